Context: an optimization exercise on an open-source flow, tuned for small area, a short achievable clock period and few clock cycles per item. The choices shown serve that exercise and are no tape-out recipe. Where RTL was checked, it was by simulation tests only, not by an equivalence proof against the original. Order is by start time. A run may have started before the one above it ended, and the first run may already hold edits. Some runs may be left out. An edit can pass the tests and still lose a function that they never use. The RTL of runs 10, 11 and 24 was laid out without a check of its function.

==> flow/design.v <==
module cffu_chk (
    input  wire        clk,
    input  wire        rst,           
    input  wire        cmd_valid,
    output wire        cmd_ready,
    input  wire        cmd_crc32,     
    input  wire [19:0] cmd_len,       
    input  wire [31:0] cmd_expect,    
    input  wire        in_valid,
    output wire        in_ready,
    input  wire [31:0] in_data,
    output reg         done,
    output reg  [31:0] result,
    output reg         match
);
    localparam [1:0] S_IDLE = 2'd0, S_RUN = 2'd1, S_FIN = 2'd2;
    localparam [31:0] CRC_POLY = 32'hEDB88320;
    localparam [16:0] ADLER_MOD = 17'd65521;
    reg  [1:0]  state;
    reg         alg_crc;
    reg  [31:0] expect_q;
    reg  [19:0] bytes_left;    
    reg  [17:0] words_left;    
    reg  [31:0] word_q;        
    reg         have_word;
    reg  [1:0]  byte_idx;
    reg  [31:0] crc;
    reg  [15:0] adler_a;
    reg  [15:0] adler_b;
    wire [7:0] cur_byte = word_q[8*byte_idx +: 8];
    function [31:0] crc32_byte(input [31:0] r_in, input [7:0] d);
        integer i;
        reg [31:0] r;
        begin
            r = r_in ^ {24'd0, d};
            for (i = 0; i < 8; i = i + 1)
                r = r[0] ? ((r >> 1) ^ CRC_POLY) : (r >> 1);
            crc32_byte = r;
        end
    endfunction
    wire [16:0] a_sum  = {1'b0, adler_a} + {9'd0, cur_byte};
    wire [15:0] a_next = (a_sum >= ADLER_MOD) ? a_sum - ADLER_MOD : a_sum[15:0];
    wire [16:0] b_sum  = {1'b0, adler_b} + {1'b0, a_next};
    wire [15:0] b_next = (b_sum >= ADLER_MOD) ? b_sum - ADLER_MOD : b_sum[15:0];
    wire [31:0] crc_next = crc32_byte(crc, cur_byte);
    wire consume   = (state == S_RUN) && have_word;
    wire last_byte = (bytes_left == 20'd1);
    wire word_end  = (byte_idx == 2'd3) || last_byte;
    assign cmd_ready = (state == S_IDLE);
    assign in_ready  = (state == S_RUN) && (words_left != 18'd0) &&
                       (!have_word || (byte_idx == 2'd3));
    wire accept = in_valid && in_ready;
    wire [31:0] final_sum = alg_crc ? ~crc : {adler_b, adler_a};
    always @(posedge clk) begin
        if (rst) begin
            state      <= S_IDLE;
            have_word  <= 1'b0;
            done       <= 1'b0;
            result     <= 32'd0;
            match      <= 1'b0;
            alg_crc    <= 1'b0;
            expect_q   <= 32'd0;
            bytes_left <= 20'd0;
            words_left <= 18'd0;
            word_q     <= 32'd0;
            byte_idx   <= 2'd0;
            crc        <= 32'hFFFFFFFF;
            adler_a    <= 16'd1;
            adler_b    <= 16'd0;
        end else begin
            done <= 1'b0;
            case (state)
                S_IDLE: begin
                    if (cmd_valid) begin
                        alg_crc    <= cmd_crc32;
                        expect_q   <= cmd_expect;
                        bytes_left <= cmd_len;
                        words_left <= cmd_len[19:2] + {17'd0, |cmd_len[1:0]};
                        have_word  <= 1'b0;
                        byte_idx   <= 2'd0;
                        crc        <= 32'hFFFFFFFF;
                        adler_a    <= 16'd1;
                        adler_b    <= 16'd0;
                        state      <= (cmd_len == 20'd0) ? S_FIN : S_RUN;
                    end
                end
                S_RUN: begin
                    if (consume) begin
                        if (alg_crc)
                            crc <= crc_next;
                        else begin
                            adler_a <= a_next;
                            adler_b <= b_next;
                        end
                        bytes_left <= bytes_left - 20'd1;
                        byte_idx   <= byte_idx + 2'd1;
                        if (word_end && !accept)
                            have_word <= 1'b0;
                        if (last_byte)
                            state <= S_FIN;
                    end
                    if (accept) begin
                        word_q     <= in_data;
                        have_word  <= 1'b1;
                        byte_idx   <= 2'd0;
                        words_left <= words_left - 18'd1;
                    end
                end
                S_FIN: begin
                    done   <= 1'b1;
                    result <= final_sum;
                    match  <= (final_sum == expect_q);
                    state  <= S_IDLE;
                end
                default: state <= S_IDLE;
            endcase
        end
    end
endmodule
==> flow/run.sh <==
#!/bin/bash
# synth_recipe.tcl (not shown) runs the flow's synth.tcl, then flattens the netlist and writes it again
# the make line also repeats each setting of config.mk as NAME=value (left out here)
make -C /OpenROAD-flow-scripts/flow DESIGN_CONFIG=/design/flow/config.mk WORK_HOME=/design/flow/orfs CLKGATE_MAP_FILE= SYNTH_SCRIPT=/design/flow/synth_recipe.tcl finish
==> flow/config.mk <==
export PLATFORM = sky130hd
export DESIGN_NAME = cffu_chk
export DESIGN_NICKNAME = cffu_chk
export VERILOG_FILES = /design/flow/design.v
export SDC_FILE = /design/flow/constraint.sdc
export NUM_CORES = 4
export LEC_CHECK = 0
export CAP_MARGIN = 20
export CORE_MARGIN = 2
export CORE_UTILIZATION = 40
export SLEW_MARGIN = 20
==> flow/constraint.sdc <==
create_clock -name core_clock -period 8.0 [get_ports {clk}]
set_input_delay 1.6000 -clock core_clock [delete_from_list [all_inputs] [get_ports {clk}]]
set_output_delay 1.6000 -clock core_clock [all_outputs]
set_load 0.01 [all_outputs]
==> reports/metrics.csv, run 1 <==
metric,value,unit
met2 routed WL,17550,µm
largest net degree at the start of global routing,93,
status,timing/DRC/antenna clean,
post-CTS resize count,0,
Detailed Route Iter0 Violations,717,
gr ovfl total,0,
CTS tree,done,
Post-Route Setup TNS,0,ns
Met3 Routed Length,1609,µm
fin nets,1760,
synthesized area per cell,7.881,µm²
antenna-violating nets left,0,
area of the core,30350,µm²
most frequent cell after synthesis,nand2_1,
ANT cells,0,
f_max,134.6,MHz
pre-CTS WS,0.4829,ns
Netlist cell types,82,
RSZ-0062 raised after global routing,false,
clk_skew,0.01227,ns
"EDFF count, synth",0,
WL per Instance,18.18,µm
final core area utilization,0.4814,
"CTS clk-pin slew, worst paths",0.06,ns
H-tree Lvls,1,
Final Hold Vio Count,0,
final period utilization,0.9286,
Root Driver,clkbuf_16,
Placer Congestion,0.8983,
fillcell total,2987,
Met1 Routed Length,17020,µm
Max-slew headroom,0.2596,
"FF+latch count, synth",206,
Crit Path Max Fanout,9,
WL final,37190,µm
Hold Path Origin,word_q[8],
Clock Path Buffers,3,
fraction of layout cells with a size suffix above 1,0.05882,
TritonCTS buffer count,24,
Gate Count Post-Synth,1553,
Synth async-reset ratio,0,
crit path kind,flop to flop,
Rows,64,
Yosys warning total,1,
Syn Std Cell Area,12240,µm²
Commonest cells post-synth,"nand2_1, dfxtp_1, a21oi_1",
share of the synthesized area in the top cell type,0.3369,
post-DP HPWL,27300,µm
Clock Latency Late Sink,0.52,ns
routed vias/inst,5.554,
DIE AREA,32010,µm²
Hold Path Class,flop to flop,
DRT Pass-1 Iters,5,
Slew @ Worst Pin,1.108,ns
I/O Buffers,124,
Final min period,7.428,ns
Layout area overhead,19.36,%
Initial Util,0.4033,
Post-CTS Setup Bufs,0,
Die Height,178.9,µm
Synth area leaders,"dfxtp_1, xnor2_1, nand2_1",
crit path launch,byte_idx[0],
clock sink count,206,
Die X,178.9,µm
vias in the first global route,10864,
GRT Overall Usage,0.2301,
fin worst setup slack,0.5716,ns
CP Data Arrival Time,7.84,ns
RR Startpoint,byte_idx[0],
final setup violating endpoints,0,
routed via count,11358,
top sig layer,met4,
hold_buf cts,0,
CP Launch Type,flop,
Final Max Tran Viols,0,
ys flop type,dfxtp_1,
initial antenna violation count,0,
kind of end point of the critical path,flop,
global-route wire length before repair,58570,µm
I/O pins,125,
Critical Path RT,8.41,ns
maxcap violations,0,
post-synthesis sequential area ratio,0.3369,
drt drc,0,
Synth area leader,dfxtp_1,
area by class of cell:
| class | count | area, µm² | area share |
|---|---|---|---|
| Multi-Input combinational cell | 1224 | 7656 | 0.5241 |
| Sequential cell | 206 | 4126 | 0.2825 |
| Timing Repair Buffer | 139 | 1351 | 0.09250 |
| Clock buffer | 31 | 668.1 | 0.04573 |
| Tap cell | 396 | 495.5 | 0.03392 |
| Clock inverter | 11 | 168.9 | 0.01156 |
| Inverter | 38 | 142.6 | 0.009764 |
routing by layer:
| metal | vias up | GRT usage |
|---|---|---|
| met4 | 0 | 0.06335 |
| met1 | 5407 | 0.3107 |
| met2 | 269 | 0.3896 |
| met3 | 57 | 0.02354 |
| met5 | - | 0 |
| li1 | 5625 | - |
worst max-delay path, stage by stage, from the launching register on:
cell and delay (ns):
dfxtp_2 0.47, mux4_2 0.61, ha_1 0.24, fa_1 0.42, a21o_1 0.19, a21oi_2 0.26, o211ai_1 0.24, nand2_1 0.24
or3b_1 0.36, and3_1 0.20, o32a_1 0.46, xnor2_1 0.26, ha_1 0.24, inv_1 0.06, fa_1 0.41, nand3b_1 0.23
a221oi_1 0.50, or3_1 0.20, nand4b_1 0.20, and4b_1 0.37, nand4_1 0.15, o311ai_4 0.47, o211ai_1 0.16, xor2_1 0.16
a22o_1 0.21
registers in the layout, summed over array words and instances (netlist names), 2 cells and up:
register and cells:
crc 32, expect_q 32, result 32, word_q 32
bytes_left 20, words_left 18, adler_a 16, adler_b 16
byte_idx 2, state 2
per-stage QoR:
| step | cells | cell area, µm² | hold WS (ns) |
|---|---|---|---|
| after floorplan | 1553 | 12240 | 0.4331 |
| after global placement | 2003 | 13770 | 0.4462 |
| after detailed placement | 2003 | 13770 | 0.4475 |
| after CTS | 2045 | 14610 | 0.4577 |
| after global routing | 2045 | 14610 | 0.4727 |
| final | 2045 | 14610 | 0.4548 |
worst paths after layout:
kind,cells after the start,to,slack [ns]
hold reg to reg,2,word_q[8],0.45
setup / recovery,24,adler_b[11],0.57
hold / removal,2,word_q[8],0.45
setup reg to reg,24,adler_b[11],0.57
layout by cell type, fill, tap and decap left out, types with 6 or more instances in the layout:
cell	n
mux2i_1	30
a21o_1	10
a22o_1	12
nand3_1	40
inv_1	38
nor2b_1	6
nor4_1	12
nor3_1	38
nand2_1	242
dfxtp_1	204
o22ai_1	40
clkbuf_16	25
ha_1	36
nor2_1	128
or3_1	17
a22oi_1	9
mux4_2	8
a31oi_1	9
o21ai_0	65
nand3b_1	6
a211oi_1	26
and2_1	11
xnor2_1	107
or2_2	6
and3_1	11
buf_4	16
nand2b_1	37
xor2_1	43
o211ai_1	7
nand4_1	17
clkdlybuf4s50_1	123
a21oi_1	167
logic make-up (layout without fill, tap and decap cells):
| kind of cell | Yosys count | after routing | share of synthesized area |
|---|---|---|---|
| flip-flops | 206 | 206 | 0.3369 |
| adder cells (fa/ha/maj) | 38 | 38 | 0.04007 |
| AO/OA/AOI/OAI | 399 | 399 | 0.2072 |
| AND/OR/NAND/NOR | 596 | 596 | 0.2262 |
| XOR/XNOR | 153 | 153 | 0.1113 |
| multiplexers | 38 | 38 | 0.03926 |
| buffers and inverters | 123 | 219 | 0.03895 |
Testbench counts, summed over its fixed seeds: cycles 184,369, bytes 184,073.
Power of run 1 is not shown: the default activity estimate is doubtful for this run.
==> run 2, diff against run 1 <==
==> flow/design.v (replaced) <==
module cffu_chk (
    input  wire        clk,
    input  wire        rst,           
    input  wire        cmd_valid,
    output wire        cmd_ready,
    input  wire        cmd_crc32,     
    input  wire [19:0] cmd_len,       
    input  wire [31:0] cmd_expect,    
    input  wire        in_valid,
    output wire        in_ready,
    input  wire [31:0] in_data,
    output reg         done,
    output wire [31:0] result,
    output reg         match
);
    localparam [31:0] CRC_POLY = 32'hEDB88320;
    reg         cr_q;         
    reg         rdy_q;        
    reg         st_ini;       
    reg         st_run;       
    reg         st_f1;        
    reg         st_f2;        
    reg         st_inv;       
    reg         st_fin;       
    reg  [4:0]  icnt;         
    reg         empty;        
    reg         alg_crc;
    reg  [1:0]  zpad;         
    reg  [31:0] expect_q;
    reg  [17:0] wcnt;         
    reg         wpart;        
    reg         last1;        
    reg  [31:0] in_q;
    reg         in_v, in_l;
    reg  [9:0]  sw_s;
    reg  [16:0] sw_w;
    reg         sw_v, sw_l;
    reg  [15:0] lo, hi;       
    reg         a16;          
    reg  [1:0]  bh;           
    assign cmd_ready = cr_q;
    assign in_ready  = rdy_q;
    assign result    = {hi, lo};
    wire accept = cmd_valid & cr_q;
    wire take   = in_valid & rdy_q;
    wire [17:0] len_w  = cmd_len[19:2];
    wire        len_p  = |cmd_len[1:0];
    wire        wc0    = (wcnt == 18'd0);
    wire        wc1    = (wcnt == 18'd1);
    wire        wc2    = (wcnt == 18'd2);
    reg [31:0] tmask;
    always @(*) begin
        case (zpad)
            2'd1:    tmask = 32'h00FFFFFF;
            2'd2:    tmask = 32'h0000FFFF;
            2'd3:    tmask = 32'h000000FF;
            default: tmask = 32'hFFFFFFFF;
        endcase
    end
    wire [31:0] in_m = in_data & (last1 ? tmask : 32'hFFFFFFFF);
    wire [7:0] d0 = in_q[7:0], d1 = in_q[15:8], d2 = in_q[23:16], d3 = in_q[31:24];
    wire [9:0]  s_sum = {2'd0, d0} + {2'd0, d1} + {2'd0, d2} + {2'd0, d3};
    reg  [16:0] v_sum;
    always @(*) begin
        case (zpad)
            2'd0: v_sum = {7'd0, d0, 2'd0} + {8'd0, d1, 1'b0} + {9'd0, d1} + {8'd0, d2, 1'b0} + {9'd0, d3};
            2'd1: v_sum = 17'd65521 + {8'd0, d0, 1'b0} + {9'd0, d0} + {8'd0, d1, 1'b0} + {9'd0, d2};
            2'd2: v_sum = 17'd65521 + {8'd0, d0, 1'b0} + {9'd0, d1} - {9'd0, d3};
            default: v_sum = 17'd65521 + {9'd0, d0} - {9'd0, d2} - {8'd0, d3, 1'b0};
        endcase
    end
    wire ge_a = (&lo[15:4]) & (|lo[3:0]);
    wire ge_b = (&hi[15:4]) & (|hi[3:0]);
    wire fa   = a16   | (st_f2 & ge_a);
    wire fb0  = bh[0] | (st_f2 & ge_b);
    wire fb1  = bh[1];
    wire [16:0] a_fold = {13'd0, fa, fa, fa, fa};
    wire [17:0] b_fold = {12'd0, fb1, fb0, 4'd0} - {16'd0, fb1, fb0};         
    wire [2:0]  a_top  = {a16, lo[15:14]};
    wire [17:0] a4_lo  = sw_v ? {2'd0, lo[13:0], 2'd0} : 18'd0;
    wire [17:0] a4_hi  = sw_v ? {11'd0, a_top, 4'd0} - {15'd0, a_top} : 18'd0;  
    wire [16:0] a_nx   = {1'b0, lo} + a_fold + {7'd0, sw_s};
    wire [17:0] b_nx   = {2'd0, hi} + b_fold + a4_lo + a4_hi + {1'b0, sw_w};
    function [31:0] crc32_word(input [31:0] r_in, input [31:0] d);
        integer i;
        reg [31:0] r;
        begin
            r = r_in ^ d;
            for (i = 0; i < 32; i = i + 1)
                r = r[0] ? ((r >> 1) ^ CRC_POLY) : (r >> 1);
            crc32_word = r;
        end
    endfunction
    function [31:0] crc32_unbit(input [31:0] r);
        reg [31:0] t;
        begin
            t = r[31] ? (r ^ CRC_POLY) : r;
            crc32_unbit = {t[30:0], r[31]};
        end
    endfunction
    wire [31:0] crc_c  = {hi, lo};
    wire [31:0] crc_nx = ~crc32_word(~crc_c, in_q);
    wire [31:0] crc_iv = ~crc32_unbit(~crc_c);
    wire crc_last   = st_run & alg_crc & in_v & in_l;
    wire adl_last   = st_run & !alg_crc & sw_v & sw_l;
    wire inv_last   = st_inv & (icnt == 5'd0);
    wire to_fin     = (crc_last & (zpad == 2'd0)) | (st_ini & empty & alg_crc) | st_f2 | inv_last;
    always @(posedge clk) begin
        if (cr_q) begin
            alg_crc  <= cmd_crc32;
            zpad     <= -cmd_len[1:0];
            expect_q <= cmd_expect;
            empty    <= (cmd_len == 20'd0);
        end
        if (cr_q) begin
            wcnt  <= len_w;
            wpart <= len_p;
            last1 <= (len_w == 18'd1 && !len_p) || (len_w == 18'd0 && len_p);
        end else if (take) begin
            if (!wc0) wcnt <= wcnt - 18'd1;
            else      wpart <= 1'b0;
            last1 <= (wc2 && !wpart) || (wc1 && wpart);
        end
        in_q <= in_m;
        sw_s <= in_v ? s_sum : 10'd0;
        sw_w <= in_v ? v_sum : 17'd0;
        if (st_ini) begin
            lo  <= alg_crc ? 16'd0 : 16'd1;
            hi  <= alg_crc ? 16'd0 : 16'hFFF1 - {14'd0, zpad};
            a16 <= 1'b0;
            bh  <= 2'd0;
        end else if (alg_crc) begin
            if (st_run & in_v)
                {hi, lo} <= crc_nx;
            else if (st_inv)
                {hi, lo} <= crc_iv;
        end else if ((st_run & sw_v) | st_f1 | st_f2) begin
            {a16, lo} <= a_nx;
            {bh, hi}  <= b_nx;
        end
        if (st_ini)
            icnt <= {zpad, 3'b000} - 5'd1;
        else if (st_inv)
            icnt <= icnt - 5'd1;
        if (rst) begin
            cr_q   <= 1'b1;
            rdy_q  <= 1'b0;
            st_ini <= 1'b0;
            st_run <= 1'b0;
            st_f1  <= 1'b0;
            st_f2  <= 1'b0;
            st_inv <= 1'b0;
            st_fin <= 1'b0;
            done   <= 1'b0;
            match  <= 1'b0;
            in_v   <= 1'b0;
            in_l   <= 1'b0;
            sw_v   <= 1'b0;
            sw_l   <= 1'b0;
        end else begin
            in_v <= take;
            in_l <= take & last1;
            sw_v <= in_v;
            sw_l <= in_l;
            done  <= st_fin;
            match <= ({hi, lo} == expect_q);
            st_ini <= accept;
            st_run <= (st_ini & !empty) | (st_run & !crc_last & !adl_last);
            st_f1  <= adl_last | (st_ini & empty & !alg_crc);
            st_f2  <= st_f1;
            st_inv <= (crc_last & (zpad != 2'd0)) | (st_inv & !inv_last);
            st_fin <= to_fin;
            cr_q   <= to_fin | (cr_q & !accept);
            if (accept)
                rdy_q <= (cmd_len != 20'd0);
            else if (take & last1)
                rdy_q <= 1'b0;
        end
    end
endmodule
==> run 2 against run 1 <==
  * Hold slack better by 0.017 ns
  * Core utilization down 1.3 points
  * Worst setup slack better by 0.85 ns
  * Area after synthesis is 37% higher
  * Die area rose by 36%
  * Flip-flop and latch count shrank 37
  * Maximum frequency increased by 13%
  * Clock-buffer cell count down 13
  * Highest routed layer unchanged
==> reports/metrics.csv, run 2 <==
metric,value,unit,change
CTS tree,done,,unchanged
GRT Overall Usage,0.2442,,was 0.2301
TritonCTS buffer count,17,,was 24
"CTS clk-pin slew, worst paths",0.08,ns,was 0.06 ns
share of the synthesized area in the top cell type,0.1668,,was 0.3369
f_max,152.1,MHz,was 134.6 MHz
Initial Util,0.4072,,was 0.4033
Final Max Tran Viols,0,,unchanged
CP Data Arrival Time,6.93,ns,was 7.84 ns
clk_skew,0.01319,ns,was 0.01227 ns
RSZ-0062 raised after global routing,false,,unchanged
area of the core,41110,µm²,was 30350 µm²
Post-Route Setup TNS,0,ns,unchanged
Hold Path Class,flop to flop,,unchanged
post-CTS resize count,0,,unchanged
Synth area leader,edfxtp_1,,was dfxtp_1
fin nets,2086,,was 1760
ANT cells,0,,unchanged
post-synthesis sequential area ratio,0.2577,,was 0.3369
Die Height,208.6,µm,was 178.9 µm
Max-slew headroom,0.2996,,was 0.2596
status,timing/DRC/antenna clean,,unchanged
synthesized area per cell,10.31,µm²,was 7.881 µm²
global-route wire length before repair,78640,µm,was 58570 µm
DRT Pass-1 Iters,5,,unchanged
H-tree Lvls,4,,was 1
drt drc,0,,unchanged
Layout area overhead,14.93,%,was 19.36%
crit path cell chain,"nor4_1, nor4_1, or2_2, inv_1, ha_1, inv_1, fa_1, inv_1, fa_1, inv_1, fa_1, inv_1, ha_1, a21oi_1, o21bai_1, a21oi_1, o21bai_1, a21oi_1, o21bai_1, a2111oi_0, o31ai_1, a21oi_1, mux2i_1, a211oi_1",,"was mux4_2, ha_1, fa_1, a21o_1, a21oi_2, o211ai_1, nand2_1, or3b_1, and3_1, o32a_1, xnor2_1, ha_1, inv_1, fa_1, nand3b_1, a221oi_1, or3_1, nand4b_1, and4b_1, nand4_1, o311ai_4, o211ai_1, xor2_1, a22o_1"
Final min period,6.575,ns,was 7.428 ns
Detailed Route Iter0 Violations,938,,was 717
"Slowest-stage cell, CP",a2111oi_0,,was mux4_2
dpl cells,2258,,was 2003
gr ovfl total,0,,unchanged
Largest regs,"expect_q x32, in_q x32, wcnt x18",,
Slew @ Worst Pin,1.051,ns,was 1.108 ns
Netlist cell types,70,,was 82
routed via count,12244,,was 11.36k
largest net degree at the start of global routing,45,,was 93
CP Launch Type,flop,,unchanged
clock sink count,169,,was 206
final core area utilization,0.4680,,was 0.4814
final setup violating endpoints,0,,unchanged
ys flop type,edfxtp_1,,was dfxtp_1
WL per Instance,22.60,µm,was 18.18 µm
most frequent cell after synthesis,xnor2_1,,was nand2_1
Yosys warning total,1,,unchanged
kind of end point of the critical path,flop,,unchanged
Final Hold Vio Count,0,,unchanged
crit path kind,flop to flop,,unchanged
Synth async-reset ratio,0,,unchanged
Rows,74,,was 64
Gate Count Post-Synth,1623,,was 1553
Die X,208.6,µm,was 178.9 µm
DIE AREA,43510,µm²,was 32010 µm²
Syn Std Cell Area,16740,µm²,was 12240 µm²
"commonest non-fill, non-tap cell in the layout",xnor2_1,,was nand2_1
"FF+latch count, synth",169,,was 206
CP most frequent cell,inv_1,,
final period utilization,0.8218,,was 0.9286
Final Non-Filler Cells,2290,,was 2045
WL final,51760,µm,was 37190 µm
Post-CTS Setup Bufs,0,,unchanged
CP bufs+invs,5,,was 1
initial antenna violation count,0,,unchanged
routed vias/inst,5.347,,was 5.554
"slowest stage delay, CP",0.86,ns,was 0.61 ns
vias in the first global route,12608,,was 10.86k
placed inst area,18620,µm²,was 13770 µm²
antenna-violating nets left,0,,unchanged
"commonest cells after routing, fill and taps aside","xnor2_1, inv_1, ha_1, clkdlybuf4s50_1, fa_1",,"was nand2_1, dfxtp_1, a21oi_1, nor2_1, clkdlybuf4s50_1"
Synth area leaders,"edfxtp_1, xnor2_1, fa_1",,"was dfxtp_1, xnor2_1, nand2_1"
maxcap violations,0,,unchanged
Clock Latency Late Sink,0.49,ns,was 0.52 ns
fraction of layout cells with a size suffix above 1,0.06314,,was 0.05882
Commonest cells post-synth,"xnor2_1, inv_1, ha_1",,"was nand2_1, dfxtp_1, a21oi_1"
I/O Buffers,124,,unchanged
Root Driver,clkbuf_16,,unchanged
Critical Path RT,8.36,ns,was 8.41 ns
hold_buf cts,0,,unchanged
post-DP HPWL,41250,µm,was 27300 µm
Clock Path Buffers,2,,was 3
I/O pins,125,,unchanged
Placer Congestion,0.9321,,was 0.8983
"EDFF count, synth",93,,was 0
Crit Path Max Fanout,5,,was 9
final instance area,19240,µm²,was 14610 µm²
Top delay family on crit path,compound AO/OA/AOI/OAI gates,,unchanged
-- run 2: final timing paths --
kind / slack (ns) / endpoint / start / depth (start not counted)
worst max-delay path: 1.43 / bh[1] / hi[1] / 24
worst min-delay path: 0.47 / st_f2 / st_f1 / 1
worst max register to register: 1.43 / bh[1] / hi[1] / 24
worst min register to register: 0.47 / st_f2 / st_f1 / 1
-- run 2: through the flow --
stage                     worst slack (ns)  hold WS [ns]
after floorplan                      2.372        0.4138
after global placement               1.617        0.4549
after detailed placement             1.538        0.4650
after CTS                            1.514        0.4761
after global routing                0.9612        0.4923
final                                1.426        0.4719
-- run 2: logic make-up after synthesis --
logic type,after synthesis,synth area share
compound gates,278,0.1064
xor+xnor,404,0.2539
fa+ha+maj,252,0.2372
buf+inv,204,0.04619
flops,169,0.2577
mux,7,0.004410
other cells,2,0.0004486
simple gates,307,0.09372
-- run 2: area by class of cell --
| class | count | area (µm²) |
|---|---|---|
| inverter | 156 | 585.6 |
| timing repair buffer | 140 | 1361 |
| tap | 532 | 665.6 |
| clock inverter | 14 | 167.7 |
| sequential | 169 | 4315 |
| clock buffer | 18 | 450.4 |
| multi-input combinational | 1261 | 11700 |
| fill | 3912 | 21870 |
-- run 2: layer usage --
metal  up-vias  global-route usage  routed length (µm)
met3        95             0.04509                3208
met2       405              0.4125               25020
li1       5705                   -                   -
met5         -                   0                   0
met1      6039              0.3066               21390
met4         0              0.1047                2146
Testbench counts for the RTL of run 2, summed over its fixed seeds: cycles 46,872, bytes 184,073.
Power of run 2 is not shown: default switching activity piles up to over one toggle a cycle in this logic, so the estimate is an artifact.
==> run 3, diff against run 2 <==
--- a/flow/design.v
+++ b/flow/design.v
@@ -20,6 +20,7 @@
     reg         st_run;       
     reg         st_f1;        
     reg         st_f2;        
+    reg         st_n;         
     reg         st_inv;       
     reg         st_fin;       
     reg  [4:0]  icnt;         
@@ -33,7 +34,7 @@
     reg  [31:0] in_q;
     reg         in_v, in_l;
     reg  [9:0]  sw_s;
-    reg  [16:0] sw_w;
+    reg  [15:0] sw_w;
     reg         sw_v, sw_l;
     reg  [15:0] lo, hi;       
     reg         a16;          
@@ -60,15 +61,7 @@
     wire [31:0] in_m = in_data & (last1 ? tmask : 32'hFFFFFFFF);
     wire [7:0] d0 = in_q[7:0], d1 = in_q[15:8], d2 = in_q[23:16], d3 = in_q[31:24];
     wire [9:0]  s_sum = {2'd0, d0} + {2'd0, d1} + {2'd0, d2} + {2'd0, d3};
-    reg  [16:0] v_sum;
-    always @(*) begin
-        case (zpad)
-            2'd0: v_sum = {7'd0, d0, 2'd0} + {8'd0, d1, 1'b0} + {9'd0, d1} + {8'd0, d2, 1'b0} + {9'd0, d3};
-            2'd1: v_sum = 17'd65521 + {8'd0, d0, 1'b0} + {9'd0, d0} + {8'd0, d1, 1'b0} + {9'd0, d2};
-            2'd2: v_sum = 17'd65521 + {8'd0, d0, 1'b0} + {9'd0, d1} - {9'd0, d3};
-            default: v_sum = 17'd65521 + {9'd0, d0} - {9'd0, d2} - {8'd0, d3, 1'b0};
-        endcase
-    end
+    wire [11:0] v_sum = {2'd0, d0, 2'd0} + {3'd0, d1, 1'b0} + {4'd0, d1} + {3'd0, d2, 1'b0} + {4'd0, d3};
     wire ge_a = (&lo[15:4]) & (|lo[3:0]);
     wire ge_b = (&hi[15:4]) & (|hi[3:0]);
     wire fa   = a16   | (st_f2 & ge_a);
@@ -77,10 +70,10 @@
     wire [16:0] a_fold = {13'd0, fa, fa, fa, fa};
     wire [17:0] b_fold = {12'd0, fb1, fb0, 4'd0} - {16'd0, fb1, fb0};         
     wire [2:0]  a_top  = {a16, lo[15:14]};
-    wire [17:0] a4_lo  = sw_v ? {2'd0, lo[13:0], 2'd0} : 18'd0;
+    wire [17:0] a4_lo  = sw_v ? {2'd0, lo[13:0], 2'd0} : st_n ? {2'd0, ~lo} : 18'd0;
     wire [17:0] a4_hi  = sw_v ? {11'd0, a_top, 4'd0} - {15'd0, a_top} : 18'd0;  
     wire [16:0] a_nx   = {1'b0, lo} + a_fold + {7'd0, sw_s};
-    wire [17:0] b_nx   = {2'd0, hi} + b_fold + a4_lo + a4_hi + {1'b0, sw_w};
+    wire [17:0] b_nx   = {2'd0, hi} + b_fold + a4_lo + a4_hi + {2'd0, sw_w};
     function [31:0] crc32_word(input [31:0] r_in, input [31:0] d);
         integer i;
         reg [31:0] r;
@@ -104,7 +97,9 @@
     wire crc_last   = st_run & alg_crc & in_v & in_l;
     wire adl_last   = st_run & !alg_crc & sw_v & sw_l;
     wire inv_last   = st_inv & (icnt == 5'd0);
-    wire to_fin     = (crc_last & (zpad == 2'd0)) | (st_ini & empty & alg_crc) | st_f2 | inv_last;
+    wire icnt0      = (icnt == 5'd0);
+    wire n_next     = (st_f2 & !icnt0) | (st_n & (icnt != 5'd1));
+    wire to_fin     = (crc_last & (zpad == 2'd0)) | (st_ini & empty & alg_crc) | (st_f2 & icnt0) | inv_last;
     always @(posedge clk) begin
         if (cr_q) begin
             alg_crc  <= cmd_crc32;
@@ -123,10 +118,10 @@
         end
         in_q <= in_m;
         sw_s <= in_v ? s_sum : 10'd0;
-        sw_w <= in_v ? v_sum : 17'd0;
+        sw_w <= in_v ? {4'd0, v_sum} : n_next ? 16'd65507 : 16'd0;
         if (st_ini) begin
             lo  <= alg_crc ? 16'd0 : 16'd1;
-            hi  <= alg_crc ? 16'd0 : 16'hFFF1 - {14'd0, zpad};
+            hi  <= 16'd0;
             a16 <= 1'b0;
             bh  <= 2'd0;
         end else if (alg_crc) begin
@@ -134,13 +129,17 @@
                 {hi, lo} <= crc_nx;
             else if (st_inv)
                 {hi, lo} <= crc_iv;
-        end else if ((st_run & sw_v) | st_f1 | st_f2) begin
+        end else if ((st_run & sw_v) | st_f1 | st_f2 | st_n) begin
             {a16, lo} <= a_nx;
             {bh, hi}  <= b_nx;
+            if (st_f2) begin
+                a16 <= 1'b0;
+                bh  <= 2'd0;
+            end
         end
         if (st_ini)
-            icnt <= {zpad, 3'b000} - 5'd1;
-        else if (st_inv)
+            icnt <= alg_crc ? {zpad, 3'b000} - 5'd1 : {3'd0, zpad};
+        else if (st_inv | st_n)
             icnt <= icnt - 5'd1;
         if (rst) begin
             cr_q   <= 1'b1;
@@ -150,6 +149,7 @@
             st_f1  <= 1'b0;
             st_f2  <= 1'b0;
             st_inv <= 1'b0;
+            st_n   <= 1'b0;
             st_fin <= 1'b0;
             done   <= 1'b0;
             match  <= 1'b0;
@@ -166,7 +166,8 @@
             match <= ({hi, lo} == expect_q);
             st_ini <= accept;
             st_run <= (st_ini & !empty) | (st_run & !crc_last & !adl_last);
-            st_f1  <= adl_last | (st_ini & empty & !alg_crc);
+            st_f1  <= adl_last | (st_ini & empty & !alg_crc) | (st_n & (icnt == 5'd1));
+            st_n   <= n_next;
             st_f2  <= st_f1;
             st_inv <= (crc_last & (zpad != 2'd0)) | (st_inv & !inv_last);
             st_fin <= to_fin;
==> run 3 against run 2 <==
  * Critical path depth is 2 higher
  * Die area down 15%
  * Clock-buffer cell count did not move
  * Global-route usage shrank 0.60 points
  * Flip-flop and latch count down 3
  * Design area is 14% lower
  * Largest cell class unchanged
  * First-iteration DRC count shrank 23%
  * Core utilization is 0.19 points higher
  * Hold slack worse by 0.0034 ns
  * Clock skew rose by 0.0023 ns
  * Critical endpoint unchanged
==> reports/metrics.csv, run 3 <==
metric,value,unit,change
status,timing/DRC/antenna clean,,unchanged
f_max,156.2,MHz,was 152.1 MHz
met2 routed WL,19420,µm,was 25020 µm
Clock Path Buffers,2,,unchanged
Slew @ Worst Pin,1.035,ns,was 1.051 ns
clk_skew,0.01551,ns,was 0.01319 ns
Synth area leader,edfxtp_1,,unchanged
Met3 Routed Length,2781,µm,was 3208 µm
Post-Route Setup TNS,0,ns,unchanged
DRT Pass-1 Iters,5,,unchanged
I/O Buffers,124,,unchanged
Rows,69,,was 74
"FF+latch count, synth",166,,was 169
Netlist cell types,67,,was 70
Synth area leaders,"edfxtp_1, xnor2_1, dfxtp_1",,"was edfxtp_1, xnor2_1, fa_1"
CP Data Arrival Time,6.73,ns,was 6.93 ns
Crit Path Max Fanout,19,,was 5
post-DP HPWL,34360,µm,was 41250 µm
Syn Std Cell Area,14240,µm²,was 16740 µm²
Clock Latency Late Sink,0.45,ns,was 0.49 ns
final setup violating endpoints,0,,unchanged
Met1 Routed Length,18990,µm,was 21390 µm
TritonCTS buffer count,17,,unchanged
most frequent cell after synthesis,xnor2_1,,unchanged
CTS tree,done,,unchanged
final period utilization,0.8004,,was 0.8218
I/O pins,125,,unchanged
maxcap violations,0,,unchanged
gr ovfl total,0,,unchanged
Hold Path Class,flop to flop,,unchanged
Synth async-reset ratio,0,,unchanged
crit path kind,flop to flop,,unchanged
"EDFF count, synth",77,,was 93
Yosys warning total,1,,unchanged
post-synthesis sequential area ratio,0.2874,,was 0.2577
WL final,42570,µm,was 51760 µm
"commonest non-fill, non-tap cell in the layout",xnor2_1,,unchanged
"CTS clk-pin slew, worst paths",0.08,ns,about the same
Max-slew headroom,0.3102,,was 0.2996
routed vias/inst,5.145,,was 5.347
top sig layer,met4,,unchanged
Die Height,192.7,µm,was 208.6 µm
GRT Overall Usage,0.2382,,was 0.2442
routed via count,10217,,was 12.24k
fin nets,1769,,was 2086
RSZ-0062 raised after global routing,false,,unchanged
clock sink count,166,,was 169
DIE AREA,37130,µm²,was 43510 µm²
post-CTS resize count,0,,unchanged
Final Max Tran Viols,0,,unchanged
vias in the first global route,10459,,was 12.61k
Layout area overhead,16.51,%,was 14.93%
largest net degree at the start of global routing,79,,was 45
Commonest cells post-synth,"xnor2_1, inv_1, dfxtp_1",,"was xnor2_1, inv_1, ha_1"
antenna-violating nets left,0,,unchanged
Largest regs,"expect_q x32, in_q x32, wcnt x18",,unchanged
area of the core,35310,µm²,was 41110 µm²
synthesized area per cell,10.17,µm²,was 10.31 µm²
ANT cells,0,,unchanged
fillcell total,3292,,was 3912
ys flop type,dfxtp_1,,was edfxtp_1
kind of end point of the critical path,flop,,unchanged
drt drc,0,,unchanged
share of the synthesized area in the top cell type,0.1623,,was 0.1668
Final Hold Vio Count,0,,unchanged
Critical Path RT,8.33,ns,was 8.36 ns
initial antenna violation count,1,,was 0
global-route wire length before repair,63950,µm,was 78640 µm
Initial Util,0.4034,,was 0.4072
Gate Count Post-Synth,1401,,was 1623
H-tree Lvls,4,,unchanged
Final min period,6.403,ns,was 6.575 ns
CP Launch Type,flop,,unchanged
Placer Congestion,0.9148,,was 0.9321
Root Driver,clkbuf_16,,unchanged
Detailed Route Iter0 Violations,724,,was 938
fraction of layout cells with a size suffix above 1,0.06492,,was 0.06314
Post-CTS Setup Bufs,0,,unchanged
hold_buf cts,0,,unchanged
WL per Instance,21.44,µm,was 22.60 µm
"commonest cells after routing, fill and taps aside","xnor2_1, inv_1, clkdlybuf4s50_1, dfxtp_1, ha_1",,"was xnor2_1, inv_1, ha_1, clkdlybuf4s50_1, fa_1"
Die X,192.7,µm,was 208.6 µm
run 3: changes by cell type in the layout (fill, tap and decap cells not counted), moves of 16 or more:
| cell | change |
|---|---|
| a21oi_1 | -16 |
| a221oi_1 | -18 |
| edfxtp_1 | -16 |
| fa_1 | -28 |
| ha_1 | -56 |
| inv_1 | -22 |
| xnor2_1 | -27 |
run 3: cell families (layout without fill, tap and decap cells):
logic type	Yosys count	after routing	synth area share
xor gates and xnor gates	368	368	0.2759
buffers and inverters	194	308	0.05166
DFF	166	166	0.2874
and+or+nand+nor	288	288	0.09848
adders and majority gates	168	168	0.1903
muxes	5	5	0.003690
AOI/OAI and AO/OA	210	210	0.09207
other	2	12	0.0005273
run 3: through the flow:
step	cell area [µm²]	hold WS, ns	util	instances	setup WS [ns]
floorplan	14280	0.4138	-	1411	2.582
global placement	16000	0.4480	0.4532	1954	1.810
detailed placement	16000	0.4559	0.4532	1954	1.736
CTS	16590	0.4680	0.4699	1986	1.724
global route	16590	0.4874	0.4699	1986	1.224
finish	16590	0.4684	0.4699	1986	1.597
run 3: final cells by class:
class | instances | area [µm²] | area share
Clock buffer | 18 | 429.2 | 0.02586
Inverter | 134 | 503.0 | 0.03031
Multi-Input combinational cell | 1051 | 9450 | 0.5695
Sequential cell | 166 | 4095 | 0.2468
Tap cell | 461 | 576.8 | 0.03476
Clock inverter | 14 | 162.7 | 0.009802
Timing Repair Buffer | 142 | 1376 | 0.08294
run 3: worst max-delay path, cell delays in order (launching register included):
cell	delay [ns]
dfxtp_1	0.31
buf_4	0.31
ha_1	0.22
nand4_1	0.09
nor4_1	0.42
nor2_1	0.17
ha_1	0.31
inv_1	0.05
fa_1	0.46
fa_1	0.51
fa_1	0.47
inv_1	0.07
ha_1	0.17
inv_1	0.06
fa_1	0.39
nor2b_1	0.12
o21ai_0	0.09
a21boi_0	0.22
o21ai_0	0.13
a21boi_0	0.26
o21ai_0	0.17
a21boi_0	0.30
o21ai_0	0.20
a211oi_1	0.27
o21ai_0	0.19
a31oi_1	0.19
o21ai_0	0.10
run 3: path summary, 6_finish.rpt:
| kind | start | cells after the start | slack (ns) | to |
|---|---|---|---|---|
| worst min register to register | st_f1 | 1 | 0.47 | st_f2 |
| worst min-delay path | st_f1 | 1 | 0.47 | st_f2 |
| worst max register to register | hi[15] | 26 | 1.60 | bh[1] |
| worst max-delay path | hi[15] | 26 | 1.60 | bh[1] |
run 3: metal layers:
layer  GRT usage  vias to the layer above
li1            -                     4831
met1      0.3290                     4964
met2      0.3776                      351
met3     0.03601                       71
met4     0.08749                        0
met5           0                        -
Testbench counts for the RTL of run 3, summed over its fixed seeds: cycles 47,024, bytes 184,073.
Power of run 3 is left out for the same reason.
==> run 4, diff against run 3 <==
--- a/flow/config.mk
+++ b/flow/config.mk
@@ -5,7 +5,9 @@
 export SDC_FILE = /design/flow/constraint.sdc
 export NUM_CORES = 4
 export LEC_CHECK = 0
+export ABC_CLOCK_PERIOD_IN_PS = 2500
 export CAP_MARGIN = 20
 export CORE_MARGIN = 2
 export CORE_UTILIZATION = 40
+export SETUP_SLACK_MARGIN = 5
 export SLEW_MARGIN = 20
==> run 4 against run 3 <==
  * Worst setup slack better by 1.2 ns
  * Critical path depth shrank 2
  * Global-route usage grew 1.3 points
  * First-iteration DRC count grew 4.7%
  * Final cell count up 9.3%
  * Via count rose by 10%
  * Register-to-register slack gained 1.2 ns
  * Wire length up 11%
  * Non-clock buffer count rose by 185
  * Flip-flop and latch count unchanged
  * Die area unchanged
==> reports/metrics.csv, run 4 <==
metric,value,unit,change
status,timing/DRC/antenna clean,,unchanged
Rows,69,,unchanged
CP most frequent cell,o21ai_2,,was o21ai_0
WL per Instance,21.81,µm,was 21.44 µm
Final Non-Filler Cells,2171,,was 1986
"slowest stage delay, CP",0.55,ns,was 0.51 ns
DIE AREA,37130,µm²,unchanged
f_max,192.2,MHz,was 156.2 MHz
fin nets,1954,,was 1769
pre-CTS WS,2.355,ns,was 1.736 ns
CP bufs+invs,3,,was 4
Synth async-reset ratio,0,,unchanged
I/O Buffers,124,,unchanged
Slew @ Worst Pin,0.9692,ns,was 1.035 ns
final period utilization,0.6504,,was 0.8004
CTS tree,done,,unchanged
Synth area leader,edfxtp_1,,unchanged
routed vias/inst,5.181,,was 5.145
Critical Path RT,8.36,ns,was 8.33 ns
GRT Overall Usage,0.2510,,was 0.2382
Hold Path Class,flop to flop,,unchanged
global-route wire length before repair,67820,µm,was 63950 µm
Initial Util,0.4034,,unchanged
final setup violating endpoints,0,,unchanged
clk_skew,0.02286,ns,was 0.01551 ns
Clock Latency Late Sink,0.44,ns,was 0.45 ns
most frequent cell after synthesis,xnor2_1,,unchanged
Die X,192.7,µm,unchanged
vias in the first global route,11230,,was 10.46k
largest net degree at the start of global routing,79,,unchanged
fillcell total,2964,,was 3292
initial antenna violation count,0,,was 1
Root Driver,clkbuf_16,,unchanged
area of the multi-input gates,10790,µm²,was 9450 µm²
share of the synthesized area in the top cell type,0.1623,,unchanged
dpl cells,1952,,was 1954
ys flop type,dfxtp_1,,unchanged
kind of end point of the critical path,flop,,unchanged
antenna-violating nets left,0,,unchanged
TritonCTS buffer count,17,,unchanged
synthesized area per cell,10.17,µm²,unchanged
Synth area leaders,"edfxtp_1, xnor2_1, dfxtp_1",,unchanged
area of the core,35310,µm²,unchanged
post-DP HPWL,34160,µm,was 34360 µm
DRT Pass-1 Iters,5,,unchanged
Post-Route Setup TNS,0,ns,unchanged
Netlist cell types,67,,unchanged
I/O pins,125,,unchanged
Layout area overhead,38.27,%,was 16.51%
Crit Path Max Fanout,7,,was 19
crit path kind,flop to flop,,unchanged
Final Max Tran Viols,0,,unchanged
fraction of layout cells with a size suffix above 1,0.2860,,was 0.06492
crit path cell chain,"nand4_1, nor4_4, nor2_2, ha_1, inv_1, fa_1, fa_2, fa_1, inv_2, ha_4, inv_2, fa_2, nor2b_2, o21ai_2, a21boi_2, o21ai_2, a21boi_2, o21ai_2, a21boi_2, o21ai_2, a211oi_2, or3_1, nand3_1, a311oi_1",,
clock sink count,166,,unchanged
Max-slew headroom,0.3530,,was 0.3102
Placer Congestion,0.9291,,was 0.9148
RSZ-0062 raised after global routing,true,,was false
fin worst setup slack,2.797,ns,was 1.597 ns
"CTS clk-pin slew, worst paths",0.09,ns,was 0.08 ns
Top delay family on crit path,adder cells,,unchanged
WL final,47360,µm,was 42570 µm
"Slowest-stage cell, CP",fa_2,,was fa_1
maxcap violations,0,,unchanged
Yosys warning total,1,,unchanged
final instance area,19690,µm²,was 16590 µm²
Gate Count Post-Synth,1401,,unchanged
drt drc,0,,unchanged
"commonest cells after routing, fill and taps aside","xnor2_1, buf_4, inv_1, clkdlybuf4s50_1, ha_1",,"was xnor2_1, inv_1, clkdlybuf4s50_1, dfxtp_1, ha_1"
Syn Std Cell Area,14240,µm²,unchanged
gr ovfl total,0,,unchanged
post-synthesis sequential area ratio,0.2874,,unchanged
Detailed Route Iter0 Violations,758,,was 724
"FF+latch count, synth",166,,unchanged
"commonest non-fill, non-tap cell in the layout",xnor2_1,,unchanged
register area,4172,µm²,was 4095 µm²
CP Launch Type,flop,,unchanged
Largest regs,"expect_q x32, in_q x32, wcnt x18",,unchanged
Final Hold Vio Count,0,,unchanged
placed inst area,16370,µm²,was 16000 µm²
Commonest cells post-synth,"xnor2_1, inv_1, dfxtp_1",,unchanged
ANT cells,0,,unchanged
Die Height,192.7,µm,unchanged
H-tree Lvls,4,,unchanged
CP Data Arrival Time,5.56,ns,was 6.73 ns
"EDFF count, synth",77,,unchanged
routed via count,11247,,was 10.22k
Clock Path Buffers,2,,unchanged
Final min period,5.203,ns,was 6.403 ns
run 4: changes by cell type in the layout (fill, tap and decap cells not counted), moves of 23 or more:
| cell | delta |
|---|---|
| buf_4 | +122 |
| buf_6 | +52 |
| xnor2_1 | -49 |
| clkdlybuf4s50_1 | -33 |
| o21ai_0 | -32 |
| dfxtp_1 | -31 |
| xnor2_4 | +26 |
| dlygate4sd2_1 | +24 |
| xnor2_2 | +23 |
run 4: layout make-up:
class	instances	share of cell area
inverters	134	0.02567
repair buffers	327	0.1566
well taps	461	0.02929
multi-input cells	1051	0.5479
flip-flops and latches	166	0.2118
clock buffers	18	0.02179
clock inverters	14	0.006862
run 4: kinds of logic after synthesis:
group,share of synthesized area
muxes,0.003690
DFF,0.2874
xor gates and xnor gates,0.2759
and+or+nand+nor,0.09848
other,0.0005273
AOI/OAI and AO/OA,0.09207
adders and majority gates,0.1903
buffers and inverters,0.05166
run 4: what timing repair did:
action                                  CTS  global route
endpoints found under the setup margin   95            58
hold buffers                              0             0
gates resized for setup                 180           142
pin swaps                                82           128
setup buffers                           129            58
run 4: worst reg2reg max path, stage by stage, from the launching register on:
cell,delay [ns]
dfxtp_4,0.43
nand4_1,0.20
nor4_4,0.36
nor2_2,0.07
ha_1,0.28
inv_1,0.05
fa_1,0.47
fa_2,0.55
fa_1,0.43
inv_2,0.08
ha_4,0.13
inv_2,0.04
fa_2,0.35
nor2b_2,0.13
o21ai_2,0.07
a21boi_2,0.17
o21ai_2,0.09
a21boi_2,0.17
o21ai_2,0.09
a21boi_2,0.17
o21ai_2,0.11
a211oi_2,0.24
or3_1,0.14
nand3_1,0.07
a311oi_1,0.25
run 4: final timing paths:
path | start | endpoint | slack, ns | depth (start not counted)
worst max-delay path | hi[11] | hi[15] | 2.80 | 24
worst min-delay path | st_fin | done | 0.44 | 1
worst max register to register | hi[11] | hi[15] | 2.80 | 24
worst min register to register | st_fin | done | 0.44 | 1
run 4: metrics by stage:
step / hold WS [ns] / util
after CTS: 0.4436 / 0.5253
after detailed placement: 0.4390 / 0.4637
after global routing: 0.4668 / 0.5577
after global placement: 0.4375 / 0.4637
after floorplan: 0.4138 / -
final: 0.4430 / 0.5577
run 4: layer usage:
layer	track usage	wire length [µm]	up-vias
li1	-	-	5195
met1	0.3393	20540	5531
met2	0.3945	21510	427
met3	0.06074	3465	94
met4	0.08103	1848	0
met5	0	0	-
Power of run 4 is left out for the same reason.
==> run 5, diff against run 4 <==
--- a/flow/config.mk
+++ b/flow/config.mk
@@ -5,7 +5,6 @@
 export SDC_FILE = /design/flow/constraint.sdc
 export NUM_CORES = 4
 export LEC_CHECK = 0
-export ABC_CLOCK_PERIOD_IN_PS = 2500
 export CAP_MARGIN = 20
 export CORE_MARGIN = 2
 export CORE_UTILIZATION = 40
==> run 5 against run 4 <==
  * Via count is the same
  * Design area unchanged
  * Register-to-register slack about the same
  * Final cell count did not move
  * Global-route usage unchanged
  * Hold slack is the same
  * Critical path depth unchanged
  * Area after synthesis is the same
  * Still clean
  * Core utilization stayed put
==> reports/metrics.csv, run 5 <==
metric,value,unit,change
share of the synthesized area in the top cell type,0.1623,,unchanged
RR Startpoint,hi[11],,unchanged
Yosys warning total,1,,unchanged
RSZ-0062 raised after global routing,true,,unchanged
Synth area leaders,"edfxtp_1, xnor2_1, dfxtp_1",,unchanged
Hold Path Class,flop to flop,,unchanged
Detailed Route Iter0 Violations,758,,unchanged
Rows,69,,unchanged
initial antenna violation count,0,,unchanged
vias in the first global route,11230,,unchanged
kind of end point of the critical path,flop,,unchanged
fin worst setup slack,2.797,ns,unchanged
fillcell total,2964,,unchanged
I/O pins,125,,unchanged
hold path endpoint,done,,unchanged
r2r setup slk,2.80,ns,about the same
global-route wire length before repair,67820,µm,unchanged
Die X,192.7,µm,unchanged
drt drc,0,,unchanged
most frequent cell after synthesis,xnor2_1,,unchanged
Initial Util,0.4034,,unchanged
gr ovfl total,0,,unchanged
DRT Pass-1 Iters,5,,unchanged
final setup violating endpoints,0,,unchanged
Clock Latency Late Sink,0.44,ns,about the same
antenna-violating nets left,0,,unchanged
Die Height,192.7,µm,unchanged
Max-slew headroom,0.3530,,unchanged
crit path kind,flop to flop,,unchanged
WL per Instance,21.81,µm,unchanged
area of the multi-input gates,10790,µm²,unchanged
Final Max Tran Viols,0,,unchanged
DIE AREA,37130,µm²,unchanged
H-tree Lvls,4,,unchanged
Synth async-reset ratio,0,,unchanged
ys flop type,dfxtp_1,,unchanged
CP Launch Type,flop,,unchanged
Layout area overhead,38.27,%,unchanged
"EDFF count, synth",77,,unchanged
routed vias/inst,5.181,,unchanged
Final min period,5.203,ns,unchanged
f_max,192.2,MHz,unchanged
Critical Path RT,8.36,ns,about the same
clock sink count,166,,unchanged
Largest regs,"expect_q x32, in_q x32, wcnt x18",,unchanged
"CTS clk-pin slew, worst paths",0.09,ns,about the same
CTS tree,done,,unchanged
fraction of layout cells with a size suffix above 1,0.2860,,unchanged
post-synthesis sequential area ratio,0.2874,,unchanged
status,timing/DRC/antenna clean,,unchanged
r2r endpoint,hi[15],,unchanged
Root Driver,clkbuf_16,,unchanged
WL final,47360,µm,unchanged
Hold Path Origin,st_fin,,unchanged
largest net degree at the start of global routing,79,,unchanged
Syn Std Cell Area,14240,µm²,unchanged
"commonest cells after routing, fill and taps aside","xnor2_1, buf_4, inv_1, clkdlybuf4s50_1, ha_1",,unchanged
final period utilization,0.6504,,unchanged
routed via count,11247,,unchanged
I/O Buffers,124,,unchanged
"FF+latch count, synth",166,,unchanged
TritonCTS buffer count,17,,unchanged
Netlist cell types,67,,unchanged
pre-CTS WS,2.355,ns,unchanged
maxcap violations,0,,unchanged
Commonest cells post-synth,"xnor2_1, inv_1, dfxtp_1",,unchanged
Clock Path Buffers,2,,unchanged
Slew @ Worst Pin,0.9692,ns,unchanged
CP Data Arrival Time,5.56,ns,about the same
Crit Path Max Fanout,7,,unchanged
Synth area leader,edfxtp_1,,unchanged
register area,4172,µm²,unchanged
Worst R2R Path Depth,24,,unchanged
Placer Congestion,0.9291,,unchanged
ANT cells,0,,unchanged
Final Hold Vio Count,0,,unchanged
post-DP HPWL,34160,µm,unchanged
Post-Route Setup TNS,0,ns,unchanged
area of the core,35310,µm²,unchanged
GRT Overall Usage,0.2510,,unchanged
hold path depth,1,,unchanged
fin nets,1954,,unchanged
"commonest non-fill, non-tap cell in the layout",xnor2_1,,unchanged
clk_skew,0.02286,ns,unchanged
synthesized area per cell,10.17,µm²,unchanged
Gate Count Post-Synth,1401,,unchanged
run 5: cell counts after synthesis:
Identical to the previous run, type by type.
run 5: routing by layer:
metal / GRT usage / vias to the layer above / part of all wire
met5: 0 / - / 0
met4: 0.08103 / 0 / 0.039
met3: 0.06074 / 94 / 0.073
met2: 0.3945 / 427 / 0.45
met1: 0.3393 / 5531 / 0.43
li1: - / 5195 / -
run 5: final cells by class:
class                   count  area share
clock buffers              18     0.02179
clock inverters            14    0.006862
inverters                 134     0.02567
multi-input cells        1051      0.5479
flip-flops and latches    166      0.2118
well taps                 461     0.02929
repair buffers            327      0.1566
run 5: critical path, stage by stage (launching register included):
cell,delay (ns)
dfxtp_4,0.43
nand4_1,0.19
nor4_4,0.36
nor2_2,0.07
ha_1,0.28
inv_1,0.05
fa_1,0.47
fa_2,0.55
fa_1,0.43
inv_2,0.08
ha_4,0.13
inv_2,0.04
fa_2,0.35
nor2b_2,0.13
o21ai_2,0.07
a21boi_2,0.17
o21ai_2,0.09
a21boi_2,0.17
o21ai_2,0.09
a21boi_2,0.17
o21ai_2,0.11
a211oi_2,0.24
or3_1,0.14
nand3_1,0.07
a311oi_1,0.25
run 5: what timing repair did:
item / 4_1_cts / 5_1_grt
endpoints found under the setup margin: 95 / 58
gates resized for setup: 180 / 142
hold buffers: 0 / 0
setup buffers: 129 / 58
pin swaps: 82 / 128
run 5: cells by family after synthesis:
logic type | Yosys count | synth area share
AO/OA/AOI/OAI | 210 | 0.09207
XOR/XNOR | 368 | 0.2759
adder cells (fa/ha/maj) | 168 | 0.1903
buffers and inverters | 194 | 0.05166
flip-flops | 166 | 0.2874
multiplexers | 5 | 0.003690
other | 2 | 0.0005273
AND/OR/NAND/NOR | 288 | 0.09848
run 5: through the flow:
step                instance area (µm²)  utilization  cells  hold WS (ns)
floorplan                         14750            -   1411        0.4138
global placement                  16370       0.4637   1952        0.4375
detailed placement                16370       0.4637   1952        0.4390
CTS                               18550       0.5253   2113        0.4436
global route                      19690       0.5577   2171        0.4668
finish                            19690       0.5577   2171        0.4430
run 5: worst max-delay path by stage:
stage                   to    from
finish              hi[15]  hi[11]
global route         bh[1]  hi[15]
CTS                 hi[15]  hi[15]
floorplan           hi[15]   hi[8]
detailed placement  hi[15]  hi[15]
global placement    hi[15]  hi[15]
Power of run 5 is left out for the same reason.
==> run 6, diff against run 5 <==
==> flow/design.v (replaced) <==
module cffu_chk (
    input  wire        clk,
    input  wire        rst,           
    input  wire        cmd_valid,
    output wire        cmd_ready,
    input  wire        cmd_crc32,     
    input  wire [19:0] cmd_len,       
    input  wire [31:0] cmd_expect,    
    input  wire        in_valid,
    output wire        in_ready,
    input  wire [31:0] in_data,
    output reg         done,
    output wire [31:0] result,
    output reg         match
);
    localparam [31:0] CRC_POLY = 32'hEDB88320;
    reg         cr_q;         
    reg         rdy_q;        
    reg         st_ini;       
    reg         st_run;       
    reg         st_afin;      
    reg         st_inv;       
    reg         st_fin;       
    reg  [3:0]  kcnt;
    reg  [4:0]  icnt;
    reg         empty;        
    reg         alg_crc;
    reg  [1:0]  zpad;         
    reg  [31:0] expect_q;
    reg  [17:0] wcnt;         
    reg         wpart;        
    reg         last1;        
    reg  [31:0] in_q;
    reg         in_v, in_l;
    reg  [9:0]  sw_s;
    reg  [11:0] sw_w;
    reg         sw_v, sw_l;
    reg  [16:0] xq;           
    reg         ga_q, gb_q;   
    reg  [15:0] lo, hi;       
    reg         a16;          
    reg  [1:0]  bh;           
    assign cmd_ready = cr_q;
    assign in_ready  = rdy_q;
    assign result    = {hi, lo};
    wire accept = cmd_valid & cr_q;
    wire take   = in_valid & rdy_q;
    function [17:0] ks_add(input [17:0] a, input [17:0] b);
        integer i, d;
        reg [17:0] g, p, gg, pp;
        begin
            p  = a ^ b;
            g  = a & b;
            gg = g;
            pp = p;
            for (d = 1; d < 18; d = d * 2)
                for (i = 17; i >= d; i = i - 1) begin
                    gg[i] = gg[i] | (pp[i] & gg[i-d]);
                    pp[i] = pp[i] & pp[i-d];
                end
            ks_add = p ^ {gg[16:0], 1'b0};
        end
    endfunction
    function [17:0] csa_s(input [17:0] a, input [17:0] b, input [17:0] c);
        csa_s = a ^ b ^ c;
    endfunction
    function [17:0] csa_c(input [17:0] a, input [17:0] b, input [17:0] c);
        csa_c = {(a[16:0] & b[16:0]) | (a[16:0] & c[16:0]) | (b[16:0] & c[16:0]), 1'b0};
    endfunction
    function [17:0] add3(input [17:0] a, input [17:0] b, input [17:0] c);
        add3 = ks_add(csa_s(a, b, c), csa_c(a, b, c));
    endfunction
    function [6:0] mul15(input [2:0] x);
        case (x)
            3'd0: mul15 = 7'd0;
            3'd1: mul15 = 7'd15;
            3'd2: mul15 = 7'd30;
            3'd3: mul15 = 7'd45;
            3'd4: mul15 = 7'd60;
            3'd5: mul15 = 7'd75;
            3'd6: mul15 = 7'd90;
            default: mul15 = 7'd105;
        endcase
    endfunction
    wire [17:0] len_w  = cmd_len[19:2];
    wire        len_p  = |cmd_len[1:0];
    wire        wc0    = (wcnt == 18'd0);
    wire        wc1    = (wcnt == 18'd1);
    wire        wc2    = (wcnt == 18'd2);
    reg  [17:0] wdec;
    integer     k;
    always @(*) begin
        for (k = 0; k < 18; k = k + 1)
            wdec[k] = wcnt[k] ^ ~(|(wcnt & ((18'd1 << k) - 18'd1)));
    end
    reg [31:0] tmask;
    always @(*) begin
        case (zpad)
            2'd1:    tmask = 32'h00FFFFFF;
            2'd2:    tmask = 32'h0000FFFF;
            2'd3:    tmask = 32'h000000FF;
            default: tmask = 32'hFFFFFFFF;
        endcase
    end
    wire [31:0] in_m = in_data & (last1 ? tmask : 32'hFFFFFFFF);
    wire [7:0]  d0 = in_q[7:0], d1 = in_q[15:8], d2 = in_q[23:16], d3 = in_q[31:24];
    wire [17:0] e0 = {10'd0, d0}, e1 = {10'd0, d1}, e2 = {10'd0, d2}, e3 = {10'd0, d3};
    wire [17:0] s_a = csa_s(e0, e1, e2), s_b = csa_c(e0, e1, e2);
    wire [17:0] s_sum18 = add3(s_a, s_b, e3);
    wire [9:0]  s_sum = s_sum18[9:0];
    wire [17:0] w_a = csa_s(e0 << 2, e1 << 1, e1), w_b = csa_c(e0 << 2, e1 << 1, e1);
    wire [17:0] w_c = csa_s(w_a, w_b, e2 << 1), w_d = csa_c(w_a, w_b, e2 << 1);
    wire [17:0] w_sum18 = add3(w_c, w_d, e3);
    wire [11:0] w_sum = w_sum18[11:0];
    wire [3:0]  zk     = {2'd0, zpad};
    wire        qstep  = st_afin & (zpad != 2'd0) & (kcnt >= 4'd2) & (kcnt <= zk + 4'd1);
    wire        a_ex   = st_afin & (kcnt == 4'd2);
    wire        b_ex   = st_afin & (kcnt == ((zpad == 2'd0) ? 4'd3 : zk + 4'd5));
    wire        ga_set = st_afin & (kcnt == 4'd1);
    wire        gb_set = st_afin & (kcnt == ((zpad == 2'd0) ? 4'd2 : zk + 4'd4));
    wire        ge_a   = (&lo[15:4]) & (|lo[3:0]);
    wire        ge_b   = (&hi[15:4]) & (|hi[3:0]);
    wire        fa     = a16 | ga_q;
    wire [1:0]  fb     = {bh[1], bh[0] | gb_q};
    wire [2:0]  a_top  = {a16, lo[15:14]};
    wire [17:0] a_nx18 = add3({2'd0, lo}, {14'd0, fa, fa, fa, fa}, {8'd0, sw_s});
    wire [16:0] a_nx   = a_nx18[16:0];
    wire [17:0] b_nx   = add3({2'd0, hi}, {11'd0, mul15({1'b0, fb})}, {1'b0, xq});
    wire [16:0] x_op1  = sw_v ? {1'b0, lo[13:0], 2'd0} : qstep ? {1'b0, ~lo} : 17'd0;
    wire [16:0] x_op2  = sw_v ? {10'd0, mul15(a_top)} : 17'd0;
    wire [16:0] x_op3  = {5'd0, sw_w} | (qstep ? 17'd65507 : 17'd0);
    wire [17:0] x_nx18 = add3({1'b0, x_op1}, {1'b0, x_op2}, {1'b0, x_op3});
    wire [16:0] x_nx   = x_nx18[16:0];
    function [31:0] crc32_word(input [31:0] r_in, input [31:0] d);
        integer i;
        reg [31:0] r;
        begin
            r = r_in ^ d;
            for (i = 0; i < 32; i = i + 1)
                r = r[0] ? ((r >> 1) ^ CRC_POLY) : (r >> 1);
            crc32_word = r;
        end
    endfunction
    function [31:0] crc32_unbit(input [31:0] r);
        reg [31:0] t;
        begin
            t = r[31] ? (r ^ CRC_POLY) : r;
            crc32_unbit = {t[30:0], r[31]};
        end
    endfunction
    wire [31:0] crc_c  = {hi, lo};
    wire [31:0] crc_nx = ~crc32_word(~crc_c, in_q);
    wire [31:0] crc_iv = ~crc32_unbit(~crc_c);
    wire crc_last   = st_run & alg_crc & in_v & in_l;
    wire adl_last   = st_run & !alg_crc & sw_v & sw_l;
    wire inv_last   = st_inv & (icnt == 5'd0);
    wire to_fin     = (crc_last & (zpad == 2'd0)) | (st_ini & empty & alg_crc) | b_ex | inv_last;
    always @(posedge clk) begin
        if (cr_q) begin
            alg_crc  <= cmd_crc32;
            zpad     <= -cmd_len[1:0];
            expect_q <= cmd_expect;
            empty    <= (cmd_len == 20'd0);
        end
        if (cr_q) begin
            wcnt  <= len_w;
            wpart <= len_p;
            last1 <= (len_w == 18'd1 && !len_p) || (len_w == 18'd0 && len_p);
        end else if (take) begin
            if (!wc0) wcnt <= wdec;
            else      wpart <= 1'b0;
            last1 <= (wc2 && !wpart) || (wc1 && wpart);
        end
        in_q <= in_m;
        sw_s <= in_v ? s_sum : 10'd0;
        sw_w <= in_v ? w_sum : 12'd0;
        xq   <= x_nx;
        ga_q <= ga_set & ge_a & !a16;
        gb_q <= gb_set & ge_b & !bh[0];
        if (st_ini) begin
            lo  <= alg_crc ? 16'd0 : 16'd1;
            hi  <= 16'd0;
            a16 <= 1'b0;
            bh  <= 2'd0;
        end else if (alg_crc) begin
            if (st_run & in_v)
                {hi, lo} <= crc_nx;
            else if (st_inv)
                {hi, lo} <= crc_iv;
        end else if (st_run | st_afin) begin
            {a16, lo} <= a_nx;
            {bh, hi}  <= b_nx;
            if (a_ex) a16 <= 1'b0;
            if (b_ex) bh  <= 2'd0;
        end
        if (st_ini)
            icnt <= {zpad, 3'b000} - 5'd1;
        else if (st_inv)
            icnt <= icnt - 5'd1;
        if (!st_afin)
            kcnt <= 4'd0;
        else
            kcnt <= kcnt + 4'd1;
        if (rst) begin
            cr_q    <= 1'b1;
            rdy_q   <= 1'b0;
            st_ini  <= 1'b0;
            st_run  <= 1'b0;
            st_afin <= 1'b0;
            st_inv  <= 1'b0;
            st_fin  <= 1'b0;
            done    <= 1'b0;
            match   <= 1'b0;
            in_v    <= 1'b0;
            in_l    <= 1'b0;
            sw_v    <= 1'b0;
            sw_l    <= 1'b0;
        end else begin
            in_v <= take;
            in_l <= take & last1;
            sw_v <= in_v;
            sw_l <= in_l;
            done  <= st_fin;
            match <= ({hi, lo} == expect_q);
            st_ini  <= accept;
            st_run  <= (st_ini & !empty) | (st_run & !crc_last & !adl_last);
            st_afin <= adl_last | (st_ini & empty & !alg_crc) | (st_afin & !b_ex);
            st_inv  <= (crc_last & (zpad != 2'd0)) | (st_inv & !inv_last);
            st_fin  <= to_fin;
            cr_q    <= to_fin | (cr_q & !accept);
            if (accept)
                rdy_q <= (cmd_len != 20'd0);
            else if (take & last1)
                rdy_q <= 1'b0;
        end
    end
endmodule
==> run 6 against run 5 <==
  * Synthesized cell count up 6.1%
  * Die area is 4.5% higher
  * Core utilization grew 5.5 points
  * Clock skew fell by 0.0079 ns
  * Largest cell class unchanged
  * Clock-buffer cell count unchanged
  * Global-route usage increased by 1.5 points
  * First-iteration DRC count up 19%
  * Register-to-register slack gained 0.31 ns
==> reports/metrics.csv, run 6 <==
metric,value,unit,change
status,timing/DRC/antenna clean,,unchanged
Final Non-Filler Cells,2355,,was 2171
placed inst area,17500,µm²,was 16370 µm²
final setup violating endpoints,0,,unchanged
Synth area leader,edfxtp_1,,unchanged
Clock Path Buffers,2,,unchanged
global-route wire length before repair,76390,µm,was 67820 µm
I/O Buffers,124,,unchanged
antenna-violating nets left,0,,unchanged
"FF+latch count, synth",186,,was 166
post-synthesis sequential area ratio,0.3018,,was 0.2874
"commonest non-fill, non-tap cell in the layout",buf_4,,was xnor2_1
WL per Instance,22.45,µm,was 21.81 µm
Commonest cells post-synth,"xnor2_1, ha_1, dfxtp_1",,"was xnor2_1, inv_1, dfxtp_1"
routed vias/inst,5.323,,was 5.181
initial antenna violation count,0,,unchanged
final instance area,22440,µm²,was 19690 µm²
met2 routed WL,24040,µm,was 21510 µm
hold_buf cts,0,,unchanged
ANT cells,0,,unchanged
I/O pins,125,,unchanged
"EDFF count, synth",77,,unchanged
Detailed Route Iter0 Violations,904,,was 758
Yosys warning total,1,,unchanged
Critical Path RT,8.39,ns,was 8.36 ns
routed via count,12536,,was 11.25k
Initial Util,0.4068,,was 0.4034
maxcap violations,0,,unchanged
f_max,204.6,MHz,was 192.2 MHz
GRT Overall Usage,0.2659,,was 0.2510
Final min period,4.889,ns,was 5.203 ns
WL final,52860,µm,was 47360 µm
Gate Count Post-Synth,1486,,was 1401
CP bufs+invs,2,,was 3
Hold Path Class,flop to flop,,unchanged
Placer Congestion,0.8786,,was 0.9291
DIE AREA,38790,µm²,was 37130 µm²
Synth async-reset ratio,0,,unchanged
Root Driver,clkbuf_16,,unchanged
CP Launch Type,flop,,unchanged
Netlist cell types,72,,was 67
gr ovfl total,0,,unchanged
"slowest stage delay, CP",0.50,ns,was 0.55 ns
vias in the first global route,12668,,was 11.23k
Crit Path Max Fanout,5,,was 7
"CTS clk-pin slew, worst paths",0.08,ns,was 0.09 ns
fin nets,2141,,was 1954
Rows,70,,was 69
register area,4562,µm²,was 4172 µm²
Synth area leaders,"edfxtp_1, dfxtp_1, xnor2_1",,"was edfxtp_1, xnor2_1, dfxtp_1"
dpl cells,2045,,was 1952
Top delay family on crit path,compound AO/OA/AOI/OAI gates,,was adder cells
Final Max Tran Viols,0,,unchanged
Final Hold Vio Count,0,,unchanged
Largest regs,"expect_q x32, in_q x32, wcnt x18",,unchanged
Layout area overhead,50.70,%,was 38.27%
largest net degree at the start of global routing,44,,was 79
Die X,197.0,µm,was 192.7 µm
top sig layer,met4,,unchanged
Clock Latency Late Sink,0.45,ns,was 0.44 ns
share of the synthesized area in the top cell type,0.1553,,was 0.1623
area of the multi-input gates,11980,µm²,was 10790 µm²
TritonCTS buffer count,17,,unchanged
H-tree Lvls,4,,unchanged
Max-slew headroom,0.3199,,was 0.3530
area of the core,36610,µm²,was 35310 µm²
Met3 Routed Length,4333,µm,was 3465 µm
drt drc,0,,unchanged
CP most frequent cell,a21oi_2,,was o21ai_2
fraction of layout cells with a size suffix above 1,0.3471,,was 0.2860
Slew @ Worst Pin,1.016,ns,was 0.9692 ns
final period utilization,0.6111,,was 0.6504
Syn Std Cell Area,14890,µm²,was 14240 µm²
post-DP HPWL,34680,µm,was 34160 µm
ys flop type,dfxtp_1,,unchanged
Met1 Routed Length,22530,µm,was 20540 µm
most frequent cell after synthesis,xnor2_1,,unchanged
crit path cell chain,"inv_2, ha_4, inv_2, ha_4, a21o_1, a21oi_2, a31oi_1, or4_4, o31ai_4, fa_1, ha_1, a21o_1, a21oi_2, o21ai_2, a21oi_2, o21ai_2, a21oi_2, o21ai_2, a21oi_2, o21ai_2, a211o_1, a2111oi_2, nand3b_1",,"was nand4_1, nor4_4, nor2_2, ha_1, inv_1, fa_1, fa_2, fa_1, inv_2, ha_4, inv_2, fa_2, nor2b_2, o21ai_2, a21boi_2, o21ai_2, a21boi_2, o21ai_2, a21boi_2, o21ai_2, a211oi_2, or3_1, nand3_1, a311oi_1"
DRT Pass-1 Iters,6,,was 5
fillcell total,2845,,was 2964
"commonest cells after routing, fill and taps aside","buf_4, xnor2_1, ha_1, buf_6, inv_1",,"was xnor2_1, buf_4, inv_1, clkdlybuf4s50_1, ha_1"
clk_skew,0.01494,ns,was 0.02286 ns
synthesized area per cell,10.02,µm²,was 10.17 µm²
kind of end point of the critical path,flop,,unchanged
RSZ-0062 raised after global routing,true,,unchanged
"Slowest-stage cell, CP",or4_4,,was fa_2
final core area utilization,0.6130,,was 0.5577
clock sink count,186,,was 166
crit path kind,flop to flop,,unchanged
Die Height,197.0,µm,was 192.7 µm
Post-Route Setup TNS,0,ns,unchanged
CP Data Arrival Time,5.28,ns,was 5.56 ns
CTS tree,done,,unchanged
run 6: stage by stage:
step                hold WS (ns)  setup WS [ns]
floorplan                 0.4138          3.155
global placement          0.4305          2.346
global route              0.4678          2.909
CTS                       0.4535          3.069
detailed placement        0.4279          2.177
finish                    0.4445          3.111
run 6: final timing paths:
path                            startpoint     end  slack (ns)  cells after the start
worst max-delay path               zpad[1]  xq[16]        3.11                     23
worst min-delay path                st_fin    done        0.44                      1
worst min register to register      st_fin    done        0.44                      1
worst max register to register     zpad[1]  xq[16]        3.11                     23
run 6: layer usage:
layer	vias up	track usage
met2	532	0.4145
met4	0	0.09747
li1	5819	-
met3	121	0.06383
met1	6064	0.3597
met5	-	0
run 6: cells by family after synthesis:
group                      Yosys count  share of synthesized area
AOI/OAI and AO/OA                  241                     0.1044
muxes                                9                   0.006134
buffers and inverters              164                    0.04243
and+or+nand+nor                    338                     0.1129
adders and majority gates          178                     0.1773
DFF                                186                     0.3018
xor gates and xnor gates           370                     0.2551
run 6: final cells by class:
type | count | area share
Timing Repair Buffer | 422 | 0.1918
Clock inverter | 14 | 0.006802
Sequential cell | 186 | 0.2033
Multi-Input combinational cell | 1137 | 0.5337
Tap cell | 468 | 0.02609
Clock buffer | 18 | 0.01912
Inverter | 110 | 0.01918
run 6: worst reg2reg max path, stage by stage, from the launching register on:
cell	delay (ns)
edfxtp_1	0.41
inv_2	0.10
ha_4	0.21
inv_2	0.06
ha_4	0.19
a21o_1	0.16
a21oi_2	0.11
a31oi_1	0.06
or4_4	0.50
o31ai_4	0.29
fa_1	0.47
ha_1	0.29
a21o_1	0.20
a21oi_2	0.20
o21ai_2	0.08
a21oi_2	0.17
o21ai_2	0.07
a21oi_2	0.16
o21ai_2	0.07
a21oi_2	0.16
o21ai_2	0.08
a211o_1	0.29
a2111oi_2	0.34
nand3b_1	0.16
run 6: what timing repair did:
item	4_1_cts	5_1_grt
resized for setup	302	139
setup endpoints to repair	98	95
setup buffers	221	54
gates cloned	3	0
pin swaps	127	122
Testbench counts for the RTL of run 6, summed over its fixed seeds: cycles 47,128, bytes 184,073.
Power of run 6 is left out for the same reason.
==> run 7, diff against run 6 <==
--- a/flow/config.mk
+++ b/flow/config.mk
@@ -8,5 +8,4 @@
 export CAP_MARGIN = 20
 export CORE_MARGIN = 2
 export CORE_UTILIZATION = 40
-export SETUP_SLACK_MARGIN = 5
 export SLEW_MARGIN = 20
==> run 7 against run 6 <==
  * Synthesized cell count unchanged
  * Final cell count decreased by 12%
  * Largest cell class unchanged
  * Clock-buffer cell count stayed put
  * Die area is the same
  * Clock skew grew 0.0051 ns
  * Global-route usage is 2.9 points lower
  * Non-clock buffer count fell by 279
==> reports/metrics.csv, run 7 <==
metric,value,unit,change
status,timing/DRC/antenna clean,,unchanged
"CTS clk-pin slew, worst paths",0.08,ns,about the same
routed vias/inst,5.311,,was 5.323
Post-Route Setup TNS,0,ns,unchanged
Layout area overhead,16.08,%,was 50.70%
final setup violating endpoints,0,,unchanged
Max-slew headroom,0.3556,,was 0.3199
crit path kind,flop to flop,,unchanged
kind of end point of the critical path,flop,,unchanged
final core area utilization,0.4722,,was 0.6130
Die Height,197.0,µm,unchanged
Crit Path Max Fanout,25,,was 5
gr ovfl total,0,,unchanged
maxcap violations,0,,unchanged
ys flop type,dfxtp_1,,unchanged
routed via count,11021,,was 12.54k
"Slowest-stage cell, CP",or4_1,,was or4_4
Netlist cell types,72,,unchanged
clock sink count,186,,unchanged
f_max,157.8,MHz,was 204.6 MHz
WL per Instance,21.62,µm,was 22.45 µm
global-route wire length before repair,67740,µm,was 76390 µm
"EDFF count, synth",77,,unchanged
area of the multi-input gates,9769,µm²,was 11980 µm²
post-DP HPWL,34790,µm,was 34680 µm
H-tree Lvls,4,,unchanged
I/O pins,125,,unchanged
RSZ-0062 raised after global routing,false,,was true
DRT Pass-1 Iters,5,,was 6
TritonCTS buffer count,17,,unchanged
"FF+latch count, synth",186,,unchanged
Root Driver,clkbuf_16,,unchanged
Synth area leaders,"edfxtp_1, dfxtp_1, xnor2_1",,unchanged
"commonest non-fill, non-tap cell in the layout",xnor2_1,,was buf_4
fraction of layout cells with a size suffix above 1,0.05849,,was 0.3471
Final Max Tran Viols,0,,unchanged
pre-CTS WS,1.784,ns,was 2.177 ns
Final min period,6.339,ns,was 4.889 ns
CP Launch Type,flop,,unchanged
drt drc,0,,unchanged
Die X,197.0,µm,unchanged
I/O Buffers,124,,unchanged
antenna-violating nets left,0,,unchanged
post-synthesis sequential area ratio,0.3018,,unchanged
CTS tree,done,,unchanged
worst hold slack,0.4498,ns,was 0.4445 ns
Post-CTS Setup Bufs,0,,was 221
WL final,44870,µm,was 52860 µm
largest net degree at the start of global routing,76,,was 44
Commonest cells post-synth,"xnor2_1, ha_1, dfxtp_1",,unchanged
Critical Path RT,8.30,ns,was 8.39 ns
fin worst setup slack,1.661,ns,was 3.111 ns
Synth area leader,edfxtp_1,,unchanged
"commonest cells after routing, fill and taps aside","xnor2_1, clkdlybuf4s50_1, ha_1, inv_1, dfxtp_1",,"was buf_4, xnor2_1, ha_1, buf_6, inv_1"
area of the core,36610,µm²,unchanged
Clock Path Buffers,2,,unchanged
Slew @ Worst Pin,0.9631,ns,was 1.016 ns
ANT cells,0,,unchanged
Synth async-reset ratio,0,,unchanged
clk_skew,0.02000,ns,was 0.01494 ns
Hold Path Class,flop to flop,,unchanged
GRT Overall Usage,0.2367,,was 0.2659
Syn Std Cell Area,14890,µm²,unchanged
"slowest stage delay, CP",0.68,ns,was 0.50 ns
CP Data Arrival Time,6.64,ns,was 5.28 ns
Yosys warning total,1,,unchanged
Placer Congestion,0.8786,,unchanged
share of the synthesized area in the top cell type,0.1553,,unchanged
r2r setup slk,1.66,ns,was 3.11 ns
hold_buf cts,0,,unchanged
vias in the first global route,10839,,was 12.67k
fin nets,1861,,was 2141
Detailed Route Iter0 Violations,1047,,was 904
Gate Count Post-Synth,1486,,unchanged
initial antenna violation count,0,,unchanged
final period utilization,0.7924,,was 0.6111
DIE AREA,38790,µm²,unchanged
Final Hold Vio Count,0,,unchanged
Initial Util,0.4068,,unchanged
Clock Latency Late Sink,0.46,ns,was 0.45 ns
Rows,70,,unchanged
most frequent cell after synthesis,xnor2_1,,unchanged
synthesized area per cell,10.02,µm²,unchanged
register area,4496,µm²,was 4562 µm²
fillcell total,3512,,was 2845
Largest regs,"expect_q x32, in_q x32, wcnt x18",,unchanged
post-CTS resize count,0,,was 302
## run 7: worst max-delay path: cells and delay by family, from the launching register on
| kind | cells | cell delay [ns] |
|---|---|---|
| compound gates | 16 | 2.81 |
| buf+inv | 4 | 0.76 |
| simple gates | 3 | 0.90 |
| fa+ha+maj | 4 | 1.28 |
| flops | 1 | 0.44 |
## run 7: layer usage
metal / vias to the layer above / GRT usage / part of all wire
met5: - / 0 / 0
met4: 0 / 0.05737 / 0.017
met3: 50 / 0.03953 / 0.075
met2: 409 / 0.3662 / 0.44
met1: 5313 / 0.3444 / 0.47
li1: 5249 / - / -
## run 7: final timing paths
path,start,end,depth (start not counted)
hold / removal,st_fin,done,1
setup / recovery,zpad[0],xq[15],27
setup reg to reg,zpad[0],xq[15],27
hold reg to reg,st_fin,done,1
## run 7: final cells by class
cell class,count,share of cell area
inverter,110,0.02389
multi-input combinational,1136,0.5651
clock inverter,14,0.01093
sequential,186,0.2601
timing repair buffer,143,0.08005
tap,468,0.03387
clock buffer,18,0.02606
## run 7: stage by stage
step / area (µm²) / std cells
after CTS: 17290 / 2075
after floorplan: 14890 / 1486
after detailed placement: 16650 / 2043
after global placement: 16650 / 2043
after global routing: 17290 / 2075
final: 17290 / 2075
## run 7: kinds of logic after synthesis
kind of cell    count (synthesis)  share of synthesized area
xor+xnor                      370                     0.2551
simple gates                  338                     0.1129
compound gates                241                     0.1044
flops                         186                     0.3018
fa+ha+maj                     178                     0.1773
buf+inv                       164                    0.04243
mux                             9                   0.006134
Power of run 7 is left out for the same reason.
==> run 8, diff against run 7 <==
==> flow/flow/run.sh (new file) <==
#!/bin/bash
# Standard synthesis, then the combinational logic between the standard
# synthesis's registers is re-mapped by ABC for delay (registers, their names
# and cell types are kept as they are), then the standard layout.
set -euo pipefail
W=$(pwd)
R=$W/orfs/results/$FLOW_PLATFORM/cffu_chk/base
LIB=$FLOW_HOME/platforms/$FLOW_PLATFORM/lib/sky130_fd_sc_hd__tt_025C_1v80.lib

bash standard.sh synth > $W/flow_synth.log 2>&1

cp $R/1_2_yosys.v $W/standard_synth.v
DUARGS=""
for c in $(cat $W/flow/dontuse.txt); do DUARGS="$DUARGS -dont_use $c"; done
sed -e "s#@LIB@#$LIB#g" -e "s#@IN@#$W/standard_synth.v#" -e "s#@OUT@#$W/remapped.v#" \
    -e "s#@SCRIPT@#$W/flow/remap.abc#" -e "s#@DU@#$DUARGS#" $W/flow/remap.ys > $W/remap_run.ys
yosys -l $W/flow_remap.log -q $W/remap_run.ys > /dev/null 2>&1
cp $W/remapped.v $R/1_2_yosys.v
rm -f $R/1_synth.odb $R/1_synth.sdc

bash standard.sh > $W/flow_layout.log 2>&1
==> flow/flow/dontuse.txt (new file) <==
sky130_fd_sc_hd__probe_p_8 sky130_fd_sc_hd__probec_p_8 sky130_fd_sc_hd__lpflow_bleeder_1 sky130_fd_sc_hd__lpflow_clkbufkapwr_1 sky130_fd_sc_hd__lpflow_clkbufkapwr_16 sky130_fd_sc_hd__lpflow_clkbufkapwr_2 sky130_fd_sc_hd__lpflow_clkbufkapwr_4 sky130_fd_sc_hd__lpflow_clkbufkapwr_8 sky130_fd_sc_hd__lpflow_clkinvkapwr_1 sky130_fd_sc_hd__lpflow_clkinvkapwr_16 sky130_fd_sc_hd__lpflow_clkinvkapwr_2 sky130_fd_sc_hd__lpflow_clkinvkapwr_4 sky130_fd_sc_hd__lpflow_clkinvkapwr_8 sky130_fd_sc_hd__lpflow_decapkapwr_12 sky130_fd_sc_hd__lpflow_decapkapwr_3 sky130_fd_sc_hd__lpflow_decapkapwr_4 sky130_fd_sc_hd__lpflow_decapkapwr_6 sky130_fd_sc_hd__lpflow_decapkapwr_8 sky130_fd_sc_hd__lpflow_inputiso0n_1 sky130_fd_sc_hd__lpflow_inputiso0p_1 sky130_fd_sc_hd__lpflow_inputiso1n_1 sky130_fd_sc_hd__lpflow_inputiso1p_1 sky130_fd_sc_hd__lpflow_inputisolatch_1 sky130_fd_sc_hd__lpflow_isobufsrc_1 sky130_fd_sc_hd__lpflow_isobufsrc_16 sky130_fd_sc_hd__lpflow_isobufsrc_2 sky130_fd_sc_hd__lpflow_isobufsrc_4 sky130_fd_sc_hd__lpflow_isobufsrc_8 sky130_fd_sc_hd__lpflow_isobufsrckapwr_16 sky130_fd_sc_hd__lpflow_lsbuf_lh_hl_isowell_tap_1 sky130_fd_sc_hd__lpflow_lsbuf_lh_hl_isowell_tap_2 sky130_fd_sc_hd__lpflow_lsbuf_lh_hl_isowell_tap_4 sky130_fd_sc_hd__lpflow_lsbuf_lh_isowell_4 sky130_fd_sc_hd__lpflow_lsbuf_lh_isowell_tap_1 sky130_fd_sc_hd__lpflow_lsbuf_lh_isowell_tap_2 sky130_fd_sc_hd__lpflow_lsbuf_lh_isowell_tap_4
==> flow/flow/remap.abc (new file) <==
strash; dch; map -D 2000
==> flow/flow/remap.ys (new file) <==
read_liberty -ignore_miss_func @LIB@
blackbox sky130_fd_sc_hd__df* sky130_fd_sc_hd__edf* sky130_fd_sc_hd__sdf* sky130_fd_sc_hd__dl* sky130_fd_sc_hd__sed*
read_verilog @IN@
hierarchy -top cffu_chk
flatten
opt -purge
abc -script @SCRIPT@ -liberty @LIB@ @DU@
opt_clean
hilomap -singleton -hicell sky130_fd_sc_hd__conb_1 HI -locell sky130_fd_sc_hd__conb_1 LO
splitnets
opt_clean -purge
stat -liberty @LIB@
write_verilog -noattr -noexpr -nohex -nodec @OUT@
==> flow/standard.sh (new file) <==
#!/bin/bash
# synth_recipe.tcl (not shown) runs the flow's synth.tcl, then flattens the netlist and writes it again
# the make line also repeats each setting of config.mk as NAME=value (left out here)
make -C /OpenROAD-flow-scripts/flow DESIGN_CONFIG=/design/flow/config.mk WORK_HOME=/design/flow/orfs CLKGATE_MAP_FILE= SYNTH_SCRIPT=/design/flow/synth_recipe.tcl "${@:-finish}"
--- a/flow/config.mk
+++ b/flow/config.mk
@@ -8,4 +8,5 @@
 export CAP_MARGIN = 20
 export CORE_MARGIN = 2
 export CORE_UTILIZATION = 40
+export SETUP_SLACK_MARGIN = 5
 export SLEW_MARGIN = 20
removed: flow/run.sh
==> run 8 against run 7 <==
  * Sequential share of layout area shrank 6.9 points
  * Register-to-register slack better by 2.9 ns
  * Via count is 69% higher
  * Critical path type unchanged
  * Largest cell class unchanged
==> reports/metrics.csv, run 8 <==
metric,value,unit,change
Initial Util,0.4026,,was 0.4068
Yosys warning total,1,,unchanged
kind of end point of the critical path,flop,,unchanged
gr ovfl total,0,,unchanged
crit path kind,flop to flop,,unchanged
H-tree Lvls,4,,unchanged
Placer Congestion,0.9993,,was 0.8786
routed via count,18637,,was 11.02k
Final Hold Vio Count,0,,unchanged
drt drc,0,,unchanged
fin worst setup slack,4.572,ns,was 1.661 ns
antenna-violating nets left,0,,unchanged
Final min period,3.428,ns,was 6.339 ns
"Slowest-stage cell, CP",edfxtp_1,,was or4_1
Hold Path Class,flop to flop,,unchanged
DRT Pass-1 Iters,7,,was 5
vias in the first global route,17516,,was 10.84k
worst hold slack,0.4009,ns,was 0.4498 ns
f_max,291.7,MHz,was 157.8 MHz
Final Non-Filler Cells,3353,,was 2075
Final Max Tran Viols,0,,unchanged
largest net degree at the start of global routing,34,,was 76
Rows,72,,was 70
I/O Buffers,124,,unchanged
"slowest stage delay, CP",0.44,ns,was 0.68 ns
clock sink count,186,,unchanged
Layout area overhead,55.36,%,was 16.08%
TritonCTS buffer count,17,,unchanged
Largest regs,"expect_q x32, in_q x32, wcnt x18",,unchanged
Syn Std Cell Area,15490,µm²,was 14890 µm²
Gate Count Post-Synth,2388,,was 1486
post-DP HPWL,50770,µm,was 34790 µm
ANT cells,0,,unchanged
Max-slew headroom,0.2726,,was 0.3556
synthesized area per cell,6.485,µm²,was 10.02 µm²
Critical Path RT,8.21,ns,was 8.30 ns
crit path cell chain,"buf_12, xor2_4, nand2_1, nand3_2, and2_4, nand2_2, nand2_8, xnor2_2, nand2_1, nand3_4, nand2_8, nand3_4, nand4_1, buf_6, and3_4, o21ai_2, nand3_2, o2bb2ai_2",,
GRT Overall Usage,0.3350,,was 0.2367
Die Height,200.8,µm,was 197.0 µm
CTS tree,done,,unchanged
Clock Path Buffers,2,,unchanged
Crit Path Max Fanout,8,,was 25
routed vias/inst,5.558,,was 5.311
Die X,200.8,µm,was 197.0 µm
DIE AREA,40300,µm²,was 38790 µm²
RSZ-0062 raised after global routing,true,,was false
global-route wire length before repair,102500,µm,was 67740 µm
initial antenna violation count,1,,was 0
CP Launch Type,flop,,unchanged
Post-Route Setup TNS,0,ns,unchanged
CP Data Arrival Time,3.64,ns,was 6.64 ns
Slew @ Worst Pin,1.087,ns,was 0.9631 ns
I/O pins,125,,unchanged
r2r endpoint,lo[5],,was xq[15]
final setup violating endpoints,0,,unchanged
WL final,69460,µm,was 44870 µm
r2r setup slk,4.57,ns,was 1.66 ns
status,timing/DRC/antenna clean,,unchanged
Detailed Route Iter0 Violations,1760,,was 1047
final period utilization,0.4285,,was 0.7924
"CTS clk-pin slew, worst paths",0.08,ns,about the same
clk_skew,0.01689,ns,was 0.02000 ns
WL per Instance,20.72,µm,was 21.62 µm
crit path capture,lo[5],,was xq[15]
maxcap violations,0,,unchanged
Top delay family on crit path,simple AND/OR/NAND/NOR gates,,was compound AO/OA/AOI/OAI gates
path length in cells of the critical path,18,,was 27
Worst R2R Path Depth,18,,was 27
"commonest cells after routing, fill and taps aside","nand2_1, nor2_1, clkinv_1, buf_4, nand2_2",,"was xnor2_1, clkdlybuf4s50_1, ha_1, inv_1, dfxtp_1"
Clock Latency Late Sink,0.46,ns,about the same
dpl cells,3039,,was 2043
crit path launch,lo[3],,was zpad[0]
area of the core,38470,µm²,was 36610 µm²
Root Driver,clkbuf_16,,unchanged
pre-CTS WS,3.067,ns,was 1.784 ns
fraction of layout cells with a size suffix above 1,0.3252,,was 0.05849
CP bufs+invs,2,,was 4
"commonest non-fill, non-tap cell in the layout",nand2_1,,was xnor2_1
fin nets,2911,,was 1861
RR Startpoint,lo[3],,was zpad[0]
run 8: worst min path at each step:
| stage | start | endpoint | slack, ns | cells past startpoint |
|---|---|---|---|---|
| after floorplan | st_fin | done | 0.38 | 2 |
| after global placement | st_fin | done | 0.39 | 2 |
| after detailed placement | st_fin | done | 0.39 | 2 |
| after CTS | st_fin | done | 0.40 | 2 |
| after global routing | st_fin | done | 0.43 | 2 |
| final | st_fin | done | 0.40 | 2 |
run 8: cell type report:
class	count	area (µm²)
fill	3469	14410
inverter	282	1141
sequential	186	4599
multi-input combinational	1921	13290
tap	518	648.1
clock buffer	18	429.2
timing repair buffer	414	3776
clock inverter	14	178.9
run 8: timing repair:
item | CTS | global route
hold buffers | 0 | 0
gates resized for setup | 500 | 329
setup buffers | 220 | 59
pin swaps | 121 | 147
hold endpoints to repair | 0 | 0
setup endpoints to repair | 111 | 97
gates cloned | 2 | 0
run 8: worst reg2reg max path, cell delays in order, from the launching register on:
cell and delay [ns]:
edfxtp_1 0.44, buf_12 0.18, xor2_4 0.16, nand2_1 0.17, nand3_2 0.16, and2_4 0.23, nand2_2 0.12, nand2_8 0.11
xnor2_2 0.22, nand2_1 0.12, nand3_4 0.18, nand2_8 0.11, nand3_4 0.09, nand4_1 0.12, buf_6 0.17, and3_4 0.18
o21ai_2 0.12, nand3_2 0.13, o2bb2ai_2 0.16
run 8: stage by stage:
step | area [µm²] | util
floorplan | 15910 | -
global placement | 17870 | 0.4644
detailed placement | 17870 | 0.4645
CTS | 22190 | 0.5768
global route | 24060 | 0.6255
finish | 24060 | 0.6255
run 8: routing by layer:
metal / GRT usage / vias up / part of all wire
li1: - / 8776 / -
met1: 0.4332 / 8831 / 0.41
met2: 0.5518 / 805 / 0.46
met3: 0.05893 / 225 / 0.081
met4: 0.1426 / 0 / 0.057
met5: 0 / - / 0
Power of run 8 is not shown: the default activity estimate is doubtful for this run.
==> run 9, diff against run 8 <==
==> flow/flow/remap.abc (replaced) <==
strash; dch; map -D 1500; topo; buffer -p; upsize -D 1500; dnsize -D 1500
==> run 9 against run 8 <==
  * Still clean on timing, DRC and antenna
  * Die area grew 11%
  * Worst setup slack gained 0.0071 ns
  * Hold slack gained 0.044 ns
  * Final cell count grew 7.9%
  * Non-clock buffer count shrank 23
  * Design area grew 3.2%
  * Flip-flop and latch count is the same
  * Critical path depth shrank 2
  * Synthesized cell count grew 12%
  * Sequential share of layout area shrank 0.70 points
  * Core utilization shrank 3.6 points
  * Maximum frequency grew 0.21%
  * Critical endpoint is now lo[8]
  * Highest routed layer is now met5
==> reports/metrics.csv, run 9 <==
metric,value,unit,change
Placer Congestion,1.012,,was 0.9993
Rows,75,,was 72
Largest regs,"expect_q x32, in_q x32, wcnt x18",,unchanged
DIE AREA,44550,µm²,was 40300 µm²
WL final,85070,µm,was 69460 µm
worst hold slack,0.4445,ns,was 0.4009 ns
final setup violating endpoints,0,,unchanged
final period utilization,0.4276,,was 0.4285
Final Max Tran Viols,0,,unchanged
GRT Overall Usage,0.3755,,was 0.3350
antenna-violating nets left,0,,unchanged
Final Hold Vio Count,0,,unchanged
gr ovfl total,0,,unchanged
fin nets,3155,,was 2911
Layout area overhead,44.78,%,was 55.36%
"CTS clk-pin slew, worst paths",0.08,ns,about the same
Crit Path Max Fanout,6,,was 8
crit path kind,flop to flop,,unchanged
fraction of layout cells with a size suffix above 1,0.2839,,was 0.3252
Max-slew headroom,0.2649,,was 0.2726
pre-CTS WS,3.673,ns,was 3.067 ns
Post-Route Setup TNS,0,ns,unchanged
Final min period,3.421,ns,was 3.428 ns
DRT Pass-1 Iters,6,,was 7
"commonest cells after routing, fill and taps aside","nand2_1, nor2_1, inv_1, buf_4, nand3_1",,"was nand2_1, nor2_1, clkinv_1, buf_4, nand2_2"
Clock Latency Late Sink,0.50,ns,was 0.46 ns
post-DP HPWL,63630,µm,was 50770 µm
initial antenna violation count,2,,was 1
register area,4573,µm²,was 4599 µm²
I/O Buffers,124,,unchanged
area of the core,42130,µm²,was 38470 µm²
Yosys warning total,1,,unchanged
Initial Util,0.4071,,was 0.4026
fin worst setup slack,4.579,ns,was 4.572 ns
area of the multi-input gates,14310,µm²,was 13290 µm²
Syn Std Cell Area,17150,µm²,was 15490 µm²
fillcell total,3880,,was 3469
Die X,211.1,µm,was 200.8 µm
clk_skew,0.02322,ns,was 0.01689 ns
H-tree Lvls,4,,unchanged
Root Driver,clkbuf_16,,unchanged
Detailed Route Iter0 Violations,2299,,was 1760
hold_buf cts,0,,unchanged
"commonest non-fill, non-tap cell in the layout",nand2_1,,unchanged
CP Data Arrival Time,3.66,ns,was 3.64 ns
Die Height,211.1,µm,was 200.8 µm
vias in the first global route,19744,,was 17.52k
f_max,292.3,MHz,was 291.7 MHz
WL per Instance,23.51,µm,was 20.72 µm
clock sink count,186,,unchanged
largest net degree at the start of global routing,51,,was 34
drt drc,0,,unchanged
routed via count,21520,,was 18.64k
CTS tree,done,,unchanged
global-route wire length before repair,122500,µm,was 102500 µm
final core area utilization,0.5894,,was 0.6255
CP Launch Type,flop,,unchanged
synthesized area per cell,6.431,µm²,was 6.485 µm²
Critical Path RT,8.24,ns,was 8.21 ns
TritonCTS buffer count,17,,unchanged
Slew @ Worst Pin,1.099,ns,was 1.087 ns
kind of end point of the critical path,flop,,unchanged
status,timing/DRC/antenna clean,,unchanged
Hold Path Class,flop to flop,,unchanged
Gate Count Post-Synth,2667,,was 2388
RSZ-0062 raised after global routing,true,,unchanged
I/O pins,125,,unchanged
Clock Path Buffers,2,,unchanged
maxcap violations,0,,unchanged
routed vias/inst,5.946,,was 5.558
[run 9: repair_timing]
item / in CTS / in global routing
gates resized for setup: 504 / 249
setup buffers: 174 / 78
pin swaps: 115 / 122
cloned: 3 / 0
endpoints found under the setup margin: 100 / 76
[run 9: path summary, 6_finish.rpt]
kind	start	depth (start not counted)	slack, ns	endpoint
max	lo[1]	16	4.58	lo[8]
min	st_fin	2	0.44	done
max reg2reg	lo[1]	16	4.58	lo[8]
min reg2reg	st_fin	2	0.44	done
[run 9: layer usage]
layer | global-route usage | routed length, µm | up-vias | share of wire
met5 | 0 | 40 | - | 0.00047
li1 | - | - | 9856 | -
met4 | 0.2205 | 5771 | 2 | 0.068
met2 | 0.5767 | 37070 | 1136 | 0.44
met1 | 0.4894 | 34000 | 10246 | 0.40
met3 | 0.07464 | 8182 | 280 | 0.096
[run 9: worst max-delay path: stages, from the launching register on]
cell and delay, ns:
edfxtp_1 0.52, buf_6 0.18, xnor2_4 0.27, nand2_1 0.11, nand2_2 0.16, xnor3_1 0.34
nor2_1 0.20, nand3b_1 0.22, nand2_1 0.13, nand3_4 0.17, nand2_4 0.13, nand3_2 0.11
nand4_1 0.13, nand2_1 0.09, o21ai_0 0.10, a21oi_2 0.20, o22ai_1 0.10
[run 9: final cells by class]
| class | count | area share |
|---|---|---|
| clock inverter | 13 | 0.004384 |
| multi-input combinational | 2181 | 0.5763 |
| inverter | 287 | 0.04575 |
| timing repair inverter | 2 | 0.0004031 |
| sequential | 186 | 0.1842 |
| clock buffer | 19 | 0.01834 |
| timing repair buffer | 391 | 0.1434 |
| antenna | 1 | 0.0001008 |
| tap | 539 | 0.02716 |
[run 9: through the flow]
step,std cells,area (µm²)
after floorplan,2667,17150
after global placement,3331,19110
after detailed placement,3331,19120
after CTS,3540,23140
after global routing,3618,24830
final,3619,24830
Power of run 9 is not shown: the default activity estimate is doubtful for this run.
==> run 10, diff against run 9 <==
--- a/flow/design.v
+++ b/flow/design.v
@@ -22,6 +22,7 @@
     reg         st_inv;       
     reg         st_fin;       
     reg  [3:0]  kcnt;
+    reg         qstep, a_ex, b_ex;
     reg  [4:0]  icnt;
     reg         empty;        
     reg         alg_crc;
@@ -44,6 +45,8 @@
     assign in_ready  = rdy_q;
     assign result    = {hi, lo};
     wire accept = cmd_valid & cr_q;
+    wire crc_last = st_run & alg_crc & in_v & in_l;
+    wire adl_last = st_run & !alg_crc & sw_v & sw_l;
     wire take   = in_valid & rdy_q;
     function [17:0] ks_add(input [17:0] a, input [17:0] b);
         integer i, d;
@@ -113,9 +116,11 @@
     wire [17:0] w_sum18 = add3(w_c, w_d, e3);
     wire [11:0] w_sum = w_sum18[11:0];
     wire [3:0]  zk     = {2'd0, zpad};
-    wire        qstep  = st_afin & (zpad != 2'd0) & (kcnt >= 4'd2) & (kcnt <= zk + 4'd1);
-    wire        a_ex   = st_afin & (kcnt == 4'd2);
-    wire        b_ex   = st_afin & (kcnt == ((zpad == 2'd0) ? 4'd3 : zk + 4'd5));
+    wire        afin_n = adl_last | (st_ini & empty & !alg_crc) | (st_afin & !b_ex);
+    wire [3:0]  kcnt_n = st_afin ? kcnt + 4'd1 : 4'd0;
+    wire        qstep_n = afin_n & (zpad != 2'd0) & (kcnt_n >= 4'd2) & (kcnt_n <= zk + 4'd1);
+    wire        a_ex_n  = afin_n & (kcnt_n == 4'd2);
+    wire        b_ex_n  = afin_n & (kcnt_n == ((zpad == 2'd0) ? 4'd3 : zk + 4'd5));
     wire        ga_set = st_afin & (kcnt == 4'd1);
     wire        gb_set = st_afin & (kcnt == ((zpad == 2'd0) ? 4'd2 : zk + 4'd4));
     wire        ge_a   = (&lo[15:4]) & (|lo[3:0]);
@@ -151,8 +156,6 @@
     wire [31:0] crc_c  = {hi, lo};
     wire [31:0] crc_nx = ~crc32_word(~crc_c, in_q);
     wire [31:0] crc_iv = ~crc32_unbit(~crc_c);
-    wire crc_last   = st_run & alg_crc & in_v & in_l;
-    wire adl_last   = st_run & !alg_crc & sw_v & sw_l;
     wire inv_last   = st_inv & (icnt == 5'd0);
     wire to_fin     = (crc_last & (zpad == 2'd0)) | (st_ini & empty & alg_crc) | b_ex | inv_last;
     always @(posedge clk) begin
@@ -197,16 +200,16 @@
             icnt <= {zpad, 3'b000} - 5'd1;
         else if (st_inv)
             icnt <= icnt - 5'd1;
-        if (!st_afin)
-            kcnt <= 4'd0;
-        else
-            kcnt <= kcnt + 4'd1;
+        kcnt <= kcnt_n;
         if (rst) begin
             cr_q    <= 1'b1;
             rdy_q   <= 1'b0;
             st_ini  <= 1'b0;
             st_run  <= 1'b0;
             st_afin <= 1'b0;
+            qstep   <= 1'b0;
+            a_ex    <= 1'b0;
+            b_ex    <= 1'b0;
             st_inv  <= 1'b0;
             st_fin  <= 1'b0;
             done    <= 1'b0;
@@ -224,7 +227,10 @@
             match <= ({hi, lo} == expect_q);
             st_ini  <= accept;
             st_run  <= (st_ini & !empty) | (st_run & !crc_last & !adl_last);
-            st_afin <= adl_last | (st_ini & empty & !alg_crc) | (st_afin & !b_ex);
+            st_afin <= afin_n;
+            qstep   <= qstep_n;
+            a_ex    <= a_ex_n;
+            b_ex    <= b_ex_n;
             st_inv  <= (crc_last & (zpad != 2'd0)) | (st_inv & !inv_last);
             st_fin  <= to_fin;
             cr_q    <= to_fin | (cr_q & !accept);
==> flow/flow/remap.abc (replaced) <==
strash; dch; map -D 2000
--- a/flow/config.mk
+++ b/flow/config.mk
@@ -8,5 +8,5 @@
 export CAP_MARGIN = 20
 export CORE_MARGIN = 2
 export CORE_UTILIZATION = 40
-export SETUP_SLACK_MARGIN = 5
+export SETUP_SLACK_MARGIN = 3
 export SLEW_MARGIN = 20
==> run 10 against run 9 <==
  * Clock-buffer cell count down 1
  * Hold slack worse by 0.041 ns
  * Sequential share of layout area up 6.8 points
  * Worst setup slack worse by 1.3 ns
  * Maximum frequency down 27%
  * Via count down 24%
  * Largest cell class unchanged
  * Highest routed layer unchanged
==> reports/metrics.csv, run 10 <==
metric,value,unit,change
I/O pins,125,,unchanged
Root Driver,clkbuf_16,,unchanged
Final min period,4.686,ns,was 3.421 ns
Detailed Route Iter0 Violations,1367,,was 2299
Final Max Tran Viols,0,,unchanged
Syn Std Cell Area,15400,µm²,was 17150 µm²
"commonest non-fill, non-tap cell in the layout",nand2_1,,unchanged
Clock Path Buffers,2,,unchanged
register area,4556,µm²,was 4573 µm²
crit path kind,flop to flop,,unchanged
crit path cell chain,"clkinvlp_4, nand2_1, nand2_2, nand3_1, nand4_1, xnor2_2, nand2_1, nand2_1, clkinv_1, nand2_1, nand3_1, nand2_1, nand2_1, nand2_1, nand2_1, nand3_1, a21oi_1, o311a_2",,"was buf_6, xnor2_4, nand2_1, nand2_2, xnor3_1, nor2_1, nand3b_1, nand2_1, nand3_4, nand2_4, nand3_2, nand4_1, nand2_1, o21ai_0, a21oi_2, o22ai_1"
final period utilization,0.5857,,was 0.4276
CP Launch Type,flop,,unchanged
Crit Path Max Fanout,10,,was 6
met1 GRT Util,0.3929,,was 0.4894
largest net degree at the start of global routing,42,,was 51
WL per Instance,19.20,µm,was 23.51 µm
Die X,200.2,µm,was 211.1 µm
Largest regs,"expect_q x32, in_q x32, wcnt x18",,unchanged
Post-Route Setup TNS,0,ns,unchanged
Rows,71,,was 75
busiest grt layer,met2,,unchanged
vias in the first global route,14889,,was 19.74k
fraction of layout cells with a size suffix above 1,0.04493,,was 0.2839
CP Data Arrival Time,5.03,ns,was 3.66 ns
worst hold slack,0.4033,ns,was 0.4445 ns
drt drc,0,,unchanged
DIE AREA,40080,µm²,was 44550 µm²
Hold Path Class,flop to flop,,unchanged
status,timing/DRC/antenna clean,,unchanged
Critical Path RT,8.35,ns,was 8.24 ns
ANT cells,0,,was 1
Yosys warning total,1,,unchanged
RSZ-0062 raised after global routing,false,,was true
met2 GRT Util,0.4606,,was 0.5767
"CTS clk-pin slew, worst paths",0.08,ns,about the same
CP most frequent cell,nand2_1,,unchanged
post-DP HPWL,47200,µm,was 63630 µm
Final Hold Vio Count,0,,unchanged
GRT Overall Usage,0.2840,,was 0.3755
final setup violating endpoints,0,,unchanged
Slew @ Worst Pin,0.9750,ns,was 1.099 ns
Initial Util,0.4078,,was 0.4071
met3 usage,0.03628,,was 0.07464
"commonest cells after routing, fill and taps aside","nand2_1, nor2_1, clkinv_1, xor2_1, nand3_1",,"was nand2_1, nor2_1, inv_1, buf_4, nand3_1"
Max-slew headroom,0.3460,,was 0.2649
maxcap violations,0,,unchanged
TritonCTS buffer count,17,,unchanged
DRT Pass-1 Iters,6,,unchanged
fin nets,2591,,was 3155
CTS tree,done,,unchanged
initial antenna violation count,2,,unchanged
Placer Congestion,0.9588,,was 1.012
I/O Buffers,124,,unchanged
fillcell total,3912,,was 3880
Layout area overhead,17.24,%,was 44.78%
area of the multi-input gates,9784,µm²,was 14310 µm²
global-route wire length before repair,87370,µm,was 122500 µm
H-tree Lvls,4,,unchanged
Die Height,200.2,µm,was 211.1 µm
Clock Latency Late Sink,0.46,ns,was 0.50 ns
synthesized area per cell,6.577,µm²,was 6.431 µm²
"Slowest-stage cell, CP",edfxtp_1,,unchanged
routed vias/inst,5.412,,was 5.946
kind of end point of the critical path,flop,,unchanged
Gate Count Post-Synth,2341,,was 2667
f_max,213.4,MHz,was 292.3 MHz
clk_skew,0.01447,ns,was 0.02322 ns
antenna-violating nets left,0,,unchanged
WL final,58100,µm,was 85070 µm
routed via count,16377,,was 21.52k
"slowest stage delay, CP",0.62,ns,was 0.52 ns
clock sink count,189,,was 186
area of the core,37760,µm²,was 42130 µm²
gr ovfl total,0,,unchanged
run 10: worst paths after layout:
path,slack (ns),endpoint,cells past startpoint,start
worst max-delay path,3.31,hi[12],18,lo[3]
worst min register to register,0.40,done,2,st_fin
worst max register to register,3.31,hi[12],18,lo[3]
worst min-delay path,0.40,done,2,st_fin
run 10: stage by stage:
| step | utilization | instance area [µm²] | setup WS [ns] | cells |
|---|---|---|---|---|
| 2_1_floorplan | - | 15400 | 4.136 | 2341 |
| 3_3_place_gp | 0.4608 | 17400 | 3.074 | 2992 |
| 3_5_place_dp | 0.4608 | 17400 | 2.978 | 2992 |
| 4_1_cts | 0.4765 | 17990 | 3.069 | 3024 |
| 5_1_grt | 0.4781 | 18050 | 3.029 | 3026 |
| 6_report | 0.4781 | 18050 | 3.314 | 3026 |
run 10: timing repair:
action | 4_1_cts | 5_1_grt
endpoints found under the hold margin | 0 | 0
setup buffers | 0 | 2
hold buffers | 0 | 0
endpoints found under the setup margin | 4 | 40
resized for setup | 1 | 10
run 10: layout make-up:
type / count / area share
clock buffer: 18 / 0.02433
clock inverter: 14 / 0.008388
inverter: 293 / 0.06114
multi-input combinational: 1859 / 0.5421
sequential: 189 / 0.2524
tap: 511 / 0.03542
timing repair buffer: 142 / 0.07625
run 10: per-layer routing:
layer  share of wire  wire [µm]
met1            0.45      26110
met2            0.45      25990
met3           0.077       4452
met4           0.026       1531
met5         0.00022         13
run 10: worst max-delay path: cells and delay by family (launching register included):
family | cells | cell delay, ns
AND/OR/NAND/NOR | 13 | 2.39
flip-flops | 1 | 0.62
XOR/XNOR | 1 | 0.53
buffers and inverters | 2 | 0.51
AO/OA/AOI/OAI | 2 | 0.51
Power of run 10 is not shown: the default activity estimate is doubtful for this run.
==> run 11, diff against run 10 <==
--- a/flow/config.mk
+++ b/flow/config.mk
@@ -8,5 +8,5 @@
 export CAP_MARGIN = 20
 export CORE_MARGIN = 2
 export CORE_UTILIZATION = 40
-export SETUP_SLACK_MARGIN = 3
+export SETUP_SLACK_MARGIN = 4
 export SLEW_MARGIN = 20
==> run 11 against run 10 <==
  * Via count rose by 0.59%
  * First-iteration DRC count rose by 3.0%
  * Sequential share of layout area fell by 0.81 points
  * Design area rose by 3.5%
  * Worst setup slack improved by 0.81 ns
  * Maximum frequency rose by 21%
  * Final cell count rose by 0.83%
  * Clock-buffer cell count did not move
  * Synthesized cell count did not move
  * Register-to-register slack improved by 0.81 ns
  * Largest cell class unchanged
  * Highest routed layer unchanged
==> reports/metrics.csv, run 11 <==
metric,value,unit,change
WL per Instance,19.24,µm,was 19.20 µm
routed via count,16474,,was 16.38k
Final Hold Vio Count,0,,unchanged
Rows,71,,unchanged
r2r setup slk,4.12,ns,was 3.31 ns
largest net degree at the start of global routing,42,,unchanged
Largest regs,"expect_q x32, in_q x32, wcnt x18",,unchanged
vias in the first global route,14976,,was 14.89k
Final Max Tran Viols,0,,unchanged
fillcell total,3847,,was 3912
fin worst setup slack,4.121,ns,was 3.314 ns
r2r endpoint,hi[12],,unchanged
GRT Overall Usage,0.2858,,was 0.2840
Critical Path RT,8.35,ns,about the same
Layout area overhead,21.31,%,was 17.24%
I/O pins,125,,unchanged
clk_skew,0.01592,ns,was 0.01447 ns
Slew @ Worst Pin,0.9700,ns,was 0.9750 ns
fin nets,2616,,was 2591
drt drc,0,,unchanged
global-route wire length before repair,87940,µm,was 87370 µm
Max-slew headroom,0.3494,,was 0.3460
Syn Std Cell Area,15400,µm²,unchanged
CP Data Arrival Time,4.23,ns,was 5.03 ns
gr ovfl total,0,,unchanged
post-DP HPWL,47200,µm,unchanged
H-tree Lvls,4,,unchanged
Hold Path Class,flop to flop,,unchanged
Hold Path Origin,st_fin,,unchanged
ANT cells,0,,unchanged
hold path endpoint,done,,unchanged
final period utilization,0.4848,,was 0.5857
I/O Buffers,124,,unchanged
"CTS clk-pin slew, worst paths",0.08,ns,about the same
"commonest non-fill, non-tap cell in the layout",nand2_1,,unchanged
Root Driver,clkbuf_16,,unchanged
CTS tree,done,,unchanged
status,timing/DRC/antenna clean,,unchanged
clock sink count,189,,unchanged
Final min period,3.879,ns,was 4.686 ns
CP Launch Type,flop,,unchanged
Gate Count Post-Synth,2341,,unchanged
initial antenna violation count,2,,unchanged
hold_buf cts,0,,unchanged
Clock Latency Late Sink,0.46,ns,about the same
DRT Pass-1 Iters,6,,unchanged
hold path depth,2,,unchanged
TritonCTS buffer count,17,,unchanged
DIE AREA,40080,µm²,unchanged
maxcap violations,0,,unchanged
pre-CTS WS,2.978,ns,unchanged
register area,4563,µm²,was 4556 µm²
crit path kind,flop to flop,,unchanged
kind of end point of the critical path,flop,,unchanged
"commonest cells after routing, fill and taps aside","nand2_1, nor2_1, clkinv_1, xor2_1, nand3_1",,unchanged
final setup violating endpoints,0,,unchanged
Placer Congestion,0.9588,,unchanged
fraction of layout cells with a size suffix above 1,0.08268,,was 0.04493
Crit Path Max Fanout,9,,was 10
synthesized area per cell,6.577,µm²,unchanged
Yosys warning total,1,,unchanged
Post-Route Setup TNS,0,ns,unchanged
antenna-violating nets left,0,,unchanged
WL final,58700,µm,was 58100 µm
Initial Util,0.4078,,unchanged
f_max,257.8,MHz,was 213.4 MHz
RR Startpoint,lo[9],,was lo[3]
Detailed Route Iter0 Violations,1408,,was 1367
Clock Path Buffers,2,,unchanged
RSZ-0062 raised after global routing,false,,unchanged
routed vias/inst,5.400,,was 5.412
area of the core,37760,µm²,unchanged
Worst R2R Path Depth,15,,was 18
Die Height,200.2,µm,unchanged
Die X,200.2,µm,unchanged
area of the multi-input gates,10160,µm²,was 9784 µm²
[run 11: area by class of cell]
type                            instances  area share
Clock buffer                           18     0.02351
Clock inverter                         14    0.008106
Multi-Input combinational cell       1859      0.5442
Inverter                              293     0.06076
Sequential cell                       189      0.2443
Timing Repair Buffer                  167     0.08481
Tap cell                              511     0.03423
[run 11: metal layers]
metal	routed length, µm	GRT usage	vias to the layer above
met5	13	0	-
met1	26440	0.3926	7672
li1	-	-	8122
met4	1454	0.08342	2
met3	4234	0.04100	75
met2	26560	0.4654	603
[run 11: repair_timing]
action                                  in CTS  in global routing
pin swaps                                    3                  1
cloned                                       0                  1
endpoints found under the setup margin      64                 75
setup buffers                               13                 13
resized for setup                           38                 70
[run 11: through the flow]
step	util	hold slack, ns	cells	cell area, µm²
after floorplan	-	0.3833	2341	15400
after global placement	0.4608	0.3908	2992	17400
after detailed placement	0.4608	0.3970	2992	17400
after CTS	0.4837	0.4068	3037	18260
after global routing	0.4947	0.4236	3051	18680
final	0.4947	0.4034	3051	18680
[run 11: worst max path at each step]
stage	startpoint	to	cells past startpoint
3_5_place_dp	lo[3]	lo[15]	20
3_3_place_gp	lo[3]	hi[10]	21
6_report	lo[9]	hi[12]	15
2_1_floorplan	wcnt[1]	wcnt[0]	19
5_1_grt	in_q[3]	lo[4]	19
4_1_cts	lo[5]	hi[12]	17
[run 11: worst max-delay path, stage by stage, from the launching register on]
cell	delay, ns
edfxtp_1	0.69
xnor2_1	0.23
xnor2_2	0.43
nand2_1	0.09
nand2_1	0.22
nand3_1	0.18
and3_2	0.34
nand2_1	0.10
nand3_1	0.21
nand2_1	0.20
nand2_1	0.08
nand2_2	0.18
nand2_1	0.10
nand3_1	0.21
a21oi_1	0.15
o311a_2	0.34
Power of run 11 is not shown: the default activity estimate is doubtful for this run.
==> run 12, diff against run 11 <==
--- a/flow/design.v
+++ b/flow/design.v
@@ -136,16 +136,6 @@
     wire [16:0] x_op3  = {5'd0, sw_w} | (qstep ? 17'd65507 : 17'd0);
     wire [17:0] x_nx18 = add3({1'b0, x_op1}, {1'b0, x_op2}, {1'b0, x_op3});
     wire [16:0] x_nx   = x_nx18[16:0];
-    function [31:0] crc32_word(input [31:0] r_in, input [31:0] d);
-        integer i;
-        reg [31:0] r;
-        begin
-            r = r_in ^ d;
-            for (i = 0; i < 32; i = i + 1)
-                r = r[0] ? ((r >> 1) ^ CRC_POLY) : (r >> 1);
-            crc32_word = r;
-        end
-    endfunction
     function [31:0] crc32_unbit(input [31:0] r);
         reg [31:0] t;
         begin
@@ -154,7 +144,41 @@
         end
     endfunction
     wire [31:0] crc_c  = {hi, lo};
-    wire [31:0] crc_nx = ~crc32_word(~crc_c, in_q);
+    wire [31:0] crc_x  = ~crc_c ^ in_q;
+    wire [31:0] crc_t;
+    assign crc_t[0] = ((((crc_x[0] ^ crc_x[1]) ^ (crc_x[2] ^ crc_x[3])) ^ ((crc_x[4] ^ crc_x[6]) ^ (crc_x[7] ^ crc_x[8]))) ^ (((crc_x[16] ^ crc_x[20]) ^ (crc_x[22] ^ crc_x[23])) ^ crc_x[26]));
+    assign crc_t[1] = ((((crc_x[1] ^ crc_x[2]) ^ (crc_x[3] ^ crc_x[4])) ^ ((crc_x[5] ^ crc_x[7]) ^ (crc_x[8] ^ crc_x[9]))) ^ (((crc_x[17] ^ crc_x[21]) ^ (crc_x[23] ^ crc_x[24])) ^ crc_x[27]));
+    assign crc_t[2] = ((((crc_x[0] ^ crc_x[2]) ^ (crc_x[3] ^ crc_x[4])) ^ ((crc_x[5] ^ crc_x[6]) ^ (crc_x[8] ^ crc_x[9]))) ^ (((crc_x[10] ^ crc_x[18]) ^ (crc_x[22] ^ crc_x[24])) ^ (crc_x[25] ^ crc_x[28])));
+    assign crc_t[3] = ((((crc_x[1] ^ crc_x[3]) ^ (crc_x[4] ^ crc_x[5])) ^ ((crc_x[6] ^ crc_x[7]) ^ (crc_x[9] ^ crc_x[10]))) ^ (((crc_x[11] ^ crc_x[19]) ^ (crc_x[23] ^ crc_x[25])) ^ (crc_x[26] ^ crc_x[29])));
+    assign crc_t[4] = ((((crc_x[2] ^ crc_x[4]) ^ (crc_x[5] ^ crc_x[6])) ^ ((crc_x[7] ^ crc_x[8]) ^ (crc_x[10] ^ crc_x[11]))) ^ (((crc_x[12] ^ crc_x[20]) ^ (crc_x[24] ^ crc_x[26])) ^ (crc_x[27] ^ crc_x[30])));
+    assign crc_t[5] = ((((crc_x[0] ^ crc_x[3]) ^ (crc_x[5] ^ crc_x[6])) ^ ((crc_x[7] ^ crc_x[8]) ^ (crc_x[9] ^ crc_x[11]))) ^ (((crc_x[12] ^ crc_x[13]) ^ (crc_x[21] ^ crc_x[25])) ^ ((crc_x[27] ^ crc_x[28]) ^ crc_x[31])));
+    assign crc_t[6] = ((((crc_x[0] ^ crc_x[2]) ^ (crc_x[3] ^ crc_x[9])) ^ ((crc_x[10] ^ crc_x[12]) ^ (crc_x[13] ^ crc_x[14]))) ^ (((crc_x[16] ^ crc_x[20]) ^ (crc_x[23] ^ crc_x[28])) ^ crc_x[29]));
+    assign crc_t[7] = ((((crc_x[1] ^ crc_x[3]) ^ (crc_x[4] ^ crc_x[10])) ^ ((crc_x[11] ^ crc_x[13]) ^ (crc_x[14] ^ crc_x[15]))) ^ (((crc_x[17] ^ crc_x[21]) ^ (crc_x[24] ^ crc_x[29])) ^ crc_x[30]));
+    assign crc_t[8] = ((((crc_x[0] ^ crc_x[2]) ^ (crc_x[4] ^ crc_x[5])) ^ ((crc_x[11] ^ crc_x[12]) ^ (crc_x[14] ^ crc_x[15]))) ^ (((crc_x[16] ^ crc_x[18]) ^ (crc_x[22] ^ crc_x[25])) ^ (crc_x[30] ^ crc_x[31])));
+    assign crc_t[9] = ((((crc_x[0] ^ crc_x[2]) ^ (crc_x[4] ^ crc_x[5])) ^ ((crc_x[7] ^ crc_x[8]) ^ (crc_x[12] ^ crc_x[13]))) ^ (((crc_x[15] ^ crc_x[17]) ^ (crc_x[19] ^ crc_x[20])) ^ (crc_x[22] ^ crc_x[31])));
+    assign crc_t[10] = ((((crc_x[0] ^ crc_x[2]) ^ (crc_x[4] ^ crc_x[5])) ^ ((crc_x[7] ^ crc_x[9]) ^ (crc_x[13] ^ crc_x[14]))) ^ ((crc_x[18] ^ crc_x[21]) ^ (crc_x[22] ^ crc_x[26])));
+    assign crc_t[11] = ((((crc_x[1] ^ crc_x[3]) ^ (crc_x[5] ^ crc_x[6])) ^ ((crc_x[8] ^ crc_x[10]) ^ (crc_x[14] ^ crc_x[15]))) ^ ((crc_x[19] ^ crc_x[22]) ^ (crc_x[23] ^ crc_x[27])));
+    assign crc_t[12] = ((((crc_x[2] ^ crc_x[4]) ^ (crc_x[6] ^ crc_x[7])) ^ ((crc_x[9] ^ crc_x[11]) ^ (crc_x[15] ^ crc_x[16]))) ^ ((crc_x[20] ^ crc_x[23]) ^ (crc_x[24] ^ crc_x[28])));
+    assign crc_t[13] = ((((crc_x[0] ^ crc_x[3]) ^ (crc_x[5] ^ crc_x[7])) ^ ((crc_x[8] ^ crc_x[10]) ^ (crc_x[12] ^ crc_x[16]))) ^ (((crc_x[17] ^ crc_x[21]) ^ (crc_x[24] ^ crc_x[25])) ^ crc_x[29]));
+    assign crc_t[14] = ((((crc_x[0] ^ crc_x[1]) ^ (crc_x[4] ^ crc_x[6])) ^ ((crc_x[8] ^ crc_x[9]) ^ (crc_x[11] ^ crc_x[13]))) ^ (((crc_x[17] ^ crc_x[18]) ^ (crc_x[22] ^ crc_x[25])) ^ (crc_x[26] ^ crc_x[30])));
+    assign crc_t[15] = ((((crc_x[1] ^ crc_x[2]) ^ (crc_x[5] ^ crc_x[7])) ^ ((crc_x[9] ^ crc_x[10]) ^ (crc_x[12] ^ crc_x[14]))) ^ (((crc_x[18] ^ crc_x[19]) ^ (crc_x[23] ^ crc_x[26])) ^ (crc_x[27] ^ crc_x[31])));
+    assign crc_t[16] = ((((crc_x[1] ^ crc_x[4]) ^ (crc_x[7] ^ crc_x[10])) ^ ((crc_x[11] ^ crc_x[13]) ^ (crc_x[15] ^ crc_x[16]))) ^ (((crc_x[19] ^ crc_x[22]) ^ (crc_x[23] ^ crc_x[24])) ^ ((crc_x[26] ^ crc_x[27]) ^ crc_x[28])));
+    assign crc_t[17] = ((((crc_x[2] ^ crc_x[5]) ^ (crc_x[8] ^ crc_x[11])) ^ ((crc_x[12] ^ crc_x[14]) ^ (crc_x[16] ^ crc_x[17]))) ^ (((crc_x[20] ^ crc_x[23]) ^ (crc_x[24] ^ crc_x[25])) ^ ((crc_x[27] ^ crc_x[28]) ^ crc_x[29])));
+    assign crc_t[18] = ((((crc_x[0] ^ crc_x[3]) ^ (crc_x[6] ^ crc_x[9])) ^ ((crc_x[12] ^ crc_x[13]) ^ (crc_x[15] ^ crc_x[17]))) ^ (((crc_x[18] ^ crc_x[21]) ^ (crc_x[24] ^ crc_x[25])) ^ ((crc_x[26] ^ crc_x[28]) ^ (crc_x[29] ^ crc_x[30]))));
+    assign crc_t[19] = (((((crc_x[0] ^ crc_x[1]) ^ (crc_x[4] ^ crc_x[7])) ^ ((crc_x[10] ^ crc_x[13]) ^ (crc_x[14] ^ crc_x[16]))) ^ (((crc_x[18] ^ crc_x[19]) ^ (crc_x[22] ^ crc_x[25])) ^ ((crc_x[26] ^ crc_x[27]) ^ (crc_x[29] ^ crc_x[30])))) ^ crc_x[31]);
+    assign crc_t[20] = (((((crc_x[0] ^ crc_x[3]) ^ (crc_x[4] ^ crc_x[5])) ^ ((crc_x[6] ^ crc_x[7]) ^ (crc_x[11] ^ crc_x[14]))) ^ (((crc_x[15] ^ crc_x[16]) ^ (crc_x[17] ^ crc_x[19])) ^ ((crc_x[22] ^ crc_x[27]) ^ (crc_x[28] ^ crc_x[30])))) ^ crc_x[31]);
+    assign crc_t[21] = ((((crc_x[0] ^ crc_x[2]) ^ (crc_x[3] ^ crc_x[5])) ^ ((crc_x[12] ^ crc_x[15]) ^ (crc_x[17] ^ crc_x[18]))) ^ (((crc_x[22] ^ crc_x[26]) ^ (crc_x[28] ^ crc_x[29])) ^ crc_x[31]));
+    assign crc_t[22] = ((((crc_x[2] ^ crc_x[7]) ^ (crc_x[8] ^ crc_x[13])) ^ ((crc_x[18] ^ crc_x[19]) ^ (crc_x[20] ^ crc_x[22]))) ^ ((crc_x[26] ^ crc_x[27]) ^ (crc_x[29] ^ crc_x[30])));
+    assign crc_t[23] = ((((crc_x[0] ^ crc_x[3]) ^ (crc_x[8] ^ crc_x[9])) ^ ((crc_x[14] ^ crc_x[19]) ^ (crc_x[20] ^ crc_x[21]))) ^ (((crc_x[23] ^ crc_x[27]) ^ (crc_x[28] ^ crc_x[30])) ^ crc_x[31]));
+    assign crc_t[24] = ((((crc_x[2] ^ crc_x[3]) ^ (crc_x[6] ^ crc_x[7])) ^ ((crc_x[8] ^ crc_x[9]) ^ (crc_x[10] ^ crc_x[15]))) ^ (((crc_x[16] ^ crc_x[21]) ^ (crc_x[23] ^ crc_x[24])) ^ ((crc_x[26] ^ crc_x[28]) ^ (crc_x[29] ^ crc_x[31]))));
+    assign crc_t[25] = ((((crc_x[1] ^ crc_x[2]) ^ (crc_x[6] ^ crc_x[9])) ^ ((crc_x[10] ^ crc_x[11]) ^ (crc_x[17] ^ crc_x[20]))) ^ (((crc_x[23] ^ crc_x[24]) ^ (crc_x[25] ^ crc_x[26])) ^ ((crc_x[27] ^ crc_x[29]) ^ crc_x[30])));
+    assign crc_t[26] = ((((crc_x[2] ^ crc_x[3]) ^ (crc_x[7] ^ crc_x[10])) ^ ((crc_x[11] ^ crc_x[12]) ^ (crc_x[18] ^ crc_x[21]))) ^ (((crc_x[24] ^ crc_x[25]) ^ (crc_x[26] ^ crc_x[27])) ^ ((crc_x[28] ^ crc_x[30]) ^ crc_x[31])));
+    assign crc_t[27] = (((((crc_x[0] ^ crc_x[1]) ^ (crc_x[2] ^ crc_x[6])) ^ ((crc_x[7] ^ crc_x[11]) ^ (crc_x[12] ^ crc_x[13]))) ^ (((crc_x[16] ^ crc_x[19]) ^ (crc_x[20] ^ crc_x[23])) ^ ((crc_x[25] ^ crc_x[27]) ^ (crc_x[28] ^ crc_x[29])))) ^ crc_x[31]);
+    assign crc_t[28] = ((((crc_x[0] ^ crc_x[4]) ^ (crc_x[6] ^ crc_x[12])) ^ ((crc_x[13] ^ crc_x[14]) ^ (crc_x[16] ^ crc_x[17]))) ^ (((crc_x[21] ^ crc_x[22]) ^ (crc_x[23] ^ crc_x[24])) ^ ((crc_x[28] ^ crc_x[29]) ^ crc_x[30])));
+    assign crc_t[29] = ((((crc_x[0] ^ crc_x[1]) ^ (crc_x[5] ^ crc_x[7])) ^ ((crc_x[13] ^ crc_x[14]) ^ (crc_x[15] ^ crc_x[17]))) ^ (((crc_x[18] ^ crc_x[22]) ^ (crc_x[23] ^ crc_x[24])) ^ ((crc_x[25] ^ crc_x[29]) ^ (crc_x[30] ^ crc_x[31]))));
+    assign crc_t[30] = ((((crc_x[3] ^ crc_x[4]) ^ (crc_x[7] ^ crc_x[14])) ^ ((crc_x[15] ^ crc_x[18]) ^ (crc_x[19] ^ crc_x[20]))) ^ (((crc_x[22] ^ crc_x[24]) ^ (crc_x[25] ^ crc_x[30])) ^ crc_x[31]));
+    assign crc_t[31] = ((((crc_x[0] ^ crc_x[1]) ^ (crc_x[2] ^ crc_x[3])) ^ ((crc_x[5] ^ crc_x[6]) ^ (crc_x[7] ^ crc_x[15]))) ^ (((crc_x[19] ^ crc_x[21]) ^ (crc_x[22] ^ crc_x[25])) ^ crc_x[31]));
+    wire [31:0] crc_nx = ~crc_t;
     wire [31:0] crc_iv = ~crc32_unbit(~crc_c);
     wire inv_last   = st_inv & (icnt == 5'd0);
     wire to_fin     = (crc_last & (zpad == 2'd0)) | (st_ini & empty & alg_crc) | b_ex | inv_last;
==> flow/run.sh (new file) <==
#!/bin/bash
# synth_recipe.tcl (not shown) runs the flow's synth.tcl, then flattens the netlist and writes it again
# the make line also repeats each setting of config.mk as NAME=value (left out here)
make -C /OpenROAD-flow-scripts/flow DESIGN_CONFIG=/design/flow/config.mk WORK_HOME=/design/flow/orfs CLKGATE_MAP_FILE= SYNTH_SCRIPT=/design/flow/synth_recipe.tcl finish
--- a/flow/config.mk
+++ b/flow/config.mk
@@ -8,5 +8,5 @@
 export CAP_MARGIN = 20
 export CORE_MARGIN = 2
 export CORE_UTILIZATION = 40
-export SETUP_SLACK_MARGIN = 4
+export SETUP_SLACK_MARGIN = 5
 export SLEW_MARGIN = 20
removed: flow/flow/run.sh
removed: flow/flow/dontuse.txt
removed: flow/flow/remap.abc
removed: flow/flow/remap.ys
removed: flow/standard.sh
==> run 12 against run 11 <==
  * Via count decreased by 30%
  * Die area fell by 2.7%
  * Register-to-register slack gained 0.35 ns
  * Non-clock buffer count grew 83
  * Hold slack improved by 0.053 ns
  * Still clean on timing, DRC and antenna
  * Critical path depth decreased by 1
  * Sequential share of layout area down 0.23 points
  * Global-route usage is 3.4 points lower
  * Clock skew increased by 0.0033 ns
==> reports/metrics.csv, run 12 <==
metric,value,unit,change
status,timing/DRC/antenna clean,,unchanged
post-synthesis sequential area ratio,0.3042,,
Final Hold Vio Count,0,,unchanged
fillcell total,3252,,was 3847
H-tree Lvls,4,,unchanged
Clock Path Buffers,2,,unchanged
gr ovfl total,0,,unchanged
"EDFF count, synth",77,,
Placer Congestion,1.015,,was 0.9588
antenna-violating nets left,0,,unchanged
Yosys warning total,1,,unchanged
maxcap violations,0,,unchanged
Max-slew headroom,0.4263,,was 0.3494
Initial Util,0.4079,,was 0.4078
synthesized area per cell,10.07,µm²,was 6.577 µm²
final period utilization,0.4406,,was 0.4848
Commonest cells post-synth,"xnor2_1, ha_1, dfxtp_1",,
Crit Path Max Fanout,2,,was 9
hold_buf cts,0,,unchanged
drt drc,0,,unchanged
clk_skew,0.01925,ns,was 0.01592 ns
area of the multi-input gates,10670,µm²,was 10160 µm²
Clock Latency Late Sink,0.46,ns,about the same
CP Data Arrival Time,3.92,ns,was 4.23 ns
share of the synthesized area in the top cell type,0.1545,,
crit path kind,flop to flop,,unchanged
register area,4632,µm²,was 4563 µm²
Final min period,3.524,ns,was 3.879 ns
global-route wire length before repair,71850,µm,was 87940 µm
ANT cells,0,,unchanged
most frequent cell after synthesis,xnor2_1,,
Netlist cell types,71,,
"FF+latch count, synth",189,,
vias in the first global route,11486,,was 14.98k
initial antenna violation count,4,,was 2
Die Height,197.5,µm,was 200.2 µm
Die X,197.5,µm,was 200.2 µm
Hold Path Class,flop to flop,,unchanged
DIE AREA,38990,µm²,was 40080 µm²
"Slowest-stage cell, CP",fa_1,,was edfxtp_1
CTS tree,done,,unchanged
routed vias/inst,5.252,,was 5.400
Gate Count Post-Synth,1487,,was 2341
Final Max Tran Viols,0,,unchanged
TritonCTS buffer count,17,,unchanged
DRT Pass-1 Iters,5,,was 6
"slowest stage delay, CP",0.49,ns,was 0.69 ns
Post-Route Setup TNS,0,ns,unchanged
Detailed Route Iter0 Violations,771,,was 1408
post-DP HPWL,36190,µm,was 47200 µm
"CTS clk-pin slew, worst paths",0.08,ns,about the same
GRT Overall Usage,0.2523,,was 0.2858
I/O pins,125,,unchanged
"commonest cells after routing, fill and taps aside","xnor2_1, ha_1, buf_4, nor2_1",,"was nand2_1, nor2_1, clkinv_1, xor2_1, nand3_1"
kind of end point of the critical path,flop,,unchanged
Slew @ Worst Pin,0.8606,ns,was 0.9700 ns
Root Driver,clkbuf_16,,unchanged
Layout area overhead,27.81,%,was 21.31%
Syn Std Cell Area,14970,µm²,was 15400 µm²
fin nets,1966,,was 2616
ys flop type,dfxtp_1,,
WL per Instance,22.21,µm,was 19.24 µm
CP Launch Type,flop,,unchanged
final setup violating endpoints,0,,unchanged
Synth area leader,edfxtp_1,,
I/O Buffers,124,,unchanged
largest net degree at the start of global routing,75,,was 42
WL final,48450,µm,was 58700 µm
f_max,283.7,MHz,was 257.8 MHz
area of the core,36700,µm²,was 37760 µm²
"commonest non-fill, non-tap cell in the layout",xnor2_1,,was nand2_1
RSZ-0062 raised after global routing,true,,was false
dpl cells,2032,,was 2992
crit path cell chain,"fa_1, fa_1, inv_1, fa_1, inv_2, ha_4, a21o_1, a21o_1, a21o_1, a21oi_2, o21ai_2, a31oi_1, xor2_1, and2_1",,"was xnor2_1, xnor2_2, nand2_1, nand2_1, nand3_1, and3_2, nand2_1, nand3_1, nand2_1, nand2_1, nand2_2, nand2_1, nand3_1, a21oi_1, o311a_2"
routed via count,11454,,was 16.47k
Largest regs,"expect_q x32, in_q x32, wcnt x18",,unchanged
Synth area leaders,"edfxtp_1, dfxtp_1, xnor2_1",,
fraction of layout cells with a size suffix above 1,0.2253,,was 0.08268
Final Non-Filler Cells,2181,,was 3051
Synth async-reset ratio,0,,
Critical Path RT,8.40,ns,was 8.35 ns
Rows,70,,was 71
clock sink count,189,,unchanged
run 12: layout make-up:
| class | count | share of cell area |
|---|---|---|
| Inverter | 105 | 0.02125 |
| Tap cell | 468 | 0.03060 |
| Clock inverter | 12 | 0.004512 |
| Multi-Input combinational cell | 1137 | 0.5576 |
| Clock buffer | 20 | 0.02393 |
| Sequential cell | 189 | 0.2421 |
| Timing Repair Buffer | 250 | 0.1201 |
run 12: timing repair:
action                                  in CTS  in global routing
pin swaps                                   64                 75
endpoints found under the setup margin      79                 74
setup buffers                               93                 24
resized for setup                          152                103
endpoints found under the hold margin        0                  0
run 12: routing by layer:
metal,share of wire,wire [µm],track usage,vias up
met3,0.054,2628,0.04012,72
met5,0.00017,8,0,-
li1,-,-,-,5453
met4,0.033,1582,0.09914,2
met2,0.47,22730,0.4071,363
met1,0.44,21500,0.3386,5564
run 12: kinds of logic after synthesis:
kind of cell	Yosys count	share of synthesized area
compound gates	235	0.1022
fa+ha+maj	177	0.1755
buf+inv	161	0.04856
simple gates	348	0.1161
xor+xnor	369	0.2481
flops	189	0.3042
mux	8	0.005349
run 12: metrics by stage:
step | hold slack, ns | instance area, µm² | util | worst slack (ns)
2_1_floorplan | 0.4138 | 15190 | - | 4.510
3_3_place_gp | 0.4538 | 16740 | 0.4561 | 4.349
3_5_place_dp | 0.4386 | 16740 | 0.4561 | 4.211
4_1_cts | 0.4655 | 18410 | 0.5016 | 4.448
5_1_grt | 0.4809 | 19130 | 0.5214 | 4.313
6_report | 0.4563 | 19130 | 0.5214 | 4.476
run 12: worst max-delay path, delay by kind of cell (launching register included):
| kind | cells | cell delay [ns] |
|---|---|---|
| AO/OA/AOI/OAI | 6 | 0.96 |
| XOR/XNOR | 1 | 0.23 |
| adder cells (fa/ha/maj) | 4 | 1.67 |
| buffers and inverters | 2 | 0.11 |
| flip-flops | 1 | 0.35 |
| AND/OR/NAND/NOR | 1 | 0.16 |
run 12: path summary, 6_finish.rpt:
| check | startpoint | to | slack (ns) | cells past startpoint |
|---|---|---|---|---|
| setup / recovery | in_q[9] | sw_w[10] | 4.48 | 14 |
| hold / removal | st_fin | done | 0.46 | 1 |
| setup reg to reg | in_q[9] | sw_w[10] | 4.48 | 14 |
| hold reg to reg | st_fin | done | 0.46 | 1 |
Testbench counts for the RTL of run 12, summed over its fixed seeds: cycles 47,128, bytes 184,073.
Power of run 12 is not shown: the default activity estimate is doubtful for this run.
==> run 13, diff against run 12 <==
==> flow/flow/run.sh (new file) <==
#!/bin/bash
# Standard synthesis, then the combinational logic between the standard
# synthesis's registers is re-mapped by ABC for delay (registers, their names
# and cell types are kept as they are), then the standard layout.
set -euo pipefail
W=$(pwd)
R=$W/orfs/results/$FLOW_PLATFORM/cffu_chk/base
LIB=$FLOW_HOME/platforms/$FLOW_PLATFORM/lib/sky130_fd_sc_hd__tt_025C_1v80.lib

bash standard.sh synth > $W/flow_synth.log 2>&1

cp $R/1_2_yosys.v $W/standard_synth.v
DUARGS=""
for c in $(cat $W/flow/dontuse.txt); do DUARGS="$DUARGS -dont_use $c"; done
sed -e "s#@LIB@#$LIB#g" -e "s#@IN@#$W/standard_synth.v#" -e "s#@OUT@#$W/remapped.v#" \
    -e "s#@SCRIPT@#$W/flow/remap.abc#" -e "s#@DU@#$DUARGS#" $W/flow/remap.ys > $W/remap_run.ys
yosys -l $W/flow_remap.log -q $W/remap_run.ys > /dev/null 2>&1
cp $W/remapped.v $R/1_2_yosys.v
rm -f $R/1_synth.odb $R/1_synth.sdc

bash standard.sh > $W/flow_layout.log 2>&1
==> flow/flow/dontuse.txt (new file) <==
sky130_fd_sc_hd__probe_p_8 sky130_fd_sc_hd__probec_p_8 sky130_fd_sc_hd__lpflow_bleeder_1 sky130_fd_sc_hd__lpflow_clkbufkapwr_1 sky130_fd_sc_hd__lpflow_clkbufkapwr_16 sky130_fd_sc_hd__lpflow_clkbufkapwr_2 sky130_fd_sc_hd__lpflow_clkbufkapwr_4 sky130_fd_sc_hd__lpflow_clkbufkapwr_8 sky130_fd_sc_hd__lpflow_clkinvkapwr_1 sky130_fd_sc_hd__lpflow_clkinvkapwr_16 sky130_fd_sc_hd__lpflow_clkinvkapwr_2 sky130_fd_sc_hd__lpflow_clkinvkapwr_4 sky130_fd_sc_hd__lpflow_clkinvkapwr_8 sky130_fd_sc_hd__lpflow_decapkapwr_12 sky130_fd_sc_hd__lpflow_decapkapwr_3 sky130_fd_sc_hd__lpflow_decapkapwr_4 sky130_fd_sc_hd__lpflow_decapkapwr_6 sky130_fd_sc_hd__lpflow_decapkapwr_8 sky130_fd_sc_hd__lpflow_inputiso0n_1 sky130_fd_sc_hd__lpflow_inputiso0p_1 sky130_fd_sc_hd__lpflow_inputiso1n_1 sky130_fd_sc_hd__lpflow_inputiso1p_1 sky130_fd_sc_hd__lpflow_inputisolatch_1 sky130_fd_sc_hd__lpflow_isobufsrc_1 sky130_fd_sc_hd__lpflow_isobufsrc_16 sky130_fd_sc_hd__lpflow_isobufsrc_2 sky130_fd_sc_hd__lpflow_isobufsrc_4 sky130_fd_sc_hd__lpflow_isobufsrc_8 sky130_fd_sc_hd__lpflow_isobufsrckapwr_16 sky130_fd_sc_hd__lpflow_lsbuf_lh_hl_isowell_tap_1 sky130_fd_sc_hd__lpflow_lsbuf_lh_hl_isowell_tap_2 sky130_fd_sc_hd__lpflow_lsbuf_lh_hl_isowell_tap_4 sky130_fd_sc_hd__lpflow_lsbuf_lh_isowell_4 sky130_fd_sc_hd__lpflow_lsbuf_lh_isowell_tap_1 sky130_fd_sc_hd__lpflow_lsbuf_lh_isowell_tap_2 sky130_fd_sc_hd__lpflow_lsbuf_lh_isowell_tap_4
==> flow/flow/remap.abc (new file) <==
strash; dch; map -D 2000
==> flow/flow/remap.ys (new file) <==
read_liberty -ignore_miss_func @LIB@
blackbox sky130_fd_sc_hd__df* sky130_fd_sc_hd__edf* sky130_fd_sc_hd__sdf* sky130_fd_sc_hd__dl* sky130_fd_sc_hd__sed*
read_verilog @IN@
hierarchy -top cffu_chk
flatten
opt -purge
abc -script @SCRIPT@ -liberty @LIB@ @DU@
opt_clean
hilomap -singleton -hicell sky130_fd_sc_hd__conb_1 HI -locell sky130_fd_sc_hd__conb_1 LO
splitnets
opt_clean -purge
stat -liberty @LIB@
write_verilog -noattr -noexpr -nohex -nodec @OUT@
==> flow/standard.sh (new file) <==
#!/bin/bash
# synth_recipe.tcl (not shown) runs the flow's synth.tcl, then flattens the netlist and writes it again
# the make line also repeats each setting of config.mk as NAME=value (left out here)
make -C /OpenROAD-flow-scripts/flow DESIGN_CONFIG=/design/flow/config.mk WORK_HOME=/design/flow/orfs CLKGATE_MAP_FILE= SYNTH_SCRIPT=/design/flow/synth_recipe.tcl "${@:-finish}"
removed: flow/run.sh
==> run 13 against run 12 <==
  * Clock skew hardly changed
  * Wire length is 24% higher
  * Maximum frequency is 9.8% higher
  * Non-clock buffer count is 48 higher
  * Clock-buffer cell count is 2 lower
  * Critical path depth is 6 higher
  * Sequential share of layout area is 0.15 points lower
  * First-iteration DRC count is 79% higher
  * Highest routed layer unchanged
  * Core utilization is 3.7 points higher
  * Design area is 1.1% higher
  * Final cell count is 30% higher
  * Still clean
==> reports/metrics.csv, run 13 <==
metric,value,unit,change
status,timing/DRC/antenna clean,,unchanged
I/O Buffers,124,,unchanged
Slew @ Worst Pin,0.9651,ns,was 0.8606 ns
Die X,191.8,µm,was 197.5 µm
final setup violating endpoints,0,,unchanged
Met1 Routed Length,24520,µm,was 21500 µm
crit path kind,flop to flop,,unchanged
Yosys warning total,1,,unchanged
f_max,311.4,MHz,was 283.7 MHz
fin nets,2459,,was 1966
Largest regs,"expect_q x32, in_q x32, wcnt x18",,unchanged
routed via count,15409,,was 11.45k
Layout area overhead,37.24,%,was 27.81%
area of the multi-input gates,9681,µm²,was 10670 µm²
Placer Congestion,0.9690,,was 1.015
register area,4656,µm²,was 4632 µm²
DIE AREA,36770,µm²,was 38990 µm²
final period utilization,0.4014,,was 0.4406
kind of end point of the critical path,flop,,unchanged
WL final,59850,µm,was 48450 µm
routed vias/inst,5.430,,was 5.252
I/O pins,125,,unchanged
RSZ-0062 raised after global routing,true,,unchanged
post-DP HPWL,44450,µm,was 36190 µm
synthesized area per cell,6.881,µm²,was 10.07 µm²
H-tree Lvls,4,,unchanged
met2 routed WL,26610,µm,was 22730 µm
CP Data Arrival Time,3.51,ns,was 3.92 ns
initial antenna violation count,4,,unchanged
TritonCTS buffer count,17,,unchanged
drt drc,0,,unchanged
hold_buf cts,0,,unchanged
fillcell total,3241,,was 3252
Max-slew headroom,0.3507,,was 0.4263
Final Max Tran Viols,0,,unchanged
DRT Pass-1 Iters,6,,was 5
"commonest non-fill, non-tap cell in the layout",nand2_1,,was xnor2_1
Final Hold Vio Count,0,,unchanged
Crit Path Max Fanout,4,,was 2
clk_skew,0.01907,ns,was 0.01925 ns
area of the core,34630,µm²,was 36700 µm²
Detailed Route Iter0 Violations,1378,,was 771
GRT Overall Usage,0.3178,,was 0.2523
Met3 Routed Length,5549,µm,was 2628 µm
CP Launch Type,flop,,unchanged
"commonest cells after routing, fill and taps aside","nand2_1, nor2_1, clkinv_1, buf_4, xor2_1",,"was xnor2_1, ha_1, buf_4, nor2_1"
CTS tree,done,,unchanged
Final min period,3.211,ns,was 3.524 ns
top sig layer,met5,,unchanged
Hold Path Class,flop to flop,,unchanged
Syn Std Cell Area,14100,µm²,was 14970 µm²
Root Driver,clkbuf_16,,unchanged
Rows,68,,was 70
Clock Latency Late Sink,0.47,ns,was 0.46 ns
Clock Path Buffers,2,,unchanged
ANT cells,0,,unchanged
fraction of layout cells with a size suffix above 1,0.2232,,was 0.2253
global-route wire length before repair,84610,µm,was 71850 µm
vias in the first global route,13853,,was 11.49k
maxcap violations,0,,unchanged
"CTS clk-pin slew, worst paths",0.08,ns,about the same
Initial Util,0.4072,,was 0.4079
Die Height,191.8,µm,was 197.5 µm
largest net degree at the start of global routing,49,,was 75
WL per Instance,21.09,µm,was 22.21 µm
Critical Path RT,8.30,ns,was 8.40 ns
Gate Count Post-Synth,2049,,was 1487
antenna-violating nets left,0,,unchanged
gr ovfl total,0,,unchanged
Post-Route Setup TNS,0,ns,unchanged
clock sink count,189,,unchanged
==> run 13: stage by stage <==
step / instances / area [µm²] / setup WS [ns] / hold WS [ns] / util
global placement: 2642 / 16080 / 4.151 / 0.3882 / 0.4644
finish: 2838 / 19350 / 4.789 / 0.4068 / 0.5588
detailed placement: 2642 / 16090 / 4.051 / 0.4022 / 0.4645
CTS: 2786 / 17970 / 4.920 / 0.4138 / 0.5190
global route: 2838 / 19350 / 4.612 / 0.4290 / 0.5588
floorplan: 2049 / 14160 / 4.813 / 0.3833 / -
==> run 13: cell type report <==
type                            count  share of cell area
Multi-Input combinational cell   1569              0.5003
Sequential cell                   189              0.2406
Timing Repair Buffer              298              0.1365
Inverter                          294             0.06401
Tap cell                          455             0.02942
Clock buffer                       18             0.02218
Clock inverter                     14            0.006724
Timing Repair inverter              1           0.0003233
==> run 13: worst paths after layout <==
kind / slack, ns / startpoint / cells after the start / end
max: 4.79 / lo[1] / 20 / lo[3]
min: 0.41 / st_fin / 2 / done
max reg2reg: 4.79 / lo[1] / 20 / lo[3]
min reg2reg: 0.41 / st_fin / 2 / done
==> run 13: critical path, cell delays in order, from the launching register on <==
cell      delay (ns)
edfxtp_1        0.43
buf_6           0.16
nor2_4          0.13
nor2_2          0.06
xor2_1          0.19
nand2_1         0.13
o21ai_2         0.09
nand2_2         0.09
buf_4           0.14
buf_4           0.12
buf_4           0.12
buf_4           0.12
buf_4           0.13
buf_4           0.12
buf_4           0.12
buf_4           0.12
buf_4           0.12
buf_4           0.12
buf_4           0.14
xnor2_2         0.14
a221oi_2        0.25
==> run 13: metal layers <==
layer / track usage / vias up
met5: 0 / -
met1: 0.4087 / 7191
li1: - / 7329
met2: 0.4892 / 706
met3: 0.09318 / 177
met4: 0.1485 / 6
==> run 13: timing repair <==
item                                    in CTS  in global routing
pin swaps                                   42                 74
gates resized for setup                    198                262
setup buffers                              108                 52
endpoints found under the setup margin     126                101
cloned                                       4                  0
Power of run 13 is not shown: the default activity estimate is doubtful for this run.
==> run 14, diff against run 13 <==
--- a/flow/config.mk
+++ b/flow/config.mk
@@ -7,6 +7,6 @@
 export LEC_CHECK = 0
 export CAP_MARGIN = 20
 export CORE_MARGIN = 2
-export CORE_UTILIZATION = 40
+export CORE_UTILIZATION = 65
 export SETUP_SLACK_MARGIN = 5
 export SLEW_MARGIN = 20
==> run 14 against run 13 <==
  * The flow now stops in 5_1_grt
  * Area after synthesis stayed put
  * Synthesized cell count stayed put
==> reports/metrics.csv, run 14 <==
metric,value,unit,change
status,did not finish,,was timing/DRC/antenna clean
Fail Step,5_1_grt,,
tool error,[ERROR GRT-0232] Routing congestion too high. Check the congestion heatmap in the GUI.,,
I/O pins,125,,unchanged
Placer Congestion,1.090,,was 0.9690
Root Driver,clkbuf_16,,unchanged
Die X,151.3,µm,was 191.8 µm
dpl cells,2458,,was 2642
hold_buf cts,0,,unchanged
synthesized area per cell,6.881,µm²,unchanged
H-tree Lvls,4,,unchanged
post-DP HPWL,40770,µm,was 44450 µm
Yosys warning total,1,,unchanged
Clock Path Buffers,2,,unchanged
I/O Buffers,124,,unchanged
GRT worst endpoint,lo[14]$_SDFFCE_PP0P_/D,,
Die Height,151.3,µm,was 191.8 µm
TritonCTS buffer count,17,,unchanged
Syn Std Cell Area,14100,µm²,unchanged
worst ep type,sequential cell input,,
GRT Overall Usage,0.7584,,
largest net degree at the start of global routing,38,,
Initial Util,0.6665,,was 0.4072
gr ovfl total,132,,
Gate Count Post-Synth,2049,,unchanged
Rows,53,,was 68
run 14: worst max-delay path by stage:
| stage | from | to | slack (ns) | depth (start not counted) |
|---|---|---|---|---|
| 3_3_place_gp | qstep | xq[10] | 4.38 | 16 |
| 4_1_cts | lo[1] | lo[14] | 4.83 | 19 |
| 3_5_place_dp | wcnt[1] | wcnt[10] | 4.27 | 19 |
| 2_1_floorplan | wcnt[1] | wcnt[0] | 4.81 | 19 |
run 14: through the flow:
stage,setup slack [ns],instance area (µm²)
2_1_floorplan,4.813,14160
3_3_place_gp,4.383,15830
3_5_place_dp,4.270,15830
4_1_cts,4.832,17360
run 14: timing repair:
item	in CTS
pin swaps	32
gates resized for setup	160
setup endpoints to repair	126
setup buffers	68
gates cloned	3
run 14: layer usage:
metal	GRT overflow	track usage
met1	1	0.7479
met2	68	0.9344
met3	2	0.5937
met4	61	0.7785
met5	0	0.2614
==> run 15, diff against run 14 <==
--- a/flow/flow/run.sh
+++ b/flow/flow/run.sh
@@ -1,7 +1,8 @@
 #!/bin/bash
 # Standard synthesis, then the combinational logic between the standard
 # synthesis's registers is re-mapped by ABC for delay (registers, their names
-# and cell types are kept as they are), then the standard layout.
+# and cell types are kept as they are), then the standard layout with
+# port buffers of our choosing.
 set -euo pipefail
 W=$(pwd)
 R=$W/orfs/results/$FLOW_PLATFORM/cffu_chk/base
@@ -18,4 +19,7 @@
 cp $W/remapped.v $R/1_2_yosys.v
 rm -f $R/1_synth.odb $R/1_synth.sdc
 
+# port buffers: see flow/ports.tcl
+export DONT_BUFFER_PORTS=1
+export PRE_GLOBAL_PLACE_TCL=$W/flow/ports.tcl
 bash standard.sh > $W/flow_layout.log 2>&1
==> flow/flow/ports.tcl (new file) <==
# Port buffers (one per input and output port, as the standard flow makes):
# small buffers on the inputs, a stronger one on the outputs.
buffer_ports -inputs -buffer_cell sky130_fd_sc_hd__buf_1
buffer_ports -outputs -buffer_cell sky130_fd_sc_hd__buf_2
--- a/flow/config.mk
+++ b/flow/config.mk
@@ -7,6 +7,6 @@
 export LEC_CHECK = 0
 export CAP_MARGIN = 20
 export CORE_MARGIN = 2
-export CORE_UTILIZATION = 65
+export CORE_UTILIZATION = 40
 export SETUP_SLACK_MARGIN = 5
 export SLEW_MARGIN = 20
==> run 15 against run 14 <==
  * The run now finishes clean
  * Area after synthesis is the same
  * Synthesized cell count is the same
==> reports/metrics.csv, run 15 <==
metric,value,unit,change
Largest regs,"expect_q x32, in_q x32, wcnt x18",,
Hold Path Class,flop to flop,,
WL per Instance,21.38,µm,
vias in the first global route,13538,,
final setup violating endpoints,0,,
Worst R2R Path Depth,18,,
global-route wire length before repair,83030,µm,
area of the core,34630,µm²,
TritonCTS buffer count,17,,unchanged
CP most frequent cell,nor2_2,,
CTS tree,done,,
CP Launch Type,flop,,
Clock Path Buffers,2,,unchanged
RSZ-0062 raised after global routing,true,,
Final min period,3.359,ns,
Detailed Route Iter0 Violations,1403,,
status,timing/DRC/antenna clean,,was did not finish
Final Max Tran Viols,0,,
f_max,297.7,MHz,
crit path cell chain,"clkinv_2, nor2_4, nor2_2, xor2_1, o21bai_4, buf_4, clkinv_1, nor2_2, nor2_2, nor2_2, nor2_2, nor3_2, o31ai_2, nand3_1, o211ai_1, nand3_1, a21oi_1, a21oi_1",,
routed via count,14885,,
"commonest non-fill, non-tap cell in the layout",nor2_1,,
"Slowest-stage cell, CP",edfxtp_1,,
"CTS clk-pin slew, worst paths",0.09,ns,
"commonest cells after routing, fill and taps aside","nor2_1, nand2_1, clkinv_1, xor2_1, buf_4",,
H-tree Lvls,4,,unchanged
Max-slew headroom,0.4446,,
GRT Overall Usage,0.3078,,
Die X,191.8,µm,was 151.3 µm
Slew @ Worst Pin,0.8272,ns,
hold path depth,2,,
Root Driver,clkbuf_16,,unchanged
Die Height,191.8,µm,was 151.3 µm
Gate Count Post-Synth,2049,,unchanged
Clock Latency Late Sink,0.48,ns,
Yosys warning total,1,,unchanged
largest net degree at the start of global routing,48,,
Critical Path RT,8.24,ns,
Crit Path Max Fanout,7,,
met3 usage,0.04550,,
clock sink count,189,,
Hold Path Origin,st_fin,,
r2r endpoint,lo[14],,
RR Startpoint,lo[3],,
busiest grt layer,met2,,
WL final,57580,µm,
I/O Buffers,124,,unchanged
Syn Std Cell Area,14100,µm²,unchanged
met1 GRT Util,0.4155,,
Layout area overhead,28.16,%,
hold path endpoint,done,,
fillcell total,3348,,
r2r setup slk,4.64,ns,
maxcap violations,0,,
Placer Congestion,0.9762,,was 1.090
initial antenna violation count,0,,
Final Hold Vio Count,0,,
met2 GRT Util,0.4963,,
post-DP HPWL,43340,µm,was 40770 µm
"slowest stage delay, CP",0.74,ns,
Post-Route Setup TNS,0,ns,
Rows,68,,was 53
clk_skew,0.01841,ns,
crit path kind,flop to flop,,
I/O pins,125,,unchanged
drt drc,0,,
gr ovfl total,0,,
DRT Pass-1 Iters,6,,
kind of end point of the critical path,flop,,
final period utilization,0.4199,,
hold_buf cts,0,,unchanged
CP Data Arrival Time,3.60,ns,
synthesized area per cell,6.881,µm²,unchanged
fin nets,2313,,
antenna-violating nets left,0,,
Final Non-Filler Cells,2693,,
dpl cells,2517,,was 2458
routed vias/inst,5.527,,
fraction of layout cells with a size suffix above 1,0.2181,,
DIE AREA,36770,µm²,
Initial Util,0.4072,,was 0.6665
## run 15: cell type report
type,count,area [µm²],area share
multi-input combinational,1569,9731,0.5385
timing repair inverter,1,5.005,0.0002770
sequential,189,4607,0.2550
clock buffer,17,425.4,0.02354
inverter,294,1226,0.06786
tap,455,569.3,0.03151
antenna,1,2.502,0.0001385
timing repair buffer,152,1289,0.07132
clock inverter,15,215.2,0.01191
## run 15: worst max-delay path by stage
stage | depth (start not counted) | slack [ns] | endpoint | from
after floorplan | 19 | 4.81 | wcnt[0] | wcnt[1]
after global placement | 16 | 4.04 | xq[10] | lo[15]
after detailed placement | 16 | 3.96 | xq[10] | lo[15]
after CTS | 19 | 4.68 | lo[14] | lo[1]
after global routing | 18 | 4.34 | lo[14] | lo[3]
final | 18 | 4.64 | lo[14] | lo[3]
## run 15: worst max-delay path: cells and delay by family, from the launching register on
family,cells,cell delay (ns)
AO/OA/AOI/OAI,5,0.94
XOR/XNOR,1,0.15
buffers and inverters,3,0.36
flip-flops,1,0.74
AND/OR/NAND/NOR,9,0.94
## run 15: per-layer routing
layer,share of wire,vias up
met4,0.039,0
met3,0.079,134
met5,0,-
met2,0.46,690
li1,-,7051
met1,0.43,7010
## run 15: timing repair
action / in CTS / in global routing
setup endpoints to repair: 92 / 97
gates resized for setup: 178 / 221
setup buffers: 106 / 33
gates cloned: 4 / 0
pin swaps: 46 / 64
## run 15: metrics by stage
stage,instance area (µm²),worst slack (ns),utilization,hold WS (ns)
after global placement,14830,4.038,0.4283,0.4035
after floorplan,14160,4.813,-,0.3833
after global routing,18070,4.338,0.5218,0.4339
after detailed placement,14830,3.956,0.4283,0.4082
after CTS,16930,4.680,0.4889,0.4191
final,18070,4.641,0.5218,0.4177
Power of run 15 is not shown: the default activity estimate is doubtful for this run.
==> run 16, diff against run 15 <==
--- a/flow/design.v
+++ b/flow/design.v
@@ -29,8 +29,6 @@
     reg  [1:0]  zpad;         
     reg  [31:0] expect_q;
     reg  [17:0] wcnt;         
-    reg         wpart;        
-    reg         last1;        
     reg  [31:0] in_q;
     reg         in_v, in_l;
     reg  [9:0]  sw_s;
@@ -87,14 +85,16 @@
     endfunction
     wire [17:0] len_w  = cmd_len[19:2];
     wire        len_p  = |cmd_len[1:0];
-    wire        wc0    = (wcnt == 18'd0);
     wire        wc1    = (wcnt == 18'd1);
     wire        wc2    = (wcnt == 18'd2);
-    reg  [17:0] wdec;
+    wire        last1  = in_v ? wc2 : wc1;
+    reg  [17:0] nwords, wdec;
     integer     k;
     always @(*) begin
-        for (k = 0; k < 18; k = k + 1)
-            wdec[k] = wcnt[k] ^ ~(|(wcnt & ((18'd1 << k) - 18'd1)));
+        for (k = 0; k < 18; k = k + 1) begin
+            nwords[k] = len_w[k] ^ (len_p & (&(len_w | ~((18'd1 << k) - 18'd1))));
+            wdec[k]   = wcnt[k] ^ ~(|(wcnt & ((18'd1 << k) - 18'd1)));
+        end
     end
     reg [31:0] tmask;
     always @(*) begin
@@ -189,15 +189,10 @@
             expect_q <= cmd_expect;
             empty    <= (cmd_len == 20'd0);
         end
-        if (cr_q) begin
-            wcnt  <= len_w;
-            wpart <= len_p;
-            last1 <= (len_w == 18'd1 && !len_p) || (len_w == 18'd0 && len_p);
-        end else if (take) begin
-            if (!wc0) wcnt <= wdec;
-            else      wpart <= 1'b0;
-            last1 <= (wc2 && !wpart) || (wc1 && wpart);
-        end
+        if (cr_q)
+            wcnt <= nwords;
+        else if (in_v)
+            wcnt <= wdec;
         in_q <= in_m;
         sw_s <= in_v ? s_sum : 10'd0;
         sw_w <= in_v ? w_sum : 12'd0;
==> run 16 against run 15 <==
  * Clock skew grew 0.0093 ns
  * Maximum frequency grew 1.0%
  * Synthesized cell count is 2.0% higher
  * Critical endpoint is now lo[4]
  * Still clean on timing, DRC and antenna
  * Hold slack got worse by 0.016 ns
  * Critical path depth increased by 2
  * Via count grew 0.31%
  * Flip-flop and latch count down 2
  * Sequential share of layout area fell by 0.31 points
==> reports/metrics.csv, run 16 <==
metric,value,unit,change
status,timing/DRC/antenna clean,,unchanged
DRT Pass-1 Iters,5,,was 6
pre-CTS WS,3.734,ns,was 3.956 ns
ANT cells,0,,was 1
fraction of layout cells with a size suffix above 1,0.2096,,was 0.2181
Clock Latency Late Sink,0.47,ns,was 0.48 ns
Rows,69,,was 68
CP Launch Type,flop,,unchanged
kind of end point of the critical path,flop,,unchanged
initial antenna violation count,0,,unchanged
DIE AREA,37560,µm²,was 36770 µm²
register area,4578,µm²,was 4607 µm²
Largest regs,"expect_q x32, in_q x32, wcnt x18",,unchanged
Layout area overhead,26.15,%,was 28.16%
Root Driver,clkbuf_16,,unchanged
Placer Congestion,0.9741,,was 0.9762
Yosys warning total,1,,unchanged
routed via count,14931,,was 14.89k
Post-Route Setup TNS,0,ns,unchanged
synthesized area per cell,6.892,µm²,was 6.881 µm²
final core area utilization,0.5124,,was 0.5218
final setup violating endpoints,0,,unchanged
WL final,56540,µm,was 57580 µm
area of the core,35480,µm²,was 34630 µm²
routed vias/inst,5.475,,was 5.527
Crit Path Max Fanout,7,,unchanged
Gate Count Post-Synth,2091,,was 2049
clk_skew,0.02769,ns,was 0.01841 ns
final period utilization,0.4157,,was 0.4199
Clock Path Buffers,2,,unchanged
global-route wire length before repair,83350,µm,was 83030 µm
TritonCTS buffer count,17,,unchanged
fin nets,2342,,was 2313
maxcap violations,0,,unchanged
"commonest cells after routing, fill and taps aside","nand2_1, nor2_1, clkinv_1, xor2_1, buf_4",,"was nor2_1, nand2_1, clkinv_1, xor2_1, buf_4"
post-DP HPWL,42760,µm,was 43340 µm
I/O pins,125,,unchanged
area of the multi-input gates,10060,µm²,was 9731 µm²
crit path kind,flop to flop,,unchanged
Syn Std Cell Area,14410,µm²,was 14100 µm²
fillcell total,3463,,was 3348
CP Data Arrival Time,3.56,ns,was 3.60 ns
gr ovfl total,0,,unchanged
"commonest non-fill, non-tap cell in the layout",nand2_1,,was nor2_1
Die X,193.8,µm,was 191.8 µm
CTS tree,done,,unchanged
vias in the first global route,13965,,was 13.54k
WL per Instance,20.73,µm,was 21.38 µm
Initial Util,0.4061,,was 0.4072
Hold Path Class,flop to flop,,unchanged
I/O Buffers,124,,unchanged
drt drc,0,,unchanged
Die Height,193.8,µm,was 191.8 µm
Final Max Tran Viols,0,,unchanged
Max-slew headroom,0.3697,,was 0.4446
Final Hold Vio Count,0,,unchanged
RSZ-0062 raised after global routing,true,,unchanged
H-tree Lvls,4,,unchanged
antenna-violating nets left,0,,unchanged
largest net degree at the start of global routing,57,,was 48
clock sink count,187,,was 189
Detailed Route Iter0 Violations,1281,,was 1403
Slew @ Worst Pin,0.9383,ns,was 0.8272 ns
hold_buf cts,0,,unchanged
"CTS clk-pin slew, worst paths",0.08,ns,was 0.09 ns
GRT Overall Usage,0.2928,,was 0.3078
Final min period,3.326,ns,was 3.359 ns
Critical Path RT,8.23,ns,was 8.24 ns
fin worst setup slack,4.674,ns,was 4.641 ns
f_max,300.7,MHz,was 297.7 MHz
run 16: worst max-delay path, stage by stage, from the launching register on:
cell and delay, ns:
edfxtp_1 0.71, clkinv_4 0.16, nor2_4 0.15, nor2_2 0.04
xor2_1 0.15, or2_4 0.25, nand3_4 0.08, nand3_4 0.07
buf_4 0.15, buf_4 0.12, buf_4 0.12, buf_4 0.12
buf_4 0.12, buf_4 0.12, buf_4 0.12, buf_4 0.12
buf_4 0.12, buf_4 0.12, buf_4 0.12, nand2_1 0.05
o21ai_1 0.06
run 16: repair_timing:
action                                  4_1_cts  5_1_grt
gates cloned                                  0        0
pin swaps                                    47       62
endpoints found under the hold margin         0        0
setup buffers                                84       46
endpoints found under the setup margin       78       76
gates resized for setup                     175      215
run 16: path summary, 6_finish.rpt:
kind	depth (start not counted)	slack, ns	endpoint	startpoint
worst max-delay path	20	4.67	lo[4]	lo[3]
worst min-delay path	2	0.40	done	st_fin
worst max register to register	20	4.67	lo[4]	lo[3]
worst min register to register	2	0.40	done	st_fin
run 16: layout make-up:
type	count	share of cell area
Sequential cell	187	0.2518
Clock buffer	21	0.02595
Clock inverter	11	0.007502
Inverter	297	0.06710
Tap cell	461	0.03173
Timing Repair Buffer	143	0.06263
Multi-Input combinational cell	1607	0.5533
run 16: per-layer routing:
layer  routed length [µm]  share of wire  track usage  up-vias
met1                23810           0.42       0.3841     6944
met3                 4645          0.082      0.05949      143
met5                    0              0            0        -
met4                 2609          0.046       0.1128        0
li1                     -              -            -     7188
met2                25470           0.45       0.4747      656
run 16: stage by stage:
stage | instances | hold WS, ns | area [µm²]
floorplan | 2091 | 0.3833 | 14490
global placement | 2565 | 0.3904 | 15170
detailed placement | 2565 | 0.3925 | 15170
CTS | 2681 | 0.4035 | 16990
global route | 2727 | 0.4226 | 18180
finish | 2727 | 0.4016 | 18180
Testbench counts for the RTL of run 16, summed over its fixed seeds: cycles 47,128, bytes 184,073.
Power of run 16 is not shown: the default activity estimate is doubtful for this run.
==> run 17, diff against run 16 <==
--- a/flow/flow/run.sh
+++ b/flow/flow/run.sh
@@ -19,6 +19,8 @@
 cp $W/remapped.v $R/1_2_yosys.v
 rm -f $R/1_synth.odb $R/1_synth.sdc
 
+# repair settings, if any
+if [[ -f $W/flow/env.sh ]]; then source $W/flow/env.sh; fi
 # port buffers: see flow/ports.tcl
 export DONT_BUFFER_PORTS=1
 export PRE_GLOBAL_PLACE_TCL=$W/flow/ports.tcl
==> flow/flow/env.sh (new file) <==
export SETUP_MOVE_SEQUENCE=unbuffer,sizeup,swap,buffer,clone
==> run 17 against run 16 <==
  * Via count is 0.27% higher
  * Wire length is 0.24% lower
  * Flip-flop and latch count stayed put
  * Global-route usage is 0.10 points lower
  * Non-clock buffer count is 6 lower
  * Clock skew is 0.0064 ns lower
  * Synthesized cell count stayed put
  * Design area is 0.48% higher
  * Critical path type unchanged
  * Highest routed layer unchanged
==> reports/metrics.csv, run 17 <==
metric,value,unit,change
antenna-violating nets left,0,,unchanged
initial antenna violation count,0,,unchanged
clock sink count,187,,unchanged
maxcap violations,0,,unchanged
"CTS clk-pin slew, worst paths",0.08,ns,about the same
Met1 Routed Length,23530,µm,was 23810 µm
crit path kind,flop to flop,,unchanged
final instance area,18270,µm²,was 18180 µm²
Layout area overhead,26.75,%,was 26.15%
gr ovfl total,0,,unchanged
final setup violating endpoints,0,,unchanged
hold_buf cts,0,,unchanged
Post-Route Setup TNS,0,ns,unchanged
Crit Path Max Fanout,7,,unchanged
vias in the first global route,13928,,was 13.97k
Rows,69,,unchanged
Yosys warning total,1,,unchanged
clk_skew,0.02131,ns,was 0.02769 ns
H-tree Lvls,4,,unchanged
CP Data Arrival Time,3.57,ns,was 3.56 ns
pre-CTS WS,3.734,ns,unchanged
largest net degree at the start of global routing,57,,unchanged
Slew @ Worst Pin,0.9845,ns,was 0.9383 ns
kind of end point of the critical path,flop,,unchanged
fillcell total,3459,,was 3463
TritonCTS buffer count,17,,unchanged
Clock Latency Late Sink,0.47,ns,about the same
Largest regs,"expect_q x32, in_q x32, wcnt x18",,unchanged
DIE AREA,37560,µm²,unchanged
fin worst setup slack,4.659,ns,was 4.674 ns
post-DP HPWL,42760,µm,unchanged
CTS tree,done,,unchanged
Detailed Route Iter0 Violations,1346,,was 1281
synthesized area per cell,6.892,µm²,unchanged
Final Max Tran Viols,0,,unchanged
I/O Buffers,124,,unchanged
top sig layer,met4,,unchanged
Met3 Routed Length,4929,µm,was 4645 µm
routed via count,14972,,was 14.93k
I/O pins,125,,unchanged
global-route wire length before repair,83110,µm,was 83350 µm
CP Launch Type,flop,,unchanged
Clock Path Buffers,2,,unchanged
Final min period,3.341,ns,was 3.326 ns
Critical Path RT,8.23,ns,about the same
Final Hold Vio Count,0,,unchanged
routed vias/inst,5.502,,was 5.475
"commonest non-fill, non-tap cell in the layout",nand2_1,,unchanged
final core area utilization,0.5148,,was 0.5124
fin nets,2336,,was 2342
Initial Util,0.4061,,unchanged
Hold Path Class,flop to flop,,unchanged
Root Driver,clkbuf_16,,unchanged
DRT Pass-1 Iters,6,,was 5
final period utilization,0.4177,,was 0.4157
GRT Overall Usage,0.2918,,was 0.2928
fraction of layout cells with a size suffix above 1,0.2119,,was 0.2096
Die X,193.8,µm,unchanged
WL final,56400,µm,was 56540 µm
ANT cells,0,,unchanged
RSZ-0062 raised after global routing,true,,unchanged
WL per Instance,20.73,µm,about the same
area of the core,35480,µm²,unchanged
Die Height,193.8,µm,unchanged
Syn Std Cell Area,14410,µm²,unchanged
status,timing/DRC/antenna clean,,unchanged
Max-slew headroom,0.3386,,was 0.3697
drt drc,0,,unchanged
Placer Congestion,0.9741,,unchanged
Gate Count Post-Synth,2091,,unchanged
"commonest cells after routing, fill and taps aside","nand2_1, nor2_1, clkinv_1, xor2_1, buf_4",,unchanged
placed inst area,15170,µm²,unchanged
met2 routed WL,25290,µm,was 25470 µm
f_max,299.3,MHz,was 300.7 MHz
==> run 17: changes by cell type in the layout (fill, tap and decap cells not counted), sizes merged <==
cell	delta
buf	-6
inv	-8
clkinv	+8
==> run 17: final timing paths <==
kind / from / slack [ns] / endpoint / cells after the start
worst max-delay path: lo[3] / 4.66 / lo[4] / 20
worst min-delay path: st_fin / 0.40 / done / 2
worst max register to register: lo[3] / 4.66 / lo[4] / 20
worst min register to register: st_fin / 0.40 / done / 2
==> run 17: final cells by class <==
| type | count | area, µm² | area share |
|---|---|---|---|
| Inverter | 297 | 1211 | 0.06631 |
| Clock inverter | 11 | 136.4 | 0.007466 |
| Sequential cell | 187 | 4574 | 0.2504 |
| Clock buffer | 21 | 471.7 | 0.02582 |
| Timing Repair Buffer | 137 | 1122 | 0.06144 |
| Multi-Input combinational cell | 1607 | 10170 | 0.5570 |
| Tap cell | 461 | 576.8 | 0.03158 |
==> run 17: per-stage QoR <==
| stage | std cells | hold WS [ns] |
|---|---|---|
| after floorplan | 2091 | 0.3833 |
| after global routing | 2721 | 0.4226 |
| after detailed placement | 2565 | 0.3925 |
| after CTS | 2674 | 0.4035 |
| after global placement | 2565 | 0.3904 |
| final | 2721 | 0.4012 |
==> run 17: worst max-delay path, stage by stage (launching register included) <==
cell and delay, ns:
edfxtp_1 0.72, clkinv_4 0.16, nor2_4 0.15, nor2_2 0.04, xor2_1 0.15, or2_4 0.25
nand3_4 0.08, nand3_4 0.07, buf_4 0.15, buf_4 0.12, buf_4 0.12, buf_4 0.12
buf_4 0.12, buf_4 0.12, buf_4 0.13, buf_4 0.13, buf_4 0.12, buf_4 0.12
buf_4 0.12, nand2_1 0.06, o21ai_1 0.06
==> run 17: timing repair <==
item,4_1_cts,5_1_grt
resized for setup,169,225
setup buffers,77,47
cloned,0,0
pin swaps,48,71
setup endpoints to repair,78,76
==> run 17: metal layers <==
layer	global-route usage	up-vias
met5	0	-
met4	0.1134	0
met3	0.05792	154
met2	0.4724	706
met1	0.3838	6946
li1	-	7166
Power of run 17 is not shown: the default activity estimate is doubtful for this run.
==> run 18, diff against run 17 <==
==> flow/flow/env.sh (replaced) <==
export SETUP_MOVE_SEQUENCE=unbuffer,sizeup,swap,clone
==> run 18 against run 17 <==
  * Clock-buffer cell count unchanged
  * Still clean on timing, DRC and antenna
  * Wire length shrank 2.7%
  * Global-route usage decreased by 0.61 points
  * Worst setup slack got worse by 0.074 ns
  * Critical path type unchanged
  * Area after synthesis stayed put
  * Maximum frequency fell by 2.2%
  * First-iteration DRC count increased by 3.9%
  * Core utilization decreased by 3.4 points
  * Clock skew shrank 0.0041 ns
  * Synthesized cell count is the same
==> reports/metrics.csv, run 18 <==
metric,value,unit,change
post-DP HPWL,42760,µm,unchanged
Max-slew headroom,0.2405,,was 0.3386
Post-CTS Setup Bufs,0,,was 77
Gate Count Post-Synth,2091,,unchanged
Hold Path Class,flop to flop,,unchanged
Largest regs,"expect_q x32, in_q x32, wcnt x18",,unchanged
routed via count,14385,,was 14.97k
gr ovfl total,0,,unchanged
WL per Instance,21.12,µm,was 20.73 µm
r2r setup slk,4.58,ns,was 4.66 ns
drt drc,0,,unchanged
synthesized area per cell,6.892,µm²,unchanged
Yosys warning total,1,,unchanged
GRT Overall Usage,0.2858,,was 0.2918
CTS tree,done,,unchanged
vias in the first global route,13346,,was 13.93k
final period utilization,0.4270,,was 0.4177
CP Launch Type,flop,,unchanged
Post-Route Setup TNS,0,ns,unchanged
Critical Path RT,8.36,ns,was 8.23 ns
crit path kind,flop to flop,,unchanged
I/O Buffers,124,,unchanged
DRT Pass-1 Iters,7,,was 6
Placer Congestion,0.9741,,unchanged
Die Height,193.8,µm,unchanged
Layout area overhead,18.28,%,was 26.75%
"commonest cells after routing, fill and taps aside","nand2_1, nor2_1, clkinv_1, xor2_1, a21oi_1",,"was nand2_1, nor2_1, clkinv_1, xor2_1, buf_4"
crit path cell chain,"clkinv_1, nand2_1, nand2_1, xnor2_1, xnor2_1, xor2_1, xor2_1, o21ai_0, a311oi_1",,"was clkinv_4, nor2_4, nor2_2, xor2_1, or2_4, nand3_4, nand3_4, buf_4, buf_4, buf_4, buf_4, buf_4, buf_4, buf_4, buf_4, buf_4, buf_4, buf_4, nand2_1, o21ai_1"
"Slowest-stage cell, CP",edfxtp_1,,unchanged
"CTS clk-pin slew, worst paths",0.08,ns,about the same
fraction of layout cells with a size suffix above 1,0.1493,,was 0.2119
Slew @ Worst Pin,1.131,ns,was 0.9845 ns
"commonest non-fill, non-tap cell in the layout",nand2_1,,unchanged
initial antenna violation count,1,,was 0
Final Hold Vio Count,0,,unchanged
global-route wire length before repair,81120,µm,was 83110 µm
CP Data Arrival Time,3.78,ns,was 3.57 ns
H-tree Lvls,4,,unchanged
kind of end point of the critical path,flop,,unchanged
I/O pins,125,,unchanged
hold path depth,2,,unchanged
Clock Latency Late Sink,0.46,ns,was 0.47 ns
Final Max Tran Viols,0,,unchanged
final setup violating endpoints,0,,unchanged
RSZ-0062 raised after global routing,true,,unchanged
largest net degree at the start of global routing,57,,unchanged
Crit Path Max Fanout,9,,was 7
Final min period,3.416,ns,was 3.341 ns
Worst R2R Path Depth,9,,was 20
"slowest stage delay, CP",0.70,ns,was 0.72 ns
area of the core,35480,µm²,unchanged
antenna-violating nets left,0,,unchanged
DIE AREA,37560,µm²,unchanged
clock sink count,187,,unchanged
WL final,54910,µm,was 56400 µm
Syn Std Cell Area,14410,µm²,unchanged
Die X,193.8,µm,unchanged
Initial Util,0.4061,,unchanged
fin nets,2213,,was 2336
f_max,292.8,MHz,was 299.3 MHz
routed vias/inst,5.533,,was 5.502
Root Driver,clkbuf_16,,unchanged
clk_skew,0.01724,ns,was 0.02131 ns
maxcap violations,0,,unchanged
Detailed Route Iter0 Violations,1398,,was 1346
Rows,69,,unchanged
status,timing/DRC/antenna clean,,unchanged
Clock Path Buffers,2,,unchanged
TritonCTS buffer count,17,,unchanged
worst hold slack,0.4002,ns,was 0.4012 ns
[run 18: changes by cell type in the layout (fill, tap and decap cells not counted), sizes merged]
cell      previous run  this run
buf                137        13
inv                 17        16
clkinvlp             9         8
clkinv             280       282
a21oi              132       133
diode                0         2
[run 18: layout make-up]
cell class / instances / area [µm²]
flip-flops and latches: 187 / 4567
clock buffers: 21 / 471.7
inverters: 297 / 1210
fillers: 3554 / 18440
multi-input cells: 1608 / 9970
repair buffers: 13 / 108.9
diodes: 2 / 5.005
well taps: 461 / 576.8
clock inverters: 11 / 136.4
[run 18: final timing paths]
kind | start | to
setup / recovery | lo[10] | hi[8]
hold / removal | st_fin | done
setup reg to reg | lo[10] | hi[8]
hold reg to reg | st_fin | done
[run 18: what timing repair did]
| action | CTS | global route |
|---|---|---|
| resized for setup | 138 | 205 |
| hold buffers | 0 | 0 |
| cloned | 0 | 1 |
| pin swaps | 18 | 57 |
| setup endpoints to repair | 78 | 77 |
[run 18: metal layers]
metal,part of all wire,routed length [µm],GRT usage,up-vias
li1,-,-,-,6946
met1,0.42,23230,0.3835,6710
met2,0.46,25310,0.4689,638
met3,0.087,4773,0.05705,91
met4,0.029,1598,0.07716,0
met5,0,0,0,-
[run 18: per-stage QoR]
step / utilization / cells / setup slack, ns / cell area [µm²]
after floorplan: - / 2091 / 4.507 / 14490
after global placement: 0.4275 / 2565 / 3.797 / 15170
after detailed placement: 0.4275 / 2565 / 3.734 / 15170
after CTS: 0.4573 / 2597 / 4.623 / 16230
after global routing: 0.4802 / 2598 / 4.445 / 17040
final: 0.4804 / 2600 / 4.584 / 17050
[run 18: worst max-delay path: cells and delay by family, from the launching register on]
kind	cells	cell delay [ns]
buffers and inverters	1	0.43
AOI/OAI and AO/OA	2	0.50
xor gates and xnor gates	4	1.23
DFF	1	0.70
and+or+nand+nor	2	0.44
Power of run 18 is not shown: the default activity estimate is doubtful for this run.
==> run 19, diff against run 18 <==
--- a/flow/config.mk
+++ b/flow/config.mk
@@ -7,6 +7,6 @@
 export LEC_CHECK = 0
 export CAP_MARGIN = 20
 export CORE_MARGIN = 2
-export CORE_UTILIZATION = 40
+export CORE_UTILIZATION = 52
 export SETUP_SLACK_MARGIN = 5
 export SLEW_MARGIN = 20
==> run 19 against run 18 <==
  * Still clean
  * Die area shrank 23%
  * Clock skew shrank 0.0047 ns
  * Non-clock buffer count shrank 3
  * Critical path depth grew 5
  * First-iteration DRC count shrank 4.3%
  * Worst setup slack gained 0.15 ns
  * Via count is essentially flat
  * Synthesized cell count is the same
  * Global-route usage grew 7.1 points
  * Hold slack gained 0.019 ns
  * Flip-flop and latch count is the same
  * Core utilization grew 14 points
  * Critical path type unchanged
  * Critical endpoint is now lo[15]
==> reports/metrics.csv, run 19 <==
metric,value,unit,change
synthesized area per cell,6.892,µm²,unchanged
Post-Route Setup TNS,0,ns,unchanged
Largest regs,"expect_q x32, in_q x32, wcnt x18",,unchanged
global-route wire length before repair,77170,µm,was 81120 µm
CTS tree,done,,unchanged
f_max,306.4,MHz,was 292.8 MHz
Clock Latency Late Sink,0.45,ns,was 0.46 ns
Hold Path Class,flop to flop,,unchanged
fraction of layout cells with a size suffix above 1,0.1627,,was 0.1493
"CTS clk-pin slew, worst paths",0.08,ns,about the same
drt drc,0,,unchanged
I/O Buffers,124,,unchanged
post-DP HPWL,40530,µm,was 42760 µm
DIE AREA,29060,µm²,was 37560 µm²
gr ovfl total,0,,unchanged
Final Hold Vio Count,0,,unchanged
status,timing/DRC/antenna clean,,unchanged
Final Max Tran Viols,0,,unchanged
vias in the first global route,13023,,was 13.35k
final setup violating endpoints,0,,unchanged
register area,4574,µm²,was 4567 µm²
Initial Util,0.5318,,was 0.4061
clk_skew,0.01257,ns,was 0.01724 ns
final core area utilization,0.6247,,was 0.4804
"commonest cells after routing, fill and taps aside","nand2_1, nor2_1, clkinv_1, xor2_1, a21oi_1",,unchanged
Crit Path Max Fanout,10,,was 9
Die Height,170.5,µm,was 193.8 µm
Clock Path Buffers,2,,unchanged
antenna-violating nets left,0,,unchanged
Root Driver,clkbuf_16,,unchanged
fillcell total,2499,,was 3554
CP Data Arrival Time,3.45,ns,was 3.78 ns
final instance area,16930,µm²,was 17050 µm²
WL per Instance,20.79,µm,was 21.12 µm
placed inst area,15030,µm²,was 15170 µm²
largest net degree at the start of global routing,34,,was 57
TritonCTS buffer count,17,,unchanged
final period utilization,0.4080,,was 0.4270
hold_buf cts,0,,unchanged
area of the multi-input gates,9986,µm²,was 9970 µm²
crit path kind,flop to flop,,unchanged
"commonest non-fill, non-tap cell in the layout",nand2_1,,unchanged
fin nets,2209,,was 2213
Detailed Route Iter0 Violations,1338,,was 1398
Gate Count Post-Synth,2091,,unchanged
Max-slew headroom,0.4055,,was 0.2405
RSZ-0062 raised after global routing,true,,unchanged
ANT cells,0,,was 2
H-tree Lvls,4,,unchanged
CP Launch Type,flop,,unchanged
initial antenna violation count,0,,was 1
I/O pins,125,,unchanged
WL final,52090,µm,was 54910 µm
kind of end point of the critical path,flop,,unchanged
Placer Congestion,1.010,,was 0.9741
Post-CTS Setup Bufs,0,,unchanged
maxcap violations,0,,unchanged
Critical Path RT,8.19,ns,was 8.36 ns
GRT Overall Usage,0.3570,,was 0.2858
routed vias/inst,5.748,,was 5.533
routed via count,14399,,was 14.39k
area of the core,27100,µm²,was 35480 µm²
Rows,60,,was 69
Slew @ Worst Pin,0.8850,ns,was 1.131 ns
Die X,170.5,µm,was 193.8 µm
Final min period,3.264,ns,was 3.416 ns
Yosys warning total,1,,unchanged
Syn Std Cell Area,14410,µm²,unchanged
clock sink count,187,,unchanged
DRT Pass-1 Iters,5,,was 7
fin worst setup slack,4.736,ns,was 4.584 ns
Layout area overhead,17.47,%,was 18.28%
pre-CTS WS,3.793,ns,was 3.734 ns
-- run 19: worst paths after layout --
check | from | endpoint | slack (ns) | cells after the start
setup / recovery | lo[2] | lo[15] | 4.74 | 14
hold / removal | st_fin | done | 0.42 | 2
setup reg to reg | lo[2] | lo[15] | 4.74 | 14
hold reg to reg | st_fin | done | 0.42 | 2
-- run 19: what timing repair did --
action                     CTS  global route
resized for setup          164           205
pin swaps                   30            58
setup endpoints to repair   97            93
-- run 19: worst max-delay path, cell delays in order, from the launching register on --
cell and delay (ns):
edfxtp_1 0.87, xor2_1 0.17, or2_2 0.34, nand3_2 0.10
nand3_2 0.08, nand2_2 0.09, o21bai_1 0.09, or2_4 0.28
o211ai_1 0.22, o211ai_1 0.16, nand2_1 0.14, o21a_4 0.18
nand2_4 0.06, a21oi_1 0.14, a21oi_1 0.09
-- run 19: layer usage --
| layer | wire length [µm] | track usage | vias to the layer above |
|---|---|---|---|
| li1 | - | - | 6925 |
| met5 | 0 | 0 | - |
| met1 | 22060 | 0.4910 | 6645 |
| met3 | 4927 | 0.07186 | 126 |
| met4 | 2174 | 0.1382 | 0 |
| met2 | 22920 | 0.5520 | 703 |
-- run 19: area by class of cell --
cell class,instances,area share
clock buffer,18,0.02661
clock inverter,14,0.009017
inverter,297,0.07214
multi-input combinational,1607,0.5899
sequential,187,0.2702
tap,372,0.02749
timing repair buffer,10,0.004656
-- run 19: stage by stage --
step	instances	hold slack, ns
4_1_cts	2505	0.4193
2_1_floorplan	2091	0.3833
6_report	2505	0.4189
3_3_place_gp	2473	0.3919
5_1_grt	2505	0.4254
3_5_place_dp	2473	0.4078
Power of run 19 is not shown: the default activity estimate is doubtful for this run.
==> run 20, diff against run 19 <==
--- a/flow/design.v
+++ b/flow/design.v
@@ -146,38 +146,107 @@
     wire [31:0] crc_c  = {hi, lo};
     wire [31:0] crc_x  = ~crc_c ^ in_q;
     wire [31:0] crc_t;
-    assign crc_t[0] = ((((crc_x[0] ^ crc_x[1]) ^ (crc_x[2] ^ crc_x[3])) ^ ((crc_x[4] ^ crc_x[6]) ^ (crc_x[7] ^ crc_x[8]))) ^ (((crc_x[16] ^ crc_x[20]) ^ (crc_x[22] ^ crc_x[23])) ^ crc_x[26]));
-    assign crc_t[1] = ((((crc_x[1] ^ crc_x[2]) ^ (crc_x[3] ^ crc_x[4])) ^ ((crc_x[5] ^ crc_x[7]) ^ (crc_x[8] ^ crc_x[9]))) ^ (((crc_x[17] ^ crc_x[21]) ^ (crc_x[23] ^ crc_x[24])) ^ crc_x[27]));
-    assign crc_t[2] = ((((crc_x[0] ^ crc_x[2]) ^ (crc_x[3] ^ crc_x[4])) ^ ((crc_x[5] ^ crc_x[6]) ^ (crc_x[8] ^ crc_x[9]))) ^ (((crc_x[10] ^ crc_x[18]) ^ (crc_x[22] ^ crc_x[24])) ^ (crc_x[25] ^ crc_x[28])));
-    assign crc_t[3] = ((((crc_x[1] ^ crc_x[3]) ^ (crc_x[4] ^ crc_x[5])) ^ ((crc_x[6] ^ crc_x[7]) ^ (crc_x[9] ^ crc_x[10]))) ^ (((crc_x[11] ^ crc_x[19]) ^ (crc_x[23] ^ crc_x[25])) ^ (crc_x[26] ^ crc_x[29])));
-    assign crc_t[4] = ((((crc_x[2] ^ crc_x[4]) ^ (crc_x[5] ^ crc_x[6])) ^ ((crc_x[7] ^ crc_x[8]) ^ (crc_x[10] ^ crc_x[11]))) ^ (((crc_x[12] ^ crc_x[20]) ^ (crc_x[24] ^ crc_x[26])) ^ (crc_x[27] ^ crc_x[30])));
-    assign crc_t[5] = ((((crc_x[0] ^ crc_x[3]) ^ (crc_x[5] ^ crc_x[6])) ^ ((crc_x[7] ^ crc_x[8]) ^ (crc_x[9] ^ crc_x[11]))) ^ (((crc_x[12] ^ crc_x[13]) ^ (crc_x[21] ^ crc_x[25])) ^ ((crc_x[27] ^ crc_x[28]) ^ crc_x[31])));
-    assign crc_t[6] = ((((crc_x[0] ^ crc_x[2]) ^ (crc_x[3] ^ crc_x[9])) ^ ((crc_x[10] ^ crc_x[12]) ^ (crc_x[13] ^ crc_x[14]))) ^ (((crc_x[16] ^ crc_x[20]) ^ (crc_x[23] ^ crc_x[28])) ^ crc_x[29]));
-    assign crc_t[7] = ((((crc_x[1] ^ crc_x[3]) ^ (crc_x[4] ^ crc_x[10])) ^ ((crc_x[11] ^ crc_x[13]) ^ (crc_x[14] ^ crc_x[15]))) ^ (((crc_x[17] ^ crc_x[21]) ^ (crc_x[24] ^ crc_x[29])) ^ crc_x[30]));
-    assign crc_t[8] = ((((crc_x[0] ^ crc_x[2]) ^ (crc_x[4] ^ crc_x[5])) ^ ((crc_x[11] ^ crc_x[12]) ^ (crc_x[14] ^ crc_x[15]))) ^ (((crc_x[16] ^ crc_x[18]) ^ (crc_x[22] ^ crc_x[25])) ^ (crc_x[30] ^ crc_x[31])));
-    assign crc_t[9] = ((((crc_x[0] ^ crc_x[2]) ^ (crc_x[4] ^ crc_x[5])) ^ ((crc_x[7] ^ crc_x[8]) ^ (crc_x[12] ^ crc_x[13]))) ^ (((crc_x[15] ^ crc_x[17]) ^ (crc_x[19] ^ crc_x[20])) ^ (crc_x[22] ^ crc_x[31])));
-    assign crc_t[10] = ((((crc_x[0] ^ crc_x[2]) ^ (crc_x[4] ^ crc_x[5])) ^ ((crc_x[7] ^ crc_x[9]) ^ (crc_x[13] ^ crc_x[14]))) ^ ((crc_x[18] ^ crc_x[21]) ^ (crc_x[22] ^ crc_x[26])));
-    assign crc_t[11] = ((((crc_x[1] ^ crc_x[3]) ^ (crc_x[5] ^ crc_x[6])) ^ ((crc_x[8] ^ crc_x[10]) ^ (crc_x[14] ^ crc_x[15]))) ^ ((crc_x[19] ^ crc_x[22]) ^ (crc_x[23] ^ crc_x[27])));
-    assign crc_t[12] = ((((crc_x[2] ^ crc_x[4]) ^ (crc_x[6] ^ crc_x[7])) ^ ((crc_x[9] ^ crc_x[11]) ^ (crc_x[15] ^ crc_x[16]))) ^ ((crc_x[20] ^ crc_x[23]) ^ (crc_x[24] ^ crc_x[28])));
-    assign crc_t[13] = ((((crc_x[0] ^ crc_x[3]) ^ (crc_x[5] ^ crc_x[7])) ^ ((crc_x[8] ^ crc_x[10]) ^ (crc_x[12] ^ crc_x[16]))) ^ (((crc_x[17] ^ crc_x[21]) ^ (crc_x[24] ^ crc_x[25])) ^ crc_x[29]));
-    assign crc_t[14] = ((((crc_x[0] ^ crc_x[1]) ^ (crc_x[4] ^ crc_x[6])) ^ ((crc_x[8] ^ crc_x[9]) ^ (crc_x[11] ^ crc_x[13]))) ^ (((crc_x[17] ^ crc_x[18]) ^ (crc_x[22] ^ crc_x[25])) ^ (crc_x[26] ^ crc_x[30])));
-    assign crc_t[15] = ((((crc_x[1] ^ crc_x[2]) ^ (crc_x[5] ^ crc_x[7])) ^ ((crc_x[9] ^ crc_x[10]) ^ (crc_x[12] ^ crc_x[14]))) ^ (((crc_x[18] ^ crc_x[19]) ^ (crc_x[23] ^ crc_x[26])) ^ (crc_x[27] ^ crc_x[31])));
-    assign crc_t[16] = ((((crc_x[1] ^ crc_x[4]) ^ (crc_x[7] ^ crc_x[10])) ^ ((crc_x[11] ^ crc_x[13]) ^ (crc_x[15] ^ crc_x[16]))) ^ (((crc_x[19] ^ crc_x[22]) ^ (crc_x[23] ^ crc_x[24])) ^ ((crc_x[26] ^ crc_x[27]) ^ crc_x[28])));
-    assign crc_t[17] = ((((crc_x[2] ^ crc_x[5]) ^ (crc_x[8] ^ crc_x[11])) ^ ((crc_x[12] ^ crc_x[14]) ^ (crc_x[16] ^ crc_x[17]))) ^ (((crc_x[20] ^ crc_x[23]) ^ (crc_x[24] ^ crc_x[25])) ^ ((crc_x[27] ^ crc_x[28]) ^ crc_x[29])));
-    assign crc_t[18] = ((((crc_x[0] ^ crc_x[3]) ^ (crc_x[6] ^ crc_x[9])) ^ ((crc_x[12] ^ crc_x[13]) ^ (crc_x[15] ^ crc_x[17]))) ^ (((crc_x[18] ^ crc_x[21]) ^ (crc_x[24] ^ crc_x[25])) ^ ((crc_x[26] ^ crc_x[28]) ^ (crc_x[29] ^ crc_x[30]))));
-    assign crc_t[19] = (((((crc_x[0] ^ crc_x[1]) ^ (crc_x[4] ^ crc_x[7])) ^ ((crc_x[10] ^ crc_x[13]) ^ (crc_x[14] ^ crc_x[16]))) ^ (((crc_x[18] ^ crc_x[19]) ^ (crc_x[22] ^ crc_x[25])) ^ ((crc_x[26] ^ crc_x[27]) ^ (crc_x[29] ^ crc_x[30])))) ^ crc_x[31]);
-    assign crc_t[20] = (((((crc_x[0] ^ crc_x[3]) ^ (crc_x[4] ^ crc_x[5])) ^ ((crc_x[6] ^ crc_x[7]) ^ (crc_x[11] ^ crc_x[14]))) ^ (((crc_x[15] ^ crc_x[16]) ^ (crc_x[17] ^ crc_x[19])) ^ ((crc_x[22] ^ crc_x[27]) ^ (crc_x[28] ^ crc_x[30])))) ^ crc_x[31]);
-    assign crc_t[21] = ((((crc_x[0] ^ crc_x[2]) ^ (crc_x[3] ^ crc_x[5])) ^ ((crc_x[12] ^ crc_x[15]) ^ (crc_x[17] ^ crc_x[18]))) ^ (((crc_x[22] ^ crc_x[26]) ^ (crc_x[28] ^ crc_x[29])) ^ crc_x[31]));
-    assign crc_t[22] = ((((crc_x[2] ^ crc_x[7]) ^ (crc_x[8] ^ crc_x[13])) ^ ((crc_x[18] ^ crc_x[19]) ^ (crc_x[20] ^ crc_x[22]))) ^ ((crc_x[26] ^ crc_x[27]) ^ (crc_x[29] ^ crc_x[30])));
-    assign crc_t[23] = ((((crc_x[0] ^ crc_x[3]) ^ (crc_x[8] ^ crc_x[9])) ^ ((crc_x[14] ^ crc_x[19]) ^ (crc_x[20] ^ crc_x[21]))) ^ (((crc_x[23] ^ crc_x[27]) ^ (crc_x[28] ^ crc_x[30])) ^ crc_x[31]));
-    assign crc_t[24] = ((((crc_x[2] ^ crc_x[3]) ^ (crc_x[6] ^ crc_x[7])) ^ ((crc_x[8] ^ crc_x[9]) ^ (crc_x[10] ^ crc_x[15]))) ^ (((crc_x[16] ^ crc_x[21]) ^ (crc_x[23] ^ crc_x[24])) ^ ((crc_x[26] ^ crc_x[28]) ^ (crc_x[29] ^ crc_x[31]))));
-    assign crc_t[25] = ((((crc_x[1] ^ crc_x[2]) ^ (crc_x[6] ^ crc_x[9])) ^ ((crc_x[10] ^ crc_x[11]) ^ (crc_x[17] ^ crc_x[20]))) ^ (((crc_x[23] ^ crc_x[24]) ^ (crc_x[25] ^ crc_x[26])) ^ ((crc_x[27] ^ crc_x[29]) ^ crc_x[30])));
-    assign crc_t[26] = ((((crc_x[2] ^ crc_x[3]) ^ (crc_x[7] ^ crc_x[10])) ^ ((crc_x[11] ^ crc_x[12]) ^ (crc_x[18] ^ crc_x[21]))) ^ (((crc_x[24] ^ crc_x[25]) ^ (crc_x[26] ^ crc_x[27])) ^ ((crc_x[28] ^ crc_x[30]) ^ crc_x[31])));
-    assign crc_t[27] = (((((crc_x[0] ^ crc_x[1]) ^ (crc_x[2] ^ crc_x[6])) ^ ((crc_x[7] ^ crc_x[11]) ^ (crc_x[12] ^ crc_x[13]))) ^ (((crc_x[16] ^ crc_x[19]) ^ (crc_x[20] ^ crc_x[23])) ^ ((crc_x[25] ^ crc_x[27]) ^ (crc_x[28] ^ crc_x[29])))) ^ crc_x[31]);
-    assign crc_t[28] = ((((crc_x[0] ^ crc_x[4]) ^ (crc_x[6] ^ crc_x[12])) ^ ((crc_x[13] ^ crc_x[14]) ^ (crc_x[16] ^ crc_x[17]))) ^ (((crc_x[21] ^ crc_x[22]) ^ (crc_x[23] ^ crc_x[24])) ^ ((crc_x[28] ^ crc_x[29]) ^ crc_x[30])));
-    assign crc_t[29] = ((((crc_x[0] ^ crc_x[1]) ^ (crc_x[5] ^ crc_x[7])) ^ ((crc_x[13] ^ crc_x[14]) ^ (crc_x[15] ^ crc_x[17]))) ^ (((crc_x[18] ^ crc_x[22]) ^ (crc_x[23] ^ crc_x[24])) ^ ((crc_x[25] ^ crc_x[29]) ^ (crc_x[30] ^ crc_x[31]))));
-    assign crc_t[30] = ((((crc_x[3] ^ crc_x[4]) ^ (crc_x[7] ^ crc_x[14])) ^ ((crc_x[15] ^ crc_x[18]) ^ (crc_x[19] ^ crc_x[20]))) ^ (((crc_x[22] ^ crc_x[24]) ^ (crc_x[25] ^ crc_x[30])) ^ crc_x[31]));
-    assign crc_t[31] = ((((crc_x[0] ^ crc_x[1]) ^ (crc_x[2] ^ crc_x[3])) ^ ((crc_x[5] ^ crc_x[6]) ^ (crc_x[7] ^ crc_x[15]))) ^ (((crc_x[19] ^ crc_x[21]) ^ (crc_x[22] ^ crc_x[25])) ^ crc_x[31]));
+    wire crc_s32 = crc_x[0] ^ crc_x[22];
+    wire crc_s33 = crc_x[2] ^ crc_x[7];
+    wire crc_s34 = crc_x[1] ^ crc_x[23];
+    wire crc_s35 = crc_x[3] ^ crc_x[6];
+    wire crc_s36 = crc_x[4] ^ crc_s32;
+    wire crc_s37 = crc_x[5] ^ crc_x[8];
+    wire crc_s38 = crc_x[17] ^ crc_x[24];
+    wire crc_s39 = crc_x[18] ^ crc_x[25];
+    wire crc_s40 = crc_x[10] ^ crc_x[26];
+    wire crc_s41 = crc_x[11] ^ crc_x[27];
+    wire crc_s42 = crc_x[12] ^ crc_x[28];
+    wire crc_s43 = crc_x[13] ^ crc_x[29];
+    wire crc_s44 = crc_x[14] ^ crc_x[30];
+    wire crc_s45 = crc_x[15] ^ crc_x[31];
+    wire crc_s46 = crc_x[9] ^ crc_x[21];
+    wire crc_s47 = crc_x[20] ^ crc_s33;
+    wire crc_s48 = crc_x[7] ^ crc_x[19];
+    wire crc_s49 = crc_x[16] ^ crc_x[23];
+    wire crc_s50 = crc_x[5] ^ crc_s45;
+    wire crc_s51 = crc_x[24] ^ crc_x[28];
+    wire crc_s52 = crc_x[25] ^ crc_x[29];
+    wire crc_s53 = crc_x[19] ^ crc_x[27];
+    wire crc_s54 = crc_s34 ^ crc_s40;
+    wire crc_s55 = crc_x[0] ^ crc_s42;
+    wire crc_s56 = crc_s38 ^ crc_s43;
+    wire crc_s57 = crc_s39 ^ crc_s44;
+    wire crc_s58 = crc_x[16] ^ crc_s36;
+    wire crc_s59 = crc_x[8] ^ crc_x[26];
+    wire crc_s60 = crc_x[3] ^ crc_x[4];
+    wire crc_s61 = crc_x[2] ^ crc_x[9];
+    wire crc_s62 = crc_x[9] ^ crc_x[11];
+    wire crc_s63 = crc_x[6] ^ crc_x[30];
+    wire crc_s64 = crc_s33 ^ crc_s46;
+    wire crc_s65 = crc_s37 ^ crc_s38;
+    wire crc_s66 = crc_s35 ^ crc_s37;
+    wire crc_s67 = crc_x[31] ^ crc_s41;
+    wire crc_s68 = crc_x[13] ^ crc_s36;
+    wire crc_s69 = crc_s32 ^ crc_s50;
+    wire crc_s70 = crc_x[3] ^ crc_x[10];
+    wire crc_s71 = crc_x[14] ^ crc_x[20];
+    wire crc_s72 = crc_x[1] ^ crc_x[21];
+    wire crc_s73 = crc_x[10] ^ crc_x[15];
+    wire crc_s74 = crc_x[5] ^ crc_x[14];
+    wire crc_s75 = crc_x[18] ^ crc_x[26];
+    wire crc_s76 = crc_x[4] ^ crc_x[15];
+    wire crc_s77 = crc_x[19] ^ crc_x[25];
+    wire crc_s78 = crc_s35 ^ crc_s48;
+    wire crc_s79 = crc_x[12] ^ crc_s37;
+    wire crc_s80 = crc_x[24] ^ crc_s40;
+    wire crc_s81 = crc_s41 ^ crc_s63;
+    wire crc_s82 = crc_s49 ^ crc_s71;
+    wire crc_s83 = crc_x[22] ^ crc_s53;
+    wire crc_s84 = crc_x[6] ^ crc_s49;
+    wire crc_s85 = crc_s51 ^ crc_s76;
+    wire crc_s86 = crc_x[31] ^ crc_s53;
+    wire crc_s87 = crc_x[22] ^ crc_s48;
+    wire crc_s88 = crc_x[2] ^ crc_s42;
+    wire crc_s89 = crc_x[30] ^ crc_s39;
+    wire crc_s90 = crc_x[28] ^ crc_s44;
+    wire crc_s91 = crc_x[21] ^ crc_s42;
+    wire crc_s92 = crc_s34 ^ crc_s47;
+    wire crc_s93 = crc_s52 ^ crc_s54;
+    wire crc_s94 = crc_s47 ^ crc_s79;
+    wire crc_s95 = crc_s46 ^ crc_s55;
+    wire crc_s96 = crc_s43 ^ crc_s55;
+    wire crc_s97 = crc_s44 ^ crc_s56;
+    wire crc_s98 = crc_s52 ^ crc_s65;
+    wire crc_s99 = crc_s50 ^ crc_s58;
+    wire crc_s100 = crc_x[17] ^ crc_s68;
+    assign crc_t[0] = (crc_s92 ^ ((crc_s35 ^ crc_s59) ^ crc_s58));
+    assign crc_t[1] = ((crc_s60 ^ (crc_x[27] ^ crc_s34)) ^ (crc_s64 ^ crc_s65));
+    assign crc_t[2] = (((crc_s51 ^ crc_s61) ^ (crc_x[10] ^ crc_s39)) ^ (crc_s36 ^ crc_s66));
+    assign crc_t[3] = ((((crc_x[4] ^ crc_x[5]) ^ crc_s62) ^ crc_s78) ^ crc_s93);
+    assign crc_t[4] = (crc_s94 ^ (crc_s81 ^ (crc_x[4] ^ crc_s80)));
+    assign crc_t[5] = (crc_s95 ^ (crc_s67 ^ ((crc_x[7] ^ (crc_x[13] ^ crc_x[25])) ^ crc_s66)));
+    assign crc_t[6] = (((crc_s61 ^ crc_s70) ^ crc_s82) ^ crc_s96);
+    assign crc_t[7] = (((crc_s72 ^ crc_s73) ^ (crc_x[11] ^ crc_s60)) ^ crc_s97);
+    assign crc_t[8] = (((crc_x[2] ^ (crc_x[11] ^ crc_x[12])) ^ crc_s57) ^ crc_s99);
+    assign crc_t[9] = (((crc_x[19] ^ crc_s45) ^ crc_s94) ^ crc_s100);
+    assign crc_t[10] = (((crc_s74 ^ crc_s75) ^ crc_s64) ^ crc_s68);
+    assign crc_t[11] = ((crc_s66 ^ crc_s83) ^ (crc_s73 ^ (crc_x[14] ^ crc_s34)));
+    assign crc_t[12] = ((crc_s62 ^ crc_s47) ^ (crc_s84 ^ crc_s85));
+    assign crc_t[13] = ((((crc_x[16] ^ crc_x[21]) ^ crc_s70) ^ (crc_x[7] ^ (crc_x[0] ^ crc_x[12]))) ^ crc_s98);
+    assign crc_t[14] = (((crc_x[1] ^ crc_s39) ^ (crc_s63 ^ (crc_s59 ^ crc_s62))) ^ crc_s100);
+    assign crc_t[15] = (((crc_s33 ^ crc_s74) ^ (crc_x[9] ^ (crc_x[12] ^ crc_x[18]))) ^ (crc_s54 ^ crc_s86));
+    assign crc_t[16] = ((((crc_x[13] ^ crc_x[16]) ^ crc_s41) ^ crc_s54) ^ (crc_s85 ^ crc_s87));
+    assign crc_t[17] = (crc_s98 ^ (crc_s88 ^ (crc_s41 ^ crc_s82)));
+    assign crc_t[18] = (crc_s95 ^ (crc_s89 ^ (((crc_x[15] ^ crc_x[26]) ^ crc_s35) ^ crc_s56)));
+    assign crc_t[19] = (crc_s58 ^ (((crc_x[31] ^ (crc_x[1] ^ crc_x[27])) ^ crc_s57) ^ (crc_s48 ^ (crc_s40 ^ crc_s43))));
+    assign crc_t[20] = ((crc_s90 ^ ((crc_x[17] ^ crc_s41) ^ crc_s78)) ^ crc_s99);
+    assign crc_t[21] = (crc_s69 ^ (crc_s88 ^ (crc_s75 ^ (crc_x[3] ^ (crc_x[17] ^ crc_x[29])))));
+    assign crc_t[22] = ((crc_s47 ^ crc_s83) ^ (crc_s59 ^ ((crc_x[18] ^ crc_x[30]) ^ crc_s43)));
+    assign crc_t[23] = ((((crc_x[23] ^ crc_x[3]) ^ crc_s46) ^ (crc_x[8] ^ (crc_x[0] ^ crc_x[20]))) ^ (crc_s86 ^ crc_s90));
+    assign crc_t[24] = ((((crc_x[29] ^ crc_x[8]) ^ crc_s35) ^ (crc_s40 ^ crc_s45)) ^ ((crc_s49 ^ crc_s51) ^ crc_s64));
+    assign crc_t[25] = (crc_s93 ^ (crc_s81 ^ (crc_s61 ^ (crc_x[20] ^ crc_s38))));
+    assign crc_t[26] = ((crc_s80 ^ crc_s89) ^ (crc_s91 ^ ((crc_x[3] ^ crc_s33) ^ crc_s67)));
+    assign crc_t[27] = (crc_s96 ^ ((((crc_x[16] ^ crc_x[6]) ^ crc_s77) ^ crc_s67) ^ crc_s92));
+    assign crc_t[28] = (crc_s97 ^ (crc_s91 ^ (crc_s36 ^ crc_s84)));
+    assign crc_t[29] = (crc_s69 ^ (crc_s57 ^ ((crc_x[7] ^ crc_s34) ^ crc_s56)));
+    assign crc_t[30] = ((crc_s57 ^ crc_s87) ^ (crc_s60 ^ ((crc_x[20] ^ crc_x[24]) ^ crc_s45)));
+    assign crc_t[31] = (((crc_s33 ^ crc_s35) ^ (crc_s72 ^ crc_s77)) ^ crc_s69);
     wire [31:0] crc_nx = ~crc_t;
     wire [31:0] crc_iv = ~crc32_unbit(~crc_c);
     wire inv_last   = st_inv & (icnt == 5'd0);
==> run 20 against run 19 <==
  * Still clean
  * Via count grew 1.1%
  * Die area fell by 1.8%
  * Clock skew increased by 0.0066 ns
  * Critical endpoint is now wcnt[17]
==> reports/metrics.csv, run 20 <==
metric,value,unit,change
H-tree Lvls,4,,unchanged
Gate Count Post-Synth,2082,,was 2091
TritonCTS buffer count,17,,unchanged
drt drc,0,,unchanged
kind of end point of the critical path,flop,,unchanged
"CTS clk-pin slew, worst paths",0.09,ns,was 0.08 ns
WL per Instance,21.51,µm,was 20.79 µm
CP Data Arrival Time,3.59,ns,was 3.45 ns
final setup violating endpoints,0,,unchanged
routed vias/inst,5.898,,was 5.748
"commonest cells after routing, fill and taps aside","nand2_1, nor2_1, clkinv_1, xor2_1, a21oi_1",,unchanged
antenna-violating nets left,0,,unchanged
Crit Path Max Fanout,4,,was 10
Rows,60,,unchanged
RSZ-0062 raised after global routing,true,,unchanged
register area,4561,µm²,was 4574 µm²
area of the core,26800,µm²,was 27100 µm²
dpl cells,2436,,was 2473
Slew @ Worst Pin,0.8935,ns,was 0.8850 ns
area of the multi-input gates,9658,µm²,was 9986 µm²
Largest regs,"expect_q x32, in_q x32, wcnt x18",,unchanged
Final Non-Filler Cells,2469,,was 2505
crit path kind,input pin to flop,,was flop to flop
Clock Path Buffers,2,,unchanged
initial antenna violation count,0,,unchanged
Placer Congestion,1.012,,was 1.010
routed via count,14563,,was 14.40k
I/O pins,125,,unchanged
gr ovfl total,0,,unchanged
global-route wire length before repair,77790,µm,was 77170 µm
hold_buf cts,0,,unchanged
Layout area overhead,17.45,%,was 17.47%
GRT Overall Usage,0.3676,,was 0.3570
final period utilization,0.4239,,was 0.4080
largest net degree at the start of global routing,51,,was 34
Final min period,3.391,ns,was 3.264 ns
WL final,53120,µm,was 52090 µm
fraction of layout cells with a size suffix above 1,0.1579,,was 0.1627
Hold Path Class,flop to flop,,unchanged
Max-slew headroom,0.4044,,was 0.4055
Initial Util,0.5278,,was 0.5318
Die X,168.9,µm,was 170.5 µm
Post-CTS Setup Bufs,0,,unchanged
Root Driver,clkbuf_16,,unchanged
Final Hold Vio Count,0,,unchanged
ANT cells,0,,unchanged
Critical Path RT,8.20,ns,was 8.19 ns
r2r setup slk,4.72,ns,was 4.74 ns
clock sink count,187,,unchanged
Final Max Tran Viols,0,,unchanged
status,timing/DRC/antenna clean,,unchanged
maxcap violations,0,,unchanged
Die Height,168.9,µm,was 170.5 µm
vias in the first global route,13069,,was 13.02k
worst hold slack,0.4044,ns,was 0.4189 ns
CTS tree,done,,unchanged
clk_skew,0.01922,ns,was 0.01257 ns
fin nets,2204,,was 2209
Syn Std Cell Area,14150,µm²,was 14410 µm²
Detailed Route Iter0 Violations,1356,,was 1338
fillcell total,2507,,was 2499
f_max,294.9,MHz,was 306.4 MHz
final core area utilization,0.6199,,was 0.6247
"commonest non-fill, non-tap cell in the layout",nand2_1,,unchanged
Clock Latency Late Sink,0.47,ns,was 0.45 ns
DRT Pass-1 Iters,6,,was 5
Post-Route Setup TNS,0,ns,unchanged
synthesized area per cell,6.794,µm²,was 6.892 µm²
I/O Buffers,124,,unchanged
Yosys warning total,1,,unchanged
post-DP HPWL,41450,µm,was 40530 µm
DIE AREA,28540,µm²,was 29060 µm²
CP Launch Type,input pin,,was flop
run 20: worst paths after layout:
| kind | startpoint | to | cells past startpoint |
|---|---|---|---|
| worst min-delay path | st_fin | done | 2 |
| worst min register to register | st_fin | done | 2 |
| worst max register to register | lo[0] | lo[13] | 15 |
| worst max-delay path | cmd_len[1] | wcnt[17] | 22 |
run 20: stage by stage:
stage | area (µm²) | setup WS (ns)
floorplan | 14210 | 4.250
global placement | 14740 | 3.833
detailed placement | 14740 | 3.883
CTS | 15900 | 4.598
global route | 16610 | 4.419
finish | 16610 | 4.609
run 20: timing repair:
item,in CTS,in global routing
pin swaps,26,60
setup endpoints to repair,96,63
gates resized for setup,160,193
run 20: worst max-delay path, cell delays in order:
cell and delay [ns]:
or2_4 0.12, nand2_4 0.06, nor2_4 0.14, inv_4 0.05, nor2_4 0.13, nand3_4 0.11
nor2_4 0.17, nand3_4 0.10, nor2_4 0.12, nand2_4 0.07, nor2_4 0.13, nand2_4 0.08
nor2_4 0.13, nand2_2 0.08, nor2_4 0.11, nand2_2 0.07, inv_4 0.07, nand2_4 0.05
inv_4 0.05, nand2_2 0.04, nand2_1 0.05, o22ai_1 0.06
run 20: routing by layer:
| metal | vias up | track usage | part of all wire |
|---|---|---|---|
| li1 | 6883 | - | - |
| met1 | 6749 | 0.4818 | 0.41 |
| met4 | 0 | 0.1923 | 0.062 |
| met3 | 179 | 0.08698 | 0.10 |
| met5 | - | 0 | 0 |
| met2 | 752 | 0.5649 | 0.43 |
run 20: cell type report:
type,instances,area share
Clock buffer,17,0.02560
Clock inverter,15,0.01243
Inverter,298,0.07373
Multi-Input combinational cell,1597,0.5813
Sequential cell,187,0.2745
Tap cell,341,0.02568
Timing Repair Buffer,14,0.006778
Testbench counts for the RTL of run 20, summed over its fixed seeds: cycles 47,128, bytes 184,073.
Power of run 20 is not shown: the default activity estimate is doubtful for this run.
==> run 21, diff against run 20 <==
--- a/flow/config.mk
+++ b/flow/config.mk
@@ -7,6 +7,6 @@
 export LEC_CHECK = 0
 export CAP_MARGIN = 20
 export CORE_MARGIN = 2
-export CORE_UTILIZATION = 52
+export CORE_UTILIZATION = 58
 export SETUP_SLACK_MARGIN = 5
 export SLEW_MARGIN = 20
==> run 21 against run 20 <==
  * Non-clock buffer count is 6 lower
  * Global-route usage is 3.4 points higher
  * Clock skew is 0.0043 ns lower
  * Worst setup slack better by 0.044 ns
  * Flip-flop and latch count stayed put
  * Still clean on timing, DRC and antenna
  * Critical path depth stayed put
  * Sequential share of layout area hardly changed
  * Hold slack better by 0.0048 ns
==> reports/metrics.csv, run 21 <==
metric,value,unit,change
status,timing/DRC/antenna clean,,unchanged
busiest grt layer,met2,,unchanged
CP Launch Type,input pin,,unchanged
fin nets,2198,,was 2204
initial antenna violation count,1,,was 0
met3 usage,0.09143,,was 0.08698
maxcap violations,0,,unchanged
Largest regs,"expect_q x32, in_q x32, wcnt x18",,unchanged
Detailed Route Iter0 Violations,1637,,was 1356
Hold Path Class,flop to flop,,unchanged
"commonest non-fill, non-tap cell in the layout",nor2_1,,was nand2_1
Layout area overhead,17.50,%,was 17.45%
I/O pins,125,,unchanged
Rows,57,,was 60
hold_buf cts,0,,unchanged
r2r endpoint,lo[13],,unchanged
CTS tree,done,,unchanged
Post-Route Setup TNS,0,ns,unchanged
Clock Latency Late Sink,0.46,ns,was 0.47 ns
WL final,52670,µm,was 53120 µm
hold path endpoint,done,,unchanged
Gate Count Post-Synth,2082,,unchanged
Final Max Tran Viols,0,,unchanged
TritonCTS buffer count,17,,unchanged
GRT Overall Usage,0.4012,,was 0.3676
post-DP HPWL,40780,µm,was 41450 µm
Die X,160.2,µm,was 168.9 µm
global-route wire length before repair,77180,µm,was 77790 µm
Max-slew headroom,0.2397,,was 0.4044
f_max,298.8,MHz,was 294.9 MHz
Slew @ Worst Pin,1.136,ns,was 0.8935 ns
routed via count,14728,,was 14.56k
Crit Path Max Fanout,4,,unchanged
RR Startpoint,lo[3],,was lo[0]
DIE AREA,25650,µm²,was 28540 µm²
area of the core,24110,µm²,was 26800 µm²
r2r setup slk,4.75,ns,was 4.72 ns
Worst R2R Path Depth,15,,unchanged
CP Data Arrival Time,3.54,ns,was 3.59 ns
drt drc,0,,unchanged
clock sink count,187,,unchanged
Root Driver,clkbuf_16,,unchanged
largest net degree at the start of global routing,35,,was 51
Placer Congestion,1.038,,was 1.012
fillcell total,2133,,was 2507
met1 GRT Util,0.5255,,was 0.4818
synthesized area per cell,6.794,µm²,unchanged
Initial Util,0.5868,,was 0.5278
clk_skew,0.01494,ns,was 0.01922 ns
RSZ-0062 raised after global routing,true,,unchanged
kind of end point of the critical path,flop,,unchanged
final setup violating endpoints,0,,unchanged
WL per Instance,21.54,µm,was 21.51 µm
Syn Std Cell Area,14150,µm²,unchanged
Final Hold Vio Count,0,,unchanged
final period utilization,0.4184,,was 0.4239
fraction of layout cells with a size suffix above 1,0.1612,,was 0.1579
hold path depth,2,,unchanged
crit path kind,input pin to flop,,unchanged
gr ovfl total,0,,unchanged
H-tree Lvls,4,,unchanged
Final min period,3.347,ns,was 3.391 ns
ANT cells,0,,unchanged
I/O Buffers,124,,unchanged
met2 GRT Util,0.6106,,was 0.5649
Yosys warning total,1,,unchanged
Die Height,160.2,µm,was 168.9 µm
"CTS clk-pin slew, worst paths",0.08,ns,was 0.09 ns
routed vias/inst,6.024,,was 5.898
Post-CTS Setup Bufs,0,,unchanged
DRT Pass-1 Iters,5,,was 6
"commonest cells after routing, fill and taps aside","nor2_1, nand2_1, clkinv_1, xor2_1, o21ai_0",,"was nand2_1, nor2_1, clkinv_1, xor2_1, a21oi_1"
antenna-violating nets left,0,,unchanged
Hold Path Origin,st_fin,,unchanged
Clock Path Buffers,2,,unchanged
vias in the first global route,13354,,was 13.07k
Critical Path RT,8.20,ns,about the same
run 21: repair_timing:
item	in CTS	in global routing
setup endpoints to repair	94	63
gates resized for setup	193	184
pin swaps	37	62
run 21: final cells by class:
type                            count  area [µm²]  share of cell area
Sequential cell                   187        4571              0.2750
Clock buffer                       17       425.4             0.02559
Inverter                          298        1235             0.07429
Timing Repair Buffer                8       63.81            0.003839
Clock inverter                     14       150.1            0.009033
Tap cell                          324       405.4             0.02439
Multi-Input combinational cell   1597        9772              0.5879
run 21: layer usage:
layer | share of wire | wire [µm] | vias to the layer above
li1 | - | - | 6884
met1 | 0.38 | 19990 | 6749
met2 | 0.44 | 22990 | 910
met3 | 0.12 | 6406 | 183
met4 | 0.062 | 3268 | 2
met5 | 0.00021 | 11 | -
run 21: worst max path at each step:
stage               end       start  cells after the start  slack, ns
6_report       wcnt[17]  cmd_len[1]                     22       4.65
3_5_place_dp     lo[12]        in_v                      9       3.88
4_1_cts        wcnt[17]  cmd_len[1]                     22       4.64
2_1_floorplan  wcnt[17]  cmd_len[1]                     22       4.25
5_1_grt        wcnt[17]  cmd_len[1]                     22       4.46
3_3_place_gp     lo[15]        in_v                      9       4.07
run 21: per-stage QoR:
step	utilization	hold slack, ns	cell area (µm²)	setup slack (ns)	cells
after floorplan	-	0.3833	14210	4.250	2082
after global placement	0.6090	0.3961	14680	4.067	2414
after detailed placement	0.6090	0.4007	14680	3.884	2414
after CTS	0.6599	0.4102	15910	4.636	2445
after global routing	0.6896	0.4326	16620	4.459	2445
final	0.6896	0.4092	16620	4.653	2445
run 21: critical path, stage by stage:
cell and delay, ns:
or2_4 0.12, nand2_4 0.06, nor2_4 0.12, inv_4 0.05, nor2_4 0.12, nand3_4 0.10
nor2_4 0.17, nand3_4 0.11, nor2_4 0.13, nand2_4 0.07, nor2_4 0.12, nand2_4 0.08
nor2_4 0.11, nand2_2 0.08, nor2_4 0.11, nand2_2 0.06, clkinv_2 0.06, nand2_2 0.05
clkinv_2 0.06, nand2_1 0.05, nand2_1 0.05, o22ai_1 0.07
Power of run 21 is not shown: the default activity estimate is doubtful for this run.
==> run 22, diff against run 21 <==
--- a/flow/config.mk
+++ b/flow/config.mk
@@ -7,6 +7,7 @@
 export LEC_CHECK = 0
 export CAP_MARGIN = 20
 export CORE_MARGIN = 2
-export CORE_UTILIZATION = 58
+export CORE_UTILIZATION = 52
 export SETUP_SLACK_MARGIN = 5
 export SLEW_MARGIN = 20
+export TNS_END_PERCENT = 0
==> run 22 against run 21 <==
  * Final cell count increased by 0.98%
  * Worst setup slack got worse by 0.21 ns
  * Clock-buffer cell count unchanged
  * Clock skew decreased by 0.0014 ns
  * Synthesized cell count unchanged
  * Critical path depth decreased by 10
  * Non-clock buffer count increased by 6
  * Sequential share of layout area increased by 1.3 points
  * Critical endpoint is now lo[10]
==> reports/metrics.csv, run 22 <==
metric,value,unit,change
CP Launch Type,flop,,was input pin
"commonest cells after routing, fill and taps aside","nand2_1, nor2_1, clkinv_1, xor2_1, o21ai_0",,"was nor2_1, nand2_1, clkinv_1, xor2_1, o21ai_0"
Max-slew headroom,0.2724,,was 0.2397
WL final,51850,µm,was 52670 µm
fraction of layout cells with a size suffix above 1,0.07566,,was 0.1612
Rows,60,,was 57
gr ovfl total,0,,unchanged
"Slowest-stage cell, CP",xnor2_1,,was nor2_4
RR Startpoint,lo[9],,was lo[3]
maxcap violations,0,,unchanged
Detailed Route Iter0 Violations,1541,,was 1637
Hold Path Origin,st_fin,,unchanged
CP Data Arrival Time,3.85,ns,was 3.54 ns
Clock Path Buffers,2,,unchanged
Gate Count Post-Synth,2082,,unchanged
Root Driver,clkbuf_16,,unchanged
drt drc,0,,unchanged
I/O Buffers,124,,unchanged
Placer Congestion,0.9866,,was 1.038
clock sink count,187,,unchanged
ANT cells,0,,unchanged
H-tree Lvls,4,,unchanged
routed vias/inst,5.810,,was 6.024
DIE AREA,28540,µm²,was 25650 µm²
Largest regs,"expect_q x32, in_q x32, wcnt x18",,unchanged
synthesized area per cell,6.794,µm²,unchanged
Post-CTS Setup Bufs,0,,unchanged
Slew @ Worst Pin,1.087,ns,was 1.136 ns
Critical Path RT,8.29,ns,was 8.20 ns
Final Hold Vio Count,0,,unchanged
path length in cells of the critical path,12,,was 22
Final Max Tran Viols,0,,unchanged
Clock Latency Late Sink,0.46,ns,about the same
CTS tree,done,,unchanged
post-DP HPWL,41290,µm,was 40780 µm
Top delay family on crit path,XOR/XNOR gates,,was simple AND/OR/NAND/NOR gates
CP most frequent cell,nand2_1,,was nor2_4
CP bufs+invs,2,,was 3
Worst R2R Path Depth,12,,was 15
register area,4503,µm²,was 4571 µm²
antenna-violating nets left,0,,unchanged
I/O pins,125,,unchanged
Layout area overhead,10.48,%,was 17.50%
RSZ-0062 raised after global routing,true,,unchanged
f_max,281.1,MHz,was 298.8 MHz
fillcell total,2685,,was 2133
Final min period,3.557,ns,was 3.347 ns
crit path kind,flop to flop,,was input pin to flop
vias in the first global route,12852,,was 13.35k
fin nets,2204,,was 2198
GRT Overall Usage,0.3647,,was 0.4012
Syn Std Cell Area,14150,µm²,unchanged
DRT Pass-1 Iters,6,,was 5
Yosys warning total,1,,unchanged
initial antenna violation count,1,,unchanged
hold path depth,2,,unchanged
clk_skew,0.01350,ns,was 0.01494 ns
largest net degree at the start of global routing,54,,was 35
global-route wire length before repair,77260,µm,was 77180 µm
Die Height,168.9,µm,was 160.2 µm
final period utilization,0.4446,,was 0.4184
crit path cell chain,"buf_4, clkinv_1, nand2_1, nand2_1, nand2_1, nand2_1, xnor2_1, xor2_1, a21oi_1, o21ai_0, o21ai_0, o21ai_0",,"was or2_4, nand2_4, nor2_4, inv_4, nor2_4, nand3_4, nor2_4, nand3_4, nor2_4, nand2_4, nor2_4, nand2_4, nor2_4, nand2_2, nor2_4, nand2_2, clkinv_2, nand2_2, clkinv_2, nand2_1, nand2_1, o22ai_1"
r2r setup slk,4.44,ns,was 4.75 ns
area of the multi-input gates,8821,µm²,was 9772 µm²
"CTS clk-pin slew, worst paths",0.08,ns,about the same
kind of end point of the critical path,flop,,unchanged
r2r endpoint,lo[10],,was lo[13]
"slowest stage delay, CP",0.69,ns,was 0.17 ns
hold_buf cts,0,,unchanged
area of the core,26800,µm²,was 24110 µm²
Hold Path Class,flop to flop,,unchanged
hold path endpoint,done,,unchanged
Post-Route Setup TNS,0,ns,unchanged
routed via count,14345,,was 14.73k
Initial Util,0.5278,,was 0.5868
WL per Instance,21.00,µm,was 21.54 µm
status,timing/DRC/antenna clean,,unchanged
TritonCTS buffer count,17,,unchanged
final setup violating endpoints,0,,unchanged
"commonest non-fill, non-tap cell in the layout",nand2_1,,was nor2_1
Die X,168.9,µm,was 160.2 µm
Crit Path Max Fanout,7,,was 4
run 22: worst min-delay path, cell delays in order, from the launching register on:
cell	delay [ns]
dfxtp_1	0.30
clkinv_1	0.04
nor2_1	0.03
run 22: timing repair:
action	CTS	global route
hold endpoints to repair	0	0
gates resized for setup	37	65
pin swaps	15	15
endpoints found under the setup margin	96	85
run 22: how the worst max path moves through the flow:
stage / startpoint / end / slack, ns
2_1_floorplan: cmd_len[1] / wcnt[17] / 4.03
3_3_place_gp: in_v / lo[15] / 3.77
3_5_place_dp: in_v / lo[15] / 3.47
4_1_cts: cmd_len[0] / wcnt[17] / 4.50
5_1_grt: lo[5] / lo[9] / 4.42
6_report: lo[9] / lo[10] / 4.44
run 22: stage by stage:
stage | std cells | area, µm² | utilization | setup WS, ns | hold WS, ns
2_1_floorplan | 2082 | 14170 | - | 4.033 | 0.3833
3_3_place_gp | 2437 | 14700 | 0.5485 | 3.771 | 0.3937
3_5_place_dp | 2437 | 14700 | 0.5485 | 3.467 | 0.3931
4_1_cts | 2469 | 15390 | 0.5744 | 4.497 | 0.4037
5_1_grt | 2469 | 15630 | 0.5831 | 4.419 | 0.4228
6_report | 2469 | 15630 | 0.5831 | 4.443 | 0.4016
run 22: metal layers:
metal / global-route usage / vias to the layer above / wire length (µm)
met5: 0 / - / 0
met3: 0.07926 / 146 / 5295
li1: - / 6930 / -
met1: 0.4890 / 6525 / 21500
met2: 0.5684 / 744 / 22520
met4: 0.1559 / 0 / 2527
run 22: cell type report:
type / count / share of cell area
Clock buffer: 17 / 0.02722
Clock inverter: 15 / 0.01105
Inverter: 298 / 0.07517
Multi-Input combinational cell: 1597 / 0.5644
Sequential cell: 187 / 0.2881
Tap cell: 341 / 0.02730
Timing Repair Buffer: 14 / 0.006725
Power of run 22 is not shown: the default activity estimate is doubtful for this run.
==> run 23, diff against run 22 <==
--- a/flow/config.mk
+++ b/flow/config.mk
@@ -10,4 +10,4 @@
 export CORE_UTILIZATION = 52
 export SETUP_SLACK_MARGIN = 5
 export SLEW_MARGIN = 20
-export TNS_END_PERCENT = 0
+export TNS_END_PERCENT = 10
==> run 23 against run 22 <==
  * Global-route usage barely moved
  * Largest cell class unchanged
  * Clock skew rose by 0.0065 ns
  * Flip-flop and latch count did not move
  * Wire length rose by 0.48%
  * Critical endpoint is now lo[5]
  * Area after synthesis did not move
==> reports/metrics.csv, run 23 <==
metric,value,unit,change
"commonest non-fill, non-tap cell in the layout",nand2_1,,unchanged
final setup violating endpoints,0,,unchanged
synthesized area per cell,6.794,µm²,unchanged
Hold Path Origin,st_fin,,unchanged
"commonest cells after routing, fill and taps aside","nand2_1, nor2_1, clkinv_1, xor2_1, o21ai_0",,unchanged
Layout area overhead,12.00,%,was 10.48%
DIE AREA,28540,µm²,unchanged
DRT Pass-1 Iters,7,,was 6
Rows,60,,unchanged
status,timing/DRC/antenna clean,,unchanged
Post-CTS Setup Bufs,0,,unchanged
"CTS clk-pin slew, worst paths",0.08,ns,about the same
I/O pins,125,,unchanged
CP most frequent cell,nand2_1,,unchanged
Die Height,168.9,µm,unchanged
ANT cells,0,,unchanged
final period utilization,0.4372,,was 0.4446
area of the core,26800,µm²,unchanged
Die X,168.9,µm,unchanged
"Slowest-stage cell, CP",edfxtp_1,,was xnor2_1
Worst R2R Path Depth,11,,was 12
drt drc,0,,unchanged
Placer Congestion,0.9971,,was 0.9866
WL final,52100,µm,was 51850 µm
clk_skew,0.02003,ns,was 0.01350 ns
fraction of layout cells with a size suffix above 1,0.1007,,was 0.07566
CP Launch Type,flop,,unchanged
CP Data Arrival Time,3.70,ns,was 3.85 ns
clock sink count,187,,unchanged
f_max,285.9,MHz,was 281.1 MHz
initial antenna violation count,0,,was 1
hold path depth,2,,unchanged
routed vias/inst,5.784,,was 5.810
Detailed Route Iter0 Violations,1494,,was 1541
hold_buf cts,0,,unchanged
fin nets,2202,,was 2204
maxcap violations,0,,unchanged
Final Max Tran Viols,0,,unchanged
WL per Instance,21.12,µm,was 21.00 µm
Clock Latency Late Sink,0.46,ns,about the same
Gate Count Post-Synth,2082,,unchanged
Largest regs,"expect_q x32, in_q x32, wcnt x18",,unchanged
hold path endpoint,done,,unchanged
fillcell total,2580,,was 2685
H-tree Lvls,4,,unchanged
crit path cell chain,"clkinv_4, nand2_1, nand2_1, clkinv_1, nand2_1, nand2_1, xnor2_1, xor2_1, xor2_1, o21ai_0, a32o_1",,"was buf_4, clkinv_1, nand2_1, nand2_1, nand2_1, nand2_1, xnor2_1, xor2_1, a21oi_1, o21ai_0, o21ai_0, o21ai_0"
area of the multi-input gates,8994,µm²,was 8821 µm²
r2r setup slk,4.50,ns,was 4.44 ns
global-route wire length before repair,76820,µm,was 77260 µm
GRT Overall Usage,0.3650,,was 0.3647
largest net degree at the start of global routing,54,,unchanged
Critical Path RT,8.21,ns,was 8.29 ns
RSZ-0062 raised after global routing,true,,unchanged
Syn Std Cell Area,14150,µm²,unchanged
TritonCTS buffer count,17,,unchanged
Max-slew headroom,0.2835,,was 0.2724
Post-Route Setup TNS,0,ns,unchanged
Slew @ Worst Pin,1.071,ns,was 1.087 ns
CTS tree,done,,unchanged
vias in the first global route,12776,,was 12.85k
Yosys warning total,1,,unchanged
kind of end point of the critical path,flop,,unchanged
I/O Buffers,124,,unchanged
Crit Path Max Fanout,7,,unchanged
antenna-violating nets left,0,,unchanged
Initial Util,0.5278,,unchanged
Hold Path Class,flop to flop,,unchanged
"slowest stage delay, CP",0.65,ns,was 0.69 ns
post-DP HPWL,41030,µm,was 41290 µm
crit path kind,flop to flop,,unchanged
Clock Path Buffers,2,,unchanged
Root Driver,clkbuf_16,,unchanged
gr ovfl total,0,,unchanged
register area,4539,µm²,was 4503 µm²
Final min period,3.498,ns,was 3.557 ns
Final Hold Vio Count,0,,unchanged
r2r endpoint,lo[5],,was lo[10]
RR Startpoint,lo[3],,was lo[9]
routed via count,14269,,was 14.35k
run 23: cell types whose count changed in the layout (fill, tap and decap cells not counted), sizes merged:
cell and delta:
buf -2, clkinv +5, clkinvlp -8, inv +3
run 23: worst max-delay path by stage:
| stage | from | to | cells after the start |
|---|---|---|---|
| CTS | cmd_len[1] | wcnt[17] | 22 |
| global route | cmd_len[1] | wcnt[17] | 22 |
| floorplan | cmd_len[1] | wcnt[17] | 22 |
| global placement | in_v | lo[15] | 9 |
| detailed placement | in_v | lo[15] | 9 |
| finish | lo[3] | lo[5] | 11 |
run 23: layout make-up:
type	instances	share of cell area
clock buffers	17	0.02685
repair buffers	12	0.005923
multi-input cells	1597	0.5676
well taps	341	0.02693
clock inverters	15	0.01208
flip-flops and latches	187	0.2865
inverters	298	0.07407
run 23: critical path, delay by kind of cell, from the launching register on:
family | cells | cell delay (ns)
xor gates and xnor gates | 3 | 0.95
and+or+nand+nor | 4 | 0.76
DFF | 1 | 0.65
AOI/OAI and AO/OA | 2 | 0.47
buffers and inverters | 2 | 0.41
run 23: what timing repair did:
action                                  CTS  global route
resized for setup                        75           100
pin swaps                                18            23
endpoints found under the setup margin   93            84
run 23: layer usage:
| metal | wire length (µm) | GRT usage | vias up |
|---|---|---|---|
| li1 | - | - | 6903 |
| met1 | 21660 | 0.4849 | 6515 |
| met2 | 22390 | 0.5554 | 692 |
| met3 | 5318 | 0.08931 | 159 |
| met4 | 2724 | 0.1799 | 0 |
| met5 | 0 | 0 | - |
run 23: per-stage QoR:
step	std cells	utilization	area, µm²	setup WS (ns)	hold WS, ns
floorplan	2082	-	14210	4.213	0.3833
global route	2467	0.5912	15840	4.392	0.4251
detailed placement	2435	0.5494	14730	3.420	0.3948
global placement	2435	0.5494	14730	3.727	0.3903
finish	2467	0.5912	15840	4.502	0.4064
CTS	2467	0.5808	15560	4.542	0.4098
Power of run 23 is not shown: the default activity estimate is doubtful for this run.
==> run 24, diff against run 23 <==
--- a/flow/design.v
+++ b/flow/design.v
@@ -29,8 +29,7 @@
     reg  [1:0]  zpad;         
     reg  [31:0] expect_q;
     reg  [17:0] wcnt;         
-    reg  [31:0] in_q;
-    reg         in_v, in_l;
+    reg         in_v;         
     reg  [9:0]  sw_s;
     reg  [11:0] sw_w;
     reg         sw_v, sw_l;
@@ -43,7 +42,6 @@
     assign in_ready  = rdy_q;
     assign result    = {hi, lo};
     wire accept = cmd_valid & cr_q;
-    wire crc_last = st_run & alg_crc & in_v & in_l;
     wire adl_last = st_run & !alg_crc & sw_v & sw_l;
     wire take   = in_valid & rdy_q;
     function [17:0] ks_add(input [17:0] a, input [17:0] b);
@@ -88,6 +86,7 @@
     wire        wc1    = (wcnt == 18'd1);
     wire        wc2    = (wcnt == 18'd2);
     wire        last1  = in_v ? wc2 : wc1;
+    wire        crc_last = st_run & alg_crc & take & last1;
     reg  [17:0] nwords, wdec;
     integer     k;
     always @(*) begin
@@ -106,7 +105,7 @@
         endcase
     end
     wire [31:0] in_m = in_data & (last1 ? tmask : 32'hFFFFFFFF);
-    wire [7:0]  d0 = in_q[7:0], d1 = in_q[15:8], d2 = in_q[23:16], d3 = in_q[31:24];
+    wire [7:0]  d0 = in_m[7:0], d1 = in_m[15:8], d2 = in_m[23:16], d3 = in_m[31:24];
     wire [17:0] e0 = {10'd0, d0}, e1 = {10'd0, d1}, e2 = {10'd0, d2}, e3 = {10'd0, d3};
     wire [17:0] s_a = csa_s(e0, e1, e2), s_b = csa_c(e0, e1, e2);
     wire [17:0] s_sum18 = add3(s_a, s_b, e3);
@@ -144,7 +143,7 @@
         end
     endfunction
     wire [31:0] crc_c  = {hi, lo};
-    wire [31:0] crc_x  = ~crc_c ^ in_q;
+    wire [31:0] crc_x  = ~crc_c ^ in_m;
     wire [31:0] crc_t;
     wire crc_s32 = crc_x[0] ^ crc_x[22];
     wire crc_s33 = crc_x[2] ^ crc_x[7];
@@ -262,9 +261,8 @@
             wcnt <= nwords;
         else if (in_v)
             wcnt <= wdec;
-        in_q <= in_m;
-        sw_s <= in_v ? s_sum : 10'd0;
-        sw_w <= in_v ? w_sum : 12'd0;
+        sw_s <= take ? s_sum : 10'd0;
+        sw_w <= take ? w_sum : 12'd0;
         xq   <= x_nx;
         ga_q <= ga_set & ge_a & !a16;
         gb_q <= gb_set & ge_b & !bh[0];
@@ -274,7 +272,7 @@
             a16 <= 1'b0;
             bh  <= 2'd0;
         end else if (alg_crc) begin
-            if (st_run & in_v)
+            if (st_run & take)
                 {hi, lo} <= crc_nx;
             else if (st_inv)
                 {hi, lo} <= crc_iv;
@@ -303,14 +301,12 @@
             done    <= 1'b0;
             match   <= 1'b0;
             in_v    <= 1'b0;
-            in_l    <= 1'b0;
             sw_v    <= 1'b0;
             sw_l    <= 1'b0;
         end else begin
             in_v <= take;
-            in_l <= take & last1;
-            sw_v <= in_v;
-            sw_l <= in_l;
+            sw_v <= take;
+            sw_l <= take & last1;
             done  <= st_fin;
             match <= ({hi, lo} == expect_q);
             st_ini  <= accept;
@@ -322,8 +318,8 @@
             st_inv  <= (crc_last & (zpad != 2'd0)) | (st_inv & !inv_last);
             st_fin  <= to_fin;
             cr_q    <= to_fin | (cr_q & !accept);
-            if (accept)
-                rdy_q <= (cmd_len != 20'd0);
+            if (st_ini)
+                rdy_q <= !empty;
             else if (take & last1)
                 rdy_q <= 1'b0;
         end
--- a/flow/config.mk
+++ b/flow/config.mk
@@ -10,4 +10,4 @@
 export CORE_UTILIZATION = 52
 export SETUP_SLACK_MARGIN = 5
 export SLEW_MARGIN = 20
-export TNS_END_PERCENT = 10
+export TNS_END_PERCENT = 0
==> run 24 against run 23 <==
  * Sequential share of layout area down 4.2 points
  * Design area shrank 1.4%
  * Area after synthesis grew 0.11%
  * Clock skew shrank 0.0057 ns
  * Largest cell class unchanged
  * Wire length rose by 5.8%
  * Global-route usage up 2.0 points
  * Highest routed layer unchanged
  * Synthesized cell count is 2.6% higher
  * Clock-buffer cell count rose by 1
  * Critical path depth up 5
  * Non-clock buffer count increased by 5
  * Maximum frequency is 21% lower
==> reports/metrics.csv, run 24 <==
metric,value,unit,change
gr ovfl total,0,,unchanged
Die Height,169.0,µm,was 168.9 µm
Detailed Route Iter0 Violations,1720,,was 1494
fin nets,2262,,was 2202
DRT Pass-1 Iters,7,,unchanged
fraction of layout cells with a size suffix above 1,0.06908,,was 0.1007
final setup violating endpoints,0,,unchanged
largest net degree at the start of global routing,56,,was 54
H-tree Lvls,4,,unchanged
Final Max Tran Viols,0,,unchanged
post-DP HPWL,43940,µm,was 41030 µm
Placer Congestion,1.040,,was 0.9971
hold_buf cts,0,,unchanged
WL final,55140,µm,was 52100 µm
maxcap violations,0,,unchanged
CP Data Arrival Time,4.75,ns,was 3.70 ns
Root Driver,clkbuf_16,,unchanged
Critical Path RT,8.35,ns,was 8.21 ns
clock sink count,153,,was 187
final period utilization,0.5503,,was 0.4372
Clock Path Buffers,2,,unchanged
Final min period,4.402,ns,was 3.498 ns
f_max,227.2,MHz,was 285.9 MHz
Slew @ Worst Pin,0.9871,ns,was 1.071 ns
GRT Overall Usage,0.3852,,was 0.3650
WL per Instance,21.82,µm,was 21.12 µm
TritonCTS buffer count,17,,unchanged
"commonest cells after routing, fill and taps aside","nand2_1, nor2_1, clkinv_1, xor2_1, a21oi_1",,"was nand2_1, nor2_1, clkinv_1, xor2_1, o21ai_0"
routed via count,15197,,was 14.27k
"CTS clk-pin slew, worst paths",0.07,ns,was 0.08 ns
Hold Path Origin,st_fin,,unchanged
drt drc,0,,unchanged
Post-Route Setup TNS,0,ns,unchanged
Hold Path Class,flop to flop,,unchanged
Worst R2R Path Depth,16,,was 11
ANT cells,0,,unchanged
hold path depth,2,,unchanged
Largest regs,"expect_q x32, wcnt x18, xq x17",,"was expect_q x32, in_q x32, wcnt x18"
final core area utilization,0.5816,,was 0.5912
dpl cells,2494,,was 2435
area of the core,26880,µm²,was 26800 µm²
status,timing/DRC/antenna clean,,unchanged
antenna-violating nets left,0,,unchanged
worst hold slack,0.4084,ns,was 0.4064 ns
clk_skew,0.01430,ns,was 0.02003 ns
Crit Path Max Fanout,8,,was 7
I/O Buffers,124,,unchanged
"commonest non-fill, non-tap cell in the layout",nand2_1,,unchanged
Final Non-Filler Cells,2527,,was 2467
Die X,169.0,µm,was 168.9 µm
CP Launch Type,flop,,unchanged
CTS tree,done,,unchanged
crit path kind,flop to flop,,unchanged
Syn Std Cell Area,14160,µm²,was 14150 µm²
I/O pins,125,,unchanged
kind of end point of the critical path,flop,,unchanged
Layout area overhead,10.36,%,was 12.00%
Max-slew headroom,0.3397,,was 0.2835
routed vias/inst,6.014,,was 5.784
initial antenna violation count,0,,unchanged
RR Startpoint,wcnt[13],,was lo[3]
Initial Util,0.5270,,was 0.5278
global-route wire length before repair,82660,µm,was 76820 µm
max FFs per register,32,,
DIE AREA,28570,µm²,was 28540 µm²
crit path launch,wcnt[13],,was lo[3]
Gate Count Post-Synth,2136,,was 2082
synthesized area per cell,6.630,µm²,was 6.794 µm²
Top reg by flops,expect_q,,
Clock Latency Late Sink,0.44,ns,was 0.46 ns
Yosys warning total,1,,unchanged
Post-CTS Setup Bufs,0,,unchanged
RSZ-0062 raised after global routing,true,,unchanged
Rows,60,,unchanged
Final Hold Vio Count,0,,unchanged
vias in the first global route,14121,,was 12.78k
## run 24: final cells by class
cell class,count,area (µm²)
clock buffers,18,439.2
inverters,263,997.2
clock inverters,14,136.4
multi-input cells,1721,9687
repair buffers,17,127.6
fillers,2665,11250
well taps,341,426.7
flip-flops and latches,153,3816
## run 24: repair_timing
item | CTS | global route
endpoints found under the hold margin | 0 | 0
pin swaps | 18 | 12
gates cloned | 1 | 0
setup endpoints to repair | 92 | 115
gates resized for setup | 44 | 21
## run 24: stage by stage
step / instance area, µm² / setup WS [ns]
finish: 15630 / 3.598
global placement: 14800 / 3.376
CTS: 15550 / 3.625
floorplan: 14240 / 4.233
detailed placement: 14800 / 3.221
global route: 15630 / 3.478
## run 24: critical path, stage by stage, from the launching register on
cell and delay [ns]:
edfxtp_1 0.43, nor2_2 0.13, nand4_1 0.27, nor4_4 0.40, nand4_1 0.70, nand2_2 0.36, nand2_1 0.14, nand2_1 0.27
nand2_1 0.11, nand2_1 0.25, nand2_1 0.09, nand2_1 0.25, xor2_1 0.32, a21oi_1 0.10, o21ai_0 0.16, nand2_1 0.14
a31oi_1 0.20
## run 24: layer usage
metal | GRT usage | wire length (µm) | part of all wire
met5 | 0 | 0 | 0
met4 | 0.1869 | 2916 | 0.053
met3 | 0.08768 | 5987 | 0.11
met2 | 0.5998 | 23680 | 0.43
met1 | 0.5059 | 22560 | 0.41
## run 24: worst paths after layout
kind / endpoint / slack, ns
worst max-delay path: hi[15] / 3.60
worst min-delay path: done / 0.41
worst max register to register: hi[15] / 3.60
worst min register to register: done / 0.41
Power of run 24 is not shown: the default activity estimate is doubtful for this run.
==> run 25, diff against run 24 <==
--- a/flow/design.v
+++ b/flow/design.v
@@ -30,6 +30,7 @@
     reg  [31:0] expect_q;
     reg  [17:0] wcnt;         
     reg         in_v;         
+    reg         last1;        
     reg  [9:0]  sw_s;
     reg  [11:0] sw_w;
     reg         sw_v, sw_l;
@@ -85,7 +86,8 @@
     wire        len_p  = |cmd_len[1:0];
     wire        wc1    = (wcnt == 18'd1);
     wire        wc2    = (wcnt == 18'd2);
-    wire        last1  = in_v ? wc2 : wc1;
+    wire        wc3    = (wcnt == 18'd3);
+    wire        last1_n = take ? (in_v ? wc3 : wc2) : (in_v ? wc2 : wc1);
     wire        crc_last = st_run & alg_crc & take & last1;
     reg  [17:0] nwords, wdec;
     integer     k;
@@ -261,6 +263,10 @@
             wcnt <= nwords;
         else if (in_v)
             wcnt <= wdec;
+        if (cr_q)
+            last1 <= (len_w == 18'd1 && !len_p) || (len_w == 18'd0 && len_p);
+        else
+            last1 <= last1_n;
         sw_s <= take ? s_sum : 10'd0;
         sw_w <= take ? w_sum : 12'd0;
         xq   <= x_nx;
--- a/flow/config.mk
+++ b/flow/config.mk
@@ -10,4 +10,3 @@
 export CORE_UTILIZATION = 52
 export SETUP_SLACK_MARGIN = 5
 export SLEW_MARGIN = 20
-export TNS_END_PERCENT = 0
==> run 25 against run 24 <==
  * Design area increased by 19%
  * Non-clock buffer count decreased by 4
  * Sequential share of layout area decreased by 3.5 points
  * Via count decreased by 3.2%
  * Global-route usage increased by 0.86 points
  * Critical path depth increased by 3
  * Critical path type unchanged
  * Critical endpoint is now xq[16]
  * Largest cell class unchanged
==> reports/metrics.csv, run 25 <==
metric,value,unit,change
status,timing/DRC/antenna clean,,unchanged
Placer Congestion,0.9880,,was 1.040
fillcell total,2066,,was 2665
"commonest non-fill, non-tap cell in the layout",nand2_1,,unchanged
"commonest cells after routing, fill and taps aside","nand2_1, nor2_1, clkinv_1, xor2_1, edfxtp_1",,"was nand2_1, nor2_1, clkinv_1, xor2_1, a21oi_1"
Max-slew headroom,0.3051,,was 0.3397
H-tree Lvls,4,,unchanged
final period utilization,0.4563,,was 0.5503
maxcap violations,0,,unchanged
Rows,59,,was 60
RSZ-0062 raised after global routing,true,,unchanged
Layout area overhead,35.65,%,was 10.36%
kind of end point of the critical path,flop,,unchanged
Slew @ Worst Pin,1.036,ns,was 0.9871 ns
TritonCTS buffer count,17,,unchanged
Largest regs,"expect_q x32, wcnt x18, xq x17",,unchanged
Final min period,3.651,ns,was 4.402 ns
Critical Path RT,8.30,ns,was 8.35 ns
area of the multi-input gates,12010,µm²,was 9687 µm²
Clock Latency Late Sink,0.44,ns,about the same
f_max,273.9,MHz,was 227.2 MHz
largest net degree at the start of global routing,31,,was 56
dpl cells,2396,,was 2494
antenna-violating nets left,0,,unchanged
clock sink count,154,,was 153
Syn Std Cell Area,13670,µm²,was 14160 µm²
fraction of layout cells with a size suffix above 1,0.2916,,was 0.06908
DRT Pass-1 Iters,5,,was 7
I/O pins,125,,unchanged
Final Max Tran Viols,0,,unchanged
hold_buf cts,0,,unchanged
global-route wire length before repair,82170,µm,was 82660 µm
Worst R2R Path Depth,19,,was 16
Crit Path Max Fanout,8,,unchanged
Final Non-Filler Cells,2446,,was 2527
CP Launch Type,flop,,unchanged
Detailed Route Iter0 Violations,1372,,was 1720
routed vias/inst,6.016,,was 6.014
vias in the first global route,13884,,was 14.12k
Yosys warning total,1,,unchanged
GRT Overall Usage,0.3938,,was 0.3852
register area,3871,µm²,was 3816 µm²
area of the core,25910,µm²,was 26880 µm²
final setup violating endpoints,0,,unchanged
Die Height,166.2,µm,was 169.0 µm
max FFs per register,32,,unchanged
gr ovfl total,0,,unchanged
drt drc,0,,unchanged
initial antenna violation count,1,,was 0
hold path depth,2,,unchanged
CTS tree,done,,unchanged
WL per Instance,23.00,µm,was 21.82 µm
DIE AREA,27610,µm²,was 28570 µm²
"CTS clk-pin slew, worst paths",0.06,ns,was 0.07 ns
Root Driver,clkbuf_16,,unchanged
Initial Util,0.5277,,was 0.5270
I/O Buffers,124,,unchanged
fin nets,2185,,was 2262
Gate Count Post-Synth,2050,,was 2136
Clock Path Buffers,2,,unchanged
WL final,56260,µm,was 55140 µm
Hold Path Class,flop to flop,,unchanged
routed via count,14714,,was 15.20k
clk_skew,0.01240,ns,was 0.01430 ns
CP Data Arrival Time,3.95,ns,was 4.75 ns
crit path kind,flop to flop,,unchanged
Post-Route Setup TNS,0,ns,unchanged
Die X,166.2,µm,was 169.0 µm
Top reg by flops,expect_q,,unchanged
synthesized area per cell,6.670,µm²,was 6.630 µm²
post-DP HPWL,42000,µm,was 43940 µm
Final Hold Vio Count,0,,unchanged
## run 25: cell type report
class                           instances  area share
Antenna cell                            2   0.0002698
Inverter                              276     0.07811
Multi-Input combinational cell       1630      0.6476
Sequential cell                       154      0.2087
Clock buffer                           21     0.02651
Tap cell                              335     0.02260
Clock inverter                         11    0.004722
Timing Repair inverter                  4    0.001551
Timing Repair Buffer                   13    0.009983
## run 25: worst max-delay path, stage by stage, from the launching register on
cell and delay, ns:
edfxtp_1 0.88, clkinv_4 0.26, nor2_4 0.26, nor2_4 0.06, a22oi_2 0.19, o21ai_2 0.11, o21ai_2 0.19, nand2_2 0.11
nor2_4 0.10, o21ai_1 0.06, o21ai_1 0.13, nand2_1 0.09, o21ai_2 0.09, nand2_2 0.10, a31oi_4 0.21, nand2_2 0.09
nand4_1 0.17, nand4_1 0.16, nand4_1 0.12, o211ai_1 0.12
## run 25: what timing repair did
action                                 in CTS  in global routing
cloned                                     14                  2
gates resized for setup                   301                166
setup endpoints to repair                 109                 88
pin swaps                                 160                 78
endpoints found under the hold margin       0                  0
setup buffers                               0                  0
## run 25: per-layer routing
metal | track usage | vias to the layer above | part of all wire
li1 | - | 6792 | -
met4 | 0.2042 | 0 | 0.061
met5 | 0 | - | 0
met1 | 0.5090 | 6865 | 0.39
met2 | 0.6094 | 820 | 0.44
met3 | 0.1020 | 237 | 0.11
## run 25: per-stage QoR
stage / instance area (µm²) / worst slack, ns / utilization / hold WS (ns)
after floorplan: 15170 / 4.253 / - / 0.3833
after global placement: 15680 / 3.790 / 0.6050 / 0.4014
after detailed placement: 15680 / 3.786 / 0.6050 / 0.3986
after CTS: 17780 / 4.443 / 0.6862 / 0.4081
after global routing: 18550 / 4.215 / 0.7158 / 0.4315
final: 18550 / 4.349 / 0.7159 / 0.4103
## run 25: final timing paths
| check | start | end | slack (ns) |
|---|---|---|---|
| max | lo[15] | xq[16] | 4.35 |
| min reg2reg | st_fin | done | 0.41 |
| min | st_fin | done | 0.41 |
| max reg2reg | lo[15] | xq[16] | 4.35 |
Testbench counts for the RTL of run 25, summed over its fixed seeds: cycles 47,128, bytes 184,073.
Power of run 25 is not shown: the default activity estimate is doubtful for this run.
==> run 26, diff against run 25 <==
--- a/flow/config.mk
+++ b/flow/config.mk
@@ -10,3 +10,4 @@
 export CORE_UTILIZATION = 52
 export SETUP_SLACK_MARGIN = 5
 export SLEW_MARGIN = 20
+export TNS_END_PERCENT = 0
==> run 26 against run 25 <==
  * Die area stayed put
  * Clock skew decreased by 0.0034 ns
  * Core utilization fell by 9.4 points
  * Global-route usage is 1.8 points lower
  * First-iteration DRC count is 9.8% higher
  * Register-to-register slack about the same
  * Sequential share of layout area rose by 3.0 points
  * Still clean on timing, DRC and antenna
  * Critical path type is now input pin to flop
  * Area after synthesis stayed put
  * Flip-flop and latch count did not move
  * Hold slack got worse by 0.0065 ns
  * Wire length decreased by 5.9%
==> reports/metrics.csv, run 26 <==
metric,value,unit,change
status,timing/DRC/antenna clean,,unchanged
RR Startpoint,zpad[0],,was lo[15]
Die X,166.2,µm,unchanged
final instance area,16110,µm²,was 18550 µm²
maxcap violations,0,,unchanged
antenna-violating nets left,0,,unchanged
ANT cells,0,,was 2
gr ovfl total,0,,unchanged
Initial Util,0.5277,,unchanged
hold path depth,2,,unchanged
Final min period,3.718,ns,was 3.651 ns
Clock Path Buffers,2,,unchanged
Detailed Route Iter0 Violations,1507,,was 1372
Crit Path Max Fanout,5,,was 8
routed vias/inst,5.810,,was 6.016
Placer Congestion,1.012,,was 0.9880
H-tree Lvls,4,,unchanged
DRT Pass-1 Iters,6,,was 5
Final Max Tran Viols,0,,unchanged
clk_skew,0.008947,ns,was 0.01240 ns
Syn Std Cell Area,13670,µm²,unchanged
hold path endpoint,done,,unchanged
fraction of layout cells with a size suffix above 1,0.1517,,was 0.2916
GRT Overall Usage,0.3760,,was 0.3938
drt drc,0,,unchanged
Max-slew headroom,0.3157,,was 0.3051
area of the core,25910,µm²,unchanged
Final Hold Vio Count,0,,unchanged
I/O Buffers,124,,unchanged
Rows,59,,unchanged
kind of end point of the critical path,flop,,unchanged
"commonest non-fill, non-tap cell in the layout",nand2_1,,unchanged
hold_buf cts,0,,unchanged
r2r setup slk,4.34,ns,was 4.35 ns
"commonest cells after routing, fill and taps aside","nand2_1, nor2_1, clkinv_1, xor2_1, o21ai_0",,"was nand2_1, nor2_1, clkinv_1, xor2_1, edfxtp_1"
clock sink count,154,,unchanged
r2r endpoint,lo[7],,was xq[16]
Die Height,166.2,µm,unchanged
"CTS clk-pin slew, worst paths",0.07,ns,was 0.06 ns
Largest regs,"expect_q x32, wcnt x18, xq x17",,unchanged
CP Launch Type,input pin,,was flop
TritonCTS buffer count,17,,unchanged
RSZ-0062 raised after global routing,true,,unchanged
post-DP HPWL,41590,µm,was 42000 µm
Top reg by flops,expect_q,,unchanged
Yosys warning total,1,,unchanged
Root Driver,clkbuf_16,,unchanged
I/O pins,125,,unchanged
placed inst area,14210,µm²,was 15680 µm²
largest net degree at the start of global routing,57,,was 31
Critical Path RT,8.33,ns,was 8.30 ns
fin nets,2172,,was 2185
vias in the first global route,13083,,was 13.88k
global-route wire length before repair,78090,µm,was 82170 µm
crit path kind,input pin to flop,,was flop to flop
Layout area overhead,17.82,%,was 35.65%
max FFs per register,32,,unchanged
Hold Path Class,flop to flop,,unchanged
final core area utilization,0.6218,,was 0.7159
CP Data Arrival Time,4.05,ns,was 3.95 ns
CTS tree,done,,unchanged
WL final,52970,µm,was 56260 µm
f_max,269.0,MHz,was 273.9 MHz
synthesized area per cell,6.670,µm²,unchanged
Post-Route Setup TNS,0,ns,unchanged
final period utilization,0.4648,,was 0.4563
Worst R2R Path Depth,14,,was 19
DIE AREA,27610,µm²,unchanged
initial antenna violation count,0,,was 1
Clock Latency Late Sink,0.44,ns,about the same
Gate Count Post-Synth,2050,,unchanged
Slew @ Worst Pin,1.023,ns,was 1.036 ns
WL per Instance,21.79,µm,was 23.00 µm
final setup violating endpoints,0,,unchanged
routed via count,14123,,was 14.71k
Hold Path Origin,st_fin,,unchanged
==> run 26: through the flow <==
stage | std cells | hold slack (ns) | setup slack, ns
after floorplan | 2050 | 0.3833 | 4.041
after global placement | 2395 | 0.4003 | 3.092
after detailed placement | 2395 | 0.4041 | 2.978
after CTS | 2431 | 0.4096 | 4.399
after global routing | 2431 | 0.4347 | 4.243
final | 2431 | 0.4038 | 4.282
==> run 26: area by class of cell <==
type | count | area [µm²]
multi-input cells | 1624 | 10040
fillers | 2435 | 9799
flip-flops and latches | 154 | 3847
inverters | 276 | 1127
clock buffers | 17 | 425.4
well taps | 335 | 419.2
clock inverters | 15 | 177.7
repair buffers | 10 | 78.83
==> run 26: how the worst max path moves through the flow <==
stage / depth (start not counted) / startpoint / slack, ns / to
after floorplan: 19 / cmd_len[0] / 4.04 / wcnt[17]
after global placement: 9 / in_valid / 3.09 / hi[13]
after detailed placement: 8 / in_valid / 2.98 / cr_q
after CTS: 19 / cmd_len[1] / 4.40 / wcnt[17]
after global routing: 18 / in_data[13] / 4.24 / sw_w[9]
final: 13 / in_data[6] / 4.28 / hi[2]
==> run 26: what timing repair did <==
action	CTS	global route
setup buffers	0	0
setup endpoints to repair	93	92
resized for setup	178	128
pin swaps	42	56
gates cloned	4	0
==> run 26: worst max-delay path: stages <==
cell,delay (ns)
clkinv_1,0.05
nand2_1,0.07
nand2_2,0.26
clkinv_1,0.11
nand2_1,0.08
nand2_1,0.31
xor2_2,0.35
xor2_1,0.20
xor2_1,0.24
xnor2_1,0.17
xor2_1,0.25
a221oi_1,0.12
a211oi_1,0.23
==> run 26: metal layers <==
metal | up-vias | routed length [µm] | global-route usage
met4 | 0 | 2915 | 0.1686
li1 | 6780 | - | -
met3 | 154 | 6031 | 0.09724
met1 | 6423 | 21270 | 0.5004
met5 | - | 0 | 0
met2 | 766 | 22750 | 0.5762
Power of run 26 is not shown: the default activity estimate is doubtful for this run.
==> run 27, diff against run 26 <==
==> flow/design.v: back to that of run 20 <==
==> flow/flow/remap.abc (replaced) <==
strash; &get -n; &dch; &nf -D 2000; &put
--- a/flow/config.mk
+++ b/flow/config.mk
@@ -10,4 +10,3 @@
 export CORE_UTILIZATION = 52
 export SETUP_SLACK_MARGIN = 5
 export SLEW_MARGIN = 20
-export TNS_END_PERCENT = 0
==> run 27 against run 26 <==
  * Clock skew grew 0.0068 ns
  * Hold slack improved by 0.034 ns
  * Sequential share of layout area increased by 5.1 points
  * Highest routed layer unchanged
  * Non-clock buffer count is 8 higher
  * Core utilization decreased by 1.0 points
  * Largest cell class unchanged
  * Register-to-register slack better by 0.26 ns
  * Critical endpoint is now xq[16]
  * Synthesized cell count shrank 26%
  * Final cell count shrank 22%
  * Worst setup slack improved by 0.32 ns
  * Clock-buffer cell count increased by 2
  * Global-route usage is 6.0 points lower
  * Area after synthesis shrank 1.1%
==> reports/metrics.csv, run 27 <==
metric,value,unit,change
Die X,165.2,µm,was 166.2 µm
Die Height,165.2,µm,was 166.2 µm
WL final,43090,µm,was 52970 µm
RSZ-0062 raised after global routing,true,,unchanged
ANT cells,0,,unchanged
TritonCTS buffer count,17,,unchanged
Placer Congestion,0.9688,,was 1.012
vias in the first global route,10509,,was 13.08k
Clock Latency Late Sink,0.46,ns,was 0.44 ns
area of the core,25760,µm²,was 25910 µm²
Layout area overhead,16.52,%,was 17.82%
drt drc,0,,unchanged
gr ovfl total,0,,unchanged
GRT Overall Usage,0.3163,,was 0.3760
hold path depth,1,,was 2
RR Startpoint,lo[14],,was zpad[0]
CP Data Arrival Time,3.72,ns,was 4.05 ns
Clock Path Buffers,2,,unchanged
post-DP HPWL,32560,µm,was 41590 µm
initial antenna violation count,0,,unchanged
global-route wire length before repair,63450,µm,was 78090 µm
Post-CTS Setup Bufs,0,,unchanged
largest net degree at the start of global routing,76,,was 57
"commonest non-fill, non-tap cell in the layout",xnor2_1,,was nand2_1
f_max,294.5,MHz,was 269.0 MHz
I/O Buffers,124,,unchanged
fraction of layout cells with a size suffix above 1,0.1376,,was 0.1517
Final min period,3.396,ns,was 3.718 ns
final setup violating endpoints,0,,unchanged
Root Driver,clkbuf_16,,unchanged
synthesized area per cell,8.936,µm²,was 6.670 µm²
Gate Count Post-Synth,1513,,was 2050
Initial Util,0.5248,,was 0.5277
CTS tree,done,,unchanged
Slew @ Worst Pin,1.282,ns,was 1.023 ns
Critical Path RT,8.32,ns,was 8.33 ns
fin nets,1639,,was 2172
DIE AREA,27310,µm²,was 27610 µm²
Rows,59,,unchanged
Largest regs,"expect_q x32, in_q x32, wcnt x18",,"was expect_q x32, wcnt x18, xq x17"
Detailed Route Iter0 Violations,973,,was 1507
Worst R2R Path Depth,11,,was 14
I/O pins,125,,unchanged
CP Launch Type,flop,,was input pin
routed vias/inst,5.999,,was 5.810
"commonest cells after routing, fill and taps aside","xnor2_1, nor2_1, xor2_1, nand2_1, a21oi_1",,"was nand2_1, nor2_1, clkinv_1, xor2_1, o21ai_0"
Crit Path Max Fanout,15,,was 5
crit path launch,lo[14],,was in_data[6]
clk_skew,0.01576,ns,was 0.008947 ns
maxcap violations,0,,unchanged
Hold Path Origin,st_fin,,unchanged
clock sink count,187,,was 154
DRT Pass-1 Iters,8,,was 6
placed inst area,14190,µm²,was 14210 µm²
Final Max Tran Viols,0,,unchanged
Final Hold Vio Count,0,,unchanged
WL per Instance,22.70,µm,was 21.79 µm
H-tree Lvls,4,,unchanged
crit path kind,flop to flop,,was input pin to flop
Hold Path Class,flop to flop,,unchanged
"CTS clk-pin slew, worst paths",0.08,ns,was 0.07 ns
Yosys warning total,1,,unchanged
Post-Route Setup TNS,0,ns,unchanged
antenna-violating nets left,0,,unchanged
final period utilization,0.4245,,was 0.4648
Max-slew headroom,0.1389,,was 0.3157
kind of end point of the critical path,flop,,unchanged
final instance area,15750,µm²,was 16110 µm²
worst hold slack,0.4376,ns,was 0.4038 ns
status,timing/DRC/antenna clean,,unchanged
Syn Std Cell Area,13520,µm²,was 13670 µm²
routed via count,11386,,was 14.12k
==> run 27: cell types whose count changed in the layout (fill, tap and decap cells not counted), moves of 25 or more <==
cell,previous run,this run
clkinv_1,239,17
maj3_1,0,27
nand2_1,419,111
nand2_2,38,2
nand3_1,49,23
nor2_1,279,117
nor2b_1,0,25
xnor2_1,67,295
xnor2_2,6,35
xor2_1,193,113
xor2_2,44,8
==> run 27: through the flow <==
step	setup slack, ns	std cells	utilization
floorplan	4.406	1513	-
global placement	4.313	1866	0.5507
detailed placement	4.291	1866	0.5507
CTS	4.657	1898	0.5915
global route	4.471	1898	0.6115
finish	4.604	1898	0.6115
==> run 27: worst max-delay path, stage by stage (launching register included) <==
cell      delay (ns)
edfxtp_1        1.09
nor4bb_4        0.12
o21bai_4        0.24
maj3_2          0.36
xor2_4          0.20
a31oi_4         0.14
o31ai_4         0.25
a211oi_2        0.12
o21a_2          0.30
a31oi_4         0.19
a31oi_1         0.11
xor2_1          0.15
==> run 27: final cells by class <==
type / instances / area (µm²)
clock buffers: 19 / 432.9
fillers: 2160 / 10010
flip-flops and latches: 187 / 4561
well taps: 335 / 419.2
inverters: 18 / 72.57
multi-input cells: 1308 / 9981
repair buffers: 18 / 138.9
clock inverters: 13 / 148.9
==> run 27: worst paths after layout <==
check	endpoint	slack [ns]
setup / recovery	xq[16]	4.60
hold / removal	done	0.44
setup reg to reg	xq[16]	4.60
hold reg to reg	done	0.44
==> run 27: routing by layer <==
| layer | global-route usage | vias to the layer above | wire [µm] |
|---|---|---|---|
| li1 | - | 5452 | - |
| met1 | 0.4311 | 5376 | 18870 |
| met2 | 0.4879 | 465 | 19180 |
| met3 | 0.06069 | 93 | 3307 |
| met4 | 0.1399 | 0 | 1741 |
| met5 | 0 | - | 0 |
==> run 27: timing repair <==
action / 4_1_cts / 5_1_grt
hold buffers: 0 / 0
endpoints found under the setup margin: 69 / 52
gates resized for setup: 100 / 100
pin swaps: 41 / 52
gates cloned: 0 / 0
Testbench counts for the RTL of run 27, summed over its fixed seeds: cycles 47,128, bytes 184,073.
Power of run 27 is not shown: the default activity estimate is doubtful for this run.
==> run 28, diff against run 27 <==
--- a/flow/config.mk
+++ b/flow/config.mk
@@ -10,3 +10,4 @@
 export CORE_UTILIZATION = 52
 export SETUP_SLACK_MARGIN = 5
 export SLEW_MARGIN = 20
+export TNS_END_PERCENT = 0
==> run 28 against run 27 <==
  * First-iteration DRC count up 13%
  * Worst setup slack better by 0.0091 ns
  * Wire length shrank 0.38%
  * Critical endpoint is now bh[1]
  * Largest cell class unchanged
==> reports/metrics.csv, run 28 <==
metric,value,unit,change
drt drc,0,,unchanged
Gate Count Post-Synth,1513,,unchanged
CTS tree,done,,unchanged
fillcell total,2361,,was 2160
clock sink count,187,,unchanged
"Slowest-stage cell, CP",or4_4,,was edfxtp_1
kind of end point of the critical path,flop,,unchanged
CP Launch Type,flop,,unchanged
area of the core,25760,µm²,unchanged
crit path cell chain,"or3_4, maj3_2, xor2_4, a311oi_2, o31ai_2, o31a_1, a31o_1, o31ai_4, maj3_2, or4_4, a21oi_2",,"was nor4bb_4, o21bai_4, maj3_2, xor2_4, a31oi_4, o31ai_4, a211oi_2, o21a_2, a31oi_4, a31oi_1, xor2_1"
Largest regs,"expect_q x32, in_q x32, wcnt x18",,unchanged
hold_buf cts,0,,unchanged
fin nets,1641,,was 1639
CP Data Arrival Time,3.75,ns,was 3.72 ns
DIE AREA,27310,µm²,unchanged
clk_skew,0.01752,ns,was 0.01576 ns
Die X,165.2,µm,unchanged
Post-CTS Setup Bufs,0,,unchanged
Hold Path Class,flop to flop,,unchanged
global-route wire length before repair,63290,µm,was 63450 µm
Final Max Tran Viols,0,,unchanged
post-DP HPWL,32370,µm,was 32560 µm
"commonest non-fill, non-tap cell in the layout",xnor2_1,,unchanged
Die Height,165.2,µm,unchanged
H-tree Lvls,4,,unchanged
Max-slew headroom,0.2831,,was 0.1389
I/O pins,125,,unchanged
WL per Instance,22.60,µm,was 22.70 µm
f_max,295.2,MHz,was 294.5 MHz
initial antenna violation count,1,,was 0
"CTS clk-pin slew, worst paths",0.08,ns,about the same
Detailed Route Iter0 Violations,1095,,was 973
final setup violating endpoints,0,,unchanged
Clock Latency Late Sink,0.44,ns,was 0.46 ns
Final Hold Vio Count,0,,unchanged
status,timing/DRC/antenna clean,,unchanged
vias in the first global route,10674,,was 10.51k
crit path kind,flop to flop,,unchanged
synthesized area per cell,8.936,µm²,unchanged
Critical Path RT,8.37,ns,was 8.32 ns
maxcap violations,0,,unchanged
Root Driver,clkbuf_16,,unchanged
Final min period,3.387,ns,was 3.396 ns
ANT cells,0,,unchanged
Syn Std Cell Area,13520,µm²,unchanged
Final Non-Filler Cells,1900,,was 1898
largest net degree at the start of global routing,76,,unchanged
final period utilization,0.4234,,was 0.4245
Layout area overhead,12.30,%,was 16.52%
fraction of layout cells with a size suffix above 1,0.09010,,was 0.1376
routed vias/inst,6.014,,was 5.999
TritonCTS buffer count,17,,unchanged
antenna-violating nets left,0,,unchanged
WL final,42930,µm,was 43090 µm
Rows,59,,unchanged
dpl cells,1868,,was 1866
Yosys warning total,1,,unchanged
DRT Pass-1 Iters,7,,was 8
gr ovfl total,0,,unchanged
Initial Util,0.5248,,unchanged
Slew @ Worst Pin,1.075,ns,was 1.282 ns
routed via count,11426,,was 11.39k
"slowest stage delay, CP",0.43,ns,was 1.09 ns
I/O Buffers,124,,unchanged
Crit Path Max Fanout,7,,was 15
"commonest cells after routing, fill and taps aside","xnor2_1, xor2_1, nor2_1, nand2_1, a21oi_1",,"was xnor2_1, nor2_1, xor2_1, nand2_1, a21oi_1"
Clock Path Buffers,2,,unchanged
CP most frequent cell,maj3_2,,was a31oi_4
worst hold slack,0.4647,ns,was 0.4376 ns
RSZ-0062 raised after global routing,true,,unchanged
GRT Overall Usage,0.3134,,was 0.3163
Post-Route Setup TNS,0,ns,unchanged
Placer Congestion,1.049,,was 0.9688
-- run 28: changes by cell type in the layout (fill, tap and decap cells not counted), sizes merged --
cell / change
bufinv: -1
clkbuf: +1
clkinv: -1
clkinvlp: -2
buf: +2
inv: +3
-- run 28: final cells by class --
| type | count | area (µm²) | area share |
|---|---|---|---|
| clock buffers | 20 | 478.0 | 0.03148 |
| multi-input cells | 1308 | 9417 | 0.6202 |
| clock inverters | 12 | 117.6 | 0.007746 |
| well taps | 335 | 419.2 | 0.02761 |
| repair buffers | 20 | 150.1 | 0.009889 |
| flip-flops and latches | 187 | 4534 | 0.2986 |
| inverters | 18 | 67.56 | 0.004450 |
-- run 28: routing by layer --
| metal | global-route usage | vias up | routed length (µm) |
|---|---|---|---|
| li1 | - | 5458 | - |
| met1 | 0.4298 | 5354 | 18750 |
| met2 | 0.4924 | 519 | 19330 |
| met3 | 0.05919 | 93 | 3449 |
| met4 | 0.1130 | 2 | 1385 |
| met5 | 0 | - | 13 |
-- run 28: repair_timing --
action,4_1_cts,5_1_grt
pin swaps,25,17
resized for setup,73,39
setup endpoints to repair,58,57
-- run 28: critical path, delay by kind of cell (launching register included) --
family | cells | cell delay [ns]
xor+xnor | 1 | 0.18
flops | 1 | 0.38
fa+ha+maj | 2 | 0.72
simple gates | 2 | 0.81
compound gates | 6 | 1.21
-- run 28: metrics by stage --
stage / worst slack (ns) / util / instance area, µm²
after CTS: 4.620 / 0.5818 / 14990
final: 4.613 / 0.5893 / 15180
after global routing: 4.472 / 0.5893 / 15180
after global placement: 4.231 / 0.5481 / 14120
after floorplan: 4.368 / - / 13550
after detailed placement: 4.062 / 0.5481 / 14120
-- run 28: path summary, 6_finish.rpt --
path | from | endpoint | slack [ns] | depth (start not counted)
worst max-delay path | bh[0] | bh[1] | 4.61 | 11
worst min-delay path | st_fin | done | 0.46 | 1
worst max register to register | bh[0] | bh[1] | 4.61 | 11
worst min register to register | st_fin | done | 0.46 | 1
Power of run 28 is not shown: the default activity estimate is doubtful for this run.
==> run 29, diff against run 28 <==
--- a/flow/design.v
+++ b/flow/design.v
@@ -29,9 +29,11 @@
     reg  [1:0]  zpad;         
     reg  [31:0] expect_q;
     reg  [17:0] wcnt;         
+    reg         wpart;        
     reg  [31:0] in_q;
     reg         in_v, in_l;
     reg  [9:0]  sw_s;
+    reg  [10:0] sw_t;         
     reg  [11:0] sw_w;
     reg         sw_v, sw_l;
     reg  [16:0] xq;           
@@ -85,14 +87,14 @@
     endfunction
     wire [17:0] len_w  = cmd_len[19:2];
     wire        len_p  = |cmd_len[1:0];
+    wire        wc0    = (wcnt == 18'd0);
     wire        wc1    = (wcnt == 18'd1);
     wire        wc2    = (wcnt == 18'd2);
-    wire        last1  = in_v ? wc2 : wc1;
-    reg  [17:0] nwords, wdec;
+    wire        last1  = wpart ? (in_v ? wc1 : wc0) : (in_v ? wc2 : wc1);
+    reg  [17:0] wdec;
     integer     k;
     always @(*) begin
         for (k = 0; k < 18; k = k + 1) begin
-            nwords[k] = len_w[k] ^ (len_p & (&(len_w | ~((18'd1 << k) - 18'd1))));
             wdec[k]   = wcnt[k] ^ ~(|(wcnt & ((18'd1 << k) - 18'd1)));
         end
     end
@@ -115,6 +117,9 @@
     wire [17:0] w_c = csa_s(w_a, w_b, e2 << 1), w_d = csa_c(w_a, w_b, e2 << 1);
     wire [17:0] w_sum18 = add3(w_c, w_d, e3);
     wire [11:0] w_sum = w_sum18[11:0];
+    wire [17:0] t_c = csa_s(s_a, s_b, e3), t_d = csa_c(s_a, s_b, e3);
+    wire [17:0] t_sum18 = add3(t_c, t_d, 18'd15);
+    wire [10:0] t_sum = t_sum18[10:0];
     wire [3:0]  zk     = {2'd0, zpad};
     wire        afin_n = adl_last | (st_ini & empty & !alg_crc) | (st_afin & !b_ex);
     wire [3:0]  kcnt_n = st_afin ? kcnt + 4'd1 : 4'd0;
@@ -128,7 +133,7 @@
     wire        fa     = a16 | ga_q;
     wire [1:0]  fb     = {bh[1], bh[0] | gb_q};
     wire [2:0]  a_top  = {a16, lo[15:14]};
-    wire [17:0] a_nx18 = add3({2'd0, lo}, {14'd0, fa, fa, fa, fa}, {8'd0, sw_s});
+    wire [17:0] a_nx18 = ks_add({2'd0, lo}, fa ? {7'd0, sw_t} : {8'd0, sw_s});
     wire [16:0] a_nx   = a_nx18[16:0];
     wire [17:0] b_nx   = add3({2'd0, hi}, {11'd0, mul15({1'b0, fb})}, {1'b0, xq});
     wire [16:0] x_op1  = sw_v ? {1'b0, lo[13:0], 2'd0} : qstep ? {1'b0, ~lo} : 17'd0;
@@ -257,13 +262,15 @@
             zpad     <= -cmd_len[1:0];
             expect_q <= cmd_expect;
             empty    <= (cmd_len == 20'd0);
+            wpart    <= len_p;
         end
         if (cr_q)
-            wcnt <= nwords;
+            wcnt <= len_w;
         else if (in_v)
             wcnt <= wdec;
         in_q <= in_m;
         sw_s <= in_v ? s_sum : 10'd0;
+        sw_t <= in_v ? t_sum : 11'd15;
         sw_w <= in_v ? w_sum : 12'd0;
         xq   <= x_nx;
         ga_q <= ga_set & ge_a & !a16;
==> run 29 against run 28 <==
  * Clock skew fell by 0.0018 ns
  * Wire length rose by 2.2%
  * Maximum frequency fell by 2.9%
  * Clock-buffer cell count fell by 3
  * Register-to-register slack got worse by 0.10 ns
  * Die area rose by 3.7%
==> reports/metrics.csv, run 29 <==
metric,value,unit,change
clock sink count,199,,was 187
area of the multi-input gates,9398,µm²,was 9417 µm²
I/O Buffers,124,,unchanged
drt drc,0,,unchanged
TritonCTS buffer count,17,,unchanged
hold path depth,1,,unchanged
maxcap violations,0,,unchanged
Clock Latency Late Sink,0.45,ns,was 0.44 ns
initial antenna violation count,2,,was 1
Syn Std Cell Area,14030,µm²,was 13520 µm²
final core area utilization,0.5784,,was 0.5893
Yosys warning total,1,,unchanged
Die X,168.3,µm,was 165.2 µm
post-DP HPWL,33030,µm,was 32370 µm
"commonest cells after routing, fill and taps aside","xnor2_1, xor2_1, nand2_1, nor2_1, dfxtp_1",,"was xnor2_1, xor2_1, nor2_1, nand2_1, a21oi_1"
Die Height,168.3,µm,was 165.2 µm
Max-slew headroom,0.2806,,was 0.2831
fraction of layout cells with a size suffix above 1,0.06096,,was 0.09010
GRT Overall Usage,0.3145,,was 0.3134
I/O pins,125,,unchanged
final setup violating endpoints,0,,unchanged
WL final,43890,µm,was 42930 µm
Crit Path Max Fanout,11,,was 7
Slew @ Worst Pin,1.071,ns,was 1.075 ns
area of the core,26730,µm²,was 25760 µm²
CTS tree,done,,unchanged
Final min period,3.489,ns,was 3.387 ns
DIE AREA,28310,µm²,was 27310 µm²
CP Data Arrival Time,3.79,ns,was 3.75 ns
vias in the first global route,11082,,was 10.67k
dpl cells,1932,,was 1868
RSZ-0062 raised after global routing,true,,unchanged
"commonest non-fill, non-tap cell in the layout",xnor2_1,,unchanged
Largest regs,"expect_q x32, in_q x32, wcnt x18",,unchanged
Final Non-Filler Cells,1965,,was 1900
hold_buf cts,0,,unchanged
register area,4783,µm²,was 4534 µm²
antenna-violating nets left,0,,unchanged
global-route wire length before repair,66610,µm,was 63290 µm
crit path kind,flop to flop,,unchanged
kind of end point of the critical path,flop,,unchanged
placed inst area,14670,µm²,was 14120 µm²
synthesized area per cell,8.965,µm²,was 8.936 µm²
f_max,286.7,MHz,was 295.2 MHz
DRT Pass-1 Iters,5,,was 7
WL per Instance,22.34,µm,was 22.60 µm
Placer Congestion,0.9531,,was 1.049
fin nets,1700,,was 1641
ANT cells,0,,unchanged
"CTS clk-pin slew, worst paths",0.08,ns,about the same
status,timing/DRC/antenna clean,,unchanged
Final Max Tran Viols,0,,unchanged
gr ovfl total,0,,unchanged
final instance area,15460,µm²,was 15180 µm²
routed vias/inst,5.935,,was 6.014
Final Hold Vio Count,0,,unchanged
final period utilization,0.4361,,was 0.4234
largest net degree at the start of global routing,78,,was 76
routed via count,11663,,was 11.43k
Worst R2R Path Depth,8,,was 11
Hold Path Class,flop to flop,,unchanged
H-tree Lvls,4,,unchanged
Initial Util,0.5250,,was 0.5248
Root Driver,clkbuf_16,,unchanged
Post-Route Setup TNS,0,ns,unchanged
CP Launch Type,flop,,unchanged
Gate Count Post-Synth,1565,,was 1513
Critical Path RT,8.31,ns,was 8.37 ns
clk_skew,0.01574,ns,was 0.01752 ns
Rows,60,,was 59
Detailed Route Iter0 Violations,1041,,was 1095
Clock Path Buffers,2,,unchanged
fillcell total,2457,,was 2361
Layout area overhead,10.18,%,was 12.30%
==> run 29: metal layers <==
layer	wire, µm	global-route usage
met4	1719	0.1308
met1	19590	0.4321
met2	19320	0.4808
met5	21	0
met3	3249	0.06888
==> run 29: cell type report <==
type,count,share of cell area
Tap cell,341,0.02760
Clock inverter,15,0.01004
Multi-Input combinational cell,1347,0.6079
Inverter,20,0.004856
Clock buffer,17,0.02752
Sequential cell,199,0.3094
Timing Repair Buffer,26,0.01263
==> run 29: timing repair <==
action | 4_1_cts | 5_1_grt
cloned | 1 | 0
setup endpoints to repair | 69 | 72
pin swaps | 13 | 12
resized for setup | 39 | 22
setup buffers | 0 | 0
==> run 29: worst max-delay path, stage by stage, from the launching register on <==
cell	delay, ns
edfxtp_1	0.68
xnor2_1	0.79
xnor2_1	0.42
xnor2_1	0.29
xnor2_1	0.55
xnor2_1	0.20
o21ai_0	0.09
a21oi_1	0.25
nor4_1	0.08
==> run 29: stage by stage <==
stage / setup slack, ns / hold slack (ns)
global route: 4.362 / 0.4692
detailed placement: 4.215 / 0.4414
floorplan: 4.797 / 0.4138
global placement: 4.225 / 0.4463
finish: 4.511 / 0.4617
CTS: 4.608 / 0.4571
==> run 29: worst paths after layout <==
path | startpoint | to | slack [ns]
worst min register to register | st_fin | done | 0.46
worst min-delay path | st_fin | done | 0.46
worst max-delay path | lo[11] | hi[10] | 4.51
worst max register to register | lo[11] | hi[10] | 4.51
Testbench counts for the RTL of run 29, summed over its fixed seeds: cycles 47,128, bytes 184,073.
Power of run 29 is not shown: the default activity estimate is doubtful for this run.
==> run 30, diff against run 29 <==
--- a/flow/config.mk
+++ b/flow/config.mk
@@ -7,7 +7,7 @@
 export LEC_CHECK = 0
 export CAP_MARGIN = 20
 export CORE_MARGIN = 2
-export CORE_UTILIZATION = 52
+export CORE_UTILIZATION = 60
 export SETUP_SLACK_MARGIN = 5
 export SLEW_MARGIN = 20
 export TNS_END_PERCENT = 0
==> run 30 against run 29 <==
  * Still clean on timing, DRC and antenna
  * Non-clock buffer count down 7
  * Area after synthesis unchanged
  * Sequential share of layout area down 0.20 points
  * Final cell count down 1.8%
  * First-iteration DRC count up 6.5%
  * Via count up 1.6%
  * Wire length about the same
  * Global-route usage up 4.4 points
  * Synthesized cell count unchanged
==> reports/metrics.csv, run 30 <==
metric,value,unit,change
CP Launch Type,flop,,unchanged
Root Driver,clkbuf_16,,unchanged
Die Height,156.9,µm,was 168.3 µm
Post-CTS Setup Bufs,0,,unchanged
TritonCTS buffer count,17,,unchanged
synthesized area per cell,8.965,µm²,unchanged
Initial Util,0.6159,,was 0.5250
CP Data Arrival Time,3.67,ns,was 3.79 ns
I/O pins,125,,unchanged
crit path kind,flop to flop,,unchanged
r2r setup slk,4.49,ns,was 4.51 ns
fillcell total,1877,,was 2457
hold_buf cts,0,,unchanged
Die X,156.9,µm,was 168.3 µm
gr ovfl total,0,,unchanged
crit path launch,hi[7],,was lo[11]
Final Max Tran Viols,0,,unchanged
CTS tree,done,,unchanged
clock sink count,199,,unchanged
vias in the first global route,11394,,was 11.08k
Max-slew headroom,0.3470,,was 0.2806
Slew @ Worst Pin,0.9795,ns,was 1.071 ns
Critical Path RT,8.16,ns,was 8.31 ns
fin nets,1693,,was 1700
kind of end point of the critical path,flop,,unchanged
DIE AREA,24620,µm²,was 28310 µm²
Detailed Route Iter0 Violations,1109,,was 1041
Rows,55,,was 60
Hold Path Origin,st_fin,,unchanged
largest net degree at the start of global routing,78,,unchanged
Placer Congestion,1.107,,was 0.9531
ANT cells,0,,unchanged
Clock Path Buffers,2,,unchanged
WL per Instance,22.73,µm,was 22.34 µm
GRT Overall Usage,0.3585,,was 0.3145
H-tree Lvls,4,,unchanged
final period utilization,0.4389,,was 0.4361
I/O Buffers,124,,unchanged
final setup violating endpoints,0,,unchanged
global-route wire length before repair,65400,µm,was 66610 µm
Crit Path Max Fanout,9,,was 11
fraction of layout cells with a size suffix above 1,0.07050,,was 0.06096
Hold Path Class,flop to flop,,unchanged
DRT Pass-1 Iters,8,,was 5
drt drc,0,,unchanged
initial antenna violation count,0,,was 2
Largest regs,"expect_q x32, in_q x32, wcnt x18",,unchanged
WL final,43860,µm,was 43890 µm
RR Startpoint,hi[7],,was lo[11]
area of the core,22780,µm²,was 26730 µm²
routed via count,11850,,was 11.66k
status,timing/DRC/antenna clean,,unchanged
Final min period,3.512,ns,was 3.489 ns
routed vias/inst,6.140,,was 5.935
maxcap violations,0,,unchanged
Clock Latency Late Sink,0.46,ns,was 0.45 ns
Yosys warning total,1,,unchanged
Gate Count Post-Synth,1565,,unchanged
Post-Route Setup TNS,0,ns,unchanged
"commonest cells after routing, fill and taps aside","xnor2_1, xor2_1, nand2_1, nor2_1, dfxtp_1",,unchanged
"commonest non-fill, non-tap cell in the layout",xnor2_1,,unchanged
antenna-violating nets left,0,,unchanged
Layout area overhead,10.80,%,was 10.18%
RSZ-0062 raised after global routing,true,,unchanged
clk_skew,0.01909,ns,was 0.01574 ns
Final Hold Vio Count,0,,unchanged
post-DP HPWL,32660,µm,was 33030 µm
f_max,284.8,MHz,was 286.7 MHz
"CTS clk-pin slew, worst paths",0.09,ns,was 0.08 ns
Syn Std Cell Area,14030,µm²,unchanged
run 30: path summary, 6_finish.rpt:
check,end,depth (start not counted)
min reg2reg,done,1
max,lo[15],6
min,done,1
max reg2reg,lo[15],6
run 30: per-stage QoR:
stage	utilization	cell area [µm²]	instances	worst slack (ns)	hold WS (ns)
6_report	0.6825	15540	1930	4.488	0.4500
5_1_grt	0.6825	15540	1930	4.405	0.4703
4_1_cts	0.6778	15440	1930	4.611	0.4517
3_5_place_dp	0.6400	14580	1897	4.181	0.4330
3_3_place_gp	0.6400	14580	1897	4.248	0.4186
2_1_floorplan	-	14040	1565	4.797	0.4138
run 30: timing repair:
item	CTS	global route
pin swaps	16	13
endpoints found under the setup margin	83	86
hold endpoints to repair	0	0
cloned	1	0
resized for setup	55	21
run 30: layer usage:
metal  track usage  up-vias  part of all wire
li1              -     5590                 -
met5             0        -                 0
met3       0.06085      130             0.081
met2        0.5704      580              0.45
met1        0.4711     5550              0.41
met4        0.1830        0             0.058
run 30: final cells by class:
cell class / instances / area [µm²] / area share
Multi-Input combinational cell: 1347 / 9512 / 0.6119
Sequential cell: 199 / 4778 / 0.3074
Clock buffer: 18 / 450.4 / 0.02898
Tap cell: 313 / 391.6 / 0.02519
Clock inverter: 14 / 193.9 / 0.01248
Timing Repair Buffer: 19 / 142.6 / 0.009176
Inverter: 20 / 76.32 / 0.004910
run 30: worst max-delay path: stages (launching register included):
cell	delay (ns)
dfxtp_1	0.88
xnor2_1	0.33
xnor2_2	0.55
xor2_1	0.50
nor2_1	0.09
a2111oi_0	0.74
a2111oi_2	0.11
Power of run 30 is not shown: the default activity estimate is doubtful for this run.
==> run 31, diff against run 30 <==
==> flow/flow/remap.abc (replaced) <==
strash; &get -n; &dch; &nf -D 1500; &put
--- a/flow/config.mk
+++ b/flow/config.mk
@@ -7,7 +7,7 @@
 export LEC_CHECK = 0
 export CAP_MARGIN = 20
 export CORE_MARGIN = 2
-export CORE_UTILIZATION = 60
+export CORE_UTILIZATION = 52
 export SETUP_SLACK_MARGIN = 5
 export SLEW_MARGIN = 20
 export TNS_END_PERCENT = 0
==> run 31 against run 30 <==
  * Still clean on timing, DRC and antenna
  * Via count fell by 1.6%
  * Sequential share of layout area rose by 0.20 points
  * Design area fell by 0.56%
  * Global-route usage fell by 4.4 points
  * Register-to-register slack improved by 0.02 ns
  * Synthesized cell count did not move
  * Critical path type unchanged
  * Critical endpoint is now hi[10]
==> reports/metrics.csv, run 31 <==
metric,value,unit,change
Yosys warning total,1,,unchanged
Clock Path Buffers,2,,unchanged
Root Driver,clkbuf_16,,unchanged
Final min period,3.489,ns,was 3.512 ns
maxcap violations,0,,unchanged
Clock Latency Late Sink,0.45,ns,was 0.46 ns
Gate Count Post-Synth,1565,,unchanged
clk_skew,0.01574,ns,was 0.01909 ns
fillcell total,2457,,was 1877
ANT cells,0,,unchanged
"commonest non-fill, non-tap cell in the layout",xnor2_1,,unchanged
crit path kind,flop to flop,,unchanged
DRT Pass-1 Iters,5,,was 8
Crit Path Max Fanout,11,,was 9
CTS tree,done,,unchanged
antenna-violating nets left,0,,unchanged
TritonCTS buffer count,17,,unchanged
RR Startpoint,lo[11],,was hi[7]
I/O Buffers,124,,unchanged
"commonest cells after routing, fill and taps aside","xnor2_1, xor2_1, nand2_1, nor2_1, dfxtp_1",,unchanged
r2r endpoint,hi[10],,was lo[15]
CP Data Arrival Time,3.79,ns,was 3.67 ns
fraction of layout cells with a size suffix above 1,0.06096,,was 0.07050
gr ovfl total,0,,unchanged
largest net degree at the start of global routing,78,,unchanged
Initial Util,0.5250,,was 0.6159
Hold Path Class,flop to flop,,unchanged
status,timing/DRC/antenna clean,,unchanged
synthesized area per cell,8.965,µm²,unchanged
clock sink count,199,,unchanged
f_max,286.7,MHz,was 284.8 MHz
r2r setup slk,4.51,ns,was 4.49 ns
Rows,60,,was 55
Placer Congestion,0.9531,,was 1.107
Final Hold Vio Count,0,,unchanged
DIE AREA,28310,µm²,was 24620 µm²
global-route wire length before repair,66610,µm,was 65400 µm
Final Max Tran Viols,0,,unchanged
Largest regs,"expect_q x32, in_q x32, wcnt x18",,unchanged
Max-slew headroom,0.2806,,was 0.3470
fin nets,1700,,was 1693
CP Launch Type,flop,,unchanged
hold path endpoint,done,,unchanged
WL final,43890,µm,was 43860 µm
RSZ-0062 raised after global routing,true,,unchanged
hold_buf cts,0,,unchanged
Critical Path RT,8.31,ns,was 8.16 ns
Syn Std Cell Area,14030,µm²,unchanged
I/O pins,125,,unchanged
Detailed Route Iter0 Violations,1041,,was 1109
vias in the first global route,11082,,was 11.39k
Die X,168.3,µm,was 156.9 µm
final setup violating endpoints,0,,unchanged
final period utilization,0.4361,,was 0.4389
kind of end point of the critical path,flop,,unchanged
drt drc,0,,unchanged
routed vias/inst,5.935,,was 6.140
Hold Path Origin,st_fin,,unchanged
Post-Route Setup TNS,0,ns,unchanged
Worst R2R Path Depth,8,,was 6
Post-CTS Setup Bufs,0,,unchanged
Die Height,168.3,µm,was 156.9 µm
hold path depth,1,,unchanged
Slew @ Worst Pin,1.071,ns,was 0.9795 ns
routed via count,11663,,was 11.85k
H-tree Lvls,4,,unchanged
"CTS clk-pin slew, worst paths",0.08,ns,was 0.09 ns
post-DP HPWL,33030,µm,was 32660 µm
WL per Instance,22.34,µm,was 22.73 µm
initial antenna violation count,2,,was 0
area of the core,26730,µm²,was 22780 µm²
GRT Overall Usage,0.3145,,was 0.3585
Layout area overhead,10.18,%,was 10.80%
==> run 31: metrics by stage <==
stage          cells  setup WS, ns    util  hold WS (ns)  instance area (µm²)
2_1_floorplan   1565         4.797       -        0.4138                14040
3_3_place_gp    1932         4.225  0.5488        0.4463                14670
3_5_place_dp    1932         4.215  0.5488        0.4414                14670
4_1_cts         1965         4.608  0.5753        0.4571                15380
5_1_grt         1965         4.362  0.5784        0.4692                15460
6_report        1965         4.511  0.5784        0.4617                15460
==> run 31: critical path: stages, from the launching register on <==
cell	delay, ns
edfxtp_1	0.68
xnor2_1	0.79
xnor2_1	0.42
xnor2_1	0.29
xnor2_1	0.55
xnor2_1	0.20
o21ai_0	0.09
a21oi_1	0.25
nor4_1	0.08
==> run 31: cell type report <==
class | count | area [µm²] | area share
repair buffers | 26 | 195.2 | 0.01263
multi-input cells | 1347 | 9398 | 0.6079
clock inverters | 15 | 155.1 | 0.01004
inverters | 20 | 75.07 | 0.004856
clock buffers | 17 | 425.4 | 0.02752
well taps | 341 | 426.7 | 0.02760
flip-flops and latches | 199 | 4783 | 0.3094
==> run 31: how the worst max path moves through the flow <==
| stage | start | endpoint | slack, ns | cells after the start |
|---|---|---|---|---|
| 6_report | lo[11] | hi[10] | 4.51 | 8 |
| 5_1_grt | lo[0] | lo[15] | 4.36 | 10 |
| 4_1_cts | lo[0] | lo[15] | 4.61 | 10 |
| 3_5_place_dp | a16 | lo[15] | 4.22 | 11 |
| 3_3_place_gp | a16 | lo[15] | 4.23 | 11 |
| 2_1_floorplan | qstep | xq[16] | 4.80 | 10 |
==> run 31: repair_timing <==
| item | 4_1_cts | 5_1_grt |
|---|---|---|
| pin swaps | 13 | 12 |
| gates resized for setup | 39 | 22 |
| gates cloned | 1 | 0 |
| endpoints found under the setup margin | 69 | 72 |
==> run 31: per-layer routing <==
metal  global-route usage  share of wire  wire length [µm]  vias to the layer above
met2               0.4808           0.44             19320                      423
met4               0.1308          0.039              1719                        4
li1                     -              -                 -                     5603
met3              0.06888          0.074              3249                      108
met5                    0        0.00048                21                        -
met1               0.4321           0.45             19590                     5525
Power of run 31 is not shown: the default activity estimate is doubtful for this run.
==> run 32, diff against run 31 <==
--- a/flow/design.v
+++ b/flow/design.v
@@ -269,9 +269,9 @@
         else if (in_v)
             wcnt <= wdec;
         in_q <= in_m;
-        sw_s <= in_v ? s_sum : 10'd0;
-        sw_t <= in_v ? t_sum : 11'd15;
-        sw_w <= in_v ? w_sum : 12'd0;
+        sw_s <= (in_v & !alg_crc) ? s_sum : 10'd0;
+        sw_t <= (in_v & !alg_crc) ? t_sum : 11'd15;
+        sw_w <= (in_v & !alg_crc) ? w_sum : 12'd0;
         xq   <= x_nx;
         ga_q <= ga_set & ge_a & !a16;
         gb_q <= gb_set & ge_b & !bh[0];
@@ -280,12 +280,11 @@
             hi  <= 16'd0;
             a16 <= 1'b0;
             bh  <= 2'd0;
-        end else if (alg_crc) begin
-            if (st_run & in_v)
-                {hi, lo} <= crc_nx;
-            else if (st_inv)
-                {hi, lo} <= crc_iv;
-        end else if (st_run | st_afin) begin
+        end else if (alg_crc & st_run & in_v) begin
+            {hi, lo} <= crc_nx;
+        end else if (alg_crc & st_inv) begin
+            {hi, lo} <= crc_iv;
+        end else begin
             {a16, lo} <= a_nx;
             {bh, hi}  <= b_nx;
             if (a_ex) a16 <= 1'b0;
@@ -316,7 +315,7 @@
         end else begin
             in_v <= take;
             in_l <= take & last1;
-            sw_v <= in_v;
+            sw_v <= in_v & !alg_crc;
             sw_l <= in_l;
             done  <= st_fin;
             match <= ({hi, lo} == expect_q);
==> flow/flow/remap.abc (replaced) <==
strash; &get -n; &dch; &nf -D 2000; &put
==> run 32 against run 31 <==
  * Final cell count up 0.31%
  * Non-clock buffer count down 4
  * Core utilization up 0.92 points
  * First-iteration DRC count down 12%
  * Sequential share of layout area down 0.66 points
  * Clock-buffer cell count unchanged
  * Synthesized cell count up 0.96%
  * Maximum frequency up 9.0%
  * Critical endpoint is now lo[13]
  * Highest routed layer is now met4
==> reports/metrics.csv, run 32 <==
metric,value,unit,change
met2 routed WL,20290,µm,was 19320 µm
Hold Path Origin,st_fin,,unchanged
RSZ-0062 raised after global routing,true,,unchanged
Layout area overhead,10.83,%,was 10.18%
area of the core,26130,µm²,was 26730 µm²
gr ovfl total,0,,unchanged
hold_buf cts,0,,unchanged
fillcell total,2417,,was 2457
Die Height,167.2,µm,was 168.3 µm
Post-Route Setup TNS,0,ns,unchanged
Crit Path Max Fanout,12,,was 11
H-tree Lvls,4,,unchanged
fraction of layout cells with a size suffix above 1,0.07829,,was 0.06096
clk_skew,0.01598,ns,was 0.01574 ns
Final Max Tran Viols,0,,unchanged
kind of end point of the critical path,flop,,unchanged
fin nets,1711,,was 1700
Met3 Routed Length,3452,µm,was 3249 µm
CTS tree,done,,unchanged
Max-slew headroom,0.3125,,was 0.2806
Placer Congestion,1.023,,was 0.9531
status,timing/DRC/antenna clean,,unchanged
worst hold slack,0.4544,ns,was 0.4617 ns
maxcap violations,0,,unchanged
Met1 Routed Length,19360,µm,was 19590 µm
Syn Std Cell Area,13850,µm²,was 14030 µm²
Detailed Route Iter0 Violations,917,,was 1041
Gate Count Post-Synth,1580,,was 1565
CP Launch Type,flop,,unchanged
"commonest cells after routing, fill and taps aside","xnor2_1, nor2_1, nand2_1, dfxtp_1",,"was xnor2_1, xor2_1, nand2_1, nor2_1, dfxtp_1"
final setup violating endpoints,0,,unchanged
final period utilization,0.4002,,was 0.4361
Largest regs,"expect_q x32, in_q x32, wcnt x18",,unchanged
Rows,59,,was 60
CP Data Arrival Time,3.57,ns,was 3.79 ns
"slowest stage delay, CP",0.41,ns,was 0.79 ns
drt drc,0,,unchanged
post-DP HPWL,34310,µm,was 33030 µm
DRT Pass-1 Iters,19,,was 5
"commonest non-fill, non-tap cell in the layout",xnor2_1,,unchanged
Slew @ Worst Pin,1.020,ns,was 1.071 ns
routed vias/inst,5.983,,was 5.935
"Slowest-stage cell, CP",dfxtp_4,,was xnor2_1
Final min period,3.201,ns,was 3.489 ns
Yosys warning total,1,,unchanged
DIE AREA,27960,µm²,was 28310 µm²
Final Hold Vio Count,0,,unchanged
RR Startpoint,a16,,was lo[11]
GRT Overall Usage,0.3200,,was 0.3145
clock sink count,199,,unchanged
largest net degree at the start of global routing,77,,was 78
r2r setup slk,4.80,ns,was 4.51 ns
I/O Buffers,124,,unchanged
crit path launch,a16,,was lo[11]
initial antenna violation count,2,,unchanged
synthesized area per cell,8.769,µm²,was 8.965 µm²
WL final,44900,µm,was 43890 µm
routed via count,11793,,was 11.66k
vias in the first global route,11091,,was 11.08k
antenna-violating nets left,0,,unchanged
Clock Path Buffers,2,,unchanged
Initial Util,0.5302,,was 0.5250
Clock Latency Late Sink,0.46,ns,was 0.45 ns
crit path cell chain,"nor2_4, mux2_2, maj3_2, a221oi_2, o31a_1, o21bai_2, a311oi_2, nor2_2, mux2i_1, a221o_1, o21ai_0",,"was xnor2_1, xnor2_1, xnor2_1, xnor2_1, xnor2_1, o21ai_0, a21oi_1, nor4_1"
TritonCTS buffer count,17,,unchanged
I/O pins,125,,unchanged
"CTS clk-pin slew, worst paths",0.08,ns,about the same
Die X,167.2,µm,was 168.3 µm
global-route wire length before repair,66880,µm,was 66610 µm
Root Driver,clkbuf_16,,unchanged
Hold Path Class,flop to flop,,unchanged
f_max,312.4,MHz,was 286.7 MHz
Post-CTS Setup Bufs,0,,unchanged
WL per Instance,22.78,µm,was 22.34 µm
crit path kind,flop to flop,,unchanged
Critical Path RT,8.36,ns,was 8.31 ns
top sig layer,met4,,was met5
[run 32: cell type report]
class                   count  area [µm²]  area share
clock inverters            15       181.4     0.01182
well taps                 335       419.2     0.02730
diodes                      1       2.502   0.0001630
multi-input cells        1359        9425      0.6138
flip-flops and latches    199        4649      0.3028
repair buffers             22       165.2     0.01076
inverters                  23       86.33    0.005623
clock buffers              17       425.4     0.02771
[run 32: metrics by stage]
| stage | setup WS, ns | instance area, µm² | util | cells |
|---|---|---|---|---|
| 6_report | 4.799 | 15350 | 0.5876 | 1971 |
| 5_1_grt | 4.637 | 15350 | 0.5875 | 1970 |
| 4_1_cts | 4.785 | 15200 | 0.5818 | 1970 |
| 3_5_place_dp | 4.299 | 14450 | 0.5530 | 1937 |
| 3_3_place_gp | 4.418 | 14450 | 0.5530 | 1937 |
| 2_1_floorplan | 4.765 | 13860 | - | 1580 |
[run 32: worst max-delay path: cells and delay by family, from the launching register on]
kind                     cells  cell delay, ns
flip-flops                   1            0.41
multiplexers                 2            0.53
adder cells (fa/ha/maj)      1            0.35
AND/OR/NAND/NOR              2            0.35
AO/OA/AOI/OAI                6            1.48
[run 32: final timing paths]
check           end  cells after the start
min reg2reg    done                      1
max          lo[13]                     11
min            done                      1
max reg2reg  lo[13]                     11
[run 32: routing by layer]
metal  track usage  vias up
met5             0        -
met4        0.1323        0
met3       0.05412      101
met2        0.5069      462
met1        0.4351     5534
li1              -     5696
[run 32: timing repair]
item | 4_1_cts | 5_1_grt
pin swaps | 7 | 16
setup endpoints to repair | 55 | 60
gates resized for setup | 51 | 44
cloned | 1 | 0
Testbench counts for the RTL of run 32, summed over its fixed seeds: cycles 47,128, bytes 184,073.
Power of run 32 is not shown: the default activity estimate is doubtful for this run.
==> run 33, diff against run 32 <==
--- a/flow/config.mk
+++ b/flow/config.mk
@@ -7,7 +7,7 @@
 export LEC_CHECK = 0
 export CAP_MARGIN = 20
 export CORE_MARGIN = 2
-export CORE_UTILIZATION = 52
+export CORE_UTILIZATION = 45
 export SETUP_SLACK_MARGIN = 5
 export SLEW_MARGIN = 20
 export TNS_END_PERCENT = 0
==> run 33 against run 32 <==
  * Worst setup slack worse by 0.052 ns
  * Clock-buffer cell count is 7 higher
  * Non-clock buffer count is 2 higher
  * Final cell count is 3.1% higher
==> reports/metrics.csv, run 33 <==
metric,value,unit,change
GRT Overall Usage,0.2758,,was 0.3200
hold path depth,1,,unchanged
DRT Pass-1 Iters,5,,was 19
Post-CTS Setup Bufs,0,,unchanged
fin nets,1713,,was 1711
"commonest non-fill, non-tap cell in the layout",xnor2_1,,unchanged
largest net degree at the start of global routing,77,,unchanged
r2r endpoint,xq[14],,was lo[13]
Detailed Route Iter0 Violations,708,,was 917
vias in the first global route,10976,,was 11.09k
fin worst setup slack,4.747,ns,was 4.799 ns
clk_skew,0.02105,ns,was 0.01598 ns
hold path endpoint,done,,unchanged
initial antenna violation count,0,,was 2
"slowest stage delay, CP",0.57,ns,was 0.41 ns
global-route wire length before repair,66870,µm,was 66880 µm
Yosys warning total,1,,unchanged
hold_buf cts,0,,unchanged
clock sink count,199,,unchanged
ANT cells,0,,was 1
crit path kind,flop to flop,,unchanged
Rows,64,,was 59
dpl cells,1999,,was 1937
Syn Std Cell Area,13850,µm²,unchanged
CP most frequent cell,o31ai_4,,
maxcap violations,0,,unchanged
TritonCTS buffer count,17,,unchanged
Initial Util,0.4553,,was 0.5302
WL final,45360,µm,was 44900 µm
status,timing/DRC/antenna clean,,unchanged
Hold Path Class,flop to flop,,unchanged
CTS tree,done,,unchanged
final setup violating endpoints,0,,unchanged
Hold Path Origin,st_fin,,unchanged
CP Data Arrival Time,3.60,ns,was 3.57 ns
Final Hold Vio Count,0,,unchanged
RSZ-0062 raised after global routing,true,,unchanged
DIE AREA,32210,µm²,was 27960 µm²
post-DP HPWL,34150,µm,was 34310 µm
crit path cell chain,"clkinv_1, a21o_1, nor3b_1, nor3_1, o31ai_4, o211a_1, o31a_1, a31oi_4, nor2_4, o31ai_4, xnor2_1",,"was nor2_4, mux2_2, maj3_2, a221oi_2, o31a_1, o21bai_2, a311oi_2, nor2_2, mux2i_1, a221o_1, o21ai_0"
WL per Instance,22.31,µm,was 22.78 µm
r2r setup slk,4.75,ns,was 4.80 ns
Worst R2R Path Depth,11,,unchanged
Die Height,179.5,µm,was 167.2 µm
"Slowest-stage cell, CP",dfxtp_2,,was dfxtp_4
Crit Path Max Fanout,12,,unchanged
Max-slew headroom,0.3150,,was 0.3125
Final Max Tran Viols,0,,unchanged
kind of end point of the critical path,flop,,unchanged
CP Launch Type,flop,,unchanged
Die X,179.5,µm,was 167.2 µm
Layout area overhead,11.55,%,was 10.83%
"commonest cells after routing, fill and taps aside","xnor2_1, nor2_1, nand2_1, dfxtp_1",,unchanged
H-tree Lvls,4,,unchanged
routed via count,11701,,was 11.79k
"CTS clk-pin slew, worst paths",0.07,ns,was 0.08 ns
I/O pins,125,,unchanged
area of the core,30430,µm²,was 26130 µm²
pre-CTS WS,3.930,ns,was 4.299 ns
Critical Path RT,8.35,ns,was 8.36 ns
gr ovfl total,0,,unchanged
I/O Buffers,124,,unchanged
Clock Latency Late Sink,0.46,ns,about the same
fraction of layout cells with a size suffix above 1,0.07575,,was 0.07829
fillcell total,2891,,was 2417
Clock Path Buffers,2,,unchanged
routed vias/inst,5.756,,was 5.983
RR Startpoint,lo[14],,was a16
Gate Count Post-Synth,1580,,unchanged
drt drc,0,,unchanged
final core area utilization,0.5079,,was 0.5876
Placer Congestion,0.9653,,was 1.023
synthesized area per cell,8.769,µm²,unchanged
Largest regs,"expect_q x32, in_q x32, wcnt x18",,unchanged
Root Driver,clkbuf_16,,unchanged
Post-Route Setup TNS,0,ns,unchanged
f_max,307.4,MHz,was 312.4 MHz
antenna-violating nets left,0,,unchanged
Final min period,3.253,ns,was 3.201 ns
Slew @ Worst Pin,1.025,ns,was 1.020 ns
Final Non-Filler Cells,2033,,was 1971
final period utilization,0.4066,,was 0.4002
## run 33: cell count changes in the layout (fill, tap and decap cells not counted), moves of 3 or more
cell	before	now
dfxtp_2	16	27
dfxtp_4	12	4
inv_8	5	0
clkbuf_1	0	4
clkinv_8	3	0
dfxtp_1	111	108
## run 33: worst max-delay path by stage
stage	cells past startpoint	slack, ns	endpoint	from
after global placement	12	3.99	lo[13]	a16
after detailed placement	12	3.93	lo[13]	a16
final	11	4.75	xq[14]	lo[14]
after global routing	11	4.61	xq[14]	sw_v
after CTS	12	4.79	lo[13]	a16
after floorplan	11	4.76	lo[13]	a16
## run 33: worst max-delay path, delay by kind of cell (launching register included)
family / cells / cell delay, ns
AND/OR/NAND/NOR: 3 / 0.58
buffers and inverters: 1 / 0.32
AO/OA/AOI/OAI: 6 / 1.59
flip-flops: 1 / 0.57
XOR/XNOR: 1 / 0.09
## run 33: layout make-up
cell class	count	area [µm²]	share of cell area
Multi-Input combinational cell	1359	9445	0.6112
Sequential cell	199	4633	0.2998
Clock buffer	24	504.2	0.03263
Tap cell	396	495.5	0.03206
Timing Repair Buffer	24	181.4	0.01174
Clock inverter	8	108.9	0.007043
Inverter	23	86.33	0.005586
## run 33: metal layers
layer,global-route usage,wire length [µm],vias up
li1,-,-,5703
met1,0.3663,20240,5558
met2,0.4379,20390,371
met3,0.05450,2912,69
met4,0.1174,1819,0
met5,0,0,-
## run 33: timing repair
item / 4_1_cts / 5_1_grt
pin swaps: 16 / 10
gates resized for setup: 66 / 23
endpoints found under the hold margin: 0 / 0
setup endpoints to repair: 56 / 55
cloned: 2 / 0
## run 33: per-stage QoR
stage / instance area (µm²) / hold WS [ns]
2_1_floorplan: 13860 / 0.4138
3_3_place_gp: 14540 / 0.4402
3_5_place_dp: 14540 / 0.4469
4_1_cts: 15370 / 0.4573
5_1_grt: 15450 / 0.4816
6_report: 15450 / 0.4556
Power of run 33 is not shown: the default activity estimate is doubtful for this run.
==> run 34, diff against run 33 <==
--- a/flow/config.mk
+++ b/flow/config.mk
@@ -7,7 +7,7 @@
 export LEC_CHECK = 0
 export CAP_MARGIN = 20
 export CORE_MARGIN = 2
-export CORE_UTILIZATION = 45
+export CORE_UTILIZATION = 50
 export SETUP_SLACK_MARGIN = 5
 export SLEW_MARGIN = 20
-export TNS_END_PERCENT = 0
+export TNS_END_PERCENT = 5
==> run 34 against run 33 <==
  * Still clean on timing, DRC and antenna
  * Clock skew grew 0.0011 ns
  * Hold slack gained 0.0012 ns
  * Core utilization grew 6.9 points
  * First-iteration DRC count grew 34%
  * Register-to-register slack gained 0.12 ns
  * Flip-flop and latch count is the same
  * Non-clock buffer count shrank 2
  * Area after synthesis is the same
  * Die area shrank 9.8%
  * Maximum frequency grew 3.9%
  * Critical path type unchanged
==> reports/metrics.csv, run 34 <==
metric,value,unit,change
RSZ-0062 raised after global routing,true,,unchanged
routed vias/inst,5.880,,was 5.756
Critical Path RT,8.30,ns,was 8.35 ns
clk_skew,0.02215,ns,was 0.02105 ns
WL final,45420,µm,was 45360 µm
largest net degree at the start of global routing,77,,unchanged
f_max,319.5,MHz,was 307.4 MHz
Post-Route Setup TNS,0,ns,unchanged
WL per Instance,22.63,µm,was 22.31 µm
routed via count,11802,,was 11.70k
status,timing/DRC/antenna clean,,unchanged
Largest regs,"expect_q x32, in_q x32, wcnt x18",,unchanged
Die X,170.5,µm,was 179.5 µm
"CTS clk-pin slew, worst paths",0.09,ns,was 0.07 ns
synthesized area per cell,8.769,µm²,unchanged
Root Driver,clkbuf_16,,unchanged
Max-slew headroom,0.2974,,was 0.3150
antenna-violating nets left,0,,unchanged
Final Max Tran Viols,0,,unchanged
CTS tree,done,,unchanged
Hold Path Class,flop to flop,,unchanged
GRT Overall Usage,0.3152,,was 0.2758
ANT cells,0,,unchanged
H-tree Lvls,4,,unchanged
DRT Pass-1 Iters,7,,was 5
crit path kind,flop to flop,,unchanged
Slew @ Worst Pin,1.043,ns,was 1.025 ns
Layout area overhead,12.76,%,was 11.55%
clock sink count,199,,unchanged
Clock Latency Late Sink,0.45,ns,was 0.46 ns
maxcap violations,0,,unchanged
hold_buf cts,0,,unchanged
TritonCTS buffer count,17,,unchanged
DIE AREA,29060,µm²,was 32210 µm²
post-DP HPWL,34710,µm,was 34150 µm
Die Height,170.5,µm,was 179.5 µm
kind of end point of the critical path,flop,,unchanged
Rows,60,,was 64
I/O pins,125,,unchanged
gr ovfl total,0,,unchanged
area of the core,27100,µm²,was 30430 µm²
CP Launch Type,flop,,unchanged
Syn Std Cell Area,13850,µm²,unchanged
global-route wire length before repair,67380,µm,was 66870 µm
final period utilization,0.3912,,was 0.4066
"commonest cells after routing, fill and taps aside","xnor2_1, nor2_1, nand2_1, dfxtp_1, a21oi_1",,"was xnor2_1, nor2_1, nand2_1, dfxtp_1"
Placer Congestion,1.053,,was 0.9653
Final min period,3.130,ns,was 3.253 ns
fin nets,1711,,was 1713
initial antenna violation count,1,,was 0
Final Hold Vio Count,0,,unchanged
vias in the first global route,11120,,was 10.98k
drt drc,0,,unchanged
Yosys warning total,1,,unchanged
Gate Count Post-Synth,1580,,unchanged
fraction of layout cells with a size suffix above 1,0.1021,,was 0.07575
CP Data Arrival Time,3.43,ns,was 3.60 ns
"commonest non-fill, non-tap cell in the layout",xnor2_1,,unchanged
Detailed Route Iter0 Violations,949,,was 708
final setup violating endpoints,0,,unchanged
Initial Util,0.5112,,was 0.4553
Post-CTS Setup Bufs,0,,unchanged
Crit Path Max Fanout,7,,was 12
I/O Buffers,124,,unchanged
Clock Path Buffers,2,,unchanged
## run 34: path summary, 6_finish.rpt
check / from / end / slack [ns] / depth (start not counted)
hold reg to reg: st_fin / done / 0.46 / 1
setup / recovery: hi[14] / hi[3] / 4.87 / 7
hold / removal: st_fin / done / 0.46 / 1
setup reg to reg: hi[14] / hi[3] / 4.87 / 7
## run 34: per-layer routing
| layer | GRT usage | wire length (µm) | up-vias |
|---|---|---|---|
| li1 | - | - | 5688 |
| met1 | 0.4207 | 19580 | 5578 |
| met2 | 0.5030 | 20480 | 448 |
| met3 | 0.06814 | 3825 | 88 |
| met4 | 0.1145 | 1542 | 0 |
| met5 | 0 | 0 | - |
## run 34: through the flow
step                      setup slack, ns  instances    util  hold slack [ns]  instance area [µm²]
after floorplan                     4.765       1580       -           0.4138                13860
after global placement              4.408       1974  0.5349           0.4461                14500
after detailed placement            4.303       1974  0.5349           0.4368                14500
after CTS                           4.928       2007  0.5696           0.4652                15440
after global routing                4.738       2007  0.5765           0.4847                15620
final                               4.870       2007  0.5765           0.4568                15620
## run 34: critical path: stages (launching register included)
cell	delay, ns
dfxtp_1	0.81
xnor2_1	0.43
xnor2_2	0.51
xnor2_1	0.17
xnor2_1	0.59
xor2_1	0.23
xnor2_1	0.15
o22ai_1	0.08
## run 34: what timing repair did
action                     4_1_cts  5_1_grt
gates resized for setup         94       50
setup endpoints to repair       62       60
cloned                           1        0
pin swaps                       20       16
## run 34: cell type report
type	instances	area (µm²)
inverters	23	86.33
repair buffers	22	165.2
clock buffers	17	425.4
clock inverters	15	203.9
fillers	2486	11480
well taps	372	465.4
flip-flops and latches	199	4668
multi-input cells	1359	9608
Power of run 34 is not shown: the default activity estimate is doubtful for this run.
==> run 35, diff against run 34 <==
--- a/flow/config.mk
+++ b/flow/config.mk
@@ -7,7 +7,7 @@
 export LEC_CHECK = 0
 export CAP_MARGIN = 20
 export CORE_MARGIN = 2
-export CORE_UTILIZATION = 50
+export CORE_UTILIZATION = 48
 export SETUP_SLACK_MARGIN = 5
 export SLEW_MARGIN = 20
-export TNS_END_PERCENT = 5
+export TNS_END_PERCENT = 0
==> run 35 against run 34 <==
  * Area after synthesis is the same
  * Largest cell class unchanged
  * Hold slack lost 0.0032 ns
  * Still clean on timing, DRC and antenna
  * Core utilization shrank 3.4 points
  * Non-clock buffer count grew 6
  * Flip-flop and latch count is the same
==> reports/metrics.csv, run 35 <==
metric,value,unit,change
crit path kind,flop to flop,,unchanged
post-DP HPWL,33520,µm,was 34710 µm
Clock Path Buffers,2,,unchanged
vias in the first global route,10907,,was 11.12k
f_max,317.3,MHz,was 319.5 MHz
WL final,44250,µm,was 45420 µm
Die Height,173.9,µm,was 170.5 µm
fillcell total,2702,,was 2486
Root Driver,clkbuf_16,,unchanged
Detailed Route Iter0 Violations,794,,was 949
Final Hold Vio Count,0,,unchanged
Final min period,3.151,ns,was 3.130 ns
CP Launch Type,flop,,unchanged
crit path cell chain,"nor2_1, a22oi_2, xor3_1, a22oi_2, o31ai_4, o211a_1, o211ai_1, a41oi_2, a31oi_2, o21ai_0, xnor2_1",,"was xnor2_1, xnor2_2, xnor2_1, xnor2_1, xor2_1, xnor2_1, o22ai_1"
antenna-violating nets left,0,,unchanged
Final Max Tran Viols,0,,unchanged
drt drc,0,,unchanged
I/O Buffers,124,,unchanged
Hold Path Class,flop to flop,,unchanged
Rows,62,,was 60
Critical Path RT,8.34,ns,was 8.30 ns
Yosys warning total,1,,unchanged
routed via count,11587,,was 11.80k
dpl cells,1992,,was 1974
DIE AREA,30240,µm²,was 29060 µm²
clock sink count,199,,unchanged
Gate Count Post-Synth,1580,,unchanged
CTS tree,done,,unchanged
"Slowest-stage cell, CP",dfxtp_4,,was dfxtp_1
met1 GRT Util,0.3957,,was 0.4207
Hold Path Origin,st_fin,,unchanged
final period utilization,0.3939,,was 0.3912
ANT cells,0,,unchanged
TritonCTS buffer count,17,,unchanged
final setup violating endpoints,0,,unchanged
global-route wire length before repair,66470,µm,was 67380 µm
synthesized area per cell,8.769,µm²,unchanged
Die X,173.9,µm,was 170.5 µm
hold path depth,1,,unchanged
hold_buf cts,0,,unchanged
fraction of layout cells with a size suffix above 1,0.08653,,was 0.1021
Post-Route Setup TNS,0,ns,unchanged
Final Non-Filler Cells,2025,,was 2007
gr ovfl total,0,,unchanged
Clock Latency Late Sink,0.45,ns,about the same
clk_skew,0.01442,ns,was 0.02215 ns
H-tree Lvls,4,,unchanged
DRT Pass-1 Iters,5,,was 7
busiest grt layer,met2,,unchanged
Slew @ Worst Pin,0.9582,ns,was 1.043 ns
largest net degree at the start of global routing,77,,unchanged
Top delay family on crit path,compound AO/OA/AOI/OAI gates,,was XOR/XNOR gates
I/O pins,125,,unchanged
hold path endpoint,done,,unchanged
CP Data Arrival Time,3.49,ns,was 3.43 ns
routed vias/inst,5.722,,was 5.880
kind of end point of the critical path,flop,,unchanged
"commonest non-fill, non-tap cell in the layout",xnor2_1,,unchanged
Placer Congestion,1.008,,was 1.053
CP most frequent cell,a22oi_2,,was xnor2_1
r2r setup slk,4.85,ns,was 4.87 ns
"commonest cells after routing, fill and taps aside","xnor2_1, nor2_1, nand2_1, dfxtp_1",,"was xnor2_1, nor2_1, nand2_1, dfxtp_1, a21oi_1"
Max-slew headroom,0.3583,,was 0.2974
r2r endpoint,xq[16],,was hi[3]
status,timing/DRC/antenna clean,,unchanged
RSZ-0062 raised after global routing,true,,unchanged
Largest regs,"expect_q x32, in_q x32, wcnt x18",,unchanged
Worst R2R Path Depth,11,,was 7
register area,4661,µm²,was 4668 µm²
fin nets,1717,,was 1711
met3 usage,0.05162,,was 0.06814
RR Startpoint,sw_v,,was hi[14]
area of the multi-input gates,9450,µm²,was 9608 µm²
maxcap violations,0,,unchanged
GRT Overall Usage,0.2935,,was 0.3152
CP bufs+invs,0,,unchanged
"slowest stage delay, CP",0.62,ns,was 0.81 ns
initial antenna violation count,0,,was 1
Layout area overhead,11.72,%,was 12.76%
Syn Std Cell Area,13850,µm²,unchanged
Crit Path Max Fanout,41,,was 7
"CTS clk-pin slew, worst paths",0.07,ns,was 0.09 ns
WL per Instance,21.85,µm,was 22.63 µm
area of the core,28550,µm²,was 27100 µm²
Initial Util,0.4853,,was 0.5112
met2 GRT Util,0.4696,,was 0.5030
## run 35: changes by cell type in the layout (fill, tap and decap cells not counted), sizes merged
cell	before	now
inv	8	9
clkinvlp	0	3
clkinv	30	24
clkbuf	17	18
buf	22	28
bufinv	0	1
## run 35: area by class of cell
cell class	instances	area share
clock buffer	18	0.02837
inverter	23	0.005658
timing repair buffer	28	0.01358
tap	384	0.03104
multi-input combinational	1359	0.6105
sequential	199	0.3011
clock inverter	14	0.009700
## run 35: per-layer routing
layer,up-vias,share of wire
met5,-,0
met4,0,0.037
met3,62,0.063
met2,364,0.45
met1,5449,0.45
li1,5712,-
## run 35: metrics by stage
step                      instance area, µm²  hold WS [ns]  setup slack (ns)    util
after floorplan                        13860        0.4138             4.765       -
after global placement                 14560        0.4303             4.098  0.5099
after detailed placement               14560        0.4467             4.088  0.5099
after CTS                              15440        0.4604             4.865  0.5410
after global routing                   15480        0.4631             4.630  0.5422
final                                  15480        0.4536             4.849  0.5422
## run 35: how the worst max path moves through the flow
stage / from / end / slack, ns / cells past startpoint
4_1_cts: in_q[17] / sw_t[9] / 4.87 / 11
6_report: sw_v / xq[16] / 4.85 / 11
5_1_grt: sw_v / xq[16] / 4.63 / 11
3_5_place_dp: ga_q / lo[13] / 4.09 / 11
3_3_place_gp: a16 / lo[13] / 4.10 / 11
2_1_floorplan: a16 / lo[13] / 4.76 / 11
## run 35: timing repair
action,4_1_cts,5_1_grt
pin swaps,21,5
gates cloned,1,0
endpoints found under the setup margin,55,50
setup buffers,0,0
resized for setup,91,15
Power of run 35 is not shown: the default activity estimate is doubtful for this run.
==> run 36, diff against run 35 <==
==> flow/flow/env.sh (replaced) <==
export SETUP_MOVE_SEQUENCE=unbuffer,sizeup,swap,buffer,clone
--- a/flow/config.mk
+++ b/flow/config.mk
@@ -7,7 +7,7 @@
 export LEC_CHECK = 0
 export CAP_MARGIN = 20
 export CORE_MARGIN = 2
-export CORE_UTILIZATION = 48
+export CORE_UTILIZATION = 50
 export SETUP_SLACK_MARGIN = 5
 export SLEW_MARGIN = 20
-export TNS_END_PERCENT = 0
+export TNS_END_PERCENT = 5
==> run 36 against run 35 <==
  * Clock-buffer cell count is 1 lower
  * Worst setup slack worse by 0.013 ns
  * Design area grew 1.8%
  * Via count grew 2.4%
  * Critical endpoint is now hi[3]
==> reports/metrics.csv, run 36 <==
metric,value,unit,change
Hold Path Class,flop to flop,,unchanged
crit path kind,flop to flop,,unchanged
crit path cell chain,"xnor2_1, xnor2_2, xnor2_1, xnor2_1, xor2_1, xnor2_1, o22ai_1",,"was nor2_1, a22oi_2, xor3_1, a22oi_2, o31ai_4, o211a_1, o211ai_1, a41oi_2, a31oi_2, o21ai_0, xnor2_1"
Syn Std Cell Area,13850,µm²,unchanged
vias in the first global route,11123,,was 10.91k
fin worst setup slack,4.836,ns,was 4.849 ns
I/O pins,125,,unchanged
"commonest cells after routing, fill and taps aside","xnor2_1, nor2_1, nand2_1, dfxtp_1, a21oi_1",,"was xnor2_1, nor2_1, nand2_1, dfxtp_1"
routed via count,11870,,was 11.59k
CP bufs+invs,0,,unchanged
Slew @ Worst Pin,1.085,ns,was 0.9582 ns
fin nets,1731,,was 1717
I/O Buffers,124,,unchanged
clk_skew,0.01842,ns,was 0.01442 ns
Crit Path Max Fanout,7,,was 41
Final Hold Vio Count,0,,unchanged
r2r endpoint,hi[3],,was xq[16]
Critical Path RT,8.30,ns,was 8.34 ns
clock sink count,199,,unchanged
Final Max Tran Viols,0,,unchanged
Hold Path Origin,st_fin,,unchanged
global-route wire length before repair,67290,µm,was 66470 µm
CP most frequent cell,xnor2_1,,was a22oi_2
Rows,60,,was 62
Clock Path Buffers,2,,unchanged
fillcell total,2468,,was 2702
"Slowest-stage cell, CP",dfxtp_1,,was dfxtp_4
TritonCTS buffer count,17,,unchanged
Top delay family on crit path,XOR/XNOR gates,,was compound AO/OA/AOI/OAI gates
WL final,45670,µm,was 44250 µm
antenna-violating nets left,0,,unchanged
gr ovfl total,0,,unchanged
final core area utilization,0.5813,,was 0.5422
Gate Count Post-Synth,1580,,unchanged
hold path depth,1,,unchanged
ANT cells,0,,unchanged
"commonest non-fill, non-tap cell in the layout",xnor2_1,,unchanged
r2r setup slk,4.84,ns,was 4.85 ns
Initial Util,0.5112,,was 0.4853
Largest regs,"expect_q x32, in_q x32, wcnt x18",,unchanged
Layout area overhead,13.70,%,was 11.72%
"CTS clk-pin slew, worst paths",0.09,ns,was 0.07 ns
DIE AREA,29060,µm²,was 30240 µm²
maxcap violations,0,,unchanged
CTS tree,done,,unchanged
CP Data Arrival Time,3.46,ns,was 3.49 ns
hold path endpoint,done,,unchanged
RSZ-0062 raised after global routing,true,,unchanged
Root Driver,clkbuf_16,,unchanged
kind of end point of the critical path,flop,,unchanged
f_max,316.0,MHz,was 317.3 MHz
largest net degree at the start of global routing,77,,unchanged
drt drc,0,,unchanged
Clock Latency Late Sink,0.45,ns,about the same
CP Launch Type,flop,,unchanged
"slowest stage delay, CP",0.82,ns,was 0.62 ns
synthesized area per cell,8.769,µm²,unchanged
Die Height,170.5,µm,was 173.9 µm
final setup violating endpoints,0,,unchanged
Detailed Route Iter0 Violations,863,,was 794
post-DP HPWL,34710,µm,was 33520 µm
fraction of layout cells with a size suffix above 1,0.1088,,was 0.08653
H-tree Lvls,4,,unchanged
GRT Overall Usage,0.3157,,was 0.2935
initial antenna violation count,0,,unchanged
Post-Route Setup TNS,0,ns,unchanged
routed vias/inst,5.856,,was 5.722
Yosys warning total,1,,unchanged
DRT Pass-1 Iters,5,,unchanged
Die X,170.5,µm,was 173.9 µm
area of the core,27100,µm²,was 28550 µm²
WL per Instance,22.53,µm,was 21.85 µm
final period utilization,0.3955,,was 0.3939
hold_buf cts,0,,unchanged
Placer Congestion,1.053,,was 1.008
RR Startpoint,hi[14],,was sw_v
pre-CTS WS,4.303,ns,was 4.088 ns
Max-slew headroom,0.2715,,was 0.3583
Final min period,3.164,ns,was 3.151 ns
status,timing/DRC/antenna clean,,unchanged
Worst R2R Path Depth,7,,was 11
==> run 36: how the worst max path moves through the flow <==
stage | startpoint | endpoint | depth (start not counted)
after floorplan | a16 | lo[13] | 11
after global placement | in_q[10] | sw_w[10] | 11
after detailed placement | in_q[10] | sw_w[10] | 11
after CTS | a16 | lo[15] | 12
after global routing | in_q[2] | sw_w[10] | 11
final | hi[14] | hi[3] | 7
==> run 36: cell type report <==
class,instances,area (µm²),share of cell area
Timing Repair Buffer,43,322.8,0.02049
Multi-Input combinational cell,1358,9578,0.6080
Sequential cell,199,4671,0.2965
Clock buffer,17,425.4,0.02701
Inverter,23,86.33,0.005481
Tap cell,372,465.4,0.02955
Clock inverter,15,203.9,0.01295
==> run 36: timing repair <==
action	4_1_cts	5_1_grt
resized for setup	87	52
hold endpoints to repair	0	0
setup buffers	17	4
pin swaps	20	16
setup endpoints to repair	62	55
==> run 36: layer usage <==
metal  wire [µm]  GRT usage  part of all wire
met1       20020     0.4167              0.44
met5           0          0                 0
met2       20390     0.4979              0.45
met4        1783     0.1241             0.039
met3        3465    0.07744             0.076
==> run 36: worst register-to-register path: cells and delay by family (launching register included) <==
| kind | cells | cell delay (ns) |
|---|---|---|
| XOR/XNOR | 6 | 2.13 |
| flip-flops | 1 | 0.82 |
| AO/OA/AOI/OAI | 1 | 0.09 |
==> run 36: through the flow <==
stage | std cells | hold WS [ns] | instance area, µm²
after floorplan | 1580 | 0.4138 | 13860
after global placement | 1974 | 0.4461 | 14500
after detailed placement | 1974 | 0.4368 | 14500
after CTS | 2023 | 0.4652 | 15540
after global routing | 2027 | 0.4847 | 15750
final | 2027 | 0.4568 | 15750
Power of run 36 is not shown: the default activity estimate is doubtful for this run.
==> run 37, diff against run 36 <==
==> flow/flow/env.sh (replaced) <==
export SETUP_MOVE_SEQUENCE=unbuffer,sizeup,swap,clone
--- a/flow/config.mk
+++ b/flow/config.mk
@@ -8,6 +8,7 @@
 export CAP_MARGIN = 20
 export CORE_MARGIN = 2
 export CORE_UTILIZATION = 50
+export GPL_TIMING_DRIVEN = 0
 export SETUP_SLACK_MARGIN = 5
 export SLEW_MARGIN = 20
 export TNS_END_PERCENT = 5
==> run 37 against run 36 <==
  * Clock skew decreased by 0.0030 ns
  * Maximum frequency shrank 1.2%
  * Critical path depth rose by 4
  * Wire length fell by 5.5%
  * Still clean
  * Critical path type unchanged
  * Hold slack gained 0.0032 ns
  * Core utilization grew 0.68 points
  * Global-route usage is 1.8 points lower
  * Flip-flop and latch count unchanged
  * Final cell count increased by 4.0%
  * Synthesized cell count stayed put
  * Clock-buffer cell count increased by 2
  * Die area did not move
==> reports/metrics.csv, run 37 <==
metric,value,unit,change
status,timing/DRC/antenna clean,,unchanged
routed via count,12072,,was 11.87k
DRT Pass-1 Iters,7,,was 5
fraction of layout cells with a size suffix above 1,0.1002,,was 0.1088
drt drc,0,,unchanged
largest net degree at the start of global routing,78,,was 77
synthesized area per cell,8.769,µm²,unchanged
Hold Path Origin,st_fin,,unchanged
met2 routed WL,19870,µm,was 20390 µm
kind of end point of the critical path,flop,,unchanged
register area,4664,µm²,was 4671 µm²
Rows,60,,unchanged
WL final,43160,µm,was 45670 µm
routed vias/inst,5.724,,was 5.856
Crit Path Max Fanout,9,,was 7
CP bufs+invs,0,,unchanged
I/O Buffers,124,,unchanged
Worst R2R Path Depth,11,,was 7
crit path cell chain,"xnor2_1, and2_0, nor2_1, nand2_1, or4_1, o211ai_1, nand3_1, and2_0, a21oi_2, mux2i_1, a31o_1",,"was xnor2_1, xnor2_2, xnor2_1, xnor2_1, xor2_1, xnor2_1, o22ai_1"
r2r setup slk,4.80,ns,was 4.84 ns
Placer Congestion,1.021,,was 1.053
f_max,312.1,MHz,was 316.0 MHz
Final Max Tran Viols,0,,unchanged
"commonest non-fill, non-tap cell in the layout",xnor2_1,,unchanged
Final min period,3.204,ns,was 3.164 ns
hold path depth,1,,unchanged
fin nets,1813,,was 1731
Top delay family on crit path,simple AND/OR/NAND/NOR gates,,was XOR/XNOR gates
CP most frequent cell,and2_0,,was xnor2_1
Largest regs,"expect_q x32, in_q x32, wcnt x18",,unchanged
top sig layer,met4,,unchanged
CTS tree,done,,unchanged
Syn Std Cell Area,13850,µm²,unchanged
hold_buf cts,0,,unchanged
clk_skew,0.01538,ns,was 0.01842 ns
Met3 Routed Length,2199,µm,was 3465 µm
CP Launch Type,flop,,unchanged
global-route wire length before repair,64300,µm,was 67290 µm
Die X,170.5,µm,unchanged
Detailed Route Iter0 Violations,995,,was 863
Final Hold Vio Count,0,,unchanged
"Slowest-stage cell, CP",dfxtp_1,,unchanged
post-DP HPWL,32330,µm,was 34710 µm
"slowest stage delay, CP",0.64,ns,was 0.82 ns
vias in the first global route,10986,,was 11.12k
fillcell total,2485,,was 2468
Max-slew headroom,0.3302,,was 0.2715
hold path endpoint,done,,unchanged
Clock Path Buffers,2,,unchanged
"commonest cells after routing, fill and taps aside","xnor2_1, nor2_1, nand2_1, dfxtp_1, a21oi_1",,unchanged
I/O pins,125,,unchanged
RR Startpoint,hi[8],,was hi[14]
Yosys warning total,1,,unchanged
Die Height,170.5,µm,unchanged
Met1 Routed Length,19800,µm,was 20020 µm
CP Data Arrival Time,3.55,ns,was 3.46 ns
TritonCTS buffer count,17,,unchanged
maxcap violations,0,,unchanged
Post-Route Setup TNS,0,ns,unchanged
Post-CTS Setup Bufs,0,,was 17
Initial Util,0.5112,,unchanged
RSZ-0062 raised after global routing,true,,unchanged
Critical Path RT,8.35,ns,was 8.30 ns
area of the multi-input gates,9624,µm²,was 9578 µm²
area of the core,27100,µm²,unchanged
H-tree Lvls,4,,unchanged
ANT cells,0,,unchanged
gr ovfl total,0,,unchanged
Root Driver,clkbuf_16,,unchanged
clock sink count,199,,unchanged
Hold Path Class,flop to flop,,unchanged
Clock Latency Late Sink,0.46,ns,was 0.45 ns
WL per Instance,20.47,µm,was 22.53 µm
final period utilization,0.4005,,was 0.3955
DIE AREA,29060,µm²,unchanged
r2r endpoint,bh[0],,was hi[3]
crit path kind,flop to flop,,unchanged
antenna-violating nets left,0,,unchanged
GRT Overall Usage,0.2976,,was 0.3157
Slew @ Worst Pin,0.9976,ns,was 1.085 ns
initial antenna violation count,0,,unchanged
"CTS clk-pin slew, worst paths",0.08,ns,was 0.09 ns
Layout area overhead,15.03,%,was 13.70%
final setup violating endpoints,0,,unchanged
Gate Count Post-Synth,1580,,unchanged
[run 37: changes by cell type in the layout (fill, tap and decap cells not counted), sizes merged]
cell / previous run / this run
bufinv: 0 / 1
clkinvlp: 0 / 2
buf: 43 / 124
clkinv: 30 / 29
clkbuf: 17 / 19
nor2: 139 / 140
inv: 8 / 4
[run 37: timing repair]
item                       CTS  global route
cloned                       1             0
pin swaps                   32             7
setup endpoints to repair   86            85
gates resized for setup     98            43
[run 37: layout make-up]
| type | instances | share of cell area |
|---|---|---|
| Clock buffer | 19 | 0.02716 |
| Timing Repair Buffer | 124 | 0.03243 |
| Clock inverter | 13 | 0.009107 |
| Tap cell | 372 | 0.02921 |
| Multi-Input combinational cell | 1359 | 0.6039 |
| Inverter | 23 | 0.005496 |
| Sequential cell | 199 | 0.2927 |
[run 37: worst max path at each step]
stage | from | endpoint | slack, ns | cells after the start
final | hi[8] | bh[0] | 4.80 | 11
after global placement | a16 | lo[13] | 4.00 | 11
after global routing | qstep | xq[16] | 4.62 | 10
after CTS | sw_v | xq[16] | 4.80 | 11
after detailed placement | a16 | lo[13] | 4.01 | 11
after floorplan | a16 | lo[13] | 4.76 | 11
[run 37: routing by layer]
metal  track usage  vias to the layer above
met5             0                        -
met4        0.1107                        0
met3       0.03977                       55
met2        0.4799                      361
met1        0.4072                     5756
li1              -                     5900
[run 37: metrics by stage]
| stage | worst slack, ns | hold WS, ns | utilization | instance area [µm²] | cells |
|---|---|---|---|---|---|
| floorplan | 4.765 | 0.4138 | - | 13860 | 1580 |
| global placement | 3.998 | 0.4378 | 0.5476 | 14840 | 2076 |
| detailed placement | 4.007 | 0.4526 | 0.5482 | 14860 | 2076 |
| CTS | 4.795 | 0.4658 | 0.5813 | 15750 | 2109 |
| global route | 4.622 | 0.4671 | 0.5880 | 15940 | 2109 |
| finish | 4.796 | 0.4600 | 0.5880 | 15940 | 2109 |
Power of run 37 is not shown: the default activity estimate is doubtful for this run.

-- afterwards: timing with drivers on the ports --
The results above use ideal ports. As a check the final layouts listed here were re-extracted and re-timed, cells and wires unchanged.
Step 1, drivers: a clkbuf_16 drives clk and a buf_2 each remaining input, both assumed.
Step 2 also shifts input and output timing later by t, the mid clock arrival at the registers, as if the neighbouring blocks saw the same clock.
a / b / c = no drivers / after step 1 / after step 2; a / b = the first two.
run | t (ns) | setup WS [ns] | worst data-port slew with drivers (ns) | pins driven straight from the clock port
run 1 | 0.566 | 0.572 / 0.572 / 0.572 | 0.05 | 1
run 2 | 0.537 | 1.425 / 1.425 / 1.425 | 0.06 | 1
run 3 | 0.498 | 1.597 / 1.597 / 1.597 | 0.06 | 1
run 4 | 0.480 | 2.797 / 2.797 / 2.797 | 0.07 | 1
run 5 | 0.480 | 2.797 / 2.797 / 2.797 | 0.07 | 1
run 6 | 0.496 | 3.111 / 3.111 / 3.111 | 0.06 | 1
run 7 | 0.499 | 1.661 / 1.661 / 1.661 | 0.07 | 1
run 8 | 0.510 | 4.572 / 4.572 / 4.572 | 0.05 | 1
run 9 | 0.546 | 4.579 / 4.579 / 4.535 | 0.06 | 1
run 10 | 0.507 | 3.314 / 3.314 / 3.314 | 0.05 | 1
run 11 | 0.507 | 4.121 / 4.121 / 4.121 | 0.05 | 1
run 12 | 0.506 | 4.476 / 4.476 / 4.476 | 0.05 | 1
run 13 | 0.518 | 4.789 / 4.789 / 4.619 | 0.05 | 1
run 15 | 0.524 | 4.641 / 4.641 / 4.641 | 0.29 | 1
run 16 | 0.506 | 4.674 / 4.674 / 4.397 | 0.26 | 1
run 17 | 0.509 | 4.659 / 4.659 / 4.397 | 0.26 | 1
run 18 | 0.506 | 4.584 / 4.584 / 4.216 | 0.27 | 1
run 19 | 0.494 | 4.736 / 4.736 / 4.249 | 0.25 | 1
run 20 | 0.507 | 4.609 / 4.586 / 4.079 | 0.29 | 1
run 21 | 0.502 | 4.653 / 4.638 / 4.136 | 0.30 | 1
run 22 | 0.502 | 4.443 / 4.443 / 4.123 | 0.26 | 1
run 23 | 0.506 | 4.502 / 4.502 / 4.091 | 0.28 | 1
run 24 | 0.480 | 3.598 / 3.598 / 3.255 | 0.20 | 1
run 25 | 0.485 | 4.349 / 4.255 / 3.770 | 0.28 | 1
run 26 | 0.480 | 4.282 / 4.269 / 3.789 | 0.24 | 1
run 27 | 0.497 | 4.604 / 4.604 / 4.221 | 0.34 | 1
run 28 | 0.483 | 4.613 / 4.613 / 4.249 | 0.32 | 1
run 29 | 0.489 | 4.511 / 4.511 / 4.511 | 0.30 | 1
run 30 | 0.499 | 4.488 / 4.488 / 4.488 | 0.29 | 1
run 31 | 0.489 | 4.511 / 4.511 / 4.511 | 0.30 | 1
run 32 | 0.506 | 4.799 / 4.799 / 4.799 | 0.31 | 1
run 33 | 0.504 | 4.747 / 4.747 / 4.747 | 0.30 | 1
run 34 | 0.496 | 4.870 / 4.870 / 4.870 | 0.31 | 1
run 35 | 0.498 | 4.849 / 4.849 / 4.849 | 0.30 | 1
run 36 | 0.495 | 4.836 / 4.836 / 4.836 | 0.31 | 1
run 37 | 0.506 | 4.796 / 4.777 / 4.796 | 0.04 | 1
After both steps every run listed still meets setup and hold. The setup slack of run 25, which loses most, moves by -0.094 ns with the drivers and by -0.579 ns with both steps.
